This design comes from an exercise in tuning for small area, a short achievable clock period and few clock cycles on the open sky130 flow, not from production work. Where RTL was checked, it was by simulation tests only, not by an equivalence proof against the original. Runs are listed by start time; runs that overlapped did not see each other's results, and the first one shown may already differ from the original design. Not every run is shown, and edits may drop behaviour that the tests do not exercise. For runs 2 to 11, 15 to 20, 30, 31 and 39, only the layout was checked, not whether the RTL still works. Power and IR drop assume default switching activity.

==> design.v <==
module fdc_crctab (
    input  wire [7:0]  idx,
    output reg  [15:0] val
);
    always @(*) begin
        case (idx)
            8'h00: val = 16'h0000;
            8'h01: val = 16'hC0C1;
            8'h02: val = 16'hC181;
            8'h03: val = 16'h0140;
            8'h04: val = 16'hC301;
            8'h05: val = 16'h03C0;
            8'h06: val = 16'h0280;
            8'h07: val = 16'hC241;
            8'h08: val = 16'hC601;
            8'h09: val = 16'h06C0;
            8'h0A: val = 16'h0780;
            8'h0B: val = 16'hC741;
            8'h0C: val = 16'h0500;
            8'h0D: val = 16'hC5C1;
            8'h0E: val = 16'hC481;
            8'h0F: val = 16'h0440;
            8'h10: val = 16'hCC01;
            8'h11: val = 16'h0CC0;
            8'h12: val = 16'h0D80;
            8'h13: val = 16'hCD41;
            8'h14: val = 16'h0F00;
            8'h15: val = 16'hCFC1;
            8'h16: val = 16'hCE81;
            8'h17: val = 16'h0E40;
            8'h18: val = 16'h0A00;
            8'h19: val = 16'hCAC1;
            8'h1A: val = 16'hCB81;
            8'h1B: val = 16'h0B40;
            8'h1C: val = 16'hC901;
            8'h1D: val = 16'h09C0;
            8'h1E: val = 16'h0880;
            8'h1F: val = 16'hC841;
            8'h20: val = 16'hD801;
            8'h21: val = 16'h18C0;
            8'h22: val = 16'h1980;
            8'h23: val = 16'hD941;
            8'h24: val = 16'h1B00;
            8'h25: val = 16'hDBC1;
            8'h26: val = 16'hDA81;
            8'h27: val = 16'h1A40;
            8'h28: val = 16'h1E00;
            8'h29: val = 16'hDEC1;
            8'h2A: val = 16'hDF81;
            8'h2B: val = 16'h1F40;
            8'h2C: val = 16'hDD01;
            8'h2D: val = 16'h1DC0;
            8'h2E: val = 16'h1C80;
            8'h2F: val = 16'hDC41;
            8'h30: val = 16'h1400;
            8'h31: val = 16'hD4C1;
            8'h32: val = 16'hD581;
            8'h33: val = 16'h1540;
            8'h34: val = 16'hD701;
            8'h35: val = 16'h17C0;
            8'h36: val = 16'h1680;
            8'h37: val = 16'hD641;
            8'h38: val = 16'hD201;
            8'h39: val = 16'h12C0;
            8'h3A: val = 16'h1380;
            8'h3B: val = 16'hD341;
            8'h3C: val = 16'h1100;
            8'h3D: val = 16'hD1C1;
            8'h3E: val = 16'hD081;
            8'h3F: val = 16'h1040;
            8'h40: val = 16'hF001;
            8'h41: val = 16'h30C0;
            8'h42: val = 16'h3180;
            8'h43: val = 16'hF141;
            8'h44: val = 16'h3300;
            8'h45: val = 16'hF3C1;
            8'h46: val = 16'hF281;
            8'h47: val = 16'h3240;
            8'h48: val = 16'h3600;
            8'h49: val = 16'hF6C1;
            8'h4A: val = 16'hF781;
            8'h4B: val = 16'h3740;
            8'h4C: val = 16'hF501;
            8'h4D: val = 16'h35C0;
            8'h4E: val = 16'h3480;
            8'h4F: val = 16'hF441;
            8'h50: val = 16'h3C00;
            8'h51: val = 16'hFCC1;
            8'h52: val = 16'hFD81;
            8'h53: val = 16'h3D40;
            8'h54: val = 16'hFF01;
            8'h55: val = 16'h3FC0;
            8'h56: val = 16'h3E80;
            8'h57: val = 16'hFE41;
            8'h58: val = 16'hFA01;
            8'h59: val = 16'h3AC0;
            8'h5A: val = 16'h3B80;
            8'h5B: val = 16'hFB41;
            8'h5C: val = 16'h3900;
            8'h5D: val = 16'hF9C1;
            8'h5E: val = 16'hF881;
            8'h5F: val = 16'h3840;
            8'h60: val = 16'h2800;
            8'h61: val = 16'hE8C1;
            8'h62: val = 16'hE981;
            8'h63: val = 16'h2940;
            8'h64: val = 16'hEB01;
            8'h65: val = 16'h2BC0;
            8'h66: val = 16'h2A80;
            8'h67: val = 16'hEA41;
            8'h68: val = 16'hEE01;
            8'h69: val = 16'h2EC0;
            8'h6A: val = 16'h2F80;
            8'h6B: val = 16'hEF41;
            8'h6C: val = 16'h2D00;
            8'h6D: val = 16'hEDC1;
            8'h6E: val = 16'hEC81;
            8'h6F: val = 16'h2C40;
            8'h70: val = 16'hE401;
            8'h71: val = 16'h24C0;
            8'h72: val = 16'h2580;
            8'h73: val = 16'hE541;
            8'h74: val = 16'h2700;
            8'h75: val = 16'hE7C1;
            8'h76: val = 16'hE681;
            8'h77: val = 16'h2640;
            8'h78: val = 16'h2200;
            8'h79: val = 16'hE2C1;
            8'h7A: val = 16'hE381;
            8'h7B: val = 16'h2340;
            8'h7C: val = 16'hE101;
            8'h7D: val = 16'h21C0;
            8'h7E: val = 16'h2080;
            8'h7F: val = 16'hE041;
            8'h80: val = 16'hA001;
            8'h81: val = 16'h60C0;
            8'h82: val = 16'h6180;
            8'h83: val = 16'hA141;
            8'h84: val = 16'h6300;
            8'h85: val = 16'hA3C1;
            8'h86: val = 16'hA281;
            8'h87: val = 16'h6240;
            8'h88: val = 16'h6600;
            8'h89: val = 16'hA6C1;
            8'h8A: val = 16'hA781;
            8'h8B: val = 16'h6740;
            8'h8C: val = 16'hA501;
            8'h8D: val = 16'h65C0;
            8'h8E: val = 16'h6480;
            8'h8F: val = 16'hA441;
            8'h90: val = 16'h6C00;
            8'h91: val = 16'hACC1;
            8'h92: val = 16'hAD81;
            8'h93: val = 16'h6D40;
            8'h94: val = 16'hAF01;
            8'h95: val = 16'h6FC0;
            8'h96: val = 16'h6E80;
            8'h97: val = 16'hAE41;
            8'h98: val = 16'hAA01;
            8'h99: val = 16'h6AC0;
            8'h9A: val = 16'h6B80;
            8'h9B: val = 16'hAB41;
            8'h9C: val = 16'h6900;
            8'h9D: val = 16'hA9C1;
            8'h9E: val = 16'hA881;
            8'h9F: val = 16'h6840;
            8'hA0: val = 16'h7800;
            8'hA1: val = 16'hB8C1;
            8'hA2: val = 16'hB981;
            8'hA3: val = 16'h7940;
            8'hA4: val = 16'hBB01;
            8'hA5: val = 16'h7BC0;
            8'hA6: val = 16'h7A80;
            8'hA7: val = 16'hBA41;
            8'hA8: val = 16'hBE01;
            8'hA9: val = 16'h7EC0;
            8'hAA: val = 16'h7F80;
            8'hAB: val = 16'hBF41;
            8'hAC: val = 16'h7D00;
            8'hAD: val = 16'hBDC1;
            8'hAE: val = 16'hBC81;
            8'hAF: val = 16'h7C40;
            8'hB0: val = 16'hB401;
            8'hB1: val = 16'h74C0;
            8'hB2: val = 16'h7580;
            8'hB3: val = 16'hB541;
            8'hB4: val = 16'h7700;
            8'hB5: val = 16'hB7C1;
            8'hB6: val = 16'hB681;
            8'hB7: val = 16'h7640;
            8'hB8: val = 16'h7200;
            8'hB9: val = 16'hB2C1;
            8'hBA: val = 16'hB381;
            8'hBB: val = 16'h7340;
            8'hBC: val = 16'hB101;
            8'hBD: val = 16'h71C0;
            8'hBE: val = 16'h7080;
            8'hBF: val = 16'hB041;
            8'hC0: val = 16'h5000;
            8'hC1: val = 16'h90C1;
            8'hC2: val = 16'h9181;
            8'hC3: val = 16'h5140;
            8'hC4: val = 16'h9301;
            8'hC5: val = 16'h53C0;
            8'hC6: val = 16'h5280;
            8'hC7: val = 16'h9241;
            8'hC8: val = 16'h9601;
            8'hC9: val = 16'h56C0;
            8'hCA: val = 16'h5780;
            8'hCB: val = 16'h9741;
            8'hCC: val = 16'h5500;
            8'hCD: val = 16'h95C1;
            8'hCE: val = 16'h9481;
            8'hCF: val = 16'h5440;
            8'hD0: val = 16'h9C01;
            8'hD1: val = 16'h5CC0;
            8'hD2: val = 16'h5D80;
            8'hD3: val = 16'h9D41;
            8'hD4: val = 16'h5F00;
            8'hD5: val = 16'h9FC1;
            8'hD6: val = 16'h9E81;
            8'hD7: val = 16'h5E40;
            8'hD8: val = 16'h5A00;
            8'hD9: val = 16'h9AC1;
            8'hDA: val = 16'h9B81;
            8'hDB: val = 16'h5B40;
            8'hDC: val = 16'h9901;
            8'hDD: val = 16'h59C0;
            8'hDE: val = 16'h5880;
            8'hDF: val = 16'h9841;
            8'hE0: val = 16'h8801;
            8'hE1: val = 16'h48C0;
            8'hE2: val = 16'h4980;
            8'hE3: val = 16'h8941;
            8'hE4: val = 16'h4B00;
            8'hE5: val = 16'h8BC1;
            8'hE6: val = 16'h8A81;
            8'hE7: val = 16'h4A40;
            8'hE8: val = 16'h4E00;
            8'hE9: val = 16'h8EC1;
            8'hEA: val = 16'h8F81;
            8'hEB: val = 16'h4F40;
            8'hEC: val = 16'h8D01;
            8'hED: val = 16'h4DC0;
            8'hEE: val = 16'h4C80;
            8'hEF: val = 16'h8C41;
            8'hF0: val = 16'h4400;
            8'hF1: val = 16'h84C1;
            8'hF2: val = 16'h8581;
            8'hF3: val = 16'h4540;
            8'hF4: val = 16'h8701;
            8'hF5: val = 16'h47C0;
            8'hF6: val = 16'h4680;
            8'hF7: val = 16'h8641;
            8'hF8: val = 16'h8201;
            8'hF9: val = 16'h42C0;
            8'hFA: val = 16'h4380;
            8'hFB: val = 16'h8341;
            8'hFC: val = 16'h4100;
            8'hFD: val = 16'h81C1;
            8'hFE: val = 16'h8081;
            8'hFF: val = 16'h4040;
            default: val = 16'h0000;
        endcase
    end
endmodule
module fdc_engine (
    input  wire        clk,
    input  wire        rst,
    input  wire        cmd_valid,
    output wire        cmd_ready,
    input  wire [31:0] cmd_word,
    input  wire [31:0] cmd_arg,
    input  wire        cmd_empty,
    input  wire        in_valid,
    output wire        in_ready,
    input  wire [7:0]  in_data,
    input  wire        in_last,
    output wire        out_valid,
    input  wire        out_ready,
    output wire [7:0]  out_data,
    output wire        done,
    output wire [7:0]  status
);
    localparam [7:0] OP_SETSTAFF = 8'h02;
    localparam [7:0] OP_RESET    = 8'h0A;
    localparam [7:0] OP_STUFF    = 8'h50;
    localparam [7:0] OP_UNSTUFF  = 8'h51;
    localparam [7:0] OP_MOD256   = 8'h60;
    localparam [7:0] OP_CRC16    = 8'h61;
    localparam [7:0] ST_OK       = 8'h00;
    localparam [7:0] ST_ILLEGAL  = 8'h01;
    localparam [7:0] ST_OPERAND  = 8'h0D;
    localparam [2:0] S_IDLE = 3'd0;
    localparam [2:0] S_RUN  = 3'd1;
    localparam [2:0] S_TAIL = 3'd2;
    localparam [2:0] S_DONE = 3'd3;
    localparam [2:0] K_DRAIN = 3'd0;    
    localparam [2:0] K_STUFF = 3'd1;
    localparam [2:0] K_UNST  = 3'd2;
    localparam [2:0] K_MOD   = 3'd3;
    localparam [2:0] K_CRC   = 3'd4;
    localparam [2:0] K_SETS  = 3'd5;
    reg [7:0]   cfg_esc;
    reg         cfg_en;
    reg [255:0] cfg_pat;
    reg [2:0]  state;
    reg [2:0]  kind;
    reg        ord;           
    reg [7:0]  stat;
    reg [7:0]  sum;
    reg [15:0] crc;
    reg        skip_esc;      
    reg        esc_pend;      
    reg [1:0]  tail_cnt;      
    reg        ov;
    reg [7:0]  od;
    wire [7:0] c_op = cmd_word[7:0];
    reg        c_known;
    reg        c_fields_ok;
    reg [2:0]  c_kind;
    always @(*) begin
        c_known     = 1'b1;
        c_fields_ok = (cmd_word[31:8] == 24'd0);
        c_kind      = K_DRAIN;
        case (c_op)
            OP_SETSTAFF: c_kind = K_SETS;
            OP_RESET:    c_kind = K_DRAIN;
            OP_STUFF:    c_kind = K_STUFF;
            OP_UNSTUFF:  c_kind = K_UNST;
            OP_MOD256:   c_kind = K_MOD;
            OP_CRC16: begin
                c_kind      = K_CRC;
                c_fields_ok = (cmd_word[31:9] == 23'd0);
            end
            default:     c_known = 1'b0;
        endcase
    end
    wire c_illegal = !c_known || !c_fields_ok;
    wire c_operand = (c_op == OP_SETSTAFF) && (cmd_arg[31:9] != 23'd0);
    wire        in_is_pat = cfg_en && cfg_pat[in_data];
    wire [15:0] tab_val;
    fdc_crctab u_tab (
        .idx (crc[7:0] ^ in_data),
        .val (tab_val)
    );
    wire [15:0] crc_next = {8'h00, crc[15:8]} ^ tab_val;
    wire o_free = !ov || out_ready;
    wire run_out = (kind == K_STUFF) || (kind == K_UNST);
    assign in_ready = (state == S_RUN) && (run_out ? (o_free && !esc_pend) : 1'b1);
    wire   in_fire  = in_valid && in_ready;
    assign cmd_ready = (state == S_IDLE);
    wire   cmd_fire  = cmd_valid && cmd_ready;
    assign out_valid = ov;
    assign out_data  = od;
    assign done      = (state == S_DONE);
    assign status    = stat;
    wire unst_drop = cfg_en && skip_esc && (in_data == cfg_esc);
    always @(posedge clk) begin
        if (rst) begin
            cfg_esc  <= 8'h00;
            cfg_en   <= 1'b0;
            cfg_pat  <= 256'd0;
            state    <= S_IDLE;
            kind     <= K_DRAIN;
            ord      <= 1'b0;
            stat     <= ST_OK;
            sum      <= 8'h00;
            crc      <= 16'hFFFF;
            skip_esc <= 1'b0;
            esc_pend <= 1'b0;
            tail_cnt <= 2'd0;
            ov       <= 1'b0;
            od       <= 8'h00;
        end else begin
            if (ov && out_ready)
                ov <= 1'b0;
            case (state)
                S_IDLE: begin
                    if (cmd_fire) begin
                        sum      <= 8'h00;
                        crc      <= 16'hFFFF;
                        skip_esc <= 1'b0;
                        esc_pend <= 1'b0;
                        ord      <= cmd_word[8];
                        if (c_illegal) begin
                            kind <= K_DRAIN;
                            stat <= ST_ILLEGAL;
                        end else if (c_operand) begin
                            kind <= K_DRAIN;
                            stat <= ST_OPERAND;
                        end else begin
                            kind <= c_kind;
                            stat <= ST_OK;
                            if (c_op == OP_SETSTAFF) begin
                                cfg_esc <= cmd_arg[7:0];
                                cfg_en  <= cmd_arg[8];
                                cfg_pat <= 256'd0;
                            end
                            if (c_op == OP_RESET) begin
                                cfg_esc <= 8'h00;
                                cfg_en  <= 1'b0;
                                cfg_pat <= 256'd0;
                            end
                        end
                        state <= cmd_empty ? S_TAIL : S_RUN;
                    end
                end
                S_RUN: begin
                    if (kind == K_STUFF && esc_pend && o_free) begin
                        ov       <= 1'b1;
                        od       <= cfg_esc;
                        esc_pend <= 1'b0;
                    end
                    if (in_fire) begin
                        case (kind)
                            K_STUFF: begin
                                ov       <= 1'b1;
                                od       <= in_data;
                                esc_pend <= in_is_pat;
                            end
                            K_UNST: begin
                                if (unst_drop) begin
                                    skip_esc <= 1'b0;
                                end else begin
                                    ov       <= 1'b1;
                                    od       <= in_data;
                                    skip_esc <= in_is_pat;
                                end
                            end
                            K_MOD:  sum <= sum + in_data;
                            K_CRC:  crc <= crc_next;
                            K_SETS: cfg_pat[in_data] <= 1'b1;
                            default: ;
                        endcase
                        if (in_last)
                            state <= S_TAIL;
                    end
                end
                S_TAIL: begin
                    if (kind == K_STUFF && esc_pend && o_free) begin
                        ov       <= 1'b1;
                        od       <= cfg_esc;
                        esc_pend <= 1'b0;
                    end else if ((kind == K_MOD || kind == K_CRC) && o_free &&
                                 tail_cnt != 2'd3) begin
                        if (kind == K_MOD) begin
                            ov       <= 1'b1;
                            od       <= sum;
                            tail_cnt <= 2'd3;
                        end else if (tail_cnt == 2'd0) begin
                            ov       <= 1'b1;
                            od       <= ord ? crc[7:0] : crc[15:8];
                            tail_cnt <= 2'd1;
                        end else begin
                            ov       <= 1'b1;
                            od       <= ord ? crc[15:8] : crc[7:0];
                            tail_cnt <= 2'd3;
                        end
                    end else if (!esc_pend && (!ov || out_ready) &&
                                 !((kind == K_MOD || kind == K_CRC) && tail_cnt != 2'd3)) begin
                        state <= S_DONE;
                    end
                end
                S_DONE: begin
                    tail_cnt <= 2'd0;
                    state    <= S_IDLE;
                end
                default: state <= S_IDLE;
            endcase
        end
    end
endmodule
==> run.sh <==
#!/bin/bash
# synth_recipe.tcl (not shown) runs the flow's synth.tcl, then flattens the netlist and writes it again
# the make line also repeats each setting of config.mk as NAME=value (left out here)
make -C /OpenROAD-flow-scripts/flow DESIGN_CONFIG=/design/flow/config.mk WORK_HOME=/design/flow/orfs CLKGATE_MAP_FILE= SYNTH_SCRIPT=/design/flow/synth_recipe.tcl finish
==> config.mk <==
export PLATFORM = sky130hd
export DESIGN_NAME = fdc_engine
export DESIGN_NICKNAME = fdc_engine
export VERILOG_FILES = /design/flow/design.v
export SDC_FILE = /design/flow/constraint.sdc
export NUM_CORES = 4
export LEC_CHECK = 0
export CAP_MARGIN = 20
export CORE_MARGIN = 2
export CORE_UTILIZATION = 40
export PLACE_DENSITY = 0.6
export SLEW_MARGIN = 20
==> constraint.sdc <==
create_clock -name core_clock -period 3.6 [get_ports {clk}]
set_input_delay 0.7200 -clock core_clock [delete_from_list [all_inputs] [get_ports {clk}]]
set_output_delay 0.7200 -clock core_clock [all_outputs]
set_load 0.01 [all_outputs]
==> results of run 1 <==
[layer usage]
metal	vias to the layer above	part of all wire, %	routed length [um]
li1	5990	-	-
met1	6112	43	18780
met2	403	48	20640
met3	89	6.1	2633
met4	0	2.9	1251
met5	-	0	0
[critical path, delay by kind of cell]
kind,cells,cell delay (ns)
compound gates,3,0.82
buf+inv,2,0.73
simple gates,4,1.48
[report_power, final]
| part | internal, mW | switching, mW | total [mW] |
|---|---|---|---|
| registers | 3.49 | 0.0504 | 3.54 |
| logic | 0.719 | 1.24 | 1.96 |
| clock network | 1.98 | 1.44 | 3.42 |
| total | 6.19 | 2.73 | 8.91 |
[worst max-delay path by stage]
stage                      startpoint      endpoint  slack [ns]
after floorplan            in_data[0]   cfg_pat[45]        0.08
after global placement    cmd_word[2]  cfg_pat[152]       -0.20
after detailed placement  cmd_word[2]  cfg_pat[151]       -0.26
after CTS                 cmd_word[2]  cfg_pat[131]        0.26
after global routing      cmd_word[2]  cfg_pat[134]         0.1
final                     cmd_word[2]  cfg_pat[134]        0.27
[stage by stage]
step	TNS, ns	instances
after floorplan	0	1635
after global placement	-40.30	2159
after detailed placement	-56.16	2159
after CTS	0	2219
after global routing	0	2219
final	0	2219
[sequential cells by signal, summed over array words and instances (netlist names)]
signal	cells
state	2
cfg_esc	8
tail_cnt	2
cfg_pat	256
od	8
ov	1
kind	3
crc	16
ord	1
esc_pend	1
stat	2
sum	8
skip_esc	1
cfg_en	1
[cells in the final DEF, fill, tap and decap left out, types with 13 or more instances in the layout]
master / Yosys / final
ha_1: 16 / 16
clkbuf_16: 0 / 34
dfxtp_1: 310 / 310
nor4_1: 19 / 19
a21oi_1: 246 / 246
inv_1: 15 / 15
clkdlybuf4s50_1: 0 / 90
buf_4: 6 / 78
a31oi_1: 72 / 72
nor3_1: 19 / 19
nand3_1: 42 / 42
nor2_1: 367 / 365
mux4_2: 56 / 56
o21ai_0: 27 / 27
nand2_1: 76 / 76
nand2b_1: 13 / 13
xnor2_1: 34 / 34
buf_12: 0 / 21
mux2i_1: 44 / 44
[cell type report]
| class | count | area [sq um] | share of cell area [%] |
|---|---|---|---|
| tap | 461 | 576.8 | 3.324 |
| timing repair buffer | 190 | 1912 | 11.02 |
| inverter | 18 | 67.56 | 0.3894 |
| clock buffer | 45 | 932.1 | 5.372 |
| clock inverter | 15 | 148.9 | 0.8580 |
| sequential | 310 | 6206 | 35.76 |
| multi-input combinational | 1180 | 7510 | 43.28 |
[cells by family after synthesis]
logic type / after synthesis / synth area share, %
DFF: 310 / 43.18
AOI/OAI and AO/OA: 418 / 17.15
muxes: 109 / 12.55
buffers and inverters: 145 / 4.910
other: 1 / 0.02609
and+or+nand+nor: 585 / 17.85
adders and majority gates: 17 / 1.532
xor gates and xnor gates: 46 / 2.803
[synth_stat cells, types with 4 or more instances]
cell type    n  share of area, %
nand3b_1     4              0.21
nand2_1     76               2.0
buf_1       11              0.29
buf_2       39               1.4
a21o_1       5              0.26
a211oi_1    12              0.63
mux2_2       9              0.71
o31ai_1      4              0.21
nor3_1      19              0.66
mux2i_1     44               3.1
inv_1       15              0.39
nor2_1     367               9.6
o21ai_0     27              0.94
nand3_1     42               1.5
a22o_1       8              0.49
and2_1       5              0.22
a21oi_1    246               8.6
nand2b_1    13              0.57
and3_1       5              0.22
nor2b_1     10              0.44
nand4_1      7              0.30
buf_4        6              0.31
xnor2_1     34               2.1
clkbuf_1    59               1.5
buf_6       12              0.94
a31oi_1     72               3.1
mux4_2      56               8.8
dfxtp_1    310                43
nor4_1      19              0.83
xor2_1      12              0.73
a22oi_1      8              0.42
ha_1        16               1.4
==> results.rst, run 1 <==
.. list-table::
   :header-rows: 1

   * - Metric
     - Value
   * - Status
     - timing/DRC/antenna clean
   * - Post-synthesis sequential area ratio
     - 43.18%
   * - Beginning of the worst hold path
     - cfg_pat[104]
   * - Post-layout utilization of the core
     - 48.91%
   * - TritonCTS sink count
     - 310
   * - Period minus WS final
     - 3.335 ns
   * - Total leakage power
     - 6.382 nW
   * - Final count of hold timing violations
     - 0
   * - Area of the placeable core
     - 35480 sq um
   * - Routed via count
     - 12590
   * - Diode insertion count for antenna repair
     - 0
   * - TritonCTS clock tree
     - done
   * - CTS root buf
     - clkbuf_16
   * - Final count of negative-setup-slack endpoints
     - 0
   * - Type of the tightest min-delay check
     - reg2reg
   * - Crit path arrival time
     - 3.82 ns
   * - Number of cells on the worst hold path
     - 2
   * - Critical path's slowest cell
     - or4b_1
   * - Worst Tran Pin Value
     - 0.7700 ns
   * - Post-Synthesis Cells
     - 1631
   * - Remaining routing DRC violations
     - 0
   * - Final WS setup
     - 0.2653 ns
   * - Most used flip-flop cell after synthesis
     - dfxtp_1
   * - Share of synthesized flip-flops with an asynchronous set or reset
     - 0%
   * - Clock buffers created by TritonCTS
     - 34
   * - DIE HEIGHT
     - 193.5 um
   * - Power density over the cells
     - 513.7 nW/um^2
   * - Final Total Pwr
     - 8.914 mW
   * - Post-synthesis cell type count
     - 70
   * - Worst Skew
     - 0.03411 ns
   * - Net count reported at finish
     - 1830
   * - Summed instance area of the synthesized netlist
     - 14370 sq um
   * - Layout overhead on the synthesized area
     - 20.75%
   * - Met2 track demand over resource
     - 37.71%
   * - CP Data Required Time
     - 4.08 ns
   * - IR Drop Worst-Case VDD
     - 0.3866 mV
   * - Slowest cell delay on critical path
     - 0.58 ns
   * - Maximum fanout along the worst path
     - 64
   * - Peak-usage layer in the global routing report
     - met2
   * - Relative max-transition margin
     - 47.95%
   * - F_max
     - 299.9 MHz
   * - 1st-pass router iterations
     - 6
   * - Remaining antenna violation count
     - 0
   * - Initial antenna violation count
     - 0
   * - Std cell rows
     - 69
   * - # Max-Cap Violations
     - 0
   * - Pre-CTS setup slack
     - -0.2614 ns
   * - Via count of the first global-routing pass
     - 12160
   * - Final routed wirelength across all metal layers
     - 43.30 mm
   * - Seq cells post-synth
     - 310
   * - Detailed-route wire length per cell
     - 19.51 um
   * - Sort of element at the end of the critical path
     - register
   * - Worst skew pair latency
     - 0.55 ns
   * - Number of buffers added to fix hold violations after cts
     - 0
   * - Drt initial violations
     - 881
   * - Die area
     - 37460 sq um
   * - Port Buffers
     - 93
   * - Post-place instance area
     - 16270 sq um
   * - Maximum number of pins on one net before global-route repair
     - 65
   * - Kind of start point of the critical path
     - input port
   * - Via density
     - 5.676
   * - Initial cell density of the core
     - 40.50%
   * - YS warnings
     - 2
   * - Resized cells post-CTS
     - 0
   * - Routability-driven placement congestion ratio
     - 0.8880
   * - Met1 usage in global routing
     - 30.28%
   * - Die width
     - 193.5 um
   * - Depth of the CTS H-tree
     - 2
   * - Global-route met3 utilization
     - 3.766%
   * - Terminus of the critical flop-to-flop path
     - od[7]
   * - Top-level I/O count
     - 99
   * - Number of max-slew violations in the final report
     - 0
   * - Endpoint, Worst Hold
     - cfg_pat[104]
   * - Hold slack
     - 0.4616 ns
   * - Post-CTS clock slew at the launch and capture registers of the worst setup and hold paths
     - 0.06 ns
   * - Reg-to-reg startpoint
     - state[0]
   * - Number of enable flip-flop cells after synthesis
     - 0
   * - All-Layer GR Usage
     - 22.88%
   * - Worst-case clock buffer depth
     - 3
   * - Critical path start-end classification
     - in2reg
   * - Fraction of the cycle the final worst path needs
     - 92.63%
   * - Total gr overflow
     - 0
   * - Average size of a mapped cell
     - 8.811 sq um
   * - # Post-CTS Setup Buffers
     - 0
   * - Half-perimeter wire length after placement
     - 30.45 mm
   * - First-pass GRT wire length
     - 68.79 mm
   * - Unrepaired setup endpoints after global routing
     - no
   * - Worst reg-to-reg setup slack
     - 0.87 ns
   * - R2R cell count
     - 8
   * - Final instance area
     - 17350 sq um
   * - Number of fill cells in the layout
     - 3328
   * - Ratio of cells with drive above 1 in the final layout
     - 13.31%
   * - Cell-by-cell listing of the critical path
     - clkdlybuf4s50_1 > or4b_1 > or3b_4 > a2111oi_4 > a41oi_4 > nor4_4 > buf_12 > a21oi_1 > nor2_1
Testbench counts, summed over its fixed seeds: cycles 17,044.
==> inputs of run 2 (changes only) <==
==> design.v (replaced) <==
module fdc_crctab (
    input  wire [7:0]  idx,
    output wire [15:0] val
);
    wire p = ^idx;
    assign val[15]  = p;
    assign val[14]  = p ^ idx[7];
    assign val[13]  = idx[7] ^ idx[6];
    assign val[12]  = idx[6] ^ idx[5];
    assign val[11]  = idx[5] ^ idx[4];
    assign val[10]  = idx[4] ^ idx[3];
    assign val[9]   = idx[3] ^ idx[2];
    assign val[8]   = idx[2] ^ idx[1];
    assign val[7]   = idx[1] ^ idx[0];
    assign val[6]   = idx[0];
    assign val[5:1] = 5'd0;
    assign val[0]   = p;
endmodule
module fdc_engine (
    input  wire        clk,
    input  wire        rst,
    input  wire        cmd_valid,
    output wire        cmd_ready,
    input  wire [31:0] cmd_word,
    input  wire [31:0] cmd_arg,
    input  wire        cmd_empty,
    input  wire        in_valid,
    output wire        in_ready,
    input  wire [7:0]  in_data,
    input  wire        in_last,
    output wire        out_valid,
    input  wire        out_ready,
    output wire [7:0]  out_data,
    output wire        done,
    output wire [7:0]  status
);
    localparam [7:0] OP_SETSTAFF = 8'h02;
    localparam [7:0] OP_RESET    = 8'h0A;
    localparam [7:0] OP_STUFF    = 8'h50;
    localparam [7:0] OP_UNSTUFF  = 8'h51;
    localparam [7:0] OP_MOD256   = 8'h60;
    localparam [7:0] OP_CRC16    = 8'h61;
    reg [7:0]   cfg_esc;
    reg         cfg_en;
    reg [255:0] cfg_pat;
    reg        busy;          
    reg        run;           
    reg        k_stuff, k_unst, k_mod, k_crc, k_set;
    reg        ord;           
    reg        s_err;         
    reg        s_opd;         
    reg [15:0] acc;           
    reg        pf;            
    reg        t2;            
    reg        ov;
    reg [7:0]  od;
    wire [7:0] c_op     = cmd_word[7:0];
    wire       c_hi0    = (cmd_word[31:9] == 23'd0);
    wire       c_b8     = cmd_word[8];
    wire       c_set    = (c_op == OP_SETSTAFF) && c_hi0 && !c_b8;
    wire       c_rst    = (c_op == OP_RESET)    && c_hi0 && !c_b8;
    wire       c_stuff  = (c_op == OP_STUFF)    && c_hi0 && !c_b8;
    wire       c_unst   = (c_op == OP_UNSTUFF)  && c_hi0 && !c_b8;
    wire       c_mod    = (c_op == OP_MOD256)   && c_hi0 && !c_b8;
    wire       c_crc    = (c_op == OP_CRC16)    && c_hi0;
    wire       c_legal  = c_set || c_rst || c_stuff || c_unst || c_mod || c_crc;
    wire       c_opd    = c_set && (cmd_arg[31:9] != 23'd0);
    wire       c_ok     = c_legal && !c_opd;
    assign cmd_ready = !busy;
    wire   cmd_fire  = cmd_valid && !busy;
    wire [15:0] dlo = 16'd1 << in_data[3:0];
    wire [15:0] dhi = 16'd1 << in_data[7:4];
    wire [15:0] row_hit;
    genvar gj;
    generate
        for (gj = 0; gj < 16; gj = gj + 1) begin : g_row
            assign row_hit[gj] = |(dlo & cfg_pat[16*gj +: 16]);
        end
    endgenerate
    wire in_is_pat = cfg_en && |(dhi & row_hit);
    wire [15:0] tab_val;
    fdc_crctab u_tab (
        .idx (acc[7:0] ^ in_data),
        .val (tab_val)
    );
    wire [15:0] crc_next = {8'h00, acc[15:8]} ^ tab_val;
    wire [7:0]  sum_next = acc[7:0] + in_data;
    wire o_free   = !ov || out_ready;
    wire esc_pend = k_stuff && pf;
    assign in_ready = run && !esc_pend && o_free;
    wire   in_fire  = in_valid && in_ready;
    wire unst_drop = cfg_en && pf && (in_data == cfg_esc);
    assign done   = busy && !run && !esc_pend && !t2 && o_free;
    assign status = {4'd0, s_opd, s_opd, 1'b0, s_err};
    assign out_valid = ov;
    assign out_data  = od;
    wire pat_clr = rst || (cmd_fire && c_ok && (c_set || c_rst));
    wire pat_we  = !rst && run && k_set && in_valid;
    wire [15:0] dhi_we = dhi & {16{pat_we}};
    genvar gi;
    generate
        for (gi = 0; gi < 256; gi = gi + 1) begin : g_pat
            always @(posedge clk)
                cfg_pat[gi] <= (cfg_pat[gi] && !pat_clr) ||
                               (dhi_we[gi / 16] && dlo[gi % 16]);
        end
    endgenerate
    always @(posedge clk) begin
        if (rst) begin
            cfg_esc <= 8'h00;
            cfg_en  <= 1'b0;
            busy    <= 1'b0;
            run     <= 1'b0;
            ov      <= 1'b0;
            pf      <= 1'b0;
            t2      <= 1'b0;
        end else begin
            if (ov && out_ready)
                ov <= 1'b0;
            if (cmd_fire) begin
                busy    <= 1'b1;
                run     <= !cmd_empty;
                k_stuff <= c_stuff;
                k_unst  <= c_unst;
                k_mod   <= c_mod;
                k_crc   <= c_crc;
                k_set   <= c_set && !c_opd;
                ord     <= c_b8;
                s_err   <= !c_ok;
                s_opd   <= c_opd;
                acc     <= {16{c_op[0]}};
                pf      <= 1'b0;
                t2      <= c_crc && cmd_empty;
                if (c_ok && c_set) begin
                    cfg_esc <= cmd_arg[7:0];
                    cfg_en  <= cmd_arg[8];
                end
                if (c_ok && c_rst) begin
                    cfg_esc <= 8'h00;
                    cfg_en  <= 1'b0;
                end
                if ((c_mod || c_crc) && cmd_empty) begin
                    ov <= 1'b1;
                    od <= {8{c_op[0]}};
                end
            end
            if (esc_pend && o_free) begin
                ov <= 1'b1;
                od <= cfg_esc;
                pf <= 1'b0;
            end
            if (t2 && !run && o_free) begin
                ov <= 1'b1;
                od <= ord ? acc[15:8] : acc[7:0];
                t2 <= 1'b0;
            end
            if (in_fire) begin
                if (k_stuff) begin
                    ov <= 1'b1;
                    od <= in_data;
                    pf <= in_is_pat;
                end
                if (k_unst) begin
                    if (unst_drop) begin
                        pf <= 1'b0;
                    end else begin
                        ov <= 1'b1;
                        od <= in_data;
                        pf <= in_is_pat;
                    end
                end
                if (k_mod) begin
                    acc[7:0] <= sum_next;
                    if (in_last) begin
                        ov <= 1'b1;
                        od <= sum_next;
                    end
                end
                if (k_crc) begin
                    acc <= crc_next;
                    if (in_last) begin
                        ov <= 1'b1;
                        od <= ord ? crc_next[7:0] : crc_next[15:8];
                        t2 <= 1'b1;
                    end
                end
                if (in_last)
                    run <= 1'b0;
            end
            if (done) begin
                busy <= 1'b0;
                run  <= 1'b0;
            end
        end
    end
endmodule
==> run 2 against run 1 <==
- still clean
- combinational power fell by 51%
- first-iteration DRC count rose by 59%
- final area fell by 3.4%
- clock skew fell by 0.0067 ns
- count of clock-buffer cells in the layout rose by 4
- critical path depth fell by 4
- sequential power fell by 1%
- flip-flop and latch count fell by 8
- hold slack got worse by 0.011 ns
- critical path type is now in2out
- critical endpoint is now done
- largest power group is now clock
==> results.rst, run 2 <==
.. list-table::
   :header-rows: 1

   * - Metric
     - Value
   * - Die area
     - 36650 sq um (-2.2%)
   * - Multiplexer fraction of the synthesized cell area
     - 4.487% (-8.1 points)
   * - CP Data Required Time
     - 2.88 ns (-1.20 ns)
   * - Portion of synthesized cell area occupied by the leading cell type
     - 38.46% (-4.7 points)
   * - Setup TNS
     - 0 ns (unchanged)
   * - Layout overhead on the synthesized area
     - 19.33%
   * - Unrepaired setup endpoints after global routing
     - no
   * - Top cells by count, synth
     - dfxtp_1 (270), nand2_1 (211), o21ai_0 (175), a22o_1 (135), a21oi_1 (67)
   * - Average size of a mapped cell
     - 9.192 sq um (+4.3%)
   * - Post-layout utilization of the core
     - 48.55% (-0.35 points)
   * - Summed instance area of the synthesized netlist
     - 14050 sq um (-2.2%)
   * - Number of cells on the worst hold path
     - 2 (unchanged)
   * - Fraction of the cycle the final worst path needs
     - 91.69% (-0.94 points)
   * - Final cell count without fillers
     - 2094 (-5.6%)
   * - Period minus WS final
     - 3.301 ns (-0.03391 ns)
   * - 1st-pass router iterations
     - 6 (unchanged)
   * - Final count of negative-setup-slack endpoints
     - 0 (unchanged)
   * - YS warnings
     - 1 (-1)
   * - Via density
     - 6.100 (+7.5%)
   * - Cells after DPL
     - 2032 (-5.9%)
   * - Post-Synthesis Cells
     - 1529 (-6.3%)
   * - Routed via count
     - 12770 (+1.4%)
   * - Type of the tightest min-delay check
     - reg2reg
   * - Half-perimeter wire length after placement
     - 32.40 mm (+6.4%)
   * - TritonCTS sink count
     - 302 (-2.6%)
   * - Share of synthesized flip-flops with an asynchronous set or reset
     - 0% (unchanged)
   * - Beginning of the worst hold path
     - cfg_pat[154]
   * - Number of flip-flops in the largest register
     - 256 (unchanged)
   * - Main combinational cell family by area after synthesis
     - compound AO/OA/AOI/OAI gates
   * - Remaining routing DRC violations
     - 0 (unchanged)
   * - Std cell rows
     - 68 (-1.4%)
   * - Detailed-route wire length per cell
     - 22.90 um (+17%)
   * - Worst reg-to-reg setup slack
     - 0.63 ns (-0.24 ns)
   * - Cell-by-cell listing of the critical path
     - clkdlybuf4s50_1 > nand2b_1 > a21boi_0 > nor4b_2 > clkdlybuf4s50_1
   * - Die width
     - 191.5 um (-1.1%)
   * - Cell family with the largest share of critical-path delay
     - buffers and inverters
   * - Crit path arrival time
     - 2.58 ns (-1.24 ns)
   * - Initial cell density of the core
     - 40.69% (+0.19 points)
   * - TritonCTS clock tree
     - done
   * - Post-place instance area
     - 15560 sq um (-4.4%)
   * - Drt initial violations
     - 1398 (+59%)
   * - F_max
     - 303.0 MHz (+1.0%)
   * - Depth of the CTS H-tree
     - 2 (unchanged)
   * - Adder-cell area share of the yosys netlist
     - 1.211% (-0.32 points)
   * - # Post-CTS Setup Buffers
     - 0 (unchanged)
   * - Post-synthesis share of cell area spent on xor and xnor gates
     - 1.549% (-1.3 points)
   * - Leading registers by flop count
     - cfg_pat (256), acc (16)
   * - Register bank with the most flops
     - cfg_pat
   * - Critical path start-end classification
     - in2out
   * - Final count of hold timing violations
     - 0 (unchanged)
   * - Worst skew pair latency
     - 0.54 ns (about the same)
   * - Most common cell type on the critical path
     - clkdlybuf4s50_1
   * - Slowest cell delay on critical path
     - 0.61 ns (+0.03 ns)
   * - Port Buffers
     - 93 (unchanged)
   * - Worst path bufs/invs
     - 2 (unchanged)
   * - Worst Tran Pin Value
     - 0.9167 ns (+0.1468 ns)
   * - Total gr overflow
     - 0 (unchanged)
   * - Post-CTS clock slew at the launch and capture registers of the worst setup and hold paths
     - 0.06 ns (about the same)
   * - Terminus of the critical flop-to-flop path
     - od[7]
   * - Number of buffers added to fix hold violations after cts
     - 0 (unchanged)
   * - Post-synthesis cell type count
     - 85 (+21%)
   * - Kind of start point of the critical path
     - input port
   * - Worst Skew
     - 0.02741 ns (-0.006701 ns)
   * - First-pass GRT wire length
     - 73.37 mm (+6.7%)
   * - Leading cell types in the layout, fill and taps excluded
     - dfxtp_1 (270), nand2_1 (211), o21ai_0 (175)
   * - Final routed wirelength across all metal layers
     - 47.95 mm (+11%)
   * - Ranking of synthesized cells by area
     - dfxtp_1 (38%), a22o_1 (8.4%), edfxtp_1 (6.8%), o21ai_0 (6.2%), nand2_1 (5.6%)
   * - Endpoint, Worst Hold
     - cfg_pat[154]
   * - Top-level I/O count
     - 99 (unchanged)
   * - Via count of the first global-routing pass
     - 12190 (+0.19%)
   * - Initial antenna violation count
     - 1 (+1)
   * - Reg-to-reg startpoint
     - acc[1]
   * - Area of the placeable core
     - 34540 sq um (-2.6%)
   * - Number of enable flip-flop cells after synthesis
     - 32 (+32)
   * - R2R cell count
     - 9 (+1)
   * - Critical path's slowest cell
     - clkdlybuf4s50_1
   * - Ratio of cells with drive above 1 in the final layout
     - 11.96% (-1.4 points)
   * - Worst setup path startpoint
     - out_ready
   * - Final instance area
     - 16770 sq um (-3.4%)
   * - Seq cells post-synth
     - 302 (-2.6%)
   * - Post-synthesis sequential area ratio
     - 45.30% (+2.1 points)
   * - Number of max-slew violations in the final report
     - 0 (unchanged)
   * - Maximum number of pins on one net before global-route repair
     - 91 (+40%)
   * - DIE HEIGHT
     - 191.5 um (-1.1%)
   * - All-Layer GR Usage
     - 26.10% (+3.2 points)
   * - Worst-case clock buffer depth
     - 3 (unchanged)
   * - Diode insertion count for antenna repair
     - 0 (unchanged)
   * - Total leakage power
     - 6.081 nW (-4.7%)
   * - IR Drop Worst-Case VDD
     - 0.3597 mV (-7.0%)
   * - CTS root buf
     - clkbuf_16
   * - Clock buffers created by TritonCTS
     - 35 (+2.9%)
   * - Remaining antenna violation count
     - 0 (unchanged)
   * - Maximum fanout along the worst path
     - 4 (-94%)
   * - Compound-gate portion of the synthesized area
     - 27.20% (+10 points)
   * - Simple logic cell fraction of the synthesized area
     - 14.56% (-3.3 points)
   * - Power density over the cells
     - 485.7 nW/um^2 (-5.4%)
   * - Status
     - timing/DRC/antenna clean
   * - Area leader, netlist
     - dfxtp_1
   * - Routability-driven placement congestion ratio
     - 0.9024 (+1.6%)
   * - Leading cell type in the layout, fill and taps excluded
     - dfxtp_1
   * - # Max-Cap Violations
     - 0 (unchanged)
   * - Most used flip-flop cell after synthesis
     - dfxtp_1
   * - Sort of element at the end of the critical path
     - output port
   * - Relative max-transition margin
     - 38.88% (-9.1 points)
   * - Most common cell in the netlist
     - dfxtp_1
   * - Net count reported at finish
     - 1706 (-6.8%)
## run 2: what timing repair did
action                                 in CTS  in global routing
endpoints found under the hold margin       0                  0
gates resized for setup                     0                  1
setup endpoints to repair                   0                  1
## run 2: power by group
part           switching, mW  internal (mW)
clock                   1.47           2.22
sequential            0.0446           3.45
combinational          0.569          0.392
total                   2.08           6.06
## run 2: layer usage
metal  vias to the layer above  part of all wire [%]  GRT usage (%)
li1                       5849                     -              -
met1                      6207                    43          35.05
met2                       595                    46          41.99
met3                       121                   7.8          4.755
met4                         2                   3.4          9.142
met5                         -                 0.025              0
## run 2: logic make-up (layout without fill, tap and decap cells)
logic type,Yosys count,count (layout)
AND/OR/NAND/NOR,428,428
XOR/XNOR,24,24
flip-flops,302,302
multiplexers,59,59
adder cells (fa/ha/maj),13,13
buffers and inverters,147,253
other,1,5
AO/OA/AOI/OAI,555,555
## run 2: layout make-up
type	count	area, sq um
fill	3313	17770
inverter	14	52.55
sequential	302	6366
clock buffer	49	1071
timing repair buffer	177	1647
tap	455	569.3
clock inverter	13	130.1
multi-input combinational	1084	6935
## run 2: worst reg2reg max path: cells and delay by family, from the launching register on
family	cells	cell delay [ns]
fa+ha+maj	2	0.59
xor+xnor	1	0.27
flops	1	0.45
compound gates	6	1.52
## run 2: worst max path at each step
| stage | endpoint | slack (ns) | cells after the start |
|---|---|---|---|
| floorplan | od[0] | 0.60 | 9 |
| global placement | od[0] | 0.12 | 10 |
| detailed placement | od[0] | 0.07 | 10 |
| CTS | done | 0.21 | 5 |
| global route | done | 0.17 | 5 |
| finish | done | 0.30 | 5 |
## run 2: through the flow
stage                     total power, mW  setup WS (ns)  hold WS (ns)
final                               8.146         0.2992        0.4505
after global routing                8.421         0.1701        0.4780
after CTS                           8.185         0.2080        0.4556
after detailed placement            4.511        0.06592        0.4418
after global placement              4.512         0.1208        0.4274
after floorplan                     4.109         0.6013        0.4169
==> inputs of run 3 (changes only) <==
--- a/config.mk
+++ b/config.mk
@@ -5,8 +5,10 @@
 export SDC_FILE = /design/flow/constraint.sdc
 export NUM_CORES = 4
 export LEC_CHECK = 0
+export ABC_CLOCK_PERIOD_IN_PS = 2000
 export CAP_MARGIN = 20
 export CORE_MARGIN = 2
 export CORE_UTILIZATION = 40
 export PLACE_DENSITY = 0.6
+export SETUP_SLACK_MARGIN = 1.6
 export SLEW_MARGIN = 20
==> run 3 against run 2 <==
- still clean
- via count rose by 13%
- combinational power rose by 74%
- register-to-register slack better by 0.42 ns
- wire length is 26% higher
==> results.rst, run 3 <==
.. list-table::
   :header-rows: 1

   * - Metric
     - Value
   * - 1st-pass router iterations
     - 8 (+2)
   * - Setup TNS
     - 0 ns (unchanged)
   * - Layout overhead on the synthesized area
     - 49.86%
   * - Final count of negative-setup-slack endpoints
     - 0 (unchanged)
   * - Drt initial violations
     - 1680 (+20%)
   * - Diode insertion count for antenna repair
     - 0 (unchanged)
   * - Number of flip-flops in the largest register
     - 256 (unchanged)
   * - Unrepaired setup endpoints after global routing
     - yes
   * - Terminus of the critical flop-to-flop path
     - od[0]
   * - F_max
     - 392.8 MHz (+30%)
   * - Die area
     - 36650 sq um (unchanged)
   * - Remaining antenna violation count
     - 0 (unchanged)
   * - Period minus WS final
     - 2.546 ns (-0.7552 ns)
   * - Ratio of cells with drive above 1 in the final layout
     - 38.41% (+26 points)
   * - Post-CTS clock slew at the launch and capture registers of the worst setup and hold paths
     - 0.07 ns (about the same)
   * - Most common cell in the netlist
     - dfxtp_1
   * - Worst reg-to-reg setup slack
     - 1.05 ns (+0.42 ns)
   * - Leading cell types in the layout, fill and taps excluded
     - dfxtp_1 (268), a22o_1 (135), buf_4 (122)
   * - Portion of synthesized cell area occupied by the leading cell type
     - 38.46% (unchanged)
   * - Final instance area
     - 21060 sq um (+26%)
   * - Hold slack
     - 0.4625 ns (+0.01203 ns)
   * - Final WS setup
     - 1.054 ns (+0.7552 ns)
   * - Initial antenna violation count
     - 0 (-1)
   * - Seq cells post-synth
     - 302 (unchanged)
   * - Final count of hold timing violations
     - 0 (unchanged)
   * - Number of enable flip-flop cells after synthesis
     - 32 (unchanged)
   * - Routability-driven placement congestion ratio
     - 0.8954 (-0.78%)
   * - Crit path arrival time
     - 2.82 ns (+0.24 ns)
   * - Remaining routing DRC violations
     - 0 (unchanged)
   * - Reg-to-reg startpoint
     - acc[4]
   * - Final routed wirelength across all metal layers
     - 60.27 mm (+26%)
   * - Post-synthesis cell type count
     - 85 (unchanged)
   * - Ranking of synthesized cells by area
     - dfxtp_1 (38%), a22o_1 (8.4%), edfxtp_1 (6.8%), o21ai_0 (6.2%), nand2_1 (5.6%)
   * - Worst setup path startpoint
     - acc[4]
   * - Die width
     - 191.5 um (unchanged)
   * - Post-synthesis sequential area ratio
     - 45.30% (unchanged)
   * - Post-place instance area
     - 15780 sq um (+1.4%)
   * - Area leader, netlist
     - dfxtp_1
   * - Maximum number of pins on one net before global-route repair
     - 33 (-64%)
   * - R2R cell count
     - 9 (unchanged)
   * - Number of buffers added to fix hold violations after cts
     - 0 (unchanged)
   * - All-Layer GR Usage
     - 31.78% (+5.7 points)
   * - Top-level I/O count
     - 99 (unchanged)
   * - Worst Tran Pin Value
     - 0.7701 ns (-0.1466 ns)
   * - Net count reported at finish
     - 1876 (+10%)
   * - Type of the tightest min-delay check
     - reg2reg
   * - Maximum fanout along the worst path
     - 3 (-1)
   * - Final Total Pwr
     - 8.572 mW (+5.2%)
   * - TritonCTS sink count
     - 302 (unchanged)
   * - YS warnings
     - 1 (unchanged)
   * - Clock buffers created by TritonCTS
     - 34 (-2.9%)
   * - TritonCTS clock tree
     - done
   * - Share of synthesized flip-flops with an asynchronous set or reset
     - 0% (unchanged)
   * - Fraction of the cycle the final worst path needs
     - 70.71% (-21 points)
   * - Leading registers by flop count
     - cfg_pat (256), acc (16)
   * - Routed via count
     - 14490 (+13%)
   * - Kind of start point of the critical path
     - register
   * - Worst-case clock buffer depth
     - 3 (unchanged)
   * - Via count of the first global-routing pass
     - 14220 (+17%)
   * - Leading cell type in the layout, fill and taps excluded
     - dfxtp_1
   * - Sort of element at the end of the critical path
     - register
   * - Power density over the cells
     - 407.0 nW/um^2 (-16%)
   * - Total gr overflow
     - 0 (unchanged)
   * - Top cells by count, synth
     - dfxtp_1 (270), nand2_1 (211), o21ai_0 (175), a22o_1 (135), a21oi_1 (67)
   * - Area of the placeable core
     - 34540 sq um (unchanged)
   * - Worst Skew
     - 0.01467 ns (-0.01274 ns)
   * - Critical path start-end classification
     - reg2reg
   * - Via density
     - 6.415 (+5.2%)
   * - Status
     - timing/DRC/antenna clean
   * - CTS root buf
     - clkbuf_16
   * - Pre-CTS setup slack
     - 0.2368 ns (+0.1709 ns)
   * - CP Data Required Time
     - 3.88 ns (+1.00 ns)
   * - DIE HEIGHT
     - 191.5 um (unchanged)
   * - First-pass GRT wire length
     - 88.64 mm (+21%)
   * - Summed instance area of the synthesized netlist
     - 14050 sq um (unchanged)
   * - Most used flip-flop cell after synthesis
     - dfxtp_1
   * - Number of max-slew violations in the final report
     - 0 (unchanged)
   * - Register bank with the most flops
     - cfg_pat
   * - Initial cell density of the core
     - 40.69% (unchanged)
   * - Post-Synthesis Cells
     - 1529 (unchanged)
   * - Port Buffers
     - 93 (unchanged)
   * - Average size of a mapped cell
     - 9.192 sq um (unchanged)
   * - Relative max-transition margin
     - 48.47% (+9.6 points)
   * - Depth of the CTS H-tree
     - 2 (unchanged)
   * - # Max-Cap Violations
     - 0 (unchanged)
   * - Detailed-route wire length per cell
     - 26.68 um (+17%)
   * - Worst skew pair latency
     - 0.52 ns (-0.02 ns)
   * - Std cell rows
     - 68 (unchanged)
   * - Half-perimeter wire length after placement
     - 33.63 mm (+3.8%)
   * - Total leakage power
     - 8.373 nW (+38%)
   * - Critical Path Sink
     - od[0]
   * - IR Drop Worst-Case VDD
     - 0.4296 mV (+19%)
run 3: cell counts after synthesis:
No cell type changed its count.
run 3: where the power goes:
group,leakage (nW),internal (mW),switching (mW)
clock network,0.519,1.98,1.43
registers,2.48,3.45,0.0447
logic,5.37,0.823,0.843
total,8.37,6.25,2.32
run 3: layer usage:
layer  up-vias  wire, um  global-route usage, %
met4         0      3198                  13.14
met5         -         0                      0
met3       234      6005                  6.444
li1       6238         -                      -
met1      7099     23410                  41.45
met2       920     27650                  51.18
run 3: what timing repair did:
| action | CTS | global route |
|---|---|---|
| pin swaps | 78 | 29 |
| setup buffers | 100 | 23 |
| setup endpoints to repair | 320 | 302 |
| gates resized for setup | 506 | 193 |
| gates cloned | 50 | 1 |
run 3: logic make-up (layout without fill, tap and decap cells):
kind of cell,count (synthesis),after routing,share of synthesized area (%)
adder cells (fa/ha/maj),13,13,1.211
AO/OA/AOI/OAI,555,556,27.20
other,1,5,0.02668
multiplexers,59,59,4.487
flip-flops,302,302,45.30
AND/OR/NAND/NOR,428,434,14.56
buffers and inverters,147,411,5.671
XOR/XNOR,24,24,1.549
run 3: layout make-up:
class | instances | area (sq um)
fillers | 2784 | 13480
inverters | 14 | 67.56
well taps | 455 | 569.3
flip-flops and latches | 302 | 6369
repair buffers | 341 | 4295
clock buffers | 50 | 993.5
clock inverters | 6 | 62.56
multi-input cells | 1091 | 8706
run 3: worst min path at each step:
stage / cells after the start / slack, ns / endpoint / startpoint
6_report: 2 / 0.46 / cfg_pat[190] / cfg_pat[190]
5_1_grt: 2 / 0.48 / cfg_pat[182] / cfg_pat[182]
4_1_cts: 2 / 0.46 / cfg_pat[156] / cfg_pat[156]
3_5_place_dp: 2 / 0.45 / cfg_pat[243] / cfg_pat[243]
3_3_place_gp: 2 / 0.44 / cfg_pat[156] / cfg_pat[156]
2_1_floorplan: 2 / 0.43 / cfg_pat[144] / cfg_pat[144]
run 3: stage by stage:
step	util, %	std cells
detailed placement	45.67	2029
finish	60.98	2259
floorplan	-	1533
global placement	45.67	2029
CTS	57.90	2235
global route	60.98	2259
run 3: critical path: stages, from the launching register on:
cell and delay (ns):
edfxtp_1 0.47, ha_4 0.32, ha_4 0.21, xnor2_4 0.14
xnor2_2 0.16, xnor2_2 0.24, xor2_2 0.19, xnor2_1 0.09
or3_1 0.32, a21o_1 0.16
==> inputs of run 4 (changes only) <==
==> design.v (replaced) <==
module fdc_crctab (
    input  wire [7:0]  idx,
    output wire [15:0] val
);
    wire p = ((idx[0] ^ idx[1]) ^ (idx[2] ^ idx[3])) ^
             ((idx[4] ^ idx[5]) ^ (idx[6] ^ idx[7]));
    assign val[15]  = p;
    assign val[14]  = p ^ idx[7];
    assign val[13]  = idx[7] ^ idx[6];
    assign val[12]  = idx[6] ^ idx[5];
    assign val[11]  = idx[5] ^ idx[4];
    assign val[10]  = idx[4] ^ idx[3];
    assign val[9]   = idx[3] ^ idx[2];
    assign val[8]   = idx[2] ^ idx[1];
    assign val[7]   = idx[1] ^ idx[0];
    assign val[6]   = idx[0];
    assign val[5:1] = 5'd0;
    assign val[0]   = p;
endmodule
module fdc_crcstep (
    input  wire [15:0] c,
    input  wire [7:0]  b,
    output wire [15:0] n
);
    wire [15:0] t;
    fdc_crctab u_tab (.idx(c[7:0] ^ b), .val(t));
    assign n = {8'h00, c[15:8]} ^ t;
endmodule
module fdc_add8 (
    input  wire [7:0] a,
    input  wire [7:0] b,
    output wire [7:0] s
);
    assign s = a + b;
endmodule
module fdc_patbit (
    input  wire clk,
    input  wire keep,
    input  wire wa,
    input  wire wb,
    output reg  q
);
    always @(posedge clk)
        q <= (q && keep) || (wa && wb);
endmodule
module fdc_sel4 (
    input  wire [3:0] sel,
    input  wire [3:0] v,
    output wire       hit
);
    assign hit = |(sel & v);
endmodule
module fdc_sel16 (
    input  wire [15:0] sel,
    input  wire [15:0] v,
    output wire        hit
);
    wire [3:0] h;
    fdc_sel4 u0 (.sel(sel[3:0]),   .v(v[3:0]),   .hit(h[0]));
    fdc_sel4 u1 (.sel(sel[7:4]),   .v(v[7:4]),   .hit(h[1]));
    fdc_sel4 u2 (.sel(sel[11:8]),  .v(v[11:8]),  .hit(h[2]));
    fdc_sel4 u3 (.sel(sel[15:12]), .v(v[15:12]), .hit(h[3]));
    assign hit = |h;
endmodule
module fdc_engine (
    input  wire        clk,
    input  wire        rst,
    input  wire        cmd_valid,
    output wire        cmd_ready,
    input  wire [31:0] cmd_word,
    input  wire [31:0] cmd_arg,
    input  wire        cmd_empty,
    input  wire        in_valid,
    output wire        in_ready,
    input  wire [7:0]  in_data,
    input  wire        in_last,
    output wire        out_valid,
    input  wire        out_ready,
    output wire [7:0]  out_data,
    output wire        done,
    output wire [7:0]  status
);
    localparam [7:0] OP_SETSTAFF = 8'h02;
    localparam [7:0] OP_RESET    = 8'h0A;
    localparam [7:0] OP_STUFF    = 8'h50;
    localparam [7:0] OP_UNSTUFF  = 8'h51;
    localparam [7:0] OP_MOD256   = 8'h60;
    localparam [7:0] OP_CRC16    = 8'h61;
    reg  [7:0]   cfg_esc;
    reg          cfg_en;
    wire [255:0] cfg_pat;
    reg        busy;          
    reg        run;           
    reg        fin;           
    reg        irdy;          
    reg        k_stuff, k_unst, k_mod, k_crc, k_set;
    reg        ord;           
    reg        s_err;         
    reg        s_opd;         
    reg [15:0] acc;           
    reg        t2;            
    reg        ov;            
    reg [7:0]  od;
    reg [7:0]  lb;            
    reg        sk_v;          
    reg [15:0] rowr;          
    reg        fresh;         
    reg        pe_r;          
    reg        kept;          
    wire [7:0] c_op     = cmd_word[7:0];
    wire       c_hi0    = (cmd_word[31:9] == 23'd0);
    wire       c_b8     = cmd_word[8];
    wire       c_set    = (c_op == OP_SETSTAFF) && c_hi0 && !c_b8;
    wire       c_rst    = (c_op == OP_RESET)    && c_hi0 && !c_b8;
    wire       c_stuff  = (c_op == OP_STUFF)    && c_hi0 && !c_b8;
    wire       c_unst   = (c_op == OP_UNSTUFF)  && c_hi0 && !c_b8;
    wire       c_mod    = (c_op == OP_MOD256)   && c_hi0 && !c_b8;
    wire       c_crc    = (c_op == OP_CRC16)    && c_hi0;
    wire       c_legal  = c_set || c_rst || c_stuff || c_unst || c_mod || c_crc;
    wire       c_opd    = c_set && (cmd_arg[31:9] != 23'd0);
    wire       c_ok     = c_legal && !c_opd;
    assign cmd_ready = !busy;
    wire   cmd_fire  = cmd_valid && !busy;
    assign in_ready  = irdy;
    wire   in_fire   = in_valid && irdy;
    assign out_valid = ov;
    assign out_data  = od;
    wire   o_free    = !ov || out_ready;
    assign done      = fin && o_free;
    assign status    = {4'd0, s_opd, s_opd, 1'b0, s_err};
    wire [15:0] dlo = 16'd1 << in_data[3:0];
    wire [15:0] dhi = 16'd1 << in_data[7:4];
    wire pat_keep = !(rst || (cmd_fire && c_ok && (c_set || c_rst)));
    wire pat_we   = !rst && in_fire && k_set;
    wire [15:0] dhi_we = dhi & {16{pat_we}};
    genvar gi;
    generate
        for (gi = 0; gi < 256; gi = gi + 1) begin : g_pat
            fdc_patbit u_bit (
                .clk  (clk),
                .keep (pat_keep),
                .wa   (dhi_we[gi / 16]),
                .wb   (dlo[gi % 16]),
                .q    (cfg_pat[gi])
            );
        end
    endgenerate
    wire [15:0] row_sel;
    genvar gc;
    generate
        for (gc = 0; gc < 16; gc = gc + 1) begin : g_col
            wire [15:0] col;
            genvar gr;
            for (gr = 0; gr < 16; gr = gr + 1) begin : g_bit
                assign col[gr] = cfg_pat[16 * gr + gc];
            end
            fdc_sel16 u_col (.sel(dhi), .v(col), .hit(row_sel[gc]));
        end
    endgenerate
    wire p_last = cfg_en && rowr[lb[3:0]];
    wire [15:0] crc_next;
    fdc_crcstep u_crc (.c(acc), .b(in_data), .n(crc_next));
    wire [7:0]  sum_next;
    fdc_add8 u_add (.a(acc[15:8]), .b(in_data), .s(sum_next));
    wire [15:0] acc_next = k_crc ? crc_next : {sum_next, acc[7:0]};
    wire pe_eff  = k_stuff && ov && (fresh ? p_last : pe_r);
    wire u_drop  = k_unst && kept && p_last && (in_data == cfg_esc);
    reg        busy_n, run_n, ov_n, sk_v_n, fresh_n, pe_r_n, kept_n, t2_n;
    reg [7:0]  od_n;
    always @(*) begin
        busy_n  = busy;
        run_n   = run;
        ov_n    = ov && !out_ready;
        od_n    = od;
        sk_v_n  = sk_v;
        fresh_n = 1'b0;
        pe_r_n  = fresh ? p_last : pe_r;
        kept_n  = kept;
        t2_n    = t2;
        if (cmd_fire) begin
            busy_n = 1'b1;
            run_n  = !cmd_empty;
            kept_n = 1'b0;
            sk_v_n = 1'b0;
            t2_n   = c_crc && cmd_empty;
            if ((c_mod || c_crc) && cmd_empty) begin
                ov_n = 1'b1;
                od_n = {8{c_op[0]}};
            end
        end
        if (o_free) begin
            if (pe_eff) begin
                ov_n   = 1'b1;
                od_n   = cfg_esc;
                pe_r_n = 1'b0;
            end else if (sk_v) begin
                ov_n   = 1'b1;
                od_n   = lb;
                pe_r_n = p_last;
                sk_v_n = 1'b0;
            end else if (t2 && !run) begin
                ov_n   = 1'b1;
                od_n   = ord ? acc[15:8] : acc[7:0];
                t2_n   = 1'b0;
            end
        end
        if (in_fire) begin
            if (in_last)
                run_n = 1'b0;
            if (k_stuff) begin
                if (o_free && !pe_eff) begin
                    ov_n    = 1'b1;
                    od_n    = in_data;
                    fresh_n = 1'b1;
                end else begin
                    sk_v_n  = 1'b1;
                end
            end
            if (k_unst) begin
                kept_n = !u_drop;
                if (!u_drop) begin
                    if (o_free) begin
                        ov_n = 1'b1;
                        od_n = in_data;
                    end else begin
                        sk_v_n = 1'b1;
                    end
                end
            end
            if (in_last && (k_mod || k_crc)) begin
                ov_n = 1'b1;
                od_n = ord ? acc_next[7:0] : acc_next[15:8];
                t2_n = k_crc;
            end
        end
        if (done)
            busy_n = 1'b0;
    end
    wire fin_n  = busy_n && !run_n && !sk_v_n && !t2_n &&
                  !(k_stuff && ov_n && (fresh_n || pe_r_n));
    wire irdy_n = run_n && !sk_v_n;
    always @(posedge clk) begin
        if (rst) begin
            cfg_esc <= 8'h00;
            cfg_en  <= 1'b0;
            busy    <= 1'b0;
            run     <= 1'b0;
            fin     <= 1'b0;
            irdy    <= 1'b0;
            ov      <= 1'b0;
            sk_v    <= 1'b0;
            t2      <= 1'b0;
        end else begin
            busy    <= busy_n;
            run     <= run_n;
            fin     <= fin_n;
            irdy    <= irdy_n;
            ov      <= ov_n;
            sk_v    <= sk_v_n;
            t2      <= t2_n;
            if (cmd_fire && c_ok && c_set) begin
                cfg_esc <= cmd_arg[7:0];
                cfg_en  <= cmd_arg[8];
            end
            if (cmd_fire && c_ok && c_rst) begin
                cfg_esc <= 8'h00;
                cfg_en  <= 1'b0;
            end
        end
        od    <= od_n;
        fresh <= fresh_n;
        pe_r  <= pe_r_n;
        kept  <= kept_n;
        if (cmd_fire) begin
            k_stuff <= c_stuff;
            k_unst  <= c_unst;
            k_mod   <= c_mod;
            k_crc   <= c_crc;
            k_set   <= c_set && !c_opd;
            ord     <= c_b8;
            s_err   <= !c_ok;
            s_opd   <= c_opd;
            acc     <= {16{c_op[0]}};
        end else if (in_fire && (k_mod || k_crc)) begin
            acc     <= acc_next;
        end
        if (in_fire) begin
            lb   <= in_data;
            rowr <= row_sel;
        end
    end
endmodule
--- a/config.mk
+++ b/config.mk
@@ -5,10 +5,9 @@
 export SDC_FILE = /design/flow/constraint.sdc
 export NUM_CORES = 4
 export LEC_CHECK = 0
-export ABC_CLOCK_PERIOD_IN_PS = 2000
 export CAP_MARGIN = 20
 export CORE_MARGIN = 2
 export CORE_UTILIZATION = 40
 export PLACE_DENSITY = 0.6
-export SETUP_SLACK_MARGIN = 1.6
 export SLEW_MARGIN = 20
+export SYNTH_HIERARCHICAL = 1
==> run 4 against run 3 <==
- still clean
- clock power is 5% higher
- global-route usage is 8.5 points lower
- combinational power is 33% lower
- sequential share of layout area is 12 points higher
- final area is 19% lower
- flip-flop and latch count is 29 higher
- critical endpoint is now od[6]
- largest power group unchanged
==> results.rst, run 4 <==
.. list-table::
   :header-rows: 1

   * - Metric
     - Value
   * - Depth of the CTS H-tree
     - 2 (unchanged)
   * - Diode insertion count for antenna repair
     - 0 (unchanged)
   * - Worst skew pair latency
     - 0.52 ns (about the same)
   * - Register bank with the most flops
     - g_pat.u_bit.q
   * - Cells after DPL
     - 1857 (-8.5%)
   * - TritonCTS sink count
     - 331 (+9.6%)
   * - Summed instance area of the synthesized netlist
     - 13730 sq um (-2.3%)
   * - Final count of negative-setup-slack endpoints
     - 0 (unchanged)
   * - Worst setup path startpoint
     - in_data[0]
   * - Sort of element at the end of the critical path
     - register
   * - # Max-Cap Violations
     - 0 (unchanged)
   * - Maximum fanout along the worst path
     - 3 (unchanged)
   * - Area of the placeable core
     - 33700 sq um (-2.4%)
   * - Number of max-slew violations in the final report
     - 0 (unchanged)
   * - Portion of synthesized cell area occupied by the leading cell type
     - 41.25% (+2.8 points)
   * - Critical path's slowest cell
     - clkdlybuf4s50_1
   * - Relative max-transition margin
     - 33.56% (-15 points)
   * - Switching share of power
     - 25.12% (-1.9 points)
   * - Die area
     - 35830 sq um (-2.2%)
   * - Net switching power of the design
     - 2.175 mW (-6.2%)
   * - DIE HEIGHT
     - 189.3 um (-1.1%)
   * - Ranking of synthesized cells by area
     - dfxtp_1 (41%), a22o_1 (16%), edfxtp_1 (10%), a22oi_1 (7.0%), mux2i_1 (3.1%)
   * - Final routed wirelength across all metal layers
     - 42.50 mm (-29%)
   * - Unrepaired setup endpoints after global routing
     - no
   * - Layout overhead on the synthesized area
     - 23.47%
   * - Number of flip-flops in the largest register
     - 256 (unchanged)
   * - Average size of a mapped cell
     - 10.86 sq um (+18%)
   * - Remaining antenna violation count
     - 0 (unchanged)
   * - Fraction of the cycle the final worst path needs
     - 83.63% (+13 points)
   * - Resized cells post-CTS
     - 0 (-100%)
   * - Total leakage power
     - 6.791 nW (-19%)
   * - Power density over the cells
     - 510.8 nW/um^2 (+26%)
   * - Most common cell type on the critical path
     - mux2i_1
   * - Detailed-route wire length per cell
     - 22.12 um (-17%)
   * - IR Drop Worst-Case VDD
     - 0.3456 mV (-20%)
   * - Leading cell type in the layout, fill and taps excluded
     - dfxtp_1
   * - Post-CTS clock slew at the launch and capture registers of the worst setup and hold paths
     - 0.06 ns (about the same)
   * - Worst Skew
     - 0.02428 ns (+0.009607 ns)
   * - Post-synthesis sequential area ratio
     - 51.75% (+6.5 points)
   * - Worst Tran Pin Value
     - 0.9965 ns (+0.2264 ns)
   * - Final count of hold timing violations
     - 0 (unchanged)
   * - Post-Synthesis Cells
     - 1265 (-17%)
   * - Leading registers by flop count
     - g_pat.u_bit.q (256), acc (16), rowr (16)
   * - Post-synthesis cell type count
     - 73 (-14%)
   * - Drt initial violations
     - 1078 (-36%)
   * - Fraction of power consumed by combinational cells
     - 12.9% (-6.5 points)
   * - F_max
     - 332.2 MHz (-15%)
   * - Top cells by count, synth
     - dfxtp_1 (283), a22o_1 (256), a22oi_1 (128), nand2_1 (106), nor2_1 (75)
   * - Share of synthesized flip-flops with an asynchronous set or reset
     - 0% (unchanged)
   * - Adder-cell area share of the yosys netlist
     - 0.7835% (-0.43 points)
   * - Final WS setup
     - 0.5894 ns (-0.4650 ns)
   * - CTS root buf
     - clkbuf_16
   * - Compound-gate portion of the synthesized area
     - 29.25% (+2.1 points)
   * - Internal power
     - 6.485 mW (+3.7%)
   * - Status
     - timing/DRC/antenna clean
   * - Leading cell types in the layout, fill and taps excluded
     - dfxtp_1 (283), a22o_1 (256), a22oi_1 (128)
   * - Via density
     - 5.872 (-8.5%)
   * - Crit path arrival time
     - 3.42 ns (+0.60 ns)
   * - Post-synthesis share of cell area spent on xor and xnor gates
     - 2.788% (+1.2 points)
   * - Final cell count without fillers
     - 1921 (-15%)
   * - Routability-driven placement congestion ratio
     - 0.9288 (+3.7%)
   * - Slowest cell delay on critical path
     - 0.44 ns (-0.03 ns)
   * - Multiplexer fraction of the synthesized cell area
     - 3.380% (-1.1 points)
   * - YS warnings
     - 8 (+7)
   * - Port Buffers
     - 93 (unchanged)
   * - Simple logic cell fraction of the synthesized area
     - 9.803% (-4.8 points)
   * - All-Layer GR Usage
     - 23.26% (-8.5 points)
   * - Total gr overflow
     - 0 (unchanged)
   * - # Post-CTS Setup Buffers
     - 0 (-100%)
   * - Half-perimeter wire length after placement
     - 28.46 mm (-15%)
   * - Worst-case clock buffer depth
     - 3 (unchanged)
   * - Ratio of cells with drive above 1 in the final layout
     - 12.70% (-26 points)
   * - Clk pwr share
     - 41.4% (+1.6 points)
   * - Most common cell in the netlist
     - dfxtp_1
   * - Die width
     - 189.3 um (-1.1%)
   * - Type of the tightest min-delay check
     - reg2reg
   * - Number of buffers added to fix hold violations after cts
     - 0 (unchanged)
   * - Routed via count
     - 11280 (-22%)
   * - Kind of start point of the critical path
     - input port
   * - Seq cells post-synth
     - 331 (+9.6%)
   * - Net count reported at finish
     - 1534 (-18%)
   * - Number of enable flip-flop cells after synthesis
     - 48 (+50%)
   * - Sequential cell fraction of total power
     - 45.7% (+4.9 points)
   * - Area leader, netlist
     - dfxtp_1
   * - CP Data Required Time
     - 4.01 ns (+0.13 ns)
   * - Via count of the first global-routing pass
     - 10920 (-23%)
   * - Top-level I/O count
     - 99 (unchanged)
   * - Most used flip-flop cell after synthesis
     - dfxtp_1
   * - Initial antenna violation count
     - 0 (unchanged)
   * - Beginning of the worst hold path
     - g_pat[84].u_bit.q
   * - 1st-pass router iterations
     - 6 (-2)
   * - Main combinational cell family by area after synthesis
     - compound AO/OA/AOI/OAI gates
   * - Pre-CTS setup slack
     - 0.06919 ns (-0.1676 ns)
   * - Cell family with the largest share of critical-path delay
     - compound AO/OA/AOI/OAI gates
   * - Initial cell density of the core
     - 40.75% (+0.064 points)
   * - Remaining routing DRC violations
     - 0 (unchanged)
   * - Reg-to-reg startpoint
     - acc[8]
   * - Clock buffers created by TritonCTS
     - 36 (+5.9%)
   * - Maximum number of pins on one net before global-route repair
     - 133 (+300%)
   * - Std cell rows
     - 67 (-1.5%)
   * - TritonCTS clock tree
     - done
   * - First-pass GRT wire length
     - 64.92 mm (-27%)
   * - Period minus WS final
     - 3.011 ns (+0.4650 ns)
   * - Worst path bufs/invs
     - 1 (+1)
   * - Cell-by-cell listing of the critical path
     - clkdlybuf4s50_1 > ha_1 > fa_1 > a211oi_1 > or4b_1 > o2111ai_1 > mux2i_1 > mux2i_1 > a32o_1 > a21oi_1 > o211ai_1 > o21a_1
   * - Critical path start-end classification
     - in2reg
[run 4: cell types whose count changed in the layout (fill, tap and decap cells not counted), moves of 46 or more]
cell             before  now
a22o_1              135  256
a22oi_1              31  128
buf_16               46    0
buf_6                51    0
clkdlybuf4s50_1      14   93
nand2_2              65    1
nand2_4              72    0
o21ai_1              78    4
o21ai_2              64    2
[run 4: layout make-up]
cell class	instances	area [sq um]
fill	3086	16740
sequential	331	7107
multi-input combinational	887	6464
timing repair buffer	181	1629
clock buffer	54	1091
tap	448	560.5
clock inverter	10	62.56
inverter	10	42.54
[run 4: power groups by stage]
stage / registers (mW) / logic (mW) / clock network, mW
floorplan: 4.01 / 0.686 / 0
global placement: 4.04 / 1.10 / 0
detailed placement: 4.03 / 1.11 / 0
CTS: 3.95 / 1.11 / 3.65
global route: 3.96 / 1.21 / 3.80
finish: 3.95 / 1.12 / 3.59
[run 4: cells by family (layout without fill, tap and decap cells)]
| family | after synthesis | count (layout) |
|---|---|---|
| AO/OA/AOI/OAI | 497 | 497 |
| flip-flops | 331 | 331 |
| other | 2 | 10 |
| XOR/XNOR | 42 | 42 |
| multiplexers | 46 | 46 |
| buffers and inverters | 55 | 255 |
| adder cells (fa/ha/maj) | 8 | 8 |
| AND/OR/NAND/NOR | 284 | 284 |
[run 4: worst paths after layout]
kind,endpoint,slack [ns],cells past startpoint
worst min-delay path,g_pat[84].u_bit.q,0.48,1
worst min register to register,g_pat[84].u_bit.q,0.48,1
worst max register to register,od[6],0.74,11
worst max-delay path,od[6],0.59,12
[run 4: per-stage QoR]
stage | setup TNS, ns | util, % | power, mW | hold WS (ns) | cell area (sq um)
floorplan | -284.09 | - | 4.699 | 0.4430 | 13810
global placement | 0 | 46.87 | 5.136 | 0.4656 | 15800
detailed placement | 0 | 46.89 | 5.141 | 0.4705 | 15800
CTS | 0 | 50.32 | 8.722 | 0.4868 | 16960
global route | 0 | 50.32 | 8.979 | 0.4927 | 16960
finish | 0 | 50.32 | 8.661 | 0.4835 | 16960
[run 4: metal layers]
| layer | routed length [um] | track usage [%] | vias to the layer above |
|---|---|---|---|
| met1 | 18700 | 31.45 | 5515 |
| met3 | 3167 | 4.467 | 79 |
| li1 | - | - | 5298 |
| met2 | 19140 | 37.12 | 388 |
| met5 | 0 | 0 | - |
| met4 | 1492 | 8.318 | 0 |
[run 4: per-module statistics from Yosys (local to each module, per instance)]
module       copies in the design  flops+latches  area [sq um]  cells
fdc_engine                      1             75          4399    468
fdc_add8                        1              0         309.0     38
fdc_crctab                      1              0         196.4     23
fdc_crcstep                     1              0         140.1     16
fdc_patbit                    256              1         28.78      2
fdc_sel4                       64              0         18.77      3
fdc_sel16                      16              0         7.507      1
==> inputs of run 5 (changes only) <==
--- a/config.mk
+++ b/config.mk
@@ -9,5 +9,6 @@
 export CORE_MARGIN = 2
 export CORE_UTILIZATION = 40
 export PLACE_DENSITY = 0.6
+export SETUP_SLACK_MARGIN = 1.5
 export SLEW_MARGIN = 20
 export SYNTH_HIERARCHICAL = 1
==> run 5 against run 4 <==
- setup slack gained 0.31 ns
- utilization up 8.7 points
- sequential power barely moved
- hold slack worse by 0.0013 ns
- total power is 8.5% higher
- cell count rose by 6.2%
- largest power group unchanged
- register-to-register slack better by 0.16 ns
==> results.rst, run 5 <==
.. list-table::
   :header-rows: 1

   * - Metric
     - Value
   * - Final count of negative-setup-slack endpoints
     - 0 (unchanged)
   * - Worst Tran Pin Value
     - 0.9938 ns (-0.002785 ns)
   * - Share of synthesized flip-flops with an asynchronous set or reset
     - 0% (unchanged)
   * - Port Buffers
     - 93 (unchanged)
   * - Seq cells post-synth
     - 331 (unchanged)
   * - Critical path's slowest cell
     - edfxtp_1
   * - Via count of the first global-routing pass
     - 11870 (+8.7%)
   * - Leading registers by flop count
     - g_pat.u_bit.q (256), acc (16), rowr (16)
   * - # Max-Cap Violations
     - 0 (unchanged)
   * - Worst path bufs/invs
     - 0 (-1)
   * - Top cells by count, synth
     - dfxtp_1 (283), a22o_1 (256), a22oi_1 (128), nand2_1 (106), nor2_1 (75)
   * - Status
     - timing/DRC/antenna clean
   * - F_max
     - 370.2 MHz (+11%)
   * - Switching share of power
     - 25.93% (+0.81 points)
   * - Fraction of the cycle the final worst path needs
     - 75.04% (-8.6 points)
   * - Initial antenna violation count
     - 2 (+2)
   * - Initial cell density of the core
     - 40.75% (unchanged)
   * - Total leakage power
     - 7.987 nW (+18%)
   * - Total gr overflow
     - 0 (unchanged)
   * - Std cell rows
     - 67 (unchanged)
   * - Period minus WS final
     - 2.701 ns (-0.3093 ns)
   * - Final routed wirelength across all metal layers
     - 52.84 mm (+24%)
   * - Drt initial violations
     - 1251 (+16%)
   * - Number of max-slew violations in the final report
     - 0 (unchanged)
   * - CP Data Required Time
     - 4.02 ns (about the same)
   * - Pre-CTS setup slack
     - 0.1015 ns (+0.03228 ns)
   * - Average size of a mapped cell
     - 10.86 sq um (unchanged)
   * - First-pass GRT wire length
     - 75.23 mm (+16%)
   * - TritonCTS clock tree
     - done
   * - Cell-by-cell listing of the critical path
     - ha_4 > fa_2 > a211oi_2 > or4b_1 > o2111ai_1 > mux2i_1 > mux2i_1 > a32o_1 > a21oi_1 > o211ai_1 > o21a_1
   * - Worst skew pair latency
     - 0.54 ns (+0.02 ns)
   * - Summed instance area of the synthesized netlist
     - 13730 sq um (unchanged)
   * - Hold slack
     - 0.4821 ns (-0.001343 ns)
   * - Slowest cell delay on critical path
     - 0.46 ns (+0.02 ns)
   * - Compound-gate portion of the synthesized area
     - 29.25% (unchanged)
   * - Remaining routing DRC violations
     - 0 (unchanged)
   * - CTS root buf
     - clkbuf_16
   * - Final instance area
     - 19890 sq um (+17%)
   * - Simple logic cell fraction of the synthesized area
     - 9.803% (unchanged)
   * - Final WS setup
     - 0.8987 ns (+0.3093 ns)
   * - 1st-pass router iterations
     - 7 (+1)
   * - Sequential cell fraction of total power
     - 42.0% (-3.7 points)
   * - Area of the placeable core
     - 33700 sq um (unchanged)
   * - Remaining antenna violation count
     - 0 (unchanged)
   * - Fraction of power consumed by combinational cells
     - 16.1% (+3.2 points)
   * - Maximum number of pins on one net before global-route repair
     - 27 (-80%)
   * - YS warnings
     - 8 (unchanged)
   * - Sort of element at the end of the critical path
     - register
   * - Maximum fanout along the worst path
     - 2 (-1)
   * - Post-synthesis share of cell area spent on xor and xnor gates
     - 2.788% (unchanged)
   * - Die area
     - 35830 sq um (unchanged)
   * - Final cell count without fillers
     - 2040 (+6.2%)
   * - Top-level I/O count
     - 99 (unchanged)
   * - Post-place instance area
     - 15810 sq um (about the same)
   * - Type of the tightest min-delay check
     - reg2reg
   * - Adder-cell area share of the yosys netlist
     - 0.7835% (unchanged)
   * - Layout overhead on the synthesized area
     - 44.85%
   * - Diode insertion count for antenna repair
     - 0 (unchanged)
   * - Kind of start point of the critical path
     - register
   * - Detailed-route wire length per cell
     - 25.90 um (+17%)
   * - Half-perimeter wire length after placement
     - 29.05 mm (+2.1%)
   * - Worst Skew
     - 0.01822 ns (-0.006052 ns)
   * - Power density over the cells
     - 472.5 nW/um^2 (-7.5%)
   * - Via density
     - 6.198 (+5.5%)
   * - Most used flip-flop cell after synthesis
     - dfxtp_1
   * - Main combinational cell family by area after synthesis
     - compound AO/OA/AOI/OAI gates
   * - Number of enable flip-flop cells after synthesis
     - 48 (unchanged)
   * - Number of flip-flops in the largest register
     - 256 (unchanged)
   * - Ratio of cells with drive above 1 in the final layout
     - 29.84% (+17 points)
   * - Worst-case clock buffer depth
     - 3 (unchanged)
   * - Multiplexer fraction of the synthesized cell area
     - 3.380% (unchanged)
   * - Most common cell type on the critical path
     - mux2i_1
   * - Leading cell types in the layout, fill and taps excluded
     - dfxtp_1 (282), a22o_1 (256), buf_4 (113)
   * - Ranking of synthesized cells by area
     - dfxtp_1 (41%), a22o_1 (16%), edfxtp_1 (10%), a22oi_1 (7.0%), mux2i_1 (3.1%)
   * - Final count of hold timing violations
     - 0 (unchanged)
   * - Net count reported at finish
     - 1651 (+7.6%)
   * - DIE HEIGHT
     - 189.3 um (unchanged)
   * - Post-CTS clock slew at the launch and capture registers of the worst setup and hold paths
     - 0.06 ns (about the same)
   * - Final Total Pwr
     - 9.399 mW (+8.5%)
   * - Routed via count
     - 12640 (+12%)
   * - Net switching power of the design
     - 2.437 mW (+12%)
   * - Depth of the CTS H-tree
     - 2 (unchanged)
   * - Clock buffers created by TritonCTS
     - 37 (+2.8%)
   * - TritonCTS sink count
     - 331 (unchanged)
   * - Most common cell in the netlist
     - dfxtp_1
   * - Clk pwr share
     - 41.8% (+0.4 points)
   * - IR Drop Worst-Case VDD
     - 0.4013 mV (+16%)
   * - Post-synthesis cell type count
     - 73 (unchanged)
   * - Cell family with the largest share of critical-path delay
     - compound AO/OA/AOI/OAI gates
   * - Post-synthesis sequential area ratio
     - 51.75% (unchanged)
   * - Internal power
     - 6.962 mW (+7.3%)
   * - Area leader, netlist
     - dfxtp_1
   * - All-Layer GR Usage
     - 27.46% (+4.2 points)
   * - Relative max-transition margin
     - 33.39% (-0.18 points)
   * - Unrepaired setup endpoints after global routing
     - yes
   * - Critical path start-end classification
     - reg2reg
   * - Die width
     - 189.3 um (unchanged)
   * - Crit path arrival time
     - 3.12 ns (-0.30 ns)
   * - Cells after DPL
     - 1831 (-1.4%)
   * - Post-Synthesis Cells
     - 1265 (unchanged)
   * - Leading cell type in the layout, fill and taps excluded
     - dfxtp_1
   * - Routability-driven placement congestion ratio
     - 0.8930 (-3.9%)
   * - Number of fill cells in the layout
     - 2762 (-10%)
   * - Portion of synthesized cell area occupied by the leading cell type
     - 41.25% (unchanged)
   * - Register bank with the most flops
     - g_pat.u_bit.q
## run 5: cell types whose count changed in the layout (fill, tap and decap cells not counted), moves of 9 or more
| cell | before | now |
|---|---|---|
| a22oi_1 | 128 | 74 |
| a22oi_2 | 0 | 54 |
| clkdlybuf4s50_1 | 93 | 39 |
| buf_16 | 0 | 34 |
| buf_4 | 85 | 113 |
| buf_12 | 3 | 28 |
| dlygate4sd2_1 | 0 | 25 |
| nand2_1 | 105 | 83 |
| buf_6 | 0 | 21 |
| nand2_2 | 1 | 21 |
| nor2_4 | 0 | 15 |
| nor2_1 | 75 | 62 |
| buf_2 | 0 | 11 |
| xor2_1 | 33 | 24 |
## run 5: repair_timing
| item | in CTS | in global routing |
|---|---|---|
| hold buffers | 0 | 0 |
| setup buffers | 50 | 44 |
| cloned | 35 | 13 |
| pin swaps | 65 | 74 |
| gates resized for setup | 250 | 114 |
| setup endpoints to repair | 321 | 302 |
## run 5: path summary, 6_finish.rpt
check / to / slack [ns] / start / cells after the start
worst max-delay path: od[6] / 0.90 / acc[8] / 11
worst min-delay path: kept / 0.48 / kept / 2
worst max register to register: od[6] / 0.90 / acc[8] / 11
worst min register to register: kept / 0.48 / kept / 2
## run 5: logic make-up after synthesis
logic type / count (synthesis)
AO/OA/AOI/OAI: 497
XOR/XNOR: 42
adder cells (fa/ha/maj): 8
buffers and inverters: 55
flip-flops: 331
multiplexers: 46
other: 2
AND/OR/NAND/NOR: 284
## run 5: metrics by stage
step	TNS [ns]	utilization, %
6_report	0	59.03
5_1_grt	0	59.03
4_1_cts	0	55.78
3_5_place_dp	0	46.92
3_3_place_gp	0	46.92
2_1_floorplan	-284.08	-
## run 5: per-layer routing
layer | routed length (um) | GRT usage, % | up-vias
met4 | 2296 | 11.06 | 2
met5 | 15 | 0 | -
met3 | 4802 | 5.653 | 139
li1 | - | - | 5581
met1 | 21430 | 36.06 | 6198
met2 | 24290 | 44.27 | 723
## run 5: cell type report
| cell class | count | area [sq um] | area share, % |
|---|---|---|---|
| multi-input combinational | 896 | 7390 | 37.15 |
| sequential | 331 | 7108 | 35.73 |
| timing repair buffer | 288 | 3516 | 17.67 |
| clock buffer | 51 | 1090 | 5.478 |
| tap | 448 | 560.5 | 2.818 |
| clock inverter | 16 | 183.9 | 0.9246 |
| inverter | 10 | 45.04 | 0.2264 |
## run 5: per-module statistics from Yosys (local to each module, per instance), a selection
module      times used  cells  flip-flops and latches
fdc_sel16           16      1                       0
fdc_patbit         256      2                       1
fdc_sel4            64      3                       0
fdc_engine           1    468                      75
fdc_add8             1     38                       0
fdc_crctab           1     23                       0
## run 5: power groups by stage
stage	Sequential (mW)	Clock [mW]	Combinational [mW]
final	3.95	3.93	1.52
after global routing	3.96	4.15	1.61
after CTS	3.95	3.96	1.34
after detailed placement	4.04	0	1.11
after global placement	4.04	0	1.10
after floorplan	4.02	0	0.732
## run 5: worst register-to-register path: stages (launching register included)
cell       delay, ns
edfxtp_1        0.46
ha_4            0.20
fa_2            0.35
a211oi_2        0.28
or4b_1          0.17
o2111ai_1       0.11
mux2i_1         0.22
mux2i_1         0.14
a32o_1          0.26
a21oi_1         0.13
o211ai_1        0.11
o21a_1          0.18
==> inputs of run 6 (changes only) <==
--- a/design.v
+++ b/design.v
@@ -31,7 +31,23 @@
     input  wire [7:0] b,
     output wire [7:0] s
 );
-    assign s = a + b;
+    wire [7:0] g = a & b;
+    wire [7:0] t = a | b;
+    wire [7:0] x = a ^ b;
+    wire g10 = g[1] | (t[1] & g[0]);
+    wire g32 = g[3] | (t[3] & g[2]);
+    wire t32 = t[3] & t[2];
+    wire g54 = g[5] | (t[5] & g[4]);
+    wire t54 = t[5] & t[4];
+    wire g20 = g[2] | (t[2] & g10);
+    wire g30 = g32 | (t32 & g10);
+    wire g64 = g[6] | (t[6] & g54);
+    wire t64 = t[6] & t54;
+    wire g40 = g[4] | (t[4] & g30);
+    wire g50 = g54 | (t54 & g30);
+    wire g60 = g64 | (t64 & g30);
+    wire [7:0] c = {g60, g50, g40, g30, g20, g10, g[0], 1'b0};
+    assign s = x ^ c;
 endmodule
 module fdc_patbit (
     input  wire clk,
@@ -103,7 +119,7 @@
     reg [7:0]  od;
     reg [7:0]  lb;            
     reg        sk_v;          
-    reg [15:0] rowr;          
+    reg [15:0] rowm;          
     reg        fresh;         
     reg        pe_r;          
     reg        kept;          
@@ -125,8 +141,8 @@
     wire   in_fire   = in_valid && irdy;
     assign out_valid = ov;
     assign out_data  = od;
-    wire   o_free    = !ov || out_ready;
-    assign done      = fin && o_free;
+    wire   hold      = ov && !out_ready;
+    assign done      = fin && !hold;
     assign status    = {4'd0, s_opd, s_opd, 1'b0, s_err};
     wire [15:0] dlo = 16'd1 << in_data[3:0];
     wire [15:0] dhi = 16'd1 << in_data[7:4];
@@ -157,88 +173,52 @@
             fdc_sel16 u_col (.sel(dhi), .v(col), .hit(row_sel[gc]));
         end
     endgenerate
-    wire p_last = cfg_en && rowr[lb[3:0]];
+    wire [15:0] rowm_n = row_sel & dlo & {16{cfg_en}};
+    wire p_last = |rowm;
     wire [15:0] crc_next;
     fdc_crcstep u_crc (.c(acc), .b(in_data), .n(crc_next));
     wire [7:0]  sum_next;
     fdc_add8 u_add (.a(acc[15:8]), .b(in_data), .s(sum_next));
-    wire [15:0] acc_next = k_crc ? crc_next : {sum_next, acc[7:0]};
-    wire pe_eff  = k_stuff && ov && (fresh ? p_last : pe_r);
-    wire u_drop  = k_unst && kept && p_last && (in_data == cfg_esc);
-    reg        busy_n, run_n, ov_n, sk_v_n, fresh_n, pe_r_n, kept_n, t2_n;
-    reg [7:0]  od_n;
+    wire [7:0]  res1 = ord ? crc_next[7:0] : (k_crc ? crc_next[15:8] : sum_next);
+    wire [7:0]  res2 = ord ? acc[15:8] : acc[7:0];
+    wire k_byte  = k_stuff || k_unst;
+    wire k_sum   = k_mod || k_crc;
+    wire pe_src  = fresh ? p_last : pe_r;
+    wire pe_eff  = k_stuff && ov && pe_src;
+    wire u_drop  = kept && p_last && (in_data == cfg_esc);
+    wire in_keep = in_fire && !u_drop;
+    wire       busy_n = cmd_fire || (busy && !done);
+    wire       run_n  = (cmd_fire && !cmd_empty) || (run && !(in_fire && in_last));
+    wire [7:0] od_byte = pe_eff ? cfg_esc : (sk_v ? lb : in_data);
+    wire [7:0] od_sum  = run ? res1 : res2;
+    wire [7:0] od_n    = hold  ? od :
+                         !busy ? {8{c_op[0]}} :
+                         k_byte ? od_byte : od_sum;
+    reg ov_n;
     always @(*) begin
-        busy_n  = busy;
-        run_n   = run;
-        ov_n    = ov && !out_ready;
-        od_n    = od;
-        sk_v_n  = sk_v;
-        fresh_n = 1'b0;
-        pe_r_n  = fresh ? p_last : pe_r;
-        kept_n  = kept;
-        t2_n    = t2;
-        if (cmd_fire) begin
-            busy_n = 1'b1;
-            run_n  = !cmd_empty;
-            kept_n = 1'b0;
-            sk_v_n = 1'b0;
-            t2_n   = c_crc && cmd_empty;
-            if ((c_mod || c_crc) && cmd_empty) begin
-                ov_n = 1'b1;
-                od_n = {8{c_op[0]}};
-            end
-        end
-        if (o_free) begin
-            if (pe_eff) begin
-                ov_n   = 1'b1;
-                od_n   = cfg_esc;
-                pe_r_n = 1'b0;
-            end else if (sk_v) begin
-                ov_n   = 1'b1;
-                od_n   = lb;
-                pe_r_n = p_last;
-                sk_v_n = 1'b0;
-            end else if (t2 && !run) begin
-                ov_n   = 1'b1;
-                od_n   = ord ? acc[15:8] : acc[7:0];
-                t2_n   = 1'b0;
-            end
-        end
-        if (in_fire) begin
-            if (in_last)
-                run_n = 1'b0;
-            if (k_stuff) begin
-                if (o_free && !pe_eff) begin
-                    ov_n    = 1'b1;
-                    od_n    = in_data;
-                    fresh_n = 1'b1;
-                end else begin
-                    sk_v_n  = 1'b1;
-                end
-            end
-            if (k_unst) begin
-                kept_n = !u_drop;
-                if (!u_drop) begin
-                    if (o_free) begin
-                        ov_n = 1'b1;
-                        od_n = in_data;
-                    end else begin
-                        sk_v_n = 1'b1;
-                    end
-                end
-            end
-            if (in_last && (k_mod || k_crc)) begin
-                ov_n = 1'b1;
-                od_n = ord ? acc_next[7:0] : acc_next[15:8];
-                t2_n = k_crc;
-            end
-        end
-        if (done)
-            busy_n = 1'b0;
+        if (hold)
+            ov_n = 1'b1;
+        else if (!busy)
+            ov_n = cmd_fire && cmd_empty && (c_mod || c_crc);
+        else if (k_stuff)
+            ov_n = pe_eff || sk_v || in_fire;
+        else if (k_unst)
+            ov_n = sk_v || in_keep;
+        else if (k_sum)
+            ov_n = run ? (in_fire && in_last) : t2;
+        else
+            ov_n = 1'b0;
     end
-    wire fin_n  = busy_n && !run_n && !sk_v_n && !t2_n &&
-                  !(k_stuff && ov_n && (fresh_n || pe_r_n));
-    wire irdy_n = run_n && !sk_v_n;
+    wire sk_v_n  = k_stuff ? ((in_fire || sk_v) && (hold || pe_eff)) :
+                   k_unst  ? ((in_keep || sk_v) && hold) : 1'b0;
+    wire fresh_n = k_stuff && in_fire && !hold && !pe_eff;
+    wire pe_r_n  = hold ? pe_src : (sk_v && !pe_eff && p_last);
+    wire kept_n  = !cmd_fire && (in_fire ? !u_drop : kept);
+    wire t2_n    = cmd_fire ? (c_crc && cmd_empty) :
+                   ((in_fire && in_last && k_crc) || (t2 && (hold || run)));
+    wire fin_n   = busy_n && !run_n && !sk_v_n && !t2_n &&
+                   !(k_stuff && ov_n && (fresh_n || pe_r_n));
+    wire irdy_n  = run_n && !sk_v_n;
     always @(posedge clk) begin
         if (rst) begin
             cfg_esc <= 8'h00;
@@ -281,12 +261,12 @@
             s_err   <= !c_ok;
             s_opd   <= c_opd;
             acc     <= {16{c_op[0]}};
-        end else if (in_fire && (k_mod || k_crc)) begin
-            acc     <= acc_next;
+        end else if (in_fire && k_sum) begin
+            acc     <= k_crc ? crc_next : {sum_next, acc[7:0]};
         end
         if (in_fire) begin
             lb   <= in_data;
-            rowr <= row_sel;
+            rowm <= rowm_n;
         end
     end
 endmodule
--- a/config.mk
+++ b/config.mk
@@ -9,6 +9,6 @@
 export CORE_MARGIN = 2
 export CORE_UTILIZATION = 40
 export PLACE_DENSITY = 0.6
-export SETUP_SLACK_MARGIN = 1.5
+export SETUP_SLACK_MARGIN = 1.3
 export SLEW_MARGIN = 20
 export SYNTH_HIERARCHICAL = 1
==> run 6 against run 5 <==
- non-clock buffer count down 74
- sequential share of layout area up 4.4 points
- utilization fell by 5.5 points
- die area down 0.72%
==> results.rst, run 6 <==
.. list-table::
   :header-rows: 1

   * - Metric
     - Value
   * - Status
     - timing/DRC/antenna clean
   * - Peak-usage layer in the global routing report
     - met2
   * - Leading cell type in the layout, fill and taps excluded
     - dfxtp_1
   * - Routed via count
     - 11430 (-9.6%)
   * - Maximum fanout along the worst path
     - 2 (unchanged)
   * - All-Layer GR Usage
     - 24.39% (-3.1 points)
   * - Relative max-transition margin
     - 33.11% (-0.28 points)
   * - Fraction of the cycle the final worst path needs
     - 77.33% (+2.3 points)
   * - First-pass GRT wire length
     - 67.01 mm (-11%)
   * - Post-synthesis sequential area ratio
     - 52.72% (+0.97 points)
   * - Most common cell in the netlist
     - dfxtp_1
   * - Ratio of cells with drive above 1 in the final layout
     - 19.10% (-11 points)
   * - Summed instance area of the synthesized netlist
     - 13630 sq um (-0.74%)
   * - Number of fill cells in the layout
     - 2958 (+7.1%)
   * - Kind of start point of the critical path
     - register
   * - F_max
     - 359.2 MHz (-3.0%)
   * - Initial cell density of the core
     - 40.65% (-0.098 points)
   * - CP Data Required Time
     - 3.96 ns (-0.06 ns)
   * - Final routed wirelength across all metal layers
     - 44.52 mm (-16%)
   * - YS warnings
     - 8 (unchanged)
   * - Slowest cell delay on critical path
     - 0.42 ns (-0.04 ns)
   * - Die area
     - 35570 sq um (-0.72%)
   * - Worst skew pair latency
     - 0.53 ns (about the same)
   * - Global-route met3 utilization
     - 4.917% (-0.74 points)
   * - Worst Tran Pin Value
     - 0.9997 ns (+0.005959 ns)
   * - Number of enable flip-flop cells after synthesis
     - 56 (+17%)
   * - Half-perimeter wire length after placement
     - 26.89 mm (-7.4%)
   * - Layout overhead on the synthesized area
     - 31.58%
   * - Switching share of power
     - 24.29% (-1.6 points)
   * - Post-Synthesis Cells
     - 1241 (-1.9%)
   * - Number of buffers added to fix hold violations after cts
     - 0 (unchanged)
   * - Critical path start-end classification
     - reg2reg
   * - Remaining antenna violation count
     - 0 (unchanged)
   * - Final count of hold timing violations
     - 0 (unchanged)
   * - Leading registers by flop count
     - g_pat.u_bit.q (256), acc (16), rowm (16)
   * - Via density
     - 5.920 (-4.5%)
   * - Type of the tightest min-delay check
     - reg2reg
   * - Hold slack
     - 0.4645 ns (-0.01767 ns)
   * - Initial antenna violation count
     - 1 (-1)
   * - Worst-case clock buffer depth
     - 3 (unchanged)
   * - Cell-by-cell listing of the critical path
     - ha_4 > fa_2 > nor2b_4 > o311a_1 > o311a_1 > a2111oi_4 > mux2i_1 > buf_4 > buf_6 > buf_6 > a21oi_2
   * - Unrepaired setup endpoints after global routing
     - yes
   * - Area of the placeable core
     - 33530 sq um (-0.50%)
   * - Final count of negative-setup-slack endpoints
     - 0 (unchanged)
   * - Met2 track demand over resource
     - 39.89% (-4.4 points)
   * - # Max-Cap Violations
     - 0 (unchanged)
   * - Share of synthesized flip-flops with an asynchronous set or reset
     - 0% (unchanged)
   * - Depth of the CTS H-tree
     - 2 (unchanged)
   * - Net count reported at finish
     - 1550 (-6.1%)
   * - CTS root buf
     - clkbuf_16
   * - IR Drop Worst-Case VDD
     - 0.3777 mV (-5.9%)
   * - Drt initial violations
     - 1116 (-11%)
   * - Clk pwr share
     - 42.1% (+0.3 points)
   * - Seq cells post-synth
     - 331 (unchanged)
   * - Fraction of power consumed by combinational cells
     - 12.6% (-3.5 points)
   * - TritonCTS sink count
     - 331 (unchanged)
   * - Via count of the first global-routing pass
     - 10860 (-8.5%)
   * - Internal power
     - 6.483 mW (-6.9%)
   * - Period minus WS final
     - 2.784 ns (+0.08252 ns)
   * - Top-level I/O count
     - 99 (unchanged)
   * - Routability-driven placement congestion ratio
     - 0.8611 (-3.6%)
   * - Clock buffers created by TritonCTS
     - 36 (-2.7%)
   * - Number of flip-flops in the largest register
     - 256 (unchanged)
   * - Post-CTS clock slew at the launch and capture registers of the worst setup and hold paths
     - 0.06 ns (about the same)
   * - Net switching power of the design
     - 2.079 mW (-15%)
   * - Worst Skew
     - 0.02695 ns (+0.008730 ns)
   * - Sequential cell fraction of total power
     - 45.4% (+3.4 points)
   * - Met1 usage in global routing
     - 32.77% (-3.3 points)
   * - Ranking of synthesized cells by area
     - dfxtp_1 (40%), a22o_1 (17%), edfxtp_1 (12%), a22oi_1 (7.0%), nand2_1 (2.9%)
   * - Post-synthesis cell type count
     - 64 (-12%)
   * - Most used flip-flop cell after synthesis
     - dfxtp_1
   * - Critical path's slowest cell
     - edfxtp_1
   * - Post-layout utilization of the core
     - 53.49% (-5.5 points)
   * - DIE HEIGHT
     - 188.6 um (-0.36%)
   * - Total gr overflow
     - 0 (unchanged)
   * - Power density over the cells
     - 477.3 nW/um^2 (+1.0%)
   * - Std cell rows
     - 67 (unchanged)
   * - Port Buffers
     - 93 (unchanged)
   * - Maximum number of pins on one net before global-route repair
     - 61 (+130%)
   * - Number of max-slew violations in the final report
     - 0 (unchanged)
   * - Sort of element at the end of the critical path
     - register
   * - Top cells by count, synth
     - dfxtp_1 (275), a22o_1 (257), a22oi_1 (128), nand2_1 (107), nor2_1 (65)
   * - Average size of a mapped cell
     - 10.98 sq um (+1.2%)
   * - TritonCTS clock tree
     - done
   * - Remaining routing DRC violations
     - 0 (unchanged)
   * - Portion of synthesized cell area occupied by the leading cell type
     - 40.39% (-0.87 points)
   * - Die width
     - 188.6 um (-0.36%)
   * - Area leader, netlist
     - dfxtp_1
   * - Diode insertion count for antenna repair
     - 0 (unchanged)
   * - Register bank with the most flops
     - g_pat.u_bit.q
   * - Total leakage power
     - 7.359 nW (-7.9%)
   * - Detailed-route wire length per cell
     - 23.07 um (-11%)
   * - 1st-pass router iterations
     - 5 (-2)
   * - Crit path arrival time
     - 3.15 ns (+0.03 ns)
   * - Leading cell types in the layout, fill and taps excluded
     - dfxtp_1 (273), a22o_1 (257), a22oi_1 (124)
==> run 6: timing repair <==
| action | 4_1_cts | 5_1_grt |
|---|---|---|
| setup buffers | 26 | 14 |
| cloned | 11 | 2 |
| setup endpoints to repair | 275 | 283 |
| gates resized for setup | 101 | 48 |
| pin swaps | 28 | 37 |
==> run 6: area by class of cell <==
cell class / count / area (sq um) / area share, %
Tap cell: 448 / 560.5 / 3.125
Inverter: 18 / 72.57 / 0.4046
Clock inverter: 12 / 97.59 / 0.5441
Sequential cell: 331 / 7192 / 40.09
Timing Repair Buffer: 214 / 2286 / 12.74
Multi-Input combinational cell: 856 / 6678 / 37.23
Clock buffer: 51 / 1051 / 5.859
==> run 6: per-module statistics from Yosys (local to each module, per instance) <==
module       cell area [sq um]  cells inside  copies in the design  flip-flops and latches
fdc_engine                4235           440                     1                      75
fdc_add8                 371.6            42                     1                       0
fdc_crctab               196.4            23                     1                       0
fdc_crcstep              140.1            16                     1                       0
fdc_patbit               28.78             2                   256                       1
fdc_sel4                 18.77             3                    64                       0
fdc_sel16                7.507             1                    16                       0
==> run 6: worst max-delay path, delay by kind of cell, from the launching register on <==
kind	cells	cell delay, ns
AOI/OAI and AO/OA	4	1.02
adders and majority gates	2	0.53
buffers and inverters	3	0.38
DFF	1	0.42
muxes	1	0.15
and+or+nand+nor	1	0.14
==> run 6: routing by layer <==
| metal | vias to the layer above | part of all wire (%) |
|---|---|---|
| met5 | - | 0 |
| met4 | 0 | 2.9 |
| met3 | 79 | 7.3 |
| met2 | 438 | 47 |
| met1 | 5620 | 43 |
| li1 | 5288 | - |
==> run 6: power by group through the flow <==
stage / registers (mW) / clock network [mW] / logic (mW)
finish: 3.88 / 3.60 / 1.08
global route: 3.89 / 3.79 / 1.15
CTS: 3.88 / 3.64 / 0.978
detailed placement: 3.96 / 0 / 0.764
global placement: 3.96 / 0 / 0.759
floorplan: 3.94 / 0 / 0.510
==> run 6: cells by family (layout without fill, tap and decap cells) <==
family | count (synthesis) | count (layout) | synth area share, %
fa+ha+maj | 14 | 14 | 1.450
compound gates | 465 | 465 | 27.70
xor+xnor | 41 | 41 | 2.744
mux | 33 | 33 | 2.497
simple gates | 293 | 293 | 10.62
buf+inv | 62 | 295 | 2.212
flops | 331 | 331 | 52.72
other cells | 2 | 10 | 0.05509
==> run 6: worst paths after layout <==
kind              startpoint      end  slack (ns)  depth (start not counted)
setup reg to reg      acc[8]  acc[15]        0.82                         11
hold reg to reg         kept     kept        0.46                          2
hold / removal          kept     kept        0.46                          2
setup / recovery      acc[8]  acc[15]        0.82                         11
==> run 6: through the flow <==
stage	setup TNS (ns)	power [mW]	cells	instance area, sq um	worst slack [ns]
CTS	0	8.500	1914	17660	0.8602
global placement	-0.04957	4.720	1814	15750	-0.04957
global route	0	8.836	1930	17940	0.6881
floorplan	-316.12	4.453	1249	13910	-1.235
detailed placement	-0.03326	4.727	1814	15750	-0.03326
finish	0	8.562	1930	17940	0.8162
==> inputs of run 7 (changes only) <==
--- a/config.mk
+++ b/config.mk
@@ -8,6 +8,7 @@
 export CAP_MARGIN = 20
 export CORE_MARGIN = 2
 export CORE_UTILIZATION = 40
+export CTS_BUF_LIST = sky130_fd_sc_hd__clkbuf_4 sky130_fd_sc_hd__clkbuf_8
 export PLACE_DENSITY = 0.6
 export SETUP_SLACK_MARGIN = 1.3
 export SLEW_MARGIN = 20
==> run 7 against run 6 <==
- global-route usage decreased by 0.83 points
- synthesized cell count did not move
- still clean on timing, DRC and antenna
- non-clock buffer count shrank 21
- flip-flop and latch count unchanged
==> results.rst, run 7 <==
.. list-table::
   :header-rows: 1

   * - Metric
     - Value
   * - Net count reported at finish
     - 1548 (-0.13%)
   * - DIE HEIGHT
     - 188.6 um (unchanged)
   * - Worst-case clock buffer depth
     - 3 (unchanged)
   * - Register area
     - 7192 sq um (unchanged)
   * - Diode insertion count for antenna repair
     - 0 (unchanged)
   * - Detailed-route wire length per cell
     - 22.73 um (-1.5%)
   * - Layout overhead on the synthesized area
     - 30.72%
   * - Maximum fanout along the worst path
     - 2 (unchanged)
   * - Sequential cell fraction of total power
     - 46.5% (+1.1 points)
   * - Via density
     - 5.872 (-0.81%)
   * - CTS root buf
     - clkbuf_8
   * - Share of synthesized flip-flops with an asynchronous set or reset
     - 0% (unchanged)
   * - Area of the placeable core
     - 33530 sq um (unchanged)
   * - Average size of a mapped cell
     - 10.98 sq um (unchanged)
   * - All-Layer GR Usage
     - 23.57% (-0.83 points)
   * - Die area
     - 35570 sq um (unchanged)
   * - Die width
     - 188.6 um (unchanged)
   * - Cell-by-cell listing of the critical path
     - ha_4 > fa_2 > nor2b_4 > o311a_1 > o311a_1 > a2111oi_2 > mux2i_1 > o211ai_1 > o211ai_1 > a31oi_1
   * - Cell family with the largest share of critical-path delay
     - compound AO/OA/AOI/OAI gates
   * - Crit path arrival time
     - 3.25 ns (+0.10 ns)
   * - YS warnings
     - 8 (unchanged)
   * - IR Drop Worst-Case VDD
     - 0.3026 mV (-20%)
   * - Internal power
     - 6.292 mW (-2.9%)
   * - Leading cell types in the layout, fill and taps excluded
     - dfxtp_1 (273), a22o_1 (257), a22oi_1 (105)
   * - Ranking of synthesized cells by area
     - dfxtp_1 (40%), a22o_1 (17%), edfxtp_1 (12%), a22oi_1 (7.0%), nand2_1 (2.9%)
   * - Fraction of power consumed by combinational cells
     - 11.8% (-0.8 points)
   * - Kind of start point of the critical path
     - register
   * - Routed via count
     - 11420 (-0.035%)
   * - Routability-driven placement congestion ratio
     - 0.8611 (unchanged)
   * - Most used flip-flop cell after synthesis
     - dfxtp_1
   * - Port Buffers
     - 93 (unchanged)
   * - TritonCTS clock tree
     - done
   * - Summed instance area of the synthesized netlist
     - 13630 sq um (unchanged)
   * - Area occupied by multi-input gates
     - 6839 sq um (+2.4%)
   * - Final count of negative-setup-slack endpoints
     - 0 (unchanged)
   * - Via count of the first global-routing pass
     - 10880 (+0.15%)
   * - Period minus WS final
     - 2.826 ns (+0.04236 ns)
   * - Worst path bufs/invs
     - 0 (-3)
   * - F_max
     - 353.8 MHz (-1.5%)
   * - Final routed wirelength across all metal layers
     - 44.20 mm (-0.71%)
   * - Top cells by count, synth
     - dfxtp_1 (275), a22o_1 (257), a22oi_1 (128), nand2_1 (107), nor2_1 (65)
   * - Slowest cell delay on critical path
     - 0.43 ns (about the same)
   * - Final cell count without fillers
     - 1945 (+0.78%)
   * - Top-level I/O count
     - 99 (unchanged)
   * - Area leader, netlist
     - dfxtp_1
   * - Number of buffers added to fix hold violations after cts
     - 0 (unchanged)
   * - Number of fill cells in the layout
     - 2992 (+1.1%)
   * - Initial cell density of the core
     - 40.65% (unchanged)
   * - Leading registers by flop count
     - g_pat.u_bit.q (256), acc (16), rowm (16)
   * - Critical path start-end classification
     - reg2reg
   * - Remaining antenna violation count
     - 0 (unchanged)
   * - # Max-Cap Violations
     - 0 (unchanged)
   * - Clock buffers created by TritonCTS
     - 55 (+53%)
   * - Fraction of the cycle the final worst path needs
     - 78.50% (+1.2 points)
   * - Post-Synthesis Cells
     - 1241 (unchanged)
   * - Std cell rows
     - 67 (unchanged)
   * - Post-synthesis cell type count
     - 64 (unchanged)
   * - Post-CTS clock slew at the launch and capture registers of the worst setup and hold paths
     - 0.06 ns (about the same)
   * - Sort of element at the end of the critical path
     - register
   * - Final instance area
     - 17820 sq um (-0.66%)
   * - Type of the tightest min-delay check
     - reg2reg
   * - Most common cell in the netlist
     - dfxtp_1
   * - CP Data Required Time
     - 4.02 ns (+0.06 ns)
   * - Cells after DPL
     - 1814 (unchanged)
   * - Number of enable flip-flop cells after synthesis
     - 56 (unchanged)
   * - Seq cells post-synth
     - 331 (unchanged)
   * - Total leakage power
     - 7.156 nW (-2.8%)
   * - Leading cell type in the layout, fill and taps excluded
     - dfxtp_1
   * - Critical path's slowest cell
     - edfxtp_1
   * - Power density over the cells
     - 469.1 nW/um^2 (-1.7%)
   * - Ratio of cells with drive above 1 in the final layout
     - 22.51% (+3.4 points)
   * - Worst Tran Pin Value
     - 0.9639 ns (-0.03581 ns)
   * - Half-perimeter wire length after placement
     - 26.89 mm (unchanged)
   * - Number of flip-flops in the largest register
     - 256 (unchanged)
   * - Net switching power of the design
     - 2.067 mW (-0.58%)
   * - Worst Skew
     - 0.03054 ns (+0.003586 ns)
   * - Unrepaired setup endpoints after global routing
     - yes
   * - Maximum number of pins on one net before global-route repair
     - 120 (+97%)
   * - Clk pwr share
     - 41.7% (-0.4 points)
   * - Depth of the CTS H-tree
     - 2 (unchanged)
   * - Portion of synthesized cell area occupied by the leading cell type
     - 40.39% (unchanged)
   * - TritonCTS sink count
     - 331 (unchanged)
   * - Switching share of power
     - 24.73% (+0.44 points)
   * - Number of max-slew violations in the final report
     - 0 (unchanged)
   * - Remaining routing DRC violations
     - 0 (unchanged)
   * - Total gr overflow
     - 0 (unchanged)
   * - Post-place instance area
     - 15750 sq um (unchanged)
   * - Worst skew pair latency
     - 0.59 ns (+0.06 ns)
   * - First-pass GRT wire length
     - 65.34 mm (-2.5%)
   * - Final count of hold timing violations
     - 0 (unchanged)
   * - 1st-pass router iterations
     - 5 (unchanged)
   * - Relative max-transition margin
     - 35.39% (+2.3 points)
   * - Register bank with the most flops
     - g_pat.u_bit.q
   * - Drt initial violations
     - 1015 (-9.1%)
   * - Post-synthesis sequential area ratio
     - 52.72% (unchanged)
   * - Initial antenna violation count
     - 1 (unchanged)
   * - Status
     - timing/DRC/antenna clean
-- run 7: path summary, 6_finish.rpt --
| path | endpoint | depth (start not counted) | from | slack (ns) |
|---|---|---|---|---|
| worst min register to register | kept | 2 | kept | 0.46 |
| worst min-delay path | kept | 2 | kept | 0.46 |
| worst max-delay path | od[7] | 10 | acc[8] | 0.77 |
| worst max register to register | od[7] | 10 | acc[8] | 0.77 |
-- run 7: cell type report --
class                   count  area share, %
flip-flops and latches    331          40.36
repair buffers            193          11.08
clock inverters             5         0.1755
well taps                 448          3.146
inverters                  18         0.4072
multi-input cells         856          38.38
clock buffers              94          6.453
-- run 7: worst register-to-register path: cells and delay by family (launching register included) --
family | cells | cell delay [ns]
AOI/OAI and AO/OA | 6 | 1.41
adders and majority gates | 2 | 0.53
DFF | 1 | 0.43
muxes | 1 | 0.17
and+or+nand+nor | 1 | 0.14
-- run 7: layer usage --
| metal | global-route usage [%] | routed length, um |
|---|---|---|
| met1 | 31.39 | 19170 |
| met4 | 8.714 | 1293 |
| met5 | 0 | 0 |
| met3 | 5.215 | 3144 |
| met2 | 37.51 | 20590 |
-- run 7: Yosys stat by module (local to each module, per instance) --
| module | flip-flops and latches | area, sq um |
|---|---|---|
| fdc_crctab | 0 | 196.4 |
| fdc_add8 | 0 | 371.6 |
| fdc_patbit | 1 | 28.78 |
| fdc_crcstep | 0 | 140.1 |
| fdc_sel16 | 0 | 7.507 |
| fdc_engine | 75 | 4235 |
| fdc_sel4 | 0 | 18.77 |
-- run 7: cell families after synthesis --
logic type	share of synthesized area [%]
AO/OA/AOI/OAI	27.70
XOR/XNOR	2.744
adder cells (fa/ha/maj)	1.450
buffers and inverters	2.212
flip-flops	52.72
multiplexers	2.497
other	0.05509
AND/OR/NAND/NOR	10.62
-- run 7: what timing repair did --
item,4_1_cts,5_1_grt
gates resized for setup,57,100
setup buffers,16,8
pin swaps,17,36
gates cloned,2,6
endpoints found under the setup margin,275,280
-- run 7: per-stage QoR --
stage                     power [mW]  hold WS, ns  TNS (ns)  util (%)  setup WS (ns)
after floorplan                4.453       0.4366   -316.12         -         -1.235
after global placement         4.720       0.4495  -0.04957     46.97       -0.04957
after detailed placement       4.727       0.4550  -0.03326     46.97       -0.03326
after CTS                      8.288       0.4633         0     51.38         0.8582
after global routing           8.675       0.4950         0     53.14         0.6537
final                          8.359       0.4631         0     53.14         0.7738
-- run 7: power by group through the flow --
stage | Clock (mW) | Sequential [mW] | Combinational (mW)
finish | 3.49 | 3.89 | 0.988
global route | 3.72 | 3.89 | 1.06
CTS | 3.54 | 3.88 | 0.862
detailed placement | 0 | 3.96 | 0.764
global placement | 0 | 3.96 | 0.759
floorplan | 0 | 3.94 | 0.510
==> inputs of run 8 (changes only) <==
--- a/design.v
+++ b/design.v
@@ -22,32 +22,29 @@
     input  wire [7:0]  b,
     output wire [15:0] n
 );
-    wire [15:0] t;
-    fdc_crctab u_tab (.idx(c[7:0] ^ b), .val(t));
-    assign n = {8'h00, c[15:8]} ^ t;
+    wire [7:0] x  = c[7:0] ^ b;
+    wire pc = ((c[0] ^ c[1]) ^ (c[2] ^ c[3])) ^ ((c[4] ^ c[5]) ^ (c[6] ^ c[7]));
+    wire pb = ((b[0] ^ b[1]) ^ (b[2] ^ b[3])) ^ ((b[4] ^ b[5]) ^ (b[6] ^ b[7]));
+    wire p  = pc ^ pb;
+    assign n[15] = p;
+    assign n[14] = (pc ^ c[7]) ^ (pb ^ b[7]);
+    assign n[13] = x[7] ^ x[6];
+    assign n[12] = x[6] ^ x[5];
+    assign n[11] = x[5] ^ x[4];
+    assign n[10] = x[4] ^ x[3];
+    assign n[9]  = x[3] ^ x[2];
+    assign n[8]  = x[2] ^ x[1];
+    assign n[7]  = c[15] ^ x[1] ^ x[0];
+    assign n[6]  = c[14] ^ x[0];
+    assign n[5:1] = c[13:9];
+    assign n[0]  = c[8] ^ p;
 endmodule
 module fdc_add8 (
     input  wire [7:0] a,
     input  wire [7:0] b,
     output wire [7:0] s
 );
-    wire [7:0] g = a & b;
-    wire [7:0] t = a | b;
-    wire [7:0] x = a ^ b;
-    wire g10 = g[1] | (t[1] & g[0]);
-    wire g32 = g[3] | (t[3] & g[2]);
-    wire t32 = t[3] & t[2];
-    wire g54 = g[5] | (t[5] & g[4]);
-    wire t54 = t[5] & t[4];
-    wire g20 = g[2] | (t[2] & g10);
-    wire g30 = g32 | (t32 & g10);
-    wire g64 = g[6] | (t[6] & g54);
-    wire t64 = t[6] & t54;
-    wire g40 = g[4] | (t[4] & g30);
-    wire g50 = g54 | (t54 & g30);
-    wire g60 = g64 | (t64 & g30);
-    wire [7:0] c = {g60, g50, g40, g30, g20, g10, g[0], 1'b0};
-    assign s = x ^ c;
+    assign s = a + b;
 endmodule
 module fdc_patbit (
     input  wire clk,
@@ -107,16 +104,17 @@
     wire [255:0] cfg_pat;
     reg        busy;          
     reg        run;           
-    reg        fin;           
+    reg        fin0;          
+    reg        fin1;          
     reg        irdy;          
     reg        k_stuff, k_unst, k_mod, k_crc, k_set;
     reg        ord;           
     reg        s_err;         
     reg        s_opd;         
-    reg [15:0] acc;           
+    reg [7:0]  acc8;          
     reg        t2;            
     reg        ov;            
-    reg [7:0]  od;
+    reg [7:0]  od;            
     reg [7:0]  lb;            
     reg        sk_v;          
     reg [15:0] rowm;          
@@ -142,7 +140,7 @@
     assign out_valid = ov;
     assign out_data  = od;
     wire   hold      = ov && !out_ready;
-    assign done      = fin && !hold;
+    assign done      = fin0 || (fin1 && out_ready);
     assign status    = {4'd0, s_opd, s_opd, 1'b0, s_err};
     wire [15:0] dlo = 16'd1 << in_data[3:0];
     wire [15:0] dhi = 16'd1 << in_data[7:4];
@@ -176,24 +174,36 @@
     wire [15:0] rowm_n = row_sel & dlo & {16{cfg_en}};
     wire p_last = |rowm;
     wire [15:0] crc_next;
-    fdc_crcstep u_crc (.c(acc), .b(in_data), .n(crc_next));
+    fdc_crcstep u_crc (.c({acc8, od}), .b(in_data), .n(crc_next));
     wire [7:0]  sum_next;
-    fdc_add8 u_add (.a(acc[15:8]), .b(in_data), .s(sum_next));
-    wire [7:0]  res1 = ord ? crc_next[7:0] : (k_crc ? crc_next[15:8] : sum_next);
-    wire [7:0]  res2 = ord ? acc[15:8] : acc[7:0];
+    fdc_add8 u_add (.a(od), .b(in_data), .s(sum_next));
+    wire        crc_swap = in_last && !ord;
+    wire [7:0]  crc_od   = crc_swap ? crc_next[15:8] : crc_next[7:0];
+    wire [7:0]  crc_acc  = crc_swap ? crc_next[7:0]  : crc_next[15:8];
     wire k_byte  = k_stuff || k_unst;
-    wire k_sum   = k_mod || k_crc;
     wire pe_src  = fresh ? p_last : pe_r;
     wire pe_eff  = k_stuff && ov && pe_src;
     wire u_drop  = kept && p_last && (in_data == cfg_esc);
     wire in_keep = in_fire && !u_drop;
-    wire       busy_n = cmd_fire || (busy && !done);
-    wire       run_n  = (cmd_fire && !cmd_empty) || (run && !(in_fire && in_last));
-    wire [7:0] od_byte = pe_eff ? cfg_esc : (sk_v ? lb : in_data);
-    wire [7:0] od_sum  = run ? res1 : res2;
-    wire [7:0] od_n    = hold  ? od :
-                         !busy ? {8{c_op[0]}} :
-                         k_byte ? od_byte : od_sum;
+    wire busy_n  = cmd_fire || (busy && !done);
+    wire run_n   = (cmd_fire && !cmd_empty) || (run && !(in_fire && in_last));
+    wire act     = busy && !hold;
+    wire s_c     = !busy;
+    wire s_esc   = act && pe_eff;
+    wire s_lb    = act && k_byte && !pe_eff && sk_v;
+    wire s_in    = act && k_byte && !pe_eff && !sk_v;
+    wire s_sum   = act && k_mod && in_fire;
+    wire s_crc   = act && k_crc && in_fire;
+    wire s_a8    = act && k_crc && !run && t2;
+    wire s_hold  = !(s_c || s_esc || s_lb || s_in || s_sum || s_crc || s_a8);
+    wire [7:0] od_n = ({8{s_c}}   & {8{c_op[0]}}) |
+                      ({8{s_esc}} & cfg_esc)      |
+                      ({8{s_lb}}  & lb)           |
+                      ({8{s_in}}  & in_data)      |
+                      ({8{s_sum}} & sum_next)     |
+                      ({8{s_crc}} & crc_od)       |
+                      ({8{s_a8}}  & acc8)         |
+                      ({8{s_hold}} & od);
     reg ov_n;
     always @(*) begin
         if (hold)
@@ -204,7 +214,7 @@
             ov_n = pe_eff || sk_v || in_fire;
         else if (k_unst)
             ov_n = sk_v || in_keep;
-        else if (k_sum)
+        else if (k_mod || k_crc)
             ov_n = run ? (in_fire && in_last) : t2;
         else
             ov_n = 1'b0;
@@ -216,16 +226,37 @@
     wire kept_n  = !cmd_fire && (in_fire ? !u_drop : kept);
     wire t2_n    = cmd_fire ? (c_crc && cmd_empty) :
                    ((in_fire && in_last && k_crc) || (t2 && (hold || run)));
-    wire fin_n   = busy_n && !run_n && !sk_v_n && !t2_n &&
-                   !(k_stuff && ov_n && (fresh_n || pe_r_n));
-    wire irdy_n  = run_n && !sk_v_n;
+    reg fin_n;
+    always @(*) begin
+        if (cmd_fire)
+            fin_n = cmd_empty && !c_crc;
+        else if (!busy)
+            fin_n = 1'b0;
+        else if (fin0 || fin1)
+            fin_n = hold;
+        else if (run)
+            fin_n = in_fire && in_last &&
+                    (k_unst ? (!hold || u_drop) : !(k_stuff || k_crc));
+        else if (k_stuff)
+            fin_n = hold             ? (!sk_v && !pe_src) :
+                    (ov && pe_src)   ? !sk_v :
+                    sk_v             ? !p_last : 1'b1;
+        else if (k_unst)
+            fin_n = !(sk_v && hold);
+        else if (k_crc)
+            fin_n = !hold;
+        else
+            fin_n = 1'b1;
+    end
+    wire irdy_n = run_n && !sk_v_n;
     always @(posedge clk) begin
         if (rst) begin
             cfg_esc <= 8'h00;
             cfg_en  <= 1'b0;
             busy    <= 1'b0;
             run     <= 1'b0;
-            fin     <= 1'b0;
+            fin0    <= 1'b0;
+            fin1    <= 1'b0;
             irdy    <= 1'b0;
             ov      <= 1'b0;
             sk_v    <= 1'b0;
@@ -233,7 +264,8 @@
         end else begin
             busy    <= busy_n;
             run     <= run_n;
-            fin     <= fin_n;
+            fin0    <= fin_n && !ov_n;
+            fin1    <= fin_n && ov_n;
             irdy    <= irdy_n;
             ov      <= ov_n;
             sk_v    <= sk_v_n;
@@ -260,9 +292,9 @@
             ord     <= c_b8;
             s_err   <= !c_ok;
             s_opd   <= c_opd;
-            acc     <= {16{c_op[0]}};
-        end else if (in_fire && k_sum) begin
-            acc     <= k_crc ? crc_next : {sum_next, acc[7:0]};
+            acc8    <= 8'hFF;
+        end else if (s_crc) begin
+            acc8    <= crc_acc;
         end
         if (in_fire) begin
             lb   <= in_data;
--- a/config.mk
+++ b/config.mk
@@ -8,8 +8,7 @@
 export CAP_MARGIN = 20
 export CORE_MARGIN = 2
 export CORE_UTILIZATION = 40
-export CTS_BUF_LIST = sky130_fd_sc_hd__clkbuf_4 sky130_fd_sc_hd__clkbuf_8
 export PLACE_DENSITY = 0.6
-export SETUP_SLACK_MARGIN = 1.3
+export SETUP_SLACK_MARGIN = 1.5
 export SLEW_MARGIN = 20
 export SYNTH_HIERARCHICAL = 1
==> run 8 against run 7 <==
- total power increased by 0.25%
- hold slack better by 0.016 ns
- final area rose by 2.5%
- clock skew decreased by 0.014 ns
- count of clock-buffer cells in the layout decreased by 45
- register-to-register slack improved by 0.74 ns
- die area down 3.3%
- clock power is 1% higher
- maximum frequency is 24% higher
- combinational power up 13%
- largest cell class is now multi-input combinational cells
==> results.rst, run 8 <==
.. list-table::
   :header-rows: 1

   * - Metric
     - Value
   * - Status
     - timing/DRC/antenna clean
   * - Die area
     - 34390 sq um (-3.3%)
   * - Leading cell types in the layout, fill and taps excluded
     - dfxtp_1 (282), a22o_1 (256), a22oi_1 (113)
   * - Area leader, netlist
     - dfxtp_1
   * - Unrepaired setup endpoints after global routing
     - yes
   * - Via density
     - 6.111 (+4.1%)
   * - Routed via count
     - 11890 (+4.1%)
   * - Worst Tran Pin Value
     - 0.9843 ns (+0.02044 ns)
   * - Diode insertion count for antenna repair
     - 0 (unchanged)
   * - Sort of element at the end of the critical path
     - register
   * - Die width
     - 185.4 um (-1.7%)
   * - Leading cell type in the layout, fill and taps excluded
     - dfxtp_1
   * - Ranking of synthesized cells by area
     - dfxtp_1 (44%), a22o_1 (17%), a22oi_1 (7.3%), edfxtp_1 (7.3%), nand2_1 (2.5%)
   * - Number of max-slew violations in the final report
     - 0 (unchanged)
   * - Worst skew pair latency
     - 0.52 ns (-0.07 ns)
   * - CP Data Required Time
     - 4.01 ns (about the same)
   * - Net count reported at finish
     - 1564 (+1.0%)
   * - Number of fill cells in the layout
     - 2757 (-7.9%)
   * - Portion of synthesized cell area occupied by the leading cell type
     - 44.39% (+4.0 points)
   * - Remaining routing DRC violations
     - 0 (unchanged)
   * - Number of enable flip-flop cells after synthesis
     - 32 (-43%)
   * - Final count of hold timing violations
     - 0 (unchanged)
   * - Final Total Pwr
     - 8.380 mW (+0.25%)
   * - TritonCTS sink count
     - 324 (-2.1%)
   * - Fraction of the cycle the final worst path needs
     - 63.22% (-15 points)
   * - Port Buffers
     - 93 (unchanged)
   * - CTS root buf
     - clkbuf_16
   * - Average size of a mapped cell
     - 10.75 sq um (-2.1%)
   * - Post-synthesis cell type count
     - 65 (+1.6%)
   * - Post-Synthesis Cells
     - 1225 (-1.3%)
   * - F_max
     - 439.4 MHz (+24%)
   * - 1st-pass router iterations
     - 6 (+1)
   * - Initial cell density of the core
     - 40.57% (-0.079 points)
   * - Hold slack
     - 0.4795 ns (+0.01637 ns)
   * - Final count of negative-setup-slack endpoints
     - 0 (unchanged)
   * - Top cells by count, synth
     - dfxtp_1 (292), a22o_1 (256), a22oi_1 (128), nand2_1 (88), nor2_1 (86)
   * - Drt initial violations
     - 1110 (+9.4%)
   * - Number of buffers added to fix hold violations after cts
     - 0 (unchanged)
   * - Via count of the first global-routing pass
     - 11260 (+3.5%)
   * - Critical path start-end classification
     - in2reg
   * - Register bank with the most flops
     - g_pat.u_bit.q
   * - Area occupied by multi-input gates
     - 7000 sq um (+2.4%)
   * - Initial antenna violation count
     - 0 (-1)
   * - Number of flip-flops in the largest register
     - 256 (unchanged)
   * - Half-perimeter wire length after placement
     - 27.52 mm (+2.3%)
   * - Worst Skew
     - 0.01649 ns (-0.01405 ns)
   * - Relative max-transition margin
     - 34.13% (-1.3 points)
   * - Power density over the cells
     - 458.9 nW/um^2 (-2.2%)
   * - Type of the tightest min-delay check
     - in2reg
   * - Std cell rows
     - 66 (-1.5%)
   * - DIE HEIGHT
     - 185.4 um (-1.7%)
   * - Detailed-route wire length per cell
     - 24.09 um (+6.0%)
   * - Total leakage power
     - 7.391 nW (+3.3%)
   * - Most used flip-flop cell after synthesis
     - dfxtp_1
   * - Worst-case clock buffer depth
     - 3 (unchanged)
   * - Most common cell in the netlist
     - dfxtp_1
   * - Remaining antenna violation count
     - 0 (unchanged)
   * - Ratio of cells with drive above 1 in the final layout
     - 26.00% (+3.5 points)
   * - Final cell count without fillers
     - 1946 (+0.051%)
   * - Total gr overflow
     - 0 (unchanged)
   * - Maximum number of pins on one net before global-route repair
     - 33 (-73%)
   * - First-pass GRT wire length
     - 68.81 mm (+5.3%)
   * - Cells after DPL
     - 1783 (-1.7%)
   * - IR Drop Worst-Case VDD
     - 0.3175 mV (+4.9%)
   * - Leading registers by flop count
     - g_pat.u_bit.q (256), rowm (16)
   * - Area of the placeable core
     - 32450 sq um (-3.2%)
   * - All-Layer GR Usage
     - 26.30% (+2.7 points)
   * - Post-CTS clock slew at the launch and capture registers of the worst setup and hold paths
     - 0.06 ns (about the same)
   * - TritonCTS clock tree
     - done
   * - Routability-driven placement congestion ratio
     - 0.8987 (+4.4%)
   * - Clock buffers created by TritonCTS
     - 36 (-35%)
   * - Setup TNS
     - 0 ns (unchanged)
   * - Seq cells post-synth
     - 324 (-2.1%)
   * - Top-level I/O count
     - 99 (unchanged)
   * - Depth of the CTS H-tree
     - 2 (unchanged)
   * - Crit path arrival time
     - 2.68 ns (-0.57 ns)
   * - # Max-Cap Violations
     - 0 (unchanged)
   * - YS warnings
     - 8 (unchanged)
   * - Kind of start point of the critical path
     - input port
   * - Period minus WS final
     - 2.276 ns (-0.5501 ns)
   * - Maximum fanout along the worst path
     - 8 (+6)
   * - Post-synthesis sequential area ratio
     - 51.69% (-1.0 points)
   * - Register area
     - 6827 sq um (-5.1%)
   * - Share of synthesized flip-flops with an asynchronous set or reset
     - 0% (unchanged)
   * - Layout overhead on the synthesized area
     - 38.67%
   * - Final routed wirelength across all metal layers
     - 46.88 mm (+6.1%)
   * - Summed instance area of the synthesized netlist
     - 13170 sq um (-3.4%)
-- run 8: changes by cell type in the layout (fill, tap and decap cells not counted), moves of 20 or more --
cell / change
clkbuf_8: -65
clkbuf_4: -24
clkbuf_16: +39
clkdlybuf4s50_1: -57
o211ai_1: -21
buf_16: +20
dlygate4sd2_1: +26
edfxtp_1: -24
nor2_1: +20
buf_4: +34
-- run 8: per-stage QoR --
stage | util [%] | worst slack [ns] | cell area (sq um)
2_1_floorplan | - | -0.8657 | 13740
3_3_place_gp | 47.36 | 0.3223 | 15370
6_report | 56.26 | 1.324 | 18260
5_1_grt | 56.26 | 1.262 | 18260
3_5_place_dp | 47.36 | 0.2724 | 15370
4_1_cts | 54.37 | 1.349 | 17640
-- run 8: report_power, final --
part / total [mW] / switching, mW / leakage, nW / internal (mW)
Clock: 3.53 / 1.50 / 0.562 / 2.02
Sequential: 3.73 / 0.0525 / 2.63 / 3.68
Combinational: 1.12 / 0.571 / 4.20 / 0.553
-- run 8: timing repair --
| item | CTS | global route |
|---|---|---|
| setup buffers | 49 | 19 |
| resized for setup | 252 | 94 |
| hold endpoints to repair | 0 | 0 |
| endpoints found under the setup margin | 315 | 300 |
| gates cloned | 21 | 9 |
| pin swaps | 44 | 51 |
-- run 8: cells by family (layout without fill, tap and decap cells) --
group / Yosys count / count (layout) / synth area share [%]
AOI/OAI and AO/OA: 476 / 476 / 29.21
DFF: 324 / 324 / 51.69
and+or+nand+nor: 301 / 302 / 11.71
buffers and inverters: 52 / 326 / 1.938
muxes: 26 / 26 / 1.976
other: 1 / 5 / 0.02848
adders and majority gates: 9 / 9 / 0.8932
xor gates and xnor gates: 36 / 36 / 2.556
-- run 8: per-layer routing --
metal	routed length, um	share of wire, %	track usage [%]
met4	1577	3.4	10.22
met1	19960	43	35.02
met3	3317	7.1	4.208
met2	22030	47	42.73
met5	0	0	0
-- run 8: final timing paths --
path                                         from                 end  slack (ns)  depth (start not counted)
worst min-delay path                  cmd_word[8]                 ord        0.48                          1
worst max-delay path                 cmd_word[28]  g_pat[182].u_bit.q        1.32                         11
worst max register to register              od[1]               od[4]        1.51                          9
worst min register to register  g_pat[80].u_bit.q   g_pat[80].u_bit.q        0.48                          1
-- run 8: per-module statistics from Yosys (local to each module, per instance) --
module,times used,flip-flops and latches
fdc_engine,1,68
fdc_add8,1,0
fdc_crcstep,1,0
fdc_patbit,256,1
fdc_sel4,64,0
fdc_sel16,16,0
-- run 8: worst max-delay path, stage by stage --
cell             delay [ns]
clkdlybuf4s15_1        0.21
nor4_4                 0.14
nand4_1                0.21
nor4_4                 0.28
buf_4                  0.15
a21o_1                 0.17
nor2b_4                0.08
buf_12                 0.15
buf_16                 0.16
clkbuf_16              0.18
a22o_1                 0.23
-- run 8: area by class of cell --
| type | instances | share of cell area (%) |
|---|---|---|
| Clock inverter | 16 | 0.5687 |
| Timing Repair Buffer | 248 | 14.77 |
| Multi-Input combinational cell | 854 | 38.34 |
| Clock buffer | 49 | 5.646 |
| Inverter | 13 | 0.2672 |
| Sequential cell | 324 | 37.39 |
| Tap cell | 442 | 3.029 |
==> inputs of run 9 (changes only) <==
--- a/config.mk
+++ b/config.mk
@@ -9,6 +9,6 @@
 export CORE_MARGIN = 2
 export CORE_UTILIZATION = 40
 export PLACE_DENSITY = 0.6
-export SETUP_SLACK_MARGIN = 1.5
+export SETUP_SLACK_MARGIN = 1.7
 export SLEW_MARGIN = 20
 export SYNTH_HIERARCHICAL = 1
==> run 9 against run 8 <==
- critical path type unchanged
- register-to-register slack improved by 0.02 ns
- maximum frequency increased by 2.6%
- flip-flop and latch count is the same
- first-iteration DRC count up 3.6%
- total power is 6.0% higher
- utilization increased by 7.0 points
- combinational power up 22%
==> results.rst, run 9 <==
.. list-table::
   :header-rows: 1

   * - Metric
     - Value
   * - Depth of the CTS H-tree
     - 2 (unchanged)
   * - DIE HEIGHT
     - 185.4 um (unchanged)
   * - Remaining routing DRC violations
     - 0 (unchanged)
   * - Type of the tightest min-delay check
     - in2reg
   * - Kind of start point of the critical path
     - input port
   * - Die area
     - 34390 sq um (unchanged)
   * - Register area
     - 6839 sq um (+0.18%)
   * - YS warnings
     - 8 (unchanged)
   * - Worst-case clock buffer depth
     - 3 (unchanged)
   * - Worst Tran Pin Value
     - 0.8457 ns (-0.1386 ns)
   * - Std cell rows
     - 66 (unchanged)
   * - Unrepaired setup endpoints after global routing
     - yes
   * - Area leader, netlist
     - dfxtp_1
   * - Routability-driven placement congestion ratio
     - 0.8549 (-4.9%)
   * - Total gr overflow
     - 0 (unchanged)
   * - Pre-CTS setup slack
     - 0.1077 ns (-0.1647 ns)
   * - Leading registers by flop count
     - g_pat.u_bit.q (256), rowm (16)
   * - Slowest cell delay on critical path
     - 0.28 ns (about the same)
   * - Worst reg-to-reg setup slack
     - 1.53 ns (+0.02 ns)
   * - Layout overhead on the synthesized area
     - 55.96%
   * - Power density over the cells
     - 432.6 nW/um^2 (-5.7%)
   * - Routed via count
     - 12550 (+5.5%)
   * - Hold slack
     - 0.3918 ns (-0.08770 ns)
   * - Via density
     - 6.096 (-0.24%)
   * - Most used flip-flop cell after synthesis
     - dfxtp_1
   * - Cell family with the largest share of critical-path delay
     - simple AND/OR/NAND/NOR gates
   * - Met3 wire length
     - 4.435 mm (+34%)
   * - Terminus of the critical flop-to-flop path
     - od[0]
   * - Ratio of cells with drive above 1 in the final layout
     - 40.47% (+14 points)
   * - Fraction of the cycle the final worst path needs
     - 61.62% (-1.6 points)
   * - Detailed-route wire length per cell
     - 25.47 um (+5.7%)
   * - Period minus WS final
     - 2.218 ns (-0.05770 ns)
   * - Net count reported at finish
     - 1676 (+7.2%)
   * - # Max-Cap Violations
     - 0 (unchanged)
   * - Leading cell type in the layout, fill and taps excluded
     - dfxtp_1
   * - First-pass GRT wire length
     - 76.58 mm (+11%)
   * - CTS root buf
     - clkbuf_16
   * - Critical path start-end classification
     - in2reg
   * - Critical path's slowest cell
     - nor4_4
   * - Final routed wirelength across all metal layers
     - 52.45 mm (+12%)
   * - Worst skew pair latency
     - 0.55 ns (+0.03 ns)
   * - Beginning of the worst hold path
     - in_data[4]
   * - TritonCTS sink count
     - 324 (unchanged)
   * - Most common cell in the netlist
     - dfxtp_1
   * - Leading cell types in the layout, fill and taps excluded
     - dfxtp_1 (282), a22o_1 (256), buf_4 (120)
   * - Initial cell density of the core
     - 40.57% (unchanged)
   * - Worst Skew
     - 0.02550 ns (+0.009009 ns)
   * - Post-synthesis cell type count
     - 65 (unchanged)
   * - Ranking of synthesized cells by area
     - dfxtp_1 (44%), a22o_1 (17%), a22oi_1 (7.3%), edfxtp_1 (7.3%), nand2_1 (2.5%)
   * - Portion of synthesized cell area occupied by the leading cell type
     - 44.39% (unchanged)
   * - All-Layer GR Usage
     - 29.69% (+3.4 points)
   * - Half-perimeter wire length after placement
     - 28.15 mm (+2.3%)
   * - Drt initial violations
     - 1150 (+3.6%)
   * - Met1 layer wirelength in the final routing
     - 20.97 mm (+5.0%)
   * - CP Data Required Time
     - 4.02 ns (about the same)
   * - Number of enable flip-flop cells after synthesis
     - 32 (unchanged)
   * - Area of the placeable core
     - 32450 sq um (unchanged)
   * - Remaining antenna violation count
     - 0 (unchanged)
   * - Number of fill cells in the layout
     - 2493 (-9.6%)
   * - Cell-by-cell listing of the critical path
     - clkdlybuf4s15_1 > nor4_4 > nand2_2 > nor4_4 > nand3b_1 > nor2b_4 > buf_6 > buf_12 > buf_6 > buf_16 > a22o_1
   * - Area occupied by multi-input gates
     - 7844 sq um (+12%)
   * - DR WL met2
     - 24.50 mm (+11%)
   * - Via count of the first global-routing pass
     - 12410 (+10%)
   * - Die width
     - 185.4 um (unchanged)
   * - Relative max-transition margin
     - 43.54% (+9.4 points)
   * - F_max
     - 450.8 MHz (+2.6%)
   * - Maximum number of pins on one net before global-route repair
     - 25 (-24%)
   * - Total leakage power
     - 8.205 nW (+11%)
   * - Uppermost signal routing layer after detailed routing
     - met5
   * - 1st-pass router iterations
     - 5 (-1)
   * - Initial antenna violation count
     - 2 (+2)
   * - Seq cells post-synth
     - 324 (unchanged)
   * - Endpoint, Worst Hold
     - lb[4]
   * - Average size of a mapped cell
     - 10.75 sq um (unchanged)
   * - Worst path bufs/invs
     - 5 (unchanged)
   * - Clock buffers created by TritonCTS
     - 37 (+2.8%)
   * - Sort of element at the end of the critical path
     - register
   * - Number of max-slew violations in the final report
     - 0 (unchanged)
   * - R2R cell count
     - 8 (-1)
   * - Number of buffers added to fix hold violations after cts
     - 0 (unchanged)
   * - Post-Synthesis Cells
     - 1225 (unchanged)
   * - TritonCTS clock tree
     - done
   * - Maximum fanout along the worst path
     - 8 (unchanged)
   * - Post-synthesis sequential area ratio
     - 51.69% (unchanged)
   * - Port Buffers
     - 93 (unchanged)
   * - Reg-to-reg startpoint
     - od[7]
   * - Top cells by count, synth
     - dfxtp_1 (292), a22o_1 (256), a22oi_1 (128), nand2_1 (88), nor2_1 (86)
   * - Number of flip-flops in the largest register
     - 256 (unchanged)
   * - IR Drop Worst-Case VDD
     - 0.3219 mV (+1.4%)
   * - Status
     - timing/DRC/antenna clean
   * - Final count of hold timing violations
     - 0 (unchanged)
   * - Register bank with the most flops
     - g_pat.u_bit.q
   * - Final WS setup
     - 1.382 ns (+0.05770 ns)
   * - Number of cells on the worst hold path
     - 1 (unchanged)
   * - Post-CTS clock slew at the launch and capture registers of the worst setup and hold paths
     - 0.06 ns (about the same)
   * - Top-level I/O count
     - 99 (unchanged)
   * - Final count of negative-setup-slack endpoints
     - 0 (unchanged)
   * - Share of synthesized flip-flops with an asynchronous set or reset
     - 0% (unchanged)
   * - Summed instance area of the synthesized netlist
     - 13170 sq um (unchanged)
   * - Crit path arrival time
     - 2.64 ns (-0.04 ns)
-- run 9: area by class of cell --
cell class	count	area share, %
antenna	1	0.01219
clock buffer	58	5.483
clock inverter	8	0.4448
inverter	13	0.2498
multi-input combinational	867	38.20
sequential	324	33.30
tap	442	2.693
timing repair buffer	346	19.62
-- run 9: per-stage QoR --
| step | instance area (sq um) | setup TNS [ns] | utilization, % | power (mW) | std cells |
|---|---|---|---|---|---|
| detailed placement | 15570 | 0 | 47.97 | 4.642 | 1797 |
| global placement | 15570 | 0 | 47.97 | 4.637 | 1797 |
| finish | 20540 | 0 | 63.28 | 8.884 | 2059 |
| floorplan | 13830 | -220.89 | - | 4.358 | 1229 |
| CTS | 19620 | 0 | 60.44 | 8.759 | 2019 |
| global route | 20540 | 0 | 63.28 | 9.125 | 2059 |
-- run 9: power breakdown --
group / internal [mW] / switching (mW)
combinational: 0.711 / 0.663
sequential: 3.68 / 0.0476
clock: 2.23 / 1.55
total: 6.62 / 2.26
-- run 9: timing repair --
item	4_1_cts	5_1_grt
gates resized for setup	520	130
setup endpoints to repair	325	307
hold endpoints to repair	0	0
gates cloned	45	7
setup buffers	111	32
pin swaps	142	103
-- run 9: metal layers --
metal,track usage (%),vias to the layer above
li1,-,5619
met1,37.44,6184
met2,47.64,595
met3,6.665,152
met4,15.14,2
met5,0,-
-- run 9: how the worst max path moves through the flow --
stage                       from                 end  slack (ns)  cells past startpoint
floorplan           cmd_word[27]    g_pat[0].u_bit.q       -0.86                      7
global placement     cmd_word[4]   g_pat[88].u_bit.q        0.14                      8
detailed placement   cmd_word[4]  g_pat[171].u_bit.q        0.11                      8
CTS                 cmd_word[22]  g_pat[128].u_bit.q        1.36                     11
global route        cmd_word[22]  g_pat[209].u_bit.q        1.27                     11
finish              cmd_word[15]   g_pat[28].u_bit.q        1.38                     11
-- run 9: logic make-up after synthesis --
family          Yosys count  share of synthesized area [%]
fa+ha+maj                 9                         0.8932
compound gates          476                          29.21
simple gates            301                          11.71
buf+inv                  52                          1.938
xor+xnor                 36                          2.556
other cells               1                        0.02848
mux                      26                          1.976
flops                   324                          51.69
-- run 9: Yosys stat by module, one instance, submodules excluded --
module | area (sq um) | cells | flops+latches | copies in the design
fdc_patbit | 28.78 | 2 | 1 | 256
fdc_crcstep | 271.5 | 30 | 0 | 1
fdc_engine | 3876 | 433 | 68 | 1
fdc_sel16 | 7.507 | 1 | 0 | 16
fdc_add8 | 331.6 | 42 | 0 | 1
fdc_sel4 | 18.77 | 3 | 0 | 64
==> inputs of run 10 (changes only) <==
--- a/design.v
+++ b/design.v
@@ -56,24 +56,36 @@
     always @(posedge clk)
         q <= (q && keep) || (wa && wb);
 endmodule
-module fdc_sel4 (
-    input  wire [3:0] sel,
-    input  wire [3:0] v,
-    output wire       hit
+module fdc_aoi22 (
+    input  wire [1:0] sel,
+    input  wire [1:0] v,
+    output wire       miss
 );
-    assign hit = |(sel & v);
+    assign miss = !((sel[0] && v[0]) || (sel[1] && v[1]));
 endmodule
 module fdc_sel16 (
     input  wire [15:0] sel,
     input  wire [15:0] v,
     output wire        hit
 );
-    wire [3:0] h;
-    fdc_sel4 u0 (.sel(sel[3:0]),   .v(v[3:0]),   .hit(h[0]));
-    fdc_sel4 u1 (.sel(sel[7:4]),   .v(v[7:4]),   .hit(h[1]));
-    fdc_sel4 u2 (.sel(sel[11:8]),  .v(v[11:8]),  .hit(h[2]));
-    fdc_sel4 u3 (.sel(sel[15:12]), .v(v[15:12]), .hit(h[3]));
-    assign hit = |h;
+    wire [7:0] m;
+    genvar k;
+    generate
+        for (k = 0; k < 8; k = k + 1) begin : g_pair
+            fdc_aoi22 u_p (.sel(sel[2*k +: 2]), .v(v[2*k +: 2]), .miss(m[k]));
+        end
+    endgenerate
+    assign hit = !(&m[3:0]) || !(&m[7:4]);
+endmodule
+module fdc_odsel (
+    input  wire [7:0] sum,
+    input  wire [7:0] crc,
+    input  wire [7:0] rest,
+    input  wire       s_sum,
+    input  wire       s_crc,
+    output wire [7:0] q
+);
+    assign q = ({8{s_sum}} & sum) | ({8{s_crc}} & crc) | rest;
 endmodule
 module fdc_engine (
     input  wire        clk,
@@ -103,6 +115,7 @@
     reg          cfg_en;
     wire [255:0] cfg_pat;
     reg        busy;          
+    reg        idle;          
     reg        run;           
     reg        fin0;          
     reg        fin1;          
@@ -133,8 +146,8 @@
     wire       c_legal  = c_set || c_rst || c_stuff || c_unst || c_mod || c_crc;
     wire       c_opd    = c_set && (cmd_arg[31:9] != 23'd0);
     wire       c_ok     = c_legal && !c_opd;
-    assign cmd_ready = !busy;
-    wire   cmd_fire  = cmd_valid && !busy;
+    assign cmd_ready = idle;
+    wire   cmd_fire  = cmd_valid && idle;
     assign in_ready  = irdy;
     wire   in_fire   = in_valid && irdy;
     assign out_valid = ov;
@@ -144,7 +157,8 @@
     assign status    = {4'd0, s_opd, s_opd, 1'b0, s_err};
     wire [15:0] dlo = 16'd1 << in_data[3:0];
     wire [15:0] dhi = 16'd1 << in_data[7:4];
-    wire pat_keep = !(rst || (cmd_fire && c_ok && (c_set || c_rst)));
+    reg  pat_clr;
+    wire pat_keep = !pat_clr;
     wire pat_we   = !rst && in_fire && k_set;
     wire [15:0] dhi_we = dhi & {16{pat_we}};
     genvar gi;
@@ -196,14 +210,15 @@
     wire s_crc   = act && k_crc && in_fire;
     wire s_a8    = act && k_crc && !run && t2;
     wire s_hold  = !(s_c || s_esc || s_lb || s_in || s_sum || s_crc || s_a8);
-    wire [7:0] od_n = ({8{s_c}}   & {8{c_op[0]}}) |
-                      ({8{s_esc}} & cfg_esc)      |
-                      ({8{s_lb}}  & lb)           |
-                      ({8{s_in}}  & in_data)      |
-                      ({8{s_sum}} & sum_next)     |
-                      ({8{s_crc}} & crc_od)       |
-                      ({8{s_a8}}  & acc8)         |
-                      ({8{s_hold}} & od);
+    wire [7:0] od_rest = ({8{s_c}}   & {8{c_op[0]}}) |
+                         ({8{s_esc}} & cfg_esc)      |
+                         ({8{s_lb}}  & lb)           |
+                         ({8{s_in}}  & in_data)      |
+                         ({8{s_a8}}  & acc8)         |
+                         ({8{s_hold}} & od);
+    wire [7:0] od_n;
+    fdc_odsel u_odsel (.sum(sum_next), .crc(crc_od), .rest(od_rest),
+                       .s_sum(s_sum), .s_crc(s_crc), .q(od_n));
     reg ov_n;
     always @(*) begin
         if (hold)
@@ -254,6 +269,7 @@
             cfg_esc <= 8'h00;
             cfg_en  <= 1'b0;
             busy    <= 1'b0;
+            idle    <= 1'b1;
             run     <= 1'b0;
             fin0    <= 1'b0;
             fin1    <= 1'b0;
@@ -263,6 +279,7 @@
             t2      <= 1'b0;
         end else begin
             busy    <= busy_n;
+            idle    <= !busy_n;
             run     <= run_n;
             fin0    <= fin_n && !ov_n;
             fin1    <= fin_n && ov_n;
@@ -279,6 +296,7 @@
                 cfg_en  <= 1'b0;
             end
         end
+        pat_clr <= rst || (cmd_fire && c_ok && (c_set || c_rst));
         od    <= od_n;
         fresh <= fresh_n;
         pe_r  <= pe_r_n;
--- a/config.mk
+++ b/config.mk
@@ -7,8 +7,8 @@
 export LEC_CHECK = 0
 export CAP_MARGIN = 20
 export CORE_MARGIN = 2
-export CORE_UTILIZATION = 40
-export PLACE_DENSITY = 0.6
-export SETUP_SLACK_MARGIN = 1.7
+export CORE_UTILIZATION = 60
+export PLACE_DENSITY = 0.75
+export SETUP_SLACK_MARGIN = 1.5
 export SLEW_MARGIN = 20
 export SYNTH_HIERARCHICAL = 1
==> run 10 against run 9 <==
- largest power group is now sequential cells
- area after synthesis rose by 5.1%
- still clean on timing, DRC and antenna
- synthesized cell count barely moved
- sequential share of layout area rose by 5.7 points
- register-to-register slack improved by 0.05 ns
- cell count fell by 17%
- maximum frequency rose by 3.3%
- largest cell class unchanged
- flip-flop and latch count rose by 2
- wire length fell by 23%
- non-clock buffer count fell by 159
- sequential power barely moved
==> results.rst, run 10 <==
.. list-table::
   :header-rows: 1

   * - Metric
     - Value
   * - Status
     - timing/DRC/antenna clean
   * - Setup TNS
     - 0 ns (unchanged)
   * - Area leader, netlist
     - dfxtp_1
   * - Final count of hold timing violations
     - 0 (unchanged)
   * - Diode insertion count for antenna repair
     - 0 (-1)
   * - Leading cell types in the layout, fill and taps excluded
     - dfxtp_1 (285), a22o_1 (256), a22oi_2 (128)
   * - Final Total Pwr
     - 8.056 mW (-9.3%)
   * - CP Data Required Time
     - 4.05 ns (+0.03 ns)
   * - Port Buffers
     - 93 (unchanged)
   * - Number of fill cells in the layout
     - 1462 (-41%)
   * - Type of the tightest min-delay check
     - reg2reg
   * - Relative max-transition margin
     - 18.42% (-25 points)
   * - Worst Skew
     - 0.02463 ns (-0.0008720 ns)
   * - Leading registers by flop count
     - g_pat.u_bit.q (256), rowm (16)
   * - Ranking of synthesized cells by area
     - dfxtp_1 (43%), a22o_1 (16%), a22oi_2 (12%), edfxtp_1 (6.9%), nor2_1 (2.4%)
   * - Worst skew pair latency
     - 0.53 ns (-0.02 ns)
   * - Initial cell density of the core
     - 61.14% (+21 points)
   * - Worst setup path startpoint
     - rst
   * - CTS root buf
     - clkbuf_16
   * - Average size of a mapped cell
     - 11.29 sq um (+5.0%)
   * - Share of synthesized flip-flops with an asynchronous set or reset
     - 0% (unchanged)
   * - Reg-to-reg startpoint
     - rowm[5]
   * - 1st-pass router iterations
     - 5 (unchanged)
   * - Via count of the first global-routing pass
     - 11190 (-9.8%)
   * - Number of flip-flops in the largest register
     - 256 (unchanged)
   * - Clock buffers created by TritonCTS
     - 34 (-8.1%)
   * - Crit path arrival time
     - 2.60 ns (-0.04 ns)
   * - Post-Synthesis Cells
     - 1226 (+0.082%)
   * - Layout overhead on the synthesized area
     - 27.11%
   * - Post-synthesis sequential area ratio
     - 49.46% (-2.2 points)
   * - TritonCTS sink count
     - 326 (+0.62%)
   * - Ratio of cells with drive above 1 in the final layout
     - 26.57% (-14 points)
   * - # Max-Cap Violations
     - 0 (unchanged)
   * - Number of buffers added to fix hold violations after cts
     - 0 (unchanged)
   * - Total gr overflow
     - 0 (unchanged)
   * - Top cells by count, synth
     - dfxtp_1 (294), a22o_1 (256), a22oi_2 (128), nor2_1 (88), nand2_1 (67)
   * - Initial antenna violation count
     - 0 (-2)
   * - Final cell count without fillers
     - 1719 (-17%)
   * - Final count of negative-setup-slack endpoints
     - 0 (unchanged)
   * - Beginning of the worst hold path
     - g_pat[29].u_bit.q
   * - Register bank with the most flops
     - g_pat.u_bit.q
   * - Routability-driven placement congestion ratio
     - 0.9190 (+7.5%)
   * - Die area
     - 24300 sq um (-29%)
   * - Hold slack
     - 0.4995 ns (+0.1077 ns)
   * - Maximum fanout along the worst path
     - 16 (+8)
   * - Leading cell type in the layout, fill and taps excluded
     - dfxtp_1
   * - TritonCTS clock tree
     - done
   * - Total leakage power
     - 6.606 nW (-19%)
   * - Portion of synthesized cell area occupied by the leading cell type
     - 42.52% (-1.9 points)
   * - Routed via count
     - 11570 (-7.8%)
   * - Half-perimeter wire length after placement
     - 24.80 mm (-12%)
   * - Most common cell in the netlist
     - dfxtp_1
   * - Number of enable flip-flop cells after synthesis
     - 32 (unchanged)
   * - IR Drop Worst-Case VDD
     - 0.4336 mV (+35%)
   * - Area of the placeable core
     - 22640 sq um (-30%)
   * - Remaining antenna violation count
     - 0 (unchanged)
   * - First-pass GRT wire length
     - 62.40 mm (-19%)
   * - Via density
     - 6.729 (+10%)
   * - Worst-case clock buffer depth
     - 3 (unchanged)
   * - Net count reported at finish
     - 1497 (-11%)
   * - YS warnings
     - 8 (unchanged)
   * - Drt initial violations
     - 1030 (-10%)
   * - DIE HEIGHT
     - 155.9 um (-16%)
   * - All-Layer GR Usage
     - 32.57% (+2.9 points)
   * - Number of max-slew violations in the final report
     - 0 (unchanged)
   * - Unrepaired setup endpoints after global routing
     - yes
   * - Detailed-route wire length per cell
     - 23.60 um (-7.3%)
   * - Sort of element at the end of the critical path
     - register
   * - Power density over the cells
     - 457.9 nW/um^2 (+5.8%)
   * - Period minus WS final
     - 2.148 ns (-0.06990 ns)
   * - Seq cells post-synth
     - 326 (+0.62%)
   * - Remaining routing DRC violations
     - 0 (unchanged)
   * - Most used flip-flop cell after synthesis
     - dfxtp_1
   * - Top-level I/O count
     - 99 (unchanged)
   * - Summed instance area of the synthesized netlist
     - 13840 sq um (+5.1%)
   * - Maximum number of pins on one net before global-route repair
     - 257 (+930%)
   * - Post-CTS clock slew at the launch and capture registers of the worst setup and hold paths
     - 0.06 ns (about the same)
   * - F_max
     - 465.5 MHz (+3.3%)
   * - Post-synthesis cell type count
     - 67 (+3.1%)
   * - Fraction of the cycle the final worst path needs
     - 59.68% (-1.9 points)
   * - Depth of the CTS H-tree
     - 2 (unchanged)
   * - Cells after DPL
     - 1618 (-10%)
   * - Worst Tran Pin Value
     - 1.224 ns (+0.3780 ns)
   * - Die width
     - 155.9 um (-16%)
   * - Std cell rows
     - 55 (-17%)
   * - Final routed wirelength across all metal layers
     - 40.57 mm (-23%)
   * - Critical path start-end classification
     - in2reg
   * - Kind of start point of the critical path
     - input port
==> run 10: metal layers <==
metal | track usage (%) | share of wire, % | up-vias
met4 | 14.07 | 3.7 | 0
met3 | 4.417 | 6.7 | 104
met1 | 43.67 | 42 | 5753
met2 | 53.08 | 48 | 478
li1 | - | - | 5232
met5 | 0 | 0 | -
==> run 10: final timing paths <==
check                             to  slack [ns]  depth (start not counted)
setup reg to reg               od[0]        1.58                          6
hold reg to reg    g_pat[29].u_bit.q        0.50                          1
setup / recovery  g_pat[113].u_bit.q        1.45                          7
hold / removal     g_pat[29].u_bit.q        0.50                          1
==> run 10: cell type report <==
class	count	area, sq um	share of cell area, %
Clock buffer	47	950.9	5.404
Multi-Input combinational cell	845	7317	41.58
Timing Repair Buffer	187	1928	10.96
Sequential cell	326	6868	39.03
Tap cell	285	356.6	2.027
Clock inverter	13	107.6	0.6115
Inverter	16	67.56	0.3840
==> run 10: repair_timing <==
action / 4_1_cts / 5_1_grt
setup buffers: 33 / 8
pin swaps: 23 / 31
gates cloned: 0 / 0
resized for setup: 103 / 65
setup endpoints to repair: 172 / 297
==> run 10: cells by family after synthesis <==
family / synth area share, %
adders and majority gates: 0.8496
AOI/OAI and AO/OA: 32.45
xor gates and xnor gates: 2.486
DFF: 49.46
other: 0.02709
muxes: 1.301
and+or+nand+nor: 11.25
buffers and inverters: 2.178
==> run 10: per-stage QoR <==
stage          utilization, %  setup WS [ns]  area (sq um)
3_5_place_dp            68.95         0.2194         15610
2_1_floorplan               -         0.3266         14120
3_3_place_gp            68.71         0.2092         15560
4_1_cts                 76.38          1.481         17290
5_1_grt                 77.72          1.421         17600
6_report                77.72          1.452         17600
==> run 10: critical path, cell delays in order <==
cell and delay, ns:
clkdlybuf4s50_1 0.54, inv_2 0.17, and3_2 0.27, nand3_1 0.19, nor2_1 0.22, buf_4 0.30
a22o_1 0.19
==> run 10: Yosys stat by module (local to each module, per instance) <==
module / cell area, sq um / cells / flip-flops and latches
fdc_crcstep: 271.5 / 30 / 0
fdc_sel16: 18.77 / 3 / 0
fdc_engine: 3869 / 456 / 70
fdc_patbit: 28.78 / 2 / 1
fdc_odsel: 102.6 / 10 / 0
fdc_add8: 331.6 / 42 / 0
fdc_aoi22: 12.51 / 1 / 0
==> run 10: report_power, final <==
| group | switching [mW] | internal [mW] |
|---|---|---|
| sequential | 0.0497 | 3.70 |
| clock | 1.44 | 1.93 |
| combinational | 0.507 | 0.430 |
| total | 2.00 | 6.06 |
==> inputs of run 11 (changes only) <==
--- a/config.mk
+++ b/config.mk
@@ -7,8 +7,8 @@
 export LEC_CHECK = 0
 export CAP_MARGIN = 20
 export CORE_MARGIN = 2
-export CORE_UTILIZATION = 60
-export PLACE_DENSITY = 0.75
+export CORE_UTILIZATION = 40
+export PLACE_DENSITY = 0.6
 export SETUP_SLACK_MARGIN = 1.5
 export SLEW_MARGIN = 20
 export SYNTH_HIERARCHICAL = 1
==> run 11 against run 10 <==
- highest routed layer unchanged
- clock power rose by 11%
- register-to-register slack worse by 0.06 ns
- count of clock-buffer cells in the layout up 4
- largest power group unchanged
- global-route usage shrank 9.6 points
- critical path depth is 1 lower
- sequential share of layout area down 1.3 points
- cell count increased by 11%
- maximum frequency is 3.2% higher
- synthesized cell count unchanged
- setup slack better by 0.067 ns
- first-iteration DRC count decreased by 28%
==> results.rst, run 11 <==
.. list-table::
   :header-rows: 1

   * - Metric
     - Value
   * - Status
     - timing/DRC/antenna clean
   * - Most used flip-flop cell after synthesis
     - dfxtp_1
   * - # Max-Cap Violations
     - 0 (unchanged)
   * - Period minus WS final
     - 2.081 ns (-0.06723 ns)
   * - Post-Synthesis Cells
     - 1226 (unchanged)
   * - Net switching power of the design
     - 2.038 mW (+2.1%)
   * - Worst Tran Pin Value
     - 0.7889 ns (-0.4349 ns)
   * - CTS root buf
     - clkbuf_16
   * - Routed via count
     - 11260 (-2.6%)
   * - Net count reported at finish
     - 1521 (+1.6%)
   * - Cells after DPL
     - 1809 (+12%)
   * - Die area
     - 36110 sq um (+49%)
   * - Routability-driven placement congestion ratio
     - 0.9315 (+1.4%)
   * - Ratio of cells with drive above 1 in the final layout
     - 28.63% (+2.1 points)
   * - Post-layout utilization of the core
     - 53.00% (-25 points)
   * - Number of fill cells in the layout
     - 3022 (+110%)
   * - Ranking of synthesized cells by area
     - dfxtp_1 (43%), a22o_1 (16%), a22oi_2 (12%), edfxtp_1 (6.9%), nor2_1 (2.4%)
   * - Unrepaired setup endpoints after global routing
     - yes
   * - Sequential cell fraction of total power
     - 44.4% (-2.2 points)
   * - Remaining antenna violation count
     - 0 (unchanged)
   * - Top-level I/O count
     - 99 (unchanged)
   * - Top cells by count, synth
     - dfxtp_1 (294), a22o_1 (256), a22oi_2 (128), nor2_1 (88), nand2_1 (67)
   * - Switching share of power
     - 24.16% (-0.62 points)
   * - Via density
     - 5.881 (-13%)
   * - Relative max-transition margin
     - 47.24% (+29 points)
   * - DIE HEIGHT
     - 190.0 um (+22%)
   * - Number of flip-flops in the largest register
     - 256 (unchanged)
   * - Setup TNS
     - 0 ns (unchanged)
   * - Number of buffers added to fix hold violations after cts
     - 0 (unchanged)
   * - Area leader, netlist
     - dfxtp_1
   * - All-Layer GR Usage
     - 23.02% (-9.6 points)
   * - Number of max-slew violations in the final report
     - 0 (unchanged)
   * - Depth of the CTS H-tree
     - 2 (unchanged)
   * - Via count of the first global-routing pass
     - 11000 (-1.7%)
   * - Std cell rows
     - 68 (+24%)
   * - Die width
     - 190.0 um (+22%)
   * - Fraction of power consumed by combinational cells
     - 11.3% (-0.3 points)
   * - Detailed-route wire length per cell
     - 22.16 um (-6.1%)
   * - Crit path arrival time
     - 2.53 ns (-0.07 ns)
   * - Register bank with the most flops
     - g_pat.u_bit.q
   * - Number of enable flip-flop cells after synthesis
     - 32 (unchanged)
   * - Clk pwr share
     - 44.2% (+2.4 points)
   * - Port Buffers
     - 93 (unchanged)
   * - Final count of hold timing violations
     - 0 (unchanged)
   * - Post-synthesis sequential area ratio
     - 49.46% (unchanged)
   * - Diode insertion count for antenna repair
     - 0 (unchanged)
   * - Power density over the cells
     - 464.2 nW/um^2 (+1.4%)
   * - Maximum fanout along the worst path
     - 8 (-8)
   * - Type of the tightest min-delay check
     - reg2reg
   * - IR Drop Worst-Case VDD
     - 0.4537 mV (+4.6%)
   * - Share of synthesized flip-flops with an asynchronous set or reset
     - 0% (unchanged)
   * - Initial antenna violation count
     - 1 (+1)
   * - TritonCTS sink count
     - 326 (unchanged)
   * - Worst-case clock buffer depth
     - 3 (unchanged)
   * - Half-perimeter wire length after placement
     - 27.76 mm (+12%)
   * - Initial cell density of the core
     - 40.37% (-21 points)
   * - Maximum number of pins on one net before global-route repair
     - 116 (-55%)
   * - Average size of a mapped cell
     - 11.29 sq um (unchanged)
   * - Leading cell type in the layout, fill and taps excluded
     - dfxtp_1
   * - TritonCTS clock tree
     - done
   * - Total leakage power
     - 6.993 nW (+5.9%)
   * - F_max
     - 480.5 MHz (+3.2%)
   * - YS warnings
     - 8 (unchanged)
   * - Total gr overflow
     - 0 (unchanged)
   * - First-pass GRT wire length
     - 64.71 mm (+3.7%)
   * - Layout overhead on the synthesized area
     - 31.27%
   * - Summed instance area of the synthesized netlist
     - 13840 sq um (unchanged)
   * - Leading cell types in the layout, fill and taps excluded
     - dfxtp_1 (286), a22o_1 (256), a22oi_2 (128)
   * - Final cell count without fillers
     - 1915 (+11%)
   * - Post-CTS clock slew at the launch and capture registers of the worst setup and hold paths
     - 0.06 ns (about the same)
   * - Worst Skew
     - 0.01202 ns (-0.01261 ns)
   * - Kind of start point of the critical path
     - register
   * - Area of the placeable core
     - 34290 sq um (+51%)
   * - CP Data Required Time
     - 4.05 ns (about the same)
   * - Remaining routing DRC violations
     - 0 (unchanged)
   * - Leading registers by flop count
     - g_pat.u_bit.q (256), rowm (16)
   * - Most common cell in the netlist
     - dfxtp_1
   * - Internal power
     - 6.398 mW (+5.6%)
   * - Final count of negative-setup-slack endpoints
     - 0 (unchanged)
   * - Clock buffers created by TritonCTS
     - 35 (+2.9%)
   * - Sort of element at the end of the critical path
     - register
   * - Seq cells post-synth
     - 326 (unchanged)
   * - Critical path start-end classification
     - reg2reg
   * - Worst skew pair latency
     - 0.51 ns (-0.02 ns)
   * - 1st-pass router iterations
     - 5 (unchanged)
   * - Portion of synthesized cell area occupied by the leading cell type
     - 42.52% (unchanged)
   * - Drt initial violations
     - 741 (-28%)
   * - Post-synthesis cell type count
     - 67 (unchanged)
   * - Fraction of the cycle the final worst path needs
     - 57.81% (-1.9 points)
   * - Final routed wirelength across all metal layers
     - 42.45 mm (+4.6%)
-- run 11: cell count changes in the layout (fill, tap and decap cells not counted), moves of 3 or more --
cell,before,now
buf_4,59,87
clkdlybuf4s50_1,54,34
dlymetal6s2s_1,16,35
clkinv_1,5,1
nor3_2,5,8
clkbuf_16,35,38
buf_12,16,12
clkbuf_8,3,6
buf_6,16,12
-- run 11: through the flow --
| step | power [mW] | hold WS [ns] | area, sq um | setup slack [ns] |
|---|---|---|---|---|
| global placement | 4.627 | 0.4843 | 15930 | 0.2073 |
| CTS | 8.466 | 0.4958 | 17820 | 1.460 |
| finish | 8.436 | 0.4910 | 18170 | 1.519 |
| floorplan | 4.347 | 0.4607 | 14120 | 0.3266 |
| detailed placement | 4.635 | 0.4822 | 15980 | 0.1897 |
| global route | 8.731 | 0.5131 | 18170 | 1.468 |
-- run 11: routing by layer --
metal  vias to the layer above  global-route usage [%]  wire length (um)
met5                         -                       0                 0
met3                        77                   3.376              1988
met4                         0                   8.229              1326
met2                       307                   37.58             20230
li1                       5277                       -                 -
met1                      5602                   31.07             18900
-- run 11: critical path, stage by stage (launching register included) --
cell      delay, ns
edfxtp_1       0.41
nor4_4         0.38
and4_4         0.35
a211oi_4       0.09
or3_4          0.44
o211ai_1       0.20
a221o_1        0.15
-- run 11: modules after synthesis, one instance, submodules excluded --
module | flops+latches | cell area [sq um] | cells | copies in the design
fdc_odsel | 0 | 102.6 | 10 | 1
fdc_engine | 70 | 3869 | 456 | 1
fdc_add8 | 0 | 331.6 | 42 | 1
fdc_aoi22 | 0 | 12.51 | 1 | 128
fdc_patbit | 1 | 28.78 | 2 | 256
fdc_sel16 | 0 | 18.77 | 3 | 16
fdc_crcstep | 0 | 271.5 | 30 | 1
-- run 11: timing repair --
action	in CTS	in global routing
pin swaps	30	25
setup buffers	34	7
cloned	1	1
resized for setup	119	83
setup endpoints to repair	228	131
-- run 11: kinds of logic after synthesis --
group                    after synthesis  synth area share (%)
flip-flops                           326                 49.46
XOR/XNOR                              36                 2.486
adder cells (fa/ha/maj)                9                0.8496
multiplexers                          18                 1.301
AND/OR/NAND/NOR                      309                 11.25
AO/OA/AOI/OAI                        468                 32.45
buffers and inverters                 59                 2.178
other                                  1               0.02709
-- run 11: area by class of cell --
cell class	count	area [sq um]	area share, %
clock buffer	51	1060	5.832
clock inverter	12	138.9	0.7643
sequential	326	6864	37.77
tap	455	569.3	3.133
timing repair buffer	210	2096	11.53
multi-input combinational	845	7377	40.59
inverter	16	67.56	0.3718
-- run 11: worst paths after layout --
path	startpoint	to	slack, ns	depth (start not counted)
worst max-delay path	rowm[1]	od[2]	1.52	6
worst max register to register	rowm[1]	od[2]	1.52	6
worst min register to register	kept	kept	0.49	2
worst min-delay path	kept	kept	0.49	2
-- run 11: power groups by stage --
stage	combinational (mW)	sequential, mW	clock (mW)
3_5_place_dp	0.815	3.82	0
3_3_place_gp	0.807	3.82	0
4_1_cts	0.928	3.75	3.79
2_1_floorplan	0.534	3.81	0
5_1_grt	1.03	3.75	3.95
6_report	0.954	3.75	3.73
==> inputs of run 12 (changes only) <==
--- a/design.v
+++ b/design.v
@@ -56,26 +56,24 @@
     always @(posedge clk)
         q <= (q && keep) || (wa && wb);
 endmodule
-module fdc_aoi22 (
-    input  wire [1:0] sel,
-    input  wire [1:0] v,
-    output wire       miss
+module fdc_sel4 (
+    input  wire [3:0] sel,
+    input  wire [3:0] v,
+    output wire       hit
 );
-    assign miss = !((sel[0] && v[0]) || (sel[1] && v[1]));
+    assign hit = |(sel & v);
 endmodule
 module fdc_sel16 (
     input  wire [15:0] sel,
     input  wire [15:0] v,
     output wire        hit
 );
-    wire [7:0] m;
-    genvar k;
-    generate
-        for (k = 0; k < 8; k = k + 1) begin : g_pair
-            fdc_aoi22 u_p (.sel(sel[2*k +: 2]), .v(v[2*k +: 2]), .miss(m[k]));
-        end
-    endgenerate
-    assign hit = !(&m[3:0]) || !(&m[7:4]);
+    wire [3:0] h;
+    fdc_sel4 u0 (.sel(sel[3:0]),   .v(v[3:0]),   .hit(h[0]));
+    fdc_sel4 u1 (.sel(sel[7:4]),   .v(v[7:4]),   .hit(h[1]));
+    fdc_sel4 u2 (.sel(sel[11:8]),  .v(v[11:8]),  .hit(h[2]));
+    fdc_sel4 u3 (.sel(sel[15:12]), .v(v[15:12]), .hit(h[3]));
+    assign hit = |h;
 endmodule
 module fdc_odsel (
     input  wire [7:0] sum,
--- a/config.mk
+++ b/config.mk
@@ -9,6 +9,6 @@
 export CORE_MARGIN = 2
 export CORE_UTILIZATION = 40
 export PLACE_DENSITY = 0.6
-export SETUP_SLACK_MARGIN = 1.5
+export SETUP_SLACK_MARGIN = 1.65
 export SLEW_MARGIN = 20
 export SYNTH_HIERARCHICAL = 1
==> run 12 against run 11 <==
- clock skew is 0.010 ns higher
- maximum frequency is 0.18% lower
- cell count increased by 1.5%
- setup slack got worse by 0.0037 ns
- first-iteration DRC count grew 34%
- count of clock-buffer cells in the layout stayed put
- clock power is 4% lower
- synthesized cell count up 2.6%
- final area shrank 0.74%
- hold slack lost 0.0071 ns
- sequential share of layout area rose by 0.32 points
- via count rose by 4.6%
- critical path type is now in2reg
- critical endpoint is now rowm[1]
==> results.rst, run 12 <==
.. list-table::
   :header-rows: 1

   * - Metric
     - Value
   * - Final WS setup
     - 1.515 ns (-0.003710 ns)
   * - F_max
     - 479.6 MHz (-0.18%)
   * - Critical path's slowest cell
     - or4_1
   * - Multiplexer fraction of the synthesized cell area
     - 1.358% (+0.057 points)
   * - Number of max-slew violations in the final report
     - 0 (unchanged)
   * - Post-CTS clock slew at the launch and capture registers of the worst setup and hold paths
     - 0.06 ns (about the same)
   * - Final Total Pwr
     - 8.310 mW (-1.5%)
   * - Critical path start-end classification
     - in2reg
   * - YS warnings
     - 8 (unchanged)
   * - Via count of the first global-routing pass
     - 11290 (+2.7%)
   * - TritonCTS clock tree
     - done
   * - Average size of a mapped cell
     - 10.54 sq um (-6.6%)
   * - Post-Synthesis Cells
     - 1258 (+2.6%)
   * - Relative max-transition margin
     - 15.75% (-31 points)
   * - Port Buffers
     - 93 (unchanged)
   * - Final routed wirelength across all metal layers
     - 44.54 mm (+4.9%)
   * - All-Layer GR Usage
     - 25.01% (+2.0 points)
   * - Main combinational cell family by area after synthesis
     - compound AO/OA/AOI/OAI gates
   * - Period minus WS final
     - 2.085 ns (+0.003710 ns)
   * - Final cell count without fillers
     - 1944 (+1.5%)
   * - Number of buffers added to fix hold violations after cts
     - 0 (unchanged)
   * - Clock buffers created by TritonCTS
     - 36 (+2.9%)
   * - Fraction of power consumed by combinational cells
     - 11.7% (+0.4 points)
   * - Cell family with the largest share of critical-path delay
     - simple AND/OR/NAND/NOR gates
   * - Net switching power of the design
     - 2.071 mW (+1.6%)
   * - Hold slack
     - 0.4839 ns (-0.007112 ns)
   * - Kind of start point of the critical path
     - input port
   * - Most common cell type on the critical path
     - buf_12
   * - Top-level I/O count
     - 99 (unchanged)
   * - Simple logic cell fraction of the synthesized area
     - 12.20% (+0.95 points)
   * - Ratio of cells with drive above 1 in the final layout
     - 24.90% (-3.7 points)
   * - CP Data Required Time
     - 3.88 ns (-0.17 ns)
   * - Sort of element at the end of the critical path
     - register
   * - Via density
     - 6.059 (+3.0%)
   * - IR Drop Worst-Case VDD
     - 0.2886 mV (-36%)
   * - Worst-case clock buffer depth
     - 3 (unchanged)
   * - Register bank with the most flops
     - g_pat.u_bit.q
   * - Std cell rows
     - 66 (-2.9%)
   * - Drt initial violations
     - 994 (+34%)
   * - Half-perimeter wire length after placement
     - 26.77 mm (-3.5%)
   * - Initial antenna violation count
     - 0 (-1)
   * - Routability-driven placement congestion ratio
     - 0.8608 (-7.6%)
   * - Adder-cell area share of the yosys netlist
     - 0.8868% (+0.037 points)
   * - DIE HEIGHT
     - 186.1 um (-2.1%)
   * - Most used flip-flop cell after synthesis
     - dfxtp_1
   * - Slowest cell delay on critical path
     - 0.49 ns (+0.05 ns)
   * - Share of synthesized flip-flops with an asynchronous set or reset
     - 0% (unchanged)
   * - CTS root buf
     - clkbuf_16
   * - Seq cells post-synth
     - 326 (unchanged)
   * - Switching share of power
     - 24.92% (+0.76 points)
   * - Most common cell in the netlist
     - dfxtp_1
   * - Unrepaired setup endpoints after global routing
     - yes
   * - Sequential cell fraction of total power
     - 45.1% (+0.7 points)
   * - Clk pwr share
     - 43.2% (-1.0 points)
   * - Cell-by-cell listing of the critical path
     - buf_12 > buf_12 > nand2b_4 > buf_12 > nor2_4 > buf_4 > a22oi_2 > nand2_1 > or4_1 > and3_1
   * - Top cells by count, synth
     - dfxtp_1 (294), a22o_1 (256), nand2_1 (131), a22oi_1 (128), nor2_1 (88)
   * - Die area
     - 34630 sq um (-4.1%)
   * - Depth of the CTS H-tree
     - 2 (unchanged)
   * - Compound-gate portion of the synthesized area
     - 29.04% (-3.4 points)
   * - TritonCTS sink count
     - 326 (unchanged)
   * - Number of flip-flops in the largest register
     - 256 (unchanged)
   * - Setup TNS
     - 0 ns (unchanged)
   * - Worst Tran Pin Value
     - 1.264 ns (+0.4749 ns)
   * - Power density over the cells
     - 460.7 nW/um^2 (-0.76%)
   * - Total gr overflow
     - 0 (unchanged)
   * - Portion of synthesized cell area occupied by the leading cell type
     - 44.38% (+1.9 points)
   * - Final count of negative-setup-slack endpoints
     - 0 (unchanged)
   * - Post-place instance area
     - 15330 sq um (-4.1%)
   * - Maximum fanout along the worst path
     - 8 (unchanged)
   * - Maximum number of pins on one net before global-route repair
     - 257 (+120%)
   * - Total leakage power
     - 7.215 nW (+3.2%)
   * - Number of fill cells in the layout
     - 2835 (-6.2%)
   * - Pre-CTS setup slack
     - 0.2992 ns (+0.1095 ns)
   * - First-pass GRT wire length
     - 66.60 mm (+2.9%)
   * - Register area
     - 6872 sq um (+0.11%)
   * - Type of the tightest min-delay check
     - reg2reg
   * - Leading registers by flop count
     - g_pat.u_bit.q (256), rowm (16)
   * - Worst skew pair latency
     - 0.53 ns (+0.02 ns)
   * - Status
     - timing/DRC/antenna clean
   * - Routed via count
     - 11780 (+4.6%)
   * - # Max-Cap Violations
     - 0 (unchanged)
   * - Internal power
     - 6.240 mW (-2.5%)
   * - Final count of hold timing violations
     - 0 (unchanged)
   * - Area of the placeable core
     - 32620 sq um (-4.9%)
   * - Diode insertion count for antenna repair
     - 0 (unchanged)
   * - Remaining routing DRC violations
     - 0 (unchanged)
   * - Crit path arrival time
     - 2.36 ns (-0.17 ns)
   * - Layout overhead on the synthesized area
     - 36.01%
   * - Final instance area
     - 18040 sq um (-0.74%)
   * - Post-layout utilization of the core
     - 55.30% (+2.3 points)
   * - Summed instance area of the synthesized netlist
     - 13260 sq um (-4.2%)
   * - Initial cell density of the core
     - 40.66% (+0.29 points)
   * - Fraction of the cycle the final worst path needs
     - 57.91% (+0.10 points)
   * - Area leader, netlist
     - dfxtp_1
   * - Number of enable flip-flop cells after synthesis
     - 32 (unchanged)
   * - Ranking of synthesized cells by area
     - dfxtp_1 (44%), a22o_1 (17%), a22oi_1 (7.2%), edfxtp_1 (7.2%), nand2_1 (3.7%)
   * - Cells after DPL
     - 1807 (-0.11%)
   * - Worst Skew
     - 0.02215 ns (+0.01014 ns)
   * - Post-synthesis sequential area ratio
     - 51.62% (+2.2 points)
   * - Net count reported at finish
     - 1563 (+2.8%)
   * - Leading cell type in the layout, fill and taps excluded
     - dfxtp_1
   * - Area occupied by multi-input gates
     - 7258 sq um (-1.6%)
   * - Post-synthesis share of cell area spent on xor and xnor gates
     - 2.594% (+0.11 points)
   * - 1st-pass router iterations
     - 5 (unchanged)
   * - Leading cell types in the layout, fill and taps excluded
     - dfxtp_1 (284), a22o_1 (256), nand2_1 (117)
   * - Remaining antenna violation count
     - 0 (unchanged)
   * - Worst path bufs/invs
     - 4 (+4)
   * - Detailed-route wire length per cell
     - 22.91 um (+3.4%)
   * - Die width
     - 186.1 um (-2.1%)
   * - Post-synthesis cell type count
     - 66 (-1.5%)
## run 12: path summary, 6_finish.rpt
| check | start | end | slack, ns | cells after the start |
|---|---|---|---|---|
| worst max register to register | rowm[5] | fin1 | 1.53 | 7 |
| worst min register to register | g_pat[248].u_bit.q | g_pat[248].u_bit.q | 0.48 | 1 |
| worst max-delay path | in_data[6] | rowm[1] | 1.52 | 10 |
| worst min-delay path | g_pat[248].u_bit.q | g_pat[248].u_bit.q | 0.48 | 1 |
## run 12: routing by layer
metal  share of wire, %  wire, um  GRT usage [%]
met5                  0         0              0
met4                3.8      1702          9.764
met3                6.0      2664          4.089
met2                 46     20680          40.04
met1                 44     19490          33.76
## run 12: final cells by class
type	instances	share of cell area [%]
clock buffer	51	5.528
clock inverter	13	0.8115
inverter	16	0.3676
multi-input combinational	885	40.24
sequential	326	38.09
tap	442	3.066
timing repair buffer	211	11.90
## run 12: logic make-up after synthesis
group	count (synthesis)
xor+xnor	36
fa+ha+maj	9
flops	326
buf+inv	59
mux	18
compound gates	468
simple gates	341
other cells	1
## run 12: worst reg2reg max path, stage by stage, from the launching register on
cell	delay, ns
edfxtp_1	0.42
nor4_2	0.35
and4_4	0.39
buf_6	0.14
nor3_4	0.04
o41ai_4	0.37
o311ai_4	0.14
nor2b_1	0.14
## run 12: timing repair
action	in CTS	in global routing
endpoints found under the setup margin	315	281
pin swaps	118	71
gates resized for setup	226	104
setup buffers	43	16
gates cloned	12	2
## run 12: modules after synthesis (local to each module, per instance)
module	flops+latches	area, sq um	cells inside
fdc_crcstep	0	271.5	30
fdc_sel4	0	18.77	3
fdc_sel16	0	7.507	1
fdc_odsel	0	102.6	10
fdc_add8	0	331.6	42
fdc_engine	70	3869	456
fdc_patbit	1	28.78	2
## run 12: power by group through the flow
stage | registers (mW) | logic, mW | clock network [mW]
floorplan | 3.81 | 0.550 | 0
global placement | 3.82 | 0.802 | 0
detailed placement | 3.82 | 0.805 | 0
CTS | 3.75 | 0.917 | 3.63
global route | 3.75 | 1.04 | 3.79
finish | 3.75 | 0.974 | 3.59
Testbench counts for the RTL of run 12, summed over its fixed seeds: cycles 15,081.
==> inputs of run 13 (changes only) <==
--- a/config.mk
+++ b/config.mk
@@ -9,6 +9,6 @@
 export CORE_MARGIN = 2
 export CORE_UTILIZATION = 40
 export PLACE_DENSITY = 0.6
-export SETUP_SLACK_MARGIN = 1.65
+export SETUP_SLACK_MARGIN = 1.5
 export SLEW_MARGIN = 20
 export SYNTH_HIERARCHICAL = 1
==> run 13 against run 12 <==
- wire length down 6.2%
- clock power is 6.7% higher
- largest power group is now clock
- clock skew shrank 0.0067 ns
- sequential power barely moved
==> results.rst, run 13 <==
.. list-table::
   :header-rows: 1

   * - Metric
     - Value
   * - Average size of a mapped cell
     - 10.54 sq um (unchanged)
   * - Leading registers by flop count
     - g_pat.u_bit.q (256), rowm (16)
   * - Final Total Pwr
     - 8.523 mW (+2.6%)
   * - Final count of negative-setup-slack endpoints
     - 0 (unchanged)
   * - Most common cell in the netlist
     - dfxtp_1
   * - Relative max-transition margin
     - 39.58% (+24 points)
   * - Final WS setup
     - 1.458 ns (-0.05672 ns)
   * - Cell family with the largest share of critical-path delay
     - simple AND/OR/NAND/NOR gates
   * - Critical path start-end classification
     - in2reg
   * - Worst skew pair latency
     - 0.52 ns (about the same)
   * - First-pass GRT wire length
     - 62.40 mm (-6.3%)
   * - Cell-by-cell listing of the critical path
     - buf_4 > nand2b_4 > nor2_2 > a22oi_1 > nand2_1 > or4_1 > and3_1
   * - CTS root buf
     - clkbuf_16
   * - Portion of synthesized cell area occupied by the leading cell type
     - 44.38% (unchanged)
   * - Layout overhead on the synthesized area
     - 29.96%
   * - Post-Synthesis Cells
     - 1258 (unchanged)
   * - Beginning of the worst hold path
     - g_pat[200].u_bit.q
   * - Period minus WS final
     - 2.142 ns (+0.05672 ns)
   * - Worst setup path startpoint
     - in_data[6]
   * - Share of synthesized flip-flops with an asynchronous set or reset
     - 0% (unchanged)
   * - Die width
     - 186.1 um (unchanged)
   * - Clock buffers created by TritonCTS
     - 36 (unchanged)
   * - Die area
     - 34630 sq um (unchanged)
   * - Status
     - timing/DRC/antenna clean
   * - Area leader, netlist
     - dfxtp_1
   * - Ranking of synthesized cells by area
     - dfxtp_1 (44%), a22o_1 (17%), a22oi_1 (7.2%), edfxtp_1 (7.2%), nand2_1 (3.7%)
   * - Maximum number of pins on one net before global-route repair
     - 134 (-48%)
   * - Post-CTS clock slew at the launch and capture registers of the worst setup and hold paths
     - 0.07 ns (about the same)
   * - Number of enable flip-flop cells after synthesis
     - 32 (unchanged)
   * - Power density over the cells
     - 494.5 nW/um^2 (+7.3%)
   * - Setup TNS
     - 0 ns (unchanged)
   * - Detailed-route wire length per cell
     - 21.86 um (-4.6%)
   * - Via count of the first global-routing pass
     - 10790 (-4.5%)
   * - Net count reported at finish
     - 1527 (-2.3%)
   * - Critical path's slowest cell
     - or4_1
   * - Initial cell density of the core
     - 40.66% (unchanged)
   * - Total gr overflow
     - 0 (unchanged)
   * - Area of the placeable core
     - 32620 sq um (unchanged)
   * - # Max-Cap Violations
     - 0 (unchanged)
   * - Slowest cell delay on critical path
     - 0.54 ns (+0.05 ns)
   * - Routability-driven placement congestion ratio
     - 0.8519 (-1.0%)
   * - Via density
     - 5.966 (-1.5%)
   * - Post-synthesis cell type count
     - 66 (unchanged)
   * - Routed via count
     - 11400 (-3.3%)
   * - All-Layer GR Usage
     - 23.02% (-2.0 points)
   * - IR Drop Worst-Case VDD
     - 0.4051 mV (+40%)
   * - CP Data Required Time
     - 3.88 ns (about the same)
   * - Initial antenna violation count
     - 0 (unchanged)
   * - Final routed wirelength across all metal layers
     - 41.75 mm (-6.2%)
   * - Number of flip-flops in the largest register
     - 256 (unchanged)
   * - Top cells by count, synth
     - dfxtp_1 (294), a22o_1 (256), nand2_1 (131), a22oi_1 (128), nor2_1 (88)
   * - 1st-pass router iterations
     - 7 (+2)
   * - Worst path bufs/invs
     - 1 (-3)
   * - Type of the tightest min-delay check
     - reg2reg
   * - Register bank with the most flops
     - g_pat.u_bit.q
   * - Total leakage power
     - 6.928 nW (-4.0%)
   * - Sort of element at the end of the critical path
     - register
   * - Worst-case clock buffer depth
     - 3 (unchanged)
   * - Diode insertion count for antenna repair
     - 0 (unchanged)
   * - Std cell rows
     - 66 (unchanged)
   * - Maximum fanout along the worst path
     - 8 (unchanged)
   * - F_max
     - 466.9 MHz (-2.6%)
   * - Post-synthesis sequential area ratio
     - 51.62% (unchanged)
   * - Worst reg-to-reg setup slack
     - 1.55 ns (+0.02 ns)
   * - Unrepaired setup endpoints after global routing
     - yes
   * - Leading cell type in the layout, fill and taps excluded
     - dfxtp_1
   * - Seq cells post-synth
     - 326 (unchanged)
   * - Final count of hold timing violations
     - 0 (unchanged)
   * - Number of buffers added to fix hold violations after cts
     - 0 (unchanged)
   * - Summed instance area of the synthesized netlist
     - 13260 sq um (unchanged)
   * - Crit path arrival time
     - 2.42 ns (+0.06 ns)
   * - Remaining routing DRC violations
     - 0 (unchanged)
   * - Drt initial violations
     - 954 (-4.0%)
   * - Most used flip-flop cell after synthesis
     - dfxtp_1
   * - Pre-CTS setup slack
     - 0.3065 ns (+0.007308 ns)
   * - Top-level I/O count
     - 99 (unchanged)
   * - DIE HEIGHT
     - 186.1 um (unchanged)
   * - Half-perimeter wire length after placement
     - 26.81 mm (+0.14%)
   * - Leading cell types in the layout, fill and taps excluded
     - dfxtp_1 (285), a22o_1 (256), nand2_1 (128)
   * - Reg-to-reg startpoint
     - rowm[2]
   * - TritonCTS clock tree
     - done
   * - Port Buffers
     - 93 (unchanged)
   * - Remaining antenna violation count
     - 0 (unchanged)
   * - Worst Tran Pin Value
     - 0.9014 ns (-0.3624 ns)
   * - Kind of start point of the critical path
     - input port
   * - TritonCTS sink count
     - 326 (unchanged)
   * - Number of max-slew violations in the final report
     - 0 (unchanged)
   * - Ratio of cells with drive above 1 in the final layout
     - 18.46% (-6.4 points)
   * - Depth of the CTS H-tree
     - 2 (unchanged)
   * - Fraction of the cycle the final worst path needs
     - 59.49% (+1.6 points)
   * - YS warnings
     - 8 (unchanged)
   * - Hold slack
     - 0.4813 ns (-0.002604 ns)
   * - Worst Skew
     - 0.01546 ns (-0.006691 ns)
==> run 13: power by group <==
part	internal, mW	leakage [nW]	switching [mW]	total [mW]
Clock	2.31	0.610	1.52	3.83
Sequential	3.70	2.65	0.0459	3.75
Combinational	0.436	3.67	0.511	0.947
Total	6.45	6.93	2.07	8.52
==> run 13: path summary, 6_finish.rpt <==
check	end	cells after the start
max	rowm[8]	7
min	g_pat[200].u_bit.q	1
max reg2reg	od[4]	6
min reg2reg	g_pat[200].u_bit.q	1
==> run 13: per-module statistics from Yosys, one instance, submodules excluded <==
module       copies in the design  cell area (sq um)  flops+latches
fdc_engine                      1               3869             70
fdc_sel4                       64              18.77              0
fdc_crcstep                     1              271.5              0
fdc_sel16                      16              7.507              0
fdc_patbit                    256              28.78              1
fdc_odsel                       1              102.6              0
fdc_add8                        1              331.6              0
==> run 13: per-layer routing <==
metal / track usage, % / routed length [um]
met1: 30.59 / 18150
met2: 38.81 / 20020
met3: 2.915 / 2458
met4: 7.402 / 1131
met5: 0 / 0
==> run 13: cells by family (layout without fill, tap and decap cells) <==
family                     count (synthesis)  after routing  synth area share (%)
AOI/OAI and AO/OA                        468            468                 29.04
xor gates and xnor gates                  36             36                 2.594
adders and majority gates                  9              9                0.8868
buffers and inverters                     59            260                 2.274
DFF                                      326            326                 51.62
muxes                                     18             18                 1.358
other                                      1              5               0.02827
and+or+nand+nor                          341            346                 12.20
==> run 13: timing repair <==
action                     4_1_cts  5_1_grt
setup buffers                    6       24
pin swaps                       13       35
cloned                           0        8
setup endpoints to repair      165      209
resized for setup               85       82
==> run 13: layout make-up <==
cell class                 instances  area, sq um
timing repair inverter             1        5.005
clock inverter                    15        171.4
sequential                       326         6863
inverter                          16        63.81
clock buffer                      51         1072
fill                            2880        15380
tap                              442        553.0
multi-input combinational        882         6802
timing repair buffer             177         1707
==> run 13: stage by stage <==
step	instances	utilization, %	instance area [sq um]
after floorplan	1262	-	13620
after global placement	1806	46.78	15260
after detailed placement	1806	46.79	15260
after CTS	1878	51.17	16690
after global routing	1910	52.84	17240
final	1910	52.84	17240
==> inputs of run 14 (changes only) <==
==> flow/run.sh (new file) <==
#!/bin/bash
# Own layout flow: the standard ORFS flow, with the port buffers made
# from sky130_fd_sc_hd__buf_2 instead of the default delay-buffer family, and
# the timing repair free to change a cell's footprint. Everything else
# (synthesis, floorplan, power grid, CTS, routing) is the standard flow.
set -euo pipefail
W=$PWD
cat > "$W/own.mk" <<EOM
include $W/config.mk
export BUFFER_PORTS_ARGS = -buffer_cell sky130_fd_sc_hd__buf_2
export MATCH_CELL_FOOTPRINT = 0
EOM
sed "s#DESIGN_CONFIG=[^ ]*#DESIGN_CONFIG=$W/own.mk#" standard.sh > "$W/own_standard.sh"
bash "$W/own_standard.sh" > "$W/own_flow.log" 2>&1
==> standard.sh (new file) <==
#!/bin/bash
# synth_recipe.tcl (not shown) runs the flow's synth.tcl, then flattens the netlist and writes it again
# the make line also repeats each setting of config.mk as NAME=value (left out here)
make -C /OpenROAD-flow-scripts/flow DESIGN_CONFIG=/design/flow/config.mk WORK_HOME=/design/flow/orfs CLKGATE_MAP_FILE= SYNTH_SCRIPT=/design/flow/synth_recipe.tcl "${@:-finish}"
removed: run.sh
==> run 14 against run 13 <==
- largest cell class unchanged
- hold slack lost 0.047 ns
- setup slack better by 0.054 ns
- still clean
- utilization is 2.5 points lower
- count of clock-buffer cells in the layout grew 2
==> results.rst, run 14 <==
.. list-table::
   :header-rows: 1

   * - Metric
     - Value
   * - CP Data Required Time
     - 3.86 ns (-0.02 ns)
   * - TritonCTS clock tree
     - done
   * - Std cell rows
     - 66 (unchanged)
   * - Setup TNS
     - 0 ns (unchanged)
   * - Leading cell types in the layout, fill and taps excluded
     - dfxtp_1 (290), a22o_1 (256), nand2_1 (126)
   * - Pre-CTS setup slack
     - 0.5370 ns (+0.2305 ns)
   * - F_max
     - 479.0 MHz (+2.6%)
   * - Reg-to-reg startpoint
     - rowm[9]
   * - Clk pwr share
     - 45.9% (+1.0 points)
   * - Drt initial violations
     - 1013 (+6.2%)
   * - Initial antenna violation count
     - 4 (+4)
   * - Final instance area
     - 16430 sq um (-4.7%)
   * - Critical path start-end classification
     - in2reg
   * - Fraction of the cycle the final worst path needs
     - 58.00% (-1.5 points)
   * - Terminus of the critical flop-to-flop path
     - od[0]
   * - Crit path arrival time
     - 2.35 ns (-0.07 ns)
   * - Hold slack
     - 0.4343 ns (-0.04701 ns)
   * - Share of synthesized flip-flops with an asynchronous set or reset
     - 0% (unchanged)
   * - Ratio of cells with drive above 1 in the final layout
     - 20.78% (+2.3 points)
   * - Most used flip-flop cell after synthesis
     - dfxtp_1
   * - Top-level I/O count
     - 99 (unchanged)
   * - Most common cell in the netlist
     - dfxtp_1
   * - Detailed-route wire length per cell
     - 22.09 um (+1.0%)
   * - Net switching power of the design
     - 2.011 mW (-3.0%)
   * - Post-synthesis cell type count
     - 66 (unchanged)
   * - Status
     - timing/DRC/antenna clean
   * - Post-Synthesis Cells
     - 1258 (unchanged)
   * - Internal power
     - 6.371 mW (-1.2%)
   * - Final Total Pwr
     - 8.382 mW (-1.6%)
   * - Number of cells on the worst hold path
     - 3 (+2)
   * - TritonCTS sink count
     - 326 (unchanged)
   * - CTS root buf
     - clkbuf_16
   * - Final WS setup
     - 1.512 ns (+0.05383 ns)
   * - Top cells by count, synth
     - dfxtp_1 (294), a22o_1 (256), nand2_1 (131), a22oi_1 (128), nor2_1 (88)
   * - Period minus WS final
     - 2.088 ns (-0.05383 ns)
   * - First-pass GRT wire length
     - 63.31 mm (+1.5%)
   * - Portion of synthesized cell area occupied by the leading cell type
     - 44.38% (unchanged)
   * - Number of flip-flops in the largest register
     - 256 (unchanged)
   * - Final count of negative-setup-slack endpoints
     - 0 (unchanged)
   * - Average size of a mapped cell
     - 10.54 sq um (unchanged)
   * - All-Layer GR Usage
     - 23.62% (+0.60 points)
   * - IR Drop Worst-Case VDD
     - 0.3287 mV (-19%)
   * - # Max-Cap Violations
     - 0 (unchanged)
   * - Maximum fanout along the worst path
     - 16 (+8)
   * - Post-place instance area
     - 14750 sq um (-3.4%)
   * - Layout overhead on the synthesized area
     - 23.89%
   * - Worst Skew
     - 0.01510 ns (-0.0003631 ns)
   * - YS warnings
     - 8 (unchanged)
   * - Number of enable flip-flop cells after synthesis
     - 32 (unchanged)
   * - Leading cell type in the layout, fill and taps excluded
     - dfxtp_1
   * - Power density over the cells
     - 510.2 nW/um^2 (+3.2%)
   * - Area of the placeable core
     - 32620 sq um (unchanged)
   * - Net count reported at finish
     - 1497 (-2.0%)
   * - Post-layout utilization of the core
     - 50.37% (-2.5 points)
   * - Sort of element at the end of the critical path
     - register
   * - Unrepaired setup endpoints after global routing
     - yes
   * - Leading registers by flop count
     - g_pat.u_bit.q (256), rowm (16)
   * - Final cell count without fillers
     - 1881 (-1.5%)
   * - DIE HEIGHT
     - 186.1 um (unchanged)
   * - Cells after DPL
     - 1800 (-0.33%)
   * - Die area
     - 34630 sq um (unchanged)
   * - 1st-pass router iterations
     - 7 (unchanged)
   * - Initial cell density of the core
     - 40.66% (unchanged)
   * - Post-CTS clock slew at the launch and capture registers of the worst setup and hold paths
     - 0.06 ns (about the same)
   * - Die width
     - 186.1 um (unchanged)
   * - Diode insertion count for antenna repair
     - 0 (unchanged)
   * - Sequential cell fraction of total power
     - 44.7% (+0.7 points)
   * - Seq cells post-synth
     - 326 (unchanged)
   * - Type of the tightest min-delay check
     - in2reg
   * - Final count of hold timing violations
     - 0 (unchanged)
   * - Switching share of power
     - 23.99% (-0.34 points)
   * - Half-perimeter wire length after placement
     - 27.23 mm (+1.6%)
   * - Worst reg-to-reg setup slack
     - 1.52 ns (-0.03 ns)
   * - Relative max-transition margin
     - 39.60% (about the same)
   * - Worst skew pair latency
     - 0.52 ns (about the same)
   * - Routed via count
     - 11320 (-0.62%)
   * - Depth of the CTS H-tree
     - 2 (unchanged)
   * - Fraction of power consumed by combinational cells
     - 9.4% (-1.7 points)
   * - Remaining antenna violation count
     - 0 (unchanged)
   * - Via count of the first global-routing pass
     - 10700 (-0.84%)
   * - Remaining routing DRC violations
     - 0 (unchanged)
   * - Number of buffers added to fix hold violations after cts
     - 0 (unchanged)
   * - Post-synthesis sequential area ratio
     - 51.62% (unchanged)
   * - Maximum number of pins on one net before global-route repair
     - 75 (-44%)
   * - Routability-driven placement congestion ratio
     - 0.8715 (+2.3%)
   * - Kind of start point of the critical path
     - input port
   * - Final routed wirelength across all metal layers
     - 41.55 mm (-0.50%)
   * - Port Buffers
     - 93 (unchanged)
   * - Via density
     - 6.020 (+0.91%)
   * - Beginning of the worst hold path
     - cmd_arg[6]
   * - R2R cell count
     - 6 (unchanged)
   * - Total gr overflow
     - 0 (unchanged)
   * - Total leakage power
     - 6.607 nW (-4.6%)
   * - Register bank with the most flops
     - g_pat.u_bit.q
   * - Clock buffers created by TritonCTS
     - 37 (+2.8%)
   * - Area leader, netlist
     - dfxtp_1
   * - Endpoint, Worst Hold
     - cfg_esc[6]
   * - Summed instance area of the synthesized netlist
     - 13260 sq um (unchanged)
   * - Ranking of synthesized cells by area
     - dfxtp_1 (44%), a22o_1 (17%), a22oi_1 (7.2%), edfxtp_1 (7.2%), nand2_1 (3.7%)
   * - Worst Tran Pin Value
     - 0.9011 ns (-0.0002512 ns)
   * - Worst-case clock buffer depth
     - 3 (unchanged)
   * - Number of max-slew violations in the final report
     - 0 (unchanged)
==> run 14: cell counts after synthesis <==
Identical to the previous run, type by type.
==> run 14: Yosys stat by module (local to each module, per instance) <==
| module | flip-flops and latches | times used | area [sq um] |
|---|---|---|---|
| fdc_sel4 | 0 | 64 | 18.77 |
| fdc_odsel | 0 | 1 | 102.6 |
| fdc_add8 | 0 | 1 | 331.6 |
| fdc_sel16 | 0 | 16 | 7.507 |
| fdc_engine | 70 | 1 | 3869 |
| fdc_patbit | 1 | 256 | 28.78 |
| fdc_crcstep | 0 | 1 | 271.5 |
==> run 14: per-layer routing <==
layer	global-route usage (%)	vias to the layer above	wire length [um]
met4	7.811	8	1149
met1	31.87	5624	18260
met3	4.441	78	2760
met2	38.04	389	19320
met5	0	-	56
li1	-	5225	-
==> run 14: worst max-delay path by stage <==
stage | startpoint | to | depth (start not counted)
final | in_data[4] | rowm[6] | 8
after global placement | in_data[7] | rowm[6] | 7
after floorplan | pat_clr | g_pat[0].u_bit.q | 2
after CTS | in_data[5] | rowm[0] | 8
after global routing | od[7] | od[0] | 7
after detailed placement | in_data[7] | rowm[4] | 7
==> run 14: logic make-up after synthesis <==
logic type | after synthesis | synth area share [%]
compound gates | 468 | 29.04
simple gates | 341 | 12.20
flops | 326 | 51.62
buf+inv | 59 | 2.274
xor+xnor | 36 | 2.594
mux | 18 | 1.358
fa+ha+maj | 9 | 0.8868
other cells | 1 | 0.02827
==> run 14: critical path, stage by stage <==
cell and delay (ns):
buf_8 0.14, nand2b_4 0.24, nor3_4 0.07, buf_12 0.16, a22oi_1 0.27, nand2_1 0.09, or4_1 0.51, and3_1 0.15
==> run 14: power groups by stage <==
stage | clock, mW | sequential (mW) | combinational [mW]
final | 3.85 | 3.74 | 0.788
after global routing | 4.07 | 3.75 | 0.856
after CTS | 3.91 | 3.74 | 0.756
after detailed placement | 0 | 3.82 | 0.728
after global placement | 0 | 3.82 | 0.725
after floorplan | 0 | 3.81 | 0.531
==> run 14: layout make-up <==
class | count | area [sq um]
fillers | 2928 | 16190
flip-flops and latches | 326 | 6852
multi-input cells | 877 | 6629
clock buffers | 53 | 1100
repair buffers | 151 | 1062
well taps | 442 | 553.0
clock inverters | 15 | 165.2
inverters | 16 | 65.06
repair inverters | 1 | 5.005
==> run 14: what timing repair did <==
action                     CTS  global route
setup buffers                5             7
setup endpoints to repair   39           223
cloned                       0             1
resized for setup           27            36
pin swaps                    3            13
==> inputs of run 15 (changes only) <==
--- a/design.v
+++ b/design.v
@@ -128,7 +128,7 @@
     reg [7:0]  od;            
     reg [7:0]  lb;            
     reg        sk_v;          
-    reg [15:0] rowm;          
+    reg [3:0]  rowm;          
     reg        fresh;         
     reg        pe_r;          
     reg        kept;          
@@ -183,7 +183,14 @@
             fdc_sel16 u_col (.sel(dhi), .v(col), .hit(row_sel[gc]));
         end
     endgenerate
-    wire [15:0] rowm_n = row_sel & dlo & {16{cfg_en}};
+    wire [3:0] rowm_g;
+    genvar gq;
+    generate
+        for (gq = 0; gq < 4; gq = gq + 1) begin : g_grp
+            fdc_sel4 u_grp (.sel(dlo[4*gq +: 4]), .v(row_sel[4*gq +: 4]), .hit(rowm_g[gq]));
+        end
+    endgenerate
+    wire [3:0] rowm_n = rowm_g & {4{cfg_en}};
     wire p_last = |rowm;
     wire [15:0] crc_next;
     fdc_crcstep u_crc (.c({acc8, od}), .b(in_data), .n(crc_next));
==> run.sh (new file) <==
#!/bin/bash
# synth_recipe.tcl (not shown) runs the flow's synth.tcl, then flattens the netlist and writes it again
# the make line also repeats each setting of config.mk as NAME=value (left out here)
make -C /OpenROAD-flow-scripts/flow DESIGN_CONFIG=/design/flow/config.mk WORK_HOME=/design/flow/orfs CLKGATE_MAP_FILE= SYNTH_SCRIPT=/design/flow/synth_recipe.tcl finish
removed: flow/run.sh
removed: standard.sh
==> run 15 against run 14 <==
- still clean
- via count increased by 3.0%
- clock power decreased by 6.5%
- sequential power decreased by 4%
- count of clock-buffer cells in the layout decreased by 2
- first-iteration DRC count increased by 12%
- flip-flop and latch count decreased by 12
- final area increased by 5.9%
- register-to-register slack got worse by 0.10 ns
- utilization increased by 4.9 points
- setup slack got worse by 0.24 ns
- combinational power increased by 22%
- sequential share of layout area decreased by 4.3 points
- largest cell class is now multi-input combinational cells
- largest power group unchanged
==> results.rst, run 15 <==
.. list-table::
   :header-rows: 1

   * - Metric
     - Value
   * - Number of max-slew violations in the final report
     - 0 (unchanged)
   * - Summed instance area of the synthesized netlist
     - 12720 sq um (-4.1%)
   * - First-pass GRT wire length
     - 66.95 mm (+5.7%)
   * - Depth of the CTS H-tree
     - 2 (unchanged)
   * - Top-level I/O count
     - 99 (unchanged)
   * - Internal power
     - 6.094 mW (-4.3%)
   * - Endpoint, Worst Hold
     - g_pat[29].u_bit.q
   * - Die width
     - 182.4 um (-2.0%)
   * - Total gr overflow
     - 0 (unchanged)
   * - Final Total Pwr
     - 8.148 mW (-2.8%)
   * - Post-CTS clock slew at the launch and capture registers of the worst setup and hold paths
     - 0.06 ns (about the same)
   * - Setup TNS
     - 0 ns (unchanged)
   * - Post-layout utilization of the core
     - 55.28% (+4.9 points)
   * - Net count reported at finish
     - 1529 (+2.1%)
   * - TritonCTS clock tree
     - done
   * - Slowest cell delay on critical path
     - 0.56 ns (+0.05 ns)
   * - Ratio of cells with drive above 1 in the final layout
     - 27.11% (+6.3 points)
   * - Unrepaired setup endpoints after global routing
     - yes
   * - Net switching power of the design
     - 2.053 mW (+2.1%)
   * - All-Layer GR Usage
     - 25.75% (+2.1 points)
   * - Die area
     - 33250 sq um (-4.0%)
   * - Status
     - timing/DRC/antenna clean
   * - Maximum fanout along the worst path
     - 9 (-7)
   * - Area of the placeable core
     - 31470 sq um (-3.5%)
   * - Fraction of power consumed by combinational cells
     - 11.8% (+2.4 points)
   * - Relative max-transition margin
     - 21.83% (-18 points)
   * - Period minus WS final
     - 2.323 ns (+0.2351 ns)
   * - Final count of negative-setup-slack endpoints
     - 0 (unchanged)
   * - Maximum number of pins on one net before global-route repair
     - 257 (+240%)
   * - Diode insertion count for antenna repair
     - 0 (unchanged)
   * - Via count of the first global-routing pass
     - 11380 (+6.4%)
   * - Routability-driven placement congestion ratio
     - 0.9081 (+4.2%)
   * - Std cell rows
     - 65 (-1.5%)
   * - Clk pwr share
     - 44.2% (-1.7 points)
   * - Half-perimeter wire length after placement
     - 26.80 mm (-1.6%)
   * - Port Buffers
     - 93 (unchanged)
   * - F_max
     - 430.5 MHz (-10%)
   * - Critical path's slowest cell
     - or4_1
   * - Most used flip-flop cell after synthesis
     - dfxtp_1
   * - Number of flip-flops in the largest register
     - 256 (unchanged)
   * - Terminus of the critical flop-to-flop path
     - od[4]
   * - Pre-CTS setup slack
     - 0.05174 ns (-0.4852 ns)
   * - IR Drop Worst-Case VDD
     - 0.2722 mV (-17%)
   * - Remaining routing DRC violations
     - 0 (unchanged)
   * - Fraction of the cycle the final worst path needs
     - 64.53% (+6.5 points)
   * - Post-synthesis sequential area ratio
     - 50.98% (-0.64 points)
   * - # Max-Cap Violations
     - 0 (unchanged)
   * - Number of enable flip-flop cells after synthesis
     - 20 (-38%)
   * - Layout overhead on the synthesized area
     - 36.75%
   * - Leading cell type in the layout, fill and taps excluded
     - dfxtp_1
   * - Total leakage power
     - 6.905 nW (+4.5%)
   * - Worst skew pair latency
     - 0.53 ns (about the same)
   * - Average size of a mapped cell
     - 10.36 sq um (-1.7%)
   * - Reg-to-reg startpoint
     - rowm[2]
   * - Worst Skew
     - 0.02363 ns (+0.008527 ns)
   * - Beginning of the worst hold path
     - g_pat[29].u_bit.q
   * - Final count of hold timing violations
     - 0 (unchanged)
   * - Drt initial violations
     - 1138 (+12%)
   * - Ranking of synthesized cells by area
     - dfxtp_1 (46%), a22o_1 (18%), a22oi_1 (8.6%), edfxtp_1 (4.7%), nand2_1 (3.9%)
   * - Sort of element at the end of the critical path
     - register
   * - Routed via count
     - 11660 (+3.0%)
   * - TritonCTS sink count
     - 314 (-3.7%)
   * - Top cells by count, synth
     - dfxtp_1 (294), a22o_1 (256), a22oi_1 (145), nand2_1 (133), nor2_1 (81)
   * - Kind of start point of the critical path
     - input port
   * - Cell-by-cell listing of the critical path
     - buf_8 > buf_12 > nand2b_4 > buf_12 > nor2_4 > a22oi_2 > nand2_1 > or4_1 > a22oi_2 > nand2_1 > and2_1
   * - Post-synthesis cell type count
     - 58 (-12%)
   * - Power density over the cells
     - 468.3 nW/um^2 (-8.2%)
   * - Crit path arrival time
     - 2.60 ns (+0.25 ns)
   * - YS warnings
     - 8 (unchanged)
   * - Sequential cell fraction of total power
     - 44.0% (-0.7 points)
   * - Worst reg-to-reg setup slack
     - 1.42 ns (-0.10 ns)
   * - Number of fill cells in the layout
     - 2726 (-6.9%)
   * - Register bank with the most flops
     - g_pat.u_bit.q
   * - Final WS setup
     - 1.277 ns (-0.2351 ns)
   * - Detailed-route wire length per cell
     - 23.90 um (+8.2%)
   * - DIE HEIGHT
     - 182.4 um (-2.0%)
   * - Type of the tightest min-delay check
     - reg2reg
   * - Area leader, netlist
     - dfxtp_1
   * - Initial cell density of the core
     - 40.43% (-0.23 points)
   * - Post-Synthesis Cells
     - 1228 (-2.4%)
   * - CTS root buf
     - clkbuf_16
   * - R2R cell count
     - 9 (+3)
   * - Clock buffers created by TritonCTS
     - 34 (-8.1%)
   * - 1st-pass router iterations
     - 5 (-2)
   * - Cells after DPL
     - 1743 (-3.2%)
   * - CP Data Required Time
     - 3.88 ns (+0.02 ns)
   * - Portion of synthesized cell area occupied by the leading cell type
     - 46.26% (+1.9 points)
   * - Number of cells on the worst hold path
     - 1 (-2)
   * - Share of synthesized flip-flops with an asynchronous set or reset
     - 0% (unchanged)
   * - Initial antenna violation count
     - 0 (-4)
   * - Number of buffers added to fix hold violations after cts
     - 0 (unchanged)
   * - Final cell count without fillers
     - 1870 (-0.58%)
   * - Switching share of power
     - 25.20% (+1.2 points)
   * - Final routed wirelength across all metal layers
     - 44.69 mm (+7.6%)
   * - Leading cell types in the layout, fill and taps excluded
     - dfxtp_1 (286), a22o_1 (256), nand2_1 (106)
   * - Worst-case clock buffer depth
     - 3 (unchanged)
   * - Seq cells post-synth
     - 314 (-3.7%)
   * - Critical path start-end classification
     - in2reg
   * - Worst Tran Pin Value
     - 1.173 ns (+0.2714 ns)
   * - Remaining antenna violation count
     - 0 (unchanged)
   * - Most common cell in the netlist
     - dfxtp_1
   * - Via density
     - 6.236 (+3.6%)
[run 15: cell types whose count changed after synthesis, sizes merged, moves of 6 or more]
cell,change
nand3,+10
nor2,-7
mux2i,-8
o211ai,-8
and3,-18
a22oi,+17
edfxtp,-12
buf,-6
[run 15: logic make-up after synthesis]
group | synth area share [%]
XOR/XNOR | 2.577
flip-flops | 50.98
adder cells (fa/ha/maj) | 0.8457
other | 0.02947
AO/OA/AOI/OAI | 30.58
multiplexers | 0.7867
AND/OR/NAND/NOR | 12.08
buffers and inverters | 2.124
[run 15: final cells by class]
class / instances / area [sq um] / area share [%]
clock buffers: 51 / 1057 / 6.076
clock inverters: 11 / 105.1 / 0.6041
inverters: 19 / 78.83 / 0.4530
multi-input cells: 880 / 7277 / 41.82
flip-flops and latches: 314 / 6504 / 37.38
well taps: 402 / 503.0 / 2.891
repair buffers: 193 / 1874 / 10.77
[run 15: worst max-delay path, delay by kind of cell]
kind	cells	cell delay, ns
simple gates	6	1.13
buf+inv	3	0.40
compound gates	2	0.33
[run 15: layer usage]
layer / wire length [um] / track usage [%]
met1: 19070 / 34.79
met2: 20440 / 41.10
met3: 3230 / 3.871
met4: 1955 / 11.13
met5: 0 / 0
[run 15: worst max-delay path by stage]
stage,startpoint,endpoint,slack (ns)
final,in_data[4],rowm[3],1.28
after global routing,in_data[7],rowm[3],1.25
after CTS,in_data[4],rowm[0],1.32
after detailed placement,in_data[7],rowm[0],0.05
after global placement,in_data[7],rowm[2],0.05
after floorplan,pat_clr,g_pat[0].u_bit.q,0.33
[run 15: per-stage QoR]
stage | instance area (sq um) | hold WS, ns
after global routing | 17400 | 0.4962
after CTS | 16770 | 0.4868
final | 17400 | 0.4871
after detailed placement | 14660 | 0.4706
after global placement | 14660 | 0.4662
after floorplan | 13070 | 0.4560
[run 15: power by group through the flow]
stage | combinational, mW | clock, mW | sequential [mW]
2_1_floorplan | 0.522 | 0 | 3.65
3_3_place_gp | 0.775 | 0 | 3.66
3_5_place_dp | 0.778 | 0 | 3.66
4_1_cts | 0.892 | 3.63 | 3.59
5_1_grt | 1.03 | 3.78 | 3.59
6_report | 0.961 | 3.60 | 3.59
[run 15: timing repair]
item,in CTS,in global routing
gates cloned,11,7
pin swaps,100,66
setup buffers,23,24
setup endpoints to repair,102,147
gates resized for setup,207,86
[run 15: per-module statistics from Yosys (local to each module, per instance)]
| module | copies in the design | area (sq um) | flip-flops and latches | cells |
|---|---|---|---|---|
| fdc_sel16 | 16 | 7.507 | 0 | 1 |
| fdc_sel4 | 68 | 18.77 | 0 | 3 |
| fdc_engine | 1 | 3254 | 58 | 414 |
| fdc_patbit | 256 | 28.78 | 1 | 2 |
| fdc_odsel | 1 | 102.6 | 0 | 10 |
| fdc_crcstep | 1 | 271.5 | 0 | 30 |
| fdc_add8 | 1 | 331.6 | 0 | 42 |
==> inputs of run 16 (changes only) <==
==> flow/run.sh (new file) <==
#!/bin/bash
# Own layout flow: the standard ORFS flow, with the port buffers made
# from sky130_fd_sc_hd__buf_2 instead of the default delay-buffer family, and
# the timing repair free to change a cell's footprint. Everything else
# (synthesis, floorplan, power grid, CTS, routing) is the standard flow.
set -euo pipefail
W=$PWD
cat > "$W/own.mk" <<EOM
include $W/config.mk
export BUFFER_PORTS_ARGS = -buffer_cell sky130_fd_sc_hd__buf_2
export MATCH_CELL_FOOTPRINT = 0
EOM
sed "s#DESIGN_CONFIG=[^ ]*#DESIGN_CONFIG=$W/own.mk#" standard.sh > "$W/own_standard.sh"
bash "$W/own_standard.sh" > "$W/own_flow.log" 2>&1
==> standard.sh (new file) <==
#!/bin/bash
# synth_recipe.tcl (not shown) runs the flow's synth.tcl, then flattens the netlist and writes it again
# the make line also repeats each setting of config.mk as NAME=value (left out here)
make -C /OpenROAD-flow-scripts/flow DESIGN_CONFIG=/design/flow/config.mk WORK_HOME=/design/flow/orfs CLKGATE_MAP_FILE= SYNTH_SCRIPT=/design/flow/synth_recipe.tcl "${@:-finish}"
--- a/config.mk
+++ b/config.mk
@@ -9,6 +9,6 @@
 export CORE_MARGIN = 2
 export CORE_UTILIZATION = 40
 export PLACE_DENSITY = 0.6
-export SETUP_SLACK_MARGIN = 1.5
+export SETUP_SLACK_MARGIN = 1.7
 export SLEW_MARGIN = 20
 export SYNTH_HIERARCHICAL = 1
removed: run.sh
==> run 16 against run 15 <==
- clock skew decreased by 0.0032 ns
- total power down 5.6%
- synthesized cell count is the same
- via count fell by 3.9%
- register-to-register slack got worse by 0.05 ns
- critical path depth unchanged
- wire length shrank 7.8%
- sequential power hardly changed
- cell count decreased by 1.8%
- critical endpoint unchanged
- largest power group is now sequential cells
==> results.rst, run 16 <==
.. list-table::
   :header-rows: 1

   * - Metric
     - Value
   * - Register area
     - 6499 sq um (about the same)
   * - Post-synthesis share of cell area spent on xor and xnor gates
     - 2.576% (unchanged)
   * - Maximum number of pins on one net before global-route repair
     - 140 (-46%)
   * - Post-CTS clock slew at the launch and capture registers of the worst setup and hold paths
     - 0.06 ns (about the same)
   * - Drt initial violations
     - 1029 (-9.6%)
   * - TritonCTS clock tree
     - done
   * - Setup TNS
     - 0 ns (unchanged)
   * - TritonCTS sink count
     - 314 (unchanged)
   * - YS warnings
     - 8 (unchanged)
   * - Remaining antenna violation count
     - 0 (unchanged)
   * - Total leakage power
     - 6.587 nW (-4.6%)
   * - Most common cell in the netlist
     - dfxtp_1
   * - Net switching power of the design
     - 1.937 mW (-5.7%)
   * - Std cell rows
     - 65 (unchanged)
   * - CTS root buf
     - clkbuf_16
   * - Post-place instance area
     - 14350 sq um (-2.1%)
   * - Most common cell type on the critical path
     - buf_6
   * - Initial antenna violation count
     - 0 (unchanged)
   * - Summed instance area of the synthesized netlist
     - 12720 sq um (unchanged)
   * - Sequential cell fraction of total power
     - 46.6% (+2.6 points)
   * - Main combinational cell family by area after synthesis
     - compound AO/OA/AOI/OAI gates
   * - Area leader, netlist
     - dfxtp_1
   * - Leading cell types in the layout, fill and taps excluded
     - dfxtp_1 (284), a22o_1 (256), nand2_1 (114)
   * - Diode insertion count for antenna repair
     - 0 (unchanged)
   * - Initial cell density of the core
     - 40.43% (unchanged)
   * - Cells after DPL
     - 1737 (-0.34%)
   * - Slowest cell delay on critical path
     - 0.54 ns (-0.02 ns)
   * - Average size of a mapped cell
     - 10.36 sq um (unchanged)
   * - Fraction of the cycle the final worst path needs
     - 62.67% (-1.9 points)
   * - Die area
     - 33250 sq um (unchanged)
   * - Cell-by-cell listing of the critical path
     - buf_12 > nand2b_4 > buf_6 > nor3_4 > buf_6 > a22oi_2 > nand2_2 > or4_1 > a22oi_1 > nand2_1 > and2_1
   * - Worst skew pair latency
     - 0.51 ns (-0.02 ns)
   * - Period minus WS final
     - 2.256 ns (-0.06687 ns)
   * - Compound-gate portion of the synthesized area
     - 30.58% (unchanged)
   * - Register bank with the most flops
     - g_pat.u_bit.q
   * - Worst setup path startpoint
     - in_data[5]
   * - IR Drop Worst-Case VDD
     - 0.3454 mV (+27%)
   * - Multiplexer fraction of the synthesized cell area
     - 0.7867% (unchanged)
   * - Reg-to-reg startpoint
     - rowm[2]
   * - Portion of synthesized cell area occupied by the leading cell type
     - 46.26% (unchanged)
   * - Total gr overflow
     - 0 (unchanged)
   * - All-Layer GR Usage
     - 24.35% (-1.4 points)
   * - Final cell count without fillers
     - 1836 (-1.8%)
   * - Final WS setup
     - 1.344 ns (+0.06687 ns)
   * - Status
     - timing/DRC/antenna clean
   * - Number of buffers added to fix hold violations after cts
     - 0 (unchanged)
   * - Area occupied by multi-input gates
     - 7096 sq um (-2.5%)
   * - DIE HEIGHT
     - 182.4 um (unchanged)
   * - Worst Skew
     - 0.02046 ns (-0.003163 ns)
   * - Post-Synthesis Cells
     - 1228 (unchanged)
   * - Port Buffers
     - 93 (unchanged)
   * - Sort of element at the end of the critical path
     - register
   * - Simple logic cell fraction of the synthesized area
     - 12.08% (unchanged)
   * - Half-perimeter wire length after placement
     - 26.65 mm (-0.54%)
   * - Via density
     - 6.102 (-2.1%)
   * - Final instance area
     - 16450 sq um (-5.5%)
   * - Remaining routing DRC violations
     - 0 (unchanged)
   * - Post-synthesis cell type count
     - 58 (unchanged)
   * - Worst-case clock buffer depth
     - 3 (unchanged)
   * - Depth of the CTS H-tree
     - 2 (unchanged)
   * - Area of the placeable core
     - 31470 sq um (unchanged)
   * - Unrepaired setup endpoints after global routing
     - yes
   * - Number of fill cells in the layout
     - 2771 (+1.7%)
   * - Worst reg-to-reg setup slack
     - 1.37 ns (-0.05 ns)
   * - Cell family with the largest share of critical-path delay
     - simple AND/OR/NAND/NOR gates
   * - Switching share of power
     - 25.18% (about the same)
   * - Share of synthesized flip-flops with an asynchronous set or reset
     - 0% (unchanged)
   * - Routability-driven placement congestion ratio
     - 0.8630 (-5.0%)
   * - Post-synthesis sequential area ratio
     - 50.98% (unchanged)
   * - Via count of the first global-routing pass
     - 10630 (-6.6%)
   * - Top-level I/O count
     - 99 (unchanged)
   * - Critical path's slowest cell
     - or4_1
   * - Number of max-slew violations in the final report
     - 0 (unchanged)
   * - # Max-Cap Violations
     - 0 (unchanged)
   * - Routed via count
     - 11200 (-3.9%)
   * - Maximum fanout along the worst path
     - 6 (-3)
   * - Final count of negative-setup-slack endpoints
     - 0 (unchanged)
   * - F_max
     - 443.2 MHz (+3.0%)
   * - Kind of start point of the critical path
     - input port
   * - Crit path arrival time
     - 2.52 ns (-0.08 ns)
   * - Net count reported at finish
     - 1502 (-1.8%)
   * - Power density over the cells
     - 467.8 nW/um^2 (about the same)
   * - Number of enable flip-flop cells after synthesis
     - 20 (unchanged)
   * - Leading cell type in the layout, fill and taps excluded
     - dfxtp_1
   * - Internal power
     - 5.757 mW (-5.5%)
   * - CP Data Required Time
     - 3.87 ns (about the same)
   * - Final count of hold timing violations
     - 0 (unchanged)
   * - Type of the tightest min-delay check
     - in2reg
   * - Most used flip-flop cell after synthesis
     - dfxtp_1
   * - Adder-cell area share of the yosys netlist
     - 0.8457% (unchanged)
   * - Pre-CTS setup slack
     - 0.4280 ns (+0.3762 ns)
   * - Relative max-transition margin
     - 37.32% (+15 points)
   * - Worst Tran Pin Value
     - 0.9332 ns (-0.2393 ns)
   * - Fraction of power consumed by combinational cells
     - 11.1% (-0.7 points)
   * - Ratio of cells with drive above 1 in the final layout
     - 28.52% (+1.4 points)
   * - 1st-pass router iterations
     - 7 (+2)
   * - Layout overhead on the synthesized area
     - 29.26%
   * - Die width
     - 182.4 um (unchanged)
   * - Clock buffers created by TritonCTS
     - 34 (unchanged)
   * - Clk pwr share
     - 42.2% (-2.0 points)
   * - Worst path bufs/invs
     - 3 (unchanged)
   * - Critical path start-end classification
     - in2reg
   * - Detailed-route wire length per cell
     - 22.45 um (-6.0%)
   * - Top cells by count, synth
     - dfxtp_1 (294), a22o_1 (256), a22oi_1 (145), nand2_1 (133), nor2_1 (81)
   * - First-pass GRT wire length
     - 63.57 mm (-5.1%)
   * - Ranking of synthesized cells by area
     - dfxtp_1 (46%), a22o_1 (18%), a22oi_1 (8.6%), edfxtp_1 (4.7%), nand2_1 (3.9%)
   * - Beginning of the worst hold path
     - cmd_word[8]
   * - Final routed wirelength across all metal layers
     - 41.22 mm (-7.8%)
   * - Seq cells post-synth
     - 314 (unchanged)
   * - Number of flip-flops in the largest register
     - 256 (unchanged)
## run 16: modules after synthesis (local to each module, per instance)
module | cells inside | flops+latches | area, sq um | times used
fdc_engine | 414 | 58 | 3254 | 1
fdc_add8 | 42 | 0 | 331.6 | 1
fdc_crcstep | 30 | 0 | 271.5 | 1
fdc_odsel | 10 | 0 | 102.6 | 1
fdc_patbit | 2 | 1 | 28.78 | 256
fdc_sel4 | 3 | 0 | 18.77 | 68
fdc_sel16 | 1 | 0 | 7.507 | 16
## run 16: worst register-to-register path, stage by stage, from the launching register on
cell and delay (ns):
edfxtp_1 0.36, or4_4 0.63, a21boi_4 0.26, buf_6 0.14, nor2_4 0.04, a211o_1 0.26
a221o_1 0.29, and2_1 0.14
## run 16: per-layer routing
metal	wire [um]	global-route usage, %	share of wire, %
met1	18400	33.80	45
met4	1298	8.871	3.1
met2	18660	38.34	45
met5	0	0	0
met3	2868	3.911	7.0
## run 16: through the flow
| step | power [mW] | utilization, % | hold WS, ns |
|---|---|---|---|
| 6_report | 7.694 | 52.25 | 0.4300 |
| 3_3_place_gp | 4.392 | 45.58 | 0.4659 |
| 5_1_grt | 7.934 | 52.25 | 0.4178 |
| 4_1_cts | 7.682 | 50.85 | 0.4182 |
| 3_5_place_dp | 4.402 | 45.58 | 0.4706 |
| 2_1_floorplan | 4.202 | - | 0.4560 |
## run 16: kinds of logic (layout without fill, tap and decap cells)
kind of cell,count (synthesis),in the layout
flops,314,314
fa+ha+maj,8,8
other cells,1,5
compound gates,476,476
buf+inv,54,247
mux,10,10
simple gates,330,339
xor+xnor,35,35
## run 16: repair_timing
action                                  4_1_cts  5_1_grt
pin swaps                                    42       39
gates cloned                                  9        2
setup buffers                                21       12
endpoints found under the setup margin       65       57
resized for setup                            98       75
## run 16: cell type report
cell class                 count  share of cell area, %
clock buffer                  46                  5.569
clock inverter                 9                 0.5173
inverter                      19                 0.4565
multi-input combinational    873                  43.15
sequential                   314                  39.52
tap                          402                  3.058
timing repair buffer         173                  7.737
## run 16: path summary, 6_finish.rpt
kind                 endpoint  cells past startpoint
max                   rowm[3]                     11
max reg2reg              fin1                      7
min                       ord                      1
min reg2reg  g_pat[6].u_bit.q                      1
## run 16: power groups by stage
stage | clock, mW | combinational (mW) | sequential, mW
after floorplan | 0 | 0.549 | 3.65
after global placement | 0 | 0.732 | 3.66
after detailed placement | 0 | 0.741 | 3.66
after CTS | 3.28 | 0.813 | 3.59
after global routing | 3.42 | 0.923 | 3.59
final | 3.25 | 0.857 | 3.59
==> inputs of run 17 (changes only) <==
--- a/design.v
+++ b/design.v
@@ -63,17 +63,25 @@
 );
     assign hit = |(sel & v);
 endmodule
+module fdc_miss8 (
+    input  wire [7:0] sel,
+    input  wire [7:0] v,
+    output wire       miss
+);
+    wire [1:0] h;
+    fdc_sel4 u0 (.sel(sel[3:0]), .v(v[3:0]), .hit(h[0]));
+    fdc_sel4 u1 (.sel(sel[7:4]), .v(v[7:4]), .hit(h[1]));
+    assign miss = !(h[0] || h[1]);
+endmodule
 module fdc_sel16 (
     input  wire [15:0] sel,
     input  wire [15:0] v,
     output wire        hit
 );
-    wire [3:0] h;
-    fdc_sel4 u0 (.sel(sel[3:0]),   .v(v[3:0]),   .hit(h[0]));
-    fdc_sel4 u1 (.sel(sel[7:4]),   .v(v[7:4]),   .hit(h[1]));
-    fdc_sel4 u2 (.sel(sel[11:8]),  .v(v[11:8]),  .hit(h[2]));
-    fdc_sel4 u3 (.sel(sel[15:12]), .v(v[15:12]), .hit(h[3]));
-    assign hit = |h;
+    wire [1:0] m;
+    fdc_miss8 u0 (.sel(sel[7:0]),  .v(v[7:0]),  .miss(m[0]));
+    fdc_miss8 u1 (.sel(sel[15:8]), .v(v[15:8]), .miss(m[1]));
+    assign hit = !(m[0] && m[1]);
 endmodule
 module fdc_odsel (
     input  wire [7:0] sum,
@@ -190,8 +198,8 @@
             fdc_sel4 u_grp (.sel(dlo[4*gq +: 4]), .v(row_sel[4*gq +: 4]), .hit(rowm_g[gq]));
         end
     endgenerate
-    wire [3:0] rowm_n = rowm_g & {4{cfg_en}};
-    wire p_last = |rowm;
+    wire [3:0] rowm_n = rowm_g;
+    wire p_last = cfg_en && |rowm;
     wire [15:0] crc_next;
     fdc_crcstep u_crc (.c({acc8, od}), .b(in_data), .n(crc_next));
     wire [7:0]  sum_next;
--- a/config.mk
+++ b/config.mk
@@ -9,6 +9,6 @@
 export CORE_MARGIN = 2
 export CORE_UTILIZATION = 40
 export PLACE_DENSITY = 0.6
-export SETUP_SLACK_MARGIN = 1.7
+export SETUP_SLACK_MARGIN = 1.5
 export SLEW_MARGIN = 20
 export SYNTH_HIERARCHICAL = 1
==> run 17 against run 16 <==
- combinational power decreased by 11%
- utilization shrank 2.1 points
- non-clock buffer count is 28 lower
- setup slack improved by 0.066 ns
- critical path type is now reg2reg
- still clean
- area after synthesis rose by 1.5%
==> results.rst, run 17 <==
.. list-table::
   :header-rows: 1

   * - Metric
     - Value
   * - Fraction of the cycle the final worst path needs
     - 60.83% (-1.8 points)
   * - Worst setup path startpoint
     - rowm[1]
   * - TritonCTS clock tree
     - done
   * - Detailed-route wire length per cell
     - 21.19 um (-5.6%)
   * - Diode insertion count for antenna repair
     - 0 (unchanged)
   * - Depth of the CTS H-tree
     - 2 (unchanged)
   * - Std cell rows
     - 65 (unchanged)
   * - Hold slack
     - 0.4554 ns (+0.02534 ns)
   * - Drt initial violations
     - 856 (-17%)
   * - Unrepaired setup endpoints after global routing
     - yes
   * - TritonCTS sink count
     - 314 (unchanged)
   * - Remaining routing DRC violations
     - 0 (unchanged)
   * - Cells after DPL
     - 1761 (+1.4%)
   * - Post-synthesis sequential area ratio
     - 50.20% (-0.78 points)
   * - Setup TNS
     - 0 ns (unchanged)
   * - Number of max-slew violations in the final report
     - 0 (unchanged)
   * - Via density
     - 6.001 (-1.7%)
   * - Remaining antenna violation count
     - 0 (unchanged)
   * - DIE HEIGHT
     - 183.7 um (+0.75%)
   * - Final count of negative-setup-slack endpoints
     - 0 (unchanged)
   * - Uppermost signal routing layer after detailed routing
     - met4
   * - Beginning of the worst hold path
     - rst
   * - Top cells by count, synth
     - dfxtp_1 (294), a22o_1 (256), nand2_1 (145), a22oi_1 (137), nor2_1 (102)
   * - Worst skew pair latency
     - 0.52 ns (about the same)
   * - Number of buffers added to fix hold violations after cts
     - 0 (unchanged)
   * - IR Drop Worst-Case VDD
     - 0.3672 mV (+6.3%)
   * - Number of enable flip-flop cells after synthesis
     - 20 (unchanged)
   * - Layout overhead on the synthesized area
     - 23.23%
   * - Port Buffers
     - 93 (unchanged)
   * - Met1 layer wirelength in the final routing
     - 17.42 mm (-5.3%)
   * - Area of the placeable core
     - 31720 sq um (+0.78%)
   * - Average size of a mapped cell
     - 10.25 sq um (-1.1%)
   * - All-Layer GR Usage
     - 22.99% (-1.4 points)
   * - Total leakage power
     - 6.333 nW (-3.8%)
   * - CTS root buf
     - clkbuf_16
   * - Leading cell types in the layout, fill and taps excluded
     - dfxtp_1 (289), a22o_1 (256), nand2_1 (141)
   * - Type of the tightest min-delay check
     - in2reg
   * - Post-synthesis cell type count
     - 70 (+21%)
   * - Summed instance area of the synthesized netlist
     - 12920 sq um (+1.5%)
   * - Final cell count without fillers
     - 1838 (+0.11%)
   * - Worst-case clock buffer depth
     - 3 (unchanged)
   * - Power density over the cells
     - 499.3 nW/um^2 (+6.7%)
   * - F_max
     - 456.6 MHz (+3.0%)
   * - Number of fill cells in the layout
     - 2897 (+4.5%)
   * - Ranking of synthesized cells by area
     - dfxtp_1 (46%), a22o_1 (17%), a22oi_1 (8.0%), edfxtp_1 (4.6%), nand2_1 (4.2%)
   * - Initial antenna violation count
     - 0 (unchanged)
   * - Relative max-transition margin
     - 20.57% (-17 points)
   * - YS warnings
     - 8 (unchanged)
   * - Pre-CTS setup slack
     - 0.7208 ns (+0.2928 ns)
   * - Routed via count
     - 11030 (-1.6%)
   * - Number of flip-flops in the largest register
     - 256 (unchanged)
   * - First-pass GRT wire length
     - 61.47 mm (-3.3%)
   * - Final Total Pwr
     - 7.949 mW (+3.3%)
   * - Area leader, netlist
     - dfxtp_1
   * - Period minus WS final
     - 2.190 ns (-0.06607 ns)
   * - Share of synthesized flip-flops with an asynchronous set or reset
     - 0% (unchanged)
   * - Crit path arrival time
     - 2.64 ns (+0.12 ns)
   * - Final routed wirelength across all metal layers
     - 38.95 mm (-5.5%)
   * - Via count of the first global-routing pass
     - 10700 (+0.66%)
   * - Most used flip-flop cell after synthesis
     - dfxtp_1
   * - Seq cells post-synth
     - 314 (unchanged)
   * - Maximum fanout along the worst path
     - 8 (+2)
   * - Clock buffers created by TritonCTS
     - 35 (+2.9%)
   * - Half-perimeter wire length after placement
     - 24.79 mm (-7.0%)
   * - Register bank with the most flops
     - g_pat.u_bit.q
   * - Met3 wire length
     - 2.398 mm (-16%)
   * - Net count reported at finish
     - 1498 (-0.27%)
   * - Post-place instance area
     - 14420 sq um (+0.54%)
   * - Initial cell density of the core
     - 40.73% (+0.31 points)
   * - Worst Skew
     - 0.02693 ns (+0.006466 ns)
   * - Worst reg-to-reg setup slack
     - 1.41 ns (+0.04 ns)
   * - Final WS setup
     - 1.410 ns (+0.06607 ns)
   * - Most common cell in the netlist
     - dfxtp_1
   * - Top-level I/O count
     - 99 (unchanged)
   * - Reg-to-reg startpoint
     - rowm[1]
   * - Routability-driven placement congestion ratio
     - 0.8039 (-6.8%)
   * - Die area
     - 33750 sq um (+1.5%)
   * - Maximum number of pins on one net before global-route repair
     - 257 (+84%)
   * - Final count of hold timing violations
     - 0 (unchanged)
   * - Die width
     - 183.7 um (+0.75%)
   * - Post-CTS clock slew at the launch and capture registers of the worst setup and hold paths
     - 0.06 ns (about the same)
   * - CP Data Required Time
     - 4.05 ns (+0.18 ns)
   * - Worst Tran Pin Value
     - 1.191 ns (+0.2582 ns)
   * - Leading cell type in the layout, fill and taps excluded
     - dfxtp_1
   * - Critical path start-end classification
     - reg2reg
   * - Post-Synthesis Cells
     - 1261 (+2.7%)
   * - 1st-pass router iterations
     - 5 (-2)
   * - Ratio of cells with drive above 1 in the final layout
     - 20.40% (-8.1 points)
   * - Post-layout utilization of the core
     - 50.20% (-2.1 points)
   * - Kind of start point of the critical path
     - register
   * - DR WL met2
     - 18.14 mm (-2.8%)
   * - Portion of synthesized cell area occupied by the leading cell type
     - 45.55% (-0.70 points)
   * - Final instance area
     - 15920 sq um (-3.2%)
   * - # Max-Cap Violations
     - 0 (unchanged)
   * - Register area
     - 6492 sq um (about the same)
   * - Status
     - timing/DRC/antenna clean
   * - Area occupied by multi-input gates
     - 6728 sq um (-5.2%)
   * - Sort of element at the end of the critical path
     - register
   * - Total gr overflow
     - 0 (unchanged)
[run 17: metal layers]
metal,global-route usage (%),vias to the layer above
met5,0,-
met4,6.016,0
met1,31.85,5374
li1,-,5206
met3,3.586,63
met2,37.39,386
[run 17: repair_timing]
action / 4_1_cts / 5_1_grt
pin swaps: 11 / 10
gates resized for setup: 32 / 17
endpoints found under the setup margin: 25 / 40
setup buffers: 7 / 7
gates cloned: 1 / 0
[run 17: final cells by class]
type,count,area share (%)
Sequential cell,314,40.78
Timing Repair Buffer,145,5.965
Tap cell,402,3.159
Clock inverter,8,0.6758
Timing Repair inverter,1,0.02358
Inverter,17,0.4951
Clock buffer,54,6.648
Multi-Input combinational cell,897,42.26
[run 17: worst max-delay path, cell delays in order, from the launching register on]
cell and delay (ns):
edfxtp_1 0.38, o41a_1 0.53, buf_4 0.18, mux2i_4 0.17, nor2_2 0.07, or3_4 0.43
o211ai_1 0.21, a221o_1 0.14
[run 17: path summary, 6_finish.rpt]
path / end / cells after the start
min reg2reg: g_pat[21].u_bit.q / 1
min: ov / 2
max: od[6] / 7
max reg2reg: od[6] / 7
[run 17: logic make-up after synthesis]
family | count (synthesis) | share of synthesized area, %
compound gates | 492 | 31.12
xor+xnor | 36 | 2.605
fa+ha+maj | 8 | 0.8328
buf+inv | 54 | 2.160
flops | 314 | 50.20
mux | 11 | 0.9588
other cells | 1 | 0.02903
simple gates | 345 | 12.10
[run 17: modules after synthesis, one instance, submodules excluded]
module,cell area [sq um],cells inside,flops+latches
fdc_miss8,3.754,1,0
fdc_sel4,18.77,3,0
fdc_sel16,3.754,1,0
fdc_add8,331.6,42,0
fdc_crcstep,271.5,30,0
fdc_patbit,28.78,2,1
fdc_odsel,102.6,10,0
fdc_engine,3391,415,58
[run 17: power breakdown]
part | switching [mW] | total, mW | internal, mW
sequential | 0.0439 | 3.58 | 3.54
combinational | 0.463 | 0.762 | 0.299
clock | 1.43 | 3.60 | 2.17
==> inputs of run 18 (changes only) <==
--- a/config.mk
+++ b/config.mk
@@ -9,6 +9,6 @@
 export CORE_MARGIN = 2
 export CORE_UTILIZATION = 40
 export PLACE_DENSITY = 0.6
-export SETUP_SLACK_MARGIN = 1.5
+export SETUP_SLACK_MARGIN = 1.7
 export SLEW_MARGIN = 20
 export SYNTH_HIERARCHICAL = 1
==> run 18 against run 17 <==
- still clean
- utilization up 3.3 points
- setup slack better by 0.049 ns
- first-iteration DRC count down 12%
- sequential power about the same
- cell count up 2.2%
- maximum frequency up 2.3%
- count of clock-buffer cells in the layout unchanged
- critical path type unchanged
- critical endpoint is now od[0]
==> results.rst, run 18 <==
.. list-table::
   :header-rows: 1

   * - Metric
     - Value
   * - CTS root buf
     - clkbuf_16
   * - # Max-Cap Violations
     - 0 (unchanged)
   * - IR Drop Worst-Case VDD
     - 0.3704 mV (+0.86%)
   * - Register bank with the most flops
     - g_pat.u_bit.q
   * - Maximum fanout along the worst path
     - 8 (unchanged)
   * - Worst Tran Pin Value
     - 0.9123 ns (-0.2791 ns)
   * - Power density over the cells
     - 473.7 nW/um^2 (-5.1%)
   * - Area leader, netlist
     - dfxtp_1
   * - Final count of negative-setup-slack endpoints
     - 0 (unchanged)
   * - Total gr overflow
     - 0 (unchanged)
   * - Share of synthesized flip-flops with an asynchronous set or reset
     - 0% (unchanged)
   * - First-pass GRT wire length
     - 62.65 mm (+1.9%)
   * - Via density
     - 6.035 (+0.58%)
   * - Remaining routing DRC violations
     - 0 (unchanged)
   * - YS warnings
     - 8 (unchanged)
   * - Fraction of the cycle the final worst path needs
     - 59.47% (-1.4 points)
   * - Relative max-transition margin
     - 39.18% (+19 points)
   * - Met1 layer wirelength in the final routing
     - 17.82 mm (+2.3%)
   * - Number of flip-flops in the largest register
     - 256 (unchanged)
   * - Portion of synthesized cell area occupied by the leading cell type
     - 45.55% (unchanged)
   * - Sequential cell fraction of total power
     - 44.7% (-0.4 points)
   * - Uppermost signal routing layer after detailed routing
     - met4
   * - Die width
     - 183.7 um (unchanged)
   * - Routed via count
     - 11340 (+2.8%)
   * - Fraction of power consumed by combinational cells
     - 10.8% (+1.2 points)
   * - DIE HEIGHT
     - 183.7 um (unchanged)
   * - 1st-pass router iterations
     - 5 (unchanged)
   * - Leading cell type in the layout, fill and taps excluded
     - dfxtp_1
   * - Final Total Pwr
     - 8.039 mW (+1.1%)
   * - Switching share of power
     - 24.80% (+0.43 points)
   * - Most used flip-flop cell after synthesis
     - dfxtp_1
   * - Most common cell in the netlist
     - dfxtp_1
   * - Type of the tightest min-delay check
     - in2reg
   * - DR WL met2
     - 19.02 mm (+4.8%)
   * - Area of the placeable core
     - 31720 sq um (unchanged)
   * - TritonCTS sink count
     - 314 (unchanged)
   * - Port Buffers
     - 93 (unchanged)
   * - Sort of element at the end of the critical path
     - register
   * - Half-perimeter wire length after placement
     - 24.93 mm (+0.57%)
   * - Routability-driven placement congestion ratio
     - 0.8492 (+5.6%)
   * - Worst skew pair latency
     - 0.52 ns (about the same)
   * - All-Layer GR Usage
     - 23.35% (+0.36 points)
   * - Top cells by count, synth
     - dfxtp_1 (294), a22o_1 (256), nand2_1 (145), a22oi_1 (137), nor2_1 (102)
   * - Leading cell types in the layout, fill and taps excluded
     - dfxtp_1 (281), a22o_1 (256), nand2_1 (142)
   * - Top-level I/O count
     - 99 (unchanged)
   * - Maximum number of pins on one net before global-route repair
     - 199 (-23%)
   * - Remaining antenna violation count
     - 0 (unchanged)
   * - Clk pwr share
     - 44.5% (-0.8 points)
   * - Met3 wire length
     - 2.367 mm (-1.3%)
   * - Period minus WS final
     - 2.141 ns (-0.04902 ns)
   * - Status
     - timing/DRC/antenna clean
   * - Average size of a mapped cell
     - 10.25 sq um (unchanged)
   * - Post-Synthesis Cells
     - 1261 (unchanged)
   * - Unrepaired setup endpoints after global routing
     - yes
   * - Net count reported at finish
     - 1538 (+2.7%)
   * - F_max
     - 467.1 MHz (+2.3%)
   * - Post-synthesis cell type count
     - 70 (unchanged)
   * - Critical path start-end classification
     - reg2reg
   * - Kind of start point of the critical path
     - register
   * - Std cell rows
     - 65 (unchanged)
   * - Post-synthesis sequential area ratio
     - 50.20% (unchanged)
   * - Setup TNS
     - 0 ns (unchanged)
   * - Summed instance area of the synthesized netlist
     - 12920 sq um (unchanged)
   * - Net switching power of the design
     - 1.993 mW (+2.9%)
   * - Seq cells post-synth
     - 314 (unchanged)
   * - Drt initial violations
     - 752 (-12%)
   * - TritonCTS clock tree
     - done
   * - Final routed wirelength across all metal layers
     - 40.17 mm (+3.1%)
   * - Die area
     - 33750 sq um (unchanged)
   * - Clock buffers created by TritonCTS
     - 35 (unchanged)
   * - Worst-case clock buffer depth
     - 3 (unchanged)
   * - Initial cell density of the core
     - 40.73% (unchanged)
   * - Internal power
     - 6.045 mW (+0.55%)
   * - Worst Skew
     - 0.02188 ns (-0.005045 ns)
   * - Final count of hold timing violations
     - 0 (unchanged)
   * - Detailed-route wire length per cell
     - 21.38 um (+0.88%)
   * - Initial antenna violation count
     - 0 (unchanged)
   * - CP Data Required Time
     - 4.06 ns (about the same)
   * - Layout overhead on the synthesized area
     - 31.35%
   * - Number of enable flip-flop cells after synthesis
     - 20 (unchanged)
   * - Crit path arrival time
     - 2.60 ns (-0.04 ns)
   * - Number of max-slew violations in the final report
     - 0 (unchanged)
   * - Depth of the CTS H-tree
     - 2 (unchanged)
   * - Ranking of synthesized cells by area
     - dfxtp_1 (46%), a22o_1 (17%), a22oi_1 (8.0%), edfxtp_1 (4.6%), nand2_1 (4.2%)
   * - Ratio of cells with drive above 1 in the final layout
     - 28.12% (+7.7 points)
   * - Via count of the first global-routing pass
     - 11080 (+3.5%)
   * - Final cell count without fillers
     - 1879 (+2.2%)
   * - Post-CTS clock slew at the launch and capture registers of the worst setup and hold paths
     - 0.05 ns (about the same)
   * - Total leakage power
     - 6.661 nW (+5.2%)
   * - Cells after DPL
     - 1758 (-0.17%)
## run 18: cell counts after synthesis
No cell type changed its count.
## run 18: what timing repair did
| item | CTS | global route |
|---|---|---|
| cloned | 6 | 1 |
| pin swaps | 33 | 34 |
| hold buffers | 0 | 0 |
| setup buffers | 36 | 15 |
| endpoints found under the setup margin | 257 | 227 |
| gates resized for setup | 83 | 81 |
## run 18: cell type report
type,count,area [sq um]
Clock inverter,8,80.08
Inverter,17,83.83
Sequential cell,314,6505
Timing Repair Buffer,180,1468
Clock buffer,54,1079
Antenna cell,1,2.502
Tap cell,402,503.0
Multi-Input combinational cell,903,7249
Fill cell,2835,14750
## run 18: stage by stage
| stage | hold WS (ns) | setup WS (ns) | utilization [%] | cell area (sq um) |
|---|---|---|---|---|
| final | 0.4462 | 1.459 | 53.50 | 16970 |
| after CTS | 0.4337 | 1.477 | 51.88 | 16450 |
| after global routing | 0.4309 | 1.421 | 53.50 | 16970 |
| after floorplan | 0.4502 | 0.3266 | - | 13560 |
| after global placement | 0.4659 | 0.6723 | 45.71 | 14500 |
| after detailed placement | 0.4705 | 0.6399 | 45.71 | 14500 |
## run 18: critical path: stages (launching register included)
cell and delay [ns]:
edfxtp_1 0.36, o41a_1 0.55, mux2i_4 0.21, nor2_2 0.07, or3_4 0.43, o211ai_1 0.30, a221o_1 0.16
## run 18: modules after synthesis (local to each module, per instance)
| module | copies in the design | flops+latches | cells inside | cell area (sq um) |
|---|---|---|---|---|
| fdc_sel16 | 16 | 0 | 1 | 3.754 |
| fdc_odsel | 1 | 0 | 10 | 102.6 |
| fdc_miss8 | 32 | 0 | 1 | 3.754 |
| fdc_patbit | 256 | 1 | 2 | 28.78 |
| fdc_add8 | 1 | 0 | 42 | 331.6 |
| fdc_sel4 | 68 | 0 | 3 | 18.77 |
| fdc_crcstep | 1 | 0 | 30 | 271.5 |
| fdc_engine | 1 | 58 | 415 | 3391 |
## run 18: power by group through the flow
stage          Clock (mW)  Sequential [mW]  Combinational, mW
3_5_place_dp            0             3.66              0.736
3_3_place_gp            0             3.66              0.729
6_report             3.58             3.59              0.870
4_1_cts              3.64             3.59              0.817
5_1_grt              3.79             3.59              0.938
2_1_floorplan           0             3.65              0.551
## run 18: path summary, 6_finish.rpt
check | from | to | cells after the start | slack, ns
worst min register to register | g_pat[145].u_bit.q | g_pat[145].u_bit.q | 1 | 0.48
worst max-delay path | rowm[1] | od[0] | 6 | 1.46
worst min-delay path | in_data[6] | lb[6] | 1 | 0.45
worst max register to register | rowm[1] | od[0] | 6 | 1.46
## run 18: metal layers
metal	track usage [%]	vias up
met2	38.79	410
met1	31.84	5541
li1	-	5314
met4	6.016	0
met5	0	-
met3	3.427	75
## run 18: cells by family (layout without fill, tap and decap cells)
logic type                 after synthesis  in the layout  synth area share (%)
AOI/OAI and AO/OA                      492            493                 31.12
and+or+nand+nor                        345            350                 12.10
DFF                                    314            314                 50.20
buffers and inverters                   54            259                 2.160
xor gates and xnor gates                36             36                 2.605
muxes                                   11             11                0.9588
adders and majority gates                8              8                0.8328
other                                    1              6               0.02903
==> inputs of run 19 (changes only) <==
--- a/design.v
+++ b/design.v
@@ -86,12 +86,21 @@
 module fdc_odsel (
     input  wire [7:0] sum,
     input  wire [7:0] crc,
+    input  wire [7:0] esc,
     input  wire [7:0] rest,
     input  wire       s_sum,
     input  wire       s_crc,
+    input  wire       s_esc,
     output wire [7:0] q
 );
-    assign q = ({8{s_sum}} & sum) | ({8{s_crc}} & crc) | rest;
+    assign q = s_esc ? esc : (({8{s_sum}} & sum) | ({8{s_crc}} & crc) | rest);
+endmodule
+module fdc_nor2 (
+    input  wire a,
+    input  wire b,
+    output wire y
+);
+    assign y = !(a || b);
 endmodule
 module fdc_engine (
     input  wire        clk,
@@ -198,8 +207,11 @@
             fdc_sel4 u_grp (.sel(dlo[4*gq +: 4]), .v(row_sel[4*gq +: 4]), .hit(rowm_g[gq]));
         end
     endgenerate
-    wire [3:0] rowm_n = rowm_g;
-    wire p_last = cfg_en && |rowm;
+    wire [3:0] rowm_n = rowm_g & {4{cfg_en}};
+    wire [1:0] rowm_z;
+    fdc_nor2 u_z0 (.a(rowm[0]), .b(rowm[1]), .y(rowm_z[0]));
+    fdc_nor2 u_z1 (.a(rowm[2]), .b(rowm[3]), .y(rowm_z[1]));
+    wire p_last = !(rowm_z[0] && rowm_z[1]);
     wire [15:0] crc_next;
     fdc_crcstep u_crc (.c({acc8, od}), .b(in_data), .n(crc_next));
     wire [7:0]  sum_next;
@@ -217,21 +229,20 @@
     wire act     = busy && !hold;
     wire s_c     = !busy;
     wire s_esc   = act && pe_eff;
-    wire s_lb    = act && k_byte && !pe_eff && sk_v;
-    wire s_in    = act && k_byte && !pe_eff && !sk_v;
+    wire s_lb    = act && k_byte && sk_v;
+    wire s_in    = act && k_byte && !sk_v;
     wire s_sum   = act && k_mod && in_fire;
     wire s_crc   = act && k_crc && in_fire;
     wire s_a8    = act && k_crc && !run && t2;
-    wire s_hold  = !(s_c || s_esc || s_lb || s_in || s_sum || s_crc || s_a8);
+    wire s_hold  = !(s_c || s_lb || s_in || s_sum || s_crc || s_a8);
     wire [7:0] od_rest = ({8{s_c}}   & {8{c_op[0]}}) |
-                         ({8{s_esc}} & cfg_esc)      |
                          ({8{s_lb}}  & lb)           |
                          ({8{s_in}}  & in_data)      |
                          ({8{s_a8}}  & acc8)         |
                          ({8{s_hold}} & od);
     wire [7:0] od_n;
-    fdc_odsel u_odsel (.sum(sum_next), .crc(crc_od), .rest(od_rest),
-                       .s_sum(s_sum), .s_crc(s_crc), .q(od_n));
+    fdc_odsel u_odsel (.sum(sum_next), .crc(crc_od), .esc(cfg_esc), .rest(od_rest),
+                       .s_sum(s_sum), .s_crc(s_crc), .s_esc(s_esc), .q(od_n));
     reg ov_n;
     always @(*) begin
         if (hold)
--- a/config.mk
+++ b/config.mk
@@ -9,6 +9,6 @@
 export CORE_MARGIN = 2
 export CORE_UTILIZATION = 40
 export PLACE_DENSITY = 0.6
-export SETUP_SLACK_MARGIN = 1.7
+export SETUP_SLACK_MARGIN = 1.6
 export SLEW_MARGIN = 20
 export SYNTH_HIERARCHICAL = 1
==> run 19 against run 18 <==
- final area is 0.55% higher
- still clean on timing, DRC and antenna
- critical endpoint is now od[6]
- hold slack worse by 0.011 ns
- area after synthesis is 0.20% higher
- utilization is 0.30 points higher
- die area is 0.20% higher
- sequential power hardly changed
- global-route usage is 0.33 points higher
- sequential share of layout area is 0.14 points lower
- total power is 3.4% higher
- maximum frequency is 2.9% higher
- non-clock buffer count is 3 higher
- count of clock-buffer cells in the layout is 3 higher
==> results.rst, run 19 <==
.. list-table::
   :header-rows: 1

   * - Metric
     - Value
   * - Die area
     - 33820 sq um (+0.20%)
   * - Maximum number of pins on one net before global-route repair
     - 257 (+29%)
   * - Adder-cell area share of the yosys netlist
     - 0.8312% (-0.0017 points)
   * - Portion of synthesized cell area occupied by the leading cell type
     - 45.46% (-0.092 points)
   * - Fraction of the cycle the final worst path needs
     - 57.81% (-1.7 points)
   * - Layout overhead on the synthesized area
     - 31.81%
   * - Leading cell type in the layout, fill and taps excluded
     - dfxtp_1
   * - Total leakage power
     - 6.793 nW (+2.0%)
   * - Simple logic cell fraction of the synthesized area
     - 12.48% (+0.38 points)
   * - Most common cell in the netlist
     - dfxtp_1
   * - Status
     - timing/DRC/antenna clean
   * - Type of the tightest min-delay check
     - in2reg
   * - Compound-gate portion of the synthesized area
     - 29.48% (-1.6 points)
   * - Ratio of cells with drive above 1 in the final layout
     - 29.94% (+1.8 points)
   * - Clock buffers created by TritonCTS
     - 35 (unchanged)
   * - Multiplexer fraction of the synthesized cell area
     - 2.175% (+1.2 points)
   * - Kind of start point of the critical path
     - register
   * - Number of cells on the worst hold path
     - 1 (unchanged)
   * - Main combinational cell family by area after synthesis
     - compound AO/OA/AOI/OAI gates
   * - All-Layer GR Usage
     - 23.68% (+0.33 points)
   * - Power density over the cells
     - 487.3 nW/um^2 (+2.9%)
   * - TritonCTS sink count
     - 314 (unchanged)
   * - Critical path start-end classification
     - reg2reg
   * - Pre-CTS setup slack
     - 0.3675 ns (-0.2725 ns)
   * - Critical path's slowest cell
     - dfxtp_4
   * - DIE HEIGHT
     - 183.9 um (+0.10%)
   * - Via count of the first global-routing pass
     - 10670 (-3.7%)
   * - Unrepaired setup endpoints after global routing
     - yes
   * - Crit path arrival time
     - 2.47 ns (-0.13 ns)
   * - Post-Synthesis Cells
     - 1268 (+0.56%)
   * - Final WS setup
     - 1.519 ns (+0.05999 ns)
   * - Post-CTS clock slew at the launch and capture registers of the worst setup and hold paths
     - 0.06 ns (about the same)
   * - Ranking of synthesized cells by area
     - dfxtp_1 (45%), a22o_1 (17%), a22oi_1 (8.4%), edfxtp_1 (4.6%), nand2_1 (4.3%)
   * - Number of enable flip-flop cells after synthesis
     - 20 (unchanged)
   * - Total gr overflow
     - 0 (unchanged)
   * - First-pass GRT wire length
     - 62.60 mm (about the same)
   * - Port Buffers
     - 93 (unchanged)
   * - Hold slack
     - 0.4352 ns (-0.01092 ns)
   * - Worst Tran Pin Value
     - 1.169 ns (+0.2569 ns)
   * - Drt initial violations
     - 1044 (+39%)
   * - Register bank with the most flops
     - g_pat.u_bit.q
   * - Net count reported at finish
     - 1543 (+0.33%)
   * - Remaining antenna violation count
     - 0 (unchanged)
   * - CP Data Required Time
     - 3.99 ns (-0.07 ns)
   * - Setup TNS
     - 0 ns (unchanged)
   * - 1st-pass router iterations
     - 5 (unchanged)
   * - CTS root buf
     - clkbuf_16
   * - Relative max-transition margin
     - 22.05% (-17 points)
   * - Top cells by count, synth
     - dfxtp_1 (294), a22o_1 (256), nand2_1 (148), a22oi_1 (144), nor2_1 (116)
   * - Initial cell density of the core
     - 40.82% (+0.083 points)
   * - Period minus WS final
     - 2.081 ns (-0.05999 ns)
   * - Most used flip-flop cell after synthesis
     - dfxtp_1
   * - IR Drop Worst-Case VDD
     - 0.2861 mV (-23%)
   * - Std cell rows
     - 65 (unchanged)
   * - Top-level I/O count
     - 99 (unchanged)
   * - Die width
     - 183.9 um (+0.10%)
   * - Worst-case clock buffer depth
     - 3 (unchanged)
   * - Final count of negative-setup-slack endpoints
     - 0 (unchanged)
   * - Half-perimeter wire length after placement
     - 25.84 mm (+3.7%)
   * - # Max-Cap Violations
     - 0 (unchanged)
   * - Average size of a mapped cell
     - 10.21 sq um (-0.35%)
   * - Depth of the CTS H-tree
     - 2 (unchanged)
   * - Initial antenna violation count
     - 1 (+1)
   * - Share of synthesized flip-flops with an asynchronous set or reset
     - 0% (unchanged)
   * - R2R cell count
     - 8 (+2)
   * - YS warnings
     - 8 (unchanged)
   * - Slowest cell delay on critical path
     - 0.40 ns (-0.15 ns)
   * - Worst skew pair latency
     - 0.52 ns (about the same)
   * - Remaining routing DRC violations
     - 0 (unchanged)
   * - Detailed-route wire length per cell
     - 21.85 um (+2.2%)
   * - Cell-by-cell listing of the critical path
     - ha_4 > inv_2 > fa_2 > nor2b_4 > o31a_1 > o311ai_1 > a221o_1 > mux2_2
   * - Routed via count
     - 11270 (-0.66%)
   * - Sort of element at the end of the critical path
     - register
   * - Number of flip-flops in the largest register
     - 256 (unchanged)
   * - Maximum fanout along the worst path
     - 3 (-5)
   * - Summed instance area of the synthesized netlist
     - 12950 sq um (+0.20%)
   * - Routability-driven placement congestion ratio
     - 0.8665 (+2.0%)
   * - Leading cell types in the layout, fill and taps excluded
     - dfxtp_1 (283), a22o_1 (256), nand2_1 (133)
   * - Seq cells post-synth
     - 314 (unchanged)
   * - Final routed wirelength across all metal layers
     - 41.21 mm (+2.6%)
   * - Via density
     - 5.973 (-1.0%)
   * - F_max
     - 480.5 MHz (+2.9%)
   * - Post-synthesis cell type count
     - 65 (-7.1%)
   * - Final count of hold timing violations
     - 0 (unchanged)
   * - Worst Skew
     - 0.02629 ns (+0.004406 ns)
   * - Number of buffers added to fix hold violations after cts
     - 0 (unchanged)
   * - Area leader, netlist
     - dfxtp_1
   * - Number of max-slew violations in the final report
     - 0 (unchanged)
   * - Post-synthesis share of cell area spent on xor and xnor gates
     - 2.532% (-0.073 points)
   * - Post-synthesis sequential area ratio
     - 50.10% (-0.10 points)
   * - Area of the placeable core
     - 31720 sq um (unchanged)
   * - TritonCTS clock tree
     - done
==> run 19: cell types whose count changed in the layout (fill, tap and decap cells not counted), moves of 10 or more <==
cell     delta
a22oi_2    +11
buf_4      +11
mux2_2     +17
nand2_2    +11
nor2_1     +14
o21ai_0    -10
==> run 19: cell type report <==
class,instances,area [sq um]
multi-input combinational,906,7284
timing repair buffer,183,1464
clock inverter,7,75.07
sequential,314,6518
antenna,1,2.502
clock buffer,57,1144
fill,2841,14650
tap,402,503.0
inverter,16,73.82
==> run 19: critical path: cells and delay by family (launching register included) <==
kind            cells  cell delay [ns]
compound gates      3             0.61
mux                 1             0.25
buf+inv             1             0.04
flops               1             0.40
simple gates        1             0.14
fa+ha+maj           2             0.54
==> run 19: per-layer routing <==
layer,vias to the layer above,routed length [um],track usage [%]
li1,5290,-,-
met1,5539,18810,33.77
met2,376,18900,36.97
met3,58,2352,3.427
met4,2,1138,7.360
met5,-,10,0
==> run 19: path summary, 6_finish.rpt <==
path                   start  slack [ns]     to
hold / removal    in_data[5]        0.44  lb[5]
hold reg to reg         kept        0.47   kept
setup / recovery       od[0]        1.52  od[6]
setup reg to reg       od[0]        1.52  od[6]
==> run 19: logic make-up (layout without fill, tap and decap cells) <==
logic type | count (synthesis) | in the layout
adders and majority gates | 8 | 8
other | 1 | 6
buffers and inverters | 57 | 263
muxes | 26 | 26
AOI/OAI and AO/OA | 465 | 465
xor gates and xnor gates | 35 | 35
and+or+nand+nor | 362 | 367
DFF | 314 | 314
==> run 19: repair_timing <==
item | in CTS | in global routing
endpoints found under the setup margin | 283 | 41
pin swaps | 23 | 57
cloned | 0 | 7
gates resized for setup | 100 | 88
setup buffers | 24 | 26
==> run 19: where the power goes <==
| group | internal [mW] | switching (mW) |
|---|---|---|
| Clock | 2.26 | 1.46 |
| Sequential | 3.55 | 0.0462 |
| Combinational | 0.463 | 0.544 |
| Total | 6.27 | 2.05 |
==> run 19: per-module statistics from Yosys, one instance, submodules excluded <==
module       cells inside  flip-flops and latches
fdc_patbit              2                       1
fdc_add8               42                       0
fdc_crcstep            30                       0
fdc_sel4                3                       0
fdc_nor2                1                       0
fdc_sel16               1                       0
fdc_engine            411                      58
fdc_odsel              19                       0
fdc_miss8               1                       0
==> run 19: through the flow <==
step           cells  utilization (%)  total power [mW]  area, sq um
2_1_floorplan   1272                -             4.268        13570
3_3_place_gp    1764            45.81             4.464        14530
3_5_place_dp    1764            45.81             4.467        14530
4_1_cts         1852            51.50             8.287        16330
5_1_grt         1885            53.79             8.598        17060
6_report        1886            53.80             8.316        17060
==> inputs of run 20 (changes only) <==
--- a/config.mk
+++ b/config.mk
@@ -9,6 +9,6 @@
 export CORE_MARGIN = 2
 export CORE_UTILIZATION = 40
 export PLACE_DENSITY = 0.6
-export SETUP_SLACK_MARGIN = 1.6
+export SETUP_SLACK_MARGIN = 1.5
 export SLEW_MARGIN = 20
 export SYNTH_HIERARCHICAL = 1
==> run 20 against run 19 <==
- global-route usage is 0.44 points lower
- total power is 0.42% higher
- sequential power hardly changed
- wire length fell by 3.2%
- critical path type unchanged
- critical endpoint unchanged
==> results.rst, run 20 <==
.. list-table::
   :header-rows: 1

   * - Metric
     - Value
   * - Remaining routing DRC violations
     - 0 (unchanged)
   * - Total leakage power
     - 6.594 nW (-2.9%)
   * - Worst Tran Pin Value
     - 1.165 ns (-0.004061 ns)
   * - Most common cell in the netlist
     - dfxtp_1
   * - Worst-case clock buffer depth
     - 3 (unchanged)
   * - Most used flip-flop cell after synthesis
     - dfxtp_1
   * - Port Buffers
     - 93 (unchanged)
   * - Summed instance area of the synthesized netlist
     - 12950 sq um (unchanged)
   * - Net count reported at finish
     - 1511 (-2.1%)
   * - Area occupied by multi-input gates
     - 6927 sq um (-4.9%)
   * - Post-layout utilization of the core
     - 51.69% (-2.1 points)
   * - # Max-Cap Violations
     - 0 (unchanged)
   * - Area of the placeable core
     - 31720 sq um (unchanged)
   * - Post-Synthesis Cells
     - 1268 (unchanged)
   * - Final count of hold timing violations
     - 0 (unchanged)
   * - Cell-by-cell listing of the critical path
     - ha_1 > nor2b_1 > a221oi_1 > o311ai_2 > a221o_1 > mux2_2
   * - Critical path's slowest cell
     - dfxtp_4
   * - Via count of the first global-routing pass
     - 10670 (unchanged)
   * - IR Drop Worst-Case VDD
     - 0.3705 mV (+30%)
   * - Initial cell density of the core
     - 40.82% (unchanged)
   * - Die width
     - 183.9 um (unchanged)
   * - DIE HEIGHT
     - 183.9 um (unchanged)
   * - Leading cell types in the layout, fill and taps excluded
     - dfxtp_1 (283), a22o_1 (256), nand2_1 (142)
   * - Diode insertion count for antenna repair
     - 0 (-1)
   * - Final routed wirelength across all metal layers
     - 39.90 mm (-3.2%)
   * - Slowest cell delay on critical path
     - 0.38 ns (-0.02 ns)
   * - First-pass GRT wire length
     - 61.57 mm (-1.7%)
   * - Routability-driven placement congestion ratio
     - 0.8557 (-1.2%)
   * - Period minus WS final
     - 2.178 ns (+0.09729 ns)
   * - Number of fill cells in the layout
     - 2885 (+1.5%)
   * - TritonCTS clock tree
     - done
   * - Die area
     - 33820 sq um (unchanged)
   * - Critical path start-end classification
     - reg2reg
   * - Register area
     - 6515 sq um (about the same)
   * - Share of synthesized flip-flops with an asynchronous set or reset
     - 0% (unchanged)
   * - Top cells by count, synth
     - dfxtp_1 (294), a22o_1 (256), nand2_1 (148), a22oi_1 (144), nor2_1 (116)
   * - YS warnings
     - 8 (unchanged)
   * - Detailed-route wire length per cell
     - 21.53 um (-1.4%)
   * - Maximum number of pins on one net before global-route repair
     - 257 (unchanged)
   * - Post-place instance area
     - 14520 sq um (about the same)
   * - Routed via count
     - 11050 (-1.9%)
   * - CP Data Required Time
     - 4.00 ns (about the same)
   * - Number of buffers added to fix hold violations after cts
     - 0 (unchanged)
   * - Number of max-slew violations in the final report
     - 0 (unchanged)
   * - Top-level I/O count
     - 99 (unchanged)
   * - Worst Skew
     - 0.02410 ns (-0.002190 ns)
   * - Fraction of the cycle the final worst path needs
     - 60.51% (+2.7 points)
   * - TritonCTS sink count
     - 314 (unchanged)
   * - Ranking of synthesized cells by area
     - dfxtp_1 (45%), a22o_1 (17%), a22oi_1 (8.4%), edfxtp_1 (4.6%), nand2_1 (4.3%)
   * - Via density
     - 5.964 (-0.14%)
   * - Final count of negative-setup-slack endpoints
     - 0 (unchanged)
   * - Clock buffers created by TritonCTS
     - 35 (unchanged)
   * - Register bank with the most flops
     - g_pat.u_bit.q
   * - Worst skew pair latency
     - 0.53 ns (about the same)
   * - Post-synthesis sequential area ratio
     - 50.10% (unchanged)
   * - Ratio of cells with drive above 1 in the final layout
     - 25.16% (-4.8 points)
   * - Number of flip-flops in the largest register
     - 256 (unchanged)
   * - Final instance area
     - 16390 sq um (-3.9%)
   * - All-Layer GR Usage
     - 23.24% (-0.44 points)
   * - Std cell rows
     - 65 (unchanged)
   * - Drt initial violations
     - 926 (-11%)
   * - Area leader, netlist
     - dfxtp_1
   * - Maximum fanout along the worst path
     - 4 (+1)
   * - Number of enable flip-flop cells after synthesis
     - 20 (unchanged)
   * - Power density over the cells
     - 509.3 nW/um^2 (+4.5%)
   * - Crit path arrival time
     - 2.58 ns (+0.11 ns)
   * - Initial antenna violation count
     - 0 (-1)
   * - Post-synthesis cell type count
     - 65 (unchanged)
   * - Type of the tightest min-delay check
     - in2reg
   * - Post-CTS clock slew at the launch and capture registers of the worst setup and hold paths
     - 0.06 ns (about the same)
   * - Average size of a mapped cell
     - 10.21 sq um (unchanged)
   * - Status
     - timing/DRC/antenna clean
   * - Leading cell type in the layout, fill and taps excluded
     - dfxtp_1
   * - Portion of synthesized cell area occupied by the leading cell type
     - 45.46% (unchanged)
   * - 1st-pass router iterations
     - 6 (+1)
   * - Kind of start point of the critical path
     - register
   * - Unrepaired setup endpoints after global routing
     - yes
   * - Half-perimeter wire length after placement
     - 25.87 mm (+0.12%)
   * - Layout overhead on the synthesized area
     - 26.64%
   * - Relative max-transition margin
     - 22.32% (+0.27 points)
   * - CTS root buf
     - clkbuf_16
   * - Sort of element at the end of the critical path
     - register
   * - Depth of the CTS H-tree
     - 2 (unchanged)
   * - Total gr overflow
     - 0 (unchanged)
   * - F_max
     - 459.1 MHz (-4.5%)
   * - Setup TNS
     - 0 ns (unchanged)
   * - Seq cells post-synth
     - 314 (unchanged)
   * - Remaining antenna violation count
     - 0 (unchanged)
[run 20: cell families after synthesis]
kind of cell | share of synthesized area (%)
flip-flops | 50.10
AO/OA/AOI/OAI | 29.48
adder cells (fa/ha/maj) | 0.8311
XOR/XNOR | 2.532
other | 0.02897
AND/OR/NAND/NOR | 12.48
multiplexers | 2.175
buffers and inverters | 2.377
[run 20: layer usage]
layer / global-route usage (%) / wire length (um) / vias up
li1: - / - / 5216
met1: 31.96 / 18030 / 5373
met2: 36.65 / 18120 / 396
met3: 3.744 / 2436 / 67
met4: 8.896 / 1317 / 0
met5: 0 / 0 / -
[run 20: what timing repair did]
| action | CTS | global route |
|---|---|---|
| endpoints found under the hold margin | 0 | 0 |
| setup buffers | 11 | 12 |
| pin swaps | 9 | 22 |
| resized for setup | 60 | 42 |
| gates cloned | 0 | 1 |
| setup endpoints to repair | 149 | 47 |
[run 20: Yosys stat by module (local to each module, per instance)]
module       area (sq um)  times used  cells  flops+latches
fdc_add8            331.6           1     42              0
fdc_engine           3314           1    411             58
fdc_odsel           197.7           1     19              0
fdc_crcstep         271.5           1     30              0
fdc_patbit          28.78         256      2              1
fdc_sel16           3.754          16      1              0
fdc_sel4            18.77          68      3              0
fdc_nor2            3.754           2      1              0
fdc_miss8           3.754          32      1              0
[run 20: stage by stage]
step	setup slack, ns	hold WS [ns]	cells	power, mW
floorplan	0.3266	0.4319	1272	4.267
global placement	0.5016	0.4441	1765	4.473
detailed placement	0.5109	0.4514	1765	4.479
CTS	1.422	0.4350	1840	8.378
global route	1.380	0.4496	1853	8.633
finish	1.422	0.4474	1853	8.351
[run 20: final timing paths]
path / depth (start not counted) / slack (ns) / end / from
min reg2reg: 2 / 0.46 / kept / kept
min: 3 / 0.45 / cfg_en / cmd_arg[8]
max reg2reg: 6 / 1.42 / od[6] / od[5]
max: 6 / 1.42 / od[6] / od[5]
[run 20: cell type report]
| cell class | instances | share of cell area (%) |
|---|---|---|
| multi-input cells | 902 | 42.25 |
| flip-flops and latches | 314 | 39.74 |
| repair buffers | 155 | 6.892 |
| clock buffers | 48 | 6.388 |
| well taps | 402 | 3.068 |
| clock inverters | 16 | 1.236 |
| inverters | 16 | 0.4274 |
[run 20: worst max-delay path, delay by kind of cell (launching register included)]
kind | cells | cell delay (ns)
simple gates | 1 | 0.17
flops | 1 | 0.38
fa+ha+maj | 1 | 0.36
compound gates | 3 | 0.90
mux | 1 | 0.26
[run 20: where the power goes]
group	switching [mW]	total, mW	leakage [nW]	internal, mW
Combinational	0.517	0.934	3.41	0.417
Clock	1.47	3.82	0.626	2.34
Sequential	0.0540	3.60	2.56	3.55
==> inputs of run 21 (changes only) <==
--- a/design.v
+++ b/design.v
@@ -200,14 +200,15 @@
             fdc_sel16 u_col (.sel(dhi), .v(col), .hit(row_sel[gc]));
         end
     endgenerate
+    wire [15:0] dlo_en = dlo & {16{cfg_en}};
     wire [3:0] rowm_g;
     genvar gq;
     generate
         for (gq = 0; gq < 4; gq = gq + 1) begin : g_grp
-            fdc_sel4 u_grp (.sel(dlo[4*gq +: 4]), .v(row_sel[4*gq +: 4]), .hit(rowm_g[gq]));
+            fdc_sel4 u_grp (.sel(dlo_en[4*gq +: 4]), .v(row_sel[4*gq +: 4]), .hit(rowm_g[gq]));
         end
     endgenerate
-    wire [3:0] rowm_n = rowm_g & {4{cfg_en}};
+    wire [3:0] rowm_n = rowm_g;
     wire [1:0] rowm_z;
     fdc_nor2 u_z0 (.a(rowm[0]), .b(rowm[1]), .y(rowm_z[0]));
     fdc_nor2 u_z1 (.a(rowm[2]), .b(rowm[3]), .y(rowm_z[1]));
--- a/config.mk
+++ b/config.mk
@@ -8,6 +8,8 @@
 export CAP_MARGIN = 20
 export CORE_MARGIN = 2
 export CORE_UTILIZATION = 40
+export CTS_BUF_LIST = sky130_fd_sc_hd__clkbuf_8
+export CTS_CLUSTER_SIZE = 30
 export PLACE_DENSITY = 0.6
 export SETUP_SLACK_MARGIN = 1.5
 export SLEW_MARGIN = 20
==> run 21 against run 20 <==
- still clean on timing, DRC and antenna
- global-route usage grew 0.15 points
- synthesized cell count grew 1.7%
- first-iteration DRC count grew 6.4%
- area after synthesis grew 0.73%
- clock power shrank about 20%
- clock skew grew 0.0042 ns
- setup slack lost 0.014 ns
- cell count grew 5.3%
- hold slack lost 0.063 ns
- critical path depth grew 2
==> results.rst, run 21 <==
.. list-table::
   :header-rows: 1

   * - Metric
     - Value
   * - Final count of negative-setup-slack endpoints
     - 0 (unchanged)
   * - Seq cells post-synth
     - 314 (unchanged)
   * - Endpoint, Worst Hold
     - cfg_esc[1]
   * - Final count of hold timing violations
     - 0 (unchanged)
   * - Number of cells on the worst hold path
     - 3 (unchanged)
   * - Clock buffers created by TritonCTS
     - 52 (+49%)
   * - TritonCTS sink count
     - 314 (unchanged)
   * - Routability-driven placement congestion ratio
     - 0.8679 (+1.4%)
   * - Number of max-slew violations in the final report
     - 0 (unchanged)
   * - Final routed wirelength across all metal layers
     - 40.23 mm (+0.83%)
   * - Sort of element at the end of the critical path
     - register
   * - First-pass GRT wire length
     - 62.11 mm (+0.89%)
   * - Critical path's slowest cell
     - ha_2
   * - Port Buffers
     - 93 (unchanged)
   * - Final WS setup
     - 1.408 ns (-0.01411 ns)
   * - TritonCTS clock tree
     - done
   * - Slowest cell delay on critical path
     - 0.38 ns (about the same)
   * - Register bank with the most flops
     - g_pat.u_bit.q
   * - Routed via count
     - 11250 (+1.8%)
   * - Ratio of cells with drive above 1 in the final layout
     - 22.19% (-3.0 points)
   * - Type of the tightest min-delay check
     - in2reg
   * - R2R cell count
     - 6 (unchanged)
   * - DIE HEIGHT
     - 184.6 um (+0.36%)
   * - All-Layer GR Usage
     - 23.39% (+0.15 points)
   * - Reg-to-reg startpoint
     - od[5]
   * - Period minus WS final
     - 2.192 ns (+0.01411 ns)
   * - Most used flip-flop cell after synthesis
     - dfxtp_1
   * - Layout overhead on the synthesized area
     - 22.63%
   * - 1st-pass router iterations
     - 6 (unchanged)
   * - Setup TNS
     - 0 ns (unchanged)
   * - Post-synthesis sequential area ratio
     - 49.74% (-0.37 points)
   * - Total leakage power
     - 6.574 nW (-0.31%)
   * - Number of fill cells in the layout
     - 2992 (+3.7%)
   * - Pre-CTS setup slack
     - 0.6644 ns (+0.1535 ns)
   * - Half-perimeter wire length after placement
     - 25.79 mm (-0.34%)
   * - Remaining routing DRC violations
     - 0 (unchanged)
   * - Initial antenna violation count
     - 0 (unchanged)
   * - Leading cell type in the layout, fill and taps excluded
     - dfxtp_1
   * - Beginning of the worst hold path
     - cmd_arg[1]
   * - Final Total Pwr
     - 7.578 mW (-9.3%)
   * - Most common cell in the netlist
     - dfxtp_1
   * - Summed instance area of the synthesized netlist
     - 13040 sq um (+0.73%)
   * - Post-layout utilization of the core
     - 49.53% (-2.2 points)
   * - Leading cell types in the layout, fill and taps excluded
     - dfxtp_1 (283), a22o_1 (257), a22oi_1 (145)
   * - Portion of synthesized cell area occupied by the leading cell type
     - 45.13% (-0.33 points)
   * - Die width
     - 184.6 um (+0.36%)
   * - Maximum number of pins on one net before global-route repair
     - 257 (unchanged)
   * - Crit path arrival time
     - 2.66 ns (+0.08 ns)
   * - F_max
     - 456.1 MHz (-0.64%)
   * - Fraction of the cycle the final worst path needs
     - 60.90% (+0.39 points)
   * - Std cell rows
     - 66 (+1.5%)
   * - Cell-by-cell listing of the critical path
     - clkbuf_4 > buf_12 > ha_2 > nor2b_1 > a221oi_1 > o311ai_2 > a221o_1 > mux2_4
   * - Post-synthesis cell type count
     - 67 (+3.1%)
   * - # Max-Cap Violations
     - 0 (unchanged)
   * - Top-level I/O count
     - 99 (unchanged)
   * - Worst reg-to-reg setup slack
     - 1.45 ns (+0.03 ns)
   * - Remaining antenna violation count
     - 0 (unchanged)
   * - Top cells by count, synth
     - dfxtp_1 (294), a22o_1 (257), nand2_1 (148), a22oi_1 (145), nor2_1 (139)
   * - Number of enable flip-flop cells after synthesis
     - 20 (unchanged)
   * - Share of synthesized flip-flops with an asynchronous set or reset
     - 0% (unchanged)
   * - Average size of a mapped cell
     - 10.11 sq um (-0.98%)
   * - Worst skew pair latency
     - 0.60 ns (+0.07 ns)
   * - CTS root buf
     - clkbuf_8
   * - Post-CTS clock slew at the launch and capture registers of the worst setup and hold paths
     - 0.06 ns (about the same)
   * - IR Drop Worst-Case VDD
     - 0.2233 mV (-40%)
   * - Via density
     - 5.762 (-3.4%)
   * - Worst Skew
     - 0.02827 ns (+0.004170 ns)
   * - Area leader, netlist
     - dfxtp_1
   * - Kind of start point of the critical path
     - input port
   * - Detailed-route wire length per cell
     - 20.61 um (-4.3%)
   * - Unrepaired setup endpoints after global routing
     - yes
   * - Diode insertion count for antenna repair
     - 0 (unchanged)
   * - Power density over the cells
     - 473.8 nW/um^2 (-7.0%)
   * - Critical path start-end classification
     - in2reg
   * - Area of the placeable core
     - 32290 sq um (+1.8%)
   * - Via count of the first global-routing pass
     - 10760 (+0.78%)
   * - Terminus of the critical flop-to-flop path
     - od[6]
   * - Worst Tran Pin Value
     - 0.9324 ns (-0.2327 ns)
   * - Relative max-transition margin
     - 37.61% (+15 points)
   * - Worst-case clock buffer depth
     - 3 (unchanged)
   * - Depth of the CTS H-tree
     - 2 (unchanged)
   * - Net count reported at finish
     - 1557 (+3.0%)
   * - Maximum fanout along the worst path
     - 13 (+9)
   * - YS warnings
     - 8 (unchanged)
   * - Total gr overflow
     - 0 (unchanged)
   * - Die area
     - 34060 sq um (+0.72%)
   * - Post-Synthesis Cells
     - 1290 (+1.7%)
   * - Ranking of synthesized cells by area
     - dfxtp_1 (45%), a22o_1 (17%), a22oi_1 (8.3%), edfxtp_1 (4.6%), nand2_1 (4.3%)
   * - Number of flip-flops in the largest register
     - 256 (unchanged)
   * - CP Data Required Time
     - 4.07 ns (+0.07 ns)
   * - Initial cell density of the core
     - 40.39% (-0.43 points)
   * - Drt initial violations
     - 985 (+6.4%)
   * - Status
     - timing/DRC/antenna clean
run 21: logic make-up (layout without fill, tap and decap cells):
group,after synthesis,count (layout),synth area share [%]
AO/OA/AOI/OAI,466,466,29.28
AND/OR/NAND/NOR,386,386,13.34
flip-flops,314,314,49.74
buffers and inverters,54,270,2.139
XOR/XNOR,36,36,2.581
multiplexers,25,25,2.072
adder cells (fa/ha/maj),8,8,0.8251
other,1,5,0.02875
run 21: how the worst max path moves through the flow:
stage               startpoint               end  slack, ns  cells after the start
floorplan              pat_clr  g_pat[0].u_bit.q       0.33                      2
global placement    in_data[5]             od[0]       0.71                      9
detailed placement  in_data[5]             od[0]       0.66                      9
CTS                      od[3]             od[0]       1.47                      8
global route        in_data[6]             od[6]       1.36                      8
finish              in_data[6]             od[6]       1.41                      8
run 21: where the power goes:
part           switching [mW]  internal (mW)
sequential             0.0540           3.55
clock                    1.43           1.61
combinational           0.518          0.409
total                    2.00           5.57
run 21: final cells by class:
type | count | area [sq um] | share of cell area [%]
Tap cell | 442 | 553.0 | 3.458
Clock buffer | 61 | 839.6 | 5.250
Clock inverter | 33 | 173.9 | 1.087
Inverter | 17 | 68.82 | 0.4303
Sequential cell | 314 | 6513 | 40.72
Timing Repair Buffer | 159 | 1050 | 6.564
Multi-Input combinational cell | 926 | 6795 | 42.49
run 21: what timing repair did:
item,4_1_cts,5_1_grt
setup buffers,3,14
hold endpoints to repair,0,0
pin swaps,8,11
endpoints found under the setup margin,22,13
hold buffers,0,0
resized for setup,36,31
cloned,0,0
run 21: per-layer routing:
| layer | vias to the layer above | global-route usage [%] | share of wire, % |
|---|---|---|---|
| li1 | 5324 | - | - |
| met1 | 5442 | 31.75 | 45 |
| met2 | 402 | 37.95 | 46 |
| met3 | 79 | 3.458 | 5.8 |
| met4 | 0 | 8.064 | 2.9 |
| met5 | - | 0 | 0 |
run 21: worst max-delay path, delay by kind of cell:
family	cells	cell delay, ns
buffers and inverters	2	0.34
AND/OR/NAND/NOR	1	0.08
multiplexers	1	0.26
adder cells (fa/ha/maj)	1	0.38
AO/OA/AOI/OAI	3	0.87
run 21: Yosys stat by module (local to each module, per instance), excerpt:
module       cell area, sq um  flops+latches
fdc_sel4                18.77              0
fdc_engine               3410             58
fdc_patbit              28.78              1
fdc_odsel               197.7              0
fdc_add8                331.6              0
fdc_sel16               3.754              0
fdc_crcstep             271.5              0
run 21: through the flow:
step           hold slack (ns)  std cells  instance area [sq um]
4_1_cts                 0.3510       1937                  15750
6_report                0.3848       1952                  15990
3_5_place_dp            0.4705       1840                  14540
5_1_grt                 0.3733       1952                  15990
2_1_floorplan           0.4560       1294                  13370
3_3_place_gp            0.4661       1840                  14540
Testbench counts for the RTL of run 21, summed over its fixed seeds: cycles 15,081.
==> inputs of run 22 (changes only) <==
--- a/config.mk
+++ b/config.mk
@@ -8,8 +8,6 @@
 export CAP_MARGIN = 20
 export CORE_MARGIN = 2
 export CORE_UTILIZATION = 40
-export CTS_BUF_LIST = sky130_fd_sc_hd__clkbuf_8
-export CTS_CLUSTER_SIZE = 30
 export PLACE_DENSITY = 0.6
 export SETUP_SLACK_MARGIN = 1.5
 export SLEW_MARGIN = 20
==> run 22 against run 21 <==
- synthesized cell count is the same
- wire length shrank 0.28%
- clock skew shrank 0.0048 ns
- hold slack gained 0.065 ns
- register-to-register slack gained 0.03 ns
- sequential share of layout area shrank 0.52 points
- global-route usage grew 0.060 points
- count of clock-buffer cells in the layout shrank 10
- first-iteration DRC count shrank 12%
- sequential power is essentially flat
- flip-flop and latch count is the same
- combinational power grew 2.6%
- critical path type is now reg2reg
- critical endpoint is now od[0]
- largest cell class unchanged
==> results.rst, run 22 <==
.. list-table::
   :header-rows: 1

   * - Metric
     - Value
   * - Area leader, netlist
     - dfxtp_1
   * - Most used flip-flop cell after synthesis
     - dfxtp_1
   * - Clk pwr share
     - 44.7% (+4.5 points)
   * - Fraction of power consumed by combinational cells
     - 11.5% (-0.7 points)
   * - Ranking of synthesized cells by area
     - dfxtp_1 (45%), a22o_1 (17%), a22oi_1 (8.3%), edfxtp_1 (4.6%), nand2_1 (4.3%)
   * - Register bank with the most flops
     - g_pat.u_bit.q
   * - Fraction of the cycle the final worst path needs
     - 58.82% (-2.1 points)
   * - TritonCTS clock tree
     - done
   * - Relative max-transition margin
     - 13.02% (-25 points)
   * - Initial cell density of the core
     - 40.39% (unchanged)
   * - Total leakage power
     - 6.575 nW (about the same)
   * - Seq cells post-synth
     - 314 (unchanged)
   * - Period minus WS final
     - 2.118 ns (-0.07482 ns)
   * - Kind of start point of the critical path
     - register
   * - Via density
     - 5.800 (+0.67%)
   * - IR Drop Worst-Case VDD
     - 0.2624 mV (+17%)
   * - Post-synthesis sequential area ratio
     - 49.74% (unchanged)
   * - Cell-by-cell listing of the critical path
     - xor2_4 > xnor2_4 > xor2_2 > xnor3_1 > nand2_1 > nand2_1 > a221o_1 > mux2_2
   * - Net count reported at finish
     - 1544 (-0.83%)
   * - Critical path's slowest cell
     - dfxtp_4
   * - Critical path start-end classification
     - reg2reg
   * - Remaining antenna violation count
     - 0 (unchanged)
   * - Post-CTS clock slew at the launch and capture registers of the worst setup and hold paths
     - 0.06 ns (about the same)
   * - Post-synthesis cell type count
     - 67 (unchanged)
   * - # Max-Cap Violations
     - 0 (unchanged)
   * - Net switching power of the design
     - 1.999 mW (-0.29%)
   * - Internal power
     - 6.237 mW (+12%)
   * - Worst Skew
     - 0.02344 ns (-0.004824 ns)
   * - Layout overhead on the synthesized area
     - 24.20%
   * - Average size of a mapped cell
     - 10.11 sq um (unchanged)
   * - Most common cell in the netlist
     - dfxtp_1
   * - Top cells by count, synth
     - dfxtp_1 (294), a22o_1 (257), nand2_1 (148), a22oi_1 (145), nor2_1 (139)
   * - Number of enable flip-flop cells after synthesis
     - 20 (unchanged)
   * - Routed via count
     - 11150 (-0.88%)
   * - Worst-case clock buffer depth
     - 3 (unchanged)
   * - Post-Synthesis Cells
     - 1290 (unchanged)
   * - Leading cell type in the layout, fill and taps excluded
     - dfxtp_1
   * - Routability-driven placement congestion ratio
     - 0.8679 (unchanged)
   * - Final count of negative-setup-slack endpoints
     - 0 (unchanged)
   * - Area of the placeable core
     - 32290 sq um (unchanged)
   * - Drt initial violations
     - 865 (-12%)
   * - Share of synthesized flip-flops with an asynchronous set or reset
     - 0% (unchanged)
   * - CTS root buf
     - clkbuf_16
   * - Sequential cell fraction of total power
     - 43.8% (-3.7 points)
   * - Final count of hold timing violations
     - 0 (unchanged)
   * - Total gr overflow
     - 0 (unchanged)
   * - F_max
     - 472.2 MHz (+3.5%)
   * - Number of fill cells in the layout
     - 2940 (-1.7%)
   * - TritonCTS sink count
     - 314 (unchanged)
   * - Portion of synthesized cell area occupied by the leading cell type
     - 45.13% (unchanged)
   * - Type of the tightest min-delay check
     - in2reg
   * - 1st-pass router iterations
     - 5 (-1)
   * - Worst path bufs/invs
     - 0 (-2)
   * - Number of buffers added to fix hold violations after cts
     - 0 (unchanged)
   * - Remaining routing DRC violations
     - 0 (unchanged)
   * - Final cell count without fillers
     - 1922 (-1.5%)
   * - Via count of the first global-routing pass
     - 10680 (-0.69%)
   * - Crit path arrival time
     - 2.51 ns (-0.15 ns)
   * - Slowest cell delay on critical path
     - 0.37 ns (about the same)
   * - Ratio of cells with drive above 1 in the final layout
     - 21.62% (-0.56 points)
   * - Top-level I/O count
     - 99 (unchanged)
   * - Sort of element at the end of the critical path
     - register
   * - Power density over the cells
     - 508.5 nW/um^2 (+7.3%)
   * - Initial antenna violation count
     - 0 (unchanged)
   * - Clock buffers created by TritonCTS
     - 35 (-33%)
   * - Diode insertion count for antenna repair
     - 0 (unchanged)
   * - Depth of the CTS H-tree
     - 2 (unchanged)
   * - Cell family with the largest share of critical-path delay
     - XOR/XNOR gates
   * - Std cell rows
     - 66 (unchanged)
   * - Number of flip-flops in the largest register
     - 256 (unchanged)
   * - Cells after DPL
     - 1840 (unchanged)
   * - Switching share of power
     - 24.27% (-2.2 points)
   * - Port Buffers
     - 93 (unchanged)
   * - All-Layer GR Usage
     - 23.45% (+0.060 points)
   * - Number of max-slew violations in the final report
     - 0 (unchanged)
   * - Final routed wirelength across all metal layers
     - 40.12 mm (-0.28%)
   * - Setup TNS
     - 0 ns (unchanged)
   * - DIE HEIGHT
     - 184.6 um (unchanged)
   * - Maximum fanout along the worst path
     - 3 (-10)
   * - Status
     - timing/DRC/antenna clean
   * - Worst skew pair latency
     - 0.52 ns (-0.08 ns)
   * - CP Data Required Time
     - 3.99 ns (-0.08 ns)
   * - Detailed-route wire length per cell
     - 20.88 um (+1.3%)
   * - Die area
     - 34060 sq um (unchanged)
   * - Maximum number of pins on one net before global-route repair
     - 257 (unchanged)
   * - YS warnings
     - 8 (unchanged)
   * - Summed instance area of the synthesized netlist
     - 13040 sq um (unchanged)
   * - Final Total Pwr
     - 8.236 mW (+8.7%)
   * - Unrepaired setup endpoints after global routing
     - yes
   * - Die width
     - 184.6 um (unchanged)
   * - Leading cell types in the layout, fill and taps excluded
     - dfxtp_1 (286), a22o_1 (257), nand2_1 (144), a22oi_1 (144), nor2_1 (119)
   * - Half-perimeter wire length after placement
     - 25.79 mm (unchanged)
   * - First-pass GRT wire length
     - 62.18 mm (+0.11%)
   * - Worst Tran Pin Value
     - 1.305 ns (+0.3722 ns)
   * - Most common cell type on the critical path
     - nand2_1
-- run 22: cell types whose count changed in the layout (fill, tap and decap cells not counted), sizes merged --
cell	delta
bufinv	+1
inv	-24
clkinvlp	-1
clkbuf	-13
buf	+7
-- run 22: cell families (layout without fill, tap and decap cells) --
group | Yosys count | count (layout) | share of synthesized area [%]
adder cells (fa/ha/maj) | 8 | 8 | 0.8251
buffers and inverters | 54 | 240 | 2.139
flip-flops | 314 | 314 | 49.74
other | 1 | 5 | 0.02875
multiplexers | 25 | 25 | 2.072
XOR/XNOR | 36 | 36 | 2.581
AO/OA/AOI/OAI | 466 | 466 | 29.28
AND/OR/NAND/NOR | 386 | 386 | 13.34
-- run 22: final cells by class --
type	count	area, sq um	area share [%]
Inverter	17	68.82	0.4249
Timing Repair Buffer	163	1077	6.651
Multi-Input combinational cell	926	6790	41.92
Clock inverter	9	95.09	0.5871
Sequential cell	314	6511	40.20
Tap cell	442	553.0	3.414
Clock buffer	51	1101	6.798
-- run 22: power groups by stage --
stage	clock [mW]	combinational, mW	sequential, mW
finish	3.68	0.951	3.60
global route	3.87	1.02	3.61
CTS	3.74	0.897	3.60
detailed placement	0	0.801	3.67
global placement	0	0.796	3.67
floorplan	0	0.586	3.66
-- run 22: stage by stage --
| step | util (%) | setup WS, ns | hold WS, ns | instance area, sq um |
|---|---|---|---|---|
| detailed placement | 45.02 | 0.6644 | 0.4705 | 14540 |
| CTS | 49.67 | 1.493 | 0.4401 | 16040 |
| finish | 50.16 | 1.482 | 0.4497 | 16200 |
| global placement | 45.02 | 0.7134 | 0.4661 | 14540 |
| global route | 50.16 | 1.360 | 0.4629 | 16200 |
| floorplan | - | 0.3266 | 0.4560 | 13370 |
-- run 22: worst min-delay path, delay by kind of cell --
kind,cells,cell delay [ns]
buf+inv,1,0.08
mux,1,0.05
simple gates,1,0.07
-- run 22: metal layers --
| metal | track usage, % | part of all wire [%] | routed length [um] |
|---|---|---|---|
| met3 | 3.102 | 5.6 | 2243 |
| met1 | 32.28 | 45 | 18120 |
| met4 | 7.648 | 3.2 | 1282 |
| met5 | 0 | 0 | 0 |
| met2 | 38.00 | 46 | 18470 |
-- run 22: repair_timing --
action	4_1_cts	5_1_grt
pin swaps	11	11
setup buffers	10	12
endpoints found under the setup margin	19	21
resized for setup	47	19
-- run 22: worst paths after layout --
path                                   startpoint                end  slack (ns)  depth (start not counted)
worst max-delay path                        od[6]              od[0]        1.48                          8
worst min-delay path                   cmd_arg[3]         cfg_esc[3]        0.45                          3
worst min register to register  g_pat[49].u_bit.q  g_pat[49].u_bit.q        0.48                          1
worst max register to register              od[6]              od[0]        1.48                          8
-- run 22: per-module statistics from Yosys (local to each module, per instance) --
module       cells inside  times used  area [sq um]
fdc_add8               42           1         331.6
fdc_crcstep            30           1         271.5
fdc_engine            433           1          3410
fdc_miss8               1          32         3.754
fdc_nor2                1           2         3.754
fdc_odsel              19           1         197.7
fdc_patbit              2         256         28.78
fdc_sel16               1          16         3.754
fdc_sel4                3          68         18.77
==> inputs of run 23 (changes only) <==
--- a/config.mk
+++ b/config.mk
@@ -7,8 +7,8 @@
 export LEC_CHECK = 0
 export CAP_MARGIN = 20
 export CORE_MARGIN = 2
-export CORE_UTILIZATION = 40
-export PLACE_DENSITY = 0.6
+export CORE_UTILIZATION = 55
+export PLACE_DENSITY = 0.7
 export SETUP_SLACK_MARGIN = 1.5
 export SLEW_MARGIN = 20
 export SYNTH_HIERARCHICAL = 1
==> run 23 against run 22 <==
- clock skew shrank 0.0053 ns
- first-iteration DRC count grew 11%
- global-route usage grew 6.4 points
- register-to-register slack lost 0.06 ns
- utilization grew 18 points
- largest power group unchanged
==> results.rst, run 23 <==
.. list-table::
   :header-rows: 1

   * - Metric
     - Value
   * - Diode insertion count for antenna repair
     - 0 (unchanged)
   * - Sequential cell fraction of total power
     - 44.0% (+0.2 points)
   * - Relative max-transition margin
     - 20.37% (+7.3 points)
   * - Register bank with the most flops
     - g_pat.u_bit.q
   * - Detailed-route wire length per cell
     - 21.03 um (+0.73%)
   * - Ranking of synthesized cells by area
     - dfxtp_1 (45%), a22o_1 (17%), a22oi_1 (8.3%), edfxtp_1 (4.6%), nand2_1 (4.3%)
   * - First-pass GRT wire length
     - 58.68 mm (-5.6%)
   * - Final routed wirelength across all metal layers
     - 37.64 mm (-6.2%)
   * - Half-perimeter wire length after placement
     - 24.59 mm (-4.6%)
   * - Kind of start point of the critical path
     - register
   * - Top cells by count, synth
     - dfxtp_1 (294), a22o_1 (257), nand2_1 (148), a22oi_1 (145), nor2_1 (139)
   * - Post-layout utilization of the core
     - 68.12% (+18 points)
   * - Critical path's slowest cell
     - dfxtp_4
   * - Seq cells post-synth
     - 314 (unchanged)
   * - Worst Skew
     - 0.01813 ns (-0.005315 ns)
   * - Worst Tran Pin Value
     - 1.194 ns (-0.1102 ns)
   * - Clock buffers created by TritonCTS
     - 34 (-2.9%)
   * - 1st-pass router iterations
     - 5 (unchanged)
   * - Leading cell types in the layout, fill and taps excluded
     - dfxtp_1 (285), a22o_1 (257), nand2_1 (144)
   * - All-Layer GR Usage
     - 29.88% (+6.4 points)
   * - Cell depth of the worst setup path
     - 8 (unchanged)
   * - Most common cell in the netlist
     - dfxtp_1
   * - Total gr overflow
     - 0 (unchanged)
   * - Remaining routing DRC violations
     - 0 (unchanged)
   * - Via density
     - 6.261 (+7.9%)
   * - Switching share of power
     - 23.65% (-0.62 points)
   * - Maximum number of pins on one net before global-route repair
     - 257 (unchanged)
   * - Leading cell type in the layout, fill and taps excluded
     - dfxtp_1
   * - Routed via count
     - 11210 (+0.53%)
   * - Type of the tightest min-delay check
     - in2reg
   * - Power density over the cells
     - 513.0 nW/um^2 (+0.89%)
   * - F_max
     - 458.6 MHz (-2.9%)
   * - Net switching power of the design
     - 1.934 mW (-3.2%)
   * - Internal power
     - 6.244 mW (+0.11%)
   * - Share of synthesized flip-flops with an asynchronous set or reset
     - 0% (unchanged)
   * - Post-CTS clock slew at the launch and capture registers of the worst setup and hold paths
     - 0.06 ns (about the same)
   * - Final count of hold timing violations
     - 0 (unchanged)
   * - Cells after DPL
     - 1716 (-6.7%)
   * - Area of the placeable core
     - 23400 sq um (-28%)
   * - Summed instance area of the synthesized netlist
     - 13040 sq um (unchanged)
   * - Unrepaired setup endpoints after global routing
     - yes
   * - Remaining antenna violation count
     - 0 (unchanged)
   * - Fraction of power consumed by combinational cells
     - 10.7% (-0.8 points)
   * - Total leakage power
     - 6.511 nW (-0.97%)
   * - Slowest cell delay on critical path
     - 0.40 ns (+0.03 ns)
   * - Net count reported at finish
     - 1534 (-0.65%)
   * - Setup TNS
     - 0 ns (unchanged)
   * - Cell-by-cell listing of the critical path
     - xor2_4 > xnor2_4 > xor2_2 > xnor3_1 > nand2_1 > nand2_1 > a221o_1 > mux2_2
   * - Clk pwr share
     - 45.4% (+0.7 points)
   * - Area leader, netlist
     - dfxtp_1
   * - Average size of a mapped cell
     - 10.11 sq um (unchanged)
   * - Portion of synthesized cell area occupied by the leading cell type
     - 45.13% (unchanged)
   * - CP Data Required Time
     - 3.99 ns (about the same)
   * - Final count of negative-setup-slack endpoints
     - 0 (unchanged)
   * - Maximum fanout along the worst path
     - 4 (+1)
   * - Final cell count without fillers
     - 1790 (-6.9%)
   * - YS warnings
     - 8 (unchanged)
   * - DIE HEIGHT
     - 158.0 um (-14%)
   * - Fraction of the cycle the final worst path needs
     - 60.57% (+1.7 points)
   * - Post-synthesis sequential area ratio
     - 49.74% (unchanged)
   * - Routability-driven placement congestion ratio
     - 0.8698 (+0.22%)
   * - Number of buffers added to fix hold violations after cts
     - 0 (unchanged)
   * - CTS root buf
     - clkbuf_16
   * - Die width
     - 158.0 um (-14%)
   * - Die area
     - 24960 sq um (-27%)
   * - Post-Synthesis Cells
     - 1290 (unchanged)
   * - Status
     - timing/DRC/antenna clean
   * - Number of flip-flops in the largest register
     - 256 (unchanged)
   * - Worst-case clock buffer depth
     - 3 (unchanged)
   * - Number of enable flip-flop cells after synthesis
     - 20 (unchanged)
   * - Top-level I/O count
     - 99 (unchanged)
   * - Layout overhead on the synthesized area
     - 22.24%
   * - Std cell rows
     - 56 (-15%)
   * - Most common cell type on the critical path
     - nand2_1
   * - Port Buffers
     - 93 (unchanged)
   * - Number of cells on the worst hold path
     - 2 (-1)
   * - Cell family with the largest share of critical-path delay
     - XOR/XNOR gates
   * - Number of max-slew violations in the final report
     - 0 (unchanged)
   * - Post-synthesis cell type count
     - 67 (unchanged)
   * - Initial antenna violation count
     - 0 (unchanged)
   * - Worst path bufs/invs
     - 0 (unchanged)
   * - IR Drop Worst-Case VDD
     - 0.4405 mV (+68%)
   * - Most used flip-flop cell after synthesis
     - dfxtp_1
   * - R2R cell count
     - 8 (unchanged)
   * - Sort of element at the end of the critical path
     - register
   * - Ratio of cells with drive above 1 in the final layout
     - 21.07% (-0.55 points)
   * - TritonCTS clock tree
     - done
   * - Initial cell density of the core
     - 55.73% (+15 points)
   * - Depth of the CTS H-tree
     - 2 (unchanged)
   * - Period minus WS final
     - 2.181 ns (+0.06291 ns)
   * - # Max-Cap Violations
     - 0 (unchanged)
   * - Worst skew pair latency
     - 0.51 ns (about the same)
   * - Crit path arrival time
     - 2.57 ns (+0.06 ns)
   * - TritonCTS sink count
     - 314 (unchanged)
   * - Drt initial violations
     - 956 (+11%)
   * - Via count of the first global-routing pass
     - 10750 (+0.67%)
   * - Critical path start-end classification
     - reg2reg
-- run 23: cell counts after synthesis --
No cell type changed its count.
-- run 23: final timing paths --
check | from | to | slack, ns
worst min-delay path | rst | sk_v | 0.45
worst max-delay path | od[6] | od[0] | 1.42
worst max register to register | od[6] | od[0] | 1.42
worst min register to register | g_pat[142].u_bit.q | g_pat[142].u_bit.q | 0.48
-- run 23: worst reg2reg max path, cell delays in order, from the launching register on --
cell and delay (ns):
dfxtp_4 0.40, xor2_4 0.26, xnor2_4 0.17, xor2_2 0.23, xnor3_1 0.35, nand2_1 0.07
nand2_1 0.06, a221o_1 0.28, mux2_2 0.25
-- run 23: per-stage QoR --
stage	hold slack (ns)	setup WS (ns)	area, sq um	power (mW)
2_1_floorplan	0.4560	0.3266	13370	4.248
3_3_place_gp	0.4660	0.6734	14380	4.453
3_5_place_dp	0.4708	0.6227	14380	4.457
4_1_cts	0.4438	1.298	15650	8.160
5_1_grt	0.4528	1.355	15940	8.452
6_report	0.4512	1.420	15940	8.178
-- run 23: final cells by class --
type	count	area (sq um)
fillers	1874	7461
clock buffers	51	1018
inverters	17	68.82
well taps	319	399.1
flip-flops and latches	314	6502
multi-input cells	926	6765
clock inverters	9	182.7
repair buffers	154	1005
-- run 23: logic make-up (layout without fill, tap and decap cells) --
kind of cell | count (synthesis) | in the layout | synth area share [%]
AO/OA/AOI/OAI | 466 | 466 | 29.28
XOR/XNOR | 36 | 36 | 2.581
adder cells (fa/ha/maj) | 8 | 8 | 0.8251
buffers and inverters | 54 | 231 | 2.139
flip-flops | 314 | 314 | 49.74
multiplexers | 25 | 25 | 2.072
other | 1 | 5 | 0.02875
AND/OR/NAND/NOR | 386 | 386 | 13.34
-- run 23: routing by layer --
layer | routed length, um | GRT usage [%] | vias up
li1 | - | - | 5282
met1 | 16170 | 39.26 | 5450
met2 | 18010 | 49.59 | 379
met3 | 1976 | 3.997 | 96
met4 | 1481 | 12.70 | 0
met5 | 0 | 0 | -
-- run 23: power by group through the flow --
stage | combinational, mW | clock [mW] | sequential [mW]
after floorplan | 0.586 | 0 | 3.66
after global placement | 0.786 | 0 | 3.67
after detailed placement | 0.790 | 0 | 3.67
after CTS | 0.804 | 3.77 | 3.59
after global routing | 0.943 | 3.91 | 3.60
final | 0.872 | 3.71 | 3.60
-- run 23: per-module statistics from Yosys, one instance, submodules excluded --
| module | cells inside | area [sq um] | flops+latches |
|---|---|---|---|
| fdc_nor2 | 1 | 3.754 | 0 |
| fdc_odsel | 19 | 197.7 | 0 |
| fdc_engine | 433 | 3410 | 58 |
| fdc_miss8 | 1 | 3.754 | 0 |
| fdc_add8 | 42 | 331.6 | 0 |
| fdc_crcstep | 30 | 271.5 | 0 |
| fdc_sel4 | 3 | 18.77 | 0 |
| fdc_patbit | 2 | 28.78 | 1 |
| fdc_sel16 | 1 | 3.754 | 0 |
-- run 23: what timing repair did --
item	4_1_cts	5_1_grt
hold endpoints to repair	0	0
pin swaps	0	12
resized for setup	15	43
setup endpoints to repair	36	29
setup buffers	2	12
==> inputs of run 24 (changes only) <==
--- a/flow/run.sh
+++ b/flow/run.sh
@@ -9,6 +9,7 @@
 include $W/config.mk
 export BUFFER_PORTS_ARGS = -buffer_cell sky130_fd_sc_hd__buf_2
 export MATCH_CELL_FOOTPRINT = 0
+export RECOVER_POWER = 100
 EOM
 sed "s#DESIGN_CONFIG=[^ ]*#DESIGN_CONFIG=$W/own.mk#" standard.sh > "$W/own_standard.sh"
 bash "$W/own_standard.sh" > "$W/own_flow.log" 2>&1
--- a/config.mk
+++ b/config.mk
@@ -7,8 +7,8 @@
 export LEC_CHECK = 0
 export CAP_MARGIN = 20
 export CORE_MARGIN = 2
-export CORE_UTILIZATION = 55
-export PLACE_DENSITY = 0.7
+export CORE_UTILIZATION = 40
+export PLACE_DENSITY = 0.6
 export SETUP_SLACK_MARGIN = 1.5
 export SLEW_MARGIN = 20
 export SYNTH_HIERARCHICAL = 1
==> run 24 against run 23 <==
- final area is 0.18% higher
- non-clock buffer count increased by 9
- global-route usage down 6.4 points
- synthesized cell count stayed put
- die area up 36%
- clock skew increased by 0.0058 ns
- cell count increased by 7.4%
- sequential power is essentially flat
- combinational power grew 5.0%
- critical endpoint is now od[6]
- largest cell class unchanged
==> results.rst, run 24 <==
.. list-table::
   :header-rows: 1

   * - Metric
     - Value
   * - Remaining antenna violation count
     - 0 (unchanged)
   * - Clock buffers created by TritonCTS
     - 35 (+2.9%)
   * - Net count reported at finish
     - 1544 (+0.65%)
   * - Summed instance area of the synthesized netlist
     - 13040 sq um (unchanged)
   * - Final count of hold timing violations
     - 0 (unchanged)
   * - Most used flip-flop cell after synthesis
     - dfxtp_1
   * - Initial antenna violation count
     - 0 (unchanged)
   * - Status
     - timing/DRC/antenna clean
   * - Cell family with the largest share of critical-path delay
     - XOR/XNOR gates
   * - Drt initial violations
     - 868 (-9.2%)
   * - Total gr overflow
     - 0 (unchanged)
   * - Detailed-route wire length per cell
     - 20.87 um (-0.77%)
   * - Via count of the first global-routing pass
     - 10680 (-0.67%)
   * - Kind of start point of the critical path
     - input port
   * - 1st-pass router iterations
     - 5 (unchanged)
   * - Worst Tran Pin Value
     - 1.311 ns (+0.1164 ns)
   * - Portion of synthesized cell area occupied by the leading cell type
     - 45.13% (unchanged)
   * - Total leakage power
     - 6.406 nW (-1.6%)
   * - Cells after DPL
     - 1840 (+7.2%)
   * - First-pass GRT wire length
     - 62.18 mm (+6.0%)
   * - Number of fill cells in the layout
     - 2989 (+59%)
   * - Routed via count
     - 11170 (-0.37%)
   * - Most common cell type on the critical path
     - nand2_1
   * - Register bank with the most flops
     - g_pat.u_bit.q
   * - Worst path bufs/invs
     - 2 (+2)
   * - Routability-driven placement congestion ratio
     - 0.8679 (-0.22%)
   * - Post-place instance area
     - 14540 sq um (+1.1%)
   * - Via density
     - 5.810 (-7.2%)
   * - F_max
     - 357.8 MHz (-22%)
   * - Std cell rows
     - 66 (+18%)
   * - Global-route met3 utilization
     - 3.102% (-0.89 points)
   * - Share of synthesized flip-flops with an asynchronous set or reset
     - 0% (unchanged)
   * - Half-perimeter wire length after placement
     - 25.79 mm (+4.9%)
   * - Final cell count without fillers
     - 1922 (+7.4%)
   * - Ranking of synthesized cells by area
     - dfxtp_1 (45%), a22o_1 (17%), a22oi_1 (8.3%), edfxtp_1 (4.6%), nand2_1 (4.3%)
   * - Period minus WS final
     - 2.795 ns (+0.6147 ns)
   * - YS warnings
     - 8 (unchanged)
   * - Leading cell types in the layout, fill and taps excluded
     - dfxtp_1 (293), a22o_1 (257), nand2_1 (146)
   * - # Max-Cap Violations
     - 0 (unchanged)
   * - Relative max-transition margin
     - 12.61% (-7.8 points)
   * - Peak-usage layer in the global routing report
     - met2
   * - Final instance area
     - 15970 sq um (+0.18%)
   * - Top-level I/O count
     - 99 (unchanged)
   * - Met1 usage in global routing
     - 32.28% (-7.0 points)
   * - Fraction of the cycle the final worst path needs
     - 77.65% (+17 points)
   * - Initial cell density of the core
     - 40.39% (-15 points)
   * - Worst Skew
     - 0.02396 ns (+0.005835 ns)
   * - Crit path arrival time
     - 3.19 ns (+0.62 ns)
   * - Type of the tightest min-delay check
     - in2reg
   * - Power density over the cells
     - 513.2 nW/um^2 (about the same)
   * - Post-synthesis cell type count
     - 67 (unchanged)
   * - Die width
     - 184.6 um (+17%)
   * - TritonCTS clock tree
     - done
   * - Number of max-slew violations in the final report
     - 0 (unchanged)
   * - Number of enable flip-flop cells after synthesis
     - 20 (unchanged)
   * - Post-Synthesis Cells
     - 1290 (unchanged)
   * - Cell-by-cell listing of the critical path
     - clkbuf_1 > xor2_1 > xnor2_4 > xnor2_2 > buf_4 > xnor2_1 > nand2_1 > nand2_1 > a221o_1 > mux2_2
   * - Most common cell in the netlist
     - dfxtp_1
   * - Final count of negative-setup-slack endpoints
     - 0 (unchanged)
   * - Sort of element at the end of the critical path
     - register
   * - Unrepaired setup endpoints after global routing
     - yes
   * - Critical path start-end classification
     - in2reg
   * - Area occupied by multi-input gates
     - 6715 sq um (-0.74%)
   * - Post-CTS clock slew at the launch and capture registers of the worst setup and hold paths
     - 0.06 ns (about the same)
   * - Port Buffers
     - 93 (unchanged)
   * - Met2 track demand over resource
     - 38.00% (-12 points)
   * - Depth of the CTS H-tree
     - 2 (unchanged)
   * - Maximum number of pins on one net before global-route repair
     - 257 (unchanged)
   * - Remaining routing DRC violations
     - 0 (unchanged)
   * - Area leader, netlist
     - dfxtp_1
   * - Number of flip-flops in the largest register
     - 256 (unchanged)
   * - Worst skew pair latency
     - 0.52 ns (about the same)
   * - DIE HEIGHT
     - 184.6 um (+17%)
   * - Slowest cell delay on critical path
     - 0.72 ns (+0.32 ns)
   * - Average size of a mapped cell
     - 10.11 sq um (unchanged)
   * - Layout overhead on the synthesized area
     - 22.46%
   * - Worst-case clock buffer depth
     - 3 (unchanged)
   * - CP Data Required Time
     - 4.00 ns (about the same)
   * - Die area
     - 34060 sq um (+36%)
   * - Top cells by count, synth
     - dfxtp_1 (294), a22o_1 (257), nand2_1 (148), a22oi_1 (145), nor2_1 (139)
   * - Diode insertion count for antenna repair
     - 0 (unchanged)
   * - Maximum fanout along the worst path
     - 16 (+12)
   * - Seq cells post-synth
     - 314 (unchanged)
   * - Final routed wirelength across all metal layers
     - 40.10 mm (+6.5%)
   * - IR Drop Worst-Case VDD
     - 0.2625 mV (-40%)
   * - CTS root buf
     - clkbuf_16
   * - Ratio of cells with drive above 1 in the final layout
     - 18.18% (-2.9 points)
   * - Critical path's slowest cell
     - clkbuf_1
   * - Register area
     - 6490 sq um (-0.19%)
   * - TritonCTS sink count
     - 314 (unchanged)
   * - Post-synthesis sequential area ratio
     - 49.74% (unchanged)
   * - Setup TNS
     - 0 ns (unchanged)
   * - Area of the placeable core
     - 32290 sq um (+38%)
   * - Leading cell type in the layout, fill and taps excluded
     - dfxtp_1
   * - All-Layer GR Usage
     - 23.45% (-6.4 points)
-- run 24: cell types whose count changed in the layout (fill, tap and decap cells not counted), moves of 6 or more --
| cell | previous run | this run |
|---|---|---|
| buf_2 | 86 | 76 |
| buf_4 | 59 | 49 |
| clkbuf_1 | 10 | 38 |
| clkinv_2 | 1 | 7 |
| dfxtp_1 | 285 | 293 |
| dfxtp_2 | 7 | 0 |
-- run 24: cell type report --
cell class / instances / area share, %
multi-input combinational: 926 / 42.05
clock buffer: 51 / 6.894
tap: 442 / 3.463
inverter: 17 / 0.4309
clock inverter: 9 / 0.5954
timing repair buffer: 163 / 5.931
sequential: 314 / 40.64
-- run 24: power by group --
| group | switching [mW] | internal (mW) | leakage, nW |
|---|---|---|---|
| sequential | 0.0540 | 3.54 | 2.55 |
| combinational | 0.512 | 0.404 | 3.26 |
| clock | 1.42 | 2.26 | 0.598 |
-- run 24: worst paths after layout --
kind	end	cells after the start	start	slack [ns]
max	od[6]	10	in_data[2]	0.80
min	cfg_esc[3]	3	cmd_arg[3]	0.45
max reg2reg	fin0	8	irdy	0.91
min reg2reg	g_pat[49].u_bit.q	1	g_pat[49].u_bit.q	0.48
-- run 24: kinds of logic after synthesis --
group,share of synthesized area (%)
AND/OR/NAND/NOR,13.34
buffers and inverters,2.139
other,0.02875
XOR/XNOR,2.581
multiplexers,2.072
adder cells (fa/ha/maj),0.8251
AO/OA/AOI/OAI,29.28
flip-flops,49.74
-- run 24: what timing repair did --
action | CTS | global route
pin swaps | 11 | 11
gates resized for setup | 47 | 19
setup buffers | 10 | 12
setup endpoints to repair | 19 | 21
hold buffers | 0 | 0
-- run 24: per-layer routing --
layer	part of all wire (%)	up-vias
met5	0	-
met4	3.3	0
met3	5.1	78
met2	46	338
met1	46	5461
li1	-	5289
-- run 24: worst reg2reg max path, cell delays in order (launching register included) --
cell and delay, ns:
dfxtp_1 0.32, nand2_1 0.15, clkinvlp_2 0.12, clkbuf_1 0.90, nand3_1 0.28, a211oi_1 0.35
o211ai_1 0.14, o311a_1 0.19, nor2b_1 0.14
-- run 24: per-stage QoR --
step	total power [mW]	util [%]	setup slack, ns	hold slack [ns]
after floorplan	4.248	-	0.3266	0.4560
after global placement	4.467	45.02	0.7134	0.4661
after detailed placement	4.470	45.02	0.6644	0.4705
after CTS	8.239	49.67	1.493	0.4401
after global routing	8.463	49.46	0.6924	0.4636
final	8.196	49.46	0.8048	0.4514
-- run 24: modules after synthesis, one instance, submodules excluded --
module / cells inside / area, sq um
fdc_add8: 42 / 331.6
fdc_crcstep: 30 / 271.5
fdc_engine: 433 / 3410
fdc_miss8: 1 / 3.754
fdc_nor2: 1 / 3.754
fdc_odsel: 19 / 197.7
fdc_patbit: 2 / 28.78
fdc_sel16: 1 / 3.754
fdc_sel4: 3 / 18.77
==> inputs of run 25 (changes only) <==
--- a/flow/run.sh
+++ b/flow/run.sh
@@ -9,7 +9,6 @@
 include $W/config.mk
 export BUFFER_PORTS_ARGS = -buffer_cell sky130_fd_sc_hd__buf_2
 export MATCH_CELL_FOOTPRINT = 0
-export RECOVER_POWER = 100
 EOM
 sed "s#DESIGN_CONFIG=[^ ]*#DESIGN_CONFIG=$W/own.mk#" standard.sh > "$W/own_standard.sh"
 bash "$W/own_standard.sh" > "$W/own_flow.log" 2>&1
--- a/config.mk
+++ b/config.mk
@@ -9,6 +9,6 @@
 export CORE_MARGIN = 2
 export CORE_UTILIZATION = 40
 export PLACE_DENSITY = 0.6
-export SETUP_SLACK_MARGIN = 1.5
+export SETUP_SLACK_MARGIN = 1.35
 export SLEW_MARGIN = 20
 export SYNTH_HIERARCHICAL = 1
==> run 25 against run 24 <==
- still clean on timing, DRC and antenna
- critical path depth down 1
- wire length down 4.5%
- clock skew down 0.0055 ns
- die area unchanged
- flip-flop and latch count unchanged
- first-iteration DRC count down 5.0%
- hold slack worse by 0.0040 ns
- global-route usage down 1.0 points
- total power down 2.3%
- sequential share of layout area up 0.55 points
- synthesized cell count unchanged
- largest power group is now sequential cells
- highest routed layer unchanged
==> results.rst, run 25 <==
.. list-table::
   :header-rows: 1

   * - Metric
     - Value
   * - Final Total Pwr
     - 8.004 mW (-2.3%)
   * - First-pass GRT wire length
     - 60.06 mm (-3.4%)
   * - Status
     - timing/DRC/antenna clean
   * - Final instance area
     - 15780 sq um (-1.2%)
   * - Via density
     - 5.732 (-1.3%)
   * - Maximum number of pins on one net before global-route repair
     - 257 (unchanged)
   * - Setup TNS
     - 0 ns (unchanged)
   * - Kind of start point of the critical path
     - input port
   * - Half-perimeter wire length after placement
     - 24.13 mm (-6.4%)
   * - Number of flip-flops in the largest register
     - 256 (unchanged)
   * - Worst Skew
     - 0.01851 ns (-0.005455 ns)
   * - Top-level I/O count
     - 99 (unchanged)
   * - Crit path arrival time
     - 2.61 ns (-0.58 ns)
   * - Ratio of cells with drive above 1 in the final layout
     - 19.39% (+1.2 points)
   * - Average size of a mapped cell
     - 10.11 sq um (unchanged)
   * - Pre-CTS setup slack
     - 0.6233 ns (-0.04107 ns)
   * - Post-layout utilization of the core
     - 48.86% (-0.60 points)
   * - Share of synthesized flip-flops with an asynchronous set or reset
     - 0% (unchanged)
   * - Reg-to-reg startpoint
     - od[0]
   * - Top cells by count, synth
     - dfxtp_1 (294), a22o_1 (257), nand2_1 (148), a22oi_1 (145), nor2_1 (139)
   * - Initial cell density of the core
     - 40.39% (unchanged)
   * - Most common cell in the netlist
     - dfxtp_1
   * - Routability-driven placement congestion ratio
     - 0.8680 (about the same)
   * - Worst skew pair latency
     - 0.52 ns (about the same)
   * - YS warnings
     - 8 (unchanged)
   * - Die width
     - 184.6 um (unchanged)
   * - Main combinational cell family by area after synthesis
     - compound AO/OA/AOI/OAI gates
   * - Die area
     - 34060 sq um (unchanged)
   * - Ranking of synthesized cells by area
     - dfxtp_1 (45%), a22o_1 (17%), a22oi_1 (8.3%), edfxtp_1 (4.6%), nand2_1 (4.3%)
   * - Compound-gate portion of the synthesized area
     - 29.28% (unchanged)
   * - Remaining antenna violation count
     - 0 (unchanged)
   * - Relative max-transition margin
     - 12.74% (+0.13 points)
   * - Routed via count
     - 10960 (-1.9%)
   * - Std cell rows
     - 66 (unchanged)
   * - Critical path start-end classification
     - in2reg
   * - Leading cell types in the layout, fill and taps excluded
     - dfxtp_1 (286), a22o_1 (257), nand2_1 (148)
   * - Final count of negative-setup-slack endpoints
     - 0 (unchanged)
   * - Final cell count without fillers
     - 1912 (-0.52%)
   * - Multiplexer fraction of the synthesized cell area
     - 2.072% (unchanged)
   * - Fraction of the cycle the final worst path needs
     - 61.70% (-16 points)
   * - Total leakage power
     - 6.420 nW (+0.23%)
   * - Period minus WS final
     - 2.221 ns (-0.5739 ns)
   * - Final count of hold timing violations
     - 0 (unchanged)
   * - Clock buffers created by TritonCTS
     - 36 (+2.9%)
   * - Most used flip-flop cell after synthesis
     - dfxtp_1
   * - Type of the tightest min-delay check
     - in2reg
   * - Unrepaired setup endpoints after global routing
     - yes
   * - Remaining routing DRC violations
     - 0 (unchanged)
   * - Beginning of the worst hold path
     - cmd_arg[3]
   * - Power density over the cells
     - 507.3 nW/um^2 (-1.1%)
   * - Final WS setup
     - 1.379 ns (+0.5739 ns)
   * - DIE HEIGHT
     - 184.6 um (unchanged)
   * - Terminus of the critical flop-to-flop path
     - od[6]
   * - 1st-pass router iterations
     - 5 (unchanged)
   * - Register bank with the most flops
     - g_pat.u_bit.q
   * - Endpoint, Worst Hold
     - cfg_esc[3]
   * - IR Drop Worst-Case VDD
     - 0.2871 mV (+9.4%)
   * - TritonCTS clock tree
     - done
   * - Post-CTS clock slew at the launch and capture registers of the worst setup and hold paths
     - 0.06 ns (about the same)
   * - Worst reg-to-reg setup slack
     - 1.45 ns (+0.54 ns)
   * - Summed instance area of the synthesized netlist
     - 13040 sq um (unchanged)
   * - Number of max-slew violations in the final report
     - 0 (unchanged)
   * - Cells after DPL
     - 1840 (unchanged)
   * - Layout overhead on the synthesized area
     - 20.98%
   * - Post-synthesis sequential area ratio
     - 49.74% (unchanged)
   * - F_max
     - 450.2 MHz (+26%)
   * - Drt initial violations
     - 825 (-5.0%)
   * - Seq cells post-synth
     - 314 (unchanged)
   * - Final routed wirelength across all metal layers
     - 38.30 mm (-4.5%)
   * - Post-synthesis cell type count
     - 67 (unchanged)
   * - TritonCTS sink count
     - 314 (unchanged)
   * - All-Layer GR Usage
     - 22.41% (-1.0 points)
   * - Initial antenna violation count
     - 0 (unchanged)
   * - Worst-case clock buffer depth
     - 3 (unchanged)
   * - Maximum fanout along the worst path
     - 9 (-7)
   * - Depth of the CTS H-tree
     - 2 (unchanged)
   * - Port Buffers
     - 93 (unchanged)
   * - Net count reported at finish
     - 1532 (-0.78%)
   * - Post-Synthesis Cells
     - 1290 (unchanged)
   * - R2R cell count
     - 8 (unchanged)
   * - Total gr overflow
     - 0 (unchanged)
   * - Worst Tran Pin Value
     - 1.309 ns (-0.001908 ns)
   * - Simple logic cell fraction of the synthesized area
     - 13.34% (unchanged)
   * - Portion of synthesized cell area occupied by the leading cell type
     - 45.13% (unchanged)
   * - Sort of element at the end of the critical path
     - register
   * - Detailed-route wire length per cell
     - 20.03 um (-4.0%)
   * - Area leader, netlist
     - dfxtp_1
   * - Number of enable flip-flop cells after synthesis
     - 20 (unchanged)
   * - # Max-Cap Violations
     - 0 (unchanged)
   * - Leading cell type in the layout, fill and taps excluded
     - dfxtp_1
   * - Post-place instance area
     - 14470 sq um (-0.49%)
   * - Diode insertion count for antenna repair
     - 0 (unchanged)
   * - CTS root buf
     - clkbuf_16
   * - Number of cells on the worst hold path
     - 3 (unchanged)
   * - Via count of the first global-routing pass
     - 10640 (-0.40%)
   * - Area of the placeable core
     - 32290 sq um (unchanged)
   * - CP Data Required Time
     - 3.99 ns (about the same)
   * - Adder-cell area share of the yosys netlist
     - 0.8251% (unchanged)
   * - Post-synthesis share of cell area spent on xor and xnor gates
     - 2.581% (unchanged)
   * - Hold slack
     - 0.4474 ns (-0.003990 ns)
==> run 25: per-layer routing <==
metal | global-route usage, % | vias to the layer above | wire length (um)
met5 | 0 | - | 0
met4 | 7.584 | 0 | 947
met1 | 30.24 | 5354 | 17490
li1 | - | 5267 | -
met3 | 2.845 | 68 | 1786
met2 | 37.05 | 270 | 18090
==> run 25: Yosys stat by module, one instance, submodules excluded <==
| module | copies in the design | flops+latches | cell area (sq um) | cells inside |
|---|---|---|---|---|
| fdc_add8 | 1 | 0 | 331.6 | 42 |
| fdc_odsel | 1 | 0 | 197.7 | 19 |
| fdc_engine | 1 | 58 | 3410 | 433 |
| fdc_sel4 | 68 | 0 | 18.77 | 3 |
| fdc_crcstep | 1 | 0 | 271.5 | 30 |
| fdc_miss8 | 32 | 0 | 3.754 | 1 |
| fdc_sel16 | 16 | 0 | 3.754 | 1 |
| fdc_patbit | 256 | 1 | 28.78 | 2 |
| fdc_nor2 | 2 | 0 | 3.754 | 1 |
==> run 25: worst max-delay path: stages <==
cell	delay, ns
clkbuf_4	0.19
xnor2_4	0.19
xnor2_2	0.30
xnor2_2	0.18
xnor3_1	0.35
nand2_1	0.07
nand2_1	0.07
a221o_1	0.28
mux2_2	0.26
==> run 25: power by group <==
group	internal (mW)	leakage [nW]	switching, mW
combinational	0.368	3.30	0.488
sequential	3.55	2.55	0.0505
clock	2.12	0.571	1.43
==> run 25: cells by family (layout without fill, tap and decap cells) <==
kind of cell	count (synthesis)	count (layout)
fa+ha+maj	8	8
flops	314	314
compound gates	466	466
buf+inv	54	230
xor+xnor	36	36
mux	25	25
simple gates	386	386
other cells	1	5
==> run 25: final cells by class <==
class / count / area, sq um
fillers: 2993 / 16510
multi-input cells: 926 / 6570
flip-flops and latches: 314 / 6499
clock buffers: 51 / 1017
repair buffers: 150 / 934.6
well taps: 442 / 553.0
clock inverters: 12 / 131.4
inverters: 17 / 72.57
==> run 25: worst max path at each step <==
| stage | from | endpoint | slack, ns | depth (start not counted) |
|---|---|---|---|---|
| after global placement | in_data[6] | od[0] | 0.63 | 9 |
| final | in_data[3] | od[0] | 1.38 | 9 |
| after detailed placement | in_data[6] | od[0] | 0.62 | 9 |
| after global routing | in_data[7] | rowm[0] | 1.34 | 9 |
| after CTS | in_data[4] | od[0] | 1.34 | 9 |
| after floorplan | pat_clr | g_pat[0].u_bit.q | 0.33 | 2 |
==> run 25: what timing repair did <==
| action | CTS | global route |
|---|---|---|
| resized for setup | 9 | 18 |
| setup buffers | 1 | 8 |
| hold buffers | 0 | 0 |
| setup endpoints to repair | 5 | 25 |
| pin swaps | 1 | 6 |
==> inputs of run 26 (changes only) <==
--- a/config.mk
+++ b/config.mk
@@ -9,6 +9,6 @@
 export CORE_MARGIN = 2
 export CORE_UTILIZATION = 40
 export PLACE_DENSITY = 0.6
-export SETUP_SLACK_MARGIN = 1.35
+export SETUP_SLACK_MARGIN = 1.6
 export SLEW_MARGIN = 20
 export SYNTH_HIERARCHICAL = 1
==> run 26 against run 25 <==
- setup slack improved by 0.11 ns
- sequential power about the same
- first-iteration DRC count increased by 16%
- clock skew increased by 0.0053 ns
- utilization increased by 2.7 points
- area after synthesis unchanged
- global-route usage increased by 2.0 points
- clock power increased by 5%
- synthesized cell count unchanged
- final area increased by 5.5%
- wire length increased by 10%
- die area unchanged
- critical path type is now reg2reg
- critical endpoint unchanged
- largest cell class unchanged
==> results.rst, run 26 <==
.. list-table::
   :header-rows: 1

   * - Metric
     - Value
   * - Area of the placeable core
     - 32290 sq um (unchanged)
   * - Met2 track demand over resource
     - 40.30% (+3.2 points)
   * - Depth of the CTS H-tree
     - 2 (unchanged)
   * - CP Data Required Time
     - 4.00 ns (about the same)
   * - Status
     - timing/DRC/antenna clean
   * - CTS root buf
     - clkbuf_16
   * - Portion of synthesized cell area occupied by the leading cell type
     - 45.13% (unchanged)
   * - F_max
     - 474.0 MHz (+5.3%)
   * - Main combinational cell family by area after synthesis
     - compound AO/OA/AOI/OAI gates
   * - Most used flip-flop cell after synthesis
     - dfxtp_1
   * - Top cells by count, synth
     - dfxtp_1 (294), a22o_1 (257), nand2_1 (148), a22oi_1 (145), nor2_1 (139)
   * - Number of max-slew violations in the final report
     - 0 (unchanged)
   * - First-pass GRT wire length
     - 64.31 mm (+7.1%)
   * - IR Drop Worst-Case VDD
     - 0.3780 mV (+32%)
   * - Std cell rows
     - 66 (unchanged)
   * - Share of synthesized flip-flops with an asynchronous set or reset
     - 0% (unchanged)
   * - YS warnings
     - 8 (unchanged)
   * - Detailed-route wire length per cell
     - 21.74 um (+8.5%)
   * - Net count reported at finish
     - 1561 (+1.9%)
   * - Final routed wirelength across all metal layers
     - 42.24 mm (+10%)
   * - Compound-gate portion of the synthesized area
     - 29.28% (unchanged)
   * - Worst skew pair latency
     - 0.52 ns (about the same)
   * - Pre-CTS setup slack
     - 0.6108 ns (-0.01247 ns)
   * - Leading cell type in the layout, fill and taps excluded
     - dfxtp_1
   * - Final count of negative-setup-slack endpoints
     - 0 (unchanged)
   * - Adder-cell area share of the yosys netlist
     - 0.8251% (unchanged)
   * - Area leader, netlist
     - dfxtp_1
   * - Critical Path Sink
     - od[0]
   * - All-Layer GR Usage
     - 24.37% (+2.0 points)
   * - Crit path arrival time
     - 2.51 ns (-0.10 ns)
   * - Routed via count
     - 11460 (+4.6%)
   * - Kind of start point of the critical path
     - register
   * - Post-CTS clock slew at the launch and capture registers of the worst setup and hold paths
     - 0.06 ns (about the same)
   * - Worst reg-to-reg setup slack
     - 1.49 ns (+0.04 ns)
   * - # Max-Cap Violations
     - 0 (unchanged)
   * - Port Buffers
     - 93 (unchanged)
   * - Worst Tran Pin Value
     - 0.6512 ns (-0.6578 ns)
   * - Post-Synthesis Cells
     - 1290 (unchanged)
   * - Number of flip-flops in the largest register
     - 256 (unchanged)
   * - Seq cells post-synth
     - 314 (unchanged)
   * - Clk pwr share
     - 44.6% (+0.3 points)
   * - Net switching power of the design
     - 2.071 mW (+5.3%)
   * - Global-route met3 utilization
     - 4.228% (+1.4 points)
   * - Final WS setup
     - 1.490 ns (+0.1115 ns)
   * - Post-synthesis cell type count
     - 67 (unchanged)
   * - Type of the tightest min-delay check
     - in2reg
   * - Top-level I/O count
     - 99 (unchanged)
   * - Terminus of the critical flop-to-flop path
     - od[0]
   * - Sort of element at the end of the critical path
     - register
   * - Remaining routing DRC violations
     - 0 (unchanged)
   * - 1st-pass router iterations
     - 5 (unchanged)
   * - Power density over the cells
     - 501.8 nW/um^2 (-1.1%)
   * - Total gr overflow
     - 0 (unchanged)
   * - Critical path start-end classification
     - reg2reg
   * - TritonCTS clock tree
     - done
   * - Half-perimeter wire length after placement
     - 27.05 mm (+12%)
   * - Worst-case clock buffer depth
     - 3 (unchanged)
   * - Maximum fanout along the worst path
     - 4 (-5)
   * - Diode insertion count for antenna repair
     - 0 (unchanged)
   * - Post-synthesis sequential area ratio
     - 49.74% (unchanged)
   * - Final count of hold timing violations
     - 0 (unchanged)
   * - Via density
     - 5.898 (+2.9%)
   * - Register bank with the most flops
     - g_pat.u_bit.q
   * - Fraction of power consumed by combinational cells
     - 12.3% (+1.6 points)
   * - TritonCTS sink count
     - 314 (unchanged)
   * - Leading cell types in the layout, fill and taps excluded
     - dfxtp_1 (283), a22o_1 (257), nand2_1 (137)
   * - R2R cell count
     - 8 (unchanged)
   * - Internal power
     - 6.284 mW (+4.1%)
   * - Ranking of synthesized cells by area
     - dfxtp_1 (45%), a22o_1 (17%), a22oi_1 (8.3%), edfxtp_1 (4.6%), nand2_1 (4.3%)
   * - Peak-usage layer in the global routing report
     - met2
   * - Routability-driven placement congestion ratio
     - 0.8933 (+2.9%)
   * - Setup TNS
     - 0 ns (unchanged)
   * - Die area
     - 34060 sq um (unchanged)
   * - Initial antenna violation count
     - 0 (unchanged)
   * - Simple logic cell fraction of the synthesized area
     - 13.34% (unchanged)
   * - Worst Skew
     - 0.02383 ns (+0.005318 ns)
   * - Multiplexer fraction of the synthesized cell area
     - 2.072% (unchanged)
   * - Total leakage power
     - 6.709 nW (+4.5%)
   * - Maximum number of pins on one net before global-route repair
     - 85 (-67%)
   * - Sequential cell fraction of total power
     - 43.1% (-1.9 points)
   * - Via count of the first global-routing pass
     - 11040 (+3.8%)
   * - Met1 usage in global routing
     - 31.67% (+1.4 points)
   * - Reg-to-reg startpoint
     - od[2]
   * - Worst setup path startpoint
     - od[2]
   * - Remaining antenna violation count
     - 0 (unchanged)
   * - DIE HEIGHT
     - 184.6 um (unchanged)
   * - Post-synthesis share of cell area spent on xor and xnor gates
     - 2.581% (unchanged)
   * - Summed instance area of the synthesized netlist
     - 13040 sq um (unchanged)
   * - Period minus WS final
     - 2.110 ns (-0.1115 ns)
   * - Number of fill cells in the layout
     - 2899 (-3.1%)
   * - Most common cell in the netlist
     - dfxtp_1
   * - Clock buffers created by TritonCTS
     - 36 (unchanged)
   * - Die width
     - 184.6 um (unchanged)
   * - Number of enable flip-flop cells after synthesis
     - 20 (unchanged)
   * - Ratio of cells with drive above 1 in the final layout
     - 24.98% (+5.6 points)
   * - Initial cell density of the core
     - 40.39% (unchanged)
   * - Layout overhead on the synthesized area
     - 27.67%
   * - Average size of a mapped cell
     - 10.11 sq um (unchanged)
   * - Switching share of power
     - 24.79% (+0.22 points)
   * - Fraction of the cycle the final worst path needs
     - 58.61% (-3.1 points)
   * - Relative max-transition margin
     - 56.50% (+44 points)
   * - Unrepaired setup endpoints after global routing
     - yes
   * - Drt initial violations
     - 961 (+16%)
-- run 26: cell counts after synthesis --
Identical to the previous run, type by type.
-- run 26: how the worst min path moves through the flow --
stage                            start                 end  cells past startpoint
floorplan           g_pat[100].u_bit.q  g_pat[100].u_bit.q                      1
finish                      cmd_arg[0]          cfg_esc[0]                      3
detailed placement    g_pat[1].u_bit.q    g_pat[1].u_bit.q                      1
CTS                         cmd_arg[1]          cfg_esc[1]                      3
global route                cmd_arg[1]          cfg_esc[1]                      3
global placement    g_pat[170].u_bit.q  g_pat[170].u_bit.q                      1
-- run 26: layout make-up --
type	instances	area [sq um]	share of cell area (%)
Multi-Input combinational cell	927	7030	42.23
Sequential cell	314	6513	39.11
Timing Repair Buffer	177	1249	7.500
Clock buffer	51	1092	6.560
Tap cell	442	553.0	3.322
Clock inverter	14	127.6	0.7665
Inverter	17	77.57	0.4659
Timing Repair inverter	1	7.507	0.04509
-- run 26: kinds of logic (layout without fill, tap and decap cells) --
group / after synthesis / after routing
adders and majority gates: 8 / 8
and+or+nand+nor: 386 / 387
xor gates and xnor gates: 36 / 36
AOI/OAI and AO/OA: 466 / 466
muxes: 25 / 25
buffers and inverters: 54 / 260
other: 1 / 5
DFF: 314 / 314
-- run 26: what timing repair did --
action | CTS | global route
cloned | 1 | 1
hold buffers | 0 | 0
setup endpoints to repair | 228 | 28
setup buffers | 17 | 15
resized for setup | 63 | 66
pin swaps | 18 | 38
-- run 26: per-layer routing --
| metal | wire (um) | share of wire (%) |
|---|---|---|
| met5 | 0 | 0 |
| met4 | 1670 | 4.0 |
| met3 | 2474 | 5.9 |
| met2 | 19760 | 47 |
| met1 | 18340 | 43 |
-- run 26: worst max-delay path, stage by stage, from the launching register on --
cell and delay, ns:
dfxtp_4 0.38, xor2_4 0.20, xnor2_4 0.17, xnor2_2 0.21
xnor3_1 0.35, nand2_1 0.07, nand2_1 0.07, a221o_1 0.29
mux2_2 0.25
-- run 26: power by group through the flow --
stage	clock network [mW]	registers, mW	logic, mW
floorplan	0	3.66	0.590
global placement	0	3.67	0.805
detailed placement	0	3.67	0.811
finish	3.72	3.60	1.03
global route	3.92	3.60	1.11
CTS	3.77	3.60	0.910
-- run 26: per-module statistics from Yosys (local to each module, per instance) --
module	copies in the design	flip-flops and latches	area [sq um]
fdc_nor2	2	0	3.754
fdc_crcstep	1	0	271.5
fdc_sel16	16	0	3.754
fdc_odsel	1	0	197.7
fdc_engine	1	58	3410
fdc_add8	1	0	331.6
fdc_miss8	32	0	3.754
fdc_sel4	68	0	18.77
fdc_patbit	256	1	28.78
-- run 26: stage by stage --
stage | power (mW) | instance area [sq um] | utilization, % | std cells | hold slack [ns]
after global routing | 8.636 | 16650 | 51.57 | 1943 | 0.4494
after CTS | 8.283 | 16220 | 50.24 | 1927 | 0.4259
after global placement | 4.476 | 14620 | 45.26 | 1844 | 0.4665
after floorplan | 4.252 | 13420 | - | 1294 | 0.4560
final | 8.355 | 16650 | 51.57 | 1943 | 0.4418
after detailed placement | 4.482 | 14620 | 45.26 | 1844 | 0.4706
==> inputs of run 27 (changes only) <==
--- a/config.mk
+++ b/config.mk
@@ -8,7 +8,7 @@
 export CAP_MARGIN = 20
 export CORE_MARGIN = 2
 export CORE_UTILIZATION = 40
-export PLACE_DENSITY = 0.6
-export SETUP_SLACK_MARGIN = 1.6
+export PLACE_DENSITY = 0.8
+export SETUP_SLACK_MARGIN = 1.5
 export SLEW_MARGIN = 20
 export SYNTH_HIERARCHICAL = 1
==> run 27 against run 26 <==
- cell count down 0.87%
- highest routed layer unchanged
- synthesized cell count unchanged
- clock power up 4%
==> results.rst, run 27 <==
.. list-table::
   :header-rows: 1

   * - Metric
     - Value
   * - Period minus WS final
     - 2.156 ns (+0.04671 ns)
   * - Post-synthesis cell type count
     - 67 (unchanged)
   * - Power density over the cells
     - 518.8 nW/um^2 (+3.4%)
   * - First-pass GRT wire length
     - 59.46 mm (-7.5%)
   * - Relative max-transition margin
     - 26.20% (-30 points)
   * - Number of buffers added to fix hold violations after cts
     - 0 (unchanged)
   * - Routed via count
     - 11470 (+0.070%)
   * - Post-place instance area
     - 14530 sq um (-0.56%)
   * - Crit path arrival time
     - 2.55 ns (+0.04 ns)
   * - CTS root buf
     - clkbuf_16
   * - TritonCTS clock tree
     - done
   * - Terminus of the critical flop-to-flop path
     - od[6]
   * - Worst Skew
     - 0.01524 ns (-0.008586 ns)
   * - Half-perimeter wire length after placement
     - 23.99 mm (-11%)
   * - Die area
     - 34060 sq um (unchanged)
   * - CP Data Required Time
     - 3.99 ns (about the same)
   * - Setup TNS
     - 0 ns (unchanged)
   * - Number of cells on the worst hold path
     - 3 (unchanged)
   * - Post-layout utilization of the core
     - 50.41% (-1.2 points)
   * - Kind of start point of the critical path
     - input port
   * - Summed instance area of the synthesized netlist
     - 13040 sq um (unchanged)
   * - Type of the tightest min-delay check
     - in2reg
   * - Number of enable flip-flop cells after synthesis
     - 20 (unchanged)
   * - Drt initial violations
     - 1208 (+26%)
   * - Final count of negative-setup-slack endpoints
     - 0 (unchanged)
   * - R2R cell count
     - 8 (unchanged)
   * - Maximum number of pins on one net before global-route repair
     - 93 (+9.4%)
   * - Ratio of cells with drive above 1 in the final layout
     - 21.83% (-3.2 points)
   * - All-Layer GR Usage
     - 22.11% (-2.3 points)
   * - Seq cells post-synth
     - 314 (unchanged)
   * - Routability-driven placement congestion ratio
     - 0.8938 (about the same)
   * - Post-CTS clock slew at the launch and capture registers of the worst setup and hold paths
     - 0.05 ns (about the same)
   * - Cell-by-cell listing of the critical path
     - buf_4 > ha_4 > inv_2 > fa_2 > nor2b_4 > o31a_1 > o311ai_2 > a221o_1 > mux2_4
   * - Die width
     - 184.6 um (unchanged)
   * - DIE HEIGHT
     - 184.6 um (unchanged)
   * - Final instance area
     - 16280 sq um (-2.2%)
   * - Number of fill cells in the layout
     - 2784 (-4.0%)
   * - Detailed-route wire length per cell
     - 20.24 um (-6.9%)
   * - Std cell rows
     - 66 (unchanged)
   * - Maximum fanout along the worst path
     - 9 (+5)
   * - Via density
     - 5.954 (+0.95%)
   * - Pre-CTS setup slack
     - 0.5662 ns (-0.04464 ns)
   * - TritonCTS sink count
     - 314 (unchanged)
   * - Critical path start-end classification
     - in2reg
   * - Share of synthesized flip-flops with an asynchronous set or reset
     - 0% (unchanged)
   * - Portion of synthesized cell area occupied by the leading cell type
     - 45.13% (unchanged)
   * - Area of the placeable core
     - 32290 sq um (unchanged)
   * - 1st-pass router iterations
     - 8 (+3)
   * - Total leakage power
     - 6.616 nW (-1.4%)
   * - Worst reg-to-reg setup slack
     - 1.45 ns (-0.04 ns)
   * - Clock buffers created by TritonCTS
     - 34 (-5.6%)
   * - Remaining antenna violation count
     - 0 (unchanged)
   * - Number of flip-flops in the largest register
     - 256 (unchanged)
   * - Reg-to-reg startpoint
     - od[0]
   * - Critical Path Sink
     - od[6]
   * - Remaining routing DRC violations
     - 0 (unchanged)
   * - Initial antenna violation count
     - 0 (unchanged)
   * - Final WS setup
     - 1.444 ns (-0.04671 ns)
   * - Worst Tran Pin Value
     - 1.105 ns (+0.4535 ns)
   * - Top cells by count, synth
     - dfxtp_1 (294), a22o_1 (257), nand2_1 (148), a22oi_1 (145), nor2_1 (139)
   * - Worst setup path startpoint
     - in_data[0]
   * - Depth of the CTS H-tree
     - 2 (unchanged)
   * - Most used flip-flop cell after synthesis
     - dfxtp_1
   * - # Max-Cap Violations
     - 0 (unchanged)
   * - Final count of hold timing violations
     - 0 (unchanged)
   * - Area leader, netlist
     - dfxtp_1
   * - Most common cell in the netlist
     - dfxtp_1
   * - Register bank with the most flops
     - g_pat.u_bit.q
   * - Leading cell type in the layout, fill and taps excluded
     - dfxtp_1
   * - Port Buffers
     - 93 (unchanged)
   * - Critical path's slowest cell
     - fa_2
   * - Top-level I/O count
     - 99 (unchanged)
   * - IR Drop Worst-Case VDD
     - 0.3101 mV (-18%)
   * - Number of max-slew violations in the final report
     - 0 (unchanged)
   * - Slowest cell delay on critical path
     - 0.39 ns (about the same)
   * - Final Total Pwr
     - 8.443 mW (+1.1%)
   * - Fraction of the cycle the final worst path needs
     - 59.90% (+1.3 points)
   * - Post-Synthesis Cells
     - 1290 (unchanged)
   * - Ranking of synthesized cells by area
     - dfxtp_1 (45%), a22o_1 (17%), a22oi_1 (8.3%), edfxtp_1 (4.6%), nand2_1 (4.3%)
   * - Layout overhead on the synthesized area
     - 24.80%
   * - Post-synthesis sequential area ratio
     - 49.74% (unchanged)
   * - Via count of the first global-routing pass
     - 10840 (-1.8%)
   * - Unrepaired setup endpoints after global routing
     - yes
   * - Status
     - timing/DRC/antenna clean
   * - Worst skew pair latency
     - 0.52 ns (about the same)
   * - Initial cell density of the core
     - 40.39% (unchanged)
   * - YS warnings
     - 8 (unchanged)
   * - Diode insertion count for antenna repair
     - 0 (unchanged)
   * - Final routed wirelength across all metal layers
     - 38.97 mm (-7.7%)
   * - Net count reported at finish
     - 1546 (-0.96%)
   * - F_max
     - 463.7 MHz (-2.2%)
   * - Total gr overflow
     - 0 (unchanged)
   * - Average size of a mapped cell
     - 10.11 sq um (unchanged)
   * - Leading cell types in the layout, fill and taps excluded
     - dfxtp_1 (284), a22o_1 (257), nand2_1 (145), a22oi_1 (145), nor2_1 (123)
   * - Sort of element at the end of the critical path
     - register
   * - Worst-case clock buffer depth
     - 3 (unchanged)
[run 27: final cells by class]
| class | count | area (sq um) | share of cell area [%] |
|---|---|---|---|
| Clock buffer | 42 | 932.1 | 5.727 |
| Clock inverter | 19 | 321.6 | 1.976 |
| Inverter | 17 | 73.82 | 0.4536 |
| Multi-Input combinational cell | 926 | 6778 | 41.64 |
| Sequential cell | 314 | 6509 | 39.99 |
| Tap cell | 442 | 553.0 | 3.398 |
| Timing Repair Buffer | 166 | 1109 | 6.811 |
[run 27: how the worst min path moves through the flow]
stage / startpoint / endpoint / slack, ns
4_1_cts: cmd_arg[1] / cfg_esc[1] / 0.43
3_3_place_gp: g_pat[28].u_bit.q / g_pat[28].u_bit.q / 0.47
3_5_place_dp: g_pat[202].u_bit.q / g_pat[202].u_bit.q / 0.47
6_report: cmd_arg[7] / cfg_esc[7] / 0.45
5_1_grt: rst / ov / 0.45
2_1_floorplan: g_pat[0].u_bit.q / g_pat[0].u_bit.q / 0.46
[run 27: kinds of logic after synthesis]
group / Yosys count / share of synthesized area (%)
AO/OA/AOI/OAI: 466 / 29.28
XOR/XNOR: 36 / 2.581
adder cells (fa/ha/maj): 8 / 0.8251
buffers and inverters: 54 / 2.139
flip-flops: 314 / 49.74
multiplexers: 25 / 2.072
other: 1 / 0.02875
AND/OR/NAND/NOR: 386 / 13.34
[run 27: worst max-delay path, delay by kind of cell]
kind            cells  cell delay [ns]
simple gates        1             0.16
mux                 1             0.27
fa+ha+maj           2             0.56
compound gates      3             0.60
buf+inv             2             0.23
[run 27: timing repair]
action / CTS / global route
endpoints found under the setup margin: 68 / 38
resized for setup: 45 / 20
setup buffers: 6 / 21
pin swaps: 14 / 19
[run 27: routing by layer]
layer	part of all wire (%)	up-vias	track usage, %
met3	7.8	90	2.944
met2	48	519	36.92
met1	41	5571	28.54
met4	3.8	0	9.824
met5	0	-	0
li1	-	5288	-
[run 27: report_power, final]
group / internal [mW] / switching (mW) / leakage, nW
logic: 0.449 / 0.529 / 3.45
registers: 3.55 / 0.0517 / 2.55
clock network: 2.43 / 1.43 / 0.615
total: 6.43 / 2.01 / 6.62
[run 27: metrics by stage]
| stage | instances | hold WS, ns |
|---|---|---|
| 5_1_grt | 1926 | 0.4500 |
| 6_report | 1926 | 0.4531 |
| 2_1_floorplan | 1294 | 0.4560 |
| 3_3_place_gp | 1838 | 0.4661 |
| 3_5_place_dp | 1838 | 0.4705 |
| 4_1_cts | 1905 | 0.4323 |
[run 27: modules after synthesis, one instance, submodules excluded]
module | cells inside | times used | flip-flops and latches | cell area (sq um)
fdc_engine | 433 | 1 | 58 | 3410
fdc_patbit | 2 | 256 | 1 | 28.78
fdc_add8 | 42 | 1 | 0 | 331.6
fdc_miss8 | 1 | 32 | 0 | 3.754
fdc_odsel | 19 | 1 | 0 | 197.7
fdc_nor2 | 1 | 2 | 0 | 3.754
fdc_crcstep | 30 | 1 | 0 | 271.5
fdc_sel16 | 1 | 16 | 0 | 3.754
fdc_sel4 | 3 | 68 | 0 | 18.77
==> inputs of run 28 (changes only) <==
--- a/design.v
+++ b/design.v
@@ -17,17 +17,31 @@
     assign val[5:1] = 5'd0;
     assign val[0]   = p;
 endmodule
+module fdc_par8 (
+    input  wire [7:0] v,
+    output wire       p
+);
+    assign p = ((v[0] ^ v[1]) ^ (v[2] ^ v[3])) ^ ((v[4] ^ v[5]) ^ (v[6] ^ v[7]));
+endmodule
+module fdc_xor2 (
+    input  wire a,
+    input  wire b,
+    output wire y
+);
+    assign y = a ^ b;
+endmodule
 module fdc_crcstep (
     input  wire [15:0] c,
     input  wire [7:0]  b,
     output wire [15:0] n
 );
     wire [7:0] x  = c[7:0] ^ b;
-    wire pc = ((c[0] ^ c[1]) ^ (c[2] ^ c[3])) ^ ((c[4] ^ c[5]) ^ (c[6] ^ c[7]));
-    wire pb = ((b[0] ^ b[1]) ^ (b[2] ^ b[3])) ^ ((b[4] ^ b[5]) ^ (b[6] ^ b[7]));
-    wire p  = pc ^ pb;
-    assign n[15] = p;
-    assign n[14] = (pc ^ c[7]) ^ (pb ^ b[7]);
+    wire pc, pb, pb7;
+    fdc_par8 u_pc (.v(c[7:0]), .p(pc));
+    fdc_par8 u_pb (.v(b), .p(pb));
+    fdc_par8 u_pb7 (.v({1'b0, b[6:0]}), .p(pb7));
+    fdc_xor2 u_n15 (.a(pc), .b(pb), .y(n[15]));
+    fdc_xor2 u_n14 (.a(pc ^ c[7]), .b(pb7), .y(n[14]));
     assign n[13] = x[7] ^ x[6];
     assign n[12] = x[6] ^ x[5];
     assign n[11] = x[5] ^ x[4];
@@ -37,7 +51,7 @@
     assign n[7]  = c[15] ^ x[1] ^ x[0];
     assign n[6]  = c[14] ^ x[0];
     assign n[5:1] = c[13:9];
-    assign n[0]  = c[8] ^ p;
+    fdc_xor2 u_n0 (.a(c[8] ^ pc), .b(pb), .y(n[0]));
 endmodule
 module fdc_add8 (
     input  wire [7:0] a,
@@ -85,15 +99,18 @@
 endmodule
 module fdc_odsel (
     input  wire [7:0] sum,
-    input  wire [7:0] crc,
+    input  wire [7:0] clo,
+    input  wire [7:0] chi,
     input  wire [7:0] esc,
     input  wire [7:0] rest,
     input  wire       s_sum,
-    input  wire       s_crc,
+    input  wire       s_clo,
+    input  wire       s_chi,
     input  wire       s_esc,
     output wire [7:0] q
 );
-    assign q = s_esc ? esc : (({8{s_sum}} & sum) | ({8{s_crc}} & crc) | rest);
+    assign q = ({8{s_sum}} & sum) | ({8{s_clo}} & clo) | ({8{s_chi}} & chi) |
+               (s_esc ? esc : rest);
 endmodule
 module fdc_nor2 (
     input  wire a,
@@ -218,7 +235,6 @@
     wire [7:0]  sum_next;
     fdc_add8 u_add (.a(od), .b(in_data), .s(sum_next));
     wire        crc_swap = in_last && !ord;
-    wire [7:0]  crc_od   = crc_swap ? crc_next[15:8] : crc_next[7:0];
     wire [7:0]  crc_acc  = crc_swap ? crc_next[7:0]  : crc_next[15:8];
     wire k_byte  = k_stuff || k_unst;
     wire pe_src  = fresh ? p_last : pe_r;
@@ -242,8 +258,10 @@
                          ({8{s_a8}}  & acc8)         |
                          ({8{s_hold}} & od);
     wire [7:0] od_n;
-    fdc_odsel u_odsel (.sum(sum_next), .crc(crc_od), .esc(cfg_esc), .rest(od_rest),
-                       .s_sum(s_sum), .s_crc(s_crc), .s_esc(s_esc), .q(od_n));
+    fdc_odsel u_odsel (.sum(sum_next), .clo(crc_next[7:0]), .chi(crc_next[15:8]),
+                       .esc(cfg_esc), .rest(od_rest),
+                       .s_sum(s_sum), .s_clo(s_crc && !crc_swap), .s_chi(s_crc && crc_swap),
+                       .s_esc(s_esc), .q(od_n));
     reg ov_n;
     always @(*) begin
         if (hold)
--- a/config.mk
+++ b/config.mk
@@ -8,7 +8,7 @@
 export CAP_MARGIN = 20
 export CORE_MARGIN = 2
 export CORE_UTILIZATION = 40
-export PLACE_DENSITY = 0.8
+export PLACE_DENSITY = 0.6
 export SETUP_SLACK_MARGIN = 1.5
 export SLEW_MARGIN = 20
 export SYNTH_HIERARCHICAL = 1
==> run 28 against run 27 <==
- setup slack improved by 0.15 ns
- count of clock-buffer cells in the layout increased by 11
- synthesized cell count shrank 0.93%
- critical path depth grew 1
- total power decreased by 3.9%
- flip-flop and latch count stayed put
- die area rose by 0.45%
- register-to-register slack improved by 0.17 ns
- wire length is 3.1% higher
- largest power group unchanged
==> results.rst, run 28 <==
.. list-table::
   :header-rows: 1

   * - Metric
     - Value
   * - Status
     - timing/DRC/antenna clean
   * - Number of enable flip-flop cells after synthesis
     - 20 (unchanged)
   * - Port Buffers
     - 93 (unchanged)
   * - Ranking of synthesized cells by area
     - dfxtp_1 (45%), a22o_1 (17%), a22oi_1 (8.3%), edfxtp_1 (4.6%), nor2_1 (3.6%)
   * - Kind of start point of the critical path
     - input port
   * - R2R cell count
     - 7 (-1)
   * - Ratio of cells with drive above 1 in the final layout
     - 19.26% (-2.6 points)
   * - Portion of synthesized cell area occupied by the leading cell type
     - 44.92% (-0.21 points)
   * - Maximum fanout along the worst path
     - 18 (+9)
   * - Unrepaired setup endpoints after global routing
     - yes
   * - Remaining antenna violation count
     - 0 (unchanged)
   * - Power density over the cells
     - 508.3 nW/um^2 (-2.0%)
   * - Via density
     - 5.889 (-1.1%)
   * - Initial antenna violation count
     - 0 (unchanged)
   * - Leading cell types in the layout, fill and taps excluded
     - dfxtp_1 (290), a22o_1 (257), a22oi_1 (145)
   * - Fraction of power consumed by combinational cells
     - 10.2% (-1.4 points)
   * - Average size of a mapped cell
     - 10.25 sq um (+1.4%)
   * - Share of synthesized flip-flops with an asynchronous set or reset
     - 0% (unchanged)
   * - Routed via count
     - 11200 (-2.4%)
   * - Type of the tightest min-delay check
     - in2reg
   * - Final instance area
     - 15960 sq um (-1.9%)
   * - Post-Synthesis Cells
     - 1278 (-0.93%)
   * - Worst skew pair latency
     - 0.52 ns (about the same)
   * - Diode insertion count for antenna repair
     - 0 (unchanged)
   * - Half-perimeter wire length after placement
     - 26.64 mm (+11%)
   * - Critical Path Sink
     - rowm[2]
   * - Total leakage power
     - 6.445 nW (-2.6%)
   * - Register bank with the most flops
     - g_pat.u_bit.q
   * - Final count of negative-setup-slack endpoints
     - 0 (unchanged)
   * - Cells after DPL
     - 1828 (-0.54%)
   * - Depth of the CTS H-tree
     - 2 (unchanged)
   * - Clock buffers created by TritonCTS
     - 35 (+2.9%)
   * - Post-synthesis cell type count
     - 66 (-1.5%)
   * - F_max
     - 498.6 MHz (+7.5%)
   * - Worst Tran Pin Value
     - 0.8045 ns (-0.3002 ns)
   * - Top-level I/O count
     - 99 (unchanged)
   * - Net switching power of the design
     - 1.986 mW (-1.4%)
   * - Drt initial violations
     - 1063 (-12%)
   * - Fraction of the cycle the final worst path needs
     - 55.72% (-4.2 points)
   * - Area leader, netlist
     - dfxtp_1
   * - Setup TNS
     - 0 ns (unchanged)
   * - Area of the placeable core
     - 32370 sq um (+0.26%)
   * - Clk pwr share
     - 45.5% (-0.3 points)
   * - Switching share of power
     - 24.48% (+0.62 points)
   * - Worst setup path startpoint
     - in_data[5]
   * - Die area
     - 34220 sq um (+0.45%)
   * - Via count of the first global-routing pass
     - 10480 (-3.4%)
   * - 1st-pass router iterations
     - 6 (-2)
   * - Sort of element at the end of the critical path
     - register
   * - Number of fill cells in the layout
     - 3024 (+8.6%)
   * - CP Data Required Time
     - 3.86 ns (-0.13 ns)
   * - Top cells by count, synth
     - dfxtp_1 (294), a22o_1 (257), a22oi_1 (145), nor2_1 (126), nand2_1 (122)
   * - TritonCTS sink count
     - 314 (unchanged)
   * - Relative max-transition margin
     - 46.31% (+20 points)
   * - Std cell rows
     - 66 (unchanged)
   * - Initial cell density of the core
     - 40.47% (+0.082 points)
   * - Pre-CTS setup slack
     - 0.6140 ns (+0.04787 ns)
   * - Net count reported at finish
     - 1519 (-1.7%)
   * - TritonCTS clock tree
     - done
   * - Number of flip-flops in the largest register
     - 256 (unchanged)
   * - Final cell count without fillers
     - 1901 (-1.3%)
   * - Critical path start-end classification
     - in2reg
   * - Worst Skew
     - 0.02099 ns (+0.005751 ns)
   * - Die width
     - 185.0 um (+0.22%)
   * - Detailed-route wire length per cell
     - 21.14 um (+4.5%)
   * - Final routed wirelength across all metal layers
     - 40.18 mm (+3.1%)
   * - Sequential cell fraction of total power
     - 44.3% (+1.7 points)
   * - Routability-driven placement congestion ratio
     - 0.9507 (+6.4%)
   * - YS warnings
     - 8 (unchanged)
   * - Leading cell type in the layout, fill and taps excluded
     - dfxtp_1
   * - Total gr overflow
     - 0 (unchanged)
   * - DIE HEIGHT
     - 185.0 um (+0.22%)
   * - Maximum number of pins on one net before global-route repair
     - 124 (+33%)
   * - Post-synthesis sequential area ratio
     - 49.51% (-0.23 points)
   * - CTS root buf
     - clkbuf_16
   * - Final WS setup
     - 1.594 ns (+0.1507 ns)
   * - Post-place instance area
     - 14460 sq um (-0.54%)
   * - Summed instance area of the synthesized netlist
     - 13100 sq um (+0.46%)
   * - Layout overhead on the synthesized area
     - 21.85%
   * - Reg-to-reg startpoint
     - rowm[3]
   * - Number of max-slew violations in the final report
     - 0 (unchanged)
   * - Post-CTS clock slew at the launch and capture registers of the worst setup and hold paths
     - 0.06 ns (about the same)
   * - Crit path arrival time
     - 2.26 ns (-0.29 ns)
   * - Terminus of the critical flop-to-flop path
     - od[0]
   * - Post-layout utilization of the core
     - 49.32% (-1.1 points)
   * - Period minus WS final
     - 2.006 ns (-0.1507 ns)
   * - IR Drop Worst-Case VDD
     - 0.3514 mV (+13%)
   * - Most used flip-flop cell after synthesis
     - dfxtp_1
   * - All-Layer GR Usage
     - 22.91% (+0.80 points)
   * - Seq cells post-synth
     - 314 (unchanged)
   * - Worst reg-to-reg setup slack
     - 1.62 ns (+0.17 ns)
   * - # Max-Cap Violations
     - 0 (unchanged)
   * - First-pass GRT wire length
     - 60.63 mm (+2.0%)
   * - Internal power
     - 6.128 mW (-4.7%)
   * - Most common cell in the netlist
     - dfxtp_1
   * - Worst-case clock buffer depth
     - 3 (unchanged)
   * - Final count of hold timing violations
     - 0 (unchanged)
   * - Remaining routing DRC violations
     - 0 (unchanged)
run 28: cell count changes in the layout (fill, tap and decap cells not counted), sizes merged, moves of 10 or more:
cell,before,now
clkbuf,42,55
nand2,149,122
o211ai,6,20
nor2,140,127
buf,166,146
xnor2,28,38
nand3,21,10
mux2i,9,25
run 28: cells by family (layout without fill, tap and decap cells):
kind of cell,Yosys count,after routing,synth area share (%)
flip-flops,314,314,49.51
other,2,6,0.05732
AO/OA/AOI/OAI,473,473,29.45
buffers and inverters,57,234,2.101
multiplexers,33,33,2.598
AND/OR/NAND/NOR,337,337,11.68
XOR/XNOR,54,54,3.782
adder cells (fa/ha/maj),8,8,0.8213
run 28: worst min-delay path by stage:
| stage | startpoint | endpoint | slack, ns | depth (start not counted) |
|---|---|---|---|---|
| finish | cmd_arg[4] | cfg_esc[4] | 0.44 | 3 |
| detailed placement | g_pat[203].u_bit.q | g_pat[203].u_bit.q | 0.47 | 1 |
| CTS | cmd_word[8] | ord | 0.42 | 1 |
| global route | cmd_arg[4] | cfg_esc[4] | 0.43 | 3 |
| floorplan | g_pat[0].u_bit.q | g_pat[0].u_bit.q | 0.46 | 1 |
| global placement | g_pat[204].u_bit.q | g_pat[204].u_bit.q | 0.47 | 1 |
run 28: critical path, stage by stage:
cell and delay, ns:
buf_8 0.19, nand2b_4 0.20, nor2_2 0.05, buf_4 0.20
a22oi_1 0.21, nand2_1 0.17, nor2_1 0.20, nand2_1 0.09
a22oi_1 0.15, nand2_1 0.06
run 28: timing repair:
action                     4_1_cts  5_1_grt
hold buffers                     0        0
setup endpoints to repair       62       26
setup buffers                    1        8
pin swaps                        1        7
resized for setup               29       35
run 28: through the flow:
stage	total power, mW	hold slack (ns)
2_1_floorplan	4.174	0.4560
3_3_place_gp	4.430	0.4662
3_5_place_dp	4.434	0.4705
4_1_cts	8.129	0.4221
5_1_grt	8.401	0.4275
6_report	8.114	0.4374
run 28: final cells by class:
| type | instances | area [sq um] | share of cell area [%] |
|---|---|---|---|
| clock buffer | 53 | 1025 | 6.419 |
| clock inverter | 11 | 170.2 | 1.066 |
| inverter | 22 | 86.33 | 0.5408 |
| multi-input combinational | 911 | 6675 | 41.81 |
| sequential | 314 | 6496 | 40.69 |
| tap | 442 | 553.0 | 3.464 |
| timing repair buffer | 148 | 958.4 | 6.004 |
run 28: per-layer routing:
layer / part of all wire (%) / global-route usage (%) / vias up
li1: - / - / 5244
met1: 44 / 30.22 / 5508
met2: 46 / 36.70 / 353
met3: 5.2 / 3.284 / 88
met4: 4.6 / 11.08 / 2
met5: 0.20 / 1.778 / -
run 28: Yosys stat by module, one instance, submodules excluded:
module / cells inside / flops+latches
fdc_add8: 42 / 0
fdc_crcstep: 24 / 0
fdc_engine: 395 / 58
fdc_miss8: 1 / 0
fdc_nor2: 1 / 0
fdc_odsel: 27 / 0
fdc_par8: 7 / 0
fdc_patbit: 2 / 1
fdc_sel16: 1 / 0
fdc_sel4: 3 / 0
fdc_xor2: 1 / 0
run 28: power groups by stage:
| stage | sequential (mW) | clock, mW | combinational, mW |
|---|---|---|---|
| 3_3_place_gp | 3.67 | 0 | 0.762 |
| 6_report | 3.59 | 3.69 | 0.830 |
| 5_1_grt | 3.59 | 3.92 | 0.886 |
| 2_1_floorplan | 3.66 | 0 | 0.516 |
| 3_5_place_dp | 3.67 | 0 | 0.767 |
| 4_1_cts | 3.59 | 3.75 | 0.784 |
Testbench counts for the RTL of run 28, summed over its fixed seeds: cycles 15,081.
==> inputs of run 29 (changes only) <==
--- a/config.mk
+++ b/config.mk
@@ -9,6 +9,6 @@
 export CORE_MARGIN = 2
 export CORE_UTILIZATION = 40
 export PLACE_DENSITY = 0.6
-export SETUP_SLACK_MARGIN = 1.5
+export SETUP_SLACK_MARGIN = 1.6
 export SLEW_MARGIN = 20
 export SYNTH_HIERARCHICAL = 1
==> run 29 against run 28 <==
- critical path type unchanged
- sequential share of layout area rose by 0.12 points
- sequential power barely moved
- hold slack got worse by 0.042 ns
==> results.rst, run 29 <==
.. list-table::
   :header-rows: 1

   * - Metric
     - Value
   * - Most common cell in the netlist
     - dfxtp_1
   * - Top-level I/O count
     - 99 (unchanged)
   * - Type of the tightest min-delay check
     - in2reg
   * - Status
     - timing/DRC/antenna clean
   * - DIE HEIGHT
     - 185.0 um (unchanged)
   * - Terminus of the critical flop-to-flop path
     - od[7]
   * - Portion of synthesized cell area occupied by the leading cell type
     - 44.92% (unchanged)
   * - YS warnings
     - 8 (unchanged)
   * - Fraction of power consumed by combinational cells
     - 10.7% (+0.5 points)
   * - # Max-Cap Violations
     - 0 (unchanged)
   * - Leading cell type in the layout, fill and taps excluded
     - dfxtp_1
   * - Number of buffers added to fix hold violations after cts
     - 0 (unchanged)
   * - Seq cells post-synth
     - 314 (unchanged)
   * - TritonCTS sink count
     - 314 (unchanged)
   * - CP Data Required Time
     - 4.09 ns (+0.23 ns)
   * - Number of flip-flops in the largest register
     - 256 (unchanged)
   * - Share of synthesized flip-flops with an asynchronous set or reset
     - 0% (unchanged)
   * - Top cells by count, synth
     - dfxtp_1 (294), a22o_1 (257), a22oi_1 (145), nor2_1 (126), nand2_1 (122)
   * - Crit path arrival time
     - 2.52 ns (+0.26 ns)
   * - Std cell rows
     - 66 (unchanged)
   * - Via density
     - 5.876 (-0.22%)
   * - Remaining routing DRC violations
     - 0 (unchanged)
   * - Post-synthesis share of cell area spent on xor and xnor gates
     - 3.782% (unchanged)
   * - Post-synthesis cell type count
     - 66 (unchanged)
   * - Drt initial violations
     - 1122 (+5.6%)
   * - Number of max-slew violations in the final report
     - 0 (unchanged)
   * - Period minus WS final
     - 2.024 ns (+0.01848 ns)
   * - Simple logic cell fraction of the synthesized area
     - 11.68% (unchanged)
   * - Routed via count
     - 11160 (-0.28%)
   * - Number of cells on the worst hold path
     - 3 (unchanged)
   * - Worst reg-to-reg setup slack
     - 1.63 ns (about the same)
   * - Via count of the first global-routing pass
     - 10360 (-1.1%)
   * - Final routed wirelength across all metal layers
     - 40.29 mm (+0.28%)
   * - Setup TNS
     - 0 ns (unchanged)
   * - Slowest cell delay on critical path
     - 0.69 ns (+0.48 ns)
   * - Critical path start-end classification
     - in2reg
   * - Maximum number of pins on one net before global-route repair
     - 257 (+110%)
   * - Cell-by-cell listing of the critical path
     - clkbuf_4 > nand2b_1 > nor2_2 > buf_4 > a22o_1
   * - Worst-case clock buffer depth
     - 3 (unchanged)
   * - Routability-driven placement congestion ratio
     - 0.8542 (-10%)
   * - Summed instance area of the synthesized netlist
     - 13100 sq um (unchanged)
   * - Final WS setup
     - 1.576 ns (-0.01848 ns)
   * - Depth of the CTS H-tree
     - 1 (-1)
   * - Unrepaired setup endpoints after global routing
     - no
   * - Final instance area
     - 15940 sq um (-0.16%)
   * - CTS root buf
     - clkbuf_16
   * - F_max
     - 494.0 MHz (-0.91%)
   * - Average size of a mapped cell
     - 10.25 sq um (unchanged)
   * - 1st-pass router iterations
     - 5 (-1)
   * - Post-CTS clock slew at the launch and capture registers of the worst setup and hold paths
     - 0.06 ns (about the same)
   * - Sequential cell fraction of total power
     - 46.3% (+2.0 points)
   * - Total gr overflow
     - 0 (unchanged)
   * - IR Drop Worst-Case VDD
     - 0.4292 mV (+22%)
   * - Beginning of the worst hold path
     - cmd_arg[0]
   * - Worst skew pair latency
     - 0.56 ns (+0.04 ns)
   * - Diode insertion count for antenna repair
     - 0 (unchanged)
   * - Endpoint, Worst Hold
     - cfg_esc[0]
   * - Leading cell types in the layout, fill and taps excluded
     - dfxtp_1 (285), a22o_1 (257), a22oi_1 (140)
   * - Pre-CTS setup slack
     - 0.5696 ns (-0.04444 ns)
   * - Net count reported at finish
     - 1521 (+0.13%)
   * - Most used flip-flop cell after synthesis
     - dfxtp_1
   * - Area of the placeable core
     - 32370 sq um (unchanged)
   * - Area leader, netlist
     - dfxtp_1
   * - Half-perimeter wire length after placement
     - 26.15 mm (-1.8%)
   * - Clk pwr share
     - 43.0% (-2.5 points)
   * - Register bank with the most flops
     - g_pat.u_bit.q
   * - Maximum fanout along the worst path
     - 12 (-6)
   * - Initial antenna violation count
     - 0 (unchanged)
   * - Critical path's slowest cell
     - nor2_2
   * - Ranking of synthesized cells by area
     - dfxtp_1 (45%), a22o_1 (17%), a22oi_1 (8.3%), edfxtp_1 (4.6%), nor2_1 (3.6%)
   * - Worst Skew
     - 0.01143 ns (-0.009560 ns)
   * - Compound-gate portion of the synthesized area
     - 29.45% (unchanged)
   * - Adder-cell area share of the yosys netlist
     - 0.8213% (unchanged)
   * - Power density over the cells
     - 487.7 nW/um^2 (-4.1%)
   * - Number of fill cells in the layout
     - 3049 (+0.83%)
   * - Post-Synthesis Cells
     - 1278 (unchanged)
   * - Ratio of cells with drive above 1 in the final layout
     - 20.71% (+1.5 points)
   * - First-pass GRT wire length
     - 61.20 mm (+0.95%)
   * - Net switching power of the design
     - 1.929 mW (-2.9%)
   * - TritonCTS clock tree
     - done
   * - Initial cell density of the core
     - 40.47% (unchanged)
   * - Worst Tran Pin Value
     - 1.140 ns (+0.3352 ns)
   * - Sort of element at the end of the critical path
     - register
   * - Die area
     - 34220 sq um (unchanged)
   * - Post-place instance area
     - 14470 sq um (about the same)
   * - All-Layer GR Usage
     - 22.87% (-0.042 points)
   * - Remaining antenna violation count
     - 0 (unchanged)
   * - Port Buffers
     - 93 (unchanged)
   * - Multiplexer fraction of the synthesized cell area
     - 2.598% (unchanged)
   * - Final count of negative-setup-slack endpoints
     - 0 (unchanged)
   * - R2R cell count
     - 7 (unchanged)
   * - Clock buffers created by TritonCTS
     - 31 (-11%)
   * - Number of enable flip-flop cells after synthesis
     - 20 (unchanged)
   * - Main combinational cell family by area after synthesis
     - compound AO/OA/AOI/OAI gates
   * - Detailed-route wire length per cell
     - 21.21 um (+0.33%)
   * - Layout overhead on the synthesized area
     - 21.66%
   * - Reg-to-reg startpoint
     - rowm[1]
   * - Switching share of power
     - 24.82% (+0.34 points)
   * - Fraction of the cycle the final worst path needs
     - 56.23% (+0.51 points)
   * - Relative max-transition margin
     - 24.02% (-22 points)
   * - Post-synthesis sequential area ratio
     - 49.51% (unchanged)
   * - Final count of hold timing violations
     - 0 (unchanged)
   * - Die width
     - 185.0 um (unchanged)
   * - Total leakage power
     - 6.428 nW (-0.26%)
   * - Kind of start point of the critical path
     - input port
   * - Internal power
     - 5.844 mW (-4.6%)
[run 29: worst max path at each step]
| stage | slack (ns) | start | cells after the start | to |
|---|---|---|---|---|
| 3_3_place_gp | 0.59 | in_data[4] | 9 | rowm[0] |
| 6_report | 1.58 | in_data[1] | 5 | g_pat[13].u_bit.q |
| 4_1_cts | 1.53 | in_data[1] | 5 | g_pat[97].u_bit.q |
| 2_1_floorplan | 0.33 | pat_clr | 2 | g_pat[0].u_bit.q |
| 5_1_grt | 1.59 | od[0] | 8 | od[6] |
| 3_5_place_dp | 0.57 | in_data[4] | 9 | rowm[0] |
[run 29: cell type report]
class / count / area, sq um / area share [%]
clock buffers: 43 / 903.4 / 5.668
clock inverters: 14 / 157.7 / 0.9891
inverters: 22 / 86.33 / 0.5416
multi-input cells: 911 / 6743 / 42.30
flip-flops and latches: 314 / 6505 / 40.81
well taps: 442 / 553.0 / 3.470
repair buffers: 154 / 991.0 / 6.217
[run 29: per-stage QoR]
stage | power (mW) | utilization, % | instances | hold WS, ns
3_3_place_gp | 4.419 | 44.69 | 1828 | 0.4659
5_1_grt | 8.026 | 49.24 | 1900 | 0.4016
2_1_floorplan | 4.181 | - | 1282 | 0.4560
4_1_cts | 7.778 | 48.42 | 1889 | 0.3780
6_report | 7.773 | 49.24 | 1900 | 0.3953
3_5_place_dp | 4.429 | 44.69 | 1828 | 0.4706
[run 29: per-layer routing]
layer	part of all wire (%)	track usage, %
met1	46	32.71
met2	46	36.67
met3	6.4	2.890
met4	2.0	5.460
met5	0	0
[run 29: power by group through the flow]
stage	sequential, mW	clock (mW)	combinational, mW
final	3.60	3.34	0.833
after global routing	3.60	3.53	0.897
after CTS	3.60	3.39	0.785
after detailed placement	3.67	0	0.756
after global placement	3.67	0	0.746
after floorplan	3.66	0	0.523
[run 29: cell families (layout without fill, tap and decap cells)]
| family | after synthesis | in the layout |
|---|---|---|
| compound gates | 473 | 473 |
| mux | 33 | 33 |
| fa+ha+maj | 8 | 8 |
| flops | 314 | 314 |
| xor+xnor | 54 | 54 |
| buf+inv | 57 | 233 |
| other cells | 2 | 6 |
| simple gates | 337 | 337 |
[run 29: critical path: cells and delay by family]
kind / cells / cell delay (ns)
compound gates: 1 / 0.15
buf+inv: 2 / 0.52
simple gates: 2 / 1.11
[run 29: modules after synthesis (local to each module, per instance), a selection]
module | area (sq um) | cells inside
fdc_add8 | 331.6 | 42
fdc_crcstep | 221.5 | 24
fdc_odsel | 205.2 | 27
fdc_par8 | 61.31 | 7
fdc_patbit | 28.78 | 2
fdc_xor2 | 8.758 | 1
[run 29: timing repair]
item	4_1_cts	5_1_grt
pin swaps	2	10
setup buffers	4	11
setup endpoints to repair	71	121
resized for setup	37	43
==> inputs of run 30 (changes only) <==
--- a/design.v
+++ b/design.v
@@ -190,9 +190,11 @@
     wire [15:0] dlo = 16'd1 << in_data[3:0];
     wire [15:0] dhi = 16'd1 << in_data[7:4];
     reg  pat_clr;
+    reg  pat_we;
     wire pat_keep = !pat_clr;
-    wire pat_we   = !rst && in_fire && k_set;
-    wire [15:0] dhi_we = dhi & {16{pat_we}};
+    wire [15:0] wlo = 16'd1 << lb[3:0];
+    wire [15:0] whi = 16'd1 << lb[7:4];
+    wire [15:0] dhi_we = whi & {16{pat_we}};
     genvar gi;
     generate
         for (gi = 0; gi < 256; gi = gi + 1) begin : g_pat
@@ -200,7 +202,7 @@
                 .clk  (clk),
                 .keep (pat_keep),
                 .wa   (dhi_we[gi / 16]),
-                .wb   (dlo[gi % 16]),
+                .wb   (wlo[gi % 16]),
                 .q    (cfg_pat[gi])
             );
         end
@@ -340,6 +342,7 @@
             end
         end
         pat_clr <= rst || (cmd_fire && c_ok && (c_set || c_rst));
+        pat_we  <= !rst && in_fire && k_set;
         od    <= od_n;
         fresh <= fresh_n;
         pe_r  <= pe_r_n;
==> run 30 against run 29 <==
- clock skew grew 0.014 ns
- still clean
- hold slack gained 0.060 ns
- flip-flop and latch count grew 1
- largest cell class unchanged
- register-to-register slack lost 0.09 ns
- area after synthesis grew 1.2%
- synthesized cell count grew 0.78%
- critical path type is now reg2reg
==> results.rst, run 30 <==
.. list-table::
   :header-rows: 1

   * - Metric
     - Value
   * - Initial antenna violation count
     - 0 (unchanged)
   * - Portion of synthesized cell area occupied by the leading cell type
     - 44.56% (-0.37 points)
   * - Layout overhead on the synthesized area
     - 23.72%
   * - Worst Tran Pin Value
     - 1.036 ns (-0.1037 ns)
   * - Via count of the first global-routing pass
     - 10580 (+2.2%)
   * - Die area
     - 34610 sq um (+1.1%)
   * - Final routed wirelength across all metal layers
     - 41.41 mm (+2.8%)
   * - Clock buffers created by TritonCTS
     - 35 (+13%)
   * - Net count reported at finish
     - 1532 (+0.72%)
   * - Area of the placeable core
     - 32620 sq um (+0.77%)
   * - Cells after DPL
     - 1827 (-0.055%)
   * - Reg-to-reg startpoint
     - lb[2]
   * - Diode insertion count for antenna repair
     - 0 (unchanged)
   * - Critical Path Sink
     - g_pat[197].u_bit.q
   * - Worst skew pair latency
     - 0.53 ns (-0.03 ns)
   * - Depth of the CTS H-tree
     - 2 (+1)
   * - Kind of start point of the critical path
     - register
   * - CTS root buf
     - clkbuf_16
   * - R2R cell count
     - 4 (-3)
   * - Number of max-slew violations in the final report
     - 0 (unchanged)
   * - Remaining antenna violation count
     - 0 (unchanged)
   * - Number of buffers added to fix hold violations after cts
     - 0 (unchanged)
   * - Average size of a mapped cell
     - 10.29 sq um (+0.38%)
   * - Total gr overflow
     - 0 (unchanged)
   * - Number of enable flip-flop cells after synthesis
     - 20 (unchanged)
   * - First-pass GRT wire length
     - 62.54 mm (+2.2%)
   * - Ratio of cells with drive above 1 in the final layout
     - 22.12% (+1.4 points)
   * - All-Layer GR Usage
     - 23.26% (+0.39 points)
   * - Post-CTS clock slew at the launch and capture registers of the worst setup and hold paths
     - 0.06 ns (about the same)
   * - Ranking of synthesized cells by area
     - dfxtp_1 (45%), a22o_1 (17%), a22oi_1 (8.2%), edfxtp_1 (4.5%), nand2_1 (3.5%)
   * - TritonCTS sink count
     - 315 (+0.32%)
   * - Unrepaired setup endpoints after global routing
     - yes
   * - Most used flip-flop cell after synthesis
     - dfxtp_1
   * - Final Total Pwr
     - 8.234 mW (+5.9%)
   * - Power density over the cells
     - 502.2 nW/um^2 (+3.0%)
   * - Share of synthesized flip-flops with an asynchronous set or reset
     - 0% (unchanged)
   * - Seq cells post-synth
     - 315 (+0.32%)
   * - Post-synthesis cell type count
     - 70 (+6.1%)
   * - Sort of element at the end of the critical path
     - register
   * - Terminus of the critical flop-to-flop path
     - g_pat[197].u_bit.q
   * - Half-perimeter wire length after placement
     - 26.95 mm (+3.1%)
   * - Crit path arrival time
     - 2.53 ns (about the same)
   * - Worst Skew
     - 0.02528 ns (+0.01385 ns)
   * - Status
     - timing/DRC/antenna clean
   * - Most common cell in the netlist
     - dfxtp_1
   * - Initial cell density of the core
     - 40.63% (+0.16 points)
   * - CP Data Required Time
     - 4.07 ns (-0.02 ns)
   * - Leading cell types in the layout, fill and taps excluded
     - dfxtp_1 (287), a22o_1 (256), a22oi_1 (141)
   * - Critical path start-end classification
     - reg2reg
   * - Type of the tightest min-delay check
     - in2reg
   * - Worst setup path startpoint
     - lb[2]
   * - Final count of hold timing violations
     - 0 (unchanged)
   * - Routability-driven placement congestion ratio
     - 0.9349 (+9.4%)
   * - Period minus WS final
     - 2.060 ns (+0.03534 ns)
   * - Setup TNS
     - 0 ns (unchanged)
   * - Final cell count without fillers
     - 1911 (+0.58%)
   * - # Max-Cap Violations
     - 0 (unchanged)
   * - Leading cell type in the layout, fill and taps excluded
     - dfxtp_1
   * - Post-synthesis sequential area ratio
     - 49.09% (-0.42 points)
   * - Maximum fanout along the worst path
     - 9 (-3)
   * - Pre-CTS setup slack
     - 0.6382 ns (+0.06859 ns)
   * - Area leader, netlist
     - dfxtp_1
   * - Detailed-route wire length per cell
     - 21.67 um (+2.2%)
   * - Routed via count
     - 11380 (+2.0%)
   * - Die width
     - 186.0 um (+0.57%)
   * - Summed instance area of the synthesized netlist
     - 13250 sq um (+1.2%)
   * - F_max
     - 485.5 MHz (-1.7%)
   * - Fraction of the cycle the final worst path needs
     - 57.21% (+0.98 points)
   * - YS warnings
     - 8 (unchanged)
   * - TritonCTS clock tree
     - done
   * - Number of flip-flops in the largest register
     - 256 (unchanged)
   * - IR Drop Worst-Case VDD
     - 0.3364 mV (-22%)
   * - Final count of negative-setup-slack endpoints
     - 0 (unchanged)
   * - Maximum number of pins on one net before global-route repair
     - 100 (-61%)
   * - DIE HEIGHT
     - 186.0 um (+0.57%)
   * - Final WS setup
     - 1.540 ns (-0.03534 ns)
   * - Post-Synthesis Cells
     - 1288 (+0.78%)
   * - Relative max-transition margin
     - 30.36% (+6.3 points)
   * - 1st-pass router iterations
     - 7 (+2)
   * - Std cell rows
     - 66 (unchanged)
   * - Register bank with the most flops
     - g_pat.u_bit.q
   * - Drt initial violations
     - 1038 (-7.5%)
   * - Top-level I/O count
     - 99 (unchanged)
   * - Port Buffers
     - 93 (unchanged)
   * - Total leakage power
     - 6.485 nW (+0.90%)
   * - Worst-case clock buffer depth
     - 3 (unchanged)
   * - Worst reg-to-reg setup slack
     - 1.54 ns (-0.09 ns)
   * - Remaining routing DRC violations
     - 0 (unchanged)
   * - Top cells by count, synth
     - dfxtp_1 (295), a22o_1 (256), a22oi_1 (145), nand2_1 (122), nor2_1 (90)
   * - Via density
     - 5.957 (+1.4%)
-- run 30: cell count changes after synthesis, sizes merged, moves of 9 or more --
| cell | change |
|---|---|
| nor2 | -37 |
| clkbuf | -9 |
| nor3 | +20 |
| mux2i | -9 |
| buf | +9 |
-- run 30: routing by layer --
| metal | part of all wire, % | global-route usage [%] | vias to the layer above |
|---|---|---|---|
| li1 | - | - | 5336 |
| met1 | 46 | 33.14 | 5536 |
| met2 | 45 | 37.03 | 456 |
| met3 | 6.0 | 2.837 | 55 |
| met4 | 2.4 | 6.551 | 0 |
| met5 | 0 | 0 | - |
-- run 30: worst max-delay path, stage by stage, from the launching register on --
cell and delay (ns):
edfxtp_1 0.56, nand2_1 0.24, nor3_2 0.75, buf_4 0.32, a22o_1 0.15
-- run 30: cells by family after synthesis --
kind of cell / after synthesis / synth area share [%]
xor gates and xnor gates: 54 / 3.738
buffers and inverters: 56 / 2.228
and+or+nand+nor: 333 / 11.82
muxes: 23 / 1.803
adders and majority gates: 8 / 0.8118
DFF: 315 / 49.09
AOI/OAI and AO/OA: 497 / 30.45
other: 2 / 0.05666
-- run 30: timing repair --
action / CTS / global route
gates resized for setup: 41 / 45
gates cloned: 0 / 2
setup endpoints to repair: 33 / 213
hold endpoints to repair: 0 / 0
setup buffers: 6 / 15
pin swaps: 5 / 20
-- run 30: where the power goes --
part | leakage, nW | total, mW | internal, mW | switching, mW
Sequential | 2.56 | 3.61 | 3.55 | 0.0539
Clock | 0.611 | 3.80 | 2.35 | 1.45
Combinational | 3.31 | 0.822 | 0.332 | 0.490
-- run 30: final cells by class --
type                       count  area, sq um
clock buffer                  48         1025
clock inverter                13        205.2
fill                        2935        16220
inverter                      21        82.58
multi-input combinational    922         6962
sequential                   315         6524
tap                          442        553.0
timing repair buffer         149         1042
timing repair inverter         1        5.005
-- run 30: metrics by stage --
stage,cell area [sq um],hold WS [ns],util [%]
floorplan,13490,0.4509,-
global placement,14600,0.4662,44.76
detailed placement,14610,0.4705,44.79
CTS,16070,0.4461,49.26
global route,16400,0.4440,50.27
finish,16400,0.4557,50.27
-- run 30: worst min-delay path by stage --
stage	slack [ns]	depth (start not counted)	end	from
after global routing	0.44	1	ord	cmd_word[8]
after global placement	0.47	1	g_pat[68].u_bit.q	g_pat[68].u_bit.q
after detailed placement	0.47	1	g_pat[196].u_bit.q	g_pat[196].u_bit.q
final	0.46	3	cfg_esc[7]	cmd_arg[7]
after CTS	0.45	3	cfg_esc[7]	cmd_arg[7]
after floorplan	0.45	1	pat_we	k_set
-- run 30: per-module statistics from Yosys, one instance, submodules excluded, excerpt --
module	copies in the design	flip-flops and latches	area, sq um
fdc_add8	1	0	331.6
fdc_crcstep	1	0	221.5
fdc_nor2	2	0	3.754
fdc_odsel	1	0	205.2
fdc_patbit	256	1	28.78
fdc_sel16	16	0	3.754
fdc_sel4	68	0	18.77
==> inputs of run 31 (changes only) <==
--- a/config.mk
+++ b/config.mk
@@ -9,6 +9,6 @@
 export CORE_MARGIN = 2
 export CORE_UTILIZATION = 40
 export PLACE_DENSITY = 0.6
-export SETUP_SLACK_MARGIN = 1.6
+export SETUP_SLACK_MARGIN = 1.7
 export SLEW_MARGIN = 20
 export SYNTH_HIERARCHICAL = 1
==> run 31 against run 30 <==
- cell count stayed put
- sequential share of layout area is 0.50 points lower
- highest routed layer unchanged
- total power is 2.4% lower
- critical path type unchanged
- via count is 1.2% higher
- die area stayed put
- clock power is 5.3% lower
- wire length hardly changed
- still clean on timing, DRC and antenna
==> results.rst, run 31 <==
.. list-table::
   :header-rows: 1

   * - Metric
     - Value
   * - Number of flip-flops in the largest register
     - 256 (unchanged)
   * - TritonCTS clock tree
     - done
   * - Area of the placeable core
     - 32620 sq um (unchanged)
   * - Share of synthesized flip-flops with an asynchronous set or reset
     - 0% (unchanged)
   * - Kind of start point of the critical path
     - register
   * - YS warnings
     - 8 (unchanged)
   * - Remaining antenna violation count
     - 0 (unchanged)
   * - Maximum fanout along the worst path
     - 9 (unchanged)
   * - Number of max-slew violations in the final report
     - 0 (unchanged)
   * - Post-Synthesis Cells
     - 1288 (unchanged)
   * - Final count of negative-setup-slack endpoints
     - 0 (unchanged)
   * - Worst Skew
     - 0.01138 ns (-0.01390 ns)
   * - Hold slack
     - 0.4549 ns (-0.0007570 ns)
   * - 1st-pass router iterations
     - 5 (-2)
   * - Final cell count without fillers
     - 1911 (unchanged)
   * - Clock buffers created by TritonCTS
     - 35 (unchanged)
   * - Detailed-route wire length per cell
     - 21.69 um (about the same)
   * - Initial cell density of the core
     - 40.63% (unchanged)
   * - Post-CTS clock slew at the launch and capture registers of the worst setup and hold paths
     - 0.06 ns (about the same)
   * - Crit path arrival time
     - 2.56 ns (+0.03 ns)
   * - Most common cell in the netlist
     - dfxtp_1
   * - Top cells by count, synth
     - dfxtp_1 (295), a22o_1 (256), a22oi_1 (145), nand2_1 (122), nor2_1 (90)
   * - Critical path start-end classification
     - reg2reg
   * - Setup TNS
     - 0 ns (unchanged)
   * - Final routed wirelength across all metal layers
     - 41.45 mm (about the same)
   * - Initial antenna violation count
     - 0 (unchanged)
   * - Post-synthesis sequential area ratio
     - 49.09% (unchanged)
   * - Fraction of the cycle the final worst path needs
     - 58.72% (+1.5 points)
   * - Std cell rows
     - 66 (unchanged)
   * - Die area
     - 34610 sq um (unchanged)
   * - TritonCTS sink count
     - 315 (unchanged)
   * - Most used flip-flop cell after synthesis
     - dfxtp_1
   * - Leading cell types in the layout, fill and taps excluded
     - dfxtp_1 (285), a22o_1 (256), a22oi_1 (117)
   * - Half-perimeter wire length after placement
     - 26.70 mm (-0.92%)
   * - Routability-driven placement congestion ratio
     - 0.9107 (-2.6%)
   * - Worst skew pair latency
     - 0.51 ns (-0.02 ns)
   * - Status
     - timing/DRC/antenna clean
   * - Leading cell type in the layout, fill and taps excluded
     - dfxtp_1
   * - Area leader, netlist
     - dfxtp_1
   * - Routed via count
     - 11520 (+1.2%)
   * - Net count reported at finish
     - 1530 (-0.13%)
   * - Post-place instance area
     - 14620 sq um (about the same)
   * - Number of buffers added to fix hold violations after cts
     - 0 (unchanged)
   * - Worst Tran Pin Value
     - 1.311 ns (+0.2751 ns)
   * - Portion of synthesized cell area occupied by the leading cell type
     - 44.56% (unchanged)
   * - Area occupied by multi-input gates
     - 7206 sq um (+3.5%)
   * - CP Data Required Time
     - 4.05 ns (-0.02 ns)
   * - F_max
     - 473.0 MHz (-2.6%)
   * - Pre-CTS setup slack
     - 0.7239 ns (+0.08569 ns)
   * - Average size of a mapped cell
     - 10.29 sq um (unchanged)
   * - Via density
     - 6.027 (+1.2%)
   * - Depth of the CTS H-tree
     - 2 (unchanged)
   * - Number of fill cells in the layout
     - 2920 (-0.51%)
   * - Cells after DPL
     - 1826 (-0.055%)
   * - Ratio of cells with drive above 1 in the final layout
     - 24.98% (+2.9 points)
   * - Post-layout utilization of the core
     - 50.97% (+0.70 points)
   * - First-pass GRT wire length
     - 64.00 mm (+2.3%)
   * - Final count of hold timing violations
     - 0 (unchanged)
   * - Sort of element at the end of the critical path
     - register
   * - CTS root buf
     - clkbuf_16
   * - Unrepaired setup endpoints after global routing
     - yes
   * - Diode insertion count for antenna repair
     - 0 (unchanged)
   * - IR Drop Worst-Case VDD
     - 0.2782 mV (-17%)
   * - Register bank with the most flops
     - g_pat.u_bit.q
   * - Summed instance area of the synthesized netlist
     - 13250 sq um (unchanged)
   * - Power density over the cells
     - 483.2 nW/um^2 (-3.8%)
   * - Remaining routing DRC violations
     - 0 (unchanged)
   * - Port Buffers
     - 93 (unchanged)
   * - Number of enable flip-flop cells after synthesis
     - 20 (unchanged)
   * - Seq cells post-synth
     - 315 (unchanged)
   * - Post-synthesis cell type count
     - 70 (unchanged)
   * - Register area
     - 6531 sq um (+0.11%)
   * - Type of the tightest min-delay check
     - in2reg
   * - Maximum number of pins on one net before global-route repair
     - 257 (+160%)
   * - Drt initial violations
     - 988 (-4.8%)
   * - # Max-Cap Violations
     - 0 (unchanged)
   * - Worst-case clock buffer depth
     - 3 (unchanged)
   * - Final Total Pwr
     - 8.034 mW (-2.4%)
   * - DIE HEIGHT
     - 186.0 um (unchanged)
   * - Final WS setup
     - 1.486 ns (-0.05449 ns)
   * - Total gr overflow
     - 0 (unchanged)
   * - Top-level I/O count
     - 99 (unchanged)
   * - Total leakage power
     - 6.497 nW (+0.17%)
   * - Period minus WS final
     - 2.114 ns (+0.05449 ns)
   * - Layout overhead on the synthesized area
     - 25.45%
   * - Via count of the first global-routing pass
     - 11160 (+5.5%)
   * - Ranking of synthesized cells by area
     - dfxtp_1 (45%), a22o_1 (17%), a22oi_1 (8.2%), edfxtp_1 (4.5%), nand2_1 (3.5%)
   * - Final instance area
     - 16630 sq um (+1.4%)
   * - Relative max-transition margin
     - 12.60% (-18 points)
   * - All-Layer GR Usage
     - 23.65% (+0.39 points)
   * - Die width
     - 186.0 um (unchanged)
==> run 31: per-module statistics from Yosys, one instance, submodules excluded <==
module | area (sq um) | cells inside | times used | flops+latches
fdc_add8 | 331.6 | 42 | 1 | 0
fdc_odsel | 205.2 | 27 | 1 | 0
fdc_patbit | 28.78 | 2 | 256 | 1
fdc_xor2 | 8.758 | 1 | 3 | 0
fdc_miss8 | 3.754 | 1 | 32 | 0
fdc_sel16 | 3.754 | 1 | 16 | 0
fdc_engine | 3455 | 405 | 1 | 59
fdc_nor2 | 3.754 | 1 | 2 | 0
fdc_par8 | 61.31 | 7 | 3 | 0
fdc_sel4 | 18.77 | 3 | 68 | 0
fdc_crcstep | 221.5 | 24 | 1 | 0
==> run 31: cells by family (layout without fill, tap and decap cells) <==
logic type                 after synthesis  after routing  synth area share (%)
AOI/OAI and AO/OA                      497            497                 30.45
DFF                                    315            315                 49.09
adders and majority gates                8              8                0.8118
xor gates and xnor gates                54             54                 3.738
buffers and inverters                   56            232                 2.228
and+or+nand+nor                        333            334                 11.82
muxes                                   23             23                 1.803
other                                    2              6               0.05666
==> run 31: final timing paths <==
kind	startpoint	to	cells after the start	slack, ns
max reg2reg	lb[0]	g_pat[148].u_bit.q	4	1.49
max	lb[0]	g_pat[148].u_bit.q	4	1.49
min reg2reg	g_pat[119].u_bit.q	g_pat[119].u_bit.q	1	0.48
min	cmd_word[8]	ord	1	0.45
==> run 31: worst max-delay path: stages, from the launching register on <==
cell and delay, ns:
edfxtp_1 0.56, nand2b_1 0.31, nor3_2 0.73, buf_4 0.31
a22o_1 0.14
==> run 31: area by class of cell <==
class | count | area share (%)
Tap cell | 442 | 3.326
Inverter | 21 | 0.5192
Clock buffer | 56 | 6.855
Sequential cell | 315 | 39.28
Timing Repair Buffer | 148 | 6.449
Multi-Input combinational cell | 922 | 43.34
Clock inverter | 7 | 0.2333
==> run 31: routing by layer <==
metal	global-route usage, %	share of wire, %	vias to the layer above
met4	9.575	3.3	0
met1	32.75	45	5654
met5	0	0	-
met2	37.17	46	444
li1	-	-	5338
met3	3.209	6.1	81
==> run 31: report_power, final <==
group / internal (mW) / total, mW / switching (mW) / leakage, nW
Sequential: 3.56 / 3.61 / 0.0549 / 2.57
Clock: 2.17 / 3.60 / 1.43 / 0.585
Combinational: 0.336 / 0.821 / 0.485 / 3.35
==> run 31: timing repair <==
| action | CTS | global route |
|---|---|---|
| setup buffers | 14 | 7 |
| gates resized for setup | 51 | 98 |
| pin swaps | 11 | 38 |
| cloned | 0 | 1 |
| endpoints found under the setup margin | 169 | 174 |
==> inputs of run 32 (changes only) <==
--- a/design.v
+++ b/design.v
@@ -190,11 +190,9 @@
     wire [15:0] dlo = 16'd1 << in_data[3:0];
     wire [15:0] dhi = 16'd1 << in_data[7:4];
     reg  pat_clr;
-    reg  pat_we;
     wire pat_keep = !pat_clr;
-    wire [15:0] wlo = 16'd1 << lb[3:0];
-    wire [15:0] whi = 16'd1 << lb[7:4];
-    wire [15:0] dhi_we = whi & {16{pat_we}};
+    wire pat_we   = !rst && in_fire && k_set;
+    wire [15:0] dhi_we = dhi & {16{pat_we}};
     genvar gi;
     generate
         for (gi = 0; gi < 256; gi = gi + 1) begin : g_pat
@@ -202,7 +200,7 @@
                 .clk  (clk),
                 .keep (pat_keep),
                 .wa   (dhi_we[gi / 16]),
-                .wb   (wlo[gi % 16]),
+                .wb   (dlo[gi % 16]),
                 .q    (cfg_pat[gi])
             );
         end
@@ -342,7 +340,6 @@
             end
         end
         pat_clr <= rst || (cmd_fire && c_ok && (c_set || c_rst));
-        pat_we  <= !rst && in_fire && k_set;
         od    <= od_n;
         fresh <= fresh_n;
         pe_r  <= pe_r_n;
==> run 32 against run 31 <==
- critical path type unchanged
- clock skew rose by 0.012 ns
- maximum frequency rose by 6.8%
- register-to-register slack improved by 0.13 ns
- synthesized cell count fell by 0.78%
- cell count rose by 1.5%
- combinational power rose by 27%
==> results.rst, run 32 <==
.. list-table::
   :header-rows: 1

   * - Metric
     - Value
   * - Top-level I/O count
     - 99 (unchanged)
   * - Worst skew pair latency
     - 0.52 ns (about the same)
   * - Worst path bufs/invs
     - 4 (+3)
   * - Std cell rows
     - 66 (unchanged)
   * - Via density
     - 5.891 (-2.2%)
   * - Via count of the first global-routing pass
     - 10740 (-3.8%)
   * - Diode insertion count for antenna repair
     - 0 (unchanged)
   * - Area of the placeable core
     - 32370 sq um (-0.76%)
   * - Average size of a mapped cell
     - 10.25 sq um (-0.38%)
   * - Sort of element at the end of the critical path
     - register
   * - Number of buffers added to fix hold violations after cts
     - 0 (unchanged)
   * - Final count of hold timing violations
     - 0 (unchanged)
   * - CP Data Required Time
     - 3.99 ns (-0.06 ns)
   * - Detailed-route wire length per cell
     - 21.74 um (+0.25%)
   * - Summed instance area of the synthesized netlist
     - 13100 sq um (-1.2%)
   * - Most used flip-flop cell after synthesis
     - dfxtp_1
   * - Crit path arrival time
     - 2.37 ns (-0.19 ns)
   * - Net count reported at finish
     - 1561 (+2.0%)
   * - Setup TNS
     - 0 ns (unchanged)
   * - Die width
     - 185.0 um (-0.56%)
   * - Number of enable flip-flop cells after synthesis
     - 20 (unchanged)
   * - Switching share of power
     - 25.20% (+0.68 points)
   * - Relative max-transition margin
     - 43.54% (+31 points)
   * - Maximum number of pins on one net before global-route repair
     - 117 (-54%)
   * - Portion of synthesized cell area occupied by the leading cell type
     - 44.92% (+0.37 points)
   * - Period minus WS final
     - 1.979 ns (-0.1348 ns)
   * - Remaining antenna violation count
     - 0 (unchanged)
   * - Type of the tightest min-delay check
     - in2reg
   * - DIE HEIGHT
     - 185.0 um (-0.56%)
   * - TritonCTS sink count
     - 314 (-0.32%)
   * - Slowest cell delay on critical path
     - 0.37 ns (-0.36 ns)
   * - IR Drop Worst-Case VDD
     - 0.3498 mV (+26%)
   * - Sequential cell fraction of total power
     - 44.0% (-0.9 points)
   * - Most common cell in the netlist
     - dfxtp_1
   * - First-pass GRT wire length
     - 62.58 mm (-2.2%)
   * - Clock buffers created by TritonCTS
     - 35 (unchanged)
   * - Post-synthesis sequential area ratio
     - 49.51% (+0.42 points)
   * - Routability-driven placement congestion ratio
     - 0.9075 (-0.35%)
   * - F_max
     - 505.2 MHz (+6.8%)
   * - Number of max-slew violations in the final report
     - 0 (unchanged)
   * - Final Total Pwr
     - 8.182 mW (+1.8%)
   * - Initial cell density of the core
     - 40.47% (-0.16 points)
   * - Status
     - timing/DRC/antenna clean
   * - Fraction of the cycle the final worst path needs
     - 54.98% (-3.7 points)
   * - Layout overhead on the synthesized area
     - 29.53%
   * - All-Layer GR Usage
     - 23.67% (about the same)
   * - Final instance area
     - 16970 sq um (+2.1%)
   * - 1st-pass router iterations
     - 5 (unchanged)
   * - Unrepaired setup endpoints after global routing
     - yes
   * - Internal power
     - 6.120 mW (+0.93%)
   * - Register bank with the most flops
     - g_pat.u_bit.q
   * - Power density over the cells
     - 482.2 nW/um^2 (-0.21%)
   * - Area leader, netlist
     - dfxtp_1
   * - Total gr overflow
     - 0 (unchanged)
   * - Worst-case clock buffer depth
     - 3 (unchanged)
   * - Remaining routing DRC violations
     - 0 (unchanged)
   * - Final routed wirelength across all metal layers
     - 42.18 mm (+1.8%)
   * - Half-perimeter wire length after placement
     - 27.44 mm (+2.8%)
   * - Kind of start point of the critical path
     - register
   * - Seq cells post-synth
     - 314 (-0.32%)
   * - Most common cell type on the critical path
     - buf_4
   * - Critical path start-end classification
     - reg2reg
   * - Leading cell type in the layout, fill and taps excluded
     - dfxtp_1
   * - Critical path's slowest cell
     - dfxtp_4
   * - Top cells by count, synth
     - dfxtp_1 (294), a22o_1 (257), a22oi_1 (145), nor2_1 (126), nand2_1 (122)
   * - Hold slack
     - 0.4274 ns (-0.02755 ns)
   * - Cell family with the largest share of critical-path delay
     - XOR/XNOR gates
   * - Ratio of cells with drive above 1 in the final layout
     - 27.97% (+3.0 points)
   * - # Max-Cap Violations
     - 0 (unchanged)
   * - Depth of the CTS H-tree
     - 2 (unchanged)
   * - Die area
     - 34220 sq um (-1.1%)
   * - Worst Tran Pin Value
     - 0.8423 ns (-0.4687 ns)
   * - Cell-by-cell listing of the critical path
     - buf_6 > xnor2_4 > xnor2_2 > xnor2_2 > buf_4 > buf_4 > buf_4 > xor2_1 > a222oi_1 > nand2_1
   * - Number of flip-flops in the largest register
     - 256 (unchanged)
   * - Post-place instance area
     - 14640 sq um (+0.13%)
   * - Initial antenna violation count
     - 0 (unchanged)
   * - Post-CTS clock slew at the launch and capture registers of the worst setup and hold paths
     - 0.06 ns (about the same)
   * - Post-synthesis cell type count
     - 66 (-5.7%)
   * - Net switching power of the design
     - 2.062 mW (+4.7%)
   * - Share of synthesized flip-flops with an asynchronous set or reset
     - 0% (unchanged)
   * - Worst Skew
     - 0.02318 ns (+0.01179 ns)
   * - Final count of negative-setup-slack endpoints
     - 0 (unchanged)
   * - Ranking of synthesized cells by area
     - dfxtp_1 (45%), a22o_1 (17%), a22oi_1 (8.3%), edfxtp_1 (4.6%), nor2_1 (3.6%)
   * - YS warnings
     - 8 (unchanged)
   * - Port Buffers
     - 93 (unchanged)
   * - Post-Synthesis Cells
     - 1278 (-0.78%)
   * - Number of fill cells in the layout
     - 2899 (-0.72%)
   * - Clk pwr share
     - 43.2% (-1.6 points)
   * - Drt initial violations
     - 850 (-14%)
   * - Maximum fanout along the worst path
     - 4 (-5)
   * - Routed via count
     - 11430 (-0.76%)
   * - Total leakage power
     - 6.779 nW (+4.3%)
   * - CTS root buf
     - clkbuf_16
   * - Fraction of power consumed by combinational cells
     - 12.8% (+2.6 points)
   * - Leading cell types in the layout, fill and taps excluded
     - dfxtp_1 (283), a22o_1 (257), a22oi_1 (108)
   * - TritonCTS clock tree
     - done
-- run 32: cell count changes in the layout (fill, tap and decap cells not counted), moves of 10 or more --
cell	delta
xor2_1	-10
mux2i_1	+10
buf_4	+30
nor3_1	-12
nand2_1	-11
nor2_1	+35
-- run 32: metal layers --
layer  GRT usage (%)  part of all wire, %  up-vias
li1                -                    -     5337
met5               0                    0        -
met3           3.107                  4.8       98
met1           30.91                   43     5641
met4           10.03                  4.1        0
met2           39.37                   48      353
-- run 32: cell type report --
type | instances | area [sq um] | area share, %
clock buffers | 52 | 1062 | 6.260
clock inverters | 9 | 73.82 | 0.4350
inverters | 22 | 88.84 | 0.5235
multi-input cells | 912 | 7204 | 42.45
flip-flops and latches | 314 | 6507 | 38.35
well taps | 442 | 553.0 | 3.259
repair buffers | 188 | 1475 | 8.693
repair inverters | 1 | 5.005 | 0.02949
-- run 32: worst paths after layout --
path,from,endpoint,slack [ns],cells past startpoint
worst max-delay path,od[1],od[7],1.62,10
worst min-delay path,in_data[4],lb[4],0.43,1
worst max register to register,od[1],od[7],1.62,10
worst min register to register,g_pat[243].u_bit.q,g_pat[243].u_bit.q,0.48,1
-- run 32: timing repair --
| item | CTS | global route |
|---|---|---|
| pin swaps | 21 | 70 |
| gates cloned | 0 | 3 |
| setup buffers | 26 | 18 |
| setup endpoints to repair | 293 | 285 |
| resized for setup | 82 | 98 |
-- run 32: per-stage QoR --
| step | std cells | utilization, % | setup slack [ns] |
|---|---|---|---|
| after floorplan | 1282 | - | 0.3266 |
| after CTS | 1919 | 50.47 | 1.667 |
| after global placement | 1832 | 45.23 | 0.7225 |
| final | 1940 | 52.42 | 1.621 |
| after detailed placement | 1832 | 45.23 | 0.7237 |
| after global routing | 1940 | 52.42 | 1.571 |
-- run 32: power groups by stage --
stage | sequential [mW] | clock (mW) | combinational, mW
2_1_floorplan | 3.66 | 0 | 0.538
3_3_place_gp | 3.67 | 0 | 0.792
3_5_place_dp | 3.67 | 0 | 0.800
4_1_cts | 3.60 | 3.60 | 0.926
5_1_grt | 3.60 | 3.76 | 1.11
6_report | 3.60 | 3.54 | 1.04
-- run 32: cell families (layout without fill, tap and decap cells) --
logic type / after synthesis / count (layout) / share of synthesized area (%)
AOI/OAI and AO/OA: 473 / 473 / 29.45
and+or+nand+nor: 337 / 338 / 11.68
DFF: 314 / 314 / 49.51
buffers and inverters: 57 / 272 / 2.101
xor gates and xnor gates: 54 / 54 / 3.782
muxes: 33 / 33 / 2.598
adders and majority gates: 8 / 8 / 0.8213
other: 2 / 6 / 0.05732
-- run 32: worst register-to-register path, cell delays in order, from the launching register on --
cell and delay [ns]:
dfxtp_4 0.37, buf_6 0.14, xnor2_4 0.13, xnor2_2 0.16, xnor2_2 0.18, buf_4 0.17, buf_4 0.12, buf_4 0.12
xor2_1 0.15, a222oi_1 0.24, nand2_1 0.08
-- run 32: modules after synthesis (local to each module, per instance), excerpt --
module | flops+latches | area (sq um) | cells inside
fdc_odsel | 0 | 205.2 | 27
fdc_nor2 | 0 | 3.754 | 1
fdc_miss8 | 0 | 3.754 | 1
fdc_crcstep | 0 | 221.5 | 24
fdc_engine | 58 | 3302 | 395
fdc_add8 | 0 | 331.6 | 42
fdc_par8 | 0 | 61.31 | 7
fdc_xor2 | 0 | 8.758 | 1
fdc_sel4 | 0 | 18.77 | 3
Testbench counts for the RTL of run 32, summed over its fixed seeds: cycles 15,081.
==> inputs of run 33 (changes only) <==
--- a/config.mk
+++ b/config.mk
@@ -8,7 +8,7 @@
 export CAP_MARGIN = 20
 export CORE_MARGIN = 2
 export CORE_UTILIZATION = 40
-export PLACE_DENSITY = 0.6
-export SETUP_SLACK_MARGIN = 1.7
+export PLACE_DENSITY = 0.5
+export SETUP_SLACK_MARGIN = 1.6
 export SLEW_MARGIN = 20
 export SYNTH_HIERARCHICAL = 1
==> run 33 against run 32 <==
- via count shrank 3.6%
- cell count shrank 2.0%
- clock power increased by 5%
- hold slack improved by 0.019 ns
- first-iteration DRC count increased by 5.6%
- highest routed layer unchanged
- sequential power about the same
==> results.rst, run 33 <==
.. list-table::
   :header-rows: 1

   * - Metric
     - Value
   * - Terminus of the critical flop-to-flop path
     - od[6]
   * - First-pass GRT wire length
     - 64.18 mm (+2.6%)
   * - TritonCTS sink count
     - 314 (unchanged)
   * - Depth of the CTS H-tree
     - 2 (unchanged)
   * - Total gr overflow
     - 0 (unchanged)
   * - Top cells by count, synth
     - dfxtp_1 (294), a22o_1 (257), a22oi_1 (145), nor2_1 (126), nand2_1 (122)
   * - Worst path bufs/invs
     - 3 (-1)
   * - Kind of start point of the critical path
     - register
   * - # Max-Cap Violations
     - 0 (unchanged)
   * - Leading cell types in the layout, fill and taps excluded
     - dfxtp_1 (285), a22o_1 (257), a22oi_1 (137)
   * - Die width
     - 185.0 um (unchanged)
   * - Summed instance area of the synthesized netlist
     - 13100 sq um (unchanged)
   * - Clock buffers created by TritonCTS
     - 36 (+2.9%)
   * - Power density over the cells
     - 506.2 nW/um^2 (+5.0%)
   * - Unrepaired setup endpoints after global routing
     - yes
   * - Register bank with the most flops
     - g_pat.u_bit.q
   * - Status
     - timing/DRC/antenna clean
   * - Worst Skew
     - 0.02251 ns (-0.0006699 ns)
   * - Most used flip-flop cell after synthesis
     - dfxtp_1
   * - Share of synthesized flip-flops with an asynchronous set or reset
     - 0% (unchanged)
   * - Post-synthesis sequential area ratio
     - 49.51% (unchanged)
   * - Total leakage power
     - 6.527 nW (-3.7%)
   * - All-Layer GR Usage
     - 24.35% (+0.68 points)
   * - Area of the placeable core
     - 32370 sq um (unchanged)
   * - Half-perimeter wire length after placement
     - 27.16 mm (-1.0%)
   * - Sort of element at the end of the critical path
     - output port
   * - Number of cells on the worst hold path
     - 3 (+2)
   * - Drt initial violations
     - 898 (+5.6%)
   * - DIE HEIGHT
     - 185.0 um (unchanged)
   * - Worst-case clock buffer depth
     - 3 (unchanged)
   * - Initial antenna violation count
     - 0 (unchanged)
   * - Remaining antenna violation count
     - 0 (unchanged)
   * - Number of flip-flops in the largest register
     - 256 (unchanged)
   * - Most common cell in the netlist
     - dfxtp_1
   * - Detailed-route wire length per cell
     - 22.16 um (+1.9%)
   * - Cell-by-cell listing of the critical path
     - buf_6 > buf_4 > buf_2
   * - F_max
     - 504.6 MHz (-0.12%)
   * - Routed via count
     - 11020 (-3.6%)
   * - Ratio of cells with drive above 1 in the final layout
     - 21.03% (-6.9 points)
   * - Diode insertion count for antenna repair
     - 0 (unchanged)
   * - Final count of hold timing violations
     - 0 (unchanged)
   * - Initial cell density of the core
     - 40.47% (unchanged)
   * - Routability-driven placement congestion ratio
     - 0.8442 (-7.0%)
   * - Maximum fanout along the worst path
     - 3 (-1)
   * - Worst skew pair latency
     - 0.52 ns (about the same)
   * - Relative max-transition margin
     - 40.51% (-3.0 points)
   * - Type of the tightest min-delay check
     - in2reg
   * - Ranking of synthesized cells by area
     - dfxtp_1 (45%), a22o_1 (17%), a22oi_1 (8.3%), edfxtp_1 (4.6%), nor2_1 (3.6%)
   * - CTS root buf
     - clkbuf_16
   * - Worst Tran Pin Value
     - 0.8905 ns (+0.04822 ns)
   * - Cell family with the largest share of critical-path delay
     - buffers and inverters
   * - Setup TNS
     - 0 ns (unchanged)
   * - Slowest cell delay on critical path
     - 0.36 ns (about the same)
   * - Maximum number of pins on one net before global-route repair
     - 257 (+120%)
   * - Via density
     - 5.792 (-1.7%)
   * - Period minus WS final
     - 1.982 ns (+0.002480 ns)
   * - Cell depth of the worst setup path
     - 3 (-7)
   * - Remaining routing DRC violations
     - 0 (unchanged)
   * - Average size of a mapped cell
     - 10.25 sq um (unchanged)
   * - Number of max-slew violations in the final report
     - 0 (unchanged)
   * - Portion of synthesized cell area occupied by the leading cell type
     - 44.92% (unchanged)
   * - Leading cell type in the layout, fill and taps excluded
     - dfxtp_1
   * - Cells after DPL
     - 1828 (-0.22%)
   * - Crit path arrival time
     - 1.26 ns (-1.11 ns)
   * - Final count of negative-setup-slack endpoints
     - 0 (unchanged)
   * - Area leader, netlist
     - dfxtp_1
   * - Beginning of the worst hold path
     - cmd_arg[3]
   * - Reg-to-reg startpoint
     - od[5]
   * - Final cell count without fillers
     - 1902 (-2.0%)
   * - Number of enable flip-flop cells after synthesis
     - 20 (unchanged)
   * - Critical path start-end classification
     - reg2out
   * - Die area
     - 34220 sq um (unchanged)
   * - R2R cell count
     - 6 (-4)
   * - Post-synthesis cell type count
     - 66 (unchanged)
   * - CP Data Required Time
     - 2.88 ns (-1.11 ns)
   * - Worst reg-to-reg setup slack
     - 1.66 ns (+0.04 ns)
   * - Endpoint, Worst Hold
     - cfg_esc[3]
   * - Net count reported at finish
     - 1524 (-2.4%)
   * - Std cell rows
     - 66 (unchanged)
   * - Fraction of the cycle the final worst path needs
     - 55.05% (+0.069 points)
   * - Top-level I/O count
     - 99 (unchanged)
   * - IR Drop Worst-Case VDD
     - 0.2842 mV (-19%)
   * - YS warnings
     - 8 (unchanged)
   * - Post-CTS clock slew at the launch and capture registers of the worst setup and hold paths
     - 0.06 ns (about the same)
   * - Critical path's slowest cell
     - dfxtp_4
   * - Seq cells post-synth
     - 314 (unchanged)
   * - Layout overhead on the synthesized area
     - 23.89%
   * - Port Buffers
     - 93 (unchanged)
   * - TritonCTS clock tree
     - done
   * - Via count of the first global-routing pass
     - 10550 (-1.7%)
   * - 1st-pass router iterations
     - 7 (+2)
   * - Post-Synthesis Cells
     - 1278 (unchanged)
   * - Final routed wirelength across all metal layers
     - 42.15 mm (about the same)
run 33: cell counts after synthesis:
No cell type changed its count.
run 33: stage by stage:
| step | power (mW) | util, % | area [sq um] | hold WS (ns) | setup slack (ns) |
|---|---|---|---|---|---|
| final | 8.216 | 50.14 | 16230 | 0.4461 | 1.618 |
| after global routing | 8.510 | 50.14 | 16230 | 0.4459 | 1.541 |
| after CTS | 8.201 | 49.02 | 15870 | 0.4380 | 1.514 |
| after detailed placement | 4.447 | 44.69 | 14470 | 0.4705 | 0.6225 |
| after global placement | 4.446 | 44.69 | 14470 | 0.4663 | 0.6261 |
| after floorplan | 4.181 | - | 13300 | 0.4560 | 0.3266 |
run 33: final cells by class:
type / instances / area, sq um
Tap cell: 442 / 553.0
Inverter: 22 / 86.33
Clock inverter: 8 / 122.6
Timing Repair Buffer: 151 / 1042
Clock buffer: 53 / 1077
Fill cell: 3018 / 16140
Multi-Input combinational cell: 912 / 6844
Sequential cell: 314 / 6505
run 33: routing by layer:
layer	global-route usage (%)	vias to the layer above	wire, um
met1	34.48	5361	19890
met2	38.97	335	19310
met3	2.517	62	1844
met4	7.746	0	1105
li1	-	5259	-
met5	0	-	0
run 33: kinds of logic after synthesis:
group	share of synthesized area, %
XOR/XNOR	3.782
other	0.05732
buffers and inverters	2.101
multiplexers	2.598
flip-flops	49.51
AND/OR/NAND/NOR	11.68
AO/OA/AOI/OAI	29.45
adder cells (fa/ha/maj)	0.8213
run 33: worst max-delay path by stage:
stage,slack [ns],startpoint,endpoint
floorplan,0.33,pat_clr,g_pat[0].u_bit.q
global placement,0.63,in_data[6],rowm[0]
detailed placement,0.62,in_data[6],rowm[0]
CTS,1.51,in_data[7],rowm[0]
global route,1.54,od[1],od[6]
finish,1.62,od[0],out_data[0]
run 33: report_power, final:
| group | switching (mW) | internal (mW) |
|---|---|---|
| registers | 0.0564 | 3.55 |
| clock network | 1.44 | 2.28 |
| logic | 0.517 | 0.369 |
run 33: tightest hold or removal path: cells and delay by family:
family        cells  cell delay [ns]
mux               1             0.05
buf+inv           1             0.07
simple gates      1             0.07
run 33: per-module statistics from Yosys (local to each module, per instance), a selection:
module      area [sq um]  copies in the design  flip-flops and latches  cells inside
fdc_odsel          205.2                     1                       0            27
fdc_sel16          3.754                    16                       0             1
fdc_engine          3302                     1                      58           395
fdc_par8           61.31                     3                       0             7
fdc_sel4           18.77                    68                       0             3
fdc_patbit         28.78                   256                       1             2
run 33: timing repair:
action / in CTS / in global routing
hold endpoints to repair: 0 / 0
setup buffers: 4 / 7
gates resized for setup: 46 / 59
gates cloned: 0 / 1
hold buffers: 0 / 0
endpoints found under the setup margin: 69 / 26
pin swaps: 2 / 27
==> inputs of run 34 (changes only) <==
--- a/config.mk
+++ b/config.mk
@@ -8,7 +8,9 @@
 export CAP_MARGIN = 20
 export CORE_MARGIN = 2
 export CORE_UTILIZATION = 40
-export PLACE_DENSITY = 0.5
+export CTS_CLUSTER_DIAMETER = 60
+export CTS_CLUSTER_SIZE = 30
+export PLACE_DENSITY = 0.6
 export SETUP_SLACK_MARGIN = 1.6
 export SLEW_MARGIN = 20
 export SYNTH_HIERARCHICAL = 1
==> run 34 against run 33 <==
- critical endpoint is now od[7]
- largest power group is now sequential cells
- sequential power about the same
- final area down 2.5%
- synthesized cell count unchanged
- first-iteration DRC count up 15%
- global-route usage down 1.5 points
- register-to-register slack worse by 0.05 ns
- clock power down 14%
- cell count down 0.74%
- flip-flop and latch count unchanged
- sequential share of layout area up 1.0 points
- still clean
- hold slack worse by 0.032 ns
==> results.rst, run 34 <==
.. list-table::
   :header-rows: 1

   * - Metric
     - Value
   * - Net count reported at finish
     - 1514 (-0.66%)
   * - Ratio of cells with drive above 1 in the final layout
     - 20.54% (-0.49 points)
   * - Area leader, netlist
     - dfxtp_1
   * - Sort of element at the end of the critical path
     - register
   * - Area of the placeable core
     - 32370 sq um (unchanged)
   * - Top-level I/O count
     - 99 (unchanged)
   * - Power density over the cells
     - 480.2 nW/um^2 (-5.1%)
   * - Cells after DPL
     - 1828 (unchanged)
   * - Fraction of the cycle the final worst path needs
     - 55.39% (+0.34 points)
   * - Register area
     - 6500 sq um (about the same)
   * - Final routed wirelength across all metal layers
     - 40.06 mm (-5.0%)
   * - Fraction of power consumed by combinational cells
     - 10.7% (about the same)
   * - Reg-to-reg startpoint
     - rowm[1]
   * - Remaining routing DRC violations
     - 0 (unchanged)
   * - Diode insertion count for antenna repair
     - 0 (unchanged)
   * - Average size of a mapped cell
     - 10.25 sq um (unchanged)
   * - Via count of the first global-routing pass
     - 10310 (-2.3%)
   * - 1st-pass router iterations
     - 8 (+1)
   * - Register bank with the most flops
     - g_pat.u_bit.q
   * - Number of max-slew violations in the final report
     - 0 (unchanged)
   * - Half-perimeter wire length after placement
     - 26.15 mm (-3.7%)
   * - Seq cells post-synth
     - 314 (unchanged)
   * - Total gr overflow
     - 0 (unchanged)
   * - CP Data Required Time
     - 4.02 ns (+1.14 ns)
   * - Crit path arrival time
     - 2.41 ns (+1.15 ns)
   * - Worst skew pair latency
     - 0.57 ns (+0.05 ns)
   * - Std cell rows
     - 66 (unchanged)
   * - Initial antenna violation count
     - 0 (unchanged)
   * - Post-synthesis cell type count
     - 66 (unchanged)
   * - Relative max-transition margin
     - 27.52% (-13 points)
   * - Kind of start point of the critical path
     - register
   * - Most used flip-flop cell after synthesis
     - dfxtp_1
   * - Share of synthesized flip-flops with an asynchronous set or reset
     - 0% (unchanged)
   * - Most common cell in the netlist
     - dfxtp_1
   * - Critical path start-end classification
     - reg2reg
   * - Top cells by count, synth
     - dfxtp_1 (294), a22o_1 (257), a22oi_1 (145), nor2_1 (126), nand2_1 (122)
   * - Setup TNS
     - 0 ns (unchanged)
   * - Port Buffers
     - 93 (unchanged)
   * - Number of enable flip-flop cells after synthesis
     - 20 (unchanged)
   * - Worst-case clock buffer depth
     - 3 (unchanged)
   * - Routability-driven placement congestion ratio
     - 0.8542 (+1.2%)
   * - Unrepaired setup endpoints after global routing
     - yes
   * - Worst Skew
     - 0.04010 ns (+0.01759 ns)
   * - Final count of hold timing violations
     - 0 (unchanged)
   * - Worst reg-to-reg setup slack
     - 1.61 ns (-0.05 ns)
   * - Depth of the CTS H-tree
     - 1 (-1)
   * - All-Layer GR Usage
     - 22.82% (-1.5 points)
   * - Post-CTS clock slew at the launch and capture registers of the worst setup and hold paths
     - 0.09 ns (+0.03 ns)
   * - Post-synthesis sequential area ratio
     - 49.51% (unchanged)
   * - Leading cell type in the layout, fill and taps excluded
     - dfxtp_1
   * - Endpoint, Worst Hold
     - cfg_esc[0]
   * - Final cell count without fillers
     - 1888 (-0.74%)
   * - Period minus WS final
     - 1.994 ns (+0.01227 ns)
   * - Switching share of power
     - 28.89% (+4.3 points)
   * - Number of flip-flops in the largest register
     - 256 (unchanged)
   * - Post-Synthesis Cells
     - 1278 (unchanged)
   * - Clock buffers created by TritonCTS
     - 25 (-31%)
   * - DIE HEIGHT
     - 185.0 um (unchanged)
   * - Final count of negative-setup-slack endpoints
     - 0 (unchanged)
   * - YS warnings
     - 8 (unchanged)
   * - Summed instance area of the synthesized netlist
     - 13100 sq um (unchanged)
   * - Remaining antenna violation count
     - 0 (unchanged)
   * - Layout overhead on the synthesized area
     - 20.75%
   * - Number of cells on the worst hold path
     - 3 (unchanged)
   * - Net switching power of the design
     - 2.194 mW (+8.8%)
   * - Die width
     - 185.0 um (unchanged)
   * - Area occupied by multi-input gates
     - 6739 sq um (-1.5%)
   * - First-pass GRT wire length
     - 61.11 mm (-4.8%)
   * - Number of buffers added to fix hold violations after cts
     - 0 (unchanged)
   * - Portion of synthesized cell area occupied by the leading cell type
     - 44.92% (unchanged)
   * - Total leakage power
     - 6.362 nW (-2.5%)
   * - Drt initial violations
     - 1030 (+15%)
   * - Leading cell types in the layout, fill and taps excluded
     - dfxtp_1 (285), a22o_1 (257), a22oi_1 (139)
   * - Status
     - timing/DRC/antenna clean
   * - IR Drop Worst-Case VDD
     - 0.3844 mV (+35%)
   * - Ranking of synthesized cells by area
     - dfxtp_1 (45%), a22o_1 (17%), a22oi_1 (8.3%), edfxtp_1 (4.6%), nor2_1 (3.6%)
   * - Internal power
     - 5.402 mW (-13%)
   * - Terminus of the critical flop-to-flop path
     - od[7]
   * - Die area
     - 34220 sq um (unchanged)
   * - TritonCTS sink count
     - 314 (unchanged)
   * - R2R cell count
     - 7 (+1)
   * - Number of fill cells in the layout
     - 3033 (+0.50%)
   * - Maximum fanout along the worst path
     - 8 (+5)
   * - Clk pwr share
     - 41.9% (-3.5 points)
   * - Via density
     - 5.919 (+2.2%)
   * - Worst Tran Pin Value
     - 1.087 ns (+0.1967 ns)
   * - F_max
     - 501.5 MHz (-0.62%)
   * - Maximum number of pins on one net before global-route repair
     - 257 (unchanged)
   * - Sequential cell fraction of total power
     - 47.3% (+3.4 points)
   * - TritonCTS clock tree
     - done
   * - Detailed-route wire length per cell
     - 21.22 um (-4.2%)
   * - CTS root buf
     - clkbuf_16
   * - Type of the tightest min-delay check
     - in2reg
   * - # Max-Cap Violations
     - 0 (unchanged)
   * - Routed via count
     - 11180 (+1.4%)
   * - Initial cell density of the core
     - 40.47% (unchanged)
   * - Beginning of the worst hold path
     - cmd_arg[0]
-- run 34: worst max-delay path by stage --
stage                             to        from
floorplan           g_pat[0].u_bit.q     pat_clr
CTS                          rowm[0]  in_data[4]
global placement             rowm[0]  in_data[4]
finish                         od[7]     rowm[1]
global route                   od[6]       od[0]
detailed placement           rowm[0]  in_data[4]
-- run 34: layout make-up --
type	count	share of cell area, %
Clock buffer	25	3.954
Clock inverter	21	2.127
Inverter	22	0.5457
Multi-Input combinational cell	911	42.60
Sequential cell	314	41.09
Tap cell	442	3.496
Timing Repair Buffer	153	6.193
-- run 34: critical path, cell delays in order, from the launching register on --
cell and delay, ns:
edfxtp_1 0.40, nor2_1 0.06, nand2_1 0.24, a21bo_2 0.20, nand3_1 0.19, nor2_4 0.34
mux2i_1 0.34, nand2_1 0.09
-- run 34: per-module statistics from Yosys (local to each module, per instance), excerpt --
module,copies in the design,cells inside
fdc_sel4,68,3
fdc_crcstep,1,24
fdc_miss8,32,1
fdc_engine,1,395
fdc_odsel,1,27
fdc_xor2,3,1
fdc_sel16,16,1
fdc_nor2,2,1
-- run 34: power groups by stage --
stage | Clock, mW | Combinational (mW) | Sequential (mW)
final | 3.19 | 0.816 | 3.59
after CTS | 3.25 | 0.790 | 3.59
after floorplan | 0 | 0.523 | 3.66
after global routing | 3.36 | 0.882 | 3.60
after detailed placement | 0 | 0.756 | 3.67
after global placement | 0 | 0.746 | 3.67
-- run 34: cells by family (layout without fill, tap and decap cells) --
logic type | after synthesis | after routing | share of synthesized area (%)
AOI/OAI and AO/OA | 473 | 473 | 29.45
and+or+nand+nor | 337 | 337 | 11.68
DFF | 314 | 314 | 49.51
buffers and inverters | 57 | 221 | 2.101
xor gates and xnor gates | 54 | 54 | 3.782
muxes | 33 | 33 | 2.598
adders and majority gates | 8 | 8 | 0.8213
other | 2 | 6 | 0.05732
-- run 34: per-layer routing --
layer / part of all wire (%) / vias up / wire length (um) / track usage [%]
met3: 5.7 / 69 / 2268 / 2.458
met5: 0 / - / 0 / 0.5926
met1: 46 / 5496 / 18520 / 32.72
met4: 2.8 / 0 / 1137 / 6.508
li1: - / 5229 / - / -
met2: 45 / 382 / 18140 / 36.27
-- run 34: timing repair --
| item | in CTS | in global routing |
|---|---|---|
| gates resized for setup | 38 | 40 |
| pin swaps | 2 | 6 |
| setup buffers | 6 | 8 |
| setup endpoints to repair | 70 | 87 |
-- run 34: per-stage QoR --
step | power [mW] | hold slack, ns | util (%) | setup WS (ns) | area [sq um]
final | 7.596 | 0.4140 | 48.87 | 1.606 | 15820
after global routing | 7.839 | 0.4206 | 48.87 | 1.577 | 15820
after CTS | 7.633 | 0.3932 | 48.23 | 1.558 | 15610
after detailed placement | 4.429 | 0.4706 | 44.69 | 0.5696 | 14470
after global placement | 4.419 | 0.4659 | 44.69 | 0.5875 | 14470
after floorplan | 4.181 | 0.4560 | - | 0.3266 | 13300
==> inputs of run 35 (changes only) <==
--- a/config.mk
+++ b/config.mk
@@ -8,8 +8,8 @@
 export CAP_MARGIN = 20
 export CORE_MARGIN = 2
 export CORE_UTILIZATION = 40
-export CTS_CLUSTER_DIAMETER = 60
-export CTS_CLUSTER_SIZE = 30
+export CTS_CLUSTER_DIAMETER = 50
+export CTS_CLUSTER_SIZE = 40
 export PLACE_DENSITY = 0.6
 export SETUP_SLACK_MARGIN = 1.6
 export SLEW_MARGIN = 20
==> run 35 against run 34 <==
- final area is 0.73% higher
- cell count grew 0.74%
- register-to-register slack improved by 0.04 ns
- clock power increased by 6.9%
- total power increased by 3.1%
- global-route usage up 0.11 points
- area after synthesis is the same
- clock skew fell by 0.019 ns
- utilization increased by 0.36 points
- non-clock buffer count is 4 higher
- highest routed layer unchanged
==> results.rst, run 35 <==
.. list-table::
   :header-rows: 1

   * - Metric
     - Value
   * - Status
     - timing/DRC/antenna clean
   * - Portion of synthesized cell area occupied by the leading cell type
     - 44.92% (unchanged)
   * - Area occupied by multi-input gates
     - 6708 sq um (-0.46%)
   * - # Max-Cap Violations
     - 0 (unchanged)
   * - R2R cell count
     - 8 (+1)
   * - Number of fill cells in the layout
     - 3033 (unchanged)
   * - Top cells by count, synth
     - dfxtp_1 (294), a22o_1 (257), a22oi_1 (145), nor2_1 (126), nand2_1 (122)
   * - CP Data Required Time
     - 4.11 ns (+0.09 ns)
   * - Critical path's slowest cell
     - nor2_2
   * - Worst skew pair latency
     - 0.58 ns (about the same)
   * - Area of the placeable core
     - 32370 sq um (unchanged)
   * - Period minus WS final
     - 1.967 ns (-0.02662 ns)
   * - Cell-by-cell listing of the critical path
     - clkbuf_4 > nand2b_1 > nor2_2 > buf_4 > a22o_1
   * - Maximum fanout along the worst path
     - 12 (+4)
   * - Number of enable flip-flop cells after synthesis
     - 20 (unchanged)
   * - Maximum number of pins on one net before global-route repair
     - 257 (unchanged)
   * - Setup TNS
     - 0 ns (unchanged)
   * - Final routed wirelength across all metal layers
     - 40.46 mm (+0.99%)
   * - Summed instance area of the synthesized netlist
     - 13100 sq um (unchanged)
   * - Register bank with the most flops
     - g_pat.u_bit.q
   * - Average size of a mapped cell
     - 10.25 sq um (unchanged)
   * - Leading cell types in the layout, fill and taps excluded
     - dfxtp_1 (285), a22o_1 (257), a22oi_1 (143)
   * - Clock buffers created by TritonCTS
     - 30 (+20%)
   * - Net switching power of the design
     - 2.188 mW (-0.28%)
   * - Relative max-transition margin
     - 22.38% (-5.1 points)
   * - Worst Tran Pin Value
     - 1.164 ns (+0.07702 ns)
   * - Remaining antenna violation count
     - 0 (unchanged)
   * - Total gr overflow
     - 0 (unchanged)
   * - Post-place instance area
     - 14470 sq um (unchanged)
   * - Final WS setup
     - 1.633 ns (+0.02662 ns)
   * - Number of max-slew violations in the final report
     - 0 (unchanged)
   * - Via density
     - 5.868 (-0.87%)
   * - Kind of start point of the critical path
     - input port
   * - Routability-driven placement congestion ratio
     - 0.8542 (unchanged)
   * - DIE HEIGHT
     - 185.0 um (unchanged)
   * - Die width
     - 185.0 um (unchanged)
   * - YS warnings
     - 8 (unchanged)
   * - TritonCTS clock tree
     - done
   * - Seq cells post-synth
     - 314 (unchanged)
   * - Final count of hold timing violations
     - 0 (unchanged)
   * - Worst-case clock buffer depth
     - 3 (unchanged)
   * - Area leader, netlist
     - dfxtp_1
   * - Half-perimeter wire length after placement
     - 26.15 mm (unchanged)
   * - Drt initial violations
     - 1042 (+1.2%)
   * - 1st-pass router iterations
     - 6 (-2)
   * - Diode insertion count for antenna repair
     - 0 (unchanged)
   * - Net count reported at finish
     - 1523 (+0.59%)
   * - Total leakage power
     - 6.435 nW (+1.1%)
   * - Post-synthesis sequential area ratio
     - 49.51% (unchanged)
   * - Slowest cell delay on critical path
     - 0.66 ns (+0.26 ns)
   * - Most used flip-flop cell after synthesis
     - dfxtp_1
   * - Detailed-route wire length per cell
     - 21.27 um (+0.25%)
   * - Depth of the CTS H-tree
     - 1 (unchanged)
   * - Leading cell type in the layout, fill and taps excluded
     - dfxtp_1
   * - Std cell rows
     - 66 (unchanged)
   * - Sequential cell fraction of total power
     - 45.9% (-1.4 points)
   * - Initial antenna violation count
     - 0 (unchanged)
   * - Pre-CTS setup slack
     - 0.5696 ns (unchanged)
   * - Fraction of the cycle the final worst path needs
     - 54.65% (-0.74 points)
   * - Number of buffers added to fix hold violations after cts
     - 0 (unchanged)
   * - Remaining routing DRC violations
     - 0 (unchanged)
   * - Critical path start-end classification
     - in2reg
   * - Most common cell in the netlist
     - dfxtp_1
   * - Internal power
     - 5.645 mW (+4.5%)
   * - Die area
     - 34220 sq um (unchanged)
   * - Worst Skew
     - 0.02145 ns (-0.01865 ns)
   * - Post-CTS clock slew at the launch and capture registers of the worst setup and hold paths
     - 0.08 ns (about the same)
   * - Ranking of synthesized cells by area
     - dfxtp_1 (45%), a22o_1 (17%), a22oi_1 (8.3%), edfxtp_1 (4.6%), nor2_1 (3.6%)
   * - Post-Synthesis Cells
     - 1278 (unchanged)
   * - TritonCTS sink count
     - 314 (unchanged)
   * - Via count of the first global-routing pass
     - 10410 (+0.89%)
   * - Final instance area
     - 15940 sq um (+0.73%)
   * - Number of flip-flops in the largest register
     - 256 (unchanged)
   * - Initial cell density of the core
     - 40.47% (unchanged)
   * - Type of the tightest min-delay check
     - in2reg
   * - First-pass GRT wire length
     - 61.31 mm (+0.34%)
   * - Final count of negative-setup-slack endpoints
     - 0 (unchanged)
   * - Port Buffers
     - 93 (unchanged)
   * - CTS root buf
     - clkbuf_16
   * - Post-synthesis cell type count
     - 66 (unchanged)
   * - Switching share of power
     - 27.94% (-0.95 points)
   * - Top-level I/O count
     - 99 (unchanged)
   * - Number of cells on the worst hold path
     - 3 (unchanged)
   * - Fraction of power consumed by combinational cells
     - 10.6% (about the same)
   * - IR Drop Worst-Case VDD
     - 0.3523 mV (-8.3%)
   * - Clk pwr share
     - 43.5% (+1.6 points)
   * - Hold slack
     - 0.3935 ns (-0.02050 ns)
   * - Crit path arrival time
     - 2.48 ns (+0.07 ns)
   * - Register area
     - 6502 sq um (about the same)
   * - Ratio of cells with drive above 1 in the final layout
     - 20.55% (about the same)
   * - Layout overhead on the synthesized area
     - 21.63%
   * - All-Layer GR Usage
     - 22.93% (+0.11 points)
   * - Power density over the cells
     - 491.5 nW/um^2 (+2.4%)
   * - F_max
     - 508.3 MHz (+1.4%)
   * - Unrepaired setup endpoints after global routing
     - yes
   * - Sort of element at the end of the critical path
     - register
   * - Routed via count
     - 11160 (-0.13%)
   * - Share of synthesized flip-flops with an asynchronous set or reset
     - 0% (unchanged)
## run 35: cell counts after synthesis
No cell type changed its count.
## run 35: worst max-delay path: cells and delay by family
family	cells	cell delay, ns
AND/OR/NAND/NOR	2	1.09
AO/OA/AOI/OAI	1	0.14
buffers and inverters	2	0.52
## run 35: area by class of cell
| class | instances | share of cell area [%] |
|---|---|---|
| well taps | 442 | 3.470 |
| flip-flops and latches | 314 | 40.81 |
| inverters | 22 | 0.5418 |
| clock buffers | 33 | 4.915 |
| clock inverters | 23 | 1.837 |
| multi-input cells | 911 | 42.09 |
| repair buffers | 157 | 6.336 |
## run 35: layer usage
layer / routed length, um / track usage, %
met1: 18620 / 32.70
met2: 18320 / 36.75
met3: 2421 / 2.477
met4: 1092 / 6.476
met5: 0 / 0
## run 35: power by group through the flow
stage	combinational (mW)	clock, mW	sequential (mW)
2_1_floorplan	0.523	0	3.66
3_3_place_gp	0.746	0	3.67
3_5_place_dp	0.756	0	3.67
4_1_cts	0.787	3.46	3.59
5_1_grt	0.895	3.58	3.60
6_report	0.829	3.41	3.59
## run 35: cells by family after synthesis
family | share of synthesized area, %
muxes | 2.598
other | 0.05732
adders and majority gates | 0.8213
buffers and inverters | 2.101
and+or+nand+nor | 11.68
DFF | 49.51
AOI/OAI and AO/OA | 29.45
xor gates and xnor gates | 3.782
## run 35: modules after synthesis (local to each module, per instance), excerpt
module / cells inside / times used / cell area [sq um] / flops+latches
fdc_engine: 395 / 1 / 3302 / 58
fdc_add8: 42 / 1 / 331.6 / 0
fdc_crcstep: 24 / 1 / 221.5 / 0
fdc_odsel: 27 / 1 / 205.2 / 0
fdc_par8: 7 / 3 / 61.31 / 0
fdc_patbit: 2 / 256 / 28.78 / 1
fdc_sel4: 3 / 68 / 18.77 / 0
fdc_sel16: 1 / 16 / 3.754 / 0
fdc_miss8: 1 / 32 / 3.754 / 0
## run 35: path summary, 6_finish.rpt
check	from	end	slack [ns]
worst max-delay path	in_data[1]	g_pat[45].u_bit.q	1.63
worst min-delay path	cmd_arg[0]	cfg_esc[0]	0.39
worst max register to register	od[0]	od[6]	1.65
worst min register to register	g_pat[138].u_bit.q	g_pat[138].u_bit.q	0.49
## run 35: through the flow
stage                     power (mW)  utilization (%)  instances
after global routing           8.074            49.23       1902
after global placement         4.419            44.69       1828
after CTS                      7.837            48.45       1889
after floorplan                4.181                -       1282
final                          7.833            49.23       1902
after detailed placement       4.429            44.69       1828
## run 35: what timing repair did
action,in CTS,in global routing
endpoints found under the setup margin,71,114
pin swaps,2,6
setup buffers,5,13
gates resized for setup,34,36
==> inputs of run 36 (changes only) <==
--- a/config.mk
+++ b/config.mk
@@ -8,8 +8,8 @@
 export CAP_MARGIN = 20
 export CORE_MARGIN = 2
 export CORE_UTILIZATION = 40
-export CTS_CLUSTER_DIAMETER = 50
-export CTS_CLUSTER_SIZE = 40
+export CTS_CLUSTER_DIAMETER = 60
+export CTS_CLUSTER_SIZE = 60
 export PLACE_DENSITY = 0.6
 export SETUP_SLACK_MARGIN = 1.6
 export SLEW_MARGIN = 20
==> run 36 against run 35 <==
- largest power group unchanged
- cell count decreased by 0.68%
- clock skew up 0.0078 ns
- largest cell class unchanged
- clock power down 6%
- register-to-register slack got worse by 0.02 ns
- count of clock-buffer cells in the layout shrank 8
- sequential power is essentially flat
- utilization shrank 0.29 points
- sequential share of layout area is 0.23 points higher
- first-iteration DRC count increased by 4.8%
- maximum frequency is 2.1% lower
- critical path type unchanged
==> results.rst, run 36 <==
.. list-table::
   :header-rows: 1

   * - Metric
     - Value
   * - F_max
     - 497.6 MHz (-2.1%)
   * - Drt initial violations
     - 1092 (+4.8%)
   * - Maximum number of pins on one net before global-route repair
     - 257 (unchanged)
   * - Via count of the first global-routing pass
     - 10310 (-0.88%)
   * - Leading cell types in the layout, fill and taps excluded
     - dfxtp_1 (285), a22o_1 (257), a22oi_1 (138)
   * - Fraction of the cycle the final worst path needs
     - 55.83% (+1.2 points)
   * - Number of max-slew violations in the final report
     - 0 (unchanged)
   * - Portion of synthesized cell area occupied by the leading cell type
     - 44.92% (unchanged)
   * - First-pass GRT wire length
     - 61.07 mm (-0.39%)
   * - Routed via count
     - 11190 (+0.27%)
   * - Worst Tran Pin Value
     - 1.276 ns (+0.1116 ns)
   * - Period minus WS final
     - 2.010 ns (+0.04235 ns)
   * - All-Layer GR Usage
     - 22.82% (-0.12 points)
   * - Status
     - timing/DRC/antenna clean
   * - Detailed-route wire length per cell
     - 21.28 um (about the same)
   * - Unrepaired setup endpoints after global routing
     - yes
   * - Remaining routing DRC violations
     - 0 (unchanged)
   * - Depth of the CTS H-tree
     - 1 (unchanged)
   * - Top cells by count, synth
     - dfxtp_1 (294), a22o_1 (257), a22oi_1 (145), nor2_1 (126), nand2_1 (122)
   * - Post-synthesis cell type count
     - 66 (unchanged)
   * - Most used flip-flop cell after synthesis
     - dfxtp_1
   * - Top-level I/O count
     - 99 (unchanged)
   * - CTS root buf
     - clkbuf_16
   * - Relative max-transition margin
     - 14.94% (-7.4 points)
   * - CP Data Required Time
     - 4.10 ns (about the same)
   * - Cells after DPL
     - 1828 (unchanged)
   * - Number of fill cells in the layout
     - 3041 (+0.26%)
   * - Initial antenna violation count
     - 0 (unchanged)
   * - Final routed wirelength across all metal layers
     - 40.21 mm (-0.62%)
   * - Number of flip-flops in the largest register
     - 256 (unchanged)
   * - Ratio of cells with drive above 1 in the final layout
     - 20.66% (+0.12 points)
   * - Routability-driven placement congestion ratio
     - 0.8542 (unchanged)
   * - Post-place instance area
     - 14470 sq um (unchanged)
   * - Crit path arrival time
     - 2.51 ns (+0.03 ns)
   * - Critical path's slowest cell
     - nor2_2
   * - Sort of element at the end of the critical path
     - register
   * - Post-synthesis sequential area ratio
     - 49.51% (unchanged)
   * - Via density
     - 5.924 (+0.96%)
   * - Setup TNS
     - 0 ns (unchanged)
   * - Half-perimeter wire length after placement
     - 26.15 mm (unchanged)
   * - Net count reported at finish
     - 1516 (-0.46%)
   * - Kind of start point of the critical path
     - input port
   * - Worst Skew
     - 0.02928 ns (+0.007827 ns)
   * - YS warnings
     - 8 (unchanged)
   * - Area of the placeable core
     - 32370 sq um (unchanged)
   * - Initial cell density of the core
     - 40.47% (unchanged)
   * - Port Buffers
     - 93 (unchanged)
   * - Die area
     - 34220 sq um (unchanged)
   * - Final cell count without fillers
     - 1889 (-0.68%)
   * - TritonCTS clock tree
     - done
   * - Cell-by-cell listing of the critical path
     - clkbuf_4 > nand2b_1 > nor2_2 > buf_4 > a22o_1
   * - Std cell rows
     - 66 (unchanged)
   * - Slowest cell delay on critical path
     - 0.69 ns (+0.03 ns)
   * - Critical path start-end classification
     - in2reg
   * - Die width
     - 185.0 um (unchanged)
   * - TritonCTS sink count
     - 314 (unchanged)
   * - # Max-Cap Violations
     - 0 (unchanged)
   * - Layout overhead on the synthesized area
     - 20.91%
   * - Ranking of synthesized cells by area
     - dfxtp_1 (45%), a22o_1 (17%), a22oi_1 (8.3%), edfxtp_1 (4.6%), nor2_1 (3.6%)
   * - Summed instance area of the synthesized netlist
     - 13100 sq um (unchanged)
   * - Leading cell type in the layout, fill and taps excluded
     - dfxtp_1
   * - IR Drop Worst-Case VDD
     - 0.3932 mV (+12%)
   * - Maximum fanout along the worst path
     - 12 (unchanged)
   * - Final instance area
     - 15840 sq um (-0.60%)
   * - Average size of a mapped cell
     - 10.25 sq um (unchanged)
   * - Diode insertion count for antenna repair
     - 0 (unchanged)
   * - Share of synthesized flip-flops with an asynchronous set or reset
     - 0% (unchanged)
   * - Most common cell in the netlist
     - dfxtp_1
   * - Remaining antenna violation count
     - 0 (unchanged)
   * - Worst skew pair latency
     - 0.56 ns (-0.02 ns)
   * - Post-Synthesis Cells
     - 1278 (unchanged)
   * - Total gr overflow
     - 0 (unchanged)
   * - DIE HEIGHT
     - 185.0 um (unchanged)
   * - Worst-case clock buffer depth
     - 3 (unchanged)
   * - Final count of hold timing violations
     - 0 (unchanged)
   * - Final Total Pwr
     - 7.623 mW (-2.7%)
   * - Post-CTS clock slew at the launch and capture registers of the worst setup and hold paths
     - 0.09 ns (about the same)
   * - Number of enable flip-flop cells after synthesis
     - 20 (unchanged)
   * - Number of buffers added to fix hold violations after cts
     - 0 (unchanged)
   * - Final count of negative-setup-slack endpoints
     - 0 (unchanged)
   * - Area leader, netlist
     - dfxtp_1
   * - Clock buffers created by TritonCTS
     - 25 (-17%)
   * - Register bank with the most flops
     - g_pat.u_bit.q
   * - Total leakage power
     - 6.363 nW (-1.1%)
   * - Type of the tightest min-delay check
     - in2reg
   * - 1st-pass router iterations
     - 6 (unchanged)
   * - Power density over the cells
     - 481.2 nW/um^2 (-2.1%)
   * - Seq cells post-synth
     - 314 (unchanged)
==> run 36: path summary, 6_finish.rpt <==
path / slack, ns / cells past startpoint / endpoint / startpoint
setup / recovery: 1.59 / 5 / g_pat[45].u_bit.q / in_data[1]
hold / removal: 0.41 / 3 / cfg_esc[0] / cmd_arg[0]
setup reg to reg: 1.63 / 7 / od[7] / rowm[1]
hold reg to reg: 0.49 / 1 / g_pat[186].u_bit.q / g_pat[186].u_bit.q
==> run 36: layout make-up <==
class | count | area, sq um | share of cell area [%]
clock inverter | 20 | 347.8 | 2.196
multi-input combinational | 911 | 6733 | 42.50
tap | 442 | 553.0 | 3.491
inverter | 22 | 86.33 | 0.5450
timing repair buffer | 155 | 994.7 | 6.280
clock buffer | 25 | 625.6 | 3.949
sequential | 314 | 6500 | 41.03
==> run 36: power breakdown <==
group / switching [mW] / total [mW] / internal, mW
Clock: 1.62 / 3.22 / 1.59
Sequential: 0.0518 / 3.59 / 3.54
Combinational: 0.491 / 0.815 / 0.324
==> run 36: through the flow <==
stage | util, % | worst slack, ns | hold WS, ns
after global routing | 48.93 | 1.573 | 0.4184
after CTS | 48.32 | 1.504 | 0.3880
after detailed placement | 44.69 | 0.5696 | 0.4706
final | 48.93 | 1.590 | 0.4099
after global placement | 44.69 | 0.5875 | 0.4659
after floorplan | - | 0.3266 | 0.4560
==> run 36: kinds of logic after synthesis <==
family / share of synthesized area, %
compound gates: 29.45
simple gates: 11.68
flops: 49.51
buf+inv: 2.101
xor+xnor: 3.782
mux: 2.598
fa+ha+maj: 0.8213
other cells: 0.05732
==> run 36: worst max-delay path, delay by kind of cell <==
kind	cells	cell delay [ns]
buffers and inverters	2	0.52
AND/OR/NAND/NOR	2	1.12
AO/OA/AOI/OAI	1	0.14
==> run 36: what timing repair did <==
item,in CTS,in global routing
setup endpoints to repair,71,132
setup buffers,8,8
gates resized for setup,39,38
pin swaps,3,6
==> run 36: metal layers <==
metal	global-route usage (%)	vias up	part of all wire [%]
li1	-	5235	-
met1	32.54	5495	46
met2	36.58	390	45
met3	2.576	71	6.2
met4	6.222	0	2.7
met5	0	-	0
==> run 36: modules after synthesis, one instance, submodules excluded <==
| module | flops+latches | copies in the design |
|---|---|---|
| fdc_crcstep | 0 | 1 |
| fdc_patbit | 1 | 256 |
| fdc_sel16 | 0 | 16 |
| fdc_par8 | 0 | 3 |
| fdc_odsel | 0 | 1 |
| fdc_sel4 | 0 | 68 |
| fdc_xor2 | 0 | 3 |
| fdc_nor2 | 0 | 2 |
| fdc_add8 | 0 | 1 |
| fdc_miss8 | 0 | 32 |
| fdc_engine | 58 | 1 |
==> inputs of run 37 (changes only) <==
--- a/config.mk
+++ b/config.mk
@@ -8,8 +8,8 @@
 export CAP_MARGIN = 20
 export CORE_MARGIN = 2
 export CORE_UTILIZATION = 40
-export CTS_CLUSTER_DIAMETER = 60
-export CTS_CLUSTER_SIZE = 60
+export CTS_CLUSTER_DIAMETER = 65
+export CTS_CLUSTER_SIZE = 40
 export PLACE_DENSITY = 0.6
 export SETUP_SLACK_MARGIN = 1.6
 export SLEW_MARGIN = 20
==> run 37 against run 36 <==
- area after synthesis unchanged
- synthesized cell count unchanged
- non-clock buffer count up 1
- cell count down 0.53%
- hold slack better by 0.023 ns
- critical path type is now reg2reg
- global-route usage down 0.061 points
- wire length down 0.38%
- clock power down 22%
- clock skew up 0.016 ns
- sequential share of layout area up 0.75 points
==> results.rst, run 37 <==
.. list-table::
   :header-rows: 1

   * - Metric
     - Value
   * - Hold slack
     - 0.4325 ns (+0.02263 ns)
   * - # Max-Cap Violations
     - 0 (unchanged)
   * - Ranking of synthesized cells by area
     - dfxtp_1 (45%), a22o_1 (17%), a22oi_1 (8.3%), edfxtp_1 (4.6%), nor2_1 (3.6%)
   * - TritonCTS clock tree
     - done
   * - First-pass GRT wire length
     - 60.64 mm (-0.71%)
   * - Average size of a mapped cell
     - 10.25 sq um (unchanged)
   * - Worst Skew
     - 0.04488 ns (+0.01561 ns)
   * - Final count of negative-setup-slack endpoints
     - 0 (unchanged)
   * - Initial cell density of the core
     - 40.47% (unchanged)
   * - All-Layer GR Usage
     - 22.76% (-0.061 points)
   * - IR Drop Worst-Case VDD
     - 0.2705 mV (-31%)
   * - Via density
     - 5.926 (about the same)
   * - Met1 layer wirelength in the final routing
     - 18.43 mm (-0.45%)
   * - Met3 wire length
     - 2.413 mm (-3.7%)
   * - Unrepaired setup endpoints after global routing
     - yes
   * - CTS root buf
     - clkbuf_16
   * - Layout overhead on the synthesized area
     - 18.75%
   * - Critical path's slowest cell
     - edfxtp_1
   * - Initial antenna violation count
     - 0 (unchanged)
   * - Drt initial violations
     - 1090 (-0.18%)
   * - Kind of start point of the critical path
     - register
   * - Number of enable flip-flop cells after synthesis
     - 20 (unchanged)
   * - Detailed-route wire length per cell
     - 21.32 um (+0.15%)
   * - Leading cell types in the layout, fill and taps excluded
     - dfxtp_1 (286), a22o_1 (257), a22oi_1 (142)
   * - Net switching power of the design
     - 1.908 mW (-12%)
   * - Most common cell type on the critical path
     - nand2_1
   * - Routed via count
     - 11140 (-0.50%)
   * - Top cells by count, synth
     - dfxtp_1 (294), a22o_1 (257), a22oi_1 (145), nor2_1 (126), nand2_1 (122)
   * - Worst skew pair latency
     - 0.55 ns (about the same)
   * - Type of the tightest min-delay check
     - in2reg
   * - Maximum number of pins on one net before global-route repair
     - 257 (unchanged)
   * - Internal power
     - 5.006 mW (-8.3%)
   * - Post-place instance area
     - 14470 sq um (unchanged)
   * - Final Total Pwr
     - 6.915 mW (-9.3%)
   * - Total gr overflow
     - 0 (unchanged)
   * - Setup TNS
     - 0 ns (unchanged)
   * - Seq cells post-synth
     - 314 (unchanged)
   * - Cell family with the largest share of critical-path delay
     - simple AND/OR/NAND/NOR gates
   * - Number of max-slew violations in the final report
     - 0 (unchanged)
   * - Final cell count without fillers
     - 1879 (-0.53%)
   * - Net count reported at finish
     - 1511 (-0.33%)
   * - Period minus WS final
     - 1.955 ns (-0.05524 ns)
   * - Post-Synthesis Cells
     - 1278 (unchanged)
   * - Most common cell in the netlist
     - dfxtp_1
   * - Relative max-transition margin
     - 17.50% (+2.6 points)
   * - 1st-pass router iterations
     - 6 (unchanged)
   * - Die width
     - 185.0 um (unchanged)
   * - Routability-driven placement congestion ratio
     - 0.8542 (unchanged)
   * - Depth of the CTS H-tree
     - 1 (unchanged)
   * - Fraction of power consumed by combinational cells
     - 11.9% (+1.2 points)
   * - Crit path arrival time
     - 2.34 ns (-0.17 ns)
   * - Power density over the cells
     - 444.5 nW/um^2 (-7.6%)
   * - Remaining antenna violation count
     - 0 (unchanged)
   * - DIE HEIGHT
     - 185.0 um (unchanged)
   * - Final count of hold timing violations
     - 0 (unchanged)
   * - Post-synthesis cell type count
     - 66 (unchanged)
   * - Port Buffers
     - 93 (unchanged)
   * - Uppermost signal routing layer after detailed routing
     - met4
   * - Worst-case clock buffer depth
     - 3 (unchanged)
   * - Via count of the first global-routing pass
     - 10250 (-0.57%)
   * - Post-synthesis sequential area ratio
     - 49.51% (unchanged)
   * - Die area
     - 34220 sq um (unchanged)
   * - Switching share of power
     - 27.60% (-0.81 points)
   * - Critical path start-end classification
     - reg2reg
   * - Sort of element at the end of the critical path
     - register
   * - Clock buffers created by TritonCTS
     - 19 (-24%)
   * - Top-level I/O count
     - 99 (unchanged)
   * - Maximum fanout along the worst path
     - 8 (-4)
   * - Ratio of cells with drive above 1 in the final layout
     - 19.62% (-1.0 points)
   * - Half-perimeter wire length after placement
     - 26.15 mm (unchanged)
   * - Cells after DPL
     - 1828 (unchanged)
   * - Leading cell type in the layout, fill and taps excluded
     - dfxtp_1
   * - Post-CTS clock slew at the launch and capture registers of the worst setup and hold paths
     - 0.10 ns (about the same)
   * - Status
     - timing/DRC/antenna clean
   * - CP Data Required Time
     - 3.99 ns (-0.11 ns)
   * - Summed instance area of the synthesized netlist
     - 13100 sq um (unchanged)
   * - TritonCTS sink count
     - 314 (unchanged)
   * - Area leader, netlist
     - dfxtp_1
   * - F_max
     - 511.6 MHz (+2.8%)
   * - Register bank with the most flops
     - g_pat.u_bit.q
   * - Fraction of the cycle the final worst path needs
     - 54.29% (-1.5 points)
   * - Number of flip-flops in the largest register
     - 256 (unchanged)
   * - Clk pwr share
     - 36.1% (-6.1 points)
   * - Total leakage power
     - 6.233 nW (-2.0%)
   * - Final instance area
     - 15560 sq um (-1.8%)
   * - Remaining routing DRC violations
     - 0 (unchanged)
   * - Worst Tran Pin Value
     - 1.237 ns (-0.03838 ns)
   * - Share of synthesized flip-flops with an asynchronous set or reset
     - 0% (unchanged)
   * - DR WL met2
     - 18.09 mm (about the same)
   * - Sequential cell fraction of total power
     - 52.0% (+4.9 points)
   * - Slowest cell delay on critical path
     - 0.40 ns (-0.29 ns)
   * - Number of buffers added to fix hold violations after cts
     - 0 (unchanged)
   * - Worst path bufs/invs
     - 1 (-1)
   * - Diode insertion count for antenna repair
     - 0 (unchanged)
   * - Std cell rows
     - 66 (unchanged)
   * - YS warnings
     - 8 (unchanged)
   * - Area of the placeable core
     - 32370 sq um (unchanged)
   * - Portion of synthesized cell area occupied by the leading cell type
     - 44.92% (unchanged)
   * - Cell-by-cell listing of the critical path
     - nor2_1 > nand2_1 > a21bo_2 > nand3_1 > nor2_4 > buf_12 > mux2i_1 > nand2_1
   * - Most used flip-flop cell after synthesis
     - dfxtp_1
   * - Final routed wirelength across all metal layers
     - 40.05 mm (-0.38%)
-- run 37: cell counts after synthesis --
Identical to the previous run, type by type.
-- run 37: power groups by stage --
| stage | Sequential [mW] | Clock [mW] | Combinational (mW) |
|---|---|---|---|
| 3_5_place_dp | 3.67 | 0 | 0.756 |
| 5_1_grt | 3.60 | 2.65 | 0.888 |
| 6_report | 3.60 | 2.50 | 0.824 |
| 3_3_place_gp | 3.67 | 0 | 0.746 |
| 2_1_floorplan | 3.66 | 0 | 0.523 |
| 4_1_cts | 3.59 | 2.53 | 0.795 |
-- run 37: tightest hold or removal path: cells and delay by family --
kind,cells,cell delay [ns]
buffers and inverters,1,0.08
multiplexers,1,0.05
AND/OR/NAND/NOR,1,0.07
-- run 37: modules after synthesis (local to each module, per instance), a selection --
module | cells inside | cell area (sq um)
fdc_odsel | 27 | 205.2
fdc_engine | 395 | 3302
fdc_patbit | 2 | 28.78
fdc_miss8 | 1 | 3.754
fdc_par8 | 7 | 61.31
fdc_xor2 | 1 | 8.758
fdc_sel4 | 3 | 18.77
fdc_add8 | 42 | 331.6
fdc_sel16 | 1 | 3.754
fdc_nor2 | 1 | 3.754
-- run 37: final cells by class --
class	instances	area [sq um]
fill	3060	16810
multi-input combinational	911	6730
sequential	314	6501
timing repair buffer	156	1018
tap	442	553.0
clock buffer	21	483.0
clock inverter	13	185.2
inverter	22	86.33
-- run 37: through the flow --
stage	setup WS [ns]	util (%)
finish	1.645	48.06
global route	1.566	48.06
CTS	1.533	47.42
global placement	0.5875	44.69
detailed placement	0.5696	44.69
floorplan	0.3266	-
-- run 37: final timing paths --
path	from	endpoint	depth (start not counted)	slack, ns
worst min register to register	g_pat[36].u_bit.q	g_pat[36].u_bit.q	1	0.49
worst max register to register	rowm[1]	od[7]	8	1.65
worst max-delay path	rowm[1]	od[7]	8	1.65
worst min-delay path	cmd_arg[3]	cfg_esc[3]	3	0.43
-- run 37: logic make-up after synthesis --
| logic type | after synthesis | share of synthesized area (%) |
|---|---|---|
| compound gates | 473 | 29.45 |
| fa+ha+maj | 8 | 0.8213 |
| xor+xnor | 54 | 3.782 |
| other cells | 2 | 0.05732 |
| simple gates | 337 | 11.68 |
| flops | 314 | 49.51 |
| mux | 33 | 2.598 |
| buf+inv | 57 | 2.101 |
-- run 37: timing repair --
action	CTS	global route
pin swaps	3	7
setup endpoints to repair	72	47
setup buffers	8	9
resized for setup	41	37
-- run 37: metal layers --
metal	track usage [%]	up-vias
li1	-	5218
met1	32.57	5449
met2	36.01	399
met3	2.556	69
met4	6.921	0
met5	0	-
==> inputs of run 38 (changes only) <==
--- a/config.mk
+++ b/config.mk
@@ -8,9 +8,9 @@
 export CAP_MARGIN = 20
 export CORE_MARGIN = 2
 export CORE_UTILIZATION = 40
-export CTS_CLUSTER_DIAMETER = 65
-export CTS_CLUSTER_SIZE = 40
+export CTS_CLUSTER_DIAMETER = 70
+export CTS_CLUSTER_SIZE = 50
 export PLACE_DENSITY = 0.6
-export SETUP_SLACK_MARGIN = 1.6
+export SETUP_SLACK_MARGIN = 1.65
 export SLEW_MARGIN = 20
 export SYNTH_HIERARCHICAL = 1
==> run 38 against run 37 <==
- critical path depth shrank 1
- register-to-register slack improved by 0.04 ns
- flip-flop and latch count unchanged
- setup slack gained 0.013 ns
- clock power rose by 3%
- critical path type is now in2reg
- critical endpoint is now od[5]
==> results.rst, run 38 <==
.. list-table::
   :header-rows: 1

   * - Metric
     - Value
   * - Status
     - timing/DRC/antenna clean
   * - Maximum fanout along the worst path
     - 18 (+10)
   * - Via density
     - 5.880 (-0.77%)
   * - Die width
     - 185.0 um (unchanged)
   * - Clk pwr share
     - 36.4% (+0.3 points)
   * - Cell family with the largest share of critical-path delay
     - compound AO/OA/AOI/OAI gates
   * - CTS root buf
     - clkbuf_16
   * - Port Buffers
     - 93 (unchanged)
   * - Critical path's slowest cell
     - a222oi_1
   * - Die area
     - 34220 sq um (unchanged)
   * - Net count reported at finish
     - 1519 (+0.53%)
   * - Net switching power of the design
     - 2.036 mW (+6.7%)
   * - Final routed wirelength across all metal layers
     - 40.57 mm (+1.3%)
   * - Power density over the cells
     - 448.0 nW/um^2 (+0.79%)
   * - Final instance area
     - 15800 sq um (+1.6%)
   * - Clock buffers created by TritonCTS
     - 19 (unchanged)
   * - Post-CTS clock slew at the launch and capture registers of the worst setup and hold paths
     - 0.11 ns (about the same)
   * - Diode insertion count for antenna repair
     - 0 (unchanged)
   * - First-pass GRT wire length
     - 62.01 mm (+2.3%)
   * - Initial antenna violation count
     - 0 (unchanged)
   * - Fraction of the cycle the final worst path needs
     - 53.94% (-0.35 points)
   * - Post-Synthesis Cells
     - 1278 (unchanged)
   * - Final Total Pwr
     - 7.079 mW (+2.4%)
   * - Detailed-route wire length per cell
     - 21.50 um (+0.87%)
   * - Fraction of power consumed by combinational cells
     - 12.8% (+0.9 points)
   * - Half-perimeter wire length after placement
     - 26.34 mm (+0.74%)
   * - Area of the placeable core
     - 32370 sq um (unchanged)
   * - Depth of the CTS H-tree
     - 1 (unchanged)
   * - Relative max-transition margin
     - 53.97% (+36 points)
   * - F_max
     - 514.9 MHz (+0.65%)
   * - TritonCTS sink count
     - 314 (unchanged)
   * - Cell-by-cell listing of the critical path
     - buf_4 > ha_4 > o211ai_1 > o21ai_1 > xor2_1 > a222oi_1 > nand2_1
   * - Routability-driven placement congestion ratio
     - 0.9217 (+7.9%)
   * - Drt initial violations
     - 973 (-11%)
   * - Critical path start-end classification
     - in2reg
   * - Crit path arrival time
     - 2.36 ns (+0.02 ns)
   * - Portion of synthesized cell area occupied by the leading cell type
     - 44.92% (unchanged)
   * - Post-synthesis sequential area ratio
     - 49.51% (unchanged)
   * - Post-synthesis cell type count
     - 66 (unchanged)
   * - YS warnings
     - 8 (unchanged)
   * - Average size of a mapped cell
     - 10.25 sq um (unchanged)
   * - Sort of element at the end of the critical path
     - register
   * - Routed via count
     - 11100 (-0.35%)
   * - Type of the tightest min-delay check
     - in2reg
   * - Leading cell type in the layout, fill and taps excluded
     - dfxtp_1
   * - 1st-pass router iterations
     - 6 (unchanged)
   * - Post-place instance area
     - 14570 sq um (+0.71%)
   * - Ranking of synthesized cells by area
     - dfxtp_1 (45%), a22o_1 (17%), a22oi_1 (8.3%), edfxtp_1 (4.6%), nor2_1 (3.6%)
   * - TritonCTS clock tree
     - done
   * - Internal power
     - 5.043 mW (+0.73%)
   * - Worst Skew
     - 0.01966 ns (-0.02522 ns)
   * - Top cells by count, synth
     - dfxtp_1 (294), a22o_1 (257), a22oi_1 (145), nor2_1 (126), nand2_1 (122)
   * - Switching share of power
     - 28.76% (+1.2 points)
   * - Final count of negative-setup-slack endpoints
     - 0 (unchanged)
   * - Worst skew pair latency
     - 0.54 ns (about the same)
   * - Sequential cell fraction of total power
     - 50.8% (-1.2 points)
   * - Number of buffers added to fix hold violations after cts
     - 0 (unchanged)
   * - Register bank with the most flops
     - g_pat.u_bit.q
   * - Share of synthesized flip-flops with an asynchronous set or reset
     - 0% (unchanged)
   * - Total leakage power
     - 6.342 nW (+1.8%)
   * - Worst path bufs/invs
     - 1 (unchanged)
   * - Initial cell density of the core
     - 40.47% (unchanged)
   * - Number of flip-flops in the largest register
     - 256 (unchanged)
   * - Final count of hold timing violations
     - 0 (unchanged)
   * - Total gr overflow
     - 0 (unchanged)
   * - Layout overhead on the synthesized area
     - 20.61%
   * - DIE HEIGHT
     - 185.0 um (unchanged)
   * - Kind of start point of the critical path
     - input port
   * - Top-level I/O count
     - 99 (unchanged)
   * - Worst-case clock buffer depth
     - 3 (unchanged)
   * - Leading cell types in the layout, fill and taps excluded
     - dfxtp_1 (285), a22o_1 (257), a22oi_1 (143)
   * - Maximum number of pins on one net before global-route repair
     - 120 (-53%)
   * - Post-layout utilization of the core
     - 48.81% (+0.75 points)
   * - Unrepaired setup endpoints after global routing
     - yes
   * - Seq cells post-synth
     - 314 (unchanged)
   * - Number of max-slew violations in the final report
     - 0 (unchanged)
   * - Area leader, netlist
     - dfxtp_1
   * - Hold slack
     - 0.4030 ns (-0.02952 ns)
   * - Std cell rows
     - 66 (unchanged)
   * - Setup TNS
     - 0 ns (unchanged)
   * - Summed instance area of the synthesized netlist
     - 13100 sq um (unchanged)
   * - Ratio of cells with drive above 1 in the final layout
     - 20.69% (+1.1 points)
   * - # Max-Cap Violations
     - 0 (unchanged)
   * - Period minus WS final
     - 1.942 ns (-0.01260 ns)
   * - Remaining routing DRC violations
     - 0 (unchanged)
   * - Number of enable flip-flop cells after synthesis
     - 20 (unchanged)
   * - Via count of the first global-routing pass
     - 10570 (+3.1%)
   * - All-Layer GR Usage
     - 23.18% (+0.43 points)
   * - Most used flip-flop cell after synthesis
     - dfxtp_1
   * - Remaining antenna violation count
     - 0 (unchanged)
   * - Most common cell in the netlist
     - dfxtp_1
   * - IR Drop Worst-Case VDD
     - 0.3605 mV (+33%)
   * - Worst Tran Pin Value
     - 0.6893 ns (-0.5482 ns)
   * - Slowest cell delay on critical path
     - 0.38 ns (-0.02 ns)
   * - CP Data Required Time
     - 4.02 ns (+0.03 ns)
-- run 38: area by class of cell --
cell class	count	area, sq um
clock buffers	20	489.2
clock inverters	14	210.2
flip-flops and latches	314	6505
repair buffers	163	1117
inverters	22	86.33
repair inverters	1	5.005
well taps	442	553.0
multi-input cells	911	6835
fillers	3029	16570
-- run 38: cells by family (layout without fill, tap and decap cells) --
kind of cell             Yosys count  in the layout  synth area share [%]
other                              2              6               0.05732
multiplexers                      33             33                 2.598
AO/OA/AOI/OAI                    473            473                 29.45
AND/OR/NAND/NOR                  337            337                 11.68
adder cells (fa/ha/maj)            8              8                0.8213
buffers and inverters             57            220                 2.101
flip-flops                       314            314                 49.51
XOR/XNOR                          54             54                 3.782
-- run 38: repair_timing --
item / 4_1_cts / 5_1_grt
gates resized for setup: 43 / 43
pin swaps: 4 / 16
gates cloned: 0 / 1
setup buffers: 7 / 16
endpoints found under the setup margin: 52 / 130
-- run 38: per-module statistics from Yosys, one instance, submodules excluded --
module	area, sq um	copies in the design	cells inside	flops+latches
fdc_crcstep	221.5	1	24	0
fdc_patbit	28.78	256	2	1
fdc_sel4	18.77	68	3	0
fdc_xor2	8.758	3	1	0
fdc_miss8	3.754	32	1	0
fdc_odsel	205.2	1	27	0
fdc_add8	331.6	1	42	0
fdc_nor2	3.754	2	1	0
fdc_par8	61.31	3	7	0
fdc_sel16	3.754	16	1	0
fdc_engine	3302	1	395	58
-- run 38: layer usage --
layer | global-route usage (%) | wire length, um | vias to the layer above
met5 | 0 | 0 | -
met4 | 6.698 | 1076 | 0
met3 | 2.733 | 2450 | 55
met2 | 36.24 | 18200 | 388
met1 | 33.59 | 18840 | 5433
li1 | - | - | 5220
-- run 38: final timing paths --
check | startpoint | end | slack [ns] | depth (start not counted)
setup / recovery | in_data[2] | od[5] | 1.66 | 7
hold / removal | cmd_arg[5] | cfg_esc[5] | 0.40 | 3
setup reg to reg | od[0] | od[0] | 1.69 | 8
hold reg to reg | g_pat[225].u_bit.q | g_pat[225].u_bit.q | 0.49 | 1
-- run 38: tightest hold or removal path, cell delays in order --
cell	delay, ns
buf_2	0.08
mux2i_1	0.05
nor2_1	0.07
-- run 38: power by group through the flow --
stage	logic, mW	clock network, mW	registers, mW
after floorplan	0.530	0	3.66
after global placement	0.769	0	3.67
after detailed placement	0.773	0	3.67
after CTS	0.812	2.61	3.59
after global routing	0.981	2.73	3.60
final	0.907	2.58	3.60
-- run 38: per-stage QoR --
stage          setup slack (ns)  instances
4_1_cts                   1.568       1870
3_3_place_gp             0.6390       1829
3_5_place_dp             0.6604       1829
5_1_grt                   1.562       1887
2_1_floorplan            0.3266       1282
6_report                  1.658       1887
==> inputs of run 39 (changes only) <==
--- a/design.v
+++ b/design.v
@@ -190,9 +190,11 @@
     wire [15:0] dlo = 16'd1 << in_data[3:0];
     wire [15:0] dhi = 16'd1 << in_data[7:4];
     reg  pat_clr;
+    reg  pat_we;
     wire pat_keep = !pat_clr;
-    wire pat_we   = !rst && in_fire && k_set;
-    wire [15:0] dhi_we = dhi & {16{pat_we}};
+    wire [15:0] wlo = 16'd1 << lb[3:0];
+    wire [15:0] whi = 16'd1 << lb[7:4];
+    wire [15:0] dhi_we = whi & {16{pat_we}};
     genvar gi;
     generate
         for (gi = 0; gi < 256; gi = gi + 1) begin : g_pat
@@ -200,7 +202,7 @@
                 .clk  (clk),
                 .keep (pat_keep),
                 .wa   (dhi_we[gi / 16]),
-                .wb   (dlo[gi % 16]),
+                .wb   (wlo[gi % 16]),
                 .q    (cfg_pat[gi])
             );
         end
@@ -340,6 +342,7 @@
             end
         end
         pat_clr <= rst || (cmd_fire && c_ok && (c_set || c_rst));
+        pat_we  <= !rst && in_fire && k_set;
         od    <= od_n;
         fresh <= fresh_n;
         pe_r  <= pe_r_n;
--- a/config.mk
+++ b/config.mk
@@ -8,9 +8,9 @@
 export CAP_MARGIN = 20
 export CORE_MARGIN = 2
 export CORE_UTILIZATION = 40
-export CTS_CLUSTER_DIAMETER = 70
-export CTS_CLUSTER_SIZE = 50
+export CTS_CLUSTER_DIAMETER = 65
+export CTS_CLUSTER_SIZE = 40
 export PLACE_DENSITY = 0.6
-export SETUP_SLACK_MARGIN = 1.65
+export SETUP_SLACK_MARGIN = 1.6
 export SLEW_MARGIN = 20
 export SYNTH_HIERARCHICAL = 1
==> run 39 against run 38 <==
- total power rose by 1.5%
- maximum frequency fell by 5.0%
- wire length rose by 1.8%
- clock skew fell by 0.0017 ns
- setup slack got worse by 0.10 ns
- flip-flop and latch count rose by 1
- first-iteration DRC count rose by 7.6%
- still clean on timing, DRC and antenna
- final area rose by 1.1%
- sequential share of layout area fell by 0.34 points
- critical endpoint is now g_pat[32].u_bit.q
==> results.rst, run 39 <==
.. list-table::
   :header-rows: 1

   * - Metric
     - Value
   * - TritonCTS clock tree
     - done
   * - Std cell rows
     - 66 (unchanged)
   * - Leading cell types in the layout, fill and taps excluded
     - dfxtp_1 (286), a22o_1 (256), a22oi_1 (143)
   * - Area leader, netlist
     - dfxtp_1
   * - Final count of negative-setup-slack endpoints
     - 0 (unchanged)
   * - Top-level I/O count
     - 99 (unchanged)
   * - Cell family with the largest share of critical-path delay
     - simple AND/OR/NAND/NOR gates
   * - Die area
     - 34610 sq um (+1.1%)
   * - Cell-by-cell listing of the critical path
     - nor4_2 > buf_4 > a22o_1
   * - Number of fill cells in the layout
     - 2979 (-1.7%)
   * - Ratio of cells with drive above 1 in the final layout
     - 21.27% (+0.58 points)
   * - Die width
     - 186.0 um (+0.57%)
   * - TritonCTS sink count
     - 315 (+0.32%)
   * - Final WS setup
     - 1.556 ns (-0.1015 ns)
   * - Via count of the first global-routing pass
     - 10550 (-0.19%)
   * - Most used flip-flop cell after synthesis
     - dfxtp_1
   * - Seq cells post-synth
     - 315 (+0.32%)
   * - Initial cell density of the core
     - 40.63% (+0.16 points)
   * - Critical path's slowest cell
     - nor4_2
   * - Relative max-transition margin
     - 29.26% (-25 points)
   * - Register bank with the most flops
     - g_pat.u_bit.q
   * - Post-synthesis cell type count
     - 70 (+6.1%)
   * - Net count reported at finish
     - 1521 (+0.13%)
   * - Half-perimeter wire length after placement
     - 26.95 mm (+2.3%)
   * - 1st-pass router iterations
     - 8 (+2)
   * - Fraction of the cycle the final worst path needs
     - 56.76% (+2.8 points)
   * - Critical path start-end classification
     - reg2reg
   * - Net switching power of the design
     - 1.965 mW (-3.5%)
   * - Setup TNS
     - 0 ns (unchanged)
   * - Slowest cell delay on critical path
     - 0.97 ns (+0.59 ns)
   * - Final routed wirelength across all metal layers
     - 41.31 mm (+1.8%)
   * - Diode insertion count for antenna repair
     - 0 (unchanged)
   * - Ranking of synthesized cells by area
     - dfxtp_1 (45%), a22o_1 (17%), a22oi_1 (8.2%), edfxtp_1 (4.5%), nand2_1 (3.5%)
   * - Sort of element at the end of the critical path
     - register
   * - Sequential cell fraction of total power
     - 50.1% (-0.7 points)
   * - Final count of hold timing violations
     - 0 (unchanged)
   * - Post-synthesis sequential area ratio
     - 49.09% (-0.42 points)
   * - Port Buffers
     - 93 (unchanged)
   * - # Max-Cap Violations
     - 0 (unchanged)
   * - Clock buffers created by TritonCTS
     - 22 (+3)
   * - Detailed-route wire length per cell
     - 21.85 um (+1.6%)
   * - Routability-driven placement congestion ratio
     - 0.9349 (+1.4%)
   * - Drt initial violations
     - 1047 (+7.6%)
   * - All-Layer GR Usage
     - 23.03% (-0.16 points)
   * - Post-Synthesis Cells
     - 1288 (+0.78%)
   * - DIE HEIGHT
     - 186.0 um (+0.57%)
   * - Number of max-slew violations in the final report
     - 0 (unchanged)
   * - Total gr overflow
     - 0 (unchanged)
   * - Summed instance area of the synthesized netlist
     - 13250 sq um (+1.2%)
   * - Area of the placeable core
     - 32620 sq um (+0.77%)
   * - Kind of start point of the critical path
     - register
   * - Remaining routing DRC violations
     - 0 (unchanged)
   * - Number of flip-flops in the largest register
     - 256 (unchanged)
   * - CTS root buf
     - clkbuf_16
   * - Crit path arrival time
     - 2.53 ns (+0.17 ns)
   * - Total leakage power
     - 6.280 nW (-0.98%)
   * - First-pass GRT wire length
     - 62.15 mm (+0.22%)
   * - Share of synthesized flip-flops with an asynchronous set or reset
     - 0% (unchanged)
   * - Depth of the CTS H-tree
     - 1 (unchanged)
   * - Power density over the cells
     - 449.9 nW/um^2 (+0.43%)
   * - Internal power
     - 5.223 mW (+3.6%)
   * - YS warnings
     - 8 (unchanged)
   * - Final instance area
     - 15980 sq um (+1.1%)
   * - Routed via count
     - 11310 (+1.9%)
   * - Worst skew pair latency
     - 0.53 ns (about the same)
   * - Worst path bufs/invs
     - 1 (unchanged)
   * - Worst Skew
     - 0.01791 ns (-0.001744 ns)
   * - Unrepaired setup endpoints after global routing
     - yes
   * - Number of enable flip-flop cells after synthesis
     - 20 (unchanged)
   * - Post-place instance area
     - 14610 sq um (+0.29%)
   * - Clk pwr share
     - 38.4% (+2.0 points)
   * - Via density
     - 5.985 (+1.8%)
   * - Fraction of power consumed by combinational cells
     - 11.5% (-1.3 points)
   * - Post-CTS clock slew at the launch and capture registers of the worst setup and hold paths
     - 0.09 ns (-0.02 ns)
   * - Leading cell type in the layout, fill and taps excluded
     - dfxtp_1
   * - Portion of synthesized cell area occupied by the leading cell type
     - 44.56% (-0.37 points)
   * - Initial antenna violation count
     - 0 (unchanged)
   * - Period minus WS final
     - 2.044 ns (+0.1015 ns)
   * - Remaining antenna violation count
     - 0 (unchanged)
   * - F_max
     - 489.4 MHz (-5.0%)
   * - Number of buffers added to fix hold violations after cts
     - 0 (unchanged)
   * - Most common cell in the netlist
     - dfxtp_1
   * - IR Drop Worst-Case VDD
     - 0.3019 mV (-16%)
   * - Maximum fanout along the worst path
     - 9 (-9)
   * - Worst-case clock buffer depth
     - 3 (unchanged)
   * - Average size of a mapped cell
     - 10.29 sq um (+0.38%)
   * - Layout overhead on the synthesized area
     - 20.54% (about the same)
   * - Hold slack
     - 0.4347 ns (+0.03174 ns)
   * - Top cells by count, synth
     - dfxtp_1 (295), a22o_1 (256), a22oi_1 (145), nand2_1 (122), nor2_1 (90)
   * - Type of the tightest min-delay check
     - in2reg
   * - CP Data Required Time
     - 4.09 ns (+0.07 ns)
   * - Maximum number of pins on one net before global-route repair
     - 100 (-17%)
   * - Status
     - timing/DRC/antenna clean
   * - Pre-CTS setup slack
     - 0.6382 ns (-0.02218 ns)
   * - Worst Tran Pin Value
     - 1.052 ns (+0.3631 ns)
   * - Switching share of power
     - 27.34% (-1.4 points)
-- run 39: layout make-up --
class / instances / area, sq um / area share, %
flip-flops and latches: 315 / 6523 / 40.83
repair inverters: 1 / 5.005 / 0.03133
repair buffers: 150 / 1055 / 6.602
well taps: 442 / 553.0 / 3.461
multi-input cells: 923 / 6977 / 43.67
inverters: 21 / 82.58 / 0.5169
clock buffers: 24 / 589.3 / 3.689
clock inverters: 14 / 192.7 / 1.206
-- run 39: power by group through the flow --
stage	clock network (mW)	registers (mW)	logic, mW
final	2.76	3.60	0.824
after global routing	2.94	3.61	0.881
after CTS	2.79	3.60	0.754
after detailed placement	0	3.68	0.723
after global placement	0	3.68	0.721
after floorplan	0	3.67	0.498
-- run 39: worst register-to-register path: stages, from the launching register on --
cell      delay, ns
edfxtp_1       0.56
nor4_2         0.97
buf_4          0.33
a22o_1         0.14
-- run 39: path summary, 6_finish.rpt --
kind / from / end / slack (ns) / cells past startpoint
worst max-delay path: lb[2] / g_pat[32].u_bit.q / 1.56 / 3
worst min-delay path: cmd_arg[7] / cfg_esc[7] / 0.43 / 3
worst max register to register: lb[2] / g_pat[32].u_bit.q / 1.56 / 3
worst min register to register: g_pat[228].u_bit.q / g_pat[228].u_bit.q / 0.49 / 1
-- run 39: cells by family (layout without fill, tap and decap cells) --
kind of cell	count (synthesis)	in the layout	synth area share (%)
buffers and inverters	56	210	2.228
other	2	6	0.05666
multiplexers	23	23	1.803
adder cells (fa/ha/maj)	8	8	0.8118
AND/OR/NAND/NOR	333	335	11.82
flip-flops	315	315	49.09
XOR/XNOR	54	54	3.738
AO/OA/AOI/OAI	497	497	30.45
-- run 39: Yosys stat by module, one instance, submodules excluded --
module | cells inside | area [sq um] | copies in the design | flops+latches
fdc_nor2 | 1 | 3.754 | 2 | 0
fdc_patbit | 2 | 28.78 | 256 | 1
fdc_xor2 | 1 | 8.758 | 3 | 0
fdc_par8 | 7 | 61.31 | 3 | 0
fdc_odsel | 27 | 205.2 | 1 | 0
fdc_engine | 405 | 3455 | 1 | 59
fdc_add8 | 42 | 331.6 | 1 | 0
fdc_sel4 | 3 | 18.77 | 68 | 0
fdc_sel16 | 1 | 3.754 | 16 | 0
fdc_miss8 | 1 | 3.754 | 32 | 0
fdc_crcstep | 24 | 221.5 | 1 | 0
-- run 39: what timing repair did --
action                     CTS  global route
resized for setup           37            48
pin swaps                    5            20
setup buffers                7            15
gates cloned                 0             3
setup endpoints to repair   33           246
-- run 39: per-layer routing --
layer / GRT usage [%] / vias up / part of all wire [%]
met1: 33.08 / 5482 / 47
met3: 2.583 / 57 / 6.0
met2: 36.83 / 459 / 45
met4: 5.764 / 0 / 2.2
li1: - / 5313 / -
met5: 0 / - / 0
-- run 39: through the flow --
stage          power, mW  std cells  utilization, %
6_report           7.188       1890           48.98
2_1_floorplan      4.163       1292               -
3_3_place_gp       4.399       1827           44.76
5_1_grt            7.427       1890           48.98
3_5_place_dp       4.401       1827           44.79
4_1_cts            7.145       1872           47.86
==> inputs of run 40 (changes only) <==
--- a/design.v
+++ b/design.v
@@ -190,11 +190,9 @@
     wire [15:0] dlo = 16'd1 << in_data[3:0];
     wire [15:0] dhi = 16'd1 << in_data[7:4];
     reg  pat_clr;
-    reg  pat_we;
     wire pat_keep = !pat_clr;
-    wire [15:0] wlo = 16'd1 << lb[3:0];
-    wire [15:0] whi = 16'd1 << lb[7:4];
-    wire [15:0] dhi_we = whi & {16{pat_we}};
+    wire pat_we   = !rst && in_fire && k_set;
+    wire [15:0] dhi_we = dhi & {16{pat_we}};
     genvar gi;
     generate
         for (gi = 0; gi < 256; gi = gi + 1) begin : g_pat
@@ -202,7 +200,7 @@
                 .clk  (clk),
                 .keep (pat_keep),
                 .wa   (dhi_we[gi / 16]),
-                .wb   (wlo[gi % 16]),
+                .wb   (dlo[gi % 16]),
                 .q    (cfg_pat[gi])
             );
         end
@@ -342,7 +340,6 @@
             end
         end
         pat_clr <= rst || (cmd_fire && c_ok && (c_set || c_rst));
-        pat_we  <= !rst && in_fire && k_set;
         od    <= od_n;
         fresh <= fresh_n;
         pe_r  <= pe_r_n;
--- a/config.mk
+++ b/config.mk
@@ -11,6 +11,6 @@
 export CTS_CLUSTER_DIAMETER = 65
 export CTS_CLUSTER_SIZE = 40
 export PLACE_DENSITY = 0.6
-export SETUP_SLACK_MARGIN = 1.6
+export SETUP_SLACK_MARGIN = 1.7
 export SLEW_MARGIN = 20
 export SYNTH_HIERARCHICAL = 1
==> run 40 against run 39 <==
- still clean on timing, DRC and antenna
- combinational power increased by about 20%
- via count down 0.16%
- sequential power is essentially flat
- total power rose by 7.9%
- first-iteration DRC count decreased by 24%
- count of clock-buffer cells in the layout is 2 higher
==> results.rst, run 40 <==
.. list-table::
   :header-rows: 1

   * - Metric
     - Value
   * - Status
     - timing/DRC/antenna clean
   * - Final Total Pwr
     - 7.757 mW (+7.9%)
   * - Clock buffers created by TritonCTS
     - 26 (+18%)
   * - Post-layout utilization of the core
     - 51.13% (+2.2 points)
   * - Register bank with the most flops
     - g_pat.u_bit.q
   * - Leading cell types in the layout, fill and taps excluded
     - dfxtp_1 (282), a22o_1 (257), a22oi_1 (127)
   * - F_max
     - 519.2 MHz (+6.1%)
   * - Final count of negative-setup-slack endpoints
     - 0 (unchanged)
   * - Initial cell density of the core
     - 40.47% (-0.16 points)
   * - Drt initial violations
     - 796 (-24%)
   * - Ratio of cells with drive above 1 in the final layout
     - 25.08% (+3.8 points)
   * - Die area
     - 34220 sq um (-1.1%)
   * - Portion of synthesized cell area occupied by the leading cell type
     - 44.92% (+0.37 points)
   * - Unrepaired setup endpoints after global routing
     - yes
   * - Type of the tightest min-delay check
     - in2reg
   * - Most common cell in the netlist
     - dfxtp_1
   * - Post-synthesis cell type count
     - 66 (-5.7%)
   * - IR Drop Worst-Case VDD
     - 0.3722 mV (+23%)
   * - Most used flip-flop cell after synthesis
     - dfxtp_1
   * - DIE HEIGHT
     - 185.0 um (-0.56%)
   * - TritonCTS clock tree
     - done
   * - Average size of a mapped cell
     - 10.25 sq um (-0.38%)
   * - CTS root buf
     - clkbuf_16
   * - Top cells by count, synth
     - dfxtp_1 (294), a22o_1 (257), a22oi_1 (145), nor2_1 (126), nand2_1 (122)
   * - Die width
     - 185.0 um (-0.56%)
   * - Relative max-transition margin
     - 44.84% (+16 points)
   * - Ranking of synthesized cells by area
     - dfxtp_1 (45%), a22o_1 (17%), a22oi_1 (8.3%), edfxtp_1 (4.6%), nor2_1 (3.6%)
   * - Final count of hold timing violations
     - 0 (unchanged)
   * - First-pass GRT wire length
     - 61.82 mm (-0.53%)
   * - Crit path arrival time
     - 1.21 ns (-1.32 ns)
   * - Maximum number of pins on one net before global-route repair
     - 117 (+17%)
   * - # Max-Cap Violations
     - 0 (unchanged)
   * - Sort of element at the end of the critical path
     - output port
   * - Net count reported at finish
     - 1543 (+1.4%)
   * - Total leakage power
     - 6.617 nW (+5.4%)
   * - Leading cell type in the layout, fill and taps excluded
     - dfxtp_1
   * - Summed instance area of the synthesized netlist
     - 13100 sq um (-1.2%)
   * - Worst Tran Pin Value
     - 0.8229 ns (-0.2295 ns)
   * - Routed via count
     - 11290 (-0.16%)
   * - Final routed wirelength across all metal layers
     - 41.19 mm (-0.27%)
   * - Kind of start point of the critical path
     - register
   * - Critical path start-end classification
     - reg2out
   * - Initial antenna violation count
     - 0 (unchanged)
   * - Detailed-route wire length per cell
     - 21.49 um (-1.7%)
   * - Area of the placeable core
     - 32370 sq um (-0.76%)
   * - Routability-driven placement congestion ratio
     - 0.9075 (-2.9%)
   * - Remaining antenna violation count
     - 0 (unchanged)
   * - Via count of the first global-routing pass
     - 10630 (+0.68%)
   * - Number of flip-flops in the largest register
     - 256 (unchanged)
   * - Via density
     - 5.891 (-1.6%)
   * - Total gr overflow
     - 0 (unchanged)
   * - Worst-case clock buffer depth
     - 3 (unchanged)
   * - Post-CTS clock slew at the launch and capture registers of the worst setup and hold paths
     - 0.08 ns (about the same)
   * - YS warnings
     - 8 (unchanged)
   * - Port Buffers
     - 93 (unchanged)
   * - Hold slack
     - 0.3762 ns (-0.05850 ns)
   * - Final WS setup
     - 1.674 ns (+0.1176 ns)
   * - All-Layer GR Usage
     - 23.25% (+0.22 points)
   * - Setup TNS
     - 0 ns (unchanged)
   * - Period minus WS final
     - 1.926 ns (-0.1176 ns)
   * - 1st-pass router iterations
     - 8 (unchanged)
   * - TritonCTS sink count
     - 314 (-0.32%)
   * - Number of enable flip-flop cells after synthesis
     - 20 (unchanged)
   * - Number of max-slew violations in the final report
     - 0 (unchanged)
   * - Power density over the cells
     - 468.7 nW/um^2 (+4.2%)
   * - Fraction of the cycle the final worst path needs
     - 53.50% (-3.3 points)
   * - Seq cells post-synth
     - 314 (-0.32%)
   * - CP Data Required Time
     - 2.88 ns (-1.21 ns)
   * - Share of synthesized flip-flops with an asynchronous set or reset
     - 0% (unchanged)
   * - Remaining routing DRC violations
     - 0 (unchanged)
   * - Layout overhead on the synthesized area
     - 26.34%
   * - Diode insertion count for antenna repair
     - 0 (unchanged)
   * - Worst skew pair latency
     - 0.57 ns (+0.04 ns)
   * - Post-synthesis sequential area ratio
     - 49.51% (+0.42 points)
   * - Maximum fanout along the worst path
     - 2 (-7)
   * - Worst Skew
     - 0.02548 ns (+0.007561 ns)
   * - Area leader, netlist
     - dfxtp_1
   * - Std cell rows
     - 66 (unchanged)
   * - Pre-CTS setup slack
     - 0.7237 ns (+0.08556 ns)
   * - Worst reg-to-reg setup slack
     - 1.69 ns (+0.13 ns)
   * - Half-perimeter wire length after placement
     - 27.44 mm (+1.8%)
   * - Top-level I/O count
     - 99 (unchanged)
   * - Post-Synthesis Cells
     - 1278 (-0.78%)
   * - Depth of the CTS H-tree
     - 1 (unchanged)
==> run 40: cell types whose count changed after synthesis, sizes merged, moves of 5 or more <==
| cell | before | now |
|---|---|---|
| o21ai | 16 | 8 |
| nor2 | 90 | 127 |
| and4 | 6 | 1 |
| xnor2 | 30 | 38 |
| mux2i | 16 | 25 |
| nand3 | 16 | 10 |
| nor3 | 36 | 16 |
| buf | 27 | 18 |
| clkbuf | 8 | 17 |
| xor2 | 23 | 15 |
==> run 40: final cells by class <==
type                            instances  area (sq um)
Timing Repair Buffer                  180          1361
Tap cell                              442         553.0
Timing Repair inverter                  1         5.005
Fill cell                            2940         15820
Clock buffer                           26         650.6
Multi-Input combinational cell        911          7062
Inverter                               22         88.84
Sequential cell                       314          6514
Clock inverter                         21         317.8
==> run 40: layer usage <==
| layer | vias to the layer above | part of all wire (%) | wire (um) | global-route usage (%) |
|---|---|---|---|---|
| met1 | 5563 | 43 | 17720 | 30.66 |
| met2 | 352 | 48 | 19870 | 38.89 |
| met5 | - | 0 | 0 | 0 |
| li1 | 5296 | - | - | - |
| met3 | 82 | 4.9 | 2033 | 2.792 |
| met4 | 0 | 3.8 | 1564 | 9.048 |
==> run 40: timing repair <==
action                                  CTS  global route
endpoints found under the setup margin  293           256
resized for setup                        69            74
setup buffers                            25            11
pin swaps                                25            35
cloned                                    0             2
hold buffers                              0             0
==> run 40: kinds of logic after synthesis <==
group | synth area share [%]
buf+inv | 2.101
simple gates | 11.68
xor+xnor | 3.782
flops | 49.51
compound gates | 29.45
fa+ha+maj | 0.8213
mux | 2.598
other cells | 0.05732
==> run 40: through the flow <==
step	cells	area (sq um)
after CTS	1904	16110
after detailed placement	1832	14640
after global routing	1917	16550
final	1917	16550
after floorplan	1282	13440
after global placement	1832	14640
==> run 40: power by group <==
| group | switching [mW] | leakage, nW | internal (mW) |
|---|---|---|---|
| registers | 0.0566 | 2.56 | 3.54 |
| clock network | 1.62 | 0.470 | 1.55 |
| logic | 0.557 | 3.59 | 0.428 |
==> run 40: path summary, 6_finish.rpt <==
kind / endpoint / start / cells after the start
max: done / fin1 / 3
min: lb[4] / in_data[4] / 1
max reg2reg: od[6] / od[0] / 8
min reg2reg: g_pat[131].u_bit.q / g_pat[131].u_bit.q / 1
==> run 40: Yosys stat by module, one instance, submodules excluded <==
module       times used  cell area [sq um]  flops+latches  cells
fdc_odsel             1              205.2              0     27
fdc_engine            1               3302             58    395
fdc_par8              3              61.31              0      7
fdc_xor2              3              8.758              0      1
fdc_miss8            32              3.754              0      1
fdc_sel4             68              18.77              0      3
fdc_nor2              2              3.754              0      1
fdc_sel16            16              3.754              0      1
fdc_patbit          256              28.78              1      2
fdc_crcstep           1              221.5              0     24
fdc_add8              1              331.6              0     42
==> run 40: critical path: stages (launching register included) <==
cell and delay [ns]:
dfxtp_2 0.33, a21oi_2 0.14, inv_1 0.05, buf_2 0.13
Testbench counts for the RTL of run 40, summed over its fixed seeds: cycles 15,081.

==> port drivers added, routing unchanged <==
The results above use ideal ports. As a check the final layouts listed here were re-extracted and re-timed, cells and wires unchanged.
Step 1: set_driving_cell puts a clkbuf_16 on clk and a buf_2 on each other input, an assumption about the parent block.
Step 2 also shifts input and output timing later by t, the mid clock arrival at the registers, as if the neighbouring blocks saw the same clock.
a / b / c = ideal / step 1 / step 2; a / b = the first two.
run	t, ns	slack for setup (ns)	slew at the worst register clock pin (ns)	worst slew at a driven data input, ns	cell pins on the clock port's net
run 1	0.583	0.265 / 0.296 / -0.287	0.06 / 0.06	0.06	1
run 2	0.574	0.299 / 0.276 / 0.070	0.06 / 0.06	0.05	1
run 3	0.558	1.054 / 1.040 / 0.482	0.07 / 0.07	0.15	1
run 4	0.559	0.589 / 0.610 / 0.050	0.06 / 0.06	0.06	1
run 5	0.575	0.899 / 0.899 / 0.384	0.07 / 0.07	0.09	1
run 6	0.568	0.816 / 0.816 / 0.375	0.06 / 0.06	0.05	1
run 7	0.619	0.774 / 0.774 / 0.331	0.07 / 0.07	0.04	1
run 8	0.565	1.324 / 1.335 / 0.770	0.06 / 0.06	0.06	1
run 9	0.588	1.382 / 1.407 / 0.819	0.07 / 0.07	0.07	1
run 10	0.566	1.452 / 1.466 / 0.900	0.07 / 0.07	0.04	1
run 11	0.555	1.519 / 1.519 / 1.000	0.07 / 0.07	0.04	1
run 12	0.572	1.515 / 1.500 / 0.928	0.06 / 0.06	0.06	1
run 13	0.568	1.458 / 1.482 / 0.915	0.07 / 0.07	0.06	1
run 14	0.564	1.512 / 1.510 / 0.946	0.06 / 0.06	0.07	1
run 15	0.571	1.277 / 1.252 / 0.681	0.06 / 0.06	0.10	1
run 16	0.548	1.344 / 1.328 / 0.779	0.06 / 0.06	0.09	1
run 17	0.555	1.410 / 1.410 / 0.925	0.06 / 0.06	0.04	1
run 18	0.557	1.459 / 1.459 / 1.098	0.06 / 0.06	0.06	1
run 19	0.556	1.519 / 1.519 / 0.975	0.06 / 0.06	0.12	1
run 20	0.566	1.422 / 1.422 / 0.890	0.06 / 0.06	0.06	1
run 21	0.629	1.408 / 1.430 / 0.802	0.07 / 0.07	0.06	1
run 22	0.557	1.482 / 1.482 / 0.960	0.06 / 0.06	0.05	1
run 23	0.549	1.420 / 1.420 / 0.885	0.06 / 0.06	0.06	1
run 24	0.555	0.805 / 0.825 / 0.269	0.06 / 0.06	0.05	1
run 25	0.564	1.379 / 1.406 / 0.842	0.06 / 0.06	0.05	1
run 26	0.559	1.490 / 1.490 / 0.943	0.06 / 0.06	0.06	1
run 27	0.562	1.444 / 1.453 / 0.901	0.06 / 0.06	0.06	1
run 28	0.558	1.594 / 1.588 / 1.030	0.06 / 0.06	0.05	1
run 29	0.606	1.576 / 1.601 / 0.995	0.07 / 0.07	0.06	1
run 30	0.557	1.540 / 1.540 / 1.069	0.06 / 0.06	0.06	1
run 31	0.551	1.486 / 1.486 / 1.129	0.06 / 0.06	0.06	1
run 32	0.555	1.621 / 1.621 / 1.111	0.06 / 0.06	0.09	1
run 33	0.566	1.618 / 1.564 / 1.085	0.06 / 0.06	0.06	1
run 34	0.603	1.606 / 1.606 / 1.054	0.10 / 0.10	0.05	1
run 35	0.614	1.633 / 1.621 / 1.043	0.08 / 0.08	0.05	1
run 36	0.597	1.590 / 1.613 / 1.017	0.10 / 0.10	0.05	1
run 37	0.576	1.645 / 1.620 / 1.084	0.11 / 0.11	0.05	1
run 38	0.585	1.658 / 1.641 / 1.095	0.12 / 0.12	0.05	1
run 39	0.575	1.556 / 1.556 / 1.087	0.09 / 0.09	0.06	1
run 40	0.599	1.674 / 1.628 / 1.081	0.11 / 0.11	0.07	1
With both steps, setup timing fails in run 1, where it was met with ideal ports. For run 21, which loses most, drivers alone change the setup slack by +0.022 ns; drivers and shift together by -0.606 ns.
